Source: an optimization exercise on an open RTL-to-GDS flow (aim: small area, a short achievable clock period and few clock cycles per item). Production flows keep margins and buffers that such runs may drop.
Function was checked by simulation only, so behaviour that the tests miss may differ from the original.
The runs stand in the order in which they began. Some may have run side by side, so a run need not build on the results above it, and the first need not be the original design.
The series may have gaps, and a smaller design here may also do less where the tests do not look.
Power and IR drop assume default switching activity.

## flow/design.v

```verilog
module hpsdr_telem (
    input  wire        clk,
    input  wire        rst,
    input  wire        in_valid,
    output wire        in_ready,
    input  wire [7:0]  in_c0,
    input  wire [31:0] in_data,
    output wire        out_valid,
    input  wire        out_ready,
    output reg  [2:0]  out_kind,
    output reg  [2:0]  out_keys,
    output reg  [31:0] out_a,
    output reg  [31:0] out_b
);
    localparam [2:0] K_INFO   = 3'd0;
    localparam [2:0] K_FWD    = 3'd1;
    localparam [2:0] K_REV    = 3'd2;
    localparam [2:0] K_SUPPLY = 3'd3;
    localparam [2:0] K_ADC    = 3'd4;
    localparam [2:0] K_RAW    = 3'd5;
    localparam [23:0] BRIDGE_DIV = 24'd16769025;
    localparam [23:0] SUPPLY_DIV = 24'd93275;
    localparam [15:0] REV_OFFSET = 16'd10;
    localparam [1:0] S_IDLE = 2'd0;
    localparam [1:0] S_MUL  = 2'd1;
    localparam [1:0] S_DIV  = 2'd2;
    localparam [1:0] S_DONE = 2'd3;
    reg [1:0]  state;
    reg [15:0] code;        
    reg        is_supply;   
    reg [55:0] numer;       
    reg [23:0] divisor;
    reg [23:0] rem;
    reg [55:0] quot;
    reg [5:0]  count;
    assign in_ready  = (state == S_IDLE);
    assign out_valid = (state == S_DONE);
    wire [7:0] c1 = in_data[31:24];
    wire [7:0] c2 = in_data[23:16];
    wire [7:0] c3 = in_data[15:8];
    wire [7:0] c4 = in_data[7:0];
    reg [2:0] kind;
    always @(*) begin
        case (in_c0 & 8'hF8)
            8'h00:   kind = K_INFO;
            8'h08:   kind = K_FWD;
            8'h10:   kind = K_REV;
            8'h18:   kind = K_SUPPLY;
            8'h20:   kind = K_ADC;
            default: kind = K_RAW;
        endcase
    end
    wire [7:0] c2_t = c2 / 8'd10;
    wire [7:0] c2_o = c2 % 8'd10;
    wire [7:0] c3_t = c3 / 8'd10;
    wire [7:0] c3_o = c3 % 8'd10;
    wire [7:0] c4_t = c4 / 8'd10;
    wire [7:0] c4_o = c4 % 8'd10;
    wire [24:0] trial = {rem, numer[55]} - {1'b0, divisor};
    wire        fits  = ~trial[24];
    wire [15:0] rev_code = (code > REV_OFFSET) ? (code - REV_OFFSET) : 16'd0;
    wire [15:0] sq_code  = (out_kind == K_REV) ? rev_code : code;
    wire [39:0] bridge_num = sq_code * sq_code * 40'd121;
    wire [39:0] supply_num = code * 40'd506;
    always @(posedge clk) begin
        if (rst) begin
            state <= S_IDLE;
        end else begin
            case (state)
                S_IDLE: begin
                    if (in_valid) begin
                        out_kind <= kind;
                        out_keys <= in_c0[2:0];
                        out_a    <= 32'd0;
                        out_b    <= 32'd0;
                        case (kind)
                            K_INFO: begin
                                out_a <= {25'd0, c1[6:0]};
                                out_b <= {5'd0, c2_t[4:0], c2_o[3:0], c3_t[4:0], c3_o[3:0],
                                          c4_t[4:0], c4_o[3:0]};
                                state <= S_DONE;
                            end
                            K_FWD: begin
                                out_a     <= {16'd0, in_data[31:16]};
                                code      <= in_data[15:0];
                                is_supply <= 1'b0;
                                state     <= S_MUL;
                            end
                            K_REV: begin
                                out_b     <= {16'd0, in_data[15:0]};
                                code      <= in_data[31:16];
                                is_supply <= 1'b0;
                                state     <= S_MUL;
                            end
                            K_SUPPLY: begin
                                out_a     <= {16'd0, in_data[31:16]};
                                code      <= in_data[15:0];
                                is_supply <= 1'b1;
                                state     <= S_MUL;
                            end
                            K_ADC: begin
                                out_a <= {28'd0, c4[0], c3[0], c2[0], c1[0]};
                                out_b <= {4'd0, c4[7:1], c3[7:1], c2[7:1], c1[7:1]};
                                state <= S_DONE;
                            end
                            default: begin
                                out_a <= in_data;
                                state <= S_DONE;
                            end
                        endcase
                    end
                end
                S_MUL: begin
                    numer   <= {(is_supply ? supply_num : bridge_num), 16'd0};
                    divisor <= is_supply ? SUPPLY_DIV : BRIDGE_DIV;
                    rem     <= 24'd0;
                    quot    <= 56'd0;
                    count   <= 6'd0;
                    state   <= S_DIV;
                end
                S_DIV: begin
                    rem   <= fits ? trial[23:0] : {rem[22:0], numer[55]};
                    quot  <= {quot[54:0], fits};
                    numer <= {numer[54:0], 1'b0};
                    count <= count + 6'd1;
                    if (count == 6'd55) begin
                        if (out_kind == K_REV)
                            out_a <= {quot[30:0], fits};
                        else
                            out_b <= {quot[30:0], fits};
                        state <= S_DONE;
                    end
                end
                S_DONE: begin
                    if (out_ready)
                        state <= S_IDLE;
                end
            endcase
        end
    end
endmodule
```

## flow/run.sh

```bash
#!/bin/bash
# synth_recipe.tcl (not shown) runs the flow's synth.tcl, then flattens the netlist and writes it again
# the make line also repeats each setting of config.mk as NAME=value (left out here)
make -C /OpenROAD-flow-scripts/flow DESIGN_CONFIG=/design/flow/config.mk WORK_HOME=/design/flow/orfs CLKGATE_MAP_FILE= SYNTH_SCRIPT=/design/flow/synth_recipe.tcl finish
```

## flow/config.mk

```make
export PLATFORM = sky130hd
export DESIGN_NAME = hpsdr_telem
export DESIGN_NICKNAME = hpsdr_telem
export VERILOG_FILES = /design/flow/design.v
export SDC_FILE = /design/flow/constraint.sdc
export NUM_CORES = 4
export LEC_CHECK = 0
export CAP_MARGIN = 20
export CORE_MARGIN = 2
export CORE_UTILIZATION = 40
export SLEW_MARGIN = 20
```

## flow/constraint.sdc

```tcl
create_clock -name core_clock -period 12.0 [get_ports {clk}]
set_input_delay 2.4000 -clock core_clock [delete_from_list [all_inputs] [get_ports {clk}]]
set_output_delay 2.4000 -clock core_clock [all_outputs]
set_load 0.01 [all_outputs]
```

==> results_dict.tcl, run 1 <==
set metrics [dict create \
    synth_top_area_share_pct 22.9 \
    cts_sinks 192 \
    synth_top_area_cell "fa_1" \
    timing.max_cap.violations 0 \
    cts_hold_buf 0 \
    synth_ff_type "edfxtp_1" \
    final_nets 3508 \
    async_reset_ff_share_pct 0 \
    ys_warn_count 1 \
    via_count 19994 \
    layout_min_cycle_time_ns 11.57 \
    path_class "reg2reg" \
    fmax_mhz 86.4 \
    start_util_pct 40.5 \
    syn_area_um2 25600 \
    antenna_found_initial 0 \
    netlist_top_cells_area "fa_1 (23%), edfxtp_1 (22%), ha_1 (14%)" \
    core-area_um2 63200 \
    max_stage_delay_ns 0.54 \
    worst_ep_required_time_ns 12.19 \
    dp_hpwl_um 56200 \
    diodes 0 \
    syn_inst 2688 \
    finalClockSkew_ns 0.0233 \
    slew_viol_final 0 \
    syn_area_per_cell_um2 9.52 \
    hold_path_depth 1 \
    critPathLaunchType "register" \
    r2r_cells 42 \
    avgRoutedWirePerCell_um 18.6 \
    grt.total_usage_pct 21.1 \
    drtIter0Drc 1386 \
    clk_pin_slew_ns 0.08 \
    slew_headroom_pct 33.4 \
    die-area_um2 66000 \
    numPortBuffers 115 \
    grt_max_degree 63 \
    synth.top_cells.by_count "inv_1 (496), fa_1 (293), ha_1 (280), nand2_1 (206), edfxtp_1 (190)" \
    ioPinCount 116 \
    min_path_type "reg2reg" \
    root_buffer "clkbuf_16" \
    final_hold_viol_count 0 \
    clk_path_buf_depth 2 \
    clock_latency_ns 0.46 \
    place_congestion 0.976 \
    tightest_slew_ns 0.996 \
    synth-edff-count 190 \
    drt_wl_total_um 69600 \
    timing.hold.ws_ns 0.528 \
    cp_max_fo 9 \
    die_h_um 257 \
    status "no timing/DRC/antenna violations" \
    area_delta_synth_final_pct 16.1 \
    ant_nets 0 \
    cts_buffers 17 \
    fin_cells 3750 \
    slowest_stage "fa_1" \
    endpoint_kind "register" \
    h-tree-depth 4 \
    die_w_um 257 \
    grt_pass1_wl_um 111000 \
    synthMostInstantiatedCell "inv_1" \
    worstPathArrival_ns 11.76 \
    synth_cell_types 86 \
    grt_pass1_vias 20570 \
    synth_seq_cells 192 \
    rsz0062_at_grt "true" \
    remaining_drc_errors 0 \
    grt-ovfl-total 0 \
    crit_top_cell "fa_1" \
    setup_tns_ns 0 \
    period_share_pct 96.5 \
    cts_tree "built" \
    ys_seq_area_share_pct 22.4 \
    finalSetupViolCount 0 \
    drive_above_1_share_pct 10.6 \
    drtPass1Iterations 6 \
    place_inst 3704 \
    viasPerCell 5.33 \
    rows 92 \
]
routing by layer:
metal | global-route usage, % | part of all wire [%] | up-vias
met5 | 0 | 0 | -
met3 | 3.48 | 5.8 | 99
met4 | 5.62 | 2.3 | 0
met2 | 35.1 | 48 | 570
met1 | 28.4 | 44 | 9893
li1 | - | - | 9432
cell families after synthesis:
family | share of synthesized area, %
simple gates | 11.1
buf+inv | 8.43
other cells | 0.0147
mux | 1.59
fa+ha+maj | 36.9
compound gates | 14.5
flops | 22.4
xor+xnor | 5.05
registers in the layout, indices dropped and copies added, names as in the netlist:
register,count
numer,40
out_a,32
rem,24
code,16
divisor,2
out_keys,3
quot,31
out_b,32
count,6
state,2
out_kind,3
is_supply,1
cell type report:
type,instances,area [µm²]
Multi-Input combinational cell,1925,18200
Inverter,498,1870
Fill cell,5918,33500
Clock buffer,17,425
Timing Repair Buffer,257,2220
Clock inverter,15,196
Tap cell,846,1060
Sequential cell,192,5750
path summary, 6_finish.rpt:
path | from | endpoint | slack [ns]
worst min register to register | numer[23] | numer[24] | 0.53
worst max-delay path | code[1] | numer[53] | 0.43
worst max register to register | code[1] | numer[53] | 0.43
worst min-delay path | numer[23] | numer[24] | 0.53
placed cells by master, fill, tap and decap left out, types with 107 or more instances in the layout:
cell type,instances
nand2_1,201
ha_1,269
edfxtp_1,190
clkdlybuf4s50_1,115
fa_1,293
buf_4,142
inv_1,492
a21oi_1,107
o21ai_0,114
nor2_1,175
repair_timing:
item,CTS,global route
endpoints found under the setup margin,5,15
cloned,0,0
resized for setup,3,92
pin swaps,0,25
setup buffers,0,14
worst max-delay path, delay by kind of cell, from the launching register on:
kind | cells | cell delay, ns
adder cells (fa/ha/maj) | 13 | 5.61
AO/OA/AOI/OAI | 12 | 3.15
AND/OR/NAND/NOR | 6 | 0.95
buffers and inverters | 9 | 0.87
flip-flops | 1 | 0.41
XOR/XNOR | 2 | 0.30
stage by stage:
step / area [µm²] / setup WS [ns] / utilization, %
floorplan: 25600 / 0.144 / -
global placement: 28500 / 0.0875 / 45.2
detailed placement: 28500 / -0.0185 / 45.2
CTS: 29200 / 0.000697 / 46.2
global route: 29700 / -0.146 / 47.0
finish: 29700 / 0.426 / 47.0
Testbench counts, summed over its fixed seeds: cycles 107,005, items 3,200.
Power of run 1 is left out: the tool's default activity adds up to more than one toggle a clock period on the data nets, which glitch-free logic cannot reach.
==> inputs of run 2 (changes only) <==
==> flow/design.v (replaced) <==
module hpsdr_telem (
    input  wire        clk,
    input  wire        rst,
    input  wire        in_valid,
    output wire        in_ready,
    input  wire [7:0]  in_c0,
    input  wire [31:0] in_data,
    output wire        out_valid,
    input  wire        out_ready,
    output reg  [2:0]  out_kind,
    output reg  [2:0]  out_keys,
    output reg  [31:0] out_a,
    output reg  [31:0] out_b
);
    localparam [2:0] K_INFO   = 3'd0;
    localparam [2:0] K_FWD    = 3'd1;
    localparam [2:0] K_REV    = 3'd2;
    localparam [2:0] K_SUPPLY = 3'd3;
    localparam [2:0] K_ADC    = 3'd4;
    localparam [2:0] K_RAW    = 3'd5;
    reg v1, v2, v3;
    wire en = ~v3 | out_ready;
    assign in_ready  = en;
    assign out_valid = v3;
    reg [2:0] kind;
    always @(*) begin
        case (in_c0[7:3])
            5'd0:    kind = K_INFO;
            5'd1:    kind = K_FWD;
            5'd2:    kind = K_REV;
            5'd3:    kind = K_SUPPLY;
            5'd4:    kind = K_ADC;
            default: kind = K_RAW;
        endcase
    end
    wire [15:0] hi  = in_data[31:16];
    wire [15:0] lo  = in_data[15:0];
    wire        rev = (in_c0[7:3] == 5'd2);
    wire [15:0] x    = rev ? hi : lo;
    wire [19:0] u    = {1'b0, x, 3'b0} + {3'b0, x, 1'b0} + {4'b0, x} - (rev ? 20'd110 : 20'd0);
    wire        rlow = (hi <= 16'd10);
    reg [2:0]  r1_kind, r2_kind;
    reg [2:0]  r1_keys, r2_keys;
    reg [31:0] r1_d, r2_d;
    reg [19:0] r1_u;
    reg [39:0] r2_t;
    wire [39:0] t;
    hpsdr_sq20 u_sq (.u(r1_u), .t(t));
    wire [30:0] qb;
    wire [24:0] qs;
    hpsdr_bridge u_br (.t(r2_t), .q(qb));
    hpsdr_supply u_su (.c(r2_d[15:0]), .q(qs));
    wire [7:0] c1 = r2_d[31:24];
    wire [7:0] c2 = r2_d[23:16];
    wire [7:0] c3 = r2_d[15:8];
    wire [7:0] c4 = r2_d[7:0];
    function [8:0] ver(input [7:0] v);
        reg [7:0] t, o;
        begin
            t = v / 8'd10;
            o = v % 8'd10;
            ver = {t[4:0], o[3:0]};
        end
    endfunction
    reg [31:0] a_n, b_n;
    always @(*) begin
        case (r2_kind)
            K_INFO:   begin a_n = {25'd0, c1[6:0]};
                            b_n = {5'd0, ver(c2), ver(c3), ver(c4)}; end
            K_FWD:    begin a_n = {16'd0, r2_d[31:16]}; b_n = {1'b0, qb}; end
            K_REV:    begin a_n = r2_d[16] ? 32'd0 : {1'b0, qb}; b_n = {16'd0, r2_d[15:0]}; end
            K_SUPPLY: begin a_n = {16'd0, r2_d[31:16]}; b_n = {7'd0, qs}; end
            K_ADC:    begin a_n = {28'd0, c4[0], c3[0], c2[0], c1[0]};
                            b_n = {4'd0, c4[7:1], c3[7:1], c2[7:1], c1[7:1]}; end
            default:  begin a_n = r2_d; b_n = 32'd0; end
        endcase
    end
    always @(posedge clk) begin
        if (rst) begin
            v1 <= 1'b0;
            v2 <= 1'b0;
            v3 <= 1'b0;
        end else if (en) begin
            v1 <= in_valid;
            v2 <= v1;
            v3 <= v2;
        end
    end
    always @(posedge clk) begin
        if (en) begin
            r1_kind <= kind;
            r1_keys <= in_c0[2:0];
            r1_d    <= {hi[15:1], rev ? rlow : hi[0], lo};
            r1_u    <= u;
            r2_kind <= r1_kind;
            r2_keys <= r1_keys;
            r2_d    <= r1_d;
            r2_t    <= t;
            out_kind <= r2_kind;
            out_keys <= r2_keys;
            out_a    <= a_n;
            out_b    <= b_n;
        end
    end
endmodule
module hpsdr_fa (a, b, c, s, co);
    input wire a, b, c;
    output wire s, co;
    assign {co, s} = a + b + c;
endmodule
module hpsdr_ha (a, b, s, co);
    input wire a, b;
    output wire s, co;
    assign {co, s} = a + b;
endmodule
module hpsdr_sq20 (u, t);
    input wire [19:0] u;
    output wire [39:0] t;
    wire p1;
    wire p2;
    wire p3;
    wire p4;
    wire p5;
    wire p6;
    wire p7;
    wire p8;
    wire p9;
    wire p10;
    wire p11;
    wire p12;
    wire p13;
    wire p14;
    wire p15;
    wire p16;
    wire p17;
    wire p18;
    wire p19;
    wire p20;
    wire p21;
    wire p22;
    wire p23;
    wire p24;
    wire p25;
    wire p26;
    wire p27;
    wire p28;
    wire p29;
    wire p30;
    wire p31;
    wire p32;
    wire p33;
    wire p34;
    wire p35;
    wire p36;
    wire p37;
    wire p38;
    wire p39;
    wire p40;
    wire p41;
    wire p42;
    wire p43;
    wire p44;
    wire p45;
    wire p46;
    wire p47;
    wire p48;
    wire p49;
    wire p50;
    wire p51;
    wire p52;
    wire p53;
    wire p54;
    wire p55;
    wire p56;
    wire p57;
    wire p58;
    wire p59;
    wire p60;
    wire p61;
    wire p62;
    wire p63;
    wire p64;
    wire p65;
    wire p66;
    wire p67;
    wire p68;
    wire p69;
    wire p70;
    wire p71;
    wire p72;
    wire p73;
    wire p74;
    wire p75;
    wire p76;
    wire p77;
    wire p78;
    wire p79;
    wire p80;
    wire p81;
    wire p82;
    wire p83;
    wire p84;
    wire p85;
    wire p86;
    wire p87;
    wire p88;
    wire p89;
    wire p90;
    wire p91;
    wire p92;
    wire p93;
    wire p94;
    wire p95;
    wire p96;
    wire p97;
    wire p98;
    wire p99;
    wire p100;
    wire p101;
    wire p102;
    wire p103;
    wire p104;
    wire p105;
    wire p106;
    wire p107;
    wire p108;
    wire p109;
    wire p110;
    wire p111;
    wire p112;
    wire p113;
    wire p114;
    wire p115;
    wire p116;
    wire p117;
    wire p118;
    wire p119;
    wire p120;
    wire p121;
    wire p122;
    wire p123;
    wire p124;
    wire p125;
    wire p126;
    wire p127;
    wire p128;
    wire p129;
    wire p130;
    wire p131;
    wire p132;
    wire p133;
    wire p134;
    wire p135;
    wire p136;
    wire p137;
    wire p138;
    wire p139;
    wire p140;
    wire p141;
    wire p142;
    wire p143;
    wire p144;
    wire p145;
    wire p146;
    wire p147;
    wire p148;
    wire p149;
    wire p150;
    wire p151;
    wire p152;
    wire p153;
    wire p154;
    wire p155;
    wire p156;
    wire p157;
    wire p158;
    wire p159;
    wire p160;
    wire p161;
    wire p162;
    wire p163;
    wire p164;
    wire p165;
    wire p166;
    wire p167;
    wire p168;
    wire p169;
    wire p170;
    wire p171;
    wire p172;
    wire p173;
    wire p174;
    wire p175;
    wire p176;
    wire p177;
    wire p178;
    wire p179;
    wire p180;
    wire p181;
    wire p182;
    wire p183;
    wire p184;
    wire p185;
    wire p186;
    wire p187;
    wire p188;
    wire p189;
    wire p190;
    wire s191;
    wire c192;
    wire s193;
    wire c194;
    wire s195;
    wire c196;
    wire s197;
    wire c198;
    wire s199;
    wire c200;
    wire s201;
    wire c202;
    wire s203;
    wire c204;
    wire s205;
    wire c206;
    wire s207;
    wire c208;
    wire s209;
    wire c210;
    wire s211;
    wire c212;
    wire s213;
    wire c214;
    wire s215;
    wire c216;
    wire s217;
    wire c218;
    wire s219;
    wire c220;
    wire s221;
    wire c222;
    wire s223;
    wire c224;
    wire s225;
    wire c226;
    wire s227;
    wire c228;
    wire s229;
    wire c230;
    wire s231;
    wire c232;
    wire s233;
    wire c234;
    wire s235;
    wire c236;
    wire s237;
    wire c238;
    wire s239;
    wire c240;
    wire s241;
    wire c242;
    wire s243;
    wire c244;
    wire s245;
    wire c246;
    wire s247;
    wire c248;
    wire s249;
    wire c250;
    wire s251;
    wire c252;
    wire s253;
    wire c254;
    wire s255;
    wire c256;
    wire s257;
    wire c258;
    wire s259;
    wire c260;
    wire s261;
    wire c262;
    wire s263;
    wire c264;
    wire s265;
    wire c266;
    wire s267;
    wire c268;
    wire s269;
    wire c270;
    wire s271;
    wire c272;
    wire s273;
    wire c274;
    wire s275;
    wire c276;
    wire s277;
    wire c278;
    wire s279;
    wire c280;
    wire s281;
    wire c282;
    wire s283;
    wire c284;
    wire s285;
    wire c286;
    wire s287;
    wire c288;
    wire s289;
    wire c290;
    wire s291;
    wire c292;
    wire s293;
    wire c294;
    wire s295;
    wire c296;
    wire s297;
    wire c298;
    wire s299;
    wire c300;
    wire s301;
    wire c302;
    wire s303;
    wire c304;
    wire s305;
    wire c306;
    wire s307;
    wire c308;
    wire s309;
    wire c310;
    wire s311;
    wire c312;
    wire s313;
    wire c314;
    wire s315;
    wire c316;
    wire s317;
    wire c318;
    wire s319;
    wire c320;
    wire s321;
    wire c322;
    wire s323;
    wire c324;
    wire s325;
    wire c326;
    wire s327;
    wire c328;
    wire s329;
    wire c330;
    wire s331;
    wire c332;
    wire s333;
    wire c334;
    wire s335;
    wire c336;
    wire s337;
    wire c338;
    wire s339;
    wire c340;
    wire s341;
    wire c342;
    wire s343;
    wire c344;
    wire s345;
    wire c346;
    wire s347;
    wire c348;
    wire s349;
    wire c350;
    wire s351;
    wire c352;
    wire s353;
    wire c354;
    wire s355;
    wire c356;
    wire s357;
    wire c358;
    wire s359;
    wire c360;
    wire s361;
    wire c362;
    wire s363;
    wire c364;
    wire s365;
    wire c366;
    wire s367;
    wire c368;
    wire s369;
    wire c370;
    wire s371;
    wire c372;
    wire s373;
    wire c374;
    wire s375;
    wire c376;
    wire s377;
    wire c378;
    wire s379;
    wire c380;
    wire s381;
    wire c382;
    wire s383;
    wire c384;
    wire s385;
    wire c386;
    wire s387;
    wire c388;
    wire s389;
    wire c390;
    wire s391;
    wire c392;
    wire s393;
    wire c394;
    wire s395;
    wire c396;
    wire s397;
    wire c398;
    wire s399;
    wire c400;
    wire s401;
    wire c402;
    wire s403;
    wire c404;
    wire s405;
    wire c406;
    wire s407;
    wire c408;
    wire s409;
    wire c410;
    wire s411;
    wire c412;
    wire s413;
    wire c414;
    wire s415;
    wire c416;
    wire s417;
    wire c418;
    wire s419;
    wire c420;
    wire s421;
    wire c422;
    wire s423;
    wire c424;
    wire s425;
    wire c426;
    wire s427;
    wire c428;
    wire s429;
    wire c430;
    wire s431;
    wire c432;
    wire s433;
    wire c434;
    wire s435;
    wire c436;
    wire s437;
    wire c438;
    wire s439;
    wire c440;
    wire s441;
    wire c442;
    wire s443;
    wire c444;
    wire s445;
    wire c446;
    wire s447;
    wire c448;
    wire s449;
    wire c450;
    wire s451;
    wire c452;
    wire s453;
    wire c454;
    wire s455;
    wire c456;
    wire s457;
    wire c458;
    wire s459;
    wire c460;
    wire s461;
    wire c462;
    wire s463;
    wire c464;
    wire s465;
    wire c466;
    wire s467;
    wire c468;
    wire s469;
    wire c470;
    wire s471;
    wire c472;
    wire s473;
    wire c474;
    wire s475;
    wire c476;
    wire s477;
    wire c478;
    wire s479;
    wire c480;
    wire s481;
    wire c482;
    wire s483;
    wire c484;
    wire s485;
    wire c486;
    wire s487;
    wire c488;
    wire s489;
    wire c490;
    wire s491;
    wire c492;
    wire s493;
    wire c494;
    wire s495;
    wire c496;
    assign p1 = u[0] & u[1];
    assign p2 = u[0] & u[2];
    assign p3 = u[0] & u[3];
    assign p4 = u[0] & u[4];
    assign p5 = u[0] & u[5];
    assign p6 = u[0] & u[6];
    assign p7 = u[0] & u[7];
    assign p8 = u[0] & u[8];
    assign p9 = u[0] & u[9];
    assign p10 = u[0] & u[10];
    assign p11 = u[0] & u[11];
    assign p12 = u[0] & u[12];
    assign p13 = u[0] & u[13];
    assign p14 = u[0] & u[14];
    assign p15 = u[0] & u[15];
    assign p16 = u[0] & u[16];
    assign p17 = u[0] & u[17];
    assign p18 = u[0] & u[18];
    assign p19 = u[0] & u[19];
    assign p20 = u[1] & u[2];
    assign p21 = u[1] & u[3];
    assign p22 = u[1] & u[4];
    assign p23 = u[1] & u[5];
    assign p24 = u[1] & u[6];
    assign p25 = u[1] & u[7];
    assign p26 = u[1] & u[8];
    assign p27 = u[1] & u[9];
    assign p28 = u[1] & u[10];
    assign p29 = u[1] & u[11];
    assign p30 = u[1] & u[12];
    assign p31 = u[1] & u[13];
    assign p32 = u[1] & u[14];
    assign p33 = u[1] & u[15];
    assign p34 = u[1] & u[16];
    assign p35 = u[1] & u[17];
    assign p36 = u[1] & u[18];
    assign p37 = u[1] & u[19];
    assign p38 = u[2] & u[3];
    assign p39 = u[2] & u[4];
    assign p40 = u[2] & u[5];
    assign p41 = u[2] & u[6];
    assign p42 = u[2] & u[7];
    assign p43 = u[2] & u[8];
    assign p44 = u[2] & u[9];
    assign p45 = u[2] & u[10];
    assign p46 = u[2] & u[11];
    assign p47 = u[2] & u[12];
    assign p48 = u[2] & u[13];
    assign p49 = u[2] & u[14];
    assign p50 = u[2] & u[15];
    assign p51 = u[2] & u[16];
    assign p52 = u[2] & u[17];
    assign p53 = u[2] & u[18];
    assign p54 = u[2] & u[19];
    assign p55 = u[3] & u[4];
    assign p56 = u[3] & u[5];
    assign p57 = u[3] & u[6];
    assign p58 = u[3] & u[7];
    assign p59 = u[3] & u[8];
    assign p60 = u[3] & u[9];
    assign p61 = u[3] & u[10];
    assign p62 = u[3] & u[11];
    assign p63 = u[3] & u[12];
    assign p64 = u[3] & u[13];
    assign p65 = u[3] & u[14];
    assign p66 = u[3] & u[15];
    assign p67 = u[3] & u[16];
    assign p68 = u[3] & u[17];
    assign p69 = u[3] & u[18];
    assign p70 = u[3] & u[19];
    assign p71 = u[4] & u[5];
    assign p72 = u[4] & u[6];
    assign p73 = u[4] & u[7];
    assign p74 = u[4] & u[8];
    assign p75 = u[4] & u[9];
    assign p76 = u[4] & u[10];
    assign p77 = u[4] & u[11];
    assign p78 = u[4] & u[12];
    assign p79 = u[4] & u[13];
    assign p80 = u[4] & u[14];
    assign p81 = u[4] & u[15];
    assign p82 = u[4] & u[16];
    assign p83 = u[4] & u[17];
    assign p84 = u[4] & u[18];
    assign p85 = u[4] & u[19];
    assign p86 = u[5] & u[6];
    assign p87 = u[5] & u[7];
    assign p88 = u[5] & u[8];
    assign p89 = u[5] & u[9];
    assign p90 = u[5] & u[10];
    assign p91 = u[5] & u[11];
    assign p92 = u[5] & u[12];
    assign p93 = u[5] & u[13];
    assign p94 = u[5] & u[14];
    assign p95 = u[5] & u[15];
    assign p96 = u[5] & u[16];
    assign p97 = u[5] & u[17];
    assign p98 = u[5] & u[18];
    assign p99 = u[5] & u[19];
    assign p100 = u[6] & u[7];
    assign p101 = u[6] & u[8];
    assign p102 = u[6] & u[9];
    assign p103 = u[6] & u[10];
    assign p104 = u[6] & u[11];
    assign p105 = u[6] & u[12];
    assign p106 = u[6] & u[13];
    assign p107 = u[6] & u[14];
    assign p108 = u[6] & u[15];
    assign p109 = u[6] & u[16];
    assign p110 = u[6] & u[17];
    assign p111 = u[6] & u[18];
    assign p112 = u[6] & u[19];
    assign p113 = u[7] & u[8];
    assign p114 = u[7] & u[9];
    assign p115 = u[7] & u[10];
    assign p116 = u[7] & u[11];
    assign p117 = u[7] & u[12];
    assign p118 = u[7] & u[13];
    assign p119 = u[7] & u[14];
    assign p120 = u[7] & u[15];
    assign p121 = u[7] & u[16];
    assign p122 = u[7] & u[17];
    assign p123 = u[7] & u[18];
    assign p124 = u[7] & u[19];
    assign p125 = u[8] & u[9];
    assign p126 = u[8] & u[10];
    assign p127 = u[8] & u[11];
    assign p128 = u[8] & u[12];
    assign p129 = u[8] & u[13];
    assign p130 = u[8] & u[14];
    assign p131 = u[8] & u[15];
    assign p132 = u[8] & u[16];
    assign p133 = u[8] & u[17];
    assign p134 = u[8] & u[18];
    assign p135 = u[8] & u[19];
    assign p136 = u[9] & u[10];
    assign p137 = u[9] & u[11];
    assign p138 = u[9] & u[12];
    assign p139 = u[9] & u[13];
    assign p140 = u[9] & u[14];
    assign p141 = u[9] & u[15];
    assign p142 = u[9] & u[16];
    assign p143 = u[9] & u[17];
    assign p144 = u[9] & u[18];
    assign p145 = u[9] & u[19];
    assign p146 = u[10] & u[11];
    assign p147 = u[10] & u[12];
    assign p148 = u[10] & u[13];
    assign p149 = u[10] & u[14];
    assign p150 = u[10] & u[15];
    assign p151 = u[10] & u[16];
    assign p152 = u[10] & u[17];
    assign p153 = u[10] & u[18];
    assign p154 = u[10] & u[19];
    assign p155 = u[11] & u[12];
    assign p156 = u[11] & u[13];
    assign p157 = u[11] & u[14];
    assign p158 = u[11] & u[15];
    assign p159 = u[11] & u[16];
    assign p160 = u[11] & u[17];
    assign p161 = u[11] & u[18];
    assign p162 = u[11] & u[19];
    assign p163 = u[12] & u[13];
    assign p164 = u[12] & u[14];
    assign p165 = u[12] & u[15];
    assign p166 = u[12] & u[16];
    assign p167 = u[12] & u[17];
    assign p168 = u[12] & u[18];
    assign p169 = u[12] & u[19];
    assign p170 = u[13] & u[14];
    assign p171 = u[13] & u[15];
    assign p172 = u[13] & u[16];
    assign p173 = u[13] & u[17];
    assign p174 = u[13] & u[18];
    assign p175 = u[13] & u[19];
    assign p176 = u[14] & u[15];
    assign p177 = u[14] & u[16];
    assign p178 = u[14] & u[17];
    assign p179 = u[14] & u[18];
    assign p180 = u[14] & u[19];
    assign p181 = u[15] & u[16];
    assign p182 = u[15] & u[17];
    assign p183 = u[15] & u[18];
    assign p184 = u[15] & u[19];
    assign p185 = u[16] & u[17];
    assign p186 = u[16] & u[18];
    assign p187 = u[16] & u[19];
    assign p188 = u[17] & u[18];
    assign p189 = u[17] & u[19];
    assign p190 = u[18] & u[19];
    hpsdr_ha s191_i (.a(p17), .b(p34), .s(s191), .co(c192));
    hpsdr_ha s193_i (.a(p18), .b(p35), .s(s193), .co(c194));
    hpsdr_fa s195_i (.a(p19), .b(p36), .c(p52), .s(s195), .co(c196));
    hpsdr_ha s197_i (.a(p67), .b(p81), .s(s197), .co(c198));
    hpsdr_fa s199_i (.a(p37), .b(p53), .c(p68), .s(s199), .co(c200));
    hpsdr_fa s201_i (.a(p54), .b(p69), .c(p83), .s(s201), .co(c202));
    hpsdr_ha s203_i (.a(p11), .b(p28), .s(s203), .co(c204));
    hpsdr_ha s205_i (.a(p12), .b(p29), .s(s205), .co(c206));
    hpsdr_fa s207_i (.a(p13), .b(p30), .c(p46), .s(s207), .co(c208));
    hpsdr_ha s209_i (.a(p61), .b(p75), .s(s209), .co(c210));
    hpsdr_fa s211_i (.a(p14), .b(p31), .c(p47), .s(s211), .co(c212));
    hpsdr_ha s213_i (.a(p62), .b(p76), .s(s213), .co(c214));
    hpsdr_fa s215_i (.a(p15), .b(p32), .c(p48), .s(s215), .co(c216));
    hpsdr_fa s217_i (.a(p63), .b(p77), .c(p90), .s(s217), .co(c218));
    hpsdr_ha s219_i (.a(p102), .b(p113), .s(s219), .co(c220));
    hpsdr_fa s221_i (.a(p16), .b(p33), .c(p49), .s(s221), .co(c222));
    hpsdr_fa s223_i (.a(p64), .b(p78), .c(p91), .s(s223), .co(c224));
    hpsdr_ha s225_i (.a(p103), .b(p114), .s(s225), .co(c226));
    hpsdr_fa s227_i (.a(p50), .b(p65), .c(p79), .s(s227), .co(c228));
    hpsdr_fa s229_i (.a(p92), .b(p104), .c(p115), .s(s229), .co(c230));
    hpsdr_fa s231_i (.a(p125), .b(u[9]), .c(s191), .s(s231), .co(c232));
    hpsdr_fa s233_i (.a(p51), .b(p66), .c(p80), .s(s233), .co(c234));
    hpsdr_fa s235_i (.a(p93), .b(p105), .c(p116), .s(s235), .co(c236));
    hpsdr_fa s237_i (.a(p126), .b(s193), .c(c192), .s(s237), .co(c238));
    hpsdr_fa s239_i (.a(p94), .b(p106), .c(p117), .s(s239), .co(c240));
    hpsdr_fa s241_i (.a(p127), .b(p136), .c(u[10]), .s(s241), .co(c242));
    hpsdr_fa s243_i (.a(s195), .b(s197), .c(c194), .s(s243), .co(c244));
    hpsdr_fa s245_i (.a(p82), .b(p95), .c(p107), .s(s245), .co(c246));
    hpsdr_fa s247_i (.a(p118), .b(p128), .c(p137), .s(s247), .co(c248));
    hpsdr_fa s249_i (.a(s199), .b(c196), .c(c198), .s(s249), .co(c250));
    hpsdr_fa s251_i (.a(p96), .b(p108), .c(p119), .s(s251), .co(c252));
    hpsdr_fa s253_i (.a(p129), .b(p138), .c(p146), .s(s253), .co(c254));
    hpsdr_fa s255_i (.a(u[11]), .b(s201), .c(c200), .s(s255), .co(c256));
    hpsdr_fa s257_i (.a(p70), .b(p84), .c(p97), .s(s257), .co(c258));
    hpsdr_fa s259_i (.a(p109), .b(p120), .c(p130), .s(s259), .co(c260));
    hpsdr_fa s261_i (.a(p139), .b(p147), .c(c202), .s(s261), .co(c262));
    hpsdr_fa s263_i (.a(p85), .b(p98), .c(p110), .s(s263), .co(c264));
    hpsdr_fa s265_i (.a(p121), .b(p131), .c(p140), .s(s265), .co(c266));
    hpsdr_fa s267_i (.a(p148), .b(p155), .c(u[12]), .s(s267), .co(c268));
    hpsdr_fa s269_i (.a(p99), .b(p111), .c(p122), .s(s269), .co(c270));
    hpsdr_fa s271_i (.a(p132), .b(p141), .c(p149), .s(s271), .co(c272));
    hpsdr_fa s273_i (.a(p112), .b(p123), .c(p133), .s(s273), .co(c274));
    hpsdr_fa s275_i (.a(p142), .b(p150), .c(p157), .s(s275), .co(c276));
    hpsdr_fa s277_i (.a(p124), .b(p134), .c(p143), .s(s277), .co(c278));
    hpsdr_fa s279_i (.a(p135), .b(p144), .c(p152), .s(s279), .co(c280));
    hpsdr_ha s281_i (.a(p7), .b(p24), .s(s281), .co(c282));
    hpsdr_ha s283_i (.a(p8), .b(p25), .s(s283), .co(c284));
    hpsdr_fa s285_i (.a(p9), .b(p26), .c(p42), .s(s285), .co(c286));
    hpsdr_ha s287_i (.a(p57), .b(p71), .s(s287), .co(c288));
    hpsdr_fa s289_i (.a(p10), .b(p27), .c(p43), .s(s289), .co(c290));
    hpsdr_ha s291_i (.a(p58), .b(p72), .s(s291), .co(c292));
    hpsdr_fa s293_i (.a(p44), .b(p59), .c(p73), .s(s293), .co(c294));
    hpsdr_fa s295_i (.a(p86), .b(u[6]), .c(s203), .s(s295), .co(c296));
    hpsdr_fa s297_i (.a(p45), .b(p60), .c(p74), .s(s297), .co(c298));
    hpsdr_fa s299_i (.a(p87), .b(s205), .c(c204), .s(s299), .co(c300));
    hpsdr_fa s301_i (.a(p88), .b(p100), .c(u[7]), .s(s301), .co(c302));
    hpsdr_fa s303_i (.a(s207), .b(s209), .c(c206), .s(s303), .co(c304));
    hpsdr_fa s305_i (.a(p89), .b(p101), .c(s211), .s(s305), .co(c306));
    hpsdr_fa s307_i (.a(s213), .b(c208), .c(c210), .s(s307), .co(c308));
    hpsdr_fa s309_i (.a(u[8]), .b(s215), .c(s217), .s(s309), .co(c310));
    hpsdr_fa s311_i (.a(s219), .b(c212), .c(c214), .s(s311), .co(c312));
    hpsdr_fa s313_i (.a(s221), .b(s223), .c(s225), .s(s313), .co(c314));
    hpsdr_fa s315_i (.a(c216), .b(c218), .c(c220), .s(s315), .co(c316));
    hpsdr_fa s317_i (.a(s227), .b(s229), .c(s231), .s(s317), .co(c318));
    hpsdr_fa s319_i (.a(c222), .b(c224), .c(c226), .s(s319), .co(c320));
    hpsdr_fa s321_i (.a(s233), .b(s235), .c(s237), .s(s321), .co(c322));
    hpsdr_fa s323_i (.a(c228), .b(c230), .c(c232), .s(s323), .co(c324));
    hpsdr_fa s325_i (.a(s239), .b(s241), .c(s243), .s(s325), .co(c326));
    hpsdr_fa s327_i (.a(c234), .b(c236), .c(c238), .s(s327), .co(c328));
    hpsdr_fa s329_i (.a(s245), .b(s247), .c(s249), .s(s329), .co(c330));
    hpsdr_fa s331_i (.a(c240), .b(c242), .c(c244), .s(s331), .co(c332));
    hpsdr_fa s333_i (.a(s251), .b(s253), .c(s255), .s(s333), .co(c334));
    hpsdr_fa s335_i (.a(c246), .b(c248), .c(c250), .s(s335), .co(c336));
    hpsdr_fa s337_i (.a(s257), .b(s259), .c(s261), .s(s337), .co(c338));
    hpsdr_fa s339_i (.a(c252), .b(c254), .c(c256), .s(s339), .co(c340));
    hpsdr_fa s341_i (.a(s263), .b(s265), .c(s267), .s(s341), .co(c342));
    hpsdr_fa s343_i (.a(c258), .b(c260), .c(c262), .s(s343), .co(c344));
    hpsdr_fa s345_i (.a(p156), .b(s269), .c(s271), .s(s345), .co(c346));
    hpsdr_fa s347_i (.a(c264), .b(c266), .c(c268), .s(s347), .co(c348));
    hpsdr_fa s349_i (.a(p163), .b(u[13]), .c(s273), .s(s349), .co(c350));
    hpsdr_fa s351_i (.a(s275), .b(c270), .c(c272), .s(s351), .co(c352));
    hpsdr_fa s353_i (.a(p151), .b(p158), .c(p164), .s(s353), .co(c354));
    hpsdr_fa s355_i (.a(s277), .b(c274), .c(c276), .s(s355), .co(c356));
    hpsdr_fa s357_i (.a(p159), .b(p165), .c(p170), .s(s357), .co(c358));
    hpsdr_fa s359_i (.a(u[14]), .b(s279), .c(c278), .s(s359), .co(c360));
    hpsdr_fa s361_i (.a(p145), .b(p153), .c(p160), .s(s361), .co(c362));
    hpsdr_fa s363_i (.a(p166), .b(p171), .c(c280), .s(s363), .co(c364));
    hpsdr_fa s365_i (.a(p154), .b(p161), .c(p167), .s(s365), .co(c366));
    hpsdr_fa s367_i (.a(p172), .b(p176), .c(u[15]), .s(s367), .co(c368));
    hpsdr_fa s369_i (.a(p162), .b(p168), .c(p173), .s(s369), .co(c370));
    hpsdr_fa s371_i (.a(p169), .b(p174), .c(p178), .s(s371), .co(c372));
    hpsdr_ha s373_i (.a(p5), .b(p22), .s(s373), .co(c374));
    hpsdr_ha s375_i (.a(p6), .b(p23), .s(s375), .co(c376));
    hpsdr_fa s377_i (.a(p40), .b(p55), .c(u[4]), .s(s377), .co(c378));
    hpsdr_fa s379_i (.a(p41), .b(p56), .c(s283), .s(s379), .co(c380));
    hpsdr_fa s381_i (.a(u[5]), .b(s285), .c(s287), .s(s381), .co(c382));
    hpsdr_fa s383_i (.a(s289), .b(s291), .c(c286), .s(s383), .co(c384));
    hpsdr_fa s385_i (.a(s293), .b(s295), .c(c290), .s(s385), .co(c386));
    hpsdr_fa s387_i (.a(s297), .b(s299), .c(c294), .s(s387), .co(c388));
    hpsdr_fa s389_i (.a(s301), .b(s303), .c(c298), .s(s389), .co(c390));
    hpsdr_fa s391_i (.a(s305), .b(s307), .c(c302), .s(s391), .co(c392));
    hpsdr_fa s393_i (.a(s309), .b(s311), .c(c306), .s(s393), .co(c394));
    hpsdr_fa s395_i (.a(s313), .b(s315), .c(c310), .s(s395), .co(c396));
    hpsdr_fa s397_i (.a(s317), .b(s319), .c(c314), .s(s397), .co(c398));
    hpsdr_fa s399_i (.a(s321), .b(s323), .c(c318), .s(s399), .co(c400));
    hpsdr_fa s401_i (.a(s325), .b(s327), .c(c322), .s(s401), .co(c402));
    hpsdr_fa s403_i (.a(s329), .b(s331), .c(c326), .s(s403), .co(c404));
    hpsdr_fa s405_i (.a(s333), .b(s335), .c(c330), .s(s405), .co(c406));
    hpsdr_fa s407_i (.a(s337), .b(s339), .c(c334), .s(s407), .co(c408));
    hpsdr_fa s409_i (.a(s341), .b(s343), .c(c338), .s(s409), .co(c410));
    hpsdr_fa s411_i (.a(s345), .b(s347), .c(c342), .s(s411), .co(c412));
    hpsdr_fa s413_i (.a(s349), .b(s351), .c(c346), .s(s413), .co(c414));
    hpsdr_fa s415_i (.a(s353), .b(s355), .c(c350), .s(s415), .co(c416));
    hpsdr_fa s417_i (.a(s357), .b(s359), .c(c354), .s(s417), .co(c418));
    hpsdr_fa s419_i (.a(s361), .b(s363), .c(c358), .s(s419), .co(c420));
    hpsdr_fa s421_i (.a(s365), .b(s367), .c(c362), .s(s421), .co(c422));
    hpsdr_fa s423_i (.a(p177), .b(s369), .c(c366), .s(s423), .co(c424));
    hpsdr_fa s425_i (.a(p181), .b(u[16]), .c(s371), .s(s425), .co(c426));
    hpsdr_fa s427_i (.a(p175), .b(p179), .c(p182), .s(s427), .co(c428));
    hpsdr_fa s429_i (.a(p180), .b(p183), .c(p185), .s(s429), .co(c430));
    hpsdr_ha s431_i (.a(p3), .b(p20), .s(s431), .co(c432));
    hpsdr_ha s433_i (.a(p4), .b(p21), .s(s433), .co(c434));
    hpsdr_fa s435_i (.a(p38), .b(u[3]), .c(s373), .s(s435), .co(c436));
    hpsdr_fa s437_i (.a(p39), .b(s375), .c(c374), .s(s437), .co(c438));
    hpsdr_fa s439_i (.a(s281), .b(s377), .c(c376), .s(s439), .co(c440));
    hpsdr_fa s441_i (.a(c282), .b(s379), .c(c378), .s(s441), .co(c442));
    hpsdr_fa s443_i (.a(c284), .b(s381), .c(c380), .s(s443), .co(c444));
    hpsdr_fa s445_i (.a(c288), .b(s383), .c(c382), .s(s445), .co(c446));
    hpsdr_fa s447_i (.a(c292), .b(s385), .c(c384), .s(s447), .co(c448));
    hpsdr_fa s449_i (.a(c296), .b(s387), .c(c386), .s(s449), .co(c450));
    hpsdr_fa s451_i (.a(c300), .b(s389), .c(c388), .s(s451), .co(c452));
    hpsdr_fa s453_i (.a(c304), .b(s391), .c(c390), .s(s453), .co(c454));
    hpsdr_fa s455_i (.a(c308), .b(s393), .c(c392), .s(s455), .co(c456));
    hpsdr_fa s457_i (.a(c312), .b(s395), .c(c394), .s(s457), .co(c458));
    hpsdr_fa s459_i (.a(c316), .b(s397), .c(c396), .s(s459), .co(c460));
    hpsdr_fa s461_i (.a(c320), .b(s399), .c(c398), .s(s461), .co(c462));
    hpsdr_fa s463_i (.a(c324), .b(s401), .c(c400), .s(s463), .co(c464));
    hpsdr_fa s465_i (.a(c328), .b(s403), .c(c402), .s(s465), .co(c466));
    hpsdr_fa s467_i (.a(c332), .b(s405), .c(c404), .s(s467), .co(c468));
    hpsdr_fa s469_i (.a(c336), .b(s407), .c(c406), .s(s469), .co(c470));
    hpsdr_fa s471_i (.a(c340), .b(s409), .c(c408), .s(s471), .co(c472));
    hpsdr_fa s473_i (.a(c344), .b(s411), .c(c410), .s(s473), .co(c474));
    hpsdr_fa s475_i (.a(c348), .b(s413), .c(c412), .s(s475), .co(c476));
    hpsdr_fa s477_i (.a(c352), .b(s415), .c(c414), .s(s477), .co(c478));
    hpsdr_fa s479_i (.a(c356), .b(s417), .c(c416), .s(s479), .co(c480));
    hpsdr_fa s481_i (.a(c360), .b(s419), .c(c418), .s(s481), .co(c482));
    hpsdr_fa s483_i (.a(c364), .b(s421), .c(c420), .s(s483), .co(c484));
    hpsdr_fa s485_i (.a(c368), .b(s423), .c(c422), .s(s485), .co(c486));
    hpsdr_fa s487_i (.a(c370), .b(s425), .c(c424), .s(s487), .co(c488));
    hpsdr_fa s489_i (.a(c372), .b(s427), .c(c426), .s(s489), .co(c490));
    hpsdr_fa s491_i (.a(u[17]), .b(s429), .c(c428), .s(s491), .co(c492));
    hpsdr_fa s493_i (.a(p184), .b(p186), .c(c430), .s(s493), .co(c494));
    hpsdr_fa s495_i (.a(p187), .b(p188), .c(u[18]), .s(s495), .co(c496));
    assign t = {1'b0, p190, p189, s495, s493, s491, s489, s487, s485, s483, s481, s479, s477, s475, s473, s471, s469, s467, s465, s463, s461, s459, s457, s455, s453, s451, s449, s447, s445, s443, s441, s439, s437, s435, s433, u[2], p2, p1, 1'b0, u[0]} + {1'b0, u[19], c496, c494, c492, c490, c488, c486, c484, c482, c480, c478, c476, c474, c472, c470, c468, c466, c464, c462, c460, c458, c456, c454, c452, c450, c448, c446, c444, c442, c440, c438, c436, c434, c432, s431, 1'b0, u[1], 1'b0, 1'b0};
endmodule
module hpsdr_bridge (t, q);
    input wire [39:0] t;
    output wire [30:0] q;
    wire n1;
    wire n2;
    wire n3;
    wire n4;
    wire n5;
    wire n6;
    wire n7;
    wire n8;
    wire n9;
    wire n10;
    wire n11;
    wire n12;
    wire n13;
    wire n14;
    wire n15;
    wire n16;
    wire n17;
    wire n18;
    wire n19;
    wire n20;
    wire n21;
    wire n22;
    wire n23;
    wire s24;
    wire c25;
    wire s26;
    wire c27;
    wire s28;
    wire c29;
    wire s30;
    wire c31;
    wire s32;
    wire c33;
    wire s34;
    wire c35;
    wire s36;
    wire c37;
    wire s38;
    wire c39;
    wire s40;
    wire c41;
    wire s42;
    wire c43;
    wire s44;
    wire c45;
    wire s46;
    wire c47;
    wire s48;
    wire c49;
    wire s50;
    wire c51;
    wire s52;
    wire c53;
    wire s54;
    wire c55;
    wire s56;
    wire c57;
    wire s58;
    wire c59;
    wire s60;
    wire c61;
    wire s62;
    wire c63;
    wire s64;
    wire c65;
    wire s66;
    wire c67;
    wire s68;
    wire c69;
    wire s70;
    wire c71;
    wire s72;
    wire c73;
    wire s74;
    wire c75;
    wire s76;
    wire c77;
    wire s78;
    wire c79;
    wire s80;
    wire c81;
    wire s82;
    wire c83;
    wire s84;
    wire c85;
    wire s86;
    wire c87;
    wire s88;
    wire c89;
    wire s90;
    wire c91;
    wire s92;
    wire c93;
    wire s94;
    wire c95;
    wire s96;
    wire c97;
    wire s98;
    wire c99;
    wire s100;
    wire c101;
    wire s102;
    wire c103;
    wire s104;
    wire c105;
    wire s106;
    wire c107;
    wire s108;
    wire c109;
    wire s110;
    wire c111;
    wire s112;
    wire c113;
    wire s114;
    wire c115;
    wire s116;
    wire c117;
    wire s118;
    wire c119;
    wire s120;
    wire c121;
    wire s122;
    wire c123;
    wire s124;
    wire c125;
    wire s126;
    wire c127;
    wire s128;
    wire c129;
    wire s130;
    wire c131;
    wire s132;
    wire c133;
    wire s134;
    wire c135;
    wire s136;
    wire c137;
    wire s138;
    wire c139;
    wire s140;
    wire c141;
    wire s142;
    wire c143;
    wire s144;
    wire c145;
    wire s146;
    wire c147;
    wire s148;
    wire c149;
    wire s150;
    wire c151;
    wire s152;
    wire c153;
    wire s154;
    wire c155;
    wire s156;
    wire c157;
    wire s158;
    wire c159;
    wire s160;
    wire c161;
    wire s162;
    wire c163;
    wire s164;
    wire c165;
    wire s166;
    wire c167;
    wire s168;
    wire c169;
    wire s170;
    wire c171;
    wire s172;
    wire c173;
    wire s174;
    wire c175;
    wire s176;
    wire c177;
    wire s178;
    wire c179;
    wire s180;
    wire c181;
    wire s182;
    wire c183;
    wire s184;
    wire c185;
    wire s186;
    wire c187;
    wire s188;
    wire c189;
    wire s190;
    wire c191;
    wire s192;
    wire c193;
    wire s194;
    wire c195;
    wire s196;
    wire c197;
    wire s198;
    wire c199;
    wire s200;
    wire c201;
    wire s202;
    wire c203;
    wire s204;
    wire c205;
    wire s206;
    wire c207;
    wire s208;
    wire c209;
    wire s210;
    wire c211;
    wire s212;
    wire c213;
    wire s214;
    wire c215;
    wire s216;
    wire c217;
    wire s218;
    wire c219;
    wire s220;
    wire c221;
    wire s222;
    wire c223;
    wire s224;
    wire c225;
    wire s226;
    wire c227;
    wire s228;
    wire c229;
    wire s230;
    wire c231;
    wire s232;
    wire c233;
    wire s234;
    wire c235;
    wire s236;
    wire c237;
    assign n1 = ~t[17];
    assign n2 = ~t[18];
    assign n3 = ~t[19];
    assign n4 = ~t[20];
    assign n5 = ~t[21];
    assign n6 = ~t[22];
    assign n7 = ~t[23];
    assign n8 = ~t[24];
    assign n9 = ~t[25];
    assign n10 = ~t[26];
    assign n11 = ~t[27];
    assign n12 = ~t[28];
    assign n13 = ~t[29];
    assign n14 = ~t[30];
    assign n15 = ~t[31];
    assign n16 = ~t[32];
    assign n17 = ~t[33];
    assign n18 = ~t[34];
    assign n19 = ~t[35];
    assign n20 = ~t[36];
    assign n21 = ~t[37];
    assign n22 = ~t[38];
    assign n23 = ~t[39];
    hpsdr_ha s24_i (.a(t[27]), .b(n1), .s(s24), .co(c25));
    hpsdr_fa s26_i (.a(t[28]), .b(n2), .c(t[16]), .s(s26), .co(c27));
    hpsdr_ha s28_i (.a(t[29]), .b(n3), .s(s28), .co(c29));
    hpsdr_ha s30_i (.a(t[30]), .b(n4), .s(s30), .co(c31));
    hpsdr_ha s32_i (.a(t[31]), .b(n5), .s(s32), .co(c33));
    hpsdr_ha s34_i (.a(t[32]), .b(n6), .s(s34), .co(c35));
    hpsdr_ha s36_i (.a(t[33]), .b(n7), .s(s36), .co(c37));
    hpsdr_fa s38_i (.a(t[34]), .b(n8), .c(t[22]), .s(s38), .co(c39));
    hpsdr_fa s40_i (.a(t[35]), .b(n9), .c(t[23]), .s(s40), .co(c41));
    hpsdr_fa s42_i (.a(t[36]), .b(n10), .c(t[24]), .s(s42), .co(c43));
    hpsdr_fa s44_i (.a(t[37]), .b(n11), .c(t[25]), .s(s44), .co(c45));
    hpsdr_fa s46_i (.a(t[38]), .b(n12), .c(t[26]), .s(s46), .co(c47));
    hpsdr_fa s48_i (.a(t[39]), .b(n13), .c(t[27]), .s(s48), .co(c49));
    hpsdr_ha s50_i (.a(n14), .b(t[28]), .s(s50), .co(c51));
    hpsdr_ha s52_i (.a(n15), .b(t[29]), .s(s52), .co(c53));
    hpsdr_ha s54_i (.a(n16), .b(t[30]), .s(s54), .co(c55));
    hpsdr_ha s56_i (.a(n17), .b(t[31]), .s(s56), .co(c57));
    hpsdr_ha s58_i (.a(n18), .b(t[32]), .s(s58), .co(c59));
    hpsdr_ha s60_i (.a(n19), .b(t[33]), .s(s60), .co(c61));
    hpsdr_ha s62_i (.a(n20), .b(t[34]), .s(s62), .co(c63));
    hpsdr_ha s64_i (.a(n21), .b(t[35]), .s(s64), .co(c65));
    hpsdr_ha s66_i (.a(n22), .b(t[36]), .s(s66), .co(c67));
    hpsdr_ha s68_i (.a(n23), .b(t[37]), .s(s68), .co(c69));
    hpsdr_ha s70_i (.a(t[38]), .b(t[27]), .s(s70), .co(c71));
    hpsdr_ha s72_i (.a(t[39]), .b(t[28]), .s(s72), .co(c73));
    hpsdr_ha s74_i (.a(t[15]), .b(t[4]), .s(s74), .co(c75));
    hpsdr_fa s76_i (.a(t[5]), .b(1'b1), .c(s26), .s(s76), .co(c77));
    hpsdr_fa s78_i (.a(t[17]), .b(t[6]), .c(s28), .s(s78), .co(c79));
    hpsdr_fa s80_i (.a(t[18]), .b(t[7]), .c(s30), .s(s80), .co(c81));
    hpsdr_fa s82_i (.a(t[19]), .b(t[8]), .c(s32), .s(s82), .co(c83));
    hpsdr_fa s84_i (.a(t[20]), .b(t[9]), .c(s34), .s(s84), .co(c85));
    hpsdr_fa s86_i (.a(t[21]), .b(t[10]), .c(s36), .s(s86), .co(c87));
    hpsdr_fa s88_i (.a(t[11]), .b(t[0]), .c(s38), .s(s88), .co(c89));
    hpsdr_fa s90_i (.a(t[12]), .b(t[1]), .c(s40), .s(s90), .co(c91));
    hpsdr_fa s92_i (.a(t[13]), .b(t[2]), .c(s42), .s(s92), .co(c93));
    hpsdr_fa s94_i (.a(t[14]), .b(t[3]), .c(s44), .s(s94), .co(c95));
    hpsdr_fa s96_i (.a(t[15]), .b(t[4]), .c(s46), .s(s96), .co(c97));
    hpsdr_fa s98_i (.a(t[16]), .b(t[5]), .c(s48), .s(s98), .co(c99));
    hpsdr_fa s100_i (.a(t[17]), .b(t[6]), .c(s50), .s(s100), .co(c101));
    hpsdr_fa s102_i (.a(t[18]), .b(t[7]), .c(s52), .s(s102), .co(c103));
    hpsdr_fa s104_i (.a(t[19]), .b(t[8]), .c(s54), .s(s104), .co(c105));
    hpsdr_fa s106_i (.a(t[20]), .b(t[9]), .c(s56), .s(s106), .co(c107));
    hpsdr_fa s108_i (.a(t[21]), .b(t[10]), .c(s58), .s(s108), .co(c109));
    hpsdr_fa s110_i (.a(t[22]), .b(t[11]), .c(s60), .s(s110), .co(c111));
    hpsdr_fa s112_i (.a(t[23]), .b(t[12]), .c(s62), .s(s112), .co(c113));
    hpsdr_fa s114_i (.a(t[24]), .b(t[13]), .c(s64), .s(s114), .co(c115));
    hpsdr_fa s116_i (.a(t[25]), .b(t[14]), .c(s66), .s(s116), .co(c117));
    hpsdr_fa s118_i (.a(t[26]), .b(t[15]), .c(s68), .s(s118), .co(c119));
    hpsdr_fa s120_i (.a(t[16]), .b(1'b1), .c(s70), .s(s120), .co(c121));
    hpsdr_fa s122_i (.a(t[17]), .b(1'b1), .c(s72), .s(s122), .co(c123));
    hpsdr_fa s124_i (.a(t[29]), .b(t[18]), .c(1'b1), .s(s124), .co(c125));
    hpsdr_ha s126_i (.a(t[30]), .b(t[19]), .s(s126), .co(c127));
    hpsdr_ha s128_i (.a(t[31]), .b(t[20]), .s(s128), .co(c129));
    hpsdr_ha s130_i (.a(t[32]), .b(t[21]), .s(s130), .co(c131));
    hpsdr_ha s132_i (.a(t[33]), .b(t[22]), .s(s132), .co(c133));
    hpsdr_ha s134_i (.a(t[34]), .b(t[23]), .s(s134), .co(c135));
    hpsdr_ha s136_i (.a(t[35]), .b(t[24]), .s(s136), .co(c137));
    hpsdr_ha s138_i (.a(t[36]), .b(t[25]), .s(s138), .co(c139));
    hpsdr_ha s140_i (.a(t[37]), .b(t[26]), .s(s140), .co(c141));
    hpsdr_ha s142_i (.a(t[38]), .b(t[27]), .s(s142), .co(c143));
    hpsdr_ha s144_i (.a(t[39]), .b(t[28]), .s(s144), .co(c145));
    hpsdr_ha s146_i (.a(1'b1), .b(s24), .s(s146), .co(c147));
    hpsdr_fa s148_i (.a(c25), .b(s76), .c(c75), .s(s148), .co(c149));
    hpsdr_fa s150_i (.a(c27), .b(s78), .c(c77), .s(s150), .co(c151));
    hpsdr_fa s152_i (.a(c29), .b(s80), .c(c79), .s(s152), .co(c153));
    hpsdr_fa s154_i (.a(c31), .b(s82), .c(c81), .s(s154), .co(c155));
    hpsdr_fa s156_i (.a(c33), .b(s84), .c(c83), .s(s156), .co(c157));
    hpsdr_fa s158_i (.a(c35), .b(s86), .c(c85), .s(s158), .co(c159));
    hpsdr_fa s160_i (.a(c37), .b(s88), .c(c87), .s(s160), .co(c161));
    hpsdr_fa s162_i (.a(c39), .b(s90), .c(c89), .s(s162), .co(c163));
    hpsdr_fa s164_i (.a(c41), .b(s92), .c(c91), .s(s164), .co(c165));
    hpsdr_fa s166_i (.a(c43), .b(s94), .c(c93), .s(s166), .co(c167));
    hpsdr_fa s168_i (.a(c45), .b(s96), .c(c95), .s(s168), .co(c169));
    hpsdr_fa s170_i (.a(c47), .b(s98), .c(c97), .s(s170), .co(c171));
    hpsdr_fa s172_i (.a(c49), .b(s100), .c(c99), .s(s172), .co(c173));
    hpsdr_fa s174_i (.a(c51), .b(s102), .c(c101), .s(s174), .co(c175));
    hpsdr_fa s176_i (.a(c53), .b(s104), .c(c103), .s(s176), .co(c177));
    hpsdr_fa s178_i (.a(c55), .b(s106), .c(c105), .s(s178), .co(c179));
    hpsdr_fa s180_i (.a(c57), .b(s108), .c(c107), .s(s180), .co(c181));
    hpsdr_fa s182_i (.a(c59), .b(s110), .c(c109), .s(s182), .co(c183));
    hpsdr_fa s184_i (.a(c61), .b(s112), .c(c111), .s(s184), .co(c185));
    hpsdr_fa s186_i (.a(c63), .b(s114), .c(c113), .s(s186), .co(c187));
    hpsdr_fa s188_i (.a(c65), .b(s116), .c(c115), .s(s188), .co(c189));
    hpsdr_fa s190_i (.a(c67), .b(s118), .c(c117), .s(s190), .co(c191));
    hpsdr_fa s192_i (.a(c69), .b(s120), .c(c119), .s(s192), .co(c193));
    hpsdr_fa s194_i (.a(c71), .b(s122), .c(c121), .s(s194), .co(c195));
    hpsdr_fa s196_i (.a(c73), .b(s124), .c(c123), .s(s196), .co(c197));
    hpsdr_fa s198_i (.a(1'b1), .b(s126), .c(c125), .s(s198), .co(c199));
    hpsdr_fa s200_i (.a(1'b1), .b(s128), .c(c127), .s(s200), .co(c201));
    hpsdr_fa s202_i (.a(1'b1), .b(s130), .c(c129), .s(s202), .co(c203));
    hpsdr_fa s204_i (.a(1'b1), .b(s132), .c(c131), .s(s204), .co(c205));
    hpsdr_fa s206_i (.a(1'b1), .b(s134), .c(c133), .s(s206), .co(c207));
    hpsdr_fa s208_i (.a(1'b1), .b(s136), .c(c135), .s(s208), .co(c209));
    hpsdr_fa s210_i (.a(1'b1), .b(s138), .c(c137), .s(s210), .co(c211));
    hpsdr_fa s212_i (.a(1'b1), .b(s140), .c(c139), .s(s212), .co(c213));
    hpsdr_fa s214_i (.a(1'b1), .b(s142), .c(c141), .s(s214), .co(c215));
    hpsdr_fa s216_i (.a(1'b1), .b(s144), .c(c143), .s(s216), .co(c217));
    hpsdr_fa s218_i (.a(t[29]), .b(1'b1), .c(c145), .s(s218), .co(c219));
    hpsdr_ha s220_i (.a(t[30]), .b(1'b1), .s(s220), .co(c221));
    hpsdr_ha s222_i (.a(t[31]), .b(1'b1), .s(s222), .co(c223));
    hpsdr_ha s224_i (.a(t[32]), .b(1'b1), .s(s224), .co(c225));
    hpsdr_ha s226_i (.a(t[33]), .b(1'b1), .s(s226), .co(c227));
    hpsdr_ha s228_i (.a(t[34]), .b(1'b1), .s(s228), .co(c229));
    hpsdr_ha s230_i (.a(t[35]), .b(1'b1), .s(s230), .co(c231));
    hpsdr_ha s232_i (.a(t[36]), .b(1'b1), .s(s232), .co(c233));
    hpsdr_ha s234_i (.a(t[37]), .b(1'b1), .s(s234), .co(c235));
    hpsdr_ha s236_i (.a(t[38]), .b(1'b1), .s(s236), .co(c237));
    wire [45:0] full = {s236, s234, s232, s230, s228, s226, s224, s222, s220, s218, s216, s214, s212, s210, s208, s206, s204, s202, s200, s198, s196, s194, s192, s190, s188, s186, s184, s182, s180, s178, s176, s174, s172, s170, s168, s166, s164, s162, s160, s158, s156, s154, s152, s150, s148, s74} + {c235, c233, c231, c229, c227, c225, c223, c221, c219, c217, c215, c213, c211, c209, c207, c205, c203, c201, c199, c197, c195, c193, c191, c189, c187, c185, c183, c181, c179, c177, c175, c173, c171, c169, c167, c165, c163, c161, c159, c157, c155, c153, c151, c149, c147, s146};
    assign q = full[45:15];
endmodule
module hpsdr_supply (c, q);
    input wire [15:0] c;
    output wire [24:0] q;
    wire n1;
    wire n2;
    wire n3;
    wire n4;
    wire n5;
    wire n6;
    wire n7;
    wire n8;
    wire n9;
    wire n10;
    wire n11;
    wire n12;
    wire n13;
    wire n14;
    wire n15;
    wire n16;
    wire s17;
    wire c18;
    wire s19;
    wire c20;
    wire s21;
    wire c22;
    wire s23;
    wire c24;
    wire s25;
    wire c26;
    wire s27;
    wire c28;
    wire s29;
    wire c30;
    wire s31;
    wire c32;
    wire s33;
    wire c34;
    wire s35;
    wire c36;
    wire s37;
    wire c38;
    wire s39;
    wire c40;
    wire s41;
    wire c42;
    wire s43;
    wire c44;
    wire s45;
    wire c46;
    wire s47;
    wire c48;
    wire s49;
    wire c50;
    wire s51;
    wire c52;
    wire s53;
    wire c54;
    wire s55;
    wire c56;
    wire s57;
    wire c58;
    wire s59;
    wire c60;
    wire s61;
    wire c62;
    wire s63;
    wire c64;
    wire s65;
    wire c66;
    wire s67;
    wire c68;
    wire s69;
    wire c70;
    wire s71;
    wire c72;
    wire s73;
    wire c74;
    wire s75;
    wire c76;
    wire s77;
    wire c78;
    wire s79;
    wire c80;
    wire s81;
    wire c82;
    wire s83;
    wire c84;
    wire s85;
    wire c86;
    wire s87;
    wire c88;
    wire s89;
    wire c90;
    wire s91;
    wire c92;
    wire s93;
    wire c94;
    wire s95;
    wire c96;
    wire s97;
    wire c98;
    wire s99;
    wire c100;
    wire s101;
    wire c102;
    wire s103;
    wire c104;
    wire s105;
    wire c106;
    wire s107;
    wire c108;
    wire s109;
    wire c110;
    wire s111;
    wire c112;
    wire s113;
    wire c114;
    wire s115;
    wire c116;
    wire s117;
    wire c118;
    wire s119;
    wire c120;
    wire s121;
    wire c122;
    wire s123;
    wire c124;
    wire s125;
    wire c126;
    wire s127;
    wire c128;
    wire s129;
    wire c130;
    wire s131;
    wire c132;
    wire s133;
    wire c134;
    wire s135;
    wire c136;
    wire s137;
    wire c138;
    wire s139;
    wire c140;
    wire s141;
    wire c142;
    wire s143;
    wire c144;
    wire s145;
    wire c146;
    wire s147;
    wire c148;
    wire s149;
    wire c150;
    wire s151;
    wire c152;
    wire s153;
    wire c154;
    wire s155;
    wire c156;
    wire s157;
    wire c158;
    wire s159;
    wire c160;
    wire s161;
    wire c162;
    wire s163;
    wire c164;
    wire s165;
    wire c166;
    wire s167;
    wire c168;
    wire s169;
    wire c170;
    wire s171;
    wire c172;
    wire s173;
    wire c174;
    wire s175;
    wire c176;
    wire s177;
    wire c178;
    wire s179;
    wire c180;
    wire s181;
    wire c182;
    wire s183;
    wire c184;
    wire s185;
    wire c186;
    wire s187;
    wire c188;
    wire s189;
    wire c190;
    wire s191;
    wire c192;
    wire s193;
    wire c194;
    wire s195;
    wire c196;
    wire s197;
    wire c198;
    wire s199;
    wire c200;
    wire s201;
    wire c202;
    wire s203;
    wire c204;
    wire s205;
    wire c206;
    wire s207;
    wire c208;
    wire s209;
    wire c210;
    wire s211;
    wire c212;
    wire s213;
    wire c214;
    wire s215;
    wire c216;
    wire s217;
    wire c218;
    wire s219;
    wire c220;
    wire s221;
    wire c222;
    wire s223;
    wire c224;
    wire s225;
    wire c226;
    wire s227;
    wire c228;
    wire s229;
    wire c230;
    wire s231;
    wire c232;
    wire s233;
    wire c234;
    wire s235;
    wire c236;
    wire s237;
    wire c238;
    wire s239;
    wire c240;
    wire s241;
    wire c242;
    wire s243;
    wire c244;
    wire s245;
    wire c246;
    wire s247;
    wire c248;
    wire s249;
    wire c250;
    wire s251;
    wire c252;
    wire s253;
    wire c254;
    wire s255;
    wire c256;
    wire s257;
    wire c258;
    wire s259;
    wire c260;
    wire s261;
    wire c262;
    wire s263;
    wire c264;
    wire s265;
    wire c266;
    wire s267;
    wire c268;
    wire s269;
    wire c270;
    wire s271;
    wire c272;
    wire s273;
    wire c274;
    wire s275;
    wire c276;
    wire s277;
    wire c278;
    wire s279;
    wire c280;
    wire s281;
    wire c282;
    wire s283;
    wire c284;
    wire s285;
    wire c286;
    wire s287;
    wire c288;
    wire s289;
    wire c290;
    wire s291;
    wire c292;
    wire s293;
    wire c294;
    wire s295;
    wire c296;
    wire s297;
    wire c298;
    wire s299;
    wire c300;
    wire s301;
    wire c302;
    wire s303;
    wire c304;
    wire s305;
    wire c306;
    wire s307;
    wire c308;
    wire s309;
    wire c310;
    wire s311;
    wire c312;
    wire s313;
    wire c314;
    wire s315;
    wire c316;
    wire s317;
    wire c318;
    wire s319;
    wire c320;
    wire s321;
    wire c322;
    wire s323;
    wire c324;
    wire s325;
    wire c326;
    wire s327;
    wire c328;
    wire s329;
    wire c330;
    wire s331;
    wire c332;
    wire s333;
    wire c334;
    wire s335;
    wire c336;
    wire s337;
    wire c338;
    wire s339;
    wire c340;
    wire s341;
    wire c342;
    wire s343;
    wire c344;
    wire s345;
    wire c346;
    wire s347;
    wire c348;
    wire s349;
    wire c350;
    wire s351;
    wire c352;
    wire s353;
    wire c354;
    wire s355;
    wire c356;
    wire s357;
    wire c358;
    wire s359;
    wire c360;
    wire s361;
    wire c362;
    wire s363;
    wire c364;
    wire s365;
    wire c366;
    wire s367;
    wire c368;
    wire s369;
    wire c370;
    wire s371;
    wire c372;
    wire s373;
    wire c374;
    wire s375;
    wire c376;
    wire s377;
    wire c378;
    wire s379;
    wire c380;
    wire s381;
    wire c382;
    wire s383;
    wire c384;
    wire s385;
    wire c386;
    assign n1 = ~c[14];
    assign n2 = ~c[15];
    assign n3 = ~c[11];
    assign n4 = ~c[12];
    assign n5 = ~c[13];
    assign n6 = ~c[7];
    assign n7 = ~c[8];
    assign n8 = ~c[9];
    assign n9 = ~c[10];
    assign n10 = ~c[0];
    assign n11 = ~c[1];
    assign n12 = ~c[2];
    assign n13 = ~c[3];
    assign n14 = ~c[4];
    assign n15 = ~c[5];
    assign n16 = ~c[6];
    hpsdr_ha s17_i (.a(n1), .b(n3), .s(s17), .co(c18));
    hpsdr_fa s19_i (.a(n2), .b(n4), .c(c[10]), .s(s19), .co(c20));
    hpsdr_ha s21_i (.a(n5), .b(c[11]), .s(s21), .co(c22));
    hpsdr_ha s23_i (.a(n1), .b(c[12]), .s(s23), .co(c24));
    hpsdr_fa s25_i (.a(n2), .b(c[13]), .c(n3), .s(s25), .co(c26));
    hpsdr_ha s27_i (.a(c[9]), .b(c[6]), .s(s27), .co(c28));
    hpsdr_fa s29_i (.a(c[14]), .b(n4), .c(c[10]), .s(s29), .co(c30));
    hpsdr_ha s31_i (.a(c[7]), .b(n14), .s(s31), .co(c32));
    hpsdr_fa s33_i (.a(c[15]), .b(n5), .c(c[11]), .s(s33), .co(c34));
    hpsdr_ha s35_i (.a(c[8]), .b(n15), .s(s35), .co(c36));
    hpsdr_fa s37_i (.a(n1), .b(c[12]), .c(c[9]), .s(s37), .co(c38));
    hpsdr_fa s39_i (.a(n2), .b(c[13]), .c(c[10]), .s(s39), .co(c40));
    hpsdr_ha s41_i (.a(n6), .b(n14), .s(s41), .co(c42));
    hpsdr_fa s43_i (.a(c[14]), .b(c[11]), .c(n7), .s(s43), .co(c44));
    hpsdr_ha s45_i (.a(n15), .b(n13), .s(s45), .co(c46));
    hpsdr_fa s47_i (.a(c[15]), .b(c[12]), .c(n8), .s(s47), .co(c48));
    hpsdr_fa s49_i (.a(n16), .b(n14), .c(n12), .s(s49), .co(c50));
    hpsdr_fa s51_i (.a(c[13]), .b(n9), .c(n6), .s(s51), .co(c52));
    hpsdr_ha s53_i (.a(n15), .b(n13), .s(s53), .co(c54));
    hpsdr_fa s55_i (.a(c[14]), .b(n3), .c(n7), .s(s55), .co(c56));
    hpsdr_ha s57_i (.a(n16), .b(n14), .s(s57), .co(c58));
    hpsdr_fa s59_i (.a(c[15]), .b(n4), .c(n8), .s(s59), .co(c60));
    hpsdr_ha s61_i (.a(n6), .b(n15), .s(s61), .co(c62));
    hpsdr_fa s63_i (.a(n5), .b(n9), .c(n7), .s(s63), .co(c64));
    hpsdr_ha s65_i (.a(n1), .b(n3), .s(s65), .co(c66));
    hpsdr_ha s67_i (.a(n2), .b(n4), .s(s67), .co(c68));
    hpsdr_fa s69_i (.a(n5), .b(n3), .c(n8), .s(s69), .co(c70));
    hpsdr_fa s71_i (.a(n1), .b(n4), .c(n9), .s(s71), .co(c72));
    hpsdr_fa s73_i (.a(n2), .b(n5), .c(n3), .s(s73), .co(c74));
    hpsdr_fa s75_i (.a(n1), .b(n4), .c(c[10]), .s(s75), .co(c76));
    hpsdr_fa s77_i (.a(n2), .b(n5), .c(c[11]), .s(s77), .co(c78));
    hpsdr_fa s79_i (.a(n1), .b(c[12]), .c(n7), .s(s79), .co(c80));
    hpsdr_fa s81_i (.a(n2), .b(c[13]), .c(n8), .s(s81), .co(c82));
    hpsdr_ha s83_i (.a(c[14]), .b(n9), .s(s83), .co(c84));
    hpsdr_fa s85_i (.a(c[15]), .b(n3), .c(c[8]), .s(s85), .co(c86));
    hpsdr_ha s87_i (.a(n4), .b(c[9]), .s(s87), .co(c88));
    hpsdr_ha s89_i (.a(n5), .b(c[10]), .s(s89), .co(c90));
    hpsdr_ha s91_i (.a(n1), .b(c[11]), .s(s91), .co(c92));
    hpsdr_ha s93_i (.a(n2), .b(c[12]), .s(s93), .co(c94));
    hpsdr_fa s95_i (.a(c[9]), .b(n6), .c(c[5]), .s(s95), .co(c96));
    hpsdr_fa s97_i (.a(n7), .b(c[6]), .c(c[3]), .s(s97), .co(c98));
    hpsdr_ha s99_i (.a(n10), .b(s19), .s(s99), .co(c100));
    hpsdr_fa s101_i (.a(n8), .b(c[7]), .c(c[4]), .s(s101), .co(c102));
    hpsdr_fa s103_i (.a(n11), .b(s21), .c(c20), .s(s103), .co(c104));
    hpsdr_fa s105_i (.a(n9), .b(c[8]), .c(c[5]), .s(s105), .co(c106));
    hpsdr_fa s107_i (.a(n12), .b(s23), .c(c22), .s(s107), .co(c108));
    hpsdr_fa s109_i (.a(n13), .b(n10), .c(1'b1), .s(s109), .co(c110));
    hpsdr_fa s111_i (.a(s25), .b(s27), .c(c24), .s(s111), .co(c112));
    hpsdr_fa s113_i (.a(n11), .b(1'b1), .c(s29), .s(s113), .co(c114));
    hpsdr_fa s115_i (.a(s31), .b(c26), .c(c28), .s(s115), .co(c116));
    hpsdr_fa s117_i (.a(n12), .b(n10), .c(s33), .s(s117), .co(c118));
    hpsdr_fa s119_i (.a(s35), .b(c30), .c(c32), .s(s119), .co(c120));
    hpsdr_fa s121_i (.a(n16), .b(n13), .c(n11), .s(s121), .co(c122));
    hpsdr_fa s123_i (.a(s37), .b(c34), .c(c36), .s(s123), .co(c124));
    hpsdr_fa s125_i (.a(n12), .b(n10), .c(1'b1), .s(s125), .co(c126));
    hpsdr_fa s127_i (.a(s39), .b(s41), .c(c38), .s(s127), .co(c128));
    hpsdr_fa s129_i (.a(n11), .b(1'b1), .c(s43), .s(s129), .co(c130));
    hpsdr_fa s131_i (.a(s45), .b(c40), .c(c42), .s(s131), .co(c132));
    hpsdr_fa s133_i (.a(c[0]), .b(1'b1), .c(s47), .s(s133), .co(c134));
    hpsdr_fa s135_i (.a(s49), .b(c44), .c(c46), .s(s135), .co(c136));
    hpsdr_fa s137_i (.a(c[1]), .b(1'b1), .c(s51), .s(s137), .co(c138));
    hpsdr_fa s139_i (.a(s53), .b(c48), .c(c50), .s(s139), .co(c140));
    hpsdr_fa s141_i (.a(c[2]), .b(1'b1), .c(s55), .s(s141), .co(c142));
    hpsdr_fa s143_i (.a(s57), .b(c52), .c(c54), .s(s143), .co(c144));
    hpsdr_fa s145_i (.a(c[3]), .b(1'b1), .c(s59), .s(s145), .co(c146));
    hpsdr_fa s147_i (.a(s61), .b(c56), .c(c58), .s(s147), .co(c148));
    hpsdr_fa s149_i (.a(n16), .b(c[4]), .c(n10), .s(s149), .co(c150));
    hpsdr_fa s151_i (.a(s63), .b(c60), .c(c62), .s(s151), .co(c152));
    hpsdr_fa s153_i (.a(n8), .b(n6), .c(c[5]), .s(s153), .co(c154));
    hpsdr_fa s155_i (.a(n11), .b(s65), .c(c64), .s(s155), .co(c156));
    hpsdr_fa s157_i (.a(n9), .b(n7), .c(c[6]), .s(s157), .co(c158));
    hpsdr_fa s159_i (.a(n12), .b(s67), .c(c66), .s(s159), .co(c160));
    hpsdr_fa s161_i (.a(c[7]), .b(n13), .c(c[0]), .s(s161), .co(c162));
    hpsdr_fa s163_i (.a(1'b1), .b(s69), .c(c68), .s(s163), .co(c164));
    hpsdr_fa s165_i (.a(c[8]), .b(n14), .c(c[1]), .s(s165), .co(c166));
    hpsdr_fa s167_i (.a(1'b1), .b(s71), .c(c70), .s(s167), .co(c168));
    hpsdr_fa s169_i (.a(c[9]), .b(n15), .c(c[2]), .s(s169), .co(c170));
    hpsdr_fa s171_i (.a(1'b1), .b(s73), .c(c72), .s(s171), .co(c172));
    hpsdr_fa s173_i (.a(n16), .b(c[3]), .c(n10), .s(s173), .co(c174));
    hpsdr_fa s175_i (.a(1'b1), .b(s75), .c(c74), .s(s175), .co(c176));
    hpsdr_fa s177_i (.a(n6), .b(c[4]), .c(n11), .s(s177), .co(c178));
    hpsdr_fa s179_i (.a(1'b1), .b(s77), .c(c76), .s(s179), .co(c180));
    hpsdr_fa s181_i (.a(c[5]), .b(n12), .c(n10), .s(s181), .co(c182));
    hpsdr_fa s183_i (.a(1'b1), .b(s79), .c(c78), .s(s183), .co(c184));
    hpsdr_fa s185_i (.a(c[6]), .b(n13), .c(n11), .s(s185), .co(c186));
    hpsdr_fa s187_i (.a(1'b1), .b(s81), .c(c80), .s(s187), .co(c188));
    hpsdr_fa s189_i (.a(c[7]), .b(n14), .c(n12), .s(s189), .co(c190));
    hpsdr_fa s191_i (.a(c[0]), .b(s83), .c(c82), .s(s191), .co(c192));
    hpsdr_fa s193_i (.a(n15), .b(n13), .c(c[1]), .s(s193), .co(c194));
    hpsdr_fa s195_i (.a(1'b1), .b(s85), .c(c84), .s(s195), .co(c196));
    hpsdr_fa s197_i (.a(n16), .b(n14), .c(c[2]), .s(s197), .co(c198));
    hpsdr_fa s199_i (.a(1'b1), .b(s87), .c(c86), .s(s199), .co(c200));
    hpsdr_fa s201_i (.a(n6), .b(n15), .c(c[3]), .s(s201), .co(c202));
    hpsdr_fa s203_i (.a(1'b1), .b(s89), .c(c88), .s(s203), .co(c204));
    hpsdr_fa s205_i (.a(n7), .b(n16), .c(c[4]), .s(s205), .co(c206));
    hpsdr_fa s207_i (.a(1'b1), .b(s91), .c(c90), .s(s207), .co(c208));
    hpsdr_fa s209_i (.a(n8), .b(n6), .c(c[5]), .s(s209), .co(c210));
    hpsdr_fa s211_i (.a(1'b1), .b(s93), .c(c92), .s(s211), .co(c212));
    hpsdr_fa s213_i (.a(c[13]), .b(n9), .c(n7), .s(s213), .co(c214));
    hpsdr_ha s215_i (.a(c[6]), .b(c94), .s(s215), .co(c216));
    hpsdr_fa s217_i (.a(c[14]), .b(n3), .c(n8), .s(s217), .co(c218));
    hpsdr_ha s219_i (.a(c[7]), .b(1'b1), .s(s219), .co(c220));
    hpsdr_fa s221_i (.a(c[15]), .b(n4), .c(n9), .s(s221), .co(c222));
    hpsdr_ha s223_i (.a(c[8]), .b(1'b1), .s(s223), .co(c224));
    hpsdr_fa s225_i (.a(n5), .b(n3), .c(c[9]), .s(s225), .co(c226));
    hpsdr_ha s227_i (.a(n1), .b(n4), .s(s227), .co(c228));
    hpsdr_ha s229_i (.a(n2), .b(n5), .s(s229), .co(c230));
    hpsdr_ha s231_i (.a(c[2]), .b(1'b1), .s(s231), .co(c232));
    hpsdr_fa s233_i (.a(c18), .b(s97), .c(s99), .s(s233), .co(c234));
    hpsdr_fa s235_i (.a(s101), .b(s103), .c(c98), .s(s235), .co(c236));
    hpsdr_fa s237_i (.a(s105), .b(s107), .c(c102), .s(s237), .co(c238));
    hpsdr_fa s239_i (.a(s109), .b(s111), .c(c106), .s(s239), .co(c240));
    hpsdr_fa s241_i (.a(s113), .b(s115), .c(c110), .s(s241), .co(c242));
    hpsdr_fa s243_i (.a(s117), .b(s119), .c(c114), .s(s243), .co(c244));
    hpsdr_fa s245_i (.a(s121), .b(s123), .c(c118), .s(s245), .co(c246));
    hpsdr_fa s247_i (.a(s125), .b(s127), .c(c122), .s(s247), .co(c248));
    hpsdr_fa s249_i (.a(s129), .b(s131), .c(c126), .s(s249), .co(c250));
    hpsdr_fa s251_i (.a(s133), .b(s135), .c(c130), .s(s251), .co(c252));
    hpsdr_fa s253_i (.a(s137), .b(s139), .c(c134), .s(s253), .co(c254));
    hpsdr_fa s255_i (.a(s141), .b(s143), .c(c138), .s(s255), .co(c256));
    hpsdr_fa s257_i (.a(s145), .b(s147), .c(c142), .s(s257), .co(c258));
    hpsdr_fa s259_i (.a(s149), .b(s151), .c(c146), .s(s259), .co(c260));
    hpsdr_fa s261_i (.a(s153), .b(s155), .c(c150), .s(s261), .co(c262));
    hpsdr_fa s263_i (.a(s157), .b(s159), .c(c154), .s(s263), .co(c264));
    hpsdr_fa s265_i (.a(s161), .b(s163), .c(c158), .s(s265), .co(c266));
    hpsdr_fa s267_i (.a(s165), .b(s167), .c(c162), .s(s267), .co(c268));
    hpsdr_fa s269_i (.a(s169), .b(s171), .c(c166), .s(s269), .co(c270));
    hpsdr_fa s271_i (.a(s173), .b(s175), .c(c170), .s(s271), .co(c272));
    hpsdr_fa s273_i (.a(s177), .b(s179), .c(c174), .s(s273), .co(c274));
    hpsdr_fa s275_i (.a(s181), .b(s183), .c(c178), .s(s275), .co(c276));
    hpsdr_fa s277_i (.a(s185), .b(s187), .c(c182), .s(s277), .co(c278));
    hpsdr_fa s279_i (.a(s189), .b(s191), .c(c186), .s(s279), .co(c280));
    hpsdr_fa s281_i (.a(s193), .b(s195), .c(c190), .s(s281), .co(c282));
    hpsdr_fa s283_i (.a(s197), .b(s199), .c(c194), .s(s283), .co(c284));
    hpsdr_fa s285_i (.a(s201), .b(s203), .c(c198), .s(s285), .co(c286));
    hpsdr_fa s287_i (.a(s205), .b(s207), .c(c202), .s(s287), .co(c288));
    hpsdr_fa s289_i (.a(s209), .b(s211), .c(c206), .s(s289), .co(c290));
    hpsdr_fa s291_i (.a(s213), .b(s215), .c(c210), .s(s291), .co(c292));
    hpsdr_fa s293_i (.a(s217), .b(s219), .c(c214), .s(s293), .co(c294));
    hpsdr_fa s295_i (.a(s221), .b(s223), .c(c218), .s(s295), .co(c296));
    hpsdr_fa s297_i (.a(1'b1), .b(s225), .c(c222), .s(s297), .co(c298));
    hpsdr_fa s299_i (.a(c[10]), .b(1'b1), .c(s227), .s(s299), .co(c300));
    hpsdr_fa s301_i (.a(c[11]), .b(1'b1), .c(s229), .s(s301), .co(c302));
    hpsdr_ha s303_i (.a(n1), .b(c[12]), .s(s303), .co(c304));
    hpsdr_ha s305_i (.a(n2), .b(c[13]), .s(s305), .co(c306));
    hpsdr_ha s307_i (.a(s17), .b(s95), .s(s307), .co(c308));
    hpsdr_fa s309_i (.a(c96), .b(s233), .c(c232), .s(s309), .co(c310));
    hpsdr_fa s311_i (.a(c100), .b(s235), .c(c234), .s(s311), .co(c312));
    hpsdr_fa s313_i (.a(c104), .b(s237), .c(c236), .s(s313), .co(c314));
    hpsdr_fa s315_i (.a(c108), .b(s239), .c(c238), .s(s315), .co(c316));
    hpsdr_fa s317_i (.a(c112), .b(s241), .c(c240), .s(s317), .co(c318));
    hpsdr_fa s319_i (.a(c116), .b(s243), .c(c242), .s(s319), .co(c320));
    hpsdr_fa s321_i (.a(c120), .b(s245), .c(c244), .s(s321), .co(c322));
    hpsdr_fa s323_i (.a(c124), .b(s247), .c(c246), .s(s323), .co(c324));
    hpsdr_fa s325_i (.a(c128), .b(s249), .c(c248), .s(s325), .co(c326));
    hpsdr_fa s327_i (.a(c132), .b(s251), .c(c250), .s(s327), .co(c328));
    hpsdr_fa s329_i (.a(c136), .b(s253), .c(c252), .s(s329), .co(c330));
    hpsdr_fa s331_i (.a(c140), .b(s255), .c(c254), .s(s331), .co(c332));
    hpsdr_fa s333_i (.a(c144), .b(s257), .c(c256), .s(s333), .co(c334));
    hpsdr_fa s335_i (.a(c148), .b(s259), .c(c258), .s(s335), .co(c336));
    hpsdr_fa s337_i (.a(c152), .b(s261), .c(c260), .s(s337), .co(c338));
    hpsdr_fa s339_i (.a(c156), .b(s263), .c(c262), .s(s339), .co(c340));
    hpsdr_fa s341_i (.a(c160), .b(s265), .c(c264), .s(s341), .co(c342));
    hpsdr_fa s343_i (.a(c164), .b(s267), .c(c266), .s(s343), .co(c344));
    hpsdr_fa s345_i (.a(c168), .b(s269), .c(c268), .s(s345), .co(c346));
    hpsdr_fa s347_i (.a(c172), .b(s271), .c(c270), .s(s347), .co(c348));
    hpsdr_fa s349_i (.a(c176), .b(s273), .c(c272), .s(s349), .co(c350));
    hpsdr_fa s351_i (.a(c180), .b(s275), .c(c274), .s(s351), .co(c352));
    hpsdr_fa s353_i (.a(c184), .b(s277), .c(c276), .s(s353), .co(c354));
    hpsdr_fa s355_i (.a(c188), .b(s279), .c(c278), .s(s355), .co(c356));
    hpsdr_fa s357_i (.a(c192), .b(s281), .c(c280), .s(s357), .co(c358));
    hpsdr_fa s359_i (.a(c196), .b(s283), .c(c282), .s(s359), .co(c360));
    hpsdr_fa s361_i (.a(c200), .b(s285), .c(c284), .s(s361), .co(c362));
    hpsdr_fa s363_i (.a(c204), .b(s287), .c(c286), .s(s363), .co(c364));
    hpsdr_fa s365_i (.a(c208), .b(s289), .c(c288), .s(s365), .co(c366));
    hpsdr_fa s367_i (.a(c212), .b(s291), .c(c290), .s(s367), .co(c368));
    hpsdr_fa s369_i (.a(c216), .b(s293), .c(c292), .s(s369), .co(c370));
    hpsdr_fa s371_i (.a(c220), .b(s295), .c(c294), .s(s371), .co(c372));
    hpsdr_fa s373_i (.a(c224), .b(s297), .c(c296), .s(s373), .co(c374));
    hpsdr_fa s375_i (.a(c226), .b(s299), .c(c298), .s(s375), .co(c376));
    hpsdr_fa s377_i (.a(c228), .b(s301), .c(c300), .s(s377), .co(c378));
    hpsdr_fa s379_i (.a(c230), .b(s303), .c(c302), .s(s379), .co(c380));
    hpsdr_fa s381_i (.a(1'b1), .b(s305), .c(c304), .s(s381), .co(c382));
    hpsdr_ha s383_i (.a(c[14]), .b(c306), .s(s383), .co(c384));
    hpsdr_ha s385_i (.a(c[15]), .b(1'b1), .s(s385), .co(c386));
    wire [39:0] full = {s385, s383, s381, s379, s377, s375, s373, s371, s369, s367, s365, s363, s361, s359, s357, s355, s353, s351, s349, s347, s345, s343, s341, s339, s337, s335, s333, s331, s329, s327, s325, s323, s321, s319, s317, s315, s313, s311, s309, s231} + {c384, c382, c380, c378, c376, c374, c372, c370, c368, c366, c364, c362, c360, c358, c356, c354, c352, c350, c348, c346, c344, c342, c340, c338, c336, c334, c332, c330, c328, c326, c324, c322, c320, c318, c316, c314, c312, c310, c308, s307};
    assign q = full[39:15];
endmodule
--- a/flow/config.mk
+++ b/flow/config.mk
@@ -11 +11,2 @@
 export SLEW_MARGIN = 20
+export SYNTH_HIERARCHICAL = 1
==> run 2 against run 1 <==
Worst hold slack got worse by 0.12 ns. Flip-flop and latch count rose by 16. Via count increased by 2.9%. Fmax rose by 67%. Global-route usage increased by 1.6 points. Non-clock buffer count down 124.
==> results_dict.tcl, run 2 <==
set metrics [dict create \
    synth_cell_types 117 \
    grt_max_degree 83 \
    syn_inst 2578 \
    drtPass1Iterations 5 \
    cts_tree "built" \
    syn_area_per_cell_um2 10.6 \
    drt_wl_total_um 79100 \
    dp_hpwl_um 61400 \
    syn_area_um2 27400 \
    final_hold_viol_count 0 \
    final_common_cell "fa_1" \
    antenna_found_initial 0 \
    clk_pin_slew_ns 0.07 \
    cts_hold_buf 0 \
    status "no timing/DRC/antenna violations" \
    finalClockSkew_ns 0.0169 \
    via_count 20570 \
    drive_above_1_share_pct 4.81 \
    place_congestion 0.933 \
    numPortBuffers 114 \
    netlist_top_cells_area "fa_1 (27%), edfxtp_1 (22%), ha_1 (11%)" \
    tightest_slew_ns 1.07 \
    drtIter0Drc 1803 \
    viasPerCell 5.78 \
    clock_latency_ns 0.57 \
    ys_seq_area_share_pct 22.7 \
    mostFrequentLayoutCells "fa_1 (376), ha_1 (237), edfxtp_1 (205), and2_1 (200), a21oi_1 (181)" \
    synth_seq_cells 208 \
    cp_max_fo 18 \
    grt_pass1_vias 21504 \
    synth_top_area_share_pct 27.5 \
    critPathLaunchType "input port" \
    diodes 0 \
    layout_min_cycle_time_ns 6.93 \
    die-area_um2 70600 \
    path_class "in2reg" \
    ant_nets 0 \
    grt_pass1_wl_um 125000 \
    min_path_type "reg2reg" \
    setup_tns_ns 0 \
    avgRoutedWirePerCell_um 22.3 \
    synth_top_area_cell "fa_1" \
    endpoint_kind "register" \
    cts_buffers 25 \
    worst_ep_required_time_ns 12.31 \
    fmax_mhz 144 \
    cts_sinks 208 \
    root_buffer "clkbuf_16" \
    die_h_um 266 \
    async_reset_ff_share_pct 0 \
    ys_warn_count 7 \
    cts_resized 0 \
    core-area_um2 67500 \
    die_w_um 266 \
    slew_headroom_pct 28.6 \
    cts_setup_buffers 0 \
    h-tree-depth 1 \
    rows 95 \
    rsz0062_at_grt "false" \
    synth.top_cells.by_count "fa_1 (376), ha_1 (237), edfxtp_1 (205), and2_1 (200), a21oi_1 (181)" \
    final_nets 3322 \
    synth-edff-count 205 \
    largest_register "r2_t" \
    clk_path_buf_depth 3 \
    area_delta_synth_final_pct 9.99 \
    slew_viol_final 0 \
    grt.total_usage_pct 22.7 \
    finalSetupViolCount 0 \
    remaining_drc_errors 0 \
    start_util_pct 40.6 \
    grt-ovfl-total 0 \
    period_share_pct 57.7 \
    largest_reg_flops 40 \
    synthMostInstantiatedCell "fa_1" \
    ioPinCount 116 \
    worstPathArrival_ns 7.24 \
    synth_ff_type "edfxtp_1" \
    timing.max_cap.violations 0 \
]
==> run 2: cell types whose count changed in the layout (fill, tap and decap cells not counted), moves of 15 or more <==
cell and change:
inv_1 -373, and2_1 +167, buf_4 -123, fa_1 +83
a21oi_1 +74, nand2_1 -59, conb_1 +53, ha_1 -32
nor2_1 -29, o21ai_0 -26, nand4_1 +20, a221oi_1 +18
edfxtp_1 +15
==> run 2: worst paths after layout <==
| kind | depth (start not counted) | endpoint | startpoint | slack (ns) |
|---|---|---|---|---|
| max | 18 | r1_u[16] | in_c0[6] | 5.07 |
| min | 0 | r2_d[29] | r1_d[29] | 0.41 |
| max reg2reg | 16 | out_b[23] | r2_d[2] | 5.14 |
| min reg2reg | 0 | r2_d[29] | r1_d[29] | 0.41 |
==> run 2: area by class of cell <==
class / count / area, µm²
fillers: 6368 / 37400
multi-input cells: 2175 / 20300
flip-flops and latches: 208 / 6220
repair buffers: 133 / 1280
well taps: 873 / 1090
clock buffers: 27 / 633
inverters: 122 / 465
clock inverters: 18 / 158
==> run 2: cells by family (layout without fill, tap and decap cells) <==
family | after synthesis | count (layout) | share of synthesized area (%)
AOI/OAI and AO/OA | 621 | 621 | 15.4
xor gates and xnor gates | 108 | 108 | 3.45
adders and majority gates | 615 | 615 | 38.3
buffers and inverters | 246 | 300 | 3.98
DFF | 208 | 208 | 22.7
muxes | 40 | 40 | 1.55
other | 4 | 55 | 0.0548
and+or+nand+nor | 736 | 736 | 14.5
==> run 2: per-layer routing <==
layer,GRT usage (%),wire (µm)
met1,33.3,37200
met2,35.4,35200
met3,3.43,4790
met4,5.30,1990
met5,0,0
==> run 2: modules after synthesis, one instance, submodules excluded <==
module        cells inside  cell area [µm²]
hpsdr_bridge           348             2370
hpsdr_supply           316             2080
hpsdr_sq20             501             3310
hpsdr_ha                 1             12.5
hpsdr_telem            968            11400
hpsdr_fa                 1             20.0
==> run 2: critical path, stage by stage <==
cell             delay [ns]
clkdlybuf4s50_1        0.42
nor3_1                 0.24
and2_1                 0.17
nand2b_1               0.24
inv_2                  0.47
mux2i_1                0.45
fa_1                   0.48
inv_1                  0.07
ha_1                   0.22
ha_1                   0.21
fa_1                   0.40
a21o_1                 0.17
a21oi_1                0.26
o21bai_1               0.14
a311oi_1               0.28
nor2_1                 0.14
o41ai_1                0.35
xnor2_1                0.10
==> run 2: metrics by stage <==
| step | hold WS (ns) | instances | instance area, µm² | worst slack, ns | utilization (%) |
|---|---|---|---|---|---|
| global route | 0.424 | 3556 | 30200 | 4.62 | 44.7 |
| finish | 0.408 | 3556 | 30200 | 5.07 | 44.7 |
| detailed placement | 0.405 | 3511 | 29400 | 4.48 | 43.5 |
| global placement | 0.401 | 3511 | 29400 | 4.48 | 43.5 |
| floorplan | 0.400 | 2629 | 27600 | 3.08 | - |
| CTS | 0.406 | 3556 | 30200 | 5.08 | 44.7 |
Testbench counts for the RTL of run 2, summed over its fixed seeds: cycles 3,224, items 3,200.
Power of run 2 is left out for the same reason.
## Run 3: large edit since run 2, in outline
flow/design.v: 1925 -> 1597 lines; modules unchanged: 3
  hpsdr_telem: edited, 105 -> 126 lines
  hpsdr_s2: new, 1088 lines, shown in part
  removed: hpsdr_sq20, hpsdr_supply
==> module hpsdr_telem as of run 3 <==
module hpsdr_telem (
    input  wire        clk,
    input  wire        rst,
    input  wire        in_valid,
    output wire        in_ready,
    input  wire [7:0]  in_c0,
    input  wire [31:0] in_data,
    output wire        out_valid,
    input  wire        out_ready,
    output reg  [2:0]  out_kind,
    output reg  [2:0]  out_keys,
    output reg  [31:0] out_a,
    output reg  [31:0] out_b
);
    localparam [2:0] K_INFO   = 3'd0;
    localparam [2:0] K_FWD    = 3'd1;
    localparam [2:0] K_REV    = 3'd2;
    localparam [2:0] K_SUPPLY = 3'd3;
    localparam [2:0] K_ADC    = 3'd4;
    localparam [2:0] K_RAW    = 3'd5;
    localparam [2:0] K_REV0   = 3'd6;    
    reg v1, v2, v3;
    reg skid_full;
    wire en   = ~v3 | out_ready;
    wire take = in_valid & ~skid_full;
    assign in_ready  = ~skid_full;
    assign out_valid = v3;
    reg [2:0] in_kind;
    always @(*) begin
        case (in_c0[7:3])
            5'd0:    in_kind = K_INFO;
            5'd1:    in_kind = K_FWD;
            5'd2:    in_kind = K_REV;
            5'd3:    in_kind = K_SUPPLY;
            5'd4:    in_kind = K_ADC;
            default: in_kind = K_RAW;
        endcase
    end
    reg [2:0]  sk_kind;
    reg [2:0]  sk_keys;
    reg [31:0] sk_data;
    wire [2:0]  s_kind = skid_full ? sk_kind : in_kind;
    wire [2:0]  s_keys = skid_full ? sk_keys : in_c0[2:0];
    wire [31:0] s_data = skid_full ? sk_data : in_data;
    wire [15:0] s_hi   = s_data[31:16];
    wire [15:0] s_lo   = s_data[15:0];
    wire [19:0] u_hi = {1'b0, s_hi, 3'b0} + {3'b0, s_hi, 1'b0} + {4'b0, s_hi} - 20'd110;
    wire [19:0] u_lo = {1'b0, s_lo, 3'b0} + {3'b0, s_lo, 1'b0} + {4'b0, s_lo};
    wire        s_rev = (s_kind == K_REV);
    wire        s_ul  = (s_kind == K_FWD) | (s_kind == K_SUPPLY);
    reg [2:0]  r1_kind, r2_kind;
    reg [2:0]  r1_keys, r2_keys;
    reg [15:0] r1_h, r2_h;
    reg [19:0] r1_u;
    reg [39:0] r2_t;
    wire        gb = (r1_kind == K_FWD) | (r1_kind == K_REV);
    wire        gs = (r1_kind == K_SUPPLY);
    wire [39:0] t;
    hpsdr_s2 u_s2 (.u(r1_u), .gb(gb), .gs(gs), .t(t));
    wire [30:0] qb;
    hpsdr_bridge u_br (.t(r2_t), .q(qb));
    wire [7:0] c1 = r2_h[15:8];
    wire [7:0] c2 = r2_h[7:0];
    wire [7:0] c3 = r2_t[15:8];
    wire [7:0] c4 = r2_t[7:0];
    function [8:0] ver(input [7:0] v);
        reg [7:0] q, r;
        begin
            q = v / 8'd10;
            r = v % 8'd10;
            ver = {q[4:0], r[3:0]};
        end
    endfunction
    reg [2:0]  k_n;
    reg [31:0] a_n, b_n;
    always @(*) begin
        k_n = r2_kind;
        case (r2_kind)
            K_INFO:   begin a_n = {25'd0, c1[6:0]};
                            b_n = {5'd0, ver(c2), ver(c3), ver(c4)}; end
            K_FWD:    begin a_n = {16'd0, r2_h}; b_n = {1'b0, qb}; end
            K_REV:    begin a_n = {1'b0, qb};    b_n = {16'd0, r2_h}; end
            K_REV0:   begin a_n = 32'd0;         b_n = {16'd0, r2_h}; k_n = K_REV; end
            K_SUPPLY: begin a_n = {16'd0, r2_h}; b_n = {7'd0, r2_t[24:0]}; end
            K_ADC:    begin a_n = {28'd0, c4[0], c3[0], c2[0], c1[0]};
                            b_n = {4'd0, c4[7:1], c3[7:1], c2[7:1], c1[7:1]}; end
            default:  begin a_n = {r2_h, r2_t[15:0]}; b_n = 32'd0; end
        endcase
    end
    always @(posedge clk) begin
        if (rst) begin
            v1 <= 1'b0;
            v2 <= 1'b0;
            v3 <= 1'b0;
            skid_full <= 1'b0;
        end else if (en) begin
            v1 <= skid_full | take;
            v2 <= v1;
            v3 <= v2;
            skid_full <= 1'b0;
        end else if (take) begin
            skid_full <= 1'b1;
        end
    end
    always @(posedge clk) begin
        if (~skid_full) begin
            sk_kind <= in_kind;
            sk_keys <= in_c0[2:0];
            sk_data <= in_data;
        end
        if (en) begin
            r1_kind <= (s_rev && s_hi <= 16'd10) ? K_REV0 : s_kind;
            r1_keys <= s_keys;
            r1_h    <= s_rev ? s_lo : s_hi;
            r1_u    <= s_rev ? u_hi : s_ul ? u_lo : {4'd0, s_lo};
            r2_kind <= r1_kind;
            r2_keys <= r1_keys;
            r2_h    <= r1_h;
            r2_t    <= {t[39:16], (gb | gs) ? t[15:0] : r1_u[15:0]};
            out_kind <= k_n;
            out_keys <= r2_keys;
            out_a    <= a_n;
            out_b    <= b_n;
        end
    end
endmodule
==> module hpsdr_s2 as of run 3, first 120 of 1088 lines <==
module hpsdr_s2 (u, gb, gs, t);
    input wire [19:0] u;
    input wire gb;
    input wire gs;
    output wire [39:0] t;
    wire [19:0] ub = u & {20{gb}};
    wire [19:0] us = u & {20{gs}};
    wire [19:0] un = ~u & {20{gs}};
    wire g1;
    wire g2;
    wire g3;
    wire g4;
    wire g5;
    wire g6;
    wire g7;
    wire g8;
    wire g9;
    wire g10;
    wire g11;
    wire g12;
    wire g13;
    wire g14;
    wire g15;
    wire g16;
    wire g17;
    wire g18;
    wire g19;
    wire g20;
    wire g21;
    wire g22;
    wire g23;
    wire g24;
    wire g25;
    wire g26;
    wire g27;
    wire g28;
    wire g29;
    wire g30;
    wire g31;
    wire g32;
    wire g33;
    wire g34;
    wire g35;
    wire g36;
    wire g37;
    wire g38;
    wire g39;
    wire g40;
    wire g41;
    wire g42;
    wire g43;
    wire g44;
    wire g45;
    wire g46;
    wire g47;
    wire g48;
    wire g49;
    wire g50;
    wire g51;
    wire g52;
    wire g53;
    wire g54;
    wire g55;
    wire g56;
    wire g57;
    wire g58;
    wire g59;
    wire g60;
    wire g61;
    wire g62;
    wire g63;
    wire g64;
    wire g65;
    wire g66;
    wire g67;
    wire g68;
    wire g69;
    wire g70;
    wire g71;
    wire g72;
    wire g73;
    wire g74;
    wire g75;
    wire g76;
    wire g77;
    wire g78;
    wire g79;
    wire g80;
    wire g81;
    wire g82;
    wire g83;
    wire g84;
    wire g85;
    wire g86;
    wire g87;
    wire g88;
    wire g89;
    wire g90;
    wire g91;
    wire g92;
    wire g93;
    wire g94;
    wire g95;
    wire g96;
    wire g97;
    wire g98;
    wire g99;
    wire g100;
    wire g101;
    wire g102;
    wire g103;
    wire g104;
    wire g105;
    wire g106;
    wire g107;
    wire g108;
    wire g109;
    wire g110;
    wire g111;
    wire g112;
==> run 3 against run 2 <==
Wire length increased by 1.4%. Synthesized area decreased by 5.0%. Worst hold slack got worse by 0.0018 ns. Cell count about the same. Count of clock-buffer cells in the layout increased by 8. Flip-flop and latch count increased by 7. Non-clock buffer count increased by 15. First-iteration DRC count increased by 3.3%. Synthesized cell count increased by 2.7%. Global-route usage increased by 0.96 points. Final area decreased by 4.5%. Via count increased by 2.0%.
==> results_dict.tcl, run 3 <==
set metrics [dict create \
    worstPathArrival_ns 7.25 \
    status "no timing/DRC/antenna violations" \
    grt_pass1_vias 20993 \
    remaining_drc_errors 0 \
    final_hold_viol_count 0 \
    min_path_type "reg2reg" \
    critPathBufInv 1 \
    cts_buffers 24 \
    ant_nets 0 \
    rsz0062_at_grt "false" \
    drtIter0Drc 1862 \
    die_w_um 259 \
    layout_min_cycle_time_ns 7.00 \
    fmax_mhz 143 \
    numPortBuffers 114 \
    place_inst 3513 \
    max_stage_delay_ns 0.71 \
    place_congestion 0.946 \
    drtPass1Iterations 6 \
    finalClockSkew_ns 0.0271 \
    synth_ff_type "edfxtp_1" \
    synth_top_area_cell "fa_1" \
    root_buffer "clkbuf_16" \
    syn_inst 2648 \
    final-seq-area_um2 6040 \
    intPower_mw 2.26 \
    slew_headroom_pct 29.6 \
    syn_area_per_cell_um2 9.83 \
    num-fill-cells 6154 \
    h-tree-depth 1 \
    die_h_um 259 \
    worst_ep_required_time_ns 12.26 \
    irDropWorstVdd_v 0.0000940 \
    slew_viol_final 0 \
    path_cells "xnor2_1 > nor2_4 > buf_4 > and2_1 > nand2_1 > nand2_1 > fa_1 > fa_1 > fa_1 > fa_1 > ha_1 > a21o_1 > a21o_1 > a21oi_1 > o21ai_1 > a221o_1 > a221o_1 > a21o_1 > a41o_1 > xnor2_1" \
    rows 93 \
    via_count 20989 \
    crit_top_cell "fa_1" \
    pwr-share-clk_pct 18.6 \
    ys_warn_count 7 \
    timing.max_cap.violations 0 \
    p_comb_share_pct 56.1 \
    largest_reg_flops 40 \
    die-area_um2 67100 \
    cts_sinks 215 \
    final_common_cell "fa_1" \
    netlist_top_cells_area "fa_1 (23%), edfxtp_1 (20%), ha_1 (10%)" \
    cts_resized 0 \
    synthMostInstantiatedCell "fa_1" \
    viasPerCell 5.90 \
    clk_pin_slew_ns 0.06 \
    grt_pass1_wl_um 124000 \
    setup_tns_ns 0 \
    crit_family "adder cells" \
    reg_top3 "r2_t (40), out_a (32), sk_data (32)" \
    synth_cell_types 105 \
    area_delta_synth_final_pct 10.6 \
    p_leak_nw 13.8 \
    async_reset_ff_share_pct 0 \
    largest_register "r2_t" \
    slowest_stage "buf_4" \
    clock_latency_ns 0.54 \
    seqPwrFrac_pct 25.3 \
    multi_input_area_um2 19000 \
    sw_frac_of_total_pct 44.2 \
    synth_top_area_share_pct 23.3 \
    core-area_um2 64300 \
    cts_setup_buffers 0 \
    drive_above_1_share_pct 5.77 \
    powerDensity_nw_per_um2 141 \
    cts_hold_buf 0 \
    ioPinCount 116 \
    critPathLaunchType "register" \
    avgRoutedWirePerCell_um 22.6 \
    synth-edff-count 173 \
    grt-ovfl-total 0 \
    synth_seq_cells 215 \
    period_share_pct 58.3 \
    mostFrequentLayoutCells "fa_1 (303), nand2_1 (257), ha_1 (215), a21oi_1 (177), edfxtp_1 (173)" \
    finalSetupViolCount 0 \
    ys_seq_area_share_pct 23.2 \
    cts_tree "built" \
    endpoint_kind "register" \
    syn_area_um2 26000 \
    clk_path_buf_depth 3 \
    tightest_slew_ns 1.06 \
    grt_max_degree 117 \
    grt.total_usage_pct 23.7 \
    path_class "reg2reg" \
    cp_max_fo 116 \
    synth.top_cells.by_count "fa_1 (303), nand2_1 (257), ha_1 (215), a21oi_1 (177), edfxtp_1 (173)" \
    antenna_found_initial 1 \
    dp_hpwl_um 62500 \
    final_nets 3246 \
    switchingPower_mw 1.79 \
    fin_cells 3558 \
    drt_wl_total_um 80200 \
    start_util_pct 40.5 \
]
run 3: cell count changes after synthesis, sizes merged, moves of 18 or more:
cell    before  now
a21o        68   86
and2       203   43
and3        24  127
clkbuf      85  132
dfxtp        3   42
edfxtp     205  173
fa         376  303
ha         237  215
mux2         7   34
mux2i       32   52
nand2      143  258
run 3: logic make-up (layout without fill, tap and decap cells):
logic type	after synthesis	after routing	synth area share, %
muxes	86	86	3.47
other	3	29	0.0432
xor gates and xnor gates	111	111	3.73
AOI/OAI and AO/OA	638	638	16.4
buffers and inverters	288	317	4.30
adders and majority gates	525	525	33.9
and+or+nand+nor	782	782	14.9
DFF	215	215	23.2
run 3: Yosys stat by module, one instance, submodules excluded:
module,cells inside,area (µm²)
hpsdr_bridge,348,2370
hpsdr_fa,1,20.0
hpsdr_ha,1,12.5
hpsdr_s2,789,4740
hpsdr_telem,1175,12700
run 3: layout make-up:
cell class	instances	area share, %
antenna	1	0.00869
clock buffer	35	2.52
clock inverter	9	0.335
inverter	125	1.63
multi-input combinational	2170	66.0
sequential	215	21.0
tap	855	3.72
timing repair buffer	148	4.85
run 3: worst paths after layout:
kind / startpoint / endpoint / slack [ns] / cells past startpoint
worst max-delay path: r1_kind[1] / r2_t[39] / 5.00 / 20
worst min-delay path: r1_h[5] / r2_h[5] / 0.41 / 0
worst max register to register: r1_kind[1] / r2_t[39] / 5.00 / 20
worst min register to register: r1_h[5] / r2_h[5] / 0.41 / 0
run 3: through the flow:
| step | hold WS, ns | util [%] | power (mW) | area [µm²] | worst slack, ns |
|---|---|---|---|---|---|
| floorplan | 0.400 | - | 2.53 | 26100 | 4.01 |
| global placement | 0.403 | 43.5 | 3.20 | 28000 | 5.16 |
| detailed placement | 0.405 | 43.5 | 3.25 | 28000 | 5.10 |
| CTS | 0.400 | 44.7 | 4.02 | 28800 | 5.08 |
| global route | 0.410 | 44.7 | 4.28 | 28800 | 4.56 |
| finish | 0.406 | 44.7 | 4.05 | 28800 | 5.00 |
run 3: per-layer routing:
layer	up-vias	part of all wire (%)	GRT usage, %
met5	-	0	0
met4	0	2.8	6.45
met3	138	6.1	2.94
met2	814	48	39.6
met1	10494	44	32.4
li1	9543	-	-
run 3: worst reg2reg max path, cell delays in order, from the launching register on:
cell and delay [ns]:
edfxtp_1 0.44, xnor2_1 0.19, nor2_4 0.35, buf_4 0.71
and2_1 0.58, nand2_1 0.12, nand2_1 0.11, fa_1 0.42
fa_1 0.49, fa_1 0.55, fa_1 0.44, ha_1 0.43
a21o_1 0.22, a21o_1 0.17, a21oi_1 0.14, o21ai_1 0.13
a221o_1 0.39, a221o_1 0.33, a21o_1 0.18, a41o_1 0.20
xnor2_1 0.12
run 3: power by group through the flow:
stage                     Clock (mW)  Combinational (mW)  Sequential [mW]
after floorplan                    0                1.52             1.00
after global placement             0                2.17             1.04
after detailed placement           0                2.21             1.04
after CTS                      0.772                2.22             1.02
after global routing           0.795                2.45             1.03
final                          0.754                2.27             1.02
Testbench counts for the RTL of run 3, summed over its fixed seeds: cycles 3,224, items 3,200.
==> inputs of run 4 (changes only) <==
--- a/flow/design.v
+++ b/flow/design.v
@@ -49,3 +49,7 @@
     wire        s_rev = (s_kind == K_REV);
-    wire        s_ul  = (s_kind == K_FWD) | (s_kind == K_SUPPLY);
+    wire        s_fwd = (s_kind == K_FWD);
+    wire        s_sup = (s_kind == K_SUPPLY);
+    wire        s_oth = ~(s_rev | s_fwd | s_sup);
+    wire [19:0] s_ub  = ({20{s_rev}} & u_hi) | ({20{s_fwd}} & u_lo);
+    wire [19:0] s_us  = ({20{s_sup}} & u_lo) | ({20{s_oth}} & {4'd0, s_lo});
     reg [2:0]  r1_kind, r2_kind;
@@ -53,8 +57,9 @@
     reg [15:0] r1_h, r2_h;
-    reg [19:0] r1_u;
+    reg [19:0] r1_ub, r1_us;
+    reg        r1_gs;
     reg [39:0] r2_t;
-    wire        gb = (r1_kind == K_FWD) | (r1_kind == K_REV);
-    wire        gs = (r1_kind == K_SUPPLY);
+    wire        conv = (r1_kind == K_FWD) | (r1_kind == K_REV) | (r1_kind == K_REV0) |
+                       (r1_kind == K_SUPPLY);
     wire [39:0] t;
-    hpsdr_s2 u_s2 (.u(r1_u), .gb(gb), .gs(gs), .t(t));
+    hpsdr_s2 u_s2 (.ub(r1_ub), .us(r1_us), .gs(r1_gs), .t(t));
     wire [30:0] qb;
@@ -114,3 +119,5 @@
             r1_h    <= s_rev ? s_lo : s_hi;
-            r1_u    <= s_rev ? u_hi : s_ul ? u_lo : {4'd0, s_lo};
+            r1_ub   <= s_ub;
+            r1_us   <= s_us;
+            r1_gs   <= s_sup;
             r2_kind <= r1_kind;
@@ -118,3 +125,3 @@
             r2_h    <= r1_h;
-            r2_t    <= {t[39:16], (gb | gs) ? t[15:0] : r1_u[15:0]};
+            r2_t    <= {t[39:16], conv ? t[15:0] : r1_us[15:0]};
             out_kind <= k_n;
@@ -136,10 +143,8 @@
 endmodule
-module hpsdr_s2 (u, gb, gs, t);
-    input wire [19:0] u;
-    input wire gb;
+module hpsdr_s2 (ub, us, gs, t);
+    input wire [19:0] ub;
+    input wire [19:0] us;
     input wire gs;
     output wire [39:0] t;
-    wire [19:0] ub = u & {20{gb}};
-    wire [19:0] us = u & {20{gs}};
-    wire [19:0] un = ~u & {20{gs}};
+    wire [19:0] un = ~us & {20{gs}};
     wire g1;
==> run 4 against run 3 <==
First-iteration DRC count is 4.7% lower. Wire length rose by 0.92%. Highest routed layer unchanged. Synthesized cell count fell by 2.9%. Clock skew is essentially flat. Combinational power up 120%. Largest cell class unchanged. Synthesized area grew 1.5%. Clock power is 12% higher. Non-clock buffer count down 15. Still clean. Critical path type unchanged.
==> results_dict.tcl, run 4 <==
set metrics [dict create \
    pre_cts_slack_ns 4.85 \
    cts_sinks 236 \
    die_w_um 261 \
    drtPass1Iterations 5 \
    fin_ws_ns 5.32 \
    dp_hpwl_um 62700 \
    core-area_um2 65600 \
    fmax_mhz 150 \
    p_leak_nw 13.1 \
    tightest_slew_ns 1.01 \
    synth_seq_cells 236 \
    worstPathArrival_ns 6.99 \
    min_path_type "reg2reg" \
    largest_reg_flops 40 \
    use_met3_pct 3.05 \
    place_congestion 0.962 \
    setup_tns_ns 0 \
    synth.top_cells.by_count "fa_1 (303), ha_1 (216), nand2_1 (211), edfxtp_1 (194), a21oi_1 (166)" \
    muxShareOfSynthArea_pct 3.72 \
    endpoint_kind "register" \
    clock_latency_ns 0.58 \
    r2r_start "r1_gs" \
    syn_area_per_cell_um2 10.3 \
    layout_min_cycle_time_ns 6.68 \
    antenna_found_initial 0 \
    cts_hold_buf 0 \
    syn_area_um2 26400 \
    min_from "r1_h[15]" \
    diodes 0 \
    irDropWorstVdd_v 0.000203 \
    remaining_drc_errors 0 \
    slew_headroom_pct 32.5 \
    via_count 20524 \
    finalSetupViolCount 0 \
    cp_max_fo 34 \
    use_met2_pct 40.3 \
    netlist_top_cells_area "fa_1 (23%), edfxtp_1 (22%), ha_1 (10%)" \
    rows 94 \
    die_h_um 261 \
    synth_top_area_cell "fa_1" \
    finalClockSkew_ns 0.0274 \
    grt.total_usage_pct 23.8 \
    avgRoutedWirePerCell_um 23.1 \
    worst_ep_required_time_ns 12.31 \
    ioPinCount 116 \
    root_buffer "clkbuf_16" \
    cts_buffers 27 \
    start_util_pct 40.3 \
    status "no timing/DRC/antenna violations" \
    cts_resized 0 \
    slew_viol_final 0 \
    syn_inst 2570 \
    synth-edff-count 194 \
    power_mw 7.33 \
    drt_wl_total_um 81000 \
    async_reset_ff_share_pct 0 \
    synthMostInstantiatedCell "fa_1" \
    ys_seq_area_share_pct 25.2 \
    synth_ff_type "edfxtp_1" \
    final_common_cell "fa_1" \
    synth_compound_area_share_pct 17.6 \
    crit_start "r1_gs" \
    powerDensity_nw_per_um2 250 \
    fin_cells 3512 \
    synthXorXnorAreaFrac_pct 3.25 \
    grt_pass1_wl_um 125000 \
    rsz0062_at_grt "false" \
    synth-adder-area-share_pct 33.3 \
    place_inst 3463 \
    grt_pass1_vias 21231 \
    timing.hold.ws_ns 0.417 \
    numPortBuffers 114 \
    mostFrequentLayoutCells "fa_1 (303), ha_1 (216), nand2_1 (211), edfxtp_1 (194), a21oi_1 (166)" \
    num-fill-cells 6205 \
    timing.max_cap.violations 0 \
    die-area_um2 68200 \
    final_nets 3191 \
    reg_top3 "r2_t (40), out_a (32), sk_data (32)" \
    clk_pin_slew_ns 0.06 \
    critPathLaunchType "register" \
    synth_simple_gate_area_share_pct 13.1 \
    cts_tree "built" \
    path_class "reg2reg" \
    grt-ovfl-total 0 \
    place_area_um2 28400 \
    clk_path_buf_depth 3 \
    synth_cell_types 110 \
    final_hold_viol_count 0 \
    drtIter0Drc 1775 \
    grt_max_degree 79 \
    drive_above_1_share_pct 5.78 \
    period_share_pct 55.7 \
    grt-busiest-layer "met2" \
    use_met1_pct 31.2 \
    h-tree-depth 1 \
    largest_register "r2_t" \
    viasPerCell 5.84 \
    synth_comb_area_leader "adder cells" \
    final_cell_area_um2 29300 \
    synth_top_area_share_pct 22.9 \
    area_delta_synth_final_pct 10.8 \
    fin_util_pct 44.6 \
    ys_warn_count 7 \
    cts_setup_buffers 0 \
    ant_nets 0 \
]
[run 4: cell types whose count changed after synthesis, moves of 18 or more]
cell | previous run | this run
and3_1 | 127 | 23
and2_1 | 37 | 119
nand2_1 | 257 | 211
clkbuf_1 | 132 | 101
a21o_1 | 86 | 115
nor2_1 | 150 | 124
nand3_1 | 47 | 23
edfxtp_1 | 173 | 194
o22ai_1 | 23 | 44
xnor2_1 | 68 | 50
[run 4: critical path: stages, from the launching register on]
cell      delay [ns]
edfxtp_1        0.57
inv_1           0.53
buf_4           0.49
nand2_1         0.15
fa_1            0.53
fa_1            0.57
fa_1            0.44
fa_1            0.52
fa_1            0.42
ha_1            0.43
a21oi_1         0.19
o21bai_1        0.10
a21o_1          0.19
a21o_1          0.21
a31o_1          0.23
a32oi_1         0.20
nand3_1         0.16
a221oi_1        0.36
xnor2_1         0.10
[run 4: final timing paths]
check	endpoint	slack, ns	cells after the start
hold / removal	r2_h[15]	0.42	0
setup reg to reg	r2_t[37]	5.32	18
hold reg to reg	r2_h[15]	0.42	0
setup / recovery	r2_t[37]	5.32	18
[run 4: kinds of logic (layout without fill, tap and decap cells)]
group	after synthesis	in the layout
simple gates	678	678
mux	95	95
other cells	3	28
buf+inv	258	311
compound gates	680	680
fa+ha+maj	522	522
xor+xnor	98	98
flops	236	236
[run 4: modules after synthesis, one instance, submodules excluded]
module	cells	copies in the design
hpsdr_bridge	348	1
hpsdr_fa	1	275
hpsdr_s2	692	1
hpsdr_telem	1194	1
hpsdr_ha	1	61
[run 4: report_power, final]
group,internal [mW],switching (mW)
combinational,2.03,3.06
sequential,1.06,0.334
clock,0.486,0.359
total,3.57,3.75
[run 4: metal layers]
layer	part of all wire, %	vias to the layer above
met4	4.3	0
li1	-	9350
met5	0	-
met1	42	10263
met3	5.6	181
met2	48	730
[run 4: cell type report]
cell class / instances / area [µm²] / area share, %
Sequential cell: 236 / 6670 / 22.8
Clock buffer: 33 / 739 / 2.52
Timing Repair Buffer: 133 / 1280 / 4.38
Clock inverter: 16 / 163 / 0.555
Multi-Input combinational cell: 2101 / 18900 / 64.4
Inverter: 129 / 484 / 1.65
Tap cell: 864 / 1080 / 3.69
Testbench counts for the RTL of run 4, summed over its fixed seeds: cycles 3,224, items 3,200.
==> inputs of run 5 (changes only) <==
--- a/flow/design.v
+++ b/flow/design.v
@@ -41,5 +41,6 @@
     reg [31:0] sk_data;
-    wire [2:0]  s_kind = skid_full ? sk_kind : in_kind;
-    wire [2:0]  s_keys = skid_full ? sk_keys : in_c0[2:0];
-    wire [31:0] s_data = skid_full ? sk_data : in_data;
+    reg        v0;
+    reg [2:0]  s_kind;
+    reg [2:0]  s_keys;
+    reg [31:0] s_data;
     wire [15:0] s_hi   = s_data[31:16];
@@ -96,2 +97,3 @@
         if (rst) begin
+            v0 <= 1'b0;
             v1 <= 1'b0;
@@ -101,3 +103,4 @@
         end else if (en) begin
-            v1 <= skid_full | take;
+            v0 <= skid_full | take;
+            v1 <= v0;
             v2 <= v1;
@@ -116,2 +119,5 @@
         if (en) begin
+            s_kind  <= skid_full ? sk_kind : in_kind;
+            s_keys  <= skid_full ? sk_keys : in_c0[2:0];
+            s_data  <= skid_full ? sk_data : in_data;
             r1_kind <= (s_rev && s_hi <= 16'd10) ? K_REV0 : s_kind;
==> run 5 against run 4 <==
Largest cell class unchanged. Core utilization increased by 0.26 points. Critical path depth fell by 1. Cell count up 1.1%. Setup slack better by 0.39 ns. Worst hold slack gained 0.0021 ns. Critical endpoint unchanged. Highest routed layer is now met5. Global-route usage fell by 0.89 points. First-iteration DRC count grew 4.7%. Sequential share of layout area rose by 3.1 points. Clock skew shrank 0.0088 ns. Still clean. Flip-flop and latch count increased by 39.
==> results_dict.tcl, run 5 <==
set metrics [dict create \
    syn_area_per_cell_um2 10.5 \
    rsz0062_at_grt "false" \
    final_hold_viol_count 0 \
    via_count 20661 \
    clock_latency_ns 0.59 \
    ys_warn_count 7 \
    r2r_cells 17 \
    synthMostInstantiatedCell "fa_1" \
    worstPathArrival_ns 6.62 \
    root_buffer "clkbuf_16" \
    grt_pass1_vias 21525 \
    p_leak_nw 13.5 \
    diodes 0 \
    min_path_type "reg2reg" \
    cts_buffers 29 \
    cts_hold_buf 0 \
    clk_pin_slew_ns 0.07 \
    synth_top_area_share_pct 25.4 \
    powerDensity_nw_per_um2 226 \
    cp_max_fo 48 \
    drt_wl_total_um 80300 \
    synth_cell_types 107 \
    synth-edff-count 232 \
    intPower_mw 3.50 \
    status "no timing/DRC/antenna violations" \
    largest_reg_flops 40 \
    grt.total_usage_pct 22.9 \
    drive_above_1_share_pct 6.35 \
    final_nets 3216 \
    finalSetupViolCount 0 \
    cts_resized 0 \
    critPathLaunchType "register" \
    period_share_pct 52.4 \
    slew_headroom_pct 29.9 \
    final_common_cell "fa_1" \
    dp_hpwl_um 62500 \
    path_class "reg2reg" \
    endpoint_kind "register" \
    syn_inst 2596 \
    cts_sinks 275 \
    die-area_um2 70600 \
    sw_frac_of_total_pct 48.9 \
    switchingPower_mw 3.35 \
    fin_util_pct 44.9 \
    power_mw 6.85 \
    timing.max_cap.violations 0 \
    netlist_top_cells_area "edfxtp_1 (25%), fa_1 (22%), ha_1 (9.8%)" \
    ant_nets 0 \
    place_congestion 0.929 \
    p_comb_share_pct 64.8 \
    pwr-share-clk_pct 13.0 \
    grt_max_degree 78 \
    tightest_slew_ns 1.05 \
    async_reset_ff_share_pct 0 \
    ys_seq_area_share_pct 28.6 \
    start_util_pct 40.6 \
    h-tree-depth 1 \
    largest_register "r2_t" \
    cts_tree "built" \
    slew_viol_final 0 \
    seqPwrFrac_pct 22.2 \
    fmax_mhz 159 \
    worst_ep_required_time_ns 12.33 \
    numPortBuffers 114 \
    core-area_um2 67500 \
    synth_seq_cells 275 \
    grt_pass1_wl_um 126000 \
    clk_path_buf_depth 3 \
    die_h_um 266 \
    area_delta_synth_final_pct 10.7 \
    finalClockSkew_ns 0.0185 \
    drtIter0Drc 1858 \
    avgRoutedWirePerCell_um 22.6 \
    drtPass1Iterations 5 \
    cts_setup_buffers 0 \
    die_w_um 266 \
    synth_ff_type "edfxtp_1" \
    synth.top_cells.by_count "fa_1 (303), nand2_1 (236), edfxtp_1 (232), ha_1 (215), a21oi_1 (154)" \
    ioPinCount 116 \
    rows 95 \
    syn_area_um2 27400 \
    antenna_found_initial 2 \
    irDropWorstVdd_v 0.000167 \
    grt-ovfl-total 0 \
    hold_path_depth 0 \
    viasPerCell 5.82 \
    layout_min_cycle_time_ns 6.29 \
    remaining_drc_errors 0 \
    setup_tns_ns 0 \
    synth_top_area_cell "edfxtp_1" \
    mostFrequentLayoutCells "fa_1 (303), nand2_1 (236), edfxtp_1 (232), ha_1 (215), a21oi_1 (154)" \
]
## run 5: kinds of logic (layout without fill, tap and decap cells)
kind of cell	after synthesis	count (layout)	synth area share [%]
AND/OR/NAND/NOR	692	692	12.5
AO/OA/AOI/OAI	686	686	17.0
adder cells (fa/ha/maj)	522	522	32.1
flip-flops	275	275	28.6
buffers and inverters	236	292	3.34
XOR/XNOR	105	105	3.36
multiplexers	77	77	3.06
other	3	28	0.0411
## run 5: metal layers
layer	GRT usage, %	part of all wire [%]	vias up
li1	-	-	9440
met1	30.0	42	10397
met2	39.1	49	673
met3	2.73	5.2	147
met4	8.31	4.1	4
met5	0	0.034	-
## run 5: modules after synthesis, one instance, submodules excluded
module | cell area (µm²) | cells
hpsdr_ha | 12.5 | 1
hpsdr_bridge | 2370 | 348
hpsdr_telem | 14400 | 1220
hpsdr_fa | 20.0 | 1
hpsdr_s2 | 4380 | 692
## run 5: path summary, 6_finish.rpt
path                            startpoint           to  slack [ns]
worst max-delay path                 r1_gs     r2_t[37]        5.71
worst min-delay path            r2_keys[2]  out_keys[2]        0.42
worst max register to register       r1_gs     r2_t[37]        5.71
worst min register to register  r2_keys[2]  out_keys[2]        0.42
## run 5: cell type report
class                      instances  area, µm²
fill                            6296      37200
multi-input combinational       2110      18800
sequential                       275       7830
timing repair buffer             136       1310
tap                              873       1090
clock buffer                      38        779
inverter                         102        383
clock inverter                    16        160
## run 5: worst max-delay path, cell delays in order (launching register included)
cell and delay, ns:
edfxtp_1 0.54, inv_2 0.74, nand2_1 0.17, fa_1 0.53, fa_1 0.58, fa_1 0.45
fa_1 0.51, fa_1 0.41, ha_1 0.43, a21oi_1 0.18, o21bai_1 0.10, a21o_1 0.20
a21o_1 0.20, a31o_1 0.21, a32oi_1 0.18, nand3_1 0.14, a221oi_1 0.34, xnor2_1 0.10
## run 5: power groups by stage
stage	clock, mW	sequential, mW	combinational, mW
2_1_floorplan	0	1.37	3.17
4_1_cts	0.913	1.52	4.39
3_3_place_gp	0	1.53	4.30
5_1_grt	0.952	1.54	4.87
6_report	0.891	1.52	4.43
3_5_place_dp	0	1.54	4.35
## run 5: stage by stage
stage,setup WS [ns],cell area [µm²],hold WS [ns],std cells
final,5.71,30300,0.419,3550
after global placement,5.75,29400,0.402,3496
after global routing,5.33,30300,0.440,3550
after floorplan,2.29,27500,0.400,2621
after CTS,5.66,30300,0.415,3550
after detailed placement,5.68,29400,0.406,3496
Testbench counts for the RTL of run 5, summed over its fixed seeds: cycles 3,232, items 3,200.
--- run 6: outline of the changes from run 5 ---
flow/design.v: 1608 -> 1700 lines; modules unchanged: 3
  hpsdr_telem: edited, 139 -> 141 lines
  hpsdr_s2: edited, 1086 -> 1176 lines, shown in part
==> module hpsdr_telem, changes in run 6 <==
@@ -59,3 +59,2 @@
     reg [19:0] r1_ub, r1_us;
-    reg        r1_gs;
     reg [39:0] r2_t;
@@ -64,3 +63,3 @@
     wire [39:0] t;
-    hpsdr_s2 u_s2 (.ub(r1_ub), .us(r1_us), .gs(r1_gs), .t(t));
+    hpsdr_s2 u_s2 (.ub(r1_ub), .us(r1_us), .t(t));
     wire [30:0] qb;
@@ -80,17 +79,21 @@
     reg [2:0]  k_n;
-    reg [31:0] a_n, b_n;
+    reg [31:0] a_r, b_r;
     always @(*) begin
         k_n = r2_kind;
+        a_r = 32'd0;
+        b_r = 32'd0;
         case (r2_kind)
-            K_INFO:   begin a_n = {25'd0, c1[6:0]};
-                            b_n = {5'd0, ver(c2), ver(c3), ver(c4)}; end
-            K_FWD:    begin a_n = {16'd0, r2_h}; b_n = {1'b0, qb}; end
-            K_REV:    begin a_n = {1'b0, qb};    b_n = {16'd0, r2_h}; end
-            K_REV0:   begin a_n = 32'd0;         b_n = {16'd0, r2_h}; k_n = K_REV; end
-            K_SUPPLY: begin a_n = {16'd0, r2_h}; b_n = {7'd0, r2_t[24:0]}; end
-            K_ADC:    begin a_n = {28'd0, c4[0], c3[0], c2[0], c1[0]};
-                            b_n = {4'd0, c4[7:1], c3[7:1], c2[7:1], c1[7:1]}; end
-            default:  begin a_n = {r2_h, r2_t[15:0]}; b_n = 32'd0; end
+            K_INFO:   begin a_r = {25'd0, c1[6:0]};
+                            b_r = {5'd0, ver(c2), ver(c3), ver(c4)}; end
+            K_FWD:    a_r = {16'd0, r2_h};
+            K_REV:    b_r = {16'd0, r2_h};
+            K_REV0:   begin b_r = {16'd0, r2_h}; k_n = K_REV; end
+            K_SUPPLY: begin a_r = {16'd0, r2_h}; b_r = {7'd0, r2_t[24:0]}; end
+            K_ADC:    begin a_r = {28'd0, c4[0], c3[0], c2[0], c1[0]};
+                            b_r = {4'd0, c4[7:1], c3[7:1], c2[7:1], c1[7:1]}; end
+            default:  a_r = {r2_h, r2_t[15:0]};
         endcase
     end
+    wire [31:0] a_n = a_r | ({32{r2_kind == K_REV}} & {1'b0, qb});
+    wire [31:0] b_n = b_r | ({32{r2_kind == K_FWD}} & {1'b0, qb});
     always @(posedge clk) begin
@@ -127,3 +130,2 @@
             r1_us   <= s_us;
-            r1_gs   <= s_sup;
             r2_kind <= r1_kind;
==> module hpsdr_s2 as of run 6, first 123 of 1176 lines <==
module hpsdr_s2 (ub, us, t);
    input wire [19:0] ub;
    input wire [19:0] us;
    output wire [39:0] t;
    wire [19:0] un = ~us;
    wire g1;
    wire g2;
    wire g3;
    wire g4;
    wire g5;
    wire g6;
    wire g7;
    wire g8;
    wire g9;
    wire g10;
    wire g11;
    wire g12;
    wire g13;
    wire g14;
    wire g15;
    wire g16;
    wire g17;
    wire g18;
    wire g19;
    wire g20;
    wire g21;
    wire g22;
    wire g23;
    wire g24;
    wire g25;
    wire g26;
    wire g27;
    wire g28;
    wire g29;
    wire g30;
    wire g31;
    wire g32;
    wire g33;
    wire g34;
    wire g35;
    wire g36;
    wire g37;
    wire g38;
    wire g39;
    wire g40;
    wire g41;
    wire g42;
    wire g43;
    wire g44;
    wire g45;
    wire g46;
    wire g47;
    wire g48;
    wire g49;
    wire g50;
    wire g51;
    wire g52;
    wire g53;
    wire g54;
    wire g55;
    wire g56;
    wire g57;
    wire g58;
    wire g59;
    wire g60;
    wire g61;
    wire g62;
    wire g63;
    wire g64;
    wire g65;
    wire g66;
    wire g67;
    wire g68;
    wire g69;
    wire g70;
    wire g71;
    wire g72;
    wire g73;
    wire g74;
    wire g75;
    wire g76;
    wire g77;
    wire g78;
    wire g79;
    wire g80;
    wire g81;
    wire g82;
    wire g83;
    wire g84;
    wire g85;
    wire g86;
    wire g87;
    wire g88;
    wire g89;
    wire g90;
    wire g91;
    wire g92;
    wire g93;
    wire g94;
    wire g95;
    wire g96;
    wire g97;
    wire g98;
    wire g99;
    wire g100;
    wire g101;
    wire g102;
    wire g103;
    wire g104;
    wire g105;
    wire g106;
    wire g107;
    wire g108;
    wire g109;
    wire g110;
    wire g111;
    wire g112;
    wire g113;
    wire g114;
    wire g115;
    wire g116;
    wire g117;
    wire g118;
==> run 6 against run 5 <==
Critical path depth decreased by 4. Global-route usage grew 0.50 points. Sequential share of layout area down 1.2 points. Non-clock buffer count shrank 4. Core utilization increased by 0.25 points. Setup slack better by 0.42 ns. Worst hold slack worse by 0.011 ns. Critical endpoint unchanged. Largest cell class unchanged.
==> results_dict.tcl, run 6 <==
set metrics [dict create \
    remaining_drc_errors 0 \
    cts_hold_buf 0 \
    clk_path_buf_depth 3 \
    status "no timing/DRC/antenna violations" \
    numPortBuffers 114 \
    num-fill-cells 6583 \
    clock_latency_ns 0.57 \
    final_common_cell "fa_1" \
    area_delta_synth_final_pct 11.6 \
    final_hold_viol_count 0 \
    grt-ovfl-total 0 \
    drt_wl_total_um 85600 \
    antenna_found_initial 1 \
    timing.max_cap.violations 0 \
    netlist_top_cells_area "edfxtp_1 (24%), fa_1 (23%), ha_1 (9.6%)" \
    slew_viol_final 0 \
    cts_tree "built" \
    rows 97 \
    highest_layer "met4" \
    ioPinCount 116 \
    finalSetupViolCount 0 \
    start_util_pct 40.4 \
    setup_tns_ns 0 \
    dp_hpwl_um 67200 \
    worst_ep_required_time_ns 12.34 \
    rsz0062_at_grt "false" \
    largest_register "r2_t" \
    clk_pin_slew_ns 0.06 \
    route.met3.wl_um 4420 \
    synth_top_area_cell "edfxtp_1" \
    cts_setup_buffers 0 \
    finalClockSkew_ns 0.0451 \
    drive_above_1_share_pct 6.42 \
    h-tree-depth 2 \
    die_w_um 270 \
    synth_ff_type "edfxtp_1" \
    final_nets 3386 \
    layout_min_cycle_time_ns 5.88 \
    cts_sinks 274 \
    grt_pass1_vias 21935 \
    grt_pass1_wl_um 132000 \
    synth_top_area_share_pct 24.5 \
    cts_buffers 34 \
    cp_max_fo 20 \
    synthMostInstantiatedCell "fa_1" \
    ys_seq_area_share_pct 27.5 \
    die_h_um 270 \
    drtPass1Iterations 8 \
    syn_area_um2 28300 \
    cts_resized 0 \
    final-seq-area_um2 7800 \
    core-area_um2 70000 \
    place_congestion 0.955 \
    path_class "reg2reg" \
    critPathLaunchType "register" \
    avgRoutedWirePerCell_um 22.8 \
    endpoint_kind "register" \
    syn_area_per_cell_um2 10.5 \
    synth_seq_cells 274 \
    syn_inst 2700 \
    synth.top_cells.by_count "fa_1 (332), nand2_1 (263), edfxtp_1 (231), ha_1 (217), a21oi_1 (176)" \
    mostFrequentLayoutCells "fa_1 (332), nand2_1 (263), edfxtp_1 (231), ha_1 (217), a21oi_1 (176)" \
    slew_headroom_pct 28.9 \
    die-area_um2 72900 \
    grt.total_usage_pct 23.4 \
    drtIter0Drc 1830 \
    multi_input_area_um2 19700 \
    period_share_pct 49.0 \
    synth_cell_types 107 \
    ys_warn_count 7 \
    viasPerCell 5.69 \
    async_reset_ff_share_pct 0 \
    diodes 0 \
    min_path_type "reg2reg" \
    root_buffer "clkbuf_16" \
    min_from "r2_keys[1]" \
    wl_met2_um 41300 \
    timing.hold.ws_ns 0.408 \
    largest_reg_flops 40 \
    crit_start "r1_ub[14]" \
    synth-edff-count 231 \
    grt_max_degree 173 \
    r2r_start "r1_ub[14]" \
    wl_met1_um 36300 \
    ant_nets 0 \
    tightest_slew_ns 1.07 \
    via_count 21377 \
    fmax_mhz 170 \
    worstPathArrival_ns 6.21 \
]
-- run 6: changes by cell type after synthesis, moves of 15 or more --
cell     delta
nand2_1    +27
a21o_1     -63
fa_1       +29
a21oi_1    +22
and2_1     +31
nor2_1     -15
inv_1      +37
-- run 6: Yosys stat by module, one instance, submodules excluded --
module,flip-flops and latches,cells,times used
hpsdr_bridge,0,348,1
hpsdr_s2,0,714,1
hpsdr_telem,274,1271,1
hpsdr_fa,0,1,304
hpsdr_ha,0,1,63
-- run 6: critical path: stages, from the launching register on --
cell      delay, ns
edfxtp_1       0.89
and2_1         0.25
fa_1           0.44
fa_1           0.58
fa_1           0.44
fa_1           0.58
fa_1           0.43
ha_1           0.51
nand4_1        0.19
nor4_1         0.45
and3_1         0.24
a21oi_1        0.10
o31a_1         0.28
nor3_1         0.27
-- run 6: metal layers --
layer,vias up,global-route usage (%)
li1,9782,-
met1,10694,30.6
met2,732,39.5
met3,169,2.75
met4,0,9.53
met5,-,0
-- run 6: final cells by class --
cell class              instances  share of cell area [%]
clock buffers                  40                    2.80
multi-input cells            2212                    62.2
well taps                     940                    3.72
clock inverters                22                   0.835
inverters                     139                    1.65
flip-flops and latches        274                    24.7
repair buffers                132                    4.14
-- run 6: path summary, 6_finish.rpt --
path | slack (ns) | cells past startpoint | end
setup / recovery | 6.12 | 13 | r2_t[37]
hold / removal | 0.41 | 0 | out_keys[1]
setup reg to reg | 6.12 | 13 | r2_t[37]
hold reg to reg | 0.41 | 0 | out_keys[1]
-- run 6: kinds of logic (layout without fill, tap and decap cells) --
group           Yosys count  count (layout)  share of synthesized area, %
simple gates            762             762                          13.6
other cells               3              60                        0.0398
buf+inv                 271             333                          3.89
mux                      86              86                          3.29
xor+xnor                101             101                          3.12
compound gates          652             652                          15.3
fa+ha+maj               551             551                          33.1
flops                   274             274                          27.5
-- run 6: metrics by stage --
stage	std cells	util [%]	cell area (µm²)	setup slack, ns
after CTS	3758	45.1	31600	6.20
final	3759	45.1	31600	6.12
after global routing	3759	45.1	31600	5.86
after floorplan	2757	-	28500	2.32
after detailed placement	3696	43.4	30400	6.24
after global placement	3696	43.4	30400	6.29
Testbench counts for the RTL of run 6, summed over its fixed seeds: cycles 3,232, items 3,200.
Power of run 6 is not shown: the default activity estimate is doubtful for this run.
==> inputs of run 7 (changes only) <==
--- a/flow/config.mk
+++ b/flow/config.mk
@@ -9,3 +9,3 @@
 export CORE_MARGIN = 2
-export CORE_UTILIZATION = 40
+export CORE_UTILIZATION = 70
 export SLEW_MARGIN = 20
==> run 7 against run 6 <==
Worst hold slack improved by 0.015 ns. Wire length is 0.75% higher. Setup slack got worse by 0.032 ns. Flip-flop and latch count stayed put. First-iteration DRC count increased by 57%. Clock skew down 0.011 ns. Final area fell by 2.3%. Sequential share of layout area up 0.59 points. Core utilization up 32 points. Global-route usage up 19 points. Cell count decreased by 11%.
==> results_dict.tcl, run 7 <==
set metrics [dict create \
    cp_max_fo 7 \
    h-tree-depth 1 \
    timing.max_cap.violations 0 \
    path_class "reg2reg" \
    grt_pass1_wl_um 134000 \
    min_from "r1_h[1]" \
    crit_start "r1_us[19]" \
    slew_headroom_pct 31.0 \
    synth.top_cells.by_count "fa_1 (332), nand2_1 (263), edfxtp_1 (231), ha_1 (217), a21oi_1 (176)" \
    r2r_start "r1_us[19]" \
    pre_cts_slack_ns 6.29 \
    netlist_top_cells_area "edfxtp_1 (24%), fa_1 (23%), ha_1 (9.6%)" \
    max_stage_delay_ns 0.60 \
    synth_top_area_cell "edfxtp_1" \
    area_delta_synth_final_pct 9.00 \
    ant_nets 0 \
    drive_above_1_share_pct 6.11 \
    crit_top_cell "fa_1" \
    fmax_mhz 169 \
    ys_warn_count 7 \
    grt_pass1_vias 23270 \
    synth_ff_type "edfxtp_1" \
    viasPerCell 6.94 \
    synth_top_area_share_pct 24.5 \
    mostFrequentLayoutCells "fa_1 (332), nand2_1 (263), edfxtp_1 (231), ha_1 (217), a21oi_1 (176)" \
    remaining_drc_errors 0 \
    tightest_slew_ns 1.02 \
    die_w_um 205 \
    slew_viol_final 0 \
    dp_hpwl_um 63300 \
    setup_tns_ns 0 \
    critPathBufInv 1 \
    die_h_um 205 \
    rows 73 \
    synth-edff-count 231 \
    synthMostInstantiatedCell "fa_1" \
    antenna_found_initial 5 \
    clk_path_buf_depth 3 \
    cts_hold_buf 0 \
    syn_area_per_cell_um2 10.5 \
    grt_max_degree 179 \
    drtIter0Drc 2865 \
    critPathLaunchType "register" \
    synth_seq_cells 274 \
    place_congestion 0.988 \
    root_buffer "clkbuf_16" \
    cts_buffers 27 \
    avgRoutedWirePerCell_um 25.9 \
    async_reset_ff_share_pct 0 \
    endpoint_kind "register" \
    hold_path_depth 0 \
    rsz0062_at_grt "false" \
    numPortBuffers 114 \
    finalSetupViolCount 0 \
    slowest_stage "fa_1" \
    syn_inst 2700 \
    clock_latency_ns 0.60 \
    cts_setup_buffers 0 \
    cts_resized 0 \
    start_util_pct 71.1 \
    via_count 23096 \
    crit_family "adder cells" \
    layout_min_cycle_time_ns 5.91 \
    die-area_um2 42100 \
    r2r_cells 17 \
    period_share_pct 49.2 \
    cp.depth 17 \
    synth_cell_types 107 \
    largest_reg_flops 40 \
    cts_tree "built" \
    timing.hold.ws_ns 0.423 \
    num-fill-cells 2465 \
    ys_seq_area_share_pct 27.5 \
    worst_ep_required_time_ns 12.45 \
    final_nets 3372 \
    core-area_um2 39800 \
    finalClockSkew_ns 0.0345 \
    drt_wl_total_um 86300 \
    drtPass1Iterations 8 \
    clk_pin_slew_ns 0.07 \
    grt-ovfl-total 0 \
    cts_sinks 274 \
    grt.total_usage_pct 42.2 \
    min_path_type "reg2reg" \
    final_hold_viol_count 0 \
    path_cells "inv_1 > nand2_1 > fa_1 > fa_1 > fa_1 > fa_1 > fa_1 > ha_1 > a21oi_1 > o21ai_1 > a21oi_1 > o21bai_1 > a221o_1 > a21o_1 > nor4_1 > a31oi_1 > nand4_1" \
    fin_ws_ns 6.09 \
    worstPathArrival_ns 6.36 \
    largest_register "r2_t" \
    status "no timing/DRC/antenna violations" \
    syn_area_um2 28300 \
    final_common_cell "fa_1" \
    ioPinCount 116 \
]
## run 7: kinds of logic after synthesis
kind of cell | synth area share [%]
muxes | 3.29
AOI/OAI and AO/OA | 15.3
buffers and inverters | 3.89
xor gates and xnor gates | 3.12
DFF | 27.5
other | 0.0398
adders and majority gates | 33.1
and+or+nand+nor | 13.6
## run 7: final timing paths
path               to  slack (ns)
min reg2reg   r2_h[1]        0.42
min           r2_h[1]        0.42
max reg2reg  r2_t[39]        6.09
max          r2_t[39]        6.09
## run 7: modules after synthesis (local to each module, per instance)
module        copies in the design  cell area [µm²]
hpsdr_bridge                     1             2370
hpsdr_s2                         1             4340
hpsdr_fa                       304             20.0
hpsdr_telem                      1            14700
hpsdr_ha                        63             12.5
## run 7: routing by layer
metal | track usage [%] | part of all wire, %
met5 | 0 | 0
met4 | 22.3 | 6.3
met3 | 8.75 | 11
met2 | 67.5 | 46
met1 | 54.6 | 36
## run 7: layout make-up
| type | instances | area, µm² | share of cell area [%] |
|---|---|---|---|
| Clock inverter | 22 | 309 | 1.00 |
| Clock buffer | 28 | 679 | 2.20 |
| Tap cell | 525 | 657 | 2.13 |
| Multi-Input combinational cell | 2212 | 19700 | 63.7 |
| Timing Repair Buffer | 125 | 1240 | 4.01 |
| Antenna cell | 5 | 12.5 | 0.0405 |
| Sequential cell | 274 | 7800 | 25.3 |
| Inverter | 139 | 522 | 1.69 |
## run 7: stage by stage
stage / util, % / instances / instance area, µm²
global route: 77.5 / 3325 / 30900
detailed placement: 75.0 / 3275 / 29900
CTS: 77.5 / 3325 / 30800
finish: 77.5 / 3330 / 30900
global placement: 75.0 / 3275 / 29900
floorplan: - / 2757 / 28500
Power of run 7 is not shown: the default activity estimate is doubtful for this run.
==> inputs of run 8 (changes only) <==
==> flow/flow/run.sh (new file) <==
#!/bin/bash
set -euo pipefail
bash standard.sh SETUP_SLACK_MARGIN=${MARGIN:-7} finish > standard_flow.log 2>&1
==> flow/standard.sh (new file) <==
#!/bin/bash
# synth_recipe.tcl (not shown) runs the flow's synth.tcl, then flattens the netlist and writes it again
# the make line also repeats each setting of config.mk as NAME=value (left out here)
make -C /OpenROAD-flow-scripts/flow DESIGN_CONFIG=/design/flow/config.mk WORK_HOME=/design/flow/orfs CLKGATE_MAP_FILE= SYNTH_SCRIPT=/design/flow/synth_recipe.tcl "${@:-finish}"
--- a/flow/config.mk
+++ b/flow/config.mk
@@ -9,3 +9,3 @@
 export CORE_MARGIN = 2
-export CORE_UTILIZATION = 70
+export CORE_UTILIZATION = 40
 export SLEW_MARGIN = 20
removed: flow/run.sh
==> run 8 against run 7 <==
Register-to-register slack improved by 0.79 ns. Fmax rose by 15%. Worst hold slack got worse by 0.011 ns. Clock skew rose by 0.010 ns. Sequential share of layout area shrank 1.9 points. First-iteration DRC count fell by 42%. Synthesized area stayed put. Flip-flop and latch count did not move. Wire length up 2.9%. Non-clock buffer count rose by 156. Critical endpoint is now r2_t[37].
==> results_dict.tcl, run 8 <==
set metrics [dict create \
    synth_top_area_share_pct 24.5 \
    clk_path_buf_depth 3 \
    synth.top_cells.by_count "fa_1 (332), nand2_1 (263), edfxtp_1 (231), ha_1 (217), a21oi_1 (176)" \
    antenna_found_initial 0 \
    tightest_slew_ns 1.02 \
    r2r_cells 15 \
    fmax_mhz 195 \
    synthMostInstantiatedCell "fa_1" \
    cp_max_fo 8 \
    reg2reg_slack_ns 6.88 \
    core-area_um2 70000 \
    endpoint_kind "register" \
    path_cells "buf_6 > and2_1 > fa_1 > fa_1 > fa_1 > fa_1 > fa_1 > ha_4 > a21o_1 > a211oi_4 > o221ai_2 > a21o_1 > a21oi_4 > o31a_1 > nor3_2" \
    grt-busiest-layer "met2" \
    grt.total_usage_pct 24.2 \
    start_util_pct 40.4 \
    timing.max_cap.violations 0 \
    place_congestion 0.945 \
    drive_above_1_share_pct 14.7 \
    cts_sinks 274 \
    layout_min_cycle_time_ns 5.12 \
    ioPinCount 116 \
    period_share_pct 42.7 \
    clk_pin_slew_ns 0.06 \
    remaining_drc_errors 0 \
    fin_ws_ns 6.88 \
    rows 97 \
    max_stage_delay_ns 0.56 \
    drtIter0Drc 1653 \
    setup_tns_ns 0 \
    pre_cts_slack_ns 6.09 \
    final_nets 3535 \
    path_class "reg2reg" \
    status "no timing/DRC/antenna violations" \
    finalSetupViolCount 0 \
    final_common_cell "fa_1" \
    crit_top_cell "fa_1" \
    worst_ep_required_time_ns 12.30 \
    diodes 0 \
    ys_warn_count 7 \
    synth_cell_types 107 \
    numPortBuffers 114 \
    root_buffer "clkbuf_16" \
    critPathLaunchType "register" \
    viasPerCell 5.60 \
    mostFrequentLayoutCells "fa_1 (329), nand2_1 (254), edfxtp_1 (231), ha_1 (194), buf_4 (157)" \
    syn_area_per_cell_um2 10.5 \
    rsz0062_at_grt "true" \
    largest_register "r2_t" \
    slew_viol_final 0 \
    slowest_stage "fa_1" \
    netlist_top_cells_area "edfxtp_1 (24%), fa_1 (23%), ha_1 (9.6%)" \
    critPathBufInv 1 \
    synth_seq_cells 274 \
    via_count 21883 \
    use_met2_pct 41.1 \
    ys_seq_area_share_pct 27.5 \
    die-area_um2 72900 \
    die_w_um 270 \
    syn_area_um2 28300 \
    grt_max_degree 76 \
    finalClockSkew_ns 0.0445 \
    clock_latency_ns 0.55 \
    final_hold_viol_count 0 \
    syn_inst 2700 \
    cts_buffers 34 \
    area_delta_synth_final_pct 17.7 \
    ant_nets 0 \
    dp_hpwl_um 66800 \
    use_met3_pct 2.89 \
    drt_wl_total_um 88800 \
    cts_hold_buf 0 \
    avgRoutedWirePerCell_um 22.7 \
    synth_top_area_cell "edfxtp_1" \
    grt_pass1_wl_um 136000 \
    min_from "r1_h[9]" \
    synth_ff_type "edfxtp_1" \
    async_reset_ff_share_pct 0 \
    slew_headroom_pct 31.8 \
    use_met1_pct 31.4 \
    die_h_um 270 \
    grt_pass1_vias 22376 \
    worstPathArrival_ns 5.42 \
    h-tree-depth 2 \
    r2r_end "r2_t[37]" \
    drtPass1Iterations 5 \
    largest_reg_flops 40 \
    whs_endpoint "r2_h[9]" \
    crit_family "adder cells" \
    r2r_start "r1_ub[2]" \
    grt-ovfl-total 0 \
    synth-edff-count 231 \
    min_path_type "reg2reg" \
    hold_path_depth 0 \
    cts_tree "built" \
]
run 8: changes by cell type in the layout (fill, tap and decap cells not counted), sizes merged:
cell,change
buf,+156
bufinv,-4
clkbuf,+18
clkinv,+2
clkinvlp,-3
diode,-5
inv,-3
run 8: worst max path at each step:
| stage | from | to | slack [ns] | depth (start not counted) |
|---|---|---|---|---|
| after CTS | r1_ub[2] | r2_t[35] | 6.90 | 16 |
| after detailed placement | r1_ub[14] | r2_t[35] | 6.09 | 13 |
| after floorplan | r1_ub[19] | r2_t[35] | 7.00 | 18 |
| final | r1_ub[2] | r2_t[37] | 6.88 | 15 |
| after global placement | r1_ub[14] | r2_t[35] | 6.07 | 13 |
| after global routing | r1_ub[19] | r2_t[39] | 6.74 | 16 |
run 8: cell families (layout without fill, tap and decap cells):
group                    after synthesis  after routing  share of synthesized area (%)
buffers and inverters                271            480                           3.89
AO/OA/AOI/OAI                        652            652                           15.3
AND/OR/NAND/NOR                      762            762                           13.6
adder cells (fa/ha/maj)              551            551                           33.1
flip-flops                           274            274                           27.5
other                                  3             60                         0.0398
multiplexers                          86             86                           3.29
XOR/XNOR                             101            101                           3.12
run 8: cell type report:
cell class / instances / area, µm²
tap: 940 / 1180
clock inverter: 14 / 106
sequential: 274 / 7800
clock buffer: 46 / 978
timing repair buffer: 281 / 2440
inverter: 139 / 526
multi-input combinational: 2212 / 20300
fill: 6449 / 36700
run 8: routing by layer:
layer  wire [µm]  vias up
met5           0        -
met4        3640        0
met1       37900    10970
li1            -    10073
met3        3930      169
met2       43300      671
run 8: metrics by stage:
stage	instances	hold slack [ns]	utilization (%)	cell area (µm²)
after floorplan	2757	0.400	-	28600
after global placement	3697	0.404	43.5	30400
after detailed placement	3697	0.405	43.5	30400
after CTS	3856	0.417	46.6	32600
after global routing	3906	0.419	47.6	33300
final	3906	0.412	47.6	33300
run 8: Yosys stat by module (local to each module, per instance):
module,cells inside,flops+latches,cell area (µm²)
hpsdr_ha,1,0,12.5
hpsdr_fa,1,0,20.0
hpsdr_s2,714,0,4340
hpsdr_telem,1271,274,14700
hpsdr_bridge,348,0,2370
run 8: timing repair:
item                                   in CTS  in global routing
setup buffers                              99                 50
pin swaps                                  18                 47
setup endpoints to repair                  40                 45
endpoints found under the hold margin       0                  0
resized for setup                          73                 76
Power of run 8 is not shown: the default activity estimate is doubtful for this run.
==> inputs of run 9 (changes only) <==
--- a/flow/design.v
+++ b/flow/design.v
@@ -1324,3 +1324,4 @@
     hpsdr_fa s713_i (.a(g194), .b(ub[19]), .c(1'b1), .s(s713), .co(c714));
-    wire [54:0] full = {1'b1, s713, s711, s709, s707, s705, s703, s701, s699, s697, s695, s693, s691, s689, s687, s685, s683, s681, s679, s677, s675, s673, s671, s669, s667, s665, s663, s661, s659, s657, s655, s653, s651, s649, s647, s645, s643, s641, s639, s637, s635, s633, s631, s629, s627, s625, s623, s621, s619, s617, s615, s613, s611, s609, s503} + {c714, c712, c710, c708, c706, c704, c702, c700, c698, c696, c694, c692, c690, c688, c686, c684, c682, c680, c678, c676, c674, c672, c670, c668, c666, c664, c662, c660, c658, c656, c654, c652, c650, c648, c646, c644, c642, c640, c638, c636, c634, c632, c630, c628, c626, c624, c622, c620, c618, c616, c614, c612, c610, c608, s607};
+    wire [54:0] full;
+    hpsdr_add55 u_add (.a({1'b1, s713, s711, s709, s707, s705, s703, s701, s699, s697, s695, s693, s691, s689, s687, s685, s683, s681, s679, s677, s675, s673, s671, s669, s667, s665, s663, s661, s659, s657, s655, s653, s651, s649, s647, s645, s643, s641, s639, s637, s635, s633, s631, s629, s627, s625, s623, s621, s619, s617, s615, s613, s611, s609, s503}), .b({c714, c712, c710, c708, c706, c704, c702, c700, c698, c696, c694, c692, c690, c688, c686, c684, c682, c680, c678, c676, c674, c672, c670, c668, c666, c664, c662, c660, c658, c656, c654, c652, c650, c648, c646, c644, c642, c640, c638, c636, c634, c632, c630, c628, c626, c624, c622, c620, c618, c616, c614, c612, c610, c608, s607}), .s(full));
     assign t = full[54:15];
@@ -1697,4 +1698,658 @@
     hpsdr_ha s236_i (.a(t[38]), .b(1'b1), .s(s236), .co(c237));
-    wire [45:0] full = {s236, s234, s232, s230, s228, s226, s224, s222, s220, s218, s216, s214, s212, s210, s208, s206, s204, s202, s200, s198, s196, s194, s192, s190, s188, s186, s184, s182, s180, s178, s176, s174, s172, s170, s168, s166, s164, s162, s160, s158, s156, s154, s152, s150, s148, s74} + {c235, c233, c231, c229, c227, c225, c223, c221, c219, c217, c215, c213, c211, c209, c207, c205, c203, c201, c199, c197, c195, c193, c191, c189, c187, c185, c183, c181, c179, c177, c175, c173, c171, c169, c167, c165, c163, c161, c159, c157, c155, c153, c151, c149, c147, s146};
+    wire [45:0] full;
+    hpsdr_add46 u_add (.a({s236, s234, s232, s230, s228, s226, s224, s222, s220, s218, s216, s214, s212, s210, s208, s206, s204, s202, s200, s198, s196, s194, s192, s190, s188, s186, s184, s182, s180, s178, s176, s174, s172, s170, s168, s166, s164, s162, s160, s158, s156, s154, s152, s150, s148, s74}), .b({c235, c233, c231, c229, c227, c225, c223, c221, c219, c217, c215, c213, c211, c209, c207, c205, c203, c201, c199, c197, c195, c193, c191, c189, c187, c185, c183, c181, c179, c177, c175, c173, c171, c169, c167, c165, c163, c161, c159, c157, c155, c153, c151, c149, c147, s146}), .s(full));
     assign q = full[45:15];
 endmodule
+module hpsdr_add55 (a, b, s);
+    input wire [54:0] a, b;
+    output wire [54:0] s;
+    wire [54:0] g0 = a & b;
+    wire [54:0] p0 = a ^ b;
+    wire g1 = g0[1] | (p0[1] & g0[0]);
+    wire p1 = p0[1] & p0[0];
+    wire g2 = g0[3] | (p0[3] & g0[2]);
+    wire p2 = p0[3] & p0[2];
+    wire g3 = g0[5] | (p0[5] & g0[4]);
+    wire p3 = p0[5] & p0[4];
+    wire g4 = g0[7] | (p0[7] & g0[6]);
+    wire p4 = p0[7] & p0[6];
+    wire g5 = g0[9] | (p0[9] & g0[8]);
+    wire p5 = p0[9] & p0[8];
+    wire g6 = g0[11] | (p0[11] & g0[10]);
+    wire p6 = p0[11] & p0[10];
+    wire g7 = g0[13] | (p0[13] & g0[12]);
+    wire p7 = p0[13] & p0[12];
+    wire g8 = g0[15] | (p0[15] & g0[14]);
+    wire p8 = p0[15] & p0[14];
+    wire g9 = g0[17] | (p0[17] & g0[16]);
+    wire p9 = p0[17] & p0[16];
+    wire g10 = g0[19] | (p0[19] & g0[18]);
+    wire p10 = p0[19] & p0[18];
+    wire g11 = g0[21] | (p0[21] & g0[20]);
+    wire p11 = p0[21] & p0[20];
+    wire g12 = g0[23] | (p0[23] & g0[22]);
+    wire p12 = p0[23] & p0[22];
+    wire g13 = g0[25] | (p0[25] & g0[24]);
+    wire p13 = p0[25] & p0[24];
+    wire g14 = g0[27] | (p0[27] & g0[26]);
+    wire p14 = p0[27] & p0[26];
+    wire g15 = g0[29] | (p0[29] & g0[28]);
+    wire p15 = p0[29] & p0[28];
+    wire g16 = g0[31] | (p0[31] & g0[30]);
+    wire p16 = p0[31] & p0[30];
+    wire g17 = g0[33] | (p0[33] & g0[32]);
+    wire p17 = p0[33] & p0[32];
+    wire g18 = g0[35] | (p0[35] & g0[34]);
+    wire p18 = p0[35] & p0[34];
+    wire g19 = g0[37] | (p0[37] & g0[36]);
+    wire p19 = p0[37] & p0[36];
+    wire g20 = g0[39] | (p0[39] & g0[38]);
+    wire p20 = p0[39] & p0[38];
+    wire g21 = g0[41] | (p0[41] & g0[40]);
+    wire p21 = p0[41] & p0[40];
+    wire g22 = g0[43] | (p0[43] & g0[42]);
+    wire p22 = p0[43] & p0[42];
+    wire g23 = g0[45] | (p0[45] & g0[44]);
+    wire p23 = p0[45] & p0[44];
+    wire g24 = g0[47] | (p0[47] & g0[46]);
+    wire p24 = p0[47] & p0[46];
+    wire g25 = g0[49] | (p0[49] & g0[48]);
+    wire p25 = p0[49] & p0[48];
+    wire g26 = g0[51] | (p0[51] & g0[50]);
+    wire p26 = p0[51] & p0[50];
+    wire g27 = g0[53] | (p0[53] & g0[52]);
+    wire p27 = p0[53] & p0[52];
+    wire g28 = g0[2] | (p0[2] & g1);
+    wire p28 = p0[2] & p1;
+    wire g29 = g2 | (p2 & g1);
+    wire p29 = p2 & p1;
+    wire g30 = g0[6] | (p0[6] & g3);
+    wire p30 = p0[6] & p3;
+    wire g31 = g4 | (p4 & g3);
+    wire p31 = p4 & p3;
+    wire g32 = g0[10] | (p0[10] & g5);
+    wire p32 = p0[10] & p5;
+    wire g33 = g6 | (p6 & g5);
+    wire p33 = p6 & p5;
+    wire g34 = g0[14] | (p0[14] & g7);
+    wire p34 = p0[14] & p7;
+    wire g35 = g8 | (p8 & g7);
+    wire p35 = p8 & p7;
+    wire g36 = g0[18] | (p0[18] & g9);
+    wire p36 = p0[18] & p9;
+    wire g37 = g10 | (p10 & g9);
+    wire p37 = p10 & p9;
+    wire g38 = g0[22] | (p0[22] & g11);
+    wire p38 = p0[22] & p11;
+    wire g39 = g12 | (p12 & g11);
+    wire p39 = p12 & p11;
+    wire g40 = g0[26] | (p0[26] & g13);
+    wire p40 = p0[26] & p13;
+    wire g41 = g14 | (p14 & g13);
+    wire p41 = p14 & p13;
+    wire g42 = g0[30] | (p0[30] & g15);
+    wire p42 = p0[30] & p15;
+    wire g43 = g16 | (p16 & g15);
+    wire p43 = p16 & p15;
+    wire g44 = g0[34] | (p0[34] & g17);
+    wire p44 = p0[34] & p17;
+    wire g45 = g18 | (p18 & g17);
+    wire p45 = p18 & p17;
+    wire g46 = g0[38] | (p0[38] & g19);
+    wire p46 = p0[38] & p19;
+    wire g47 = g20 | (p20 & g19);
+    wire p47 = p20 & p19;
+    wire g48 = g0[42] | (p0[42] & g21);
+    wire p48 = p0[42] & p21;
+    wire g49 = g22 | (p22 & g21);
+    wire p49 = p22 & p21;
+    wire g50 = g0[46] | (p0[46] & g23);
+    wire p50 = p0[46] & p23;
+    wire g51 = g24 | (p24 & g23);
+    wire p51 = p24 & p23;
+    wire g52 = g0[50] | (p0[50] & g25);
+    wire p52 = p0[50] & p25;
+    wire g53 = g26 | (p26 & g25);
+    wire p53 = p26 & p25;
+    wire g54 = g0[54] | (p0[54] & g27);
+    wire p54 = p0[54] & p27;
+    wire g55 = g0[4] | (p0[4] & g29);
+    wire p55 = p0[4] & p29;
+    wire g56 = g3 | (p3 & g29);
+    wire p56 = p3 & p29;
+    wire g57 = g30 | (p30 & g29);
+    wire p57 = p30 & p29;
+    wire g58 = g31 | (p31 & g29);
+    wire p58 = p31 & p29;
+    wire g59 = g0[12] | (p0[12] & g33);
+    wire p59 = p0[12] & p33;
+    wire g60 = g7 | (p7 & g33);
+    wire p60 = p7 & p33;
+    wire g61 = g34 | (p34 & g33);
+    wire p61 = p34 & p33;
+    wire g62 = g35 | (p35 & g33);
+    wire p62 = p35 & p33;
+    wire g63 = g0[20] | (p0[20] & g37);
+    wire p63 = p0[20] & p37;
+    wire g64 = g11 | (p11 & g37);
+    wire p64 = p11 & p37;
+    wire g65 = g38 | (p38 & g37);
+    wire p65 = p38 & p37;
+    wire g66 = g39 | (p39 & g37);
+    wire p66 = p39 & p37;
+    wire g67 = g0[28] | (p0[28] & g41);
+    wire p67 = p0[28] & p41;
+    wire g68 = g15 | (p15 & g41);
+    wire p68 = p15 & p41;
+    wire g69 = g42 | (p42 & g41);
+    wire p69 = p42 & p41;
+    wire g70 = g43 | (p43 & g41);
+    wire p70 = p43 & p41;
+    wire g71 = g0[36] | (p0[36] & g45);
+    wire p71 = p0[36] & p45;
+    wire g72 = g19 | (p19 & g45);
+    wire p72 = p19 & p45;
+    wire g73 = g46 | (p46 & g45);
+    wire p73 = p46 & p45;
+    wire g74 = g47 | (p47 & g45);
+    wire p74 = p47 & p45;
+    wire g75 = g0[44] | (p0[44] & g49);
+    wire p75 = p0[44] & p49;
+    wire g76 = g23 | (p23 & g49);
+    wire p76 = p23 & p49;
+    wire g77 = g50 | (p50 & g49);
+    wire p77 = p50 & p49;
+    wire g78 = g51 | (p51 & g49);
+    wire p78 = p51 & p49;
+    wire g79 = g0[52] | (p0[52] & g53);
+    wire p79 = p0[52] & p53;
+    wire g80 = g27 | (p27 & g53);
+    wire p80 = p27 & p53;
+    wire g81 = g54 | (p54 & g53);
+    wire p81 = p54 & p53;
+    wire g82 = g0[8] | (p0[8] & g58);
+    wire p82 = p0[8] & p58;
+    wire g83 = g5 | (p5 & g58);
+    wire p83 = p5 & p58;
+    wire g84 = g32 | (p32 & g58);
+    wire p84 = p32 & p58;
+    wire g85 = g33 | (p33 & g58);
+    wire p85 = p33 & p58;
+    wire g86 = g59 | (p59 & g58);
+    wire p86 = p59 & p58;
+    wire g87 = g60 | (p60 & g58);
+    wire p87 = p60 & p58;
+    wire g88 = g61 | (p61 & g58);
+    wire p88 = p61 & p58;
+    wire g89 = g62 | (p62 & g58);
+    wire p89 = p62 & p58;
+    wire g90 = g0[24] | (p0[24] & g66);
+    wire p90 = p0[24] & p66;
+    wire g91 = g13 | (p13 & g66);
+    wire p91 = p13 & p66;
+    wire g92 = g40 | (p40 & g66);
+    wire p92 = p40 & p66;
+    wire g93 = g41 | (p41 & g66);
+    wire p93 = p41 & p66;
+    wire g94 = g67 | (p67 & g66);
+    wire p94 = p67 & p66;
+    wire g95 = g68 | (p68 & g66);
+    wire p95 = p68 & p66;
+    wire g96 = g69 | (p69 & g66);
+    wire p96 = p69 & p66;
+    wire g97 = g70 | (p70 & g66);
+    wire p97 = p70 & p66;
+    wire g98 = g0[40] | (p0[40] & g74);
+    wire p98 = p0[40] & p74;
+    wire g99 = g21 | (p21 & g74);
+    wire p99 = p21 & p74;
+    wire g100 = g48 | (p48 & g74);
+    wire p100 = p48 & p74;
+    wire g101 = g49 | (p49 & g74);
+    wire p101 = p49 & p74;
+    wire g102 = g75 | (p75 & g74);
+    wire p102 = p75 & p74;
+    wire g103 = g76 | (p76 & g74);
+    wire p103 = p76 & p74;
+    wire g104 = g77 | (p77 & g74);
+    wire p104 = p77 & p74;
+    wire g105 = g78 | (p78 & g74);
+    wire p105 = p78 & p74;
+    wire g106 = g0[16] | (p0[16] & g89);
+    wire p106 = p0[16] & p89;
+    wire g107 = g9 | (p9 & g89);
+    wire p107 = p9 & p89;
+    wire g108 = g36 | (p36 & g89);
+    wire p108 = p36 & p89;
+    wire g109 = g37 | (p37 & g89);
+    wire p109 = p37 & p89;
+    wire g110 = g63 | (p63 & g89);
+    wire p110 = p63 & p89;
+    wire g111 = g64 | (p64 & g89);
+    wire p111 = p64 & p89;
+    wire g112 = g65 | (p65 & g89);
+    wire p112 = p65 & p89;
+    wire g113 = g66 | (p66 & g89);
+    wire p113 = p66 & p89;
+    wire g114 = g90 | (p90 & g89);
+    wire p114 = p90 & p89;
+    wire g115 = g91 | (p91 & g89);
+    wire p115 = p91 & p89;
+    wire g116 = g92 | (p92 & g89);
+    wire p116 = p92 & p89;
+    wire g117 = g93 | (p93 & g89);
+    wire p117 = p93 & p89;
+    wire g118 = g94 | (p94 & g89);
+    wire p118 = p94 & p89;
+    wire g119 = g95 | (p95 & g89);
+    wire p119 = p95 & p89;
+    wire g120 = g96 | (p96 & g89);
+    wire p120 = p96 & p89;
+    wire g121 = g97 | (p97 & g89);
+    wire p121 = p97 & p89;
+    wire g122 = g0[48] | (p0[48] & g105);
+    wire p122 = p0[48] & p105;
+    wire g123 = g25 | (p25 & g105);
+    wire p123 = p25 & p105;
+    wire g124 = g52 | (p52 & g105);
+    wire p124 = p52 & p105;
+    wire g125 = g53 | (p53 & g105);
+    wire p125 = p53 & p105;
+    wire g126 = g79 | (p79 & g105);
+    wire p126 = p79 & p105;
+    wire g127 = g80 | (p80 & g105);
+    wire p127 = p80 & p105;
+    wire g128 = g81 | (p81 & g105);
+    wire p128 = p81 & p105;
+    wire g129 = g0[32] | (p0[32] & g121);
+    wire p129 = p0[32] & p121;
+    wire g130 = g17 | (p17 & g121);
+    wire p130 = p17 & p121;
+    wire g131 = g44 | (p44 & g121);
+    wire p131 = p44 & p121;
+    wire g132 = g45 | (p45 & g121);
+    wire p132 = p45 & p121;
+    wire g133 = g71 | (p71 & g121);
+    wire p133 = p71 & p121;
+    wire g134 = g72 | (p72 & g121);
+    wire p134 = p72 & p121;
+    wire g135 = g73 | (p73 & g121);
+    wire p135 = p73 & p121;
+    wire g136 = g74 | (p74 & g121);
+    wire p136 = p74 & p121;
+    wire g137 = g98 | (p98 & g121);
+    wire p137 = p98 & p121;
+    wire g138 = g99 | (p99 & g121);
+    wire p138 = p99 & p121;
+    wire g139 = g100 | (p100 & g121);
+    wire p139 = p100 & p121;
+    wire g140 = g101 | (p101 & g121);
+    wire p140 = p101 & p121;
+    wire g141 = g102 | (p102 & g121);
+    wire p141 = p102 & p121;
+    wire g142 = g103 | (p103 & g121);
+    wire p142 = p103 & p121;
+    wire g143 = g104 | (p104 & g121);
+    wire p143 = p104 & p121;
+    wire g144 = g105 | (p105 & g121);
+    wire p144 = p105 & p121;
+    wire g145 = g122 | (p122 & g121);
+    wire p145 = p122 & p121;
+    wire g146 = g123 | (p123 & g121);
+    wire p146 = p123 & p121;
+    wire g147 = g124 | (p124 & g121);
+    wire p147 = p124 & p121;
+    wire g148 = g125 | (p125 & g121);
+    wire p148 = p125 & p121;
+    wire g149 = g126 | (p126 & g121);
+    wire p149 = p126 & p121;
+    wire g150 = g127 | (p127 & g121);
+    wire p150 = p127 & p121;
+    wire g151 = g128 | (p128 & g121);
+    wire p151 = p128 & p121;
+    assign s[0] = p0[0];
+    assign s[1] = p0[1] ^ g0[0];
+    assign s[2] = p0[2] ^ g1;
+    assign s[3] = p0[3] ^ g28;
+    assign s[4] = p0[4] ^ g29;
+    assign s[5] = p0[5] ^ g55;
+    assign s[6] = p0[6] ^ g56;
+    assign s[7] = p0[7] ^ g57;
+    assign s[8] = p0[8] ^ g58;
+    assign s[9] = p0[9] ^ g82;
+    assign s[10] = p0[10] ^ g83;
+    assign s[11] = p0[11] ^ g84;
+    assign s[12] = p0[12] ^ g85;
+    assign s[13] = p0[13] ^ g86;
+    assign s[14] = p0[14] ^ g87;
+    assign s[15] = p0[15] ^ g88;
+    assign s[16] = p0[16] ^ g89;
+    assign s[17] = p0[17] ^ g106;
+    assign s[18] = p0[18] ^ g107;
+    assign s[19] = p0[19] ^ g108;
+    assign s[20] = p0[20] ^ g109;
+    assign s[21] = p0[21] ^ g110;
+    assign s[22] = p0[22] ^ g111;
+    assign s[23] = p0[23] ^ g112;
+    assign s[24] = p0[24] ^ g113;
+    assign s[25] = p0[25] ^ g114;
+    assign s[26] = p0[26] ^ g115;
+    assign s[27] = p0[27] ^ g116;
+    assign s[28] = p0[28] ^ g117;
+    assign s[29] = p0[29] ^ g118;
+    assign s[30] = p0[30] ^ g119;
+    assign s[31] = p0[31] ^ g120;
+    assign s[32] = p0[32] ^ g121;
+    assign s[33] = p0[33] ^ g129;
+    assign s[34] = p0[34] ^ g130;
+    assign s[35] = p0[35] ^ g131;
+    assign s[36] = p0[36] ^ g132;
+    assign s[37] = p0[37] ^ g133;
+    assign s[38] = p0[38] ^ g134;
+    assign s[39] = p0[39] ^ g135;
+    assign s[40] = p0[40] ^ g136;
+    assign s[41] = p0[41] ^ g137;
+    assign s[42] = p0[42] ^ g138;
+    assign s[43] = p0[43] ^ g139;
+    assign s[44] = p0[44] ^ g140;
+    assign s[45] = p0[45] ^ g141;
+    assign s[46] = p0[46] ^ g142;
+    assign s[47] = p0[47] ^ g143;
+    assign s[48] = p0[48] ^ g144;
+    assign s[49] = p0[49] ^ g145;
+    assign s[50] = p0[50] ^ g146;
+    assign s[51] = p0[51] ^ g147;
+    assign s[52] = p0[52] ^ g148;
+    assign s[53] = p0[53] ^ g149;
+    assign s[54] = p0[54] ^ g150;
+endmodule
+module hpsdr_add46 (a, b, s);
+    input wire [45:0] a, b;
+    output wire [45:0] s;
+    wire [45:0] g0 = a & b;
+    wire [45:0] p0 = a ^ b;
+    wire g1 = g0[1] | (p0[1] & g0[0]);
+    wire p1 = p0[1] & p0[0];
+    wire g2 = g0[3] | (p0[3] & g0[2]);
+    wire p2 = p0[3] & p0[2];
+    wire g3 = g0[5] | (p0[5] & g0[4]);
+    wire p3 = p0[5] & p0[4];
+    wire g4 = g0[7] | (p0[7] & g0[6]);
+    wire p4 = p0[7] & p0[6];
+    wire g5 = g0[9] | (p0[9] & g0[8]);
+    wire p5 = p0[9] & p0[8];
+    wire g6 = g0[11] | (p0[11] & g0[10]);
+    wire p6 = p0[11] & p0[10];
+    wire g7 = g0[13] | (p0[13] & g0[12]);
+    wire p7 = p0[13] & p0[12];
+    wire g8 = g0[15] | (p0[15] & g0[14]);
+    wire p8 = p0[15] & p0[14];
+    wire g9 = g0[17] | (p0[17] & g0[16]);
+    wire p9 = p0[17] & p0[16];
+    wire g10 = g0[19] | (p0[19] & g0[18]);
+    wire p10 = p0[19] & p0[18];
+    wire g11 = g0[21] | (p0[21] & g0[20]);
+    wire p11 = p0[21] & p0[20];
+    wire g12 = g0[23] | (p0[23] & g0[22]);
+    wire p12 = p0[23] & p0[22];
+    wire g13 = g0[25] | (p0[25] & g0[24]);
+    wire p13 = p0[25] & p0[24];
+    wire g14 = g0[27] | (p0[27] & g0[26]);
+    wire p14 = p0[27] & p0[26];
+    wire g15 = g0[29] | (p0[29] & g0[28]);
+    wire p15 = p0[29] & p0[28];
+    wire g16 = g0[31] | (p0[31] & g0[30]);
+    wire p16 = p0[31] & p0[30];
+    wire g17 = g0[33] | (p0[33] & g0[32]);
+    wire p17 = p0[33] & p0[32];
+    wire g18 = g0[35] | (p0[35] & g0[34]);
+    wire p18 = p0[35] & p0[34];
+    wire g19 = g0[37] | (p0[37] & g0[36]);
+    wire p19 = p0[37] & p0[36];
+    wire g20 = g0[39] | (p0[39] & g0[38]);
+    wire p20 = p0[39] & p0[38];
+    wire g21 = g0[41] | (p0[41] & g0[40]);
+    wire p21 = p0[41] & p0[40];
+    wire g22 = g0[43] | (p0[43] & g0[42]);
+    wire p22 = p0[43] & p0[42];
+    wire g23 = g0[45] | (p0[45] & g0[44]);
+    wire p23 = p0[45] & p0[44];
+    wire g24 = g0[2] | (p0[2] & g1);
+    wire p24 = p0[2] & p1;
+    wire g25 = g2 | (p2 & g1);
+    wire p25 = p2 & p1;
+    wire g26 = g0[6] | (p0[6] & g3);
+    wire p26 = p0[6] & p3;
+    wire g27 = g4 | (p4 & g3);
+    wire p27 = p4 & p3;
+    wire g28 = g0[10] | (p0[10] & g5);
+    wire p28 = p0[10] & p5;
+    wire g29 = g6 | (p6 & g5);
+    wire p29 = p6 & p5;
+    wire g30 = g0[14] | (p0[14] & g7);
+    wire p30 = p0[14] & p7;
+    wire g31 = g8 | (p8 & g7);
+    wire p31 = p8 & p7;
+    wire g32 = g0[18] | (p0[18] & g9);
+    wire p32 = p0[18] & p9;
+    wire g33 = g10 | (p10 & g9);
+    wire p33 = p10 & p9;
+    wire g34 = g0[22] | (p0[22] & g11);
+    wire p34 = p0[22] & p11;
+    wire g35 = g12 | (p12 & g11);
+    wire p35 = p12 & p11;
+    wire g36 = g0[26] | (p0[26] & g13);
+    wire p36 = p0[26] & p13;
+    wire g37 = g14 | (p14 & g13);
+    wire p37 = p14 & p13;
+    wire g38 = g0[30] | (p0[30] & g15);
+    wire p38 = p0[30] & p15;
+    wire g39 = g16 | (p16 & g15);
+    wire p39 = p16 & p15;
+    wire g40 = g0[34] | (p0[34] & g17);
+    wire p40 = p0[34] & p17;
+    wire g41 = g18 | (p18 & g17);
+    wire p41 = p18 & p17;
+    wire g42 = g0[38] | (p0[38] & g19);
+    wire p42 = p0[38] & p19;
+    wire g43 = g20 | (p20 & g19);
+    wire p43 = p20 & p19;
+    wire g44 = g0[42] | (p0[42] & g21);
+    wire p44 = p0[42] & p21;
+    wire g45 = g22 | (p22 & g21);
+    wire p45 = p22 & p21;
+    wire g46 = g0[4] | (p0[4] & g25);
+    wire p46 = p0[4] & p25;
+    wire g47 = g3 | (p3 & g25);
+    wire p47 = p3 & p25;
+    wire g48 = g26 | (p26 & g25);
+    wire p48 = p26 & p25;
+    wire g49 = g27 | (p27 & g25);
+    wire p49 = p27 & p25;
+    wire g50 = g0[12] | (p0[12] & g29);
+    wire p50 = p0[12] & p29;
+    wire g51 = g7 | (p7 & g29);
+    wire p51 = p7 & p29;
+    wire g52 = g30 | (p30 & g29);
+    wire p52 = p30 & p29;
+    wire g53 = g31 | (p31 & g29);
+    wire p53 = p31 & p29;
+    wire g54 = g0[20] | (p0[20] & g33);
+    wire p54 = p0[20] & p33;
+    wire g55 = g11 | (p11 & g33);
+    wire p55 = p11 & p33;
+    wire g56 = g34 | (p34 & g33);
+    wire p56 = p34 & p33;
+    wire g57 = g35 | (p35 & g33);
+    wire p57 = p35 & p33;
+    wire g58 = g0[28] | (p0[28] & g37);
+    wire p58 = p0[28] & p37;
+    wire g59 = g15 | (p15 & g37);
+    wire p59 = p15 & p37;
+    wire g60 = g38 | (p38 & g37);
+    wire p60 = p38 & p37;
+    wire g61 = g39 | (p39 & g37);
+    wire p61 = p39 & p37;
+    wire g62 = g0[36] | (p0[36] & g41);
+    wire p62 = p0[36] & p41;
+    wire g63 = g19 | (p19 & g41);
+    wire p63 = p19 & p41;
+    wire g64 = g42 | (p42 & g41);
+    wire p64 = p42 & p41;
+    wire g65 = g43 | (p43 & g41);
+    wire p65 = p43 & p41;
+    wire g66 = g0[44] | (p0[44] & g45);
+    wire p66 = p0[44] & p45;
+    wire g67 = g23 | (p23 & g45);
+    wire p67 = p23 & p45;
+    wire g68 = g0[8] | (p0[8] & g49);
+    wire p68 = p0[8] & p49;
+    wire g69 = g5 | (p5 & g49);
+    wire p69 = p5 & p49;
+    wire g70 = g28 | (p28 & g49);
+    wire p70 = p28 & p49;
+    wire g71 = g29 | (p29 & g49);
+    wire p71 = p29 & p49;
+    wire g72 = g50 | (p50 & g49);
+    wire p72 = p50 & p49;
+    wire g73 = g51 | (p51 & g49);
+    wire p73 = p51 & p49;
+    wire g74 = g52 | (p52 & g49);
+    wire p74 = p52 & p49;
+    wire g75 = g53 | (p53 & g49);
+    wire p75 = p53 & p49;
+    wire g76 = g0[24] | (p0[24] & g57);
+    wire p76 = p0[24] & p57;
+    wire g77 = g13 | (p13 & g57);
+    wire p77 = p13 & p57;
+    wire g78 = g36 | (p36 & g57);
+    wire p78 = p36 & p57;
+    wire g79 = g37 | (p37 & g57);
+    wire p79 = p37 & p57;
+    wire g80 = g58 | (p58 & g57);
+    wire p80 = p58 & p57;
+    wire g81 = g59 | (p59 & g57);
+    wire p81 = p59 & p57;
+    wire g82 = g60 | (p60 & g57);
+    wire p82 = p60 & p57;
+    wire g83 = g61 | (p61 & g57);
+    wire p83 = p61 & p57;
+    wire g84 = g0[40] | (p0[40] & g65);
+    wire p84 = p0[40] & p65;
+    wire g85 = g21 | (p21 & g65);
+    wire p85 = p21 & p65;
+    wire g86 = g44 | (p44 & g65);
+    wire p86 = p44 & p65;
+    wire g87 = g45 | (p45 & g65);
+    wire p87 = p45 & p65;
+    wire g88 = g66 | (p66 & g65);
+    wire p88 = p66 & p65;
+    wire g89 = g67 | (p67 & g65);
+    wire p89 = p67 & p65;
+    wire g90 = g0[16] | (p0[16] & g75);
+    wire p90 = p0[16] & p75;
+    wire g91 = g9 | (p9 & g75);
+    wire p91 = p9 & p75;
+    wire g92 = g32 | (p32 & g75);
+    wire p92 = p32 & p75;
+    wire g93 = g33 | (p33 & g75);
+    wire p93 = p33 & p75;
+    wire g94 = g54 | (p54 & g75);
+    wire p94 = p54 & p75;
+    wire g95 = g55 | (p55 & g75);
+    wire p95 = p55 & p75;
+    wire g96 = g56 | (p56 & g75);
+    wire p96 = p56 & p75;
+    wire g97 = g57 | (p57 & g75);
+    wire p97 = p57 & p75;
+    wire g98 = g76 | (p76 & g75);
+    wire p98 = p76 & p75;
+    wire g99 = g77 | (p77 & g75);
+    wire p99 = p77 & p75;
+    wire g100 = g78 | (p78 & g75);
+    wire p100 = p78 & p75;
+    wire g101 = g79 | (p79 & g75);
+    wire p101 = p79 & p75;
+    wire g102 = g80 | (p80 & g75);
+    wire p102 = p80 & p75;
+    wire g103 = g81 | (p81 & g75);
+    wire p103 = p81 & p75;
+    wire g104 = g82 | (p82 & g75);
+    wire p104 = p82 & p75;
+    wire g105 = g83 | (p83 & g75);
+    wire p105 = p83 & p75;
+    wire g106 = g0[32] | (p0[32] & g105);
+    wire p106 = p0[32] & p105;
+    wire g107 = g17 | (p17 & g105);
+    wire p107 = p17 & p105;
+    wire g108 = g40 | (p40 & g105);
+    wire p108 = p40 & p105;
+    wire g109 = g41 | (p41 & g105);
+    wire p109 = p41 & p105;
+    wire g110 = g62 | (p62 & g105);
+    wire p110 = p62 & p105;
+    wire g111 = g63 | (p63 & g105);
+    wire p111 = p63 & p105;
+    wire g112 = g64 | (p64 & g105);
+    wire p112 = p64 & p105;
+    wire g113 = g65 | (p65 & g105);
+    wire p113 = p65 & p105;
+    wire g114 = g84 | (p84 & g105);
+    wire p114 = p84 & p105;
+    wire g115 = g85 | (p85 & g105);
+    wire p115 = p85 & p105;
+    wire g116 = g86 | (p86 & g105);
+    wire p116 = p86 & p105;
+    wire g117 = g87 | (p87 & g105);
+    wire p117 = p87 & p105;
+    wire g118 = g88 | (p88 & g105);
+    wire p118 = p88 & p105;
+    wire g119 = g89 | (p89 & g105);
+    wire p119 = p89 & p105;
+    assign s[0] = p0[0];
+    assign s[1] = p0[1] ^ g0[0];
+    assign s[2] = p0[2] ^ g1;
+    assign s[3] = p0[3] ^ g24;
+    assign s[4] = p0[4] ^ g25;
+    assign s[5] = p0[5] ^ g46;
+    assign s[6] = p0[6] ^ g47;
+    assign s[7] = p0[7] ^ g48;
+    assign s[8] = p0[8] ^ g49;
+    assign s[9] = p0[9] ^ g68;
+    assign s[10] = p0[10] ^ g69;
+    assign s[11] = p0[11] ^ g70;
+    assign s[12] = p0[12] ^ g71;
+    assign s[13] = p0[13] ^ g72;
+    assign s[14] = p0[14] ^ g73;
+    assign s[15] = p0[15] ^ g74;
+    assign s[16] = p0[16] ^ g75;
+    assign s[17] = p0[17] ^ g90;
+    assign s[18] = p0[18] ^ g91;
+    assign s[19] = p0[19] ^ g92;
+    assign s[20] = p0[20] ^ g93;
+    assign s[21] = p0[21] ^ g94;
+    assign s[22] = p0[22] ^ g95;
+    assign s[23] = p0[23] ^ g96;
+    assign s[24] = p0[24] ^ g97;
+    assign s[25] = p0[25] ^ g98;
+    assign s[26] = p0[26] ^ g99;
+    assign s[27] = p0[27] ^ g100;
+    assign s[28] = p0[28] ^ g101;
+    assign s[29] = p0[29] ^ g102;
+    assign s[30] = p0[30] ^ g103;
+    assign s[31] = p0[31] ^ g104;
+    assign s[32] = p0[32] ^ g105;
+    assign s[33] = p0[33] ^ g106;
+    assign s[34] = p0[34] ^ g107;
+    assign s[35] = p0[35] ^ g108;
+    assign s[36] = p0[36] ^ g109;
+    assign s[37] = p0[37] ^ g110;
+    assign s[38] = p0[38] ^ g111;
+    assign s[39] = p0[39] ^ g112;
+    assign s[40] = p0[40] ^ g113;
+    assign s[41] = p0[41] ^ g114;
+    assign s[42] = p0[42] ^ g115;
+    assign s[43] = p0[43] ^ g116;
+    assign s[44] = p0[44] ^ g117;
+    assign s[45] = p0[45] ^ g118;
+endmodule
==> flow/flow/run.sh (replaced) <==
#!/bin/bash
set -euo pipefail
bash standard.sh SETUP_SLACK_MARGIN=7.5 finish > standard_flow.log 2>&1
==> run 9 against run 8 <==
Worst hold slack worse by 0.023 ns. Sequential share of layout area is 0.088 points lower. Flip-flop and latch count stayed put. Clock skew is 0.012 ns lower. Setup slack worse by 0.46 ns. Wire length is 6.3% lower.
==> results_dict.tcl, run 9 <==
set metrics [dict create \
    mostFrequentLayoutCells "fa_1 (324), edfxtp_1 (231), ha_1 (186), buf_4 (165), inv_1 (138)" \
    min_path_type "reg2reg" \
    rows 94 \
    grt-ovfl-total 0 \
    clk_pin_slew_ns 0.06 \
    worst_ep_required_time_ns 12.34 \
    largest_register "r2_t" \
    diodes 0 \
    dp_hpwl_um 58500 \
    reg2reg_slack_ns 6.42 \
    layout_min_cycle_time_ns 5.58 \
    cts_buffers 30 \
    syn_area_per_cell_um2 11.3 \
    root_buffer "clkbuf_16" \
    die_h_um 263 \
    core-area_um2 66100 \
    ioPinCount 116 \
    final_common_cell "fa_1" \
    critPathLaunchType "register" \
    h-tree-depth 1 \
    timing.max_cap.violations 0 \
    via_count 20424 \
    grt_pass1_wl_um 125000 \
    cts_tree "built" \
    die_w_um 263 \
    fmax_mhz 179 \
    syn_inst 2380 \
    grt_max_degree 79 \
    min_from "r1_h[13]" \
    numPortBuffers 114 \
    whs_endpoint "r2_h[13]" \
    area_delta_synth_final_pct 24.7 \
    viasPerCell 5.67 \
    slew_headroom_pct 28.0 \
    largest_reg_flops 40 \
    rsz0062_at_grt "true" \
    antenna_found_initial 1 \
    endpoint_kind "register" \
    ys_warn_count 7 \
    r2r_cells 17 \
    fin_cells 3599 \
    final_nets 3310 \
    cts_sinks 274 \
    hold_path_depth 0 \
    cp_max_fo 7 \
    worstPathArrival_ns 5.92 \
    drtPass1Iterations 6 \
    status "no timing/DRC/antenna violations" \
    finalClockSkew_ns 0.0324 \
    clk_path_buf_depth 3 \
    place_inst 3325 \
    start_util_pct 40.6 \
    drtIter0Drc 1622 \
    avgRoutedWirePerCell_um 23.1 \
    ant_nets 0 \
    r2r_start "r1_ub[2]" \
    grt.total_usage_pct 23.5 \
    cts_hold_buf 0 \
    clock_latency_ns 0.61 \
    period_share_pct 46.5 \
    setup_tns_ns 0 \
    grt_pass1_vias 21168 \
    slew_viol_final 0 \
    drt_wl_total_um 83200 \
    drive_above_1_share_pct 22.6 \
    remaining_drc_errors 0 \
    path_class "reg2reg" \
    place_congestion 0.947 \
    tightest_slew_ns 1.08 \
    final_hold_viol_count 0 \
    r2r_end "r2_t[39]" \
    syn_area_um2 26900 \
    die-area_um2 69200 \
    finalSetupViolCount 0 \
]
run 9: how the worst max path moves through the flow:
stage | from | to | slack (ns) | depth (start not counted)
after global placement | r1_ub[2] | r2_t[39] | 6.17 | 17
after detailed placement | r1_ub[15] | r2_t[39] | 6.14 | 17
after floorplan | r1_ub[15] | r2_t[39] | 6.75 | 18
final | r1_ub[2] | r2_t[39] | 6.42 | 17
after global routing | r1_ub[0] | r2_t[39] | 6.21 | 17
after CTS | r1_ub[2] | r2_t[39] | 6.48 | 17
run 9: stage by stage:
stage	hold slack, ns	cell area, µm²	utilization [%]	setup slack [ns]
2_1_floorplan	0.400	27300	-	6.75
3_3_place_gp	0.401	29100	44.0	6.17
3_5_place_dp	0.405	29100	44.0	6.14
4_1_cts	0.387	32100	48.5	6.48
5_1_grt	0.410	33500	50.6	6.21
6_report	0.388	33500	50.6	6.42
run 9: cell type report:
type,instances,area [µm²]
clock buffer,41,833
clock inverter,15,159
fill,5790,32600
inverter,147,557
multi-input combinational,1915,19900
sequential,274,7800
tap,864,1080
timing repair buffer,343,3160
run 9: worst max-delay path, stage by stage, from the launching register on:
cell and delay (ns):
edfxtp_1 0.52, and2_4 0.22, fa_1 0.56, fa_1 0.46
fa_1 0.54, fa_1 0.43, fa_1 0.54, ha_4 0.23
a211oi_2 0.24, nor2_2 0.09, o211ai_1 0.18, o211ai_1 0.13
a31oi_2 0.31, o31a_1 0.23, nor3_2 0.06, o32a_1 0.34
a21oi_2 0.14, xnor2_1 0.08
run 9: timing repair:
item / 4_1_cts / 5_1_grt
setup buffers: 151 / 67
pin swaps: 81 / 124
gates resized for setup: 176 / 176
endpoints found under the setup margin: 102 / 96
run 9: per-layer routing:
layer	track usage [%]	wire length [µm]	vias to the layer above
met5	0	12	-
met3	3.16	4850	163
li1	-	-	9092
met2	40.3	40600	729
met4	6.75	2880	2
met1	31.1	34900	10438
Testbench counts for the RTL of run 9, summed over its fixed seeds: cycles 3,232, items 3,200.
Power of run 9 is not shown: the default activity estimate is doubtful for this run.
==> inputs of run 10 (changes only) <==
==> flow/flow/run.sh (replaced) <==
#!/bin/bash
set -euo pipefail
bash standard.sh SETUP_SLACK_MARGIN=7 finish > standard_flow.log 2>&1
==> run 10 against run 9 <==
First-iteration DRC count decreased by 0.18%. Core utilization decreased by 2.6 points. Final area decreased by 5.2%. Critical endpoint unchanged. Worst hold slack improved by 0.024 ns. Critical path type unchanged. Die area unchanged.
==> results_dict.tcl, run 10 <==
set metrics [dict create \
    core-area_um2 66100 \
    drt_wl_total_um 79300 \
    syn_area_um2 26900 \
    min_path_type "reg2reg" \
    syn_area_per_cell_um2 11.3 \
    tightest_slew_ns 1.08 \
    cp_max_fo 7 \
    syn_inst 2380 \
    finalClockSkew_ns 0.0524 \
    num-fill-cells 5954 \
    worstPathArrival_ns 5.97 \
    largest_register "r2_t" \
    rows 94 \
    ioPinCount 116 \
    ant_nets 0 \
    viasPerCell 5.67 \
    die_w_um 263 \
    final_common_cell "fa_1" \
    slew_headroom_pct 28.0 \
    final_nets 3233 \
    timing.max_cap.violations 0 \
    cts_hold_buf 0 \
    mostFrequentLayoutCells "fa_1 (327), edfxtp_1 (231), ha_1 (198), inv_1 (143), buf_4 (133)" \
    fmax_mhz 177 \
    grt.total_usage_pct 22.7 \
    largest_reg_flops 40 \
    endpoint_kind "register" \
    r2r_cells 17 \
    final-seq-area_um2 7800 \
    multi_input_area_um2 18900 \
    area_delta_synth_final_pct 18.2 \
    drtIter0Drc 1619 \
    dp_hpwl_um 57500 \
    avgRoutedWirePerCell_um 22.5 \
    path_class "reg2reg" \
    period_share_pct 47.1 \
    grt-ovfl-total 0 \
    place_area_um2 29000 \
    slew_viol_final 0 \
    grt_max_degree 77 \
    critPathLaunchType "register" \
    numPortBuffers 114 \
    via_count 19968 \
    setup_tns_ns 0 \
    place_congestion 0.943 \
    h-tree-depth 1 \
    status "no timing/DRC/antenna violations" \
    cts_tree "built" \
    final_hold_viol_count 0 \
    remaining_drc_errors 0 \
    clk_pin_slew_ns 0.07 \
    die-area_um2 69200 \
    diodes 0 \
    start_util_pct 40.6 \
    die_h_um 263 \
    antenna_found_initial 0 \
    reg2reg_slack_ns 6.35 \
    rsz0062_at_grt "true" \
    grt_pass1_vias 20772 \
    drtPass1Iterations 5 \
    finalSetupViolCount 0 \
    final_cell_area_um2 31700 \
    layout_min_cycle_time_ns 5.65 \
    cts_buffers 30 \
    grt_pass1_wl_um 122000 \
    drive_above_1_share_pct 15.7 \
    cts_sinks 274 \
    hold_path_depth 0 \
    ys_warn_count 7 \
    clk_path_buf_depth 3 \
    root_buffer "clkbuf_16" \
    worst_ep_required_time_ns 12.32 \
    clock_latency_ns 0.62 \
]
[run 10: final cells by class]
cell class	count	share of cell area, %
multi-input combinational	1915	59.6
sequential	274	24.6
timing repair buffer	266	7.44
tap	864	3.41
clock buffer	39	2.57
inverter	147	1.74
clock inverter	16	0.717
[run 10: path summary, 6_finish.rpt]
kind	from	endpoint
worst max-delay path	r1_ub[2]	r2_t[39]
worst min register to register	r1_h[12]	r2_h[12]
worst max register to register	r1_ub[2]	r2_t[39]
worst min-delay path	r1_h[12]	r2_h[12]
[run 10: routing by layer]
metal  wire, µm  GRT usage [%]  up-vias  share of wire, %
met5          0              0        -                 0
met4       2700           7.00        0               3.4
met3       5110           3.33      151               6.4
met2      38600           38.4      742                49
met1      32900           30.1    10138                42
li1           -              -     8937                 -
[run 10: critical path, cell delays in order (launching register included)]
cell and delay, ns:
edfxtp_1 0.55, and2_4 0.24, fa_1 0.55, fa_1 0.47, fa_2 0.57, fa_1 0.43
fa_1 0.49, ha_4 0.31, nand4_1 0.18, nor3_4 0.27, nand3_1 0.09, o211ai_1 0.29
a31oi_4 0.08, o31a_1 0.28, nor3_2 0.17, o32a_1 0.21, a21oi_2 0.07, xnor2_1 0.12
[run 10: repair_timing]
action / CTS / global route
endpoints found under the setup margin: 71 / 64
setup buffers: 107 / 31
gates cloned: 0 / 0
gates resized for setup: 63 / 75
pin swaps: 46 / 44
[run 10: through the flow]
stage	instances	setup slack, ns	util (%)	hold WS (ns)
4_1_cts	3490	6.41	47.1	0.418
3_3_place_gp	3328	5.98	43.9	0.400
5_1_grt	3521	6.16	48.0	0.426
6_report	3521	6.35	48.0	0.413
2_1_floorplan	2438	6.74	-	0.400
3_5_place_dp	3328	5.93	43.9	0.405
Power of run 10 is not shown: the default activity estimate is doubtful for this run.
==> inputs of run 11 (changes only) <==
--- a/flow/design.v
+++ b/flow/design.v
@@ -1324,4 +1324,3 @@
     hpsdr_fa s713_i (.a(g194), .b(ub[19]), .c(1'b1), .s(s713), .co(c714));
-    wire [54:0] full;
-    hpsdr_add55 u_add (.a({1'b1, s713, s711, s709, s707, s705, s703, s701, s699, s697, s695, s693, s691, s689, s687, s685, s683, s681, s679, s677, s675, s673, s671, s669, s667, s665, s663, s661, s659, s657, s655, s653, s651, s649, s647, s645, s643, s641, s639, s637, s635, s633, s631, s629, s627, s625, s623, s621, s619, s617, s615, s613, s611, s609, s503}), .b({c714, c712, c710, c708, c706, c704, c702, c700, c698, c696, c694, c692, c690, c688, c686, c684, c682, c680, c678, c676, c674, c672, c670, c668, c666, c664, c662, c660, c658, c656, c654, c652, c650, c648, c646, c644, c642, c640, c638, c636, c634, c632, c630, c628, c626, c624, c622, c620, c618, c616, c614, c612, c610, c608, s607}), .s(full));
+    wire [54:0] full = {1'b1, s713, s711, s709, s707, s705, s703, s701, s699, s697, s695, s693, s691, s689, s687, s685, s683, s681, s679, s677, s675, s673, s671, s669, s667, s665, s663, s661, s659, s657, s655, s653, s651, s649, s647, s645, s643, s641, s639, s637, s635, s633, s631, s629, s627, s625, s623, s621, s619, s617, s615, s613, s611, s609, s503} + {c714, c712, c710, c708, c706, c704, c702, c700, c698, c696, c694, c692, c690, c688, c686, c684, c682, c680, c678, c676, c674, c672, c670, c668, c666, c664, c662, c660, c658, c656, c654, c652, c650, c648, c646, c644, c642, c640, c638, c636, c634, c632, c630, c628, c626, c624, c622, c620, c618, c616, c614, c612, c610, c608, s607};
     assign t = full[54:15];
@@ -1702,365 +1701,2 @@
 endmodule
-module hpsdr_add55 (a, b, s);
-    input wire [54:0] a, b;
-    output wire [54:0] s;
-    wire [54:0] g0 = a & b;
-    wire [54:0] p0 = a ^ b;
-    wire g1 = g0[1] | (p0[1] & g0[0]);
-    wire p1 = p0[1] & p0[0];
-    wire g2 = g0[3] | (p0[3] & g0[2]);
-    wire p2 = p0[3] & p0[2];
-    wire g3 = g0[5] | (p0[5] & g0[4]);
-    wire p3 = p0[5] & p0[4];
-    wire g4 = g0[7] | (p0[7] & g0[6]);
-    wire p4 = p0[7] & p0[6];
-    wire g5 = g0[9] | (p0[9] & g0[8]);
-    wire p5 = p0[9] & p0[8];
-    wire g6 = g0[11] | (p0[11] & g0[10]);
-    wire p6 = p0[11] & p0[10];
-    wire g7 = g0[13] | (p0[13] & g0[12]);
-    wire p7 = p0[13] & p0[12];
-    wire g8 = g0[15] | (p0[15] & g0[14]);
-    wire p8 = p0[15] & p0[14];
-    wire g9 = g0[17] | (p0[17] & g0[16]);
-    wire p9 = p0[17] & p0[16];
-    wire g10 = g0[19] | (p0[19] & g0[18]);
-    wire p10 = p0[19] & p0[18];
-    wire g11 = g0[21] | (p0[21] & g0[20]);
-    wire p11 = p0[21] & p0[20];
-    wire g12 = g0[23] | (p0[23] & g0[22]);
-    wire p12 = p0[23] & p0[22];
-    wire g13 = g0[25] | (p0[25] & g0[24]);
-    wire p13 = p0[25] & p0[24];
-    wire g14 = g0[27] | (p0[27] & g0[26]);
-    wire p14 = p0[27] & p0[26];
-    wire g15 = g0[29] | (p0[29] & g0[28]);
-    wire p15 = p0[29] & p0[28];
-    wire g16 = g0[31] | (p0[31] & g0[30]);
-    wire p16 = p0[31] & p0[30];
-    wire g17 = g0[33] | (p0[33] & g0[32]);
-    wire p17 = p0[33] & p0[32];
-    wire g18 = g0[35] | (p0[35] & g0[34]);
-    wire p18 = p0[35] & p0[34];
-    wire g19 = g0[37] | (p0[37] & g0[36]);
-    wire p19 = p0[37] & p0[36];
-    wire g20 = g0[39] | (p0[39] & g0[38]);
-    wire p20 = p0[39] & p0[38];
-    wire g21 = g0[41] | (p0[41] & g0[40]);
-    wire p21 = p0[41] & p0[40];
-    wire g22 = g0[43] | (p0[43] & g0[42]);
-    wire p22 = p0[43] & p0[42];
-    wire g23 = g0[45] | (p0[45] & g0[44]);
-    wire p23 = p0[45] & p0[44];
-    wire g24 = g0[47] | (p0[47] & g0[46]);
-    wire p24 = p0[47] & p0[46];
-    wire g25 = g0[49] | (p0[49] & g0[48]);
-    wire p25 = p0[49] & p0[48];
-    wire g26 = g0[51] | (p0[51] & g0[50]);
-    wire p26 = p0[51] & p0[50];
-    wire g27 = g0[53] | (p0[53] & g0[52]);
-    wire p27 = p0[53] & p0[52];
-    wire g28 = g0[2] | (p0[2] & g1);
-    wire p28 = p0[2] & p1;
-    wire g29 = g2 | (p2 & g1);
-    wire p29 = p2 & p1;
-    wire g30 = g0[6] | (p0[6] & g3);
-    wire p30 = p0[6] & p3;
-    wire g31 = g4 | (p4 & g3);
-    wire p31 = p4 & p3;
-    wire g32 = g0[10] | (p0[10] & g5);
-    wire p32 = p0[10] & p5;
-    wire g33 = g6 | (p6 & g5);
-    wire p33 = p6 & p5;
-    wire g34 = g0[14] | (p0[14] & g7);
-    wire p34 = p0[14] & p7;
-    wire g35 = g8 | (p8 & g7);
-    wire p35 = p8 & p7;
-    wire g36 = g0[18] | (p0[18] & g9);
-    wire p36 = p0[18] & p9;
-    wire g37 = g10 | (p10 & g9);
-    wire p37 = p10 & p9;
-    wire g38 = g0[22] | (p0[22] & g11);
-    wire p38 = p0[22] & p11;
-    wire g39 = g12 | (p12 & g11);
-    wire p39 = p12 & p11;
-    wire g40 = g0[26] | (p0[26] & g13);
-    wire p40 = p0[26] & p13;
-    wire g41 = g14 | (p14 & g13);
-    wire p41 = p14 & p13;
-    wire g42 = g0[30] | (p0[30] & g15);
-    wire p42 = p0[30] & p15;
-    wire g43 = g16 | (p16 & g15);
-    wire p43 = p16 & p15;
-    wire g44 = g0[34] | (p0[34] & g17);
-    wire p44 = p0[34] & p17;
-    wire g45 = g18 | (p18 & g17);
-    wire p45 = p18 & p17;
-    wire g46 = g0[38] | (p0[38] & g19);
-    wire p46 = p0[38] & p19;
-    wire g47 = g20 | (p20 & g19);
-    wire p47 = p20 & p19;
-    wire g48 = g0[42] | (p0[42] & g21);
-    wire p48 = p0[42] & p21;
-    wire g49 = g22 | (p22 & g21);
-    wire p49 = p22 & p21;
-    wire g50 = g0[46] | (p0[46] & g23);
-    wire p50 = p0[46] & p23;
-    wire g51 = g24 | (p24 & g23);
-    wire p51 = p24 & p23;
-    wire g52 = g0[50] | (p0[50] & g25);
-    wire p52 = p0[50] & p25;
-    wire g53 = g26 | (p26 & g25);
-    wire p53 = p26 & p25;
-    wire g54 = g0[54] | (p0[54] & g27);
-    wire p54 = p0[54] & p27;
-    wire g55 = g0[4] | (p0[4] & g29);
-    wire p55 = p0[4] & p29;
-    wire g56 = g3 | (p3 & g29);
-    wire p56 = p3 & p29;
-    wire g57 = g30 | (p30 & g29);
-    wire p57 = p30 & p29;
-    wire g58 = g31 | (p31 & g29);
-    wire p58 = p31 & p29;
-    wire g59 = g0[12] | (p0[12] & g33);
-    wire p59 = p0[12] & p33;
-    wire g60 = g7 | (p7 & g33);
-    wire p60 = p7 & p33;
-    wire g61 = g34 | (p34 & g33);
-    wire p61 = p34 & p33;
-    wire g62 = g35 | (p35 & g33);
-    wire p62 = p35 & p33;
-    wire g63 = g0[20] | (p0[20] & g37);
-    wire p63 = p0[20] & p37;
-    wire g64 = g11 | (p11 & g37);
-    wire p64 = p11 & p37;
-    wire g65 = g38 | (p38 & g37);
-    wire p65 = p38 & p37;
-    wire g66 = g39 | (p39 & g37);
-    wire p66 = p39 & p37;
-    wire g67 = g0[28] | (p0[28] & g41);
-    wire p67 = p0[28] & p41;
-    wire g68 = g15 | (p15 & g41);
-    wire p68 = p15 & p41;
-    wire g69 = g42 | (p42 & g41);
-    wire p69 = p42 & p41;
-    wire g70 = g43 | (p43 & g41);
-    wire p70 = p43 & p41;
-    wire g71 = g0[36] | (p0[36] & g45);
-    wire p71 = p0[36] & p45;
-    wire g72 = g19 | (p19 & g45);
-    wire p72 = p19 & p45;
-    wire g73 = g46 | (p46 & g45);
-    wire p73 = p46 & p45;
-    wire g74 = g47 | (p47 & g45);
-    wire p74 = p47 & p45;
-    wire g75 = g0[44] | (p0[44] & g49);
-    wire p75 = p0[44] & p49;
-    wire g76 = g23 | (p23 & g49);
-    wire p76 = p23 & p49;
-    wire g77 = g50 | (p50 & g49);
-    wire p77 = p50 & p49;
-    wire g78 = g51 | (p51 & g49);
-    wire p78 = p51 & p49;
-    wire g79 = g0[52] | (p0[52] & g53);
-    wire p79 = p0[52] & p53;
-    wire g80 = g27 | (p27 & g53);
-    wire p80 = p27 & p53;
-    wire g81 = g54 | (p54 & g53);
-    wire p81 = p54 & p53;
-    wire g82 = g0[8] | (p0[8] & g58);
-    wire p82 = p0[8] & p58;
-    wire g83 = g5 | (p5 & g58);
-    wire p83 = p5 & p58;
-    wire g84 = g32 | (p32 & g58);
-    wire p84 = p32 & p58;
-    wire g85 = g33 | (p33 & g58);
-    wire p85 = p33 & p58;
-    wire g86 = g59 | (p59 & g58);
-    wire p86 = p59 & p58;
-    wire g87 = g60 | (p60 & g58);
-    wire p87 = p60 & p58;
-    wire g88 = g61 | (p61 & g58);
-    wire p88 = p61 & p58;
-    wire g89 = g62 | (p62 & g58);
-    wire p89 = p62 & p58;
-    wire g90 = g0[24] | (p0[24] & g66);
-    wire p90 = p0[24] & p66;
-    wire g91 = g13 | (p13 & g66);
-    wire p91 = p13 & p66;
-    wire g92 = g40 | (p40 & g66);
-    wire p92 = p40 & p66;
-    wire g93 = g41 | (p41 & g66);
-    wire p93 = p41 & p66;
-    wire g94 = g67 | (p67 & g66);
-    wire p94 = p67 & p66;
-    wire g95 = g68 | (p68 & g66);
-    wire p95 = p68 & p66;
-    wire g96 = g69 | (p69 & g66);
-    wire p96 = p69 & p66;
-    wire g97 = g70 | (p70 & g66);
-    wire p97 = p70 & p66;
-    wire g98 = g0[40] | (p0[40] & g74);
-    wire p98 = p0[40] & p74;
-    wire g99 = g21 | (p21 & g74);
-    wire p99 = p21 & p74;
-    wire g100 = g48 | (p48 & g74);
-    wire p100 = p48 & p74;
-    wire g101 = g49 | (p49 & g74);
-    wire p101 = p49 & p74;
-    wire g102 = g75 | (p75 & g74);
-    wire p102 = p75 & p74;
-    wire g103 = g76 | (p76 & g74);
-    wire p103 = p76 & p74;
-    wire g104 = g77 | (p77 & g74);
-    wire p104 = p77 & p74;
-    wire g105 = g78 | (p78 & g74);
-    wire p105 = p78 & p74;
-    wire g106 = g0[16] | (p0[16] & g89);
-    wire p106 = p0[16] & p89;
-    wire g107 = g9 | (p9 & g89);
-    wire p107 = p9 & p89;
-    wire g108 = g36 | (p36 & g89);
-    wire p108 = p36 & p89;
-    wire g109 = g37 | (p37 & g89);
-    wire p109 = p37 & p89;
-    wire g110 = g63 | (p63 & g89);
-    wire p110 = p63 & p89;
-    wire g111 = g64 | (p64 & g89);
-    wire p111 = p64 & p89;
-    wire g112 = g65 | (p65 & g89);
-    wire p112 = p65 & p89;
-    wire g113 = g66 | (p66 & g89);
-    wire p113 = p66 & p89;
-    wire g114 = g90 | (p90 & g89);
-    wire p114 = p90 & p89;
-    wire g115 = g91 | (p91 & g89);
-    wire p115 = p91 & p89;
-    wire g116 = g92 | (p92 & g89);
-    wire p116 = p92 & p89;
-    wire g117 = g93 | (p93 & g89);
-    wire p117 = p93 & p89;
-    wire g118 = g94 | (p94 & g89);
-    wire p118 = p94 & p89;
-    wire g119 = g95 | (p95 & g89);
-    wire p119 = p95 & p89;
-    wire g120 = g96 | (p96 & g89);
-    wire p120 = p96 & p89;
-    wire g121 = g97 | (p97 & g89);
-    wire p121 = p97 & p89;
-    wire g122 = g0[48] | (p0[48] & g105);
-    wire p122 = p0[48] & p105;
-    wire g123 = g25 | (p25 & g105);
-    wire p123 = p25 & p105;
-    wire g124 = g52 | (p52 & g105);
-    wire p124 = p52 & p105;
-    wire g125 = g53 | (p53 & g105);
-    wire p125 = p53 & p105;
-    wire g126 = g79 | (p79 & g105);
-    wire p126 = p79 & p105;
-    wire g127 = g80 | (p80 & g105);
-    wire p127 = p80 & p105;
-    wire g128 = g81 | (p81 & g105);
-    wire p128 = p81 & p105;
-    wire g129 = g0[32] | (p0[32] & g121);
-    wire p129 = p0[32] & p121;
-    wire g130 = g17 | (p17 & g121);
-    wire p130 = p17 & p121;
-    wire g131 = g44 | (p44 & g121);
-    wire p131 = p44 & p121;
-    wire g132 = g45 | (p45 & g121);
-    wire p132 = p45 & p121;
-    wire g133 = g71 | (p71 & g121);
-    wire p133 = p71 & p121;
-    wire g134 = g72 | (p72 & g121);
-    wire p134 = p72 & p121;
-    wire g135 = g73 | (p73 & g121);
-    wire p135 = p73 & p121;
-    wire g136 = g74 | (p74 & g121);
-    wire p136 = p74 & p121;
-    wire g137 = g98 | (p98 & g121);
-    wire p137 = p98 & p121;
-    wire g138 = g99 | (p99 & g121);
-    wire p138 = p99 & p121;
-    wire g139 = g100 | (p100 & g121);
-    wire p139 = p100 & p121;
-    wire g140 = g101 | (p101 & g121);
-    wire p140 = p101 & p121;
-    wire g141 = g102 | (p102 & g121);
-    wire p141 = p102 & p121;
-    wire g142 = g103 | (p103 & g121);
-    wire p142 = p103 & p121;
-    wire g143 = g104 | (p104 & g121);
-    wire p143 = p104 & p121;
-    wire g144 = g105 | (p105 & g121);
-    wire p144 = p105 & p121;
-    wire g145 = g122 | (p122 & g121);
-    wire p145 = p122 & p121;
-    wire g146 = g123 | (p123 & g121);
-    wire p146 = p123 & p121;
-    wire g147 = g124 | (p124 & g121);
-    wire p147 = p124 & p121;
-    wire g148 = g125 | (p125 & g121);
-    wire p148 = p125 & p121;
-    wire g149 = g126 | (p126 & g121);
-    wire p149 = p126 & p121;
-    wire g150 = g127 | (p127 & g121);
-    wire p150 = p127 & p121;
-    wire g151 = g128 | (p128 & g121);
-    wire p151 = p128 & p121;
-    assign s[0] = p0[0];
-    assign s[1] = p0[1] ^ g0[0];
-    assign s[2] = p0[2] ^ g1;
-    assign s[3] = p0[3] ^ g28;
-    assign s[4] = p0[4] ^ g29;
-    assign s[5] = p0[5] ^ g55;
-    assign s[6] = p0[6] ^ g56;
-    assign s[7] = p0[7] ^ g57;
-    assign s[8] = p0[8] ^ g58;
-    assign s[9] = p0[9] ^ g82;
-    assign s[10] = p0[10] ^ g83;
-    assign s[11] = p0[11] ^ g84;
-    assign s[12] = p0[12] ^ g85;
-    assign s[13] = p0[13] ^ g86;
-    assign s[14] = p0[14] ^ g87;
-    assign s[15] = p0[15] ^ g88;
-    assign s[16] = p0[16] ^ g89;
-    assign s[17] = p0[17] ^ g106;
-    assign s[18] = p0[18] ^ g107;
-    assign s[19] = p0[19] ^ g108;
-    assign s[20] = p0[20] ^ g109;
-    assign s[21] = p0[21] ^ g110;
-    assign s[22] = p0[22] ^ g111;
-    assign s[23] = p0[23] ^ g112;
-    assign s[24] = p0[24] ^ g113;
-    assign s[25] = p0[25] ^ g114;
-    assign s[26] = p0[26] ^ g115;
-    assign s[27] = p0[27] ^ g116;
-    assign s[28] = p0[28] ^ g117;
-    assign s[29] = p0[29] ^ g118;
-    assign s[30] = p0[30] ^ g119;
-    assign s[31] = p0[31] ^ g120;
-    assign s[32] = p0[32] ^ g121;
-    assign s[33] = p0[33] ^ g129;
-    assign s[34] = p0[34] ^ g130;
-    assign s[35] = p0[35] ^ g131;
-    assign s[36] = p0[36] ^ g132;
-    assign s[37] = p0[37] ^ g133;
-    assign s[38] = p0[38] ^ g134;
-    assign s[39] = p0[39] ^ g135;
-    assign s[40] = p0[40] ^ g136;
-    assign s[41] = p0[41] ^ g137;
-    assign s[42] = p0[42] ^ g138;
-    assign s[43] = p0[43] ^ g139;
-    assign s[44] = p0[44] ^ g140;
-    assign s[45] = p0[45] ^ g141;
-    assign s[46] = p0[46] ^ g142;
-    assign s[47] = p0[47] ^ g143;
-    assign s[48] = p0[48] ^ g144;
-    assign s[49] = p0[49] ^ g145;
-    assign s[50] = p0[50] ^ g146;
-    assign s[51] = p0[51] ^ g147;
-    assign s[52] = p0[52] ^ g148;
-    assign s[53] = p0[53] ^ g149;
-    assign s[54] = p0[54] ^ g150;
-endmodule
 module hpsdr_add46 (a, b, s);
==> run 11 against run 10 <==
Still clean. Synthesized cell count rose by 6.8%. Largest cell class unchanged. Flip-flop and latch count did not move. First-iteration DRC count rose by 6.5%. Sequential share of layout area fell by 0.98 points. Setup slack improved by 0.45 ns. Final area rose by 4.2%. Worst hold slack got worse by 0.0012 ns.
==> results_dict.tcl, run 11 <==
set metrics [dict create \
    status "no timing/DRC/antenna violations" \
    die_h_um 266 \
    grt-ovfl-total 0 \
    drtPass1Iterations 6 \
    timing.hold.ws_ns 0.412 \
    crit_top_cell "fa_1" \
    timing.max_cap.violations 0 \
    final_nets 3416 \
    reg2reg_slack_ns 6.81 \
    final_common_cell "fa_1" \
    final_hold_viol_count 0 \
    viasPerCell 5.71 \
    ant_nets 0 \
    rows 96 \
    cts_buffers 34 \
    path_class "reg2reg" \
    grt_max_degree 73 \
    root_buffer "clkbuf_16" \
    ys_warn_count 7 \
    max_stage_delay_ns 0.58 \
    num-fill-cells 6191 \
    grt_pass1_wl_um 133000 \
    clock_latency_ns 0.56 \
    worstPathArrival_ns 5.59 \
    finalClockSkew_ns 0.0401 \
    largest_register "r2_t" \
    syn_area_um2 27500 \
    cts_sinks 274 \
    ioPinCount 116 \
    clk_path_buf_depth 3 \
    endpoint_kind "register" \
    syn_inst 2542 \
    multi_input_area_um2 19800 \
    numPortBuffers 114 \
    fin_cells 3729 \
    grt.total_usage_pct 24.8 \
    slew_viol_final 0 \
    cts_tree "built" \
    place_inst 3496 \
    drtIter0Drc 1724 \
    tightest_slew_ns 1.10 \
    mostFrequentLayoutCells "fa_1 (322), edfxtp_1 (231), nand2_1 (222), ha_1 (194), buf_4 (150)" \
    largest_reg_flops 40 \
    drive_above_1_share_pct 17.3 \
    grt_pass1_vias 21706 \
    crit_family "adder cells" \
    die-area_um2 70800 \
    drt_wl_total_um 88000 \
    fmax_mhz 193 \
    via_count 21291 \
    h-tree-depth 2 \
    core-area_um2 68200 \
    avgRoutedWirePerCell_um 23.6 \
    layout_min_cycle_time_ns 5.19 \
    slew_headroom_pct 26.4 \
    finalSetupViolCount 0 \
    final-seq-area_um2 7800 \
    area_delta_synth_final_pct 20.4 \
    worst_ep_required_time_ns 12.39 \
    dp_hpwl_um 63600 \
    path_cells "buf_6 > buf_6 > and2_4 > fa_1 > fa_1 > fa_1 > fa_1 > fa_1 > ha_4 > a21oi_4 > o21ai_2 > a21oi_2 > o21bai_1 > a221o_1 > a21o_1 > or3_1 > nand4_1" \
    critPathBufInv 2 \
    critPathLaunchType "register" \
    period_share_pct 43.3 \
    cp_max_fo 5 \
    rsz0062_at_grt "true" \
    clk_pin_slew_ns 0.06 \
    place_congestion 0.932 \
    setup_tns_ns 0 \
    min_path_type "reg2reg" \
    start_util_pct 40.3 \
    syn_area_per_cell_um2 10.8 \
    die_w_um 266 \
    remaining_drc_errors 0 \
    antenna_found_initial 2 \
    slowest_stage "fa_1" \
]
==> run 11: layout make-up <==
| type | instances | area share [%] |
|---|---|---|
| Multi-Input combinational cell | 2069 | 59.9 |
| Sequential cell | 274 | 23.6 |
| Timing Repair Buffer | 298 | 8.14 |
| Tap cell | 882 | 3.34 |
| Clock buffer | 49 | 3.02 |
| Inverter | 143 | 1.65 |
| Clock inverter | 13 | 0.375 |
| Antenna cell | 1 | 0.00757 |
==> run 11: stage by stage <==
step	util (%)	setup WS (ns)	area [µm²]
2_1_floorplan	-	7.00	27700
3_3_place_gp	43.3	6.03	29600
3_5_place_dp	43.3	6.01	29600
4_1_cts	47.0	6.77	32100
5_1_grt	48.5	6.62	33100
6_report	48.5	6.81	33100
==> run 11: path summary, 6_finish.rpt <==
kind,from,cells after the start,end
worst max-delay path,r1_ub[18],17,r2_t[39]
worst min-delay path,r1_h[2],0,r2_h[2]
worst max register to register,r1_ub[18],17,r2_t[39]
worst min register to register,r1_h[2],0,r2_h[2]
==> run 11: worst reg2reg max path, stage by stage, from the launching register on <==
cell and delay [ns]:
edfxtp_1 0.40, buf_6 0.15, buf_6 0.13, and2_4 0.13, fa_1 0.48, fa_1 0.56
fa_1 0.43, fa_1 0.51, fa_1 0.58, ha_4 0.24, a21oi_4 0.14, o21ai_2 0.08
a21oi_2 0.15, o21bai_1 0.09, a221o_1 0.32, a21o_1 0.20, or3_1 0.35, nand4_1 0.09
==> run 11: metal layers <==
metal | global-route usage (%) | routed length [µm] | part of all wire, %
met4 | 7.56 | 2840 | 3.2
met1 | 33.4 | 36900 | 42
met2 | 41.5 | 42600 | 48
met3 | 3.75 | 5740 | 6.5
met5 | 0 | 0 | 0
==> run 11: timing repair <==
item,CTS,global route
resized for setup,128,95
setup endpoints to repair,43,119
hold buffers,0,0
pin swaps,60,82
setup buffers,108,62
Testbench counts for the RTL of run 11, summed over its fixed seeds: cycles 3,232, items 3,200.
Power of run 11 is not shown: the default activity estimate is doubtful for this run.
==> inputs of run 12 (changes only) <==
--- a/flow/design.v
+++ b/flow/design.v
@@ -41,6 +41,5 @@
     reg [31:0] sk_data;
-    reg        v0;
-    reg [2:0]  s_kind;
-    reg [2:0]  s_keys;
-    reg [31:0] s_data;
+    wire [2:0]  s_kind = skid_full ? sk_kind : in_kind;
+    wire [2:0]  s_keys = skid_full ? sk_keys : in_c0[2:0];
+    wire [31:0] s_data = skid_full ? sk_data : in_data;
     wire [15:0] s_hi   = s_data[31:16];
@@ -100,3 +99,2 @@
         if (rst) begin
-            v0 <= 1'b0;
             v1 <= 1'b0;
@@ -106,4 +104,3 @@
         end else if (en) begin
-            v0 <= skid_full | take;
-            v1 <= v0;
+            v1 <= skid_full | take;
             v2 <= v1;
@@ -122,5 +119,2 @@
         if (en) begin
-            s_kind  <= skid_full ? sk_kind : in_kind;
-            s_keys  <= skid_full ? sk_keys : in_c0[2:0];
-            s_data  <= skid_full ? sk_data : in_data;
             r1_kind <= (s_rev && s_hi <= 16'd10) ? K_REV0 : s_kind;
==> run 12 against run 11 <==
Register-to-register slack better by 0.03 ns. Via count down 1.3%. Synthesized cell count decreased by 2.0%. Global-route usage is 0.51 points lower. Critical path depth is 3 lower. Non-clock buffer count grew 51. Setup slack improved by 0.026 ns. Die area shrank 4.8%. Critical path type is now in2reg. Largest cell class unchanged.
==> results_dict.tcl, run 12 <==
set metrics [dict create \
    status "no timing/DRC/antenna violations" \
    place_inst 3419 \
    path_class "in2reg" \
    syn_inst 2492 \
    ys_warn_count 7 \
    drtIter0Drc 1428 \
    syn_area_um2 26100 \
    numPortBuffers 114 \
    rows 93 \
    wl_met2_um 39900 \
    place_congestion 0.913 \
    endpoint_kind "register" \
    critPathLaunchType "input port" \
    finalSetupViolCount 0 \
    period_share_pct 43.1 \
    tightest_slew_ns 0.898 \
    drtPass1Iterations 5 \
    ant_nets 0 \
    root_buffer "clkbuf_16" \
    final_hold_viol_count 0 \
    largest_reg_flops 40 \
    dp_hpwl_um 59100 \
    die_w_um 260 \
    cts_tree "built" \
    syn_area_per_cell_um2 10.5 \
    core-area_um2 64600 \
    slew_headroom_pct 40.2 \
    fin_cells 3686 \
    area_delta_synth_final_pct 24.5 \
    largest_register "r2_t" \
    worstPathArrival_ns 5.43 \
    via_count 21008 \
    grt_max_degree 80 \
    grt.total_usage_pct 24.3 \
    setup_tns_ns 0 \
    worst_ep_required_time_ns 12.26 \
    antenna_found_initial 5 \
    ioPinCount 116 \
    drt_wl_total_um 83300 \
    finalClockSkew_ns 0.0248 \
    clk_pin_slew_ns 0.06 \
    cts_buffers 26 \
    final_nets 3409 \
    diodes 0 \
    h-tree-depth 1 \
    min_path_type "reg2reg" \
    timing.hold.ws_ns 0.408 \
    rsz0062_at_grt "true" \
    pre_cts_slack_ns 5.81 \
    cp_max_fo 4 \
    start_util_pct 40.5 \
    cts_hold_buf 0 \
    remaining_drc_errors 0 \
    reg_top3 "r2_t (40), out_a (32), sk_data (32)" \
    timing.max_cap.violations 0 \
    viasPerCell 5.70 \
    reg2reg_slack_ns 6.84 \
    highest_layer "met5" \
    cts_sinks 235 \
    drive_above_1_share_pct 21.5 \
    clock_latency_ns 0.57 \
    layout_min_cycle_time_ns 5.17 \
    grt_pass1_vias 21587 \
    grt_pass1_wl_um 126000 \
    wl_met1_um 33900 \
    final_common_cell "fa_1" \
    slew_viol_final 0 \
    die-area_um2 67400 \
    die_h_um 260 \
    route.met3.wl_um 4660 \
    mostFrequentLayoutCells "fa_1 (313), buf_4 (207), nand2_1 (205), edfxtp_1 (193), ha_1 (171)" \
    fin_ws_ns 6.83 \
    grt-ovfl-total 0 \
    clk_path_buf_depth 3 \
    fmax_mhz 193 \
    avgRoutedWirePerCell_um 22.6 \
]
-- run 12: final cells by class --
| type | instances | area, µm² |
|---|---|---|
| Multi-Input combinational cell | 2040 | 20400 |
| Clock buffer | 31 | 679 |
| Clock inverter | 15 | 141 |
| Timing Repair Buffer | 349 | 3020 |
| Tap cell | 855 | 1070 |
| Fill cell | 5695 | 32000 |
| Sequential cell | 235 | 6640 |
| Inverter | 161 | 612 |
-- run 12: repair_timing --
action                     in CTS  in global routing
setup endpoints to repair     149                 53
resized for setup             206                164
setup buffers                 160                 61
hold endpoints to repair        0                  0
pin swaps                      93                116
cloned                          0                  0
-- run 12: critical path, cell delays in order --
cell and delay (ns):
buf_6 0.09, mux2_4 0.31, buf_12 0.14, fa_2 0.35, fa_2 0.56, ha_4 0.21, buf_4 0.14, nor3_4 0.15
nor2_2 0.07, nand3_2 0.10, nand3b_1 0.11, or3_4 0.41, a211oi_4 0.26, o32ai_2 0.13
-- run 12: path summary, 6_finish.rpt --
| kind | endpoint | from | depth (start not counted) |
|---|---|---|---|
| hold / removal | out_keys[0] | r2_keys[0] | 0 |
| hold reg to reg | out_keys[0] | r2_keys[0] | 0 |
| setup reg to reg | r2_t[38] | r1_ub[15] | 16 |
| setup / recovery | r1_ub[16] | in_data[19] | 14 |
-- run 12: routing by layer --
metal  up-vias  track usage [%]
met5         -                0
met4         2             11.8
met3       236             2.91
met2       847             40.6
met1     10506             31.4
li1       9417                -
-- run 12: metrics by stage --
step	utilization, %	area (µm²)
6_report	50.4	32500
5_1_grt	50.4	32500
4_1_cts	48.5	31300
3_5_place_dp	44.0	28400
3_3_place_gp	44.0	28400
2_1_floorplan	-	26600
Testbench counts for the RTL of run 12, summed over its fixed seeds: cycles 3,224, items 3,200.
Power of run 12 is not shown: the default activity estimate is doubtful for this run.
==> inputs of run 13 (changes only) <==
--- a/flow/config.mk
+++ b/flow/config.mk
@@ -9,3 +9,3 @@
 export CORE_MARGIN = 2
-export CORE_UTILIZATION = 40
+export CORE_UTILIZATION = 55
 export SLEW_MARGIN = 20
==> run 13 against run 12 <==
Setup slack worse by 0.00087 ns. Die area is 27% lower. Register-to-register slack hardly changed. Worst hold slack better by 0.011 ns. Critical endpoint is now r2_t[38]. Via count is 0.59% higher. Still clean on timing, DRC and antenna. Largest cell class unchanged.
==> results_dict.tcl, run 13 <==
set metrics [dict create \
    die-area_um2 49300 \
    syn_inst 2492 \
    largest_reg_flops 40 \
    final_common_cell "fa_1" \
    grt.total_usage_pct 32.7 \
    root_buffer "clkbuf_16" \
    cts_tree "built" \
    antenna_found_initial 0 \
    grt_max_degree 86 \
    area_delta_synth_final_pct 23.3 \
    layout_min_cycle_time_ns 5.17 \
    slew_headroom_pct 25.2 \
    diodes 0 \
    place_congestion 0.928 \
    drtIter0Drc 1838 \
    viasPerCell 6.20 \
    fmax_mhz 193 \
    setup_tns_ns 0 \
    reg_top3 "r2_t (40), out_a (32), sk_data (32)" \
    ioPinCount 116 \
    clock_latency_ns 0.58 \
    drtPass1Iterations 6 \
    slew_viol_final 0 \
    cts_sinks 235 \
    path_class "reg2reg" \
    finalSetupViolCount 0 \
    syn_area_per_cell_um2 10.5 \
    timing.max_cap.violations 0 \
    slowest_stage "fa_1" \
    die_h_um 222 \
    cts_buffers 27 \
    max_stage_delay_ns 0.57 \
    grt_pass1_wl_um 124000 \
    drt_wl_total_um 82000 \
    remaining_drc_errors 0 \
    final_hold_viol_count 0 \
    largest_register "r2_t" \
    grt_pass1_vias 21319 \
    final_nets 3378 \
    die_w_um 222 \
    num-fill-cells 3576 \
    worst_ep_required_time_ns 12.32 \
    grt-ovfl-total 0 \
    drive_above_1_share_pct 21.2 \
    cp_max_fo 8 \
    rows 79 \
    core-area_um2 46800 \
    mostFrequentLayoutCells "fa_1 (312), nand2_1 (202), edfxtp_1 (193), buf_4 (175), ha_1 (164)" \
    worstPathArrival_ns 5.49 \
    start_util_pct 55.9 \
    via_count 21131 \
    path_cells "buf_6 > nand2_2 > nand2_2 > fa_1 > fa_1 > fa_1 > fa_1 > fa_2 > ha_4 > nand4_1 > nor4_2 > a31oi_1 > nand2_2 > a21oi_4 > o21ai_1 > xor2_1" \
    clk_pin_slew_ns 0.07 \
    status "no timing/DRC/antenna violations" \
    critPathLaunchType "register" \
    tightest_slew_ns 1.11 \
    clk_path_buf_depth 3 \
    endpoint_kind "register" \
    numPortBuffers 114 \
    h-tree-depth 1 \
    crit_top_cell "fa_1" \
    finalClockSkew_ns 0.0137 \
    ys_warn_count 7 \
    avgRoutedWirePerCell_um 24.1 \
    min_path_type "reg2reg" \
    ant_nets 0 \
    syn_area_um2 26100 \
    dp_hpwl_um 58000 \
    rsz0062_at_grt "true" \
    period_share_pct 43.1 \
]
## run 13: layer usage
layer  global-route usage, %  routed length, µm
met2                    54.6              39200
met4                    15.3               4890
met5                       0                  0
met1                    43.4              33100
met3                    3.18               4820
## run 13: path summary, 6_finish.rpt
path,start,endpoint,slack [ns],cells past startpoint
worst max-delay path,r1_ub[1],r2_t[38],6.83,16
worst min-delay path,r1_keys[0],r2_keys[0],0.42,0
worst max register to register,r1_ub[1],r2_t[38],6.83,16
worst min register to register,r1_keys[0],r2_keys[0],0.42,0
## run 13: layout make-up
| class | count | area, µm² | area share, % |
|---|---|---|---|
| repair buffers | 317 | 2780 | 8.63 |
| inverters | 161 | 627 | 1.95 |
| clock inverters | 15 | 216 | 0.672 |
| multi-input cells | 2040 | 20500 | 63.5 |
| clock buffers | 35 | 726 | 2.25 |
| well taps | 607 | 759 | 2.36 |
| flip-flops and latches | 235 | 6640 | 20.6 |
## run 13: stage by stage
step	cell area [µm²]	hold slack, ns	util (%)	cells	setup slack [ns]
floorplan	26600	0.400	-	2549	6.51
global placement	28100	0.403	60.1	3169	5.86
detailed placement	28100	0.405	60.1	3169	5.73
CTS	31000	0.420	66.4	3361	6.90
global route	32200	0.422	68.9	3410	6.73
finish	32200	0.419	68.9	3410	6.83
## run 13: critical path: cells and delay by family, from the launching register on
family | cells | cell delay, ns
fa+ha+maj | 6 | 2.88
simple gates | 5 | 0.77
flops | 1 | 0.54
compound gates | 3 | 0.42
buf+inv | 1 | 0.19
xor+xnor | 1 | 0.09
## run 13: timing repair
action,in CTS,in global routing
pin swaps,104,119
hold buffers,0,0
endpoints found under the setup margin,97,73
gates cloned,0,0
gates resized for setup,212,171
setup buffers,142,49
Power of run 13 is not shown: the default activity estimate is doubtful for this run.
==> inputs of run 14 (changes only) <==
==> flow/flow/run.sh (replaced) <==
#!/bin/bash
set -euo pipefail
bash standard.sh SETUP_SLACK_MARGIN=6.8 finish > standard_flow.log 2>&1
--- a/flow/config.mk
+++ b/flow/config.mk
@@ -9,3 +9,3 @@
 export CORE_MARGIN = 2
-export CORE_UTILIZATION = 55
+export CORE_UTILIZATION = 40
 export SLEW_MARGIN = 20
==> run 14 against run 13 <==
Global-route usage down 8.5 points. First-iteration DRC count down 17%. Flip-flop and latch count unchanged. Count of clock-buffer cells in the layout down 1. Core utilization down 20 points. Non-clock buffer count down 3. Setup slack worse by 0.041 ns. Cell count up 7.2%. Synthesized cell count unchanged. Critical path type is now in2reg.
==> results_dict.tcl, run 14 <==
set metrics [dict create \
    cts_tree "built" \
    cp.depth 22 \
    start_util_pct 40.5 \
    largest_register "r2_t" \
    crit_family "buffers and inverters" \
    viasPerCell 5.67 \
    pre_cts_slack_ns 5.69 \
    r2r_end "r2_t[39]" \
    remaining_drc_errors 0 \
    grt_max_degree 82 \
    reg2reg_slack_ns 6.81 \
    status "no timing/DRC/antenna violations" \
    syn_area_per_cell_um2 10.5 \
    r2r_start "r1_ub[18]" \
    slowest_stage "a2111oi_0" \
    diodes 0 \
    final_common_cell "fa_1" \
    r2r_cells 16 \
    grt-ovfl-total 0 \
    syn_area_um2 26100 \
    die_w_um 260 \
    grt.total_usage_pct 24.2 \
    h-tree-depth 1 \
    antenna_found_initial 3 \
    place_congestion 0.953 \
    reg_top3 "r2_t (40), out_a (32), sk_data (32)" \
    tightest_slew_ns 1.12 \
    worstPathArrival_ns 5.57 \
    final_cell_area_um2 31800 \
    endpoint_kind "register" \
    slew_viol_final 0 \
    max_stage_delay_ns 0.70 \
    cts_sinks 235 \
    crit_start "in_data[18]" \
    grt_pass1_wl_um 125000 \
    setup_tns_ns 0 \
    via_count 20725 \
    clk_path_buf_depth 3 \
    critPathLaunchType "input port" \
    clk_pin_slew_ns 0.06 \
    area_delta_synth_final_pct 21.7 \
    drtIter0Drc 1521 \
    grt_pass1_vias 21431 \
    path_cells "clkbuf_2 > mux2i_2 > buf_4 > buf_4 > buf_4 > buf_4 > buf_4 > buf_4 > buf_4 > buf_4 > buf_4 > buf_4 > buf_4 > buf_4 > buf_4 > buf_4 > buf_4 > buf_4 > buf_4 > o21ai_0 > a2111oi_0 > a41o_1" \
    clock_latency_ns 0.57 \
    finalClockSkew_ns 0.0163 \
    drive_above_1_share_pct 18.4 \
    drtPass1Iterations 8 \
    path_class "in2reg" \
    rows 93 \
    ys_warn_count 7 \
    syn_inst 2492 \
    cp-endpoint "r1_kind[2]" \
    root_buffer "clkbuf_16" \
    slew_headroom_pct 25.0 \
    num-fill-cells 5725 \
    core-area_um2 64600 \
    timing.max_cap.violations 0 \
    fin_ws_ns 6.79 \
    min_path_type "reg2reg" \
    cp_max_fo 2 \
    mostFrequentLayoutCells "fa_1 (317), nand2_1 (206), edfxtp_1 (193), ha_1 (185), buf_4 (184)" \
    fmax_mhz 192 \
    die_h_um 260 \
    period_share_pct 43.4 \
    cts_hold_buf 0 \
    layout_min_cycle_time_ns 5.21 \
    dp_hpwl_um 59100 \
    final_hold_viol_count 0 \
    worst_ep_required_time_ns 12.36 \
    die-area_um2 67400 \
    place_area_um2 28300 \
    critPathBufInv 18 \
    final_nets 3376 \
    avgRoutedWirePerCell_um 22.5 \
    cts_buffers 28 \
    drt_wl_total_um 82400 \
    ioPinCount 116 \
    ant_nets 0 \
    finalSetupViolCount 0 \
    numPortBuffers 114 \
    rsz0062_at_grt "true" \
    largest_reg_flops 40 \
    crit_top_cell "buf_4" \
]
run 14: worst min path at each step:
stage | startpoint | end | slack, ns | depth (start not counted)
global route | r2_keys[1] | out_keys[1] | 0.41 | 0
global placement | r1_keys[2] | r2_keys[2] | 0.40 | 0
finish | r2_keys[1] | out_keys[1] | 0.41 | 0
floorplan | r2_keys[0] | out_keys[0] | 0.40 | 0
CTS | r2_keys[1] | out_keys[1] | 0.39 | 0
detailed placement | r1_h[14] | r2_h[14] | 0.40 | 0
run 14: routing by layer:
| metal | track usage [%] | part of all wire, % | vias to the layer above |
|---|---|---|---|
| met5 | 0 | 0.011 | - |
| met4 | 12.8 | 5.5 | 2 |
| met3 | 3.27 | 6.3 | 213 |
| met2 | 39.9 | 47 | 859 |
| met1 | 31.1 | 41 | 10302 |
| li1 | - | - | 9349 |
run 14: stage by stage:
stage	hold WS (ns)	instances	util [%]
global placement	0.401	3418	43.8
CTS	0.393	3582	47.3
finish	0.405	3657	49.2
floorplan	0.400	2549	-
global route	0.409	3657	49.2
detailed placement	0.405	3418	43.8
run 14: area by class of cell:
class	instances	area (µm²)	area share (%)
Tap cell	855	1070	3.36
Clock buffer	34	764	2.40
Clock inverter	18	159	0.500
Inverter	161	608	1.91
Timing Repair Buffer	314	2720	8.56
Sequential cell	235	6640	20.9
Multi-Input combinational cell	2040	19800	62.4
run 14: worst reg2reg max path, stage by stage, from the launching register on:
cell and delay, ns:
edfxtp_1 0.51, buf_6 0.18, and2_4 0.15, fa_1 0.50
fa_1 0.53, fa_2 0.55, fa_1 0.43, fa_1 0.54
ha_4 0.23, a21oi_4 0.15, o21ai_2 0.08, a21oi_2 0.18
o21bai_1 0.09, a221o_1 0.31, a21o_1 0.20, or3_1 0.34
nand4_1 0.10
run 14: what timing repair did:
item / in CTS / in global routing
pin swaps: 31 / 85
setup endpoints to repair: 76 / 92
setup buffers: 112 / 75
gates resized for setup: 125 / 140
Power of run 14 is not shown: the default activity estimate is doubtful for this run.
==> inputs of run 15 (changes only) <==
--- a/flow/design.v
+++ b/flow/design.v
@@ -21,3 +21,3 @@
     localparam [2:0] K_REV0   = 3'd6;    
-    reg v1, v2, v3;
+    reg v1, v2a, v2, v3;
     reg skid_full;
@@ -41,5 +41,6 @@
     reg [31:0] sk_data;
-    wire [2:0]  s_kind = skid_full ? sk_kind : in_kind;
-    wire [2:0]  s_keys = skid_full ? sk_keys : in_c0[2:0];
-    wire [31:0] s_data = skid_full ? sk_data : in_data;
+    reg        v0;
+    reg [2:0]  s_kind;
+    reg [2:0]  s_keys;
+    reg [31:0] s_data;
     wire [15:0] s_hi   = s_data[31:16];
@@ -54,11 +55,17 @@
     wire [19:0] s_us  = ({20{s_sup}} & u_lo) | ({20{s_oth}} & {4'd0, s_lo});
-    reg [2:0]  r1_kind, r2_kind;
-    reg [2:0]  r1_keys, r2_keys;
-    reg [15:0] r1_h, r2_h;
+    reg [2:0]  r1_kind, r2a_kind, r2_kind;
+    reg [2:0]  r1_keys, r2a_keys, r2_keys;
+    reg [15:0] r1_h, r2a_h, r2_h;
+    reg [15:0] r2a_lo;
+    reg [39:0] r2a_ra, r2a_rb;
+    reg        r2a_fc;
     reg [19:0] r1_ub, r1_us;
     reg [39:0] r2_t;
-    wire        conv = (r1_kind == K_FWD) | (r1_kind == K_REV) | (r1_kind == K_REV0) |
-                       (r1_kind == K_SUPPLY);
+    wire [39:0] ra, rb;
+    wire        fc;
+    hpsdr_s2 u_s2 (.ub(r1_ub), .us(r1_us), .ra(ra), .rb(rb), .fc(fc));
+    wire        conv = (r2a_kind == K_FWD) | (r2a_kind == K_REV) | (r2a_kind == K_REV0) |
+                       (r2a_kind == K_SUPPLY);
     wire [39:0] t;
-    hpsdr_s2 u_s2 (.ub(r1_ub), .us(r1_us), .t(t));
+    hpsdr_cpa40 u_cpa (.ra(r2a_ra), .rb(r2a_rb), .fc(r2a_fc), .t(t));
     wire [30:0] qb;
@@ -99,3 +106,5 @@
         if (rst) begin
+            v0 <= 1'b0;
             v1 <= 1'b0;
+            v2a <= 1'b0;
             v2 <= 1'b0;
@@ -104,4 +113,6 @@
         end else if (en) begin
-            v1 <= skid_full | take;
-            v2 <= v1;
+            v0 <= skid_full | take;
+            v1 <= v0;
+            v2a <= v1;
+            v2 <= v2a;
             v3 <= v2;
@@ -119,2 +130,5 @@
         if (en) begin
+            s_kind  <= skid_full ? sk_kind : in_kind;
+            s_keys  <= skid_full ? sk_keys : in_c0[2:0];
+            s_data  <= skid_full ? sk_data : in_data;
             r1_kind <= (s_rev && s_hi <= 16'd10) ? K_REV0 : s_kind;
@@ -124,6 +138,13 @@
             r1_us   <= s_us;
-            r2_kind <= r1_kind;
-            r2_keys <= r1_keys;
-            r2_h    <= r1_h;
-            r2_t    <= {t[39:16], conv ? t[15:0] : r1_us[15:0]};
+            r2a_kind <= r1_kind;
+            r2a_keys <= r1_keys;
+            r2a_h    <= r1_h;
+            r2a_lo   <= r1_us[15:0];
+            r2a_ra   <= ra;
+            r2a_rb   <= rb;
+            r2a_fc   <= fc;
+            r2_kind <= r2a_kind;
+            r2_keys <= r2a_keys;
+            r2_h    <= r2a_h;
+            r2_t    <= {t[39:16], conv ? t[15:0] : r2a_lo};
             out_kind <= k_n;
@@ -145,6 +166,8 @@
 endmodule
-module hpsdr_s2 (ub, us, t);
+module hpsdr_s2 (ub, us, ra, rb, fc);
     input wire [19:0] ub;
     input wire [19:0] us;
-    output wire [39:0] t;
+    output wire [39:0] ra;
+    output wire [39:0] rb;
+    output wire fc;
     wire [19:0] un = ~us;
@@ -1318,4 +1341,8 @@
     hpsdr_fa s713_i (.a(g194), .b(ub[19]), .c(1'b1), .s(s713), .co(c714));
-    wire [54:0] full = {1'b1, s713, s711, s709, s707, s705, s703, s701, s699, s697, s695, s693, s691, s689, s687, s685, s683, s681, s679, s677, s675, s673, s671, s669, s667, s665, s663, s661, s659, s657, s655, s653, s651, s649, s647, s645, s643, s641, s639, s637, s635, s633, s631, s629, s627, s625, s623, s621, s619, s617, s615, s613, s611, s609, s503} + {c714, c712, c710, c708, c706, c704, c702, c700, c698, c696, c694, c692, c690, c688, c686, c684, c682, c680, c678, c676, c674, c672, c670, c668, c666, c664, c662, c660, c658, c656, c654, c652, c650, c648, c646, c644, c642, c640, c638, c636, c634, c632, c630, c628, c626, c624, c622, c620, c618, c616, c614, c612, c610, c608, s607};
-    assign t = full[54:15];
+    wire [54:0] ra_ = {1'b1, s713, s711, s709, s707, s705, s703, s701, s699, s697, s695, s693, s691, s689, s687, s685, s683, s681, s679, s677, s675, s673, s671, s669, s667, s665, s663, s661, s659, s657, s655, s653, s651, s649, s647, s645, s643, s641, s639, s637, s635, s633, s631, s629, s627, s625, s623, s621, s619, s617, s615, s613, s611, s609, s503};
+    wire [54:0] rb_ = {c714, c712, c710, c708, c706, c704, c702, c700, c698, c696, c694, c692, c690, c688, c686, c684, c682, c680, c678, c676, c674, c672, c670, c668, c666, c664, c662, c660, c658, c656, c654, c652, c650, c648, c646, c644, c642, c640, c638, c636, c634, c632, c630, c628, c626, c624, c622, c620, c618, c616, c614, c612, c610, c608, s607};
+    wire [15:0] fs_ = {1'b0, ra_[14:0]} + {1'b0, rb_[14:0]};
+    assign fc = fs_[15];
+    assign ra = ra_[54:15];
+    assign rb = rb_[54:15];
 endmodule
@@ -1695,2 +1722,9 @@
 endmodule
+module hpsdr_cpa40 (ra, rb, fc, t);
+    input wire [39:0] ra, rb;
+    input wire fc;
+    output wire [39:0] t;
+    wire [40:0] s = {ra, 1'b1} + {rb, fc};
+    assign t = s[40:1];
+endmodule
 module hpsdr_add46 (a, b, s);
==> flow/flow/run.sh (replaced) <==
#!/bin/bash
set -euo pipefail
bash standard.sh SETUP_SLACK_MARGIN=7.5 finish > standard_flow.log 2>&1
==> run 15 against run 14 <==
Critical path depth is 5 lower. Global-route usage is 3.5 points lower. Die area grew 20%. Non-clock buffer count fell by 130. Count of clock-buffer cells in the layout grew 16. Clock skew rose by 0.015 ns. Sequential share of layout area grew 11 points. Register-to-register slack gained 0.62 ns. Cell count is 6.3% higher. Final area rose by 12%. Via count grew 3.2%. Highest routed layer is now met4.
==> results_dict.tcl, run 15 <==
set metrics [dict create \
    worstPathArrival_ns 4.90 \
    slowest_stage "fa_1" \
    drtPass1Iterations 6 \
    h-tree-depth 2 \
    tightest_slew_ns 1.03 \
    powerDensity_nw_per_um2 263 \
    cp_max_fo 5 \
    syn_inst 2712 \
    final_common_cell "edfxtp_1" \
    path_cells "buf_4 > ha_1 > fa_1 > fa_1 > ha_4 > a21o_1 > a21o_1 > a211o_4 > o21ai_4 > buf_6 > a31oi_4 > buf_6 > buf_6 > o41ai_4 > xnor2_1 > mux2i_1 > o22ai_1" \
    endpoint_kind "register" \
    drtIter0Drc 1858 \
    slew_headroom_pct 31.1 \
    path_class "reg2reg" \
    num-fill-cells 7024 \
    remaining_drc_errors 0 \
    place_congestion 0.951 \
    clock_latency_ns 0.61 \
    finalClockSkew_ns 0.0311 \
    mostFrequentLayoutCells "edfxtp_1 (350), fa_1 (332), nand2_1 (227), ha_1 (213), inv_1 (144)" \
    syn_area_per_cell_um2 11.6 \
    wl_met2_um 41200 \
    diodes 0 \
    route.met3.wl_um 4470 \
    rsz0062_at_grt "true" \
    via_count 21396 \
    fmax_mhz 219 \
    root_buffer "clkbuf_16" \
    multi_input_area_um2 19100 \
    p_leak_nw 15.2 \
    grt_pass1_wl_um 131000 \
    final_hold_viol_count 0 \
    rows 102 \
    grt-ovfl-total 0 \
    cts_buffers 46 \
    ant_nets 0 \
    numPortBuffers 114 \
    die-area_um2 81100 \
    start_util_pct 40.6 \
    wl_met1_um 35600 \
    syn_area_um2 31500 \
    worst_ep_required_time_ns 12.33 \
    area_delta_synth_final_pct 13.4 \
    cts_sinks 394 \
    dp_hpwl_um 63600 \
    die_h_um 285 \
    ioPinCount 116 \
    critPathLaunchType "register" \
    max_stage_delay_ns 0.60 \
    reg_top3 "r2_t (40), r2a_ra (40), r2a_rb (40)" \
    cts_hold_buf 0 \
    clk_path_buf_depth 3 \
    irDropWorstVdd_v 0.000274 \
    setup_tns_ns 0 \
    period_share_pct 38.1 \
    cts_tree "built" \
    layout_min_cycle_time_ns 4.57 \
    final_nets 3409 \
    avgRoutedWirePerCell_um 21.8 \
    clk_pin_slew_ns 0.06 \
    crit_top_cell "buf_6" \
    finalSetupViolCount 0 \
    core-area_um2 77700 \
    grt_pass1_vias 22288 \
    drt_wl_total_um 84700 \
    die_w_um 285 \
    highest_layer "met4" \
    status "no timing/DRC/antenna violations" \
    viasPerCell 5.50 \
    final-seq-area_um2 11400 \
    grt.total_usage_pct 20.8 \
    grt_max_degree 165 \
    min_path_type "reg2reg" \
    timing.max_cap.violations 0 \
    antenna_found_initial 0 \
    drive_above_1_share_pct 11.1 \
    timing.hold.ws_ns 0.417 \
    ys_warn_count 7 \
    slew_viol_final 0 \
]
-- run 15: timing repair --
item | in CTS | in global routing
resized for setup | 25 | 58
setup buffers | 39 | 16
setup endpoints to repair | 57 | 44
pin swaps | 18 | 46
-- run 15: layout make-up --
cell class                      instances  share of cell area, %
Timing Repair Buffer                  184                   4.81
Sequential cell                       394                   31.9
Clock buffer                           50                   3.26
Clock inverter                         34                   1.37
Inverter                              147                   1.54
Multi-Input combinational cell       2038                   53.5
Tap cell                             1040                   3.64
-- run 15: metrics by stage --
stage	area (µm²)	cells	power, mW	setup WS (ns)	utilization, %
floorplan	31800	2770	5.58	7.51	-
global placement	33200	3748	6.92	6.94	42.8
detailed placement	33300	3748	6.98	6.96	42.8
CTS	35300	3871	8.85	7.44	45.4
global route	35700	3887	10.0	7.28	46.0
finish	35700	3887	9.40	7.43	46.0
-- run 15: worst paths after layout --
check | to | cells past startpoint | startpoint | slack (ns)
setup / recovery | out_b[16] | 17 | r2_t[33] | 7.43
setup reg to reg | out_b[16] | 17 | r2_t[33] | 7.43
hold reg to reg | r2a_h[2] | 0 | r1_h[2] | 0.42
hold / removal | r2a_h[2] | 0 | r1_h[2] | 0.42
-- run 15: metal layers --
metal,global-route usage [%],vias to the layer above
li1,-,9711
met1,26.9,10735
met2,35.3,751
met3,2.97,199
met4,8.01,0
met5,0,-
-- run 15: power by group --
| group | internal [mW] | leakage [nW] | total, mW | switching, mW |
|---|---|---|---|---|
| clock | 0.910 | 0.800 | 1.51 | 0.602 |
| sequential | 1.78 | 4.21 | 2.02 | 0.244 |
| combinational | 2.56 | 10.2 | 5.87 | 3.31 |
| total | 5.25 | 15.2 | 9.40 | 4.15 |
-- run 15: worst max-delay path, delay by kind of cell (launching register included) --
kind	cells	cell delay [ns]
AO/OA/AOI/OAI	7	1.32
multiplexers	1	0.16
buffers and inverters	4	0.59
adder cells (fa/ha/maj)	4	1.61
XOR/XNOR	1	0.15
flip-flops	1	0.48
Testbench counts for the RTL of run 15, summed over its fixed seeds: cycles 3,240, items 3,200.
==> inputs of run 16 (changes only) <==
==> flow/flow/run.sh (replaced) <==
#!/bin/bash
set -euo pipefail
bash standard.sh SETUP_SLACK_MARGIN=7.8 finish > standard_flow.log 2>&1
==> run 16 against run 15 <==
Cell count is 0.85% higher. Critical path depth is 1 lower. Clock skew is 0.0066 ns lower. Global-route usage is 0.64 points higher. Combinational power is 14% higher. Sequential power hardly changed. Flip-flop and latch count stayed put. Register-to-register slack hardly changed. Fmax hardly changed. Non-clock buffer count is 34 higher. Count of clock-buffer cells in the layout is 2 higher.
==> results_dict.tcl, run 16 <==
set metrics [dict create \
    status "no timing/DRC/antenna violations" \
    die-area_um2 81100 \
    worst_ep_required_time_ns 12.31 \
    fin_ws_ns 7.42 \
    powerDensity_nw_per_um2 278 \
    avgRoutedWirePerCell_um 22.1 \
    drtPass1Iterations 5 \
    reg_top3 "r2_t (40), r2a_ra (40), r2a_rb (40)" \
    rsz0062_at_grt "true" \
    highest_layer "met4" \
    timing.max_cap.violations 0 \
    place_congestion 0.924 \
    area_delta_synth_final_pct 15.3 \
    drt_wl_total_um 86600 \
    final_cell_area_um2 36400 \
    final_common_cell "edfxtp_1" \
    crit_top_cell "fa_1" \
    final_hold_viol_count 0 \
    grt_pass1_vias 22582 \
    syn_area_per_cell_um2 11.6 \
    grt_max_degree 79 \
    cp_max_fo 2 \
    ys_warn_count 7 \
    via_count 21611 \
    period_share_pct 38.1 \
    fin_util_pct 46.8 \
    drive_above_1_share_pct 13.8 \
    slew_viol_final 0 \
    grt.total_usage_pct 21.4 \
    cts_sinks 394 \
    die_w_um 285 \
    layout_min_cycle_time_ns 4.58 \
    endpoint_kind "register" \
    core-area_um2 77700 \
    max_stage_delay_ns 0.56 \
    grt_pass1_wl_um 134000 \
    viasPerCell 5.51 \
    route.met3.wl_um 4170 \
    clk_pin_slew_ns 0.06 \
    wl_met1_um 36000 \
    antenna_found_initial 0 \
    mostFrequentLayoutCells "edfxtp_1 (350), fa_1 (328), nand2_1 (226), ha_1 (200), and2_1 (143)" \
    worstPathArrival_ns 4.89 \
    finalSetupViolCount 0 \
    syn_inst 2712 \
    clk_path_buf_depth 3 \
    irDropWorstVdd_v 0.000343 \
    dp_hpwl_um 64600 \
    setup_tns_ns 0 \
    cts_buffers 45 \
    ant_nets 0 \
    cts_tree "built" \
    rows 102 \
    ioPinCount 116 \
    wl_met2_um 43300 \
    h-tree-depth 2 \
    fmax_mhz 219 \
    root_buffer "clkbuf_16" \
    grt-ovfl-total 0 \
    start_util_pct 40.6 \
    p_leak_nw 15.4 \
    slowest_stage "fa_2" \
    syn_area_um2 31500 \
    drtIter0Drc 1792 \
    final_nets 3442 \
    numPortBuffers 114 \
    diodes 0 \
    cts_hold_buf 0 \
    die_h_um 285 \
    min_path_type "reg2reg" \
    slew_headroom_pct 32.0 \
    path_class "reg2reg" \
    clock_latency_ns 0.60 \
    place_area_um2 33300 \
    critPathLaunchType "register" \
    tightest_slew_ns 1.02 \
    remaining_drc_errors 0 \
    finalClockSkew_ns 0.0245 \
    path_cells "buf_4 > inv_1 > fa_1 > fa_1 > fa_1 > ha_4 > nand3_4 > a211oi_4 > buf_4 > nor2_1 > nor3_1 > nor3_1 > fa_2 > inv_1 > a221oi_2 > o22ai_1" \
    pre_cts_slack_ns 6.74 \
]
==> run 16: cell count changes in the layout (fill, tap and decap cells not counted), moves of 5 or more <==
cell / before / now
xnor2_1: 57 / 49
xor2_1: 31 / 26
buf_6: 5 / 12
a21oi_1: 128 / 117
ha_4: 5 / 16
xnor2_2: 4 / 11
a21oi_2: 10 / 17
buf_4: 63 / 87
ha_1: 213 / 200
==> run 16: metrics by stage <==
| step | std cells | hold slack [ns] | power [mW] |
|---|---|---|---|
| final | 3920 | 0.415 | 10.1 |
| after global routing | 3920 | 0.432 | 10.7 |
| after CTS | 3911 | 0.419 | 9.57 |
| after detailed placement | 3750 | 0.405 | 7.05 |
| after global placement | 3750 | 0.402 | 6.97 |
| after floorplan | 2770 | 0.400 | 5.61 |
==> run 16: area by class of cell <==
cell class,instances,area [µm²]
clock buffer,52,1150
clock inverter,31,339
fill,6932,41400
inverter,147,552
multi-input combinational,2038,19600
sequential,394,11400
tap,1040,1300
timing repair buffer,218,2030
==> run 16: worst max-delay path, delay by kind of cell (launching register included) <==
| family | cells | cell delay [ns] |
|---|---|---|
| compound gates | 3 | 0.68 |
| fa+ha+maj | 5 | 2.31 |
| buf+inv | 4 | 0.48 |
| flops | 1 | 0.41 |
| simple gates | 4 | 0.43 |
==> run 16: what timing repair did <==
action                     4_1_cts  5_1_grt
pin swaps                       64       27
setup buffers                   78        9
resized for setup              116       47
setup endpoints to repair      192      171
==> run 16: layer usage <==
layer | track usage [%] | vias to the layer above
met5 | 0 | -
met4 | 7.38 | 0
met3 | 2.74 | 170
met2 | 37.5 | 717
met1 | 27.3 | 10938
li1 | - | 9786
==> run 16: worst paths after layout <==
check / slack [ns] / startpoint / cells past startpoint / endpoint
max reg2reg: 7.42 / r2_t[24] / 16 / out_b[1]
min reg2reg: 0.41 / r2a_h[0] / 0 / r2_h[0]
min: 0.41 / r2a_h[0] / 0 / r2_h[0]
max: 7.42 / r2_t[24] / 16 / out_b[1]
==> run 16: power breakdown <==
group / internal (mW) / switching [mW] / total [mW]
combinational: 3.02 / 3.65 / 6.67
sequential: 1.78 / 0.253 / 2.03
clock: 0.808 / 0.588 / 1.40
==> inputs of run 17 (changes only) <==
--- a/flow/design.v
+++ b/flow/design.v
@@ -1718,4 +1718,3 @@
     hpsdr_ha s236_i (.a(t[38]), .b(1'b1), .s(s236), .co(c237));
-    wire [45:0] full;
-    hpsdr_add46 u_add (.a({s236, s234, s232, s230, s228, s226, s224, s222, s220, s218, s216, s214, s212, s210, s208, s206, s204, s202, s200, s198, s196, s194, s192, s190, s188, s186, s184, s182, s180, s178, s176, s174, s172, s170, s168, s166, s164, s162, s160, s158, s156, s154, s152, s150, s148, s74}), .b({c235, c233, c231, c229, c227, c225, c223, c221, c219, c217, c215, c213, c211, c209, c207, c205, c203, c201, c199, c197, c195, c193, c191, c189, c187, c185, c183, c181, c179, c177, c175, c173, c171, c169, c167, c165, c163, c161, c159, c157, c155, c153, c151, c149, c147, s146}), .s(full));
+    wire [45:0] full = {s236, s234, s232, s230, s228, s226, s224, s222, s220, s218, s216, s214, s212, s210, s208, s206, s204, s202, s200, s198, s196, s194, s192, s190, s188, s186, s184, s182, s180, s178, s176, s174, s172, s170, s168, s166, s164, s162, s160, s158, s156, s154, s152, s150, s148, s74} + {c235, c233, c231, c229, c227, c225, c223, c221, c219, c217, c215, c213, c211, c209, c207, c205, c203, c201, c199, c197, c195, c193, c191, c189, c187, c185, c183, c181, c179, c177, c175, c173, c171, c169, c167, c165, c163, c161, c159, c157, c155, c153, c151, c149, c147, s146};
     assign q = full[45:15];
@@ -1729,291 +1728 @@
 endmodule
-module hpsdr_add46 (a, b, s);
-    input wire [45:0] a, b;
-    output wire [45:0] s;
-    wire [45:0] g0 = a & b;
-    wire [45:0] p0 = a ^ b;
-    wire g1 = g0[1] | (p0[1] & g0[0]);
-    wire p1 = p0[1] & p0[0];
-    wire g2 = g0[3] | (p0[3] & g0[2]);
-    wire p2 = p0[3] & p0[2];
-    wire g3 = g0[5] | (p0[5] & g0[4]);
-    wire p3 = p0[5] & p0[4];
-    wire g4 = g0[7] | (p0[7] & g0[6]);
-    wire p4 = p0[7] & p0[6];
-    wire g5 = g0[9] | (p0[9] & g0[8]);
-    wire p5 = p0[9] & p0[8];
-    wire g6 = g0[11] | (p0[11] & g0[10]);
-    wire p6 = p0[11] & p0[10];
-    wire g7 = g0[13] | (p0[13] & g0[12]);
-    wire p7 = p0[13] & p0[12];
-    wire g8 = g0[15] | (p0[15] & g0[14]);
-    wire p8 = p0[15] & p0[14];
-    wire g9 = g0[17] | (p0[17] & g0[16]);
-    wire p9 = p0[17] & p0[16];
-    wire g10 = g0[19] | (p0[19] & g0[18]);
-    wire p10 = p0[19] & p0[18];
-    wire g11 = g0[21] | (p0[21] & g0[20]);
-    wire p11 = p0[21] & p0[20];
-    wire g12 = g0[23] | (p0[23] & g0[22]);
-    wire p12 = p0[23] & p0[22];
-    wire g13 = g0[25] | (p0[25] & g0[24]);
-    wire p13 = p0[25] & p0[24];
-    wire g14 = g0[27] | (p0[27] & g0[26]);
-    wire p14 = p0[27] & p0[26];
-    wire g15 = g0[29] | (p0[29] & g0[28]);
-    wire p15 = p0[29] & p0[28];
-    wire g16 = g0[31] | (p0[31] & g0[30]);
-    wire p16 = p0[31] & p0[30];
-    wire g17 = g0[33] | (p0[33] & g0[32]);
-    wire p17 = p0[33] & p0[32];
-    wire g18 = g0[35] | (p0[35] & g0[34]);
-    wire p18 = p0[35] & p0[34];
-    wire g19 = g0[37] | (p0[37] & g0[36]);
-    wire p19 = p0[37] & p0[36];
-    wire g20 = g0[39] | (p0[39] & g0[38]);
-    wire p20 = p0[39] & p0[38];
-    wire g21 = g0[41] | (p0[41] & g0[40]);
-    wire p21 = p0[41] & p0[40];
-    wire g22 = g0[43] | (p0[43] & g0[42]);
-    wire p22 = p0[43] & p0[42];
-    wire g23 = g0[45] | (p0[45] & g0[44]);
-    wire p23 = p0[45] & p0[44];
-    wire g24 = g0[2] | (p0[2] & g1);
-    wire p24 = p0[2] & p1;
-    wire g25 = g2 | (p2 & g1);
-    wire p25 = p2 & p1;
-    wire g26 = g0[6] | (p0[6] & g3);
-    wire p26 = p0[6] & p3;
-    wire g27 = g4 | (p4 & g3);
-    wire p27 = p4 & p3;
-    wire g28 = g0[10] | (p0[10] & g5);
-    wire p28 = p0[10] & p5;
-    wire g29 = g6 | (p6 & g5);
-    wire p29 = p6 & p5;
-    wire g30 = g0[14] | (p0[14] & g7);
-    wire p30 = p0[14] & p7;
-    wire g31 = g8 | (p8 & g7);
-    wire p31 = p8 & p7;
-    wire g32 = g0[18] | (p0[18] & g9);
-    wire p32 = p0[18] & p9;
-    wire g33 = g10 | (p10 & g9);
-    wire p33 = p10 & p9;
-    wire g34 = g0[22] | (p0[22] & g11);
-    wire p34 = p0[22] & p11;
-    wire g35 = g12 | (p12 & g11);
-    wire p35 = p12 & p11;
-    wire g36 = g0[26] | (p0[26] & g13);
-    wire p36 = p0[26] & p13;
-    wire g37 = g14 | (p14 & g13);
-    wire p37 = p14 & p13;
-    wire g38 = g0[30] | (p0[30] & g15);
-    wire p38 = p0[30] & p15;
-    wire g39 = g16 | (p16 & g15);
-    wire p39 = p16 & p15;
-    wire g40 = g0[34] | (p0[34] & g17);
-    wire p40 = p0[34] & p17;
-    wire g41 = g18 | (p18 & g17);
-    wire p41 = p18 & p17;
-    wire g42 = g0[38] | (p0[38] & g19);
-    wire p42 = p0[38] & p19;
-    wire g43 = g20 | (p20 & g19);
-    wire p43 = p20 & p19;
-    wire g44 = g0[42] | (p0[42] & g21);
-    wire p44 = p0[42] & p21;
-    wire g45 = g22 | (p22 & g21);
-    wire p45 = p22 & p21;
-    wire g46 = g0[4] | (p0[4] & g25);
-    wire p46 = p0[4] & p25;
-    wire g47 = g3 | (p3 & g25);
-    wire p47 = p3 & p25;
-    wire g48 = g26 | (p26 & g25);
-    wire p48 = p26 & p25;
-    wire g49 = g27 | (p27 & g25);
-    wire p49 = p27 & p25;
-    wire g50 = g0[12] | (p0[12] & g29);
-    wire p50 = p0[12] & p29;
-    wire g51 = g7 | (p7 & g29);
-    wire p51 = p7 & p29;
-    wire g52 = g30 | (p30 & g29);
-    wire p52 = p30 & p29;
-    wire g53 = g31 | (p31 & g29);
-    wire p53 = p31 & p29;
-    wire g54 = g0[20] | (p0[20] & g33);
-    wire p54 = p0[20] & p33;
-    wire g55 = g11 | (p11 & g33);
-    wire p55 = p11 & p33;
-    wire g56 = g34 | (p34 & g33);
-    wire p56 = p34 & p33;
-    wire g57 = g35 | (p35 & g33);
-    wire p57 = p35 & p33;
-    wire g58 = g0[28] | (p0[28] & g37);
-    wire p58 = p0[28] & p37;
-    wire g59 = g15 | (p15 & g37);
-    wire p59 = p15 & p37;
-    wire g60 = g38 | (p38 & g37);
-    wire p60 = p38 & p37;
-    wire g61 = g39 | (p39 & g37);
-    wire p61 = p39 & p37;
-    wire g62 = g0[36] | (p0[36] & g41);
-    wire p62 = p0[36] & p41;
-    wire g63 = g19 | (p19 & g41);
-    wire p63 = p19 & p41;
-    wire g64 = g42 | (p42 & g41);
-    wire p64 = p42 & p41;
-    wire g65 = g43 | (p43 & g41);
-    wire p65 = p43 & p41;
-    wire g66 = g0[44] | (p0[44] & g45);
-    wire p66 = p0[44] & p45;
-    wire g67 = g23 | (p23 & g45);
-    wire p67 = p23 & p45;
-    wire g68 = g0[8] | (p0[8] & g49);
-    wire p68 = p0[8] & p49;
-    wire g69 = g5 | (p5 & g49);
-    wire p69 = p5 & p49;
-    wire g70 = g28 | (p28 & g49);
-    wire p70 = p28 & p49;
-    wire g71 = g29 | (p29 & g49);
-    wire p71 = p29 & p49;
-    wire g72 = g50 | (p50 & g49);
-    wire p72 = p50 & p49;
-    wire g73 = g51 | (p51 & g49);
-    wire p73 = p51 & p49;
-    wire g74 = g52 | (p52 & g49);
-    wire p74 = p52 & p49;
-    wire g75 = g53 | (p53 & g49);
-    wire p75 = p53 & p49;
-    wire g76 = g0[24] | (p0[24] & g57);
-    wire p76 = p0[24] & p57;
-    wire g77 = g13 | (p13 & g57);
-    wire p77 = p13 & p57;
-    wire g78 = g36 | (p36 & g57);
-    wire p78 = p36 & p57;
-    wire g79 = g37 | (p37 & g57);
-    wire p79 = p37 & p57;
-    wire g80 = g58 | (p58 & g57);
-    wire p80 = p58 & p57;
-    wire g81 = g59 | (p59 & g57);
-    wire p81 = p59 & p57;
-    wire g82 = g60 | (p60 & g57);
-    wire p82 = p60 & p57;
-    wire g83 = g61 | (p61 & g57);
-    wire p83 = p61 & p57;
-    wire g84 = g0[40] | (p0[40] & g65);
-    wire p84 = p0[40] & p65;
-    wire g85 = g21 | (p21 & g65);
-    wire p85 = p21 & p65;
-    wire g86 = g44 | (p44 & g65);
-    wire p86 = p44 & p65;
-    wire g87 = g45 | (p45 & g65);
-    wire p87 = p45 & p65;
-    wire g88 = g66 | (p66 & g65);
-    wire p88 = p66 & p65;
-    wire g89 = g67 | (p67 & g65);
-    wire p89 = p67 & p65;
-    wire g90 = g0[16] | (p0[16] & g75);
-    wire p90 = p0[16] & p75;
-    wire g91 = g9 | (p9 & g75);
-    wire p91 = p9 & p75;
-    wire g92 = g32 | (p32 & g75);
-    wire p92 = p32 & p75;
-    wire g93 = g33 | (p33 & g75);
-    wire p93 = p33 & p75;
-    wire g94 = g54 | (p54 & g75);
-    wire p94 = p54 & p75;
-    wire g95 = g55 | (p55 & g75);
-    wire p95 = p55 & p75;
-    wire g96 = g56 | (p56 & g75);
-    wire p96 = p56 & p75;
-    wire g97 = g57 | (p57 & g75);
-    wire p97 = p57 & p75;
-    wire g98 = g76 | (p76 & g75);
-    wire p98 = p76 & p75;
-    wire g99 = g77 | (p77 & g75);
-    wire p99 = p77 & p75;
-    wire g100 = g78 | (p78 & g75);
-    wire p100 = p78 & p75;
-    wire g101 = g79 | (p79 & g75);
-    wire p101 = p79 & p75;
-    wire g102 = g80 | (p80 & g75);
-    wire p102 = p80 & p75;
-    wire g103 = g81 | (p81 & g75);
-    wire p103 = p81 & p75;
-    wire g104 = g82 | (p82 & g75);
-    wire p104 = p82 & p75;
-    wire g105 = g83 | (p83 & g75);
-    wire p105 = p83 & p75;
-    wire g106 = g0[32] | (p0[32] & g105);
-    wire p106 = p0[32] & p105;
-    wire g107 = g17 | (p17 & g105);
-    wire p107 = p17 & p105;
-    wire g108 = g40 | (p40 & g105);
-    wire p108 = p40 & p105;
-    wire g109 = g41 | (p41 & g105);
-    wire p109 = p41 & p105;
-    wire g110 = g62 | (p62 & g105);
-    wire p110 = p62 & p105;
-    wire g111 = g63 | (p63 & g105);
-    wire p111 = p63 & p105;
-    wire g112 = g64 | (p64 & g105);
-    wire p112 = p64 & p105;
-    wire g113 = g65 | (p65 & g105);
-    wire p113 = p65 & p105;
-    wire g114 = g84 | (p84 & g105);
-    wire p114 = p84 & p105;
-    wire g115 = g85 | (p85 & g105);
-    wire p115 = p85 & p105;
-    wire g116 = g86 | (p86 & g105);
-    wire p116 = p86 & p105;
-    wire g117 = g87 | (p87 & g105);
-    wire p117 = p87 & p105;
-    wire g118 = g88 | (p88 & g105);
-    wire p118 = p88 & p105;
-    wire g119 = g89 | (p89 & g105);
-    wire p119 = p89 & p105;
-    assign s[0] = p0[0];
-    assign s[1] = p0[1] ^ g0[0];
-    assign s[2] = p0[2] ^ g1;
-    assign s[3] = p0[3] ^ g24;
-    assign s[4] = p0[4] ^ g25;
-    assign s[5] = p0[5] ^ g46;
-    assign s[6] = p0[6] ^ g47;
-    assign s[7] = p0[7] ^ g48;
-    assign s[8] = p0[8] ^ g49;
-    assign s[9] = p0[9] ^ g68;
-    assign s[10] = p0[10] ^ g69;
-    assign s[11] = p0[11] ^ g70;
-    assign s[12] = p0[12] ^ g71;
-    assign s[13] = p0[13] ^ g72;
-    assign s[14] = p0[14] ^ g73;
-    assign s[15] = p0[15] ^ g74;
-    assign s[16] = p0[16] ^ g75;
-    assign s[17] = p0[17] ^ g90;
-    assign s[18] = p0[18] ^ g91;
-    assign s[19] = p0[19] ^ g92;
-    assign s[20] = p0[20] ^ g93;
-    assign s[21] = p0[21] ^ g94;
-    assign s[22] = p0[22] ^ g95;
-    assign s[23] = p0[23] ^ g96;
-    assign s[24] = p0[24] ^ g97;
-    assign s[25] = p0[25] ^ g98;
-    assign s[26] = p0[26] ^ g99;
-    assign s[27] = p0[27] ^ g100;
-    assign s[28] = p0[28] ^ g101;
-    assign s[29] = p0[29] ^ g102;
-    assign s[30] = p0[30] ^ g103;
-    assign s[31] = p0[31] ^ g104;
-    assign s[32] = p0[32] ^ g105;
-    assign s[33] = p0[33] ^ g106;
-    assign s[34] = p0[34] ^ g107;
-    assign s[35] = p0[35] ^ g108;
-    assign s[36] = p0[36] ^ g109;
-    assign s[37] = p0[37] ^ g110;
-    assign s[38] = p0[38] ^ g111;
-    assign s[39] = p0[39] ^ g112;
-    assign s[40] = p0[40] ^ g113;
-    assign s[41] = p0[41] ^ g114;
-    assign s[42] = p0[42] ^ g115;
-    assign s[43] = p0[43] ^ g116;
-    assign s[44] = p0[44] ^ g117;
-    assign s[45] = p0[45] ^ g118;
-endmodule
==> flow/flow/run.sh (replaced) <==
#!/bin/bash
set -euo pipefail
bash standard.sh SETUP_SLACK_MARGIN=7.5 finish > standard_flow.log 2>&1
==> run 17 against run 16 <==
Fmax fell by 3.2%. Non-clock buffer count shrank 32. Count of clock-buffer cells in the layout up 10. Worst hold slack lost 0.0032 ns. Wire length decreased by 0.37%. Via count fell by 0.10%. Core utilization decreased by 0.81 points. Critical path depth increased by 1. Synthesized area grew 0.33%. Final area decreased by 0.62%. Flip-flop and latch count is the same. Critical path type unchanged. Critical endpoint is now out_b[12].
==> results_dict.tcl, run 17 <==
set metrics [dict create \
    status "no timing/DRC/antenna violations" \
    slew_viol_final 0 \
    core-area_um2 78600 \
    grt_pass1_wl_um 132000 \
    drtIter0Drc 1685 \
    ys_warn_count 7 \
    crit_top_cell "fa_1" \
    area_delta_synth_final_pct 14.2 \
    critPathBufInv 2 \
    viasPerCell 5.49 \
    drt_wl_total_um 86300 \
    min_path_type "reg2reg" \
    cts_hold_buf 0 \
    ioPinCount 116 \
    synth_cell_types 105 \
    cts_sinks 394 \
    grt_pass1_vias 22457 \
    drive_above_1_share_pct 11.7 \
    fin_ws_ns 7.27 \
    critPathLaunchType "register" \
    num-fill-cells 7152 \
    cts_buffers 46 \
    clock_latency_ns 0.60 \
    pre_cts_slack_ns 6.38 \
    timing.max_cap.violations 0 \
    synth.top_cells.by_count "edfxtp_1 (350), fa_1 (333), nand2_1 (260), ha_1 (218), a21oi_1 (160)" \
    place_inst 3789 \
    place_congestion 0.951 \
    max_stage_delay_ns 0.55 \
    worstPathArrival_ns 5.05 \
    drtPass1Iterations 5 \
    reg2reg_slack_ns 7.27 \
    timing.hold.ws_ns 0.412 \
    avgRoutedWirePerCell_um 21.9 \
    via_count 21589 \
    syn_area_um2 31600 \
    slowest_stage "fa_1" \
    setup_tns_ns 0 \
    period_share_pct 39.4 \
    rsz0062_at_grt "true" \
    clk_pin_slew_ns 0.06 \
    root_buffer "clkbuf_16" \
    worst_ep_required_time_ns 12.32 \
    synthMostInstantiatedCell "edfxtp_1" \
    dp_hpwl_um 65400 \
    path_cells "buf_4 > inv_2 > fa_1 > fa_1 > fa_2 > ha_4 > nand2_4 > nor4_4 > o2111ai_4 > a31oi_4 > o21ai_4 > and2_4 > o21ai_2 > xnor2_2 > mux2i_1 > o22ai_1 > or3_1" \
    start_util_pct 40.2 \
    grt.total_usage_pct 21.0 \
    clk_path_buf_depth 3 \
    mostFrequentLayoutCells "edfxtp_1 (350), fa_1 (330), nand2_1 (257), ha_1 (206), and2_1 (148)" \
    cp_max_fo 4 \
    finalSetupViolCount 0 \
    die_h_um 285 \
    numPortBuffers 114 \
    h-tree-depth 2 \
    syn_area_per_cell_um2 11.5 \
    crit_family "adder cells" \
    syn_inst 2747 \
    final_nets 3441 \
    synth_top_area_cell "edfxtp_1" \
    finalClockSkew_ns 0.0393 \
    final_hold_viol_count 0 \
    tightest_slew_ns 1.02 \
    antenna_found_initial 3 \
    async_reset_ff_share_pct 0 \
    remaining_drc_errors 0 \
    netlist_top_cells_area "edfxtp_1 (33%), fa_1 (21%), ha_1 (8.6%)" \
    slew_headroom_pct 31.6 \
    fin_cells 3932 \
    grt_max_degree 96 \
    endpoint_kind "register" \
    reg_top3 "r2_t (40), r2a_ra (40), r2a_rb (40)" \
    ant_nets 0 \
    die-area_um2 81300 \
    synth_ff_type "edfxtp_1" \
    synth-edff-count 350 \
    layout_min_cycle_time_ns 4.73 \
    fmax_mhz 212 \
    rows 103 \
    path_class "reg2reg" \
    synth_top_area_share_pct 33.2 \
    grt-ovfl-total 0 \
    synth_seq_cells 394 \
    cts_tree "built" \
    ys_seq_area_share_pct 36.0 \
    final_common_cell "edfxtp_1" \
    diodes 0 \
    die_w_um 285 \
]
[run 17: worst paths after layout]
path                            cells after the start        end     start
worst min register to register                      0  r2a_h[12]  r1_h[12]
worst max register to register                     17  out_b[12]  r2_t[28]
worst min-delay path                                0  r2a_h[12]  r1_h[12]
worst max-delay path                               17  out_b[12]  r2_t[28]
[run 17: cell type report]
type                       instances  area (µm²)  share of cell area (%)
tap                             1050        1310                    3.64
clock inverter                    22         224                   0.620
timing repair buffer             186        1740                    4.82
clock buffer                      62        1260                    3.50
inverter                         136         510                    1.41
multi-input combinational       2082       19700                    54.5
sequential                       394       11400                    31.5
[run 17: cell families after synthesis]
logic type	after synthesis	synth area share (%)
compound gates	573	12.3
flops	394	36.0
other cells	3	0.0356
buf+inv	330	5.02
simple gates	696	10.9
mux	88	3.00
xor+xnor	107	2.96
fa+ha+maj	556	29.9
[run 17: repair_timing]
item                       in CTS  in global routing
pin swaps                      30                 28
setup endpoints to repair     130                 82
setup buffers                  40                 17
gates resized for setup        86                 48
gates cloned                    1                  1
[run 17: layer usage]
layer / vias up / routed length [µm] / global-route usage (%) / share of wire (%)
li1: 9822 / - / - / -
met1: 10794 / 36200 / 27.0 / 42
met2: 786 / 42100 / 35.7 / 49
met3: 187 / 4310 / 2.73 / 5.0
met4: 0 / 3650 / 8.61 / 4.2
met5: - / 0 / 0 / 0
[run 17: Yosys stat by module (local to each module, per instance)]
module        flops+latches  copies in the design
hpsdr_s2                  0                     1
hpsdr_cpa40               0                     1
hpsdr_bridge              0                     1
hpsdr_fa                  0                   304
hpsdr_ha                  0                    63
hpsdr_telem             394                     1
[run 17: per-stage QoR]
| stage | utilization [%] | instance area (µm²) |
|---|---|---|
| 5_1_grt | 46.0 | 36100 |
| 3_5_place_dp | 42.4 | 33400 |
| 4_1_cts | 45.5 | 35800 |
| 6_report | 46.0 | 36100 |
| 2_1_floorplan | - | 31900 |
| 3_3_place_gp | 42.4 | 33400 |
Testbench counts for the RTL of run 17, summed over its fixed seeds: cycles 3,240, items 3,200.
Power of run 17 is not shown: the default activity estimate is doubtful for this run.
==> inputs of run 18 (changes only) <==
==> flow/flow/run.sh (replaced) <==
#!/bin/bash
set -euo pipefail
bash standard.sh SETUP_SLACK_MARGIN=7.7 finish > standard_flow.log 2>&1
==> run 18 against run 17 <==
First-iteration DRC count grew 6.1%. Sequential share of layout area shrank 0.084 points. Die area is the same. Critical endpoint is now out_b[21]. Highest routed layer unchanged.
==> results_dict.tcl, run 18 <==
set metrics [dict create \
    status "no timing/DRC/antenna violations" \
    place_congestion 0.959 \
    min_from "r1_h[14]" \
    fin_ws_ns 7.33 \
    place_inst 3789 \
    critPathBufInv 1 \
    root_buffer "clkbuf_16" \
    rows 103 \
    synth_ff_type "edfxtp_1" \
    clk_path_buf_depth 3 \
    slew_headroom_pct 22.9 \
    num-fill-cells 7131 \
    via_count 21594 \
    clock_latency_ns 0.61 \
    synth_compound_area_share_pct 12.3 \
    cts_hold_buf 0 \
    hold_path_depth 0 \
    pre_cts_slack_ns 6.35 \
    r2r_cells 16 \
    timing.max_cap.violations 0 \
    grt_max_degree 89 \
    start_util_pct 40.2 \
    drtPass1Iterations 6 \
    reg_top3 "r2_t (40), r2a_ra (40), r2a_rb (40)" \
    finalSetupViolCount 0 \
    synth-adder-area-share_pct 29.9 \
    grt.total_usage_pct 21.3 \
    ioPinCount 116 \
    synth_top_area_share_pct 33.2 \
    die-area_um2 81300 \
    die_w_um 285 \
    max_stage_delay_ns 0.57 \
    syn_area_um2 31600 \
    final_hold_viol_count 0 \
    final_common_cell "edfxtp_1" \
    dp_hpwl_um 65100 \
    drtIter0Drc 1788 \
    antenna_found_initial 5 \
    path_class "reg2reg" \
    cts_sinks 394 \
    crit_family "adder cells" \
    period_share_pct 39.0 \
    grt_pass1_wl_um 134000 \
    layout_min_cycle_time_ns 4.67 \
    whs_endpoint "r2a_h[14]" \
    mostFrequentLayoutCells "edfxtp_1 (350), fa_1 (333), nand2_1 (258), ha_1 (207), and2_1 (148)" \
    area_delta_synth_final_pct 14.5 \
    tightest_slew_ns 1.15 \
    drt_wl_total_um 86400 \
    numPortBuffers 114 \
    die_h_um 285 \
    grt_pass1_vias 22862 \
    slowest_stage "fa_1" \
    remaining_drc_errors 0 \
    path_cells "fa_1 > fa_1 > fa_1 > ha_4 > nand4_1 > a21boi_1 > o2111ai_2 > a211oi_2 > buf_4 > o211ai_4 > a2111oi_4 > nor3_2 > xnor2_2 > mux2i_1 > nor2_1 > a221o_1" \
    synthMostInstantiatedCell "edfxtp_1" \
    viasPerCell 5.48 \
    r2r_end "out_b[21]" \
    slew_viol_final 0 \
    reg2reg_slack_ns 7.33 \
    synth_comb_area_leader "adder cells" \
    cp_max_fo 4 \
    final_cell_area_um2 36200 \
    synth_seq_cells 394 \
    synth_simple_gate_area_share_pct 10.9 \
    grt-ovfl-total 0 \
    crit_top_cell "fa_1" \
    ys_seq_area_share_pct 36.0 \
    syn_area_per_cell_um2 11.5 \
    netlist_top_cells_area "edfxtp_1 (33%), fa_1 (21%), ha_1 (8.6%)" \
    cts_buffers 45 \
    clk_pin_slew_ns 0.06 \
    finalClockSkew_ns 0.0524 \
    rsz0062_at_grt "true" \
    async_reset_ff_share_pct 0 \
    drive_above_1_share_pct 12.1 \
    setup_tns_ns 0 \
    critPathLaunchType "register" \
    fin_cells 3940 \
    r2r_start "r2_t[28]" \
    synth_top_area_cell "edfxtp_1" \
    diodes 0 \
    synth-edff-count 350 \
    worst_ep_required_time_ns 12.31 \
    fmax_mhz 214 \
    min_path_type "reg2reg" \
    worstPathArrival_ns 4.99 \
    h-tree-depth 2 \
    muxShareOfSynthArea_pct 3.00 \
    core-area_um2 78600 \
    cts_tree "built" \
    synth_cell_types 105 \
    synth.top_cells.by_count "edfxtp_1 (350), fa_1 (333), nand2_1 (260), ha_1 (218), a21oi_1 (160)" \
    syn_inst 2747 \
    final_nets 3451 \
    ant_nets 0 \
    endpoint_kind "register" \
    ys_warn_count 7 \
    avgRoutedWirePerCell_um 21.9 \
    synthXorXnorAreaFrac_pct 2.96 \
    place_area_um2 33400 \
]
run 18: cell counts after synthesis:
No cell type changed its count.
run 18: cell type report:
type / instances / area (µm²) / area share, %
clock buffer: 56 / 1190 / 3.28
timing repair buffer: 197 / 1860 / 5.14
inverter: 136 / 510 / 1.41
tap: 1050 / 1310 / 3.63
multi-input combinational: 2082 / 19600 / 54.2
clock inverter: 25 / 340 / 0.939
sequential: 394 / 11400 / 31.5
run 18: kinds of logic (layout without fill, tap and decap cells):
| group | after synthesis | in the layout |
|---|---|---|
| other | 3 | 61 |
| xor gates and xnor gates | 107 | 107 |
| DFF | 394 | 394 |
| muxes | 88 | 88 |
| buffers and inverters | 330 | 414 |
| adders and majority gates | 556 | 556 |
| and+or+nand+nor | 696 | 697 |
| AOI/OAI and AO/OA | 573 | 573 |
run 18: modules after synthesis, one instance, submodules excluded:
module,cells inside,copies in the design
hpsdr_bridge,348,1
hpsdr_cpa40,318,1
hpsdr_fa,1,304
hpsdr_ha,1,63
hpsdr_s2,404,1
hpsdr_telem,1310,1
run 18: layer usage:
layer	global-route usage, %	vias up	part of all wire [%]
li1	-	9839	-
met4	10.2	0	5.2
met5	0	-	0
met2	35.6	747	48
met1	27.5	10797	42
met3	2.69	211	5.1
run 18: worst max path at each step:
stage | slack [ns] | endpoint | startpoint | depth (start not counted)
global route | 7.12 | out_b[25] | r2_t[28] | 18
CTS | 7.36 | out_b[21] | r2_t[28] | 16
floorplan | 7.71 | out_b[12] | r2_t[38] | 15
detailed placement | 6.35 | out_a[23] | out_ready | 4
finish | 7.33 | out_b[21] | r2_t[28] | 16
global placement | 6.44 | out_b[16] | out_ready | 4
run 18: stage by stage:
stage / hold slack, ns / utilization, %
finish: 0.381 / 46.1
global route: 0.395 / 46.1
CTS: 0.398 / 45.7
detailed placement: 0.405 / 42.4
global placement: 0.402 / 42.4
floorplan: 0.400 / -
run 18: timing repair:
item,CTS,global route
pin swaps,39,18
endpoints found under the setup margin,144,60
resized for setup,90,37
setup buffers,54,14
gates cloned,2,0
hold endpoints to repair,0,0
Power of run 18 is not shown: the default activity estimate is doubtful for this run.
==> inputs of run 19 (changes only) <==
--- a/flow/design.v
+++ b/flow/design.v
@@ -23,5 +23,6 @@
     reg skid_full;
+    reg rdy;             
     wire en   = ~v3 | out_ready;
     wire take = in_valid & ~skid_full;
-    assign in_ready  = ~skid_full;
+    assign in_ready  = rdy;
     assign out_valid = v3;
@@ -63,2 +64,3 @@
     reg [39:0] r2_t;
+    reg        r2_selq_a, r2_selq_b;    
     wire [39:0] ra, rb;
@@ -102,4 +104,5 @@
     end
-    wire [31:0] a_n = a_r | ({32{r2_kind == K_REV}} & {1'b0, qb});
-    wire [31:0] b_n = b_r | ({32{r2_kind == K_FWD}} & {1'b0, qb});
+    wire [31:0] a_n, b_n;
+    hpsdr_aor u_aor_a (.r(a_r), .s(r2_selq_a), .q({1'b0, qb}), .y(a_n));
+    hpsdr_aor u_aor_b (.r(b_r), .s(r2_selq_b), .q({1'b0, qb}), .y(b_n));
     always @(posedge clk) begin
@@ -112,2 +115,3 @@
             skid_full <= 1'b0;
+            rdy <= 1'b1;
         end else if (en) begin
@@ -119,4 +123,6 @@
             skid_full <= 1'b0;
+            rdy <= 1'b1;
         end else if (take) begin
             skid_full <= 1'b1;
+            rdy <= 1'b0;
         end
@@ -146,2 +152,4 @@
             r2_kind <= r2a_kind;
+            r2_selq_a <= (r2a_kind == K_REV);
+            r2_selq_b <= (r2a_kind == K_FWD);
             r2_keys <= r2a_keys;
@@ -156,2 +164,8 @@
 endmodule
+module hpsdr_aor (r, s, q, y);
+    input wire [31:0] r, q;
+    input wire s;
+    output wire [31:0] y;
+    assign y = r | ({32{s}} & q);
+endmodule
 module hpsdr_fa (a, b, c, s, co);
==> run 19 against run 18 <==
Core utilization is essentially flat. Final area is 0.73% higher. Sequential share of layout area increased by 0.066 points. Critical path type unchanged. Flip-flop and latch count rose by 4. Count of clock-buffer cells in the layout fell by 3.
==> results_dict.tcl, run 19 <==
set metrics [dict create \
    dp_hpwl_um 66300 \
    worstPathArrival_ns 4.86 \
    diodes 0 \
    synth.top_cells.by_count "edfxtp_1 (353), fa_1 (333), nand2_1 (260), ha_1 (218), and2_1 (153)" \
    r2r_start "r2_t[26]" \
    critPathLaunchType "register" \
    min_from "r1_h[9]" \
    synth_cell_types 109 \
    final_hold_viol_count 0 \
    cp_max_fo 3 \
    tightest_slew_ns 1.02 \
    clk_pin_slew_ns 0.06 \
    slowest_stage "fa_2" \
    grt_pass1_wl_um 135000 \
    drt_wl_total_um 87100 \
    finalClockSkew_ns 0.0444 \
    crit_start "r2_t[26]" \
    crit_top_cell "fa_2" \
    die_w_um 288 \
    syn_area_um2 32200 \
    netlist_top_cells_area "edfxtp_1 (33%), fa_1 (21%), ha_1 (8.5%)" \
    drtIter0Drc 1522 \
    numPortBuffers 115 \
    cts_sinks 398 \
    setup_tns_ns 0 \
    grt-ovfl-total 0 \
    reg_top3 "r2_t (40), r2a_ra (40), r2a_rb (40)" \
    rsz0062_at_grt "true" \
    worst_ep_required_time_ns 12.35 \
    min_path_type "reg2reg" \
    drive_above_1_share_pct 11.8 \
    synth_top_area_share_pct 33.0 \
    place_congestion 0.922 \
    antenna_found_initial 0 \
    avgRoutedWirePerCell_um 21.7 \
    grt.total_usage_pct 21.2 \
    syn_inst 2820 \
    timing.max_cap.violations 0 \
    remaining_drc_errors 0 \
    synth_seq_cells 398 \
    layout_min_cycle_time_ns 4.52 \
    synthMostInstantiatedCell "edfxtp_1" \
    final_nets 3524 \
    die_h_um 288 \
    slew_viol_final 0 \
    timing.hold.ws_ns 0.415 \
    cts_tree "built" \
    cts_hold_buf 0 \
    rows 103 \
    drtPass1Iterations 5 \
    root_buffer "clkbuf_16" \
    cts_buffers 46 \
    start_util_pct 40.6 \
    mostFrequentLayoutCells "edfxtp_1 (353), fa_1 (329), nand2_1 (254), ha_1 (204), and2_1 (152)" \
    async_reset_ff_share_pct 0 \
    syn_area_per_cell_um2 11.4 \
    final_cell_area_um2 36500 \
    finalSetupViolCount 0 \
    period_share_pct 37.6 \
    final_common_cell "edfxtp_1" \
    status "no timing/DRC/antenna violations" \
    core-area_um2 79300 \
    slew_headroom_pct 31.6 \
    die-area_um2 82700 \
    ioPinCount 116 \
    fin_util_pct 46.0 \
    via_count 21800 \
    fmax_mhz 221 \
    synth_ff_type "edfxtp_1" \
    clock_latency_ns 0.61 \
    grt_pass1_vias 22481 \
    clk_path_buf_depth 3 \
    viasPerCell 5.43 \
    ys_warn_count 7 \
    synth_top_area_cell "edfxtp_1" \
    area_delta_synth_final_pct 13.4 \
    ant_nets 0 \
    path_cells "buf_4 > fa_1 > fa_2 > fa_2 > ha_4 > nand2_4 > nor4_4 > o2111ai_4 > a31oi_4 > o21ai_2 > o21ai_4 > a31oi_2 > xnor2_2 > a21o_1" \
    ys_seq_area_share_pct 35.8 \
    max_stage_delay_ns 0.54 \
    reg2reg_slack_ns 7.48 \
    grt_max_degree 94 \
    endpoint_kind "register" \
    path_class "reg2reg" \
    synth-edff-count 353 \
    place_area_um2 33900 \
    h-tree-depth 2 \
]
[run 19: cell families after synthesis]
kind of cell | count (synthesis) | share of synthesized area (%)
AND/OR/NAND/NOR | 740 | 11.6
AO/OA/AOI/OAI | 612 | 12.8
adder cells (fa/ha/maj) | 555 | 29.3
flip-flops | 398 | 35.8
buffers and inverters | 336 | 5.19
XOR/XNOR | 102 | 2.78
multiplexers | 74 | 2.56
other | 3 | 0.0350
[run 19: timing repair]
| item | CTS | global route |
|---|---|---|
| endpoints found under the setup margin | 194 | 185 |
| resized for setup | 67 | 50 |
| pin swaps | 46 | 32 |
| setup buffers | 36 | 23 |
| cloned | 1 | 1 |
[run 19: cell type report]
class | instances | area [µm²]
Fill cell | 7215 | 42800
Multi-Input combinational cell | 2150 | 19900
Sequential cell | 398 | 11500
Timing Repair Buffer | 190 | 1790
Tap cell | 1050 | 1310
Clock buffer | 53 | 1180
Inverter | 143 | 537
Clock inverter | 32 | 302
[run 19: worst max-delay path, delay by kind of cell (launching register included)]
kind                       cells  cell delay [ns]
adders and majority gates      4             1.76
AOI/OAI and AO/OA              6             1.27
DFF                            1             0.49
and+or+nand+nor                2             0.32
xor gates and xnor gates       1             0.23
buffers and inverters          1             0.19
[run 19: final timing paths]
| kind | endpoint | cells past startpoint |
|---|---|---|
| max | out_a[22] | 14 |
| max reg2reg | out_a[22] | 14 |
| min reg2reg | r2a_h[9] | 0 |
| min | r2a_h[9] | 0 |
[run 19: per-layer routing]
metal / vias to the layer above / GRT usage, % / share of wire (%) / wire [µm]
met2: 652 / 34.9 / 47 / 40900
met3: 135 / 2.52 / 4.7 / 4100
met1: 10956 / 29.3 / 45 / 39100
li1: 10057 / - / - / -
met4: 0 / 6.97 / 3.4 / 2970
met5: - / 0 / 0 / 0
[run 19: Yosys stat by module (local to each module, per instance)]
| module | cell area (µm²) | copies in the design | flip-flops and latches | cells inside |
|---|---|---|---|---|
| hpsdr_telem | 17800 | 1 | 398 | 1313 |
| hpsdr_bridge | 2370 | 1 | 0 | 348 |
| hpsdr_s2 | 2360 | 1 | 0 | 404 |
| hpsdr_cpa40 | 2240 | 1 | 0 | 318 |
| hpsdr_aor | 277 | 2 | 0 | 35 |
| hpsdr_fa | 20.0 | 304 | 0 | 1 |
| hpsdr_ha | 12.5 | 63 | 0 | 1 |
[run 19: through the flow]
step           setup WS, ns  instances
6_report               7.48       4016
5_1_grt                7.37       4016
4_1_cts                7.53       3992
3_5_place_dp           6.37       3870
3_3_place_gp           6.44       3870
2_1_floorplan          7.90       2883
Testbench counts for the RTL of run 19, summed over its fixed seeds: cycles 3,240, items 3,200.
Power of run 19 is not shown: the default activity estimate is doubtful for this run.
==> inputs of run 20 (changes only) <==
==> flow/flow/run.sh (replaced) <==
#!/bin/bash
set -euo pipefail
bash standard.sh SETUP_SLACK_MARGIN=8 finish > standard_flow.log 2>&1
==> run 20 against run 19 <==
Final area up 1.1%. Flip-flop and latch count unchanged. First-iteration DRC count rose by 25%. Largest cell class unchanged. Die area stayed put. Non-clock buffer count rose by 26. Critical path type unchanged. Still clean. Wire length increased by 3.8%. Fmax down 0.17%. Count of clock-buffer cells in the layout up 5. Sequential share of layout area down 0.35 points.
==> results_dict.tcl, run 20 <==
set metrics [dict create \
    cts_hold_buf 0 \
    synth.top_cells.by_count "edfxtp_1 (353), fa_1 (333), nand2_1 (260), ha_1 (218), and2_1 (153)" \
    start_util_pct 40.6 \
    worst_ep_required_time_ns 12.33 \
    synth_seq_cells 398 \
    ioPinCount 116 \
    final_hold_viol_count 0 \
    drive_above_1_share_pct 12.7 \
    synth_simple_gate_area_share_pct 11.6 \
    synth_top_area_cell "edfxtp_1" \
    critPathLaunchType "register" \
    hold_path_depth 0 \
    rsz0062_at_grt "true" \
    synthMostInstantiatedCell "edfxtp_1" \
    ant_nets 0 \
    core-area_um2 79300 \
    endpoint_kind "register" \
    tightest_slew_ns 1.12 \
    clock_latency_ns 0.59 \
    muxShareOfSynthArea_pct 2.56 \
    timing.max_cap.violations 0 \
    via_count 22252 \
    finalClockSkew_ns 0.0418 \
    min_path_type "reg2reg" \
    synthXorXnorAreaFrac_pct 2.78 \
    grt_pass1_vias 22833 \
    remaining_drc_errors 0 \
    layout_min_cycle_time_ns 4.52 \
    reg_top3 "r2_t (40), r2a_ra (40), r2a_rb (40)" \
    finalSetupViolCount 0 \
    min_from "r2a_h[14]" \
    highest_layer "met4" \
    place_area_um2 34000 \
    grt_max_degree 94 \
    fmax_mhz 221 \
    numPortBuffers 115 \
    root_buffer "clkbuf_16" \
    cts_buffers 45 \
    wl_met1_um 38800 \
    grt_pass1_wl_um 138000 \
    synth_compound_area_share_pct 12.8 \
    synth_top_area_share_pct 33.0 \
    synth_cell_types 109 \
    place_congestion 0.921 \
    diodes 0 \
    clk_path_buf_depth 3 \
    route.met3.wl_um 5170 \
    slew_headroom_pct 25.1 \
    cts_tree "built" \
    worstPathArrival_ns 4.86 \
    cts_sinks 398 \
    whs_endpoint "r2_h[14]" \
    r2r_cells 14 \
    slew_viol_final 0 \
    avgRoutedWirePerCell_um 22.4 \
    final_common_cell "edfxtp_1" \
    path_class "reg2reg" \
    dp_hpwl_um 67600 \
    mostFrequentLayoutCells "edfxtp_1 (353), fa_1 (328), nand2_1 (255), ha_1 (206), and2_1 (152)" \
    rows 103 \
    drtPass1Iterations 6 \
    viasPerCell 5.51 \
    die_h_um 288 \
    ys_seq_area_share_pct 35.8 \
    area_delta_synth_final_pct 14.7 \
    clk_pin_slew_ns 0.07 \
    synth-edff-count 353 \
    netlist_top_cells_area "edfxtp_1 (33%), fa_1 (21%), ha_1 (8.5%)" \
    ys_warn_count 7 \
    syn_inst 2820 \
    final_nets 3548 \
    synth_comb_area_leader "adder cells" \
    reg2reg_slack_ns 7.48 \
    grt.total_usage_pct 21.7 \
    syn_area_per_cell_um2 11.4 \
    final_cell_area_um2 36900 \
    drtIter0Drc 1903 \
    syn_area_um2 32200 \
    wl_met2_um 42900 \
    synth-adder-area-share_pct 29.3 \
    grt-ovfl-total 0 \
    status "no timing/DRC/antenna violations" \
    r2r_end "out_a[30]" \
    r2r_start "r2_t[26]" \
    period_share_pct 37.7 \
    synth_ff_type "edfxtp_1" \
    cp_max_fo 3 \
    die_w_um 288 \
    antenna_found_initial 7 \
    async_reset_ff_share_pct 0 \
    drt_wl_total_um 90400 \
    die-area_um2 82700 \
    setup_tns_ns 0 \
    h-tree-depth 2 \
]
==> run 20: changes by cell type in the layout (fill, tap and decap cells not counted), sizes merged <==
cell	previous run	this run
dlymetal6s2s	0	1
clkdlybuf4s50	115	114
inv	147	144
clkinvlp	1	0
clkbuf	53	59
bufbuf	1	2
clkinv	25	19
bufinv	2	3
nand2b	23	22
buf	74	98
==> run 20: routing by layer <==
metal | track usage (%) | vias to the layer above
li1 | - | 10099
met1 | 29.3 | 11172
met2 | 35.6 | 810
met3 | 3.07 | 171
met4 | 8.01 | 0
met5 | 0 | -
==> run 20: logic make-up after synthesis <==
| kind of cell | after synthesis |
|---|---|
| and+or+nand+nor | 740 |
| AOI/OAI and AO/OA | 612 |
| buffers and inverters | 336 |
| DFF | 398 |
| other | 3 |
| muxes | 74 |
| xor gates and xnor gates | 102 |
| adders and majority gates | 555 |
==> run 20: through the flow <==
| step | utilization (%) | worst slack, ns | cells | hold slack (ns) |
|---|---|---|---|---|
| 2_1_floorplan | - | 7.95 | 2883 | 0.400 |
| 3_3_place_gp | 42.8 | 7.08 | 3868 | 0.401 |
| 3_5_place_dp | 42.8 | 7.03 | 3868 | 0.405 |
| 4_1_cts | 46.0 | 7.54 | 4003 | 0.418 |
| 5_1_grt | 46.6 | 7.39 | 4037 | 0.423 |
| 6_report | 46.6 | 7.48 | 4037 | 0.410 |
==> run 20: repair_timing <==
| item | 4_1_cts | 5_1_grt |
|---|---|---|
| gates cloned | 2 | 0 |
| setup buffers | 52 | 34 |
| pin swaps | 71 | 54 |
| endpoints found under the setup margin | 244 | 79 |
| resized for setup | 104 | 34 |
==> run 20: final cells by class <==
type / count / area [µm²]
Multi-Input combinational cell: 2149 / 20000
Clock buffer: 58 / 1270
Fill cell: 7156 / 42400
Tap cell: 1050 / 1310
Clock inverter: 23 / 230
Inverter: 143 / 537
Timing Repair Buffer: 216 / 2080
Sequential cell: 398 / 11500
==> run 20: critical path, stage by stage (launching register included) <==
cell and delay, ns:
edfxtp_1 0.40, buf_4 0.18, fa_1 0.48, fa_1 0.57, fa_1 0.48, ha_4 0.31, nand2_4 0.06, nor4_4 0.31
o2111ai_4 0.20, and4_4 0.23, nor3_4 0.25, o21ai_1 0.13, a21oi_2 0.27, xnor2_4 0.17, a21o_2 0.23
==> run 20: per-module statistics from Yosys, one instance, submodules excluded <==
module,flip-flops and latches,copies in the design,cells inside,cell area [µm²]
hpsdr_aor,0,2,35,277
hpsdr_ha,0,63,1,12.5
hpsdr_cpa40,0,1,318,2240
hpsdr_fa,0,304,1,20.0
hpsdr_telem,398,1,1313,17800
hpsdr_s2,0,1,404,2360
hpsdr_bridge,0,1,348,2370
==> run 20: worst max path at each step <==
stage                    from   endpoint  slack [ns]
floorplan            r2_t[24]  out_a[27]        7.95
global placement    out_ready  out_b[11]        7.08
detailed placement  out_ready  out_a[28]        7.03
CTS                  r2_t[34]  out_a[27]        7.54
global route         r2_t[25]  out_a[30]        7.39
finish               r2_t[26]  out_a[30]        7.48
Power of run 20 is not shown: the default activity estimate is doubtful for this run.
==> inputs of run 21 (changes only) <==
--- a/flow/design.v
+++ b/flow/design.v
@@ -59,3 +59,2 @@
     reg [15:0] r1_h, r2a_h, r2_h;
-    reg [15:0] r2a_lo;
     reg [39:0] r2a_ra, r2a_rb;
@@ -68,2 +67,6 @@
     hpsdr_s2 u_s2 (.ub(r1_ub), .us(r1_us), .ra(ra), .rb(rb), .fc(fc));
+    wire        conv1 = (r1_kind == K_FWD) | (r1_kind == K_REV) | (r1_kind == K_REV0) |
+                        (r1_kind == K_SUPPLY);
+    wire [39:0] ra_m = {conv1 ? ra[39:32] : r1_us[15:8], ra[31:0]};
+    wire [39:0] rb_m = {conv1 ? rb[39:32] : r1_us[7:0],  rb[31:0]};
     wire        conv = (r2a_kind == K_FWD) | (r2a_kind == K_REV) | (r2a_kind == K_REV0) |
@@ -147,5 +150,4 @@
             r2a_h    <= r1_h;
-            r2a_lo   <= r1_us[15:0];
-            r2a_ra   <= ra;
-            r2a_rb   <= rb;
+            r2a_ra   <= ra_m;
+            r2a_rb   <= rb_m;
             r2a_fc   <= fc;
@@ -156,3 +158,3 @@
             r2_h    <= r2a_h;
-            r2_t    <= {t[39:16], conv ? t[15:0] : r2a_lo};
+            r2_t    <= {t[39:16], conv ? t[15:0] : {r2a_ra[39:32], r2a_rb[39:32]}};
             out_kind <= k_n;
==> flow/flow/run.sh (replaced) <==
#!/bin/bash
set -euo pipefail
bash standard.sh SETUP_SLACK_MARGIN=7.7 finish > standard_flow.log 2>&1
==> run 21 against run 20 <==
Wire length is 0.65% higher. Worst hold slack improved by 0.0057 ns. Count of clock-buffer cells in the layout up 8. Clock skew fell by 0.0029 ns. Die area increased by 0.32%. Synthesized cell count is 2.1% higher. Register-to-register slack better by 0.04 ns. Synthesized area is 0.33% higher. Critical path type unchanged.
==> results_dict.tcl, run 21 <==
set metrics [dict create \
    avgRoutedWirePerCell_um 22.4 \
    cts_sinks 382 \
    drtPass1Iterations 6 \
    synth.top_cells.by_count "edfxtp_1 (337), fa_1 (333), nand2_1 (262), ha_1 (217), and2_1 (151)" \
    num-fill-cells 7422 \
    remaining_drc_errors 0 \
    grt_pass1_vias 23333 \
    drive_above_1_share_pct 11.4 \
    grt-ovfl-total 0 \
    place_congestion 0.941 \
    final_nets 3562 \
    clock_latency_ns 0.60 \
    drtIter0Drc 1960 \
    synth_cell_types 110 \
    rows 104 \
    multi_input_area_um2 20400 \
    endpoint_kind "register" \
    ys_warn_count 7 \
    place_inst 3929 \
    status "no timing/DRC/antenna violations" \
    die-area_um2 83000 \
    clk_pin_slew_ns 0.06 \
    setup_tns_ns 0 \
    syn_inst 2878 \
    slew_viol_final 0 \
    tightest_slew_ns 1.10 \
    ant_nets 0 \
    grt_pass1_wl_um 139000 \
    period_share_pct 37.4 \
    synth_seq_cells 382 \
    viasPerCell 5.55 \
    critPathLaunchType "register" \
    finalSetupViolCount 0 \
    slew_headroom_pct 26.4 \
    syn_area_um2 32300 \
    start_util_pct 40.3 \
    die_w_um 288 \
    final_hold_viol_count 0 \
    layout_min_cycle_time_ns 4.49 \
    netlist_top_cells_area "edfxtp_1 (31%), fa_1 (21%), ha_1 (8.4%)" \
    crit_top_cell "fa_1" \
    min_path_type "reg2reg" \
    antenna_found_initial 2 \
    area_delta_synth_final_pct 13.3 \
    final_common_cell "edfxtp_1" \
    reg_top3 "r2_t (40), r2a_ra (40), r2a_rb (40)" \
    max_stage_delay_ns 0.52 \
    h-tree-depth 2 \
    dp_hpwl_um 68200 \
    grt.total_usage_pct 21.9 \
    synthMostInstantiatedCell "edfxtp_1" \
    async_reset_ff_share_pct 0 \
    rsz0062_at_grt "true" \
    finalClockSkew_ns 0.0390 \
    diodes 0 \
    final-seq-area_um2 11000 \
    core-area_um2 80200 \
    critPathBufInv 2 \
    syn_area_per_cell_um2 11.2 \
    worst_ep_required_time_ns 12.33 \
    ioPinCount 116 \
    crit_family "adder cells" \
    fmax_mhz 223 \
    cts_tree "built" \
    clk_path_buf_depth 3 \
    cts_buffers 45 \
    root_buffer "clkbuf_16" \
    cts_hold_buf 0 \
    numPortBuffers 115 \
    synth_ff_type "edfxtp_1" \
    path_class "reg2reg" \
    cp_max_fo 4 \
    ys_seq_area_share_pct 34.1 \
    drt_wl_total_um 91000 \
    slowest_stage "fa_1" \
    die_h_um 288 \
    fin_cells 4065 \
    path_cells "inv_1 > fa_1 > fa_1 > fa_1 > ha_1 > nand2_1 > nor2_1 > o2111ai_2 > a211oi_4 > o211ai_4 > a211o_1 > a21oi_2 > a311oi_2 > buf_4 > a21o_1" \
    synth-edff-count 337 \
    worstPathArrival_ns 4.81 \
    synth_top_area_share_pct 31.4 \
    synth_top_area_cell "edfxtp_1" \
    grt_max_degree 89 \
    timing.max_cap.violations 0 \
    via_count 22574 \
    mostFrequentLayoutCells "edfxtp_1 (337), fa_1 (327), nand2_1 (258), ha_1 (207), and2_1 (150)" \
]
[run 21: cell types whose count changed after synthesis, sizes merged, moves of 7 or more]
cell    previous run  this run
a31oi             20        27
clkbuf            76        90
edfxtp           353       337
mux2              56        72
nor2             103       115
nor3              39        30
o21ai            147       134
or3               14         5
[run 21: worst paths after layout]
check	start	end	slack (ns)	cells after the start
max reg2reg	r2_t[24]	out_a[25]	7.51	15
min reg2reg	r1_h[2]	r2a_h[2]	0.42	0
max	r2_t[24]	out_a[25]	7.51	15
min	r1_h[2]	r2a_h[2]	0.42	0
[run 21: final cells by class]
class	instances	area share (%)
multi-input cells	2214	55.8
flip-flops and latches	382	30.1
repair buffers	187	4.80
well taps	1060	3.63
clock buffers	66	3.58
inverters	138	1.42
clock inverters	18	0.595
[run 21: layer usage]
metal / share of wire, % / track usage, % / vias up
li1: - / - / 10260
met1: 42 / 28.4 / 11402
met2: 48 / 36.6 / 754
met3: 6.8 / 4.33 / 158
met4: 3.5 / 7.47 / 0
met5: 0 / 0 / -
[run 21: Yosys stat by module (local to each module, per instance)]
module	flops+latches	area, µm²	cells inside	times used
hpsdr_telem	382	17900	1371	1
hpsdr_bridge	0	2370	348	1
hpsdr_cpa40	0	2240	318	1
hpsdr_aor	0	277	35	2
hpsdr_fa	0	20.0	1	304
hpsdr_s2	0	2360	404	1
hpsdr_ha	0	12.5	1	63
[run 21: kinds of logic (layout without fill, tap and decap cells)]
family / Yosys count / in the layout / synth area share (%)
simple gates: 758 / 759 / 11.9
fa+ha+maj: 552 / 552 / 29.1
other cells: 3 / 66 / 0.0349
xor+xnor: 109 / 109 / 3.02
mux: 93 / 93 / 3.20
buf+inv: 346 / 409 / 5.26
compound gates: 635 / 635 / 13.3
flops: 382 / 382 / 34.1
[run 21: through the flow]
step                hold WS [ns]  setup WS, ns  util, %  area (µm²)
detailed placement         0.405          6.70     42.4       34000
finish                     0.416          7.51     45.6       36600
floorplan                  0.400          7.90        -       32500
global route               0.424          7.30     45.6       36600
global placement           0.400          6.77     42.4       34000
CTS                        0.415          7.57     45.1       36200
[run 21: what timing repair did]
item,in CTS,in global routing
pin swaps,39,49
gates resized for setup,54,58
setup buffers,38,12
setup endpoints to repair,236,227
cloned,1,1
Testbench counts for the RTL of run 21, summed over its fixed seeds: cycles 3,240, items 3,200.
Power of run 21 is not shown: the default activity estimate is doubtful for this run.
==> inputs of run 22 (changes only) <==
==> flow/flow/run.sh (replaced) <==
#!/bin/bash
set -euo pipefail
bash standard.sh SETUP_SLACK_MARGIN=7.4 finish > standard_flow.log 2>&1
==> run 22 against run 21 <==
Synthesized area did not move. Die area did not move. Fmax fell by 2.3%. Cell count fell by 0.39%. Synthesized cell count did not move. Core utilization fell by 0.69 points. Highest routed layer unchanged. Setup slack got worse by 0.11 ns. Wire length barely moved. Count of clock-buffer cells in the layout fell by 16. First-iteration DRC count rose by 0.51%. Register-to-register slack got worse by 0.11 ns.
==> results_dict.tcl, run 22 <==
set metrics [dict create \
    async_reset_ff_share_pct 0 \
    min_path_type "reg2reg" \
    syn_area_per_cell_um2 11.2 \
    tightest_slew_ns 1.08 \
    multi_input_area_um2 20000 \
    final_nets 3548 \
    place_congestion 0.967 \
    cts_buffers 42 \
    drive_above_1_share_pct 9.54 \
    crit_start "r2_t[18]" \
    timing.max_cap.violations 0 \
    netlist_top_cells_area "edfxtp_1 (31%), fa_1 (21%), ha_1 (8.4%)" \
    syn_inst 2878 \
    synth_top_area_share_pct 31.4 \
    synthMostInstantiatedCell "edfxtp_1" \
    reg2reg_slack_ns 7.41 \
    clk_path_buf_depth 3 \
    place_area_um2 34000 \
    rows 104 \
    grt.total_usage_pct 21.8 \
    h-tree-depth 2 \
    final_cell_area_um2 36000 \
    clk_pin_slew_ns 0.07 \
    final_hold_viol_count 0 \
    core-area_um2 80200 \
    timing.hold.ws_ns 0.406 \
    drtPass1Iterations 7 \
    synth_top_area_cell "edfxtp_1" \
    fin_cells 4049 \
    ant_nets 0 \
    reg_top3 "r2_t (40), r2a_ra (40), r2a_rb (40)" \
    avgRoutedWirePerCell_um 22.5 \
    cp_max_fo 5 \
    layout_min_cycle_time_ns 4.59 \
    final-seq-area_um2 11000 \
    cp-endpoint "out_a[25]" \
    cts_sinks 382 \
    endpoint_kind "register" \
    worstPathArrival_ns 4.94 \
    r2r_cells 15 \
    die-area_um2 83000 \
    die_h_um 288 \
    finalSetupViolCount 0 \
    synth_cell_types 110 \
    remaining_drc_errors 0 \
    cts_tree "built" \
    mostFrequentLayoutCells "edfxtp_1 (337), fa_1 (333), nand2_1 (261), ha_1 (214), and2_1 (151)" \
    grt_pass1_vias 23171 \
    ioPinCount 116 \
    clock_latency_ns 0.60 \
    grt_max_degree 189 \
    r2r_start "r2_t[18]" \
    syn_area_um2 32300 \
    grt-ovfl-total 0 \
    setup_tns_ns 0 \
    drtIter0Drc 1970 \
    critPathLaunchType "register" \
    synth-edff-count 337 \
    status "no timing/DRC/antenna violations" \
    viasPerCell 5.58 \
    r2r_end "out_a[25]" \
    synth.top_cells.by_count "edfxtp_1 (337), fa_1 (333), nand2_1 (262), ha_1 (217), and2_1 (151)" \
    rsz0062_at_grt "true" \
    dp_hpwl_um 68600 \
    worst_ep_required_time_ns 12.34 \
    ys_warn_count 7 \
    place_inst 3926 \
    finalClockSkew_ns 0.0376 \
    path_class "reg2reg" \
    drt_wl_total_um 91000 \
    area_delta_synth_final_pct 11.6 \
    grt_pass1_wl_um 138000 \
    numPortBuffers 115 \
    period_share_pct 38.3 \
    fmax_mhz 218 \
    num-fill-cells 7387 \
    via_count 22607 \
    start_util_pct 40.3 \
    synth_seq_cells 382 \
    final_common_cell "edfxtp_1" \
    antenna_found_initial 1 \
    root_buffer "clkbuf_16" \
    ys_seq_area_share_pct 34.1 \
    die_w_um 288 \
    slew_headroom_pct 27.8 \
    synth_ff_type "edfxtp_1" \
    slew_viol_final 0 \
]
## run 22: cell counts after synthesis
Identical to the previous run, type by type.
## run 22: how the worst min path moves through the flow
| stage | from | endpoint | slack (ns) | depth (start not counted) |
|---|---|---|---|---|
| floorplan | r2_keys[0] | out_keys[0] | 0.40 | 0 |
| global placement | r2a_h[12] | r2_h[12] | 0.40 | 0 |
| detailed placement | s_keys[0] | r1_keys[0] | 0.40 | 0 |
| CTS | r2_keys[0] | out_keys[0] | 0.40 | 0 |
| global route | r2_keys[0] | out_keys[0] | 0.41 | 0 |
| finish | r2_keys[0] | out_keys[0] | 0.41 | 0 |
## run 22: area by class of cell
type / count / area share [%]
clock inverter: 28 / 0.927
antenna: 1 / 0.00695
clock buffer: 50 / 3.17
sequential: 382 / 30.6
tap: 1060 / 3.68
timing repair buffer: 177 / 4.60
inverter: 138 / 1.44
multi-input combinational: 2213 / 55.6
## run 22: cell families (layout without fill, tap and decap cells)
family,count (synthesis),count (layout),synth area share [%]
adders and majority gates,552,552,29.1
and+or+nand+nor,758,758,11.9
AOI/OAI and AO/OA,635,635,13.3
other,3,67,0.0349
xor gates and xnor gates,109,109,3.02
DFF,382,382,34.1
buffers and inverters,346,393,5.26
muxes,93,93,3.20
## run 22: timing repair
action / 4_1_cts / 5_1_grt
gates resized for setup: 10 / 27
setup endpoints to repair: 222 / 232
hold buffers: 0 / 0
setup buffers: 18 / 25
pin swaps: 1 / 25
cloned: 0 / 1
## run 22: critical path, cell delays in order, from the launching register on
cell       delay (ns)
edfxtp_1         0.43
inv_2            0.06
fa_1             0.52
fa_1             0.55
fa_1             0.43
ha_1             0.28
nand4_1          0.12
a21boi_2         0.19
o2111ai_2        0.16
a211oi_2         0.36
o211ai_2         0.22
a211o_1          0.35
a21oi_2          0.21
a311oi_2         0.12
buf_4            0.18
a21o_1           0.17
## run 22: routing by layer
metal	vias to the layer above	wire (µm)	part of all wire, %	global-route usage [%]
li1	10222	-	-	-
met1	11568	40400	44	30.1
met2	671	44100	48	36.7
met3	146	3900	4.3	2.06
met4	0	2570	2.8	6.32
met5	-	0	0	0
## run 22: per-module statistics from Yosys (local to each module, per instance)
| module | cells | flip-flops and latches | cell area, µm² |
|---|---|---|---|
| hpsdr_aor | 35 | 0 | 277 |
| hpsdr_bridge | 348 | 0 | 2370 |
| hpsdr_cpa40 | 318 | 0 | 2240 |
| hpsdr_ha | 1 | 0 | 12.5 |
| hpsdr_s2 | 404 | 0 | 2360 |
| hpsdr_telem | 1371 | 382 | 17900 |
| hpsdr_fa | 1 | 0 | 20.0 |
## run 22: per-stage QoR
stage          worst slack (ns)  util, %
2_1_floorplan              7.58        -
3_3_place_gp               6.78     42.4
3_5_place_dp               6.73     42.4
4_1_cts                    7.38     44.5
5_1_grt                    7.27     44.9
6_report                   7.41     44.9
Power of run 22 is not shown: the default activity estimate is doubtful for this run.
==> inputs of run 23 (changes only) <==
==> flow/flow/run.sh (replaced) <==
#!/bin/bash
set -euo pipefail
bash standard.sh SETUP_SLACK_MARGIN=7.2 finish > standard_flow.log 2>&1
==> run 23 against run 22 <==
Die area did not move. Synthesized cell count did not move. Wire length fell by 0.86%. Setup slack got worse by 0.14 ns. Critical path depth fell by 2. Critical endpoint unchanged. Register-to-register slack got worse by 0.14 ns. Worst hold slack barely moved. Fmax fell by 3.0%. Via count fell by 0.88%. Core utilization fell by 0.39 points. Still clean. Synthesized area did not move. Cell count fell by 0.47%. Critical path type unchanged.
==> results_dict.tcl, run 23 <==
set metrics [dict create \
    status "no timing/DRC/antenna violations" \
    clk_path_buf_depth 3 \
    drtPass1Iterations 7 \
    synth_ff_type "edfxtp_1" \
    synth-edff-count 337 \
    synth_top_area_share_pct 31.4 \
    synth_cell_types 110 \
    synth.top_cells.by_count "edfxtp_1 (337), fa_1 (333), nand2_1 (262), ha_1 (217), and2_1 (151)" \
    critPathLaunchType "register" \
    cts_buffers 42 \
    antenna_found_initial 1 \
    place_congestion 0.967 \
    worst_ep_required_time_ns 12.46 \
    async_reset_ff_share_pct 0 \
    h-tree-depth 2 \
    drtIter0Drc 1891 \
    finalSetupViolCount 0 \
    slew_headroom_pct 27.9 \
    grt_pass1_wl_um 138000 \
    ys_warn_count 7 \
    root_buffer "clkbuf_16" \
    die-area_um2 83000 \
    grt.total_usage_pct 21.8 \
    slew_viol_final 0 \
    endpoint_kind "register" \
    drt_wl_total_um 90200 \
    cp_max_fo 5 \
    setup_tns_ns 0 \
    drive_above_1_share_pct 8.29 \
    grt_max_degree 189 \
    timing.max_cap.violations 0 \
    mostFrequentLayoutCells "edfxtp_1 (337), fa_1 (333), nand2_1 (262), ha_1 (217), and2_1 (151)" \
    final_common_cell "edfxtp_1" \
    numPortBuffers 115 \
    path_class "reg2reg" \
    reg_top3 "r2_t (40), r2a_ra (40), r2a_rb (40)" \
    syn_inst 2878 \
    grt_pass1_vias 23081 \
    final_hold_viol_count 0 \
    die_w_um 288 \
    finalClockSkew_ns 0.0364 \
    ys_seq_area_share_pct 34.1 \
    period_share_pct 39.4 \
    area_delta_synth_final_pct 10.6 \
    ant_nets 0 \
    rows 104 \
    via_count 22408 \
    start_util_pct 40.3 \
    rsz0062_at_grt "true" \
    min_path_type "reg2reg" \
    syn_area_um2 32300 \
    netlist_top_cells_area "edfxtp_1 (31%), fa_1 (21%), ha_1 (8.4%)" \
    cts_tree "built" \
    num-fill-cells 7413 \
    clk_pin_slew_ns 0.07 \
    tightest_slew_ns 1.08 \
    avgRoutedWirePerCell_um 22.4 \
    viasPerCell 5.56 \
    fmax_mhz 211 \
    timing.hold.ws_ns 0.406 \
    grt-ovfl-total 0 \
    worstPathArrival_ns 5.20 \
    syn_area_per_cell_um2 11.2 \
    synthMostInstantiatedCell "edfxtp_1" \
    final_nets 3527 \
    ioPinCount 116 \
    core-area_um2 80200 \
    die_h_um 288 \
    cts_sinks 382 \
    synth_top_area_cell "edfxtp_1" \
    layout_min_cycle_time_ns 4.73 \
    remaining_drc_errors 0 \
    synth_seq_cells 382 \
    dp_hpwl_um 68600 \
    clock_latency_ns 0.61 \
    cts_hold_buf 0 \
]
[run 23: cell counts after synthesis]
No cell type changed its count.
[run 23: through the flow]
stage               setup slack [ns]  cell area, µm²  utilization (%)  std cells
floorplan                       7.58           32500                -       2941
global placement                6.78           34000             42.4       3926
detailed placement              6.73           34000             42.4       3926
CTS                             7.21           35500             44.2       4005
global route                    7.19           35700             44.5       4027
finish                          7.27           35700             44.6       4030
[run 23: worst paths after layout]
check	startpoint	to	slack (ns)	cells after the start
worst max-delay path	r2_t[35]	out_a[25]	7.27	13
worst min-delay path	r2_keys[0]	out_keys[0]	0.41	0
worst max register to register	r2_t[35]	out_a[25]	7.27	13
worst min register to register	r2_keys[0]	out_keys[0]	0.41	0
[run 23: layout make-up]
cell class                      count  area (µm²)  share of cell area (%)
Clock buffer                       50        1140                    3.20
Timing Repair Buffer              156        1480                    4.15
Sequential cell                   382       11000                    30.9
Multi-Input combinational cell   2213       19900                    55.7
Tap cell                         1060        1330                    3.71
Clock inverter                     28         334                   0.935
Inverter                          138         518                    1.45
Antenna cell                        3        7.51                  0.0210
[run 23: kinds of logic after synthesis]
family          Yosys count  synth area share [%]
compound gates          635                  13.3
xor+xnor                109                  3.02
mux                      93                  3.20
simple gates            758                  11.9
flops                   382                  34.1
fa+ha+maj               552                  29.1
other cells               3                0.0349
buf+inv                 346                  5.26
[run 23: what timing repair did]
item	4_1_cts	5_1_grt
gates resized for setup	3	11
setup endpoints to repair	11	132
setup buffers	1	22
pin swaps	0	2
[run 23: modules after synthesis (local to each module, per instance)]
module | cells | flip-flops and latches | copies in the design
hpsdr_s2 | 404 | 0 | 1
hpsdr_bridge | 348 | 0 | 1
hpsdr_cpa40 | 318 | 0 | 1
hpsdr_telem | 1371 | 382 | 1
hpsdr_ha | 1 | 0 | 63
hpsdr_aor | 35 | 0 | 2
hpsdr_fa | 1 | 0 | 304
[run 23: worst max-delay path, stage by stage (launching register included)]
cell and delay, ns:
edfxtp_1 0.52, fa_1 0.60, fa_1 0.43, fa_1 0.48, ha_1 0.38, nand2_1 0.09
nor2_1 0.13, o2111ai_2 0.16, a211oi_2 0.38, o211ai_2 0.21, a2111oi_4 0.47, nor3_1 0.12
a311oi_2 0.46, a21o_1 0.18
[run 23: routing by layer]
layer | track usage [%] | vias up | share of wire [%]
met5 | 0 | - | 0
li1 | - | 10178 | -
met3 | 2.15 | 154 | 4.3
met2 | 36.5 | 672 | 48
met1 | 29.9 | 11404 | 44
met4 | 6.41 | 0 | 3.0
Power of run 23 is not shown: the default activity estimate is doubtful for this run.
==> inputs of run 24 (changes only) <==
==> flow/flow/run.sh (replaced) <==
#!/bin/bash
set -euo pipefail
bash standard.sh SETUP_SLACK_MARGIN=7.7 finish > standard_flow.log 2>&1
--- a/flow/config.mk
+++ b/flow/config.mk
@@ -10,2 +10,3 @@
 export CORE_UTILIZATION = 40
+export CTS_BUF_LIST = sky130_fd_sc_hd__clkbuf_4 sky130_fd_sc_hd__clkbuf_8
 export SLEW_MARGIN = 20
==> run 24 against run 23 <==
Still clean on timing, DRC and antenna. Fmax increased by 5.1%. First-iteration DRC count increased by 6.4%. Sequential share of layout area is 0.88 points lower. Setup slack better by 0.23 ns. Non-clock buffer count grew 42. Critical endpoint is now out_a[22]. Largest cell class unchanged.
==> results_dict.tcl, run 24 <==
set metrics [dict create \
    period_share_pct 37.6 \
    grt_max_degree 89 \
    async_reset_ff_share_pct 0 \
    ys_seq_area_share_pct 34.1 \
    slowest_stage "edfxtp_1" \
    cts_buffers 70 \
    drtIter0Drc 2012 \
    muxShareOfSynthArea_pct 3.20 \
    synth_simple_gate_area_share_pct 11.9 \
    synth-edff-count 337 \
    grt_pass1_vias 23633 \
    final_nets 3598 \
    r2r_start "r2_t[3]" \
    drt_wl_total_um 91700 \
    whs_endpoint "r2_h[4]" \
    multi_input_area_um2 20400 \
    syn_area_um2 32300 \
    hold_path_depth 0 \
    reg_top3 "r2_t (40), r2a_ra (40), r2a_rb (40)" \
    worst_ep_required_time_ns 12.38 \
    min_path_type "reg2reg" \
    grt_pass1_wl_um 140000 \
    synth_cell_types 110 \
    place_congestion 0.941 \
    die-area_um2 83000 \
    status "no timing/DRC/antenna violations" \
    synth_top_area_share_pct 31.4 \
    synthMostInstantiatedCell "edfxtp_1" \
    synthXorXnorAreaFrac_pct 3.02 \
    critPathBufInv 1 \
    fmax_mhz 222 \
    die_h_um 288 \
    clk_pin_slew_ns 0.07 \
    netlist_top_cells_area "edfxtp_1 (31%), fa_1 (21%), ha_1 (8.4%)" \
    cp_max_fo 16 \
    crit_family "adder cells" \
    antenna_found_initial 3 \
    synth_ff_type "edfxtp_1" \
    grt-ovfl-total 0 \
    h-tree-depth 3 \
    diodes 0 \
    synth.top_cells.by_count "edfxtp_1 (337), fa_1 (333), nand2_1 (262), ha_1 (217), and2_1 (151)" \
    drtPass1Iterations 6 \
    viasPerCell 5.52 \
    slew_headroom_pct 25.7 \
    layout_min_cycle_time_ns 4.51 \
    r2r_cells 13 \
    grt.total_usage_pct 22.1 \
    setup_tns_ns 0 \
    root_buffer "clkbuf_8" \
    critPathLaunchType "register" \
    start_util_pct 40.3 \
    cts_sinks 382 \
    ioPinCount 116 \
    finalClockSkew_ns 0.0602 \
    synth_comb_area_leader "adder cells" \
    die_w_um 288 \
    rsz0062_at_grt "true" \
    timing.hold.ws_ns 0.417 \
    numPortBuffers 115 \
    endpoint_kind "register" \
    fin_util_pct 45.9 \
    finalSetupViolCount 0 \
    mostFrequentLayoutCells "edfxtp_1 (337), fa_1 (330), nand2_1 (258), ha_1 (206), and2_1 (150)" \
    rows 104 \
    final_hold_viol_count 0 \
    final_common_cell "edfxtp_1" \
    num-fill-cells 7422 \
    worstPathArrival_ns 4.89 \
    core-area_um2 80200 \
    synth_seq_cells 382 \
    area_delta_synth_final_pct 13.9 \
    synth-adder-area-share_pct 29.1 \
    reg2reg_slack_ns 7.49 \
    syn_inst 2878 \
    drive_above_1_share_pct 12.9 \
    synth_compound_area_share_pct 13.3 \
    cts_hold_buf 0 \
    cts_tree "built" \
    slew_viol_final 0 \
    ant_nets 0 \
    final-seq-area_um2 11000 \
    timing.max_cap.violations 0 \
    path_cells "fa_1 > fa_1 > ha_4 > nand2_4 > nor4_4 > o2111ai_2 > buf_4 > a31oi_4 > o21ai_2 > o21ai_2 > a31oi_2 > xnor2_2 > a21o_1" \
    synth_top_area_cell "edfxtp_1" \
    min_from "r2a_h[4]" \
    clock_latency_ns 0.67 \
    via_count 22725 \
    ys_warn_count 7 \
    max_stage_delay_ns 0.97 \
    dp_hpwl_um 68200 \
    path_class "reg2reg" \
    syn_area_per_cell_um2 11.2 \
    remaining_drc_errors 0 \
    r2r_end "out_a[22]" \
    avgRoutedWirePerCell_um 22.3 \
    tightest_slew_ns 1.11 \
    clk_path_buf_depth 3 \
]
## run 24: cell count changes in the layout (fill, tap and decap cells not counted), moves of 8 or more
cell	delta
clkbuf_16	-44
ha_4	+10
ha_1	-11
clkinv_1	+11
buf_4	+36
clkbuf_4	+15
xnor2_1	-13
clkbuf_8	+70
a21oi_1	-9
xnor2_2	+13
bufinv_16	+8
## run 24: layer usage
metal / routed length [µm] / up-vias / part of all wire, % / track usage [%]
li1: - / 10349 / - / -
met1: 38400 / 11449 / 42 / 28.7
met2: 44300 / 742 / 48 / 36.8
met3: 5850 / 183 / 6.4 / 4.68
met4: 3130 / 2 / 3.4 / 7.41
met5: 13 / - / 0.014 / 0
## run 24: Yosys stat by module (local to each module, per instance)
module,copies in the design,area [µm²],cells,flops+latches
hpsdr_ha,63,12.5,1,0
hpsdr_telem,1,17900,1371,382
hpsdr_s2,1,2360,404,0
hpsdr_bridge,1,2370,348,0
hpsdr_aor,2,277,35,0
hpsdr_fa,304,20.0,1,0
hpsdr_cpa40,1,2240,318,0
## run 24: logic make-up (layout without fill, tap and decap cells)
family          count (synthesis)  in the layout
buf+inv                       346            463
xor+xnor                      109            109
simple gates                  758            759
flops                         382            382
other cells                     3             66
compound gates                635            635
mux                            93             93
fa+ha+maj                     552            552
## run 24: cell type report
cell class                      count  area share, %
Inverter                          138           1.41
Multi-Input combinational cell   2214           55.5
Clock inverter                     40           1.44
Sequential cell                   382           30.0
Timing Repair Buffer              198           5.01
Tap cell                         1060           3.61
Clock buffer                       87           3.00
## run 24: worst max path at each step
stage / startpoint / endpoint / slack, ns / cells after the start
after CTS: r2_t[28] / out_b[21] / 7.52 / 13
after floorplan: r2_t[18] / out_a[27] / 7.90 / 14
final: r2_t[3] / out_a[22] / 7.49 / 13
after global placement: out_ready / r2a_rb[24] / 6.77 / 4
after global routing: r2_t[28] / out_a[25] / 7.32 / 14
after detailed placement: out_ready / r2a_ra[22] / 6.70 / 4
## run 24: what timing repair did
| item | CTS | global route |
|---|---|---|
| gates resized for setup | 61 | 49 |
| setup buffers | 45 | 16 |
| pin swaps | 54 | 42 |
| gates cloned | 1 | 1 |
| endpoints found under the setup margin | 236 | 151 |
## run 24: per-stage QoR
step	std cells	instance area, µm²	worst slack (ns)
after global routing	4119	36800	7.32
after global placement	3929	34000	6.77
after CTS	4102	36400	7.52
after floorplan	2941	32500	7.90
final	4119	36800	7.49
after detailed placement	3929	34000	6.70
Power of run 24 is not shown: the default activity estimate is doubtful for this run.
==> inputs of run 25 (changes only) <==
==> flow/design.v: back to that of run 12 <==
==> flow/flow/run.sh (replaced) <==
#!/bin/bash
set -euo pipefail
bash standard.sh SETUP_SLACK_MARGIN=6.8 finish > standard_flow.log 2>&1
==> run 25 against run 24 <==
Still clean. Flip-flop and latch count is 147 lower. Synthesized area is 19% lower. Final area is 14% lower. Worst hold slack better by 0.00065 ns. Register-to-register slack worse by 0.65 ns. Sequential share of layout area is 8.9 points lower. Via count is 8.7% lower. First-iteration DRC count is 28% lower. Critical path depth stayed put. Non-clock buffer count is 109 higher. Clock skew is 0.017 ns lower. Core utilization is 3.0 points higher.
==> results_dict.tcl, run 25 <==
set metrics [dict create \
    final_nets 3382 \
    use_met3_pct 3.28 \
    grt_pass1_vias 21383 \
    via_count 20754 \
    ant_nets 0 \
    reg_top3 "r2_t (40), out_a (32), sk_data (32)" \
    crit_family "adder cells" \
    largest_register "r2_t" \
    drtIter0Drc 1455 \
    viasPerCell 5.65 \
    cp_max_fo 5 \
    slowest_stage "clkdlybuf4s50_1" \
    clk_pin_slew_ns 0.06 \
    r2r_end "r2_t[34]" \
    rsz0062_at_grt "true" \
    die_h_um 260 \
    worst_ep_required_time_ns 12.31 \
    largest_reg_flops 40 \
    drive_above_1_share_pct 18.3 \
    path_class "in2reg" \
    die-area_um2 67400 \
    layout_min_cycle_time_ns 5.18 \
    antenna_found_initial 5 \
    timing.max_cap.violations 0 \
    place_area_um2 28300 \
    cp-endpoint "r1_ub[16]" \
    cts_tree "built" \
    grt-busiest-layer "met2" \
    r2r_cells 16 \
    cp.depth 13 \
    pre_cts_slack_ns 5.69 \
    numPortBuffers 114 \
    syn_area_per_cell_um2 10.5 \
    slew_viol_final 0 \
    grt.total_usage_pct 24.3 \
    finalSetupViolCount 0 \
    final_cell_area_um2 31500 \
    cts_hold_buf 0 \
    clock_latency_ns 0.63 \
    die_w_um 260 \
    ioPinCount 116 \
    h-tree-depth 2 \
    drt_wl_total_um 82300 \
    avgRoutedWirePerCell_um 22.4 \
    status "no timing/DRC/antenna violations" \
    use_met1_pct 31.2 \
    critPathBufInv 2 \
    tightest_slew_ns 1.13 \
    grt_max_degree 82 \
    final_common_cell "fa_1" \
    period_share_pct 43.2 \
    mostFrequentLayoutCells "fa_1 (317), nand2_1 (207), edfxtp_1 (193), ha_1 (180), buf_4 (179)" \
    ys_warn_count 7 \
    fmax_mhz 193 \
    r2r_start "r1_ub[2]" \
    final_hold_viol_count 0 \
    dp_hpwl_um 59100 \
    cts_buffers 41 \
    worstPathArrival_ns 5.49 \
    core-area_um2 64600 \
    syn_area_um2 26100 \
    area_delta_synth_final_pct 20.7 \
    rows 93 \
    root_buffer "clkbuf_8" \
    critPathLaunchType "input port" \
    place_congestion 0.953 \
    remaining_drc_errors 0 \
    reg2reg_slack_ns 6.84 \
    grt_pass1_wl_um 125000 \
    grt-ovfl-total 0 \
    clk_path_buf_depth 3 \
    use_met2_pct 39.9 \
    path_cells "clkdlybuf4s50_1 > mux2i_4 > ha_1 > inv_1 > fa_1 > ha_2 > a21oi_4 > nor2b_1 > a41oi_2 > nand3b_1 > or3_1 > a211oi_2 > o32ai_1" \
    finalClockSkew_ns 0.0428 \
    endpoint_kind "register" \
    drtPass1Iterations 6 \
    crit_start "in_data[26]" \
    max_stage_delay_ns 0.50 \
    cts_sinks 235 \
    syn_inst 2492 \
    min_path_type "reg2reg" \
    slew_headroom_pct 24.0 \
    setup_tns_ns 0 \
    fin_ws_ns 6.82 \
    start_util_pct 40.5 \
]
run 25: timing repair:
| action | in CTS | in global routing |
|---|---|---|
| gates resized for setup | 104 | 147 |
| endpoints found under the setup margin | 66 | 44 |
| setup buffers | 112 | 68 |
| pin swaps | 25 | 98 |
run 25: cell type report:
type,count,area [µm²]
fill,5750,33000
multi-input combinational,2040,19800
sequential,235,6640
timing repair buffer,307,2650
tap,855,1070
clock buffer,49,624
inverter,161,608
clock inverter,23,198
antenna,1,2.50
run 25: metrics by stage:
| step | utilization (%) | instances | hold slack [ns] |
|---|---|---|---|
| 2_1_floorplan | - | 2549 | 0.400 |
| 3_3_place_gp | 43.8 | 3418 | 0.401 |
| 3_5_place_dp | 43.8 | 3418 | 0.405 |
| 4_1_cts | 47.1 | 3602 | 0.418 |
| 5_1_grt | 48.9 | 3671 | 0.421 |
| 6_report | 48.9 | 3671 | 0.418 |
run 25: how the worst min path moves through the flow:
stage | endpoint | startpoint | depth (start not counted) | slack, ns
after CTS | r2_h[14] | r1_h[14] | 0 | 0.42
after detailed placement | r2_h[14] | r1_h[14] | 0 | 0.40
after global placement | r2_keys[2] | r1_keys[2] | 0 | 0.40
final | r2_h[14] | r1_h[14] | 0 | 0.42
after global routing | r2_h[14] | r1_h[14] | 0 | 0.42
after floorplan | out_keys[0] | r2_keys[0] | 0 | 0.40
run 25: per-layer routing:
layer  part of all wire [%]  vias up  wire, µm
met5                  0.016        -        13
met4                    5.7        2      4680
met3                    5.8      228      4760
met2                     47      815     38900
met1                     41    10340     34000
li1                       -     9369         -
Testbench counts for the RTL of run 25, summed over its fixed seeds: cycles 3,224, items 3,200.
Power of run 25 is not shown: the default activity estimate is doubtful for this run.
--- run 26: outline of the changes from run 25 ---
flow/design.v: 1985 -> 1626 lines; modules unchanged: 2
  hpsdr_telem: edited, 135 -> 166 lines
  hpsdr_aor: new, 6 lines
  hpsdr_s2: edited, 1176 -> 1182 lines
  hpsdr_bridge: edited, 374 -> 255 lines, shown in part
  hpsdr_cpa40: new, 7 lines
  removed: hpsdr_add46
==> module hpsdr_telem, changes in run 26 <==
@@ -21,7 +21,8 @@
     localparam [2:0] K_REV0   = 3'd6;    
-    reg v1, v2, v3;
+    reg v1, v2a, v2, v3;
     reg skid_full;
+    reg rdy;             
     wire en   = ~v3 | out_ready;
     wire take = in_valid & ~skid_full;
-    assign in_ready  = ~skid_full;
+    assign in_ready  = rdy;
     assign out_valid = v3;
@@ -41,5 +42,6 @@
     reg [31:0] sk_data;
-    wire [2:0]  s_kind = skid_full ? sk_kind : in_kind;
-    wire [2:0]  s_keys = skid_full ? sk_keys : in_c0[2:0];
-    wire [31:0] s_data = skid_full ? sk_data : in_data;
+    reg        v0;
+    reg [2:0]  s_kind;
+    reg [2:0]  s_keys;
+    reg [31:0] s_data;
     wire [15:0] s_hi   = s_data[31:16];
@@ -54,11 +56,21 @@
     wire [19:0] s_us  = ({20{s_sup}} & u_lo) | ({20{s_oth}} & {4'd0, s_lo});
-    reg [2:0]  r1_kind, r2_kind;
-    reg [2:0]  r1_keys, r2_keys;
-    reg [15:0] r1_h, r2_h;
+    reg [2:0]  r1_kind, r2a_kind, r2_kind;
+    reg [2:0]  r1_keys, r2a_keys, r2_keys;
+    reg [15:0] r1_h, r2a_h, r2_h;
+    reg [39:0] r2a_ra, r2a_rb;
+    reg        r2a_fc;
     reg [19:0] r1_ub, r1_us;
     reg [39:0] r2_t;
-    wire        conv = (r1_kind == K_FWD) | (r1_kind == K_REV) | (r1_kind == K_REV0) |
-                       (r1_kind == K_SUPPLY);
+    reg        r2_selq_a, r2_selq_b;    
+    wire [39:0] ra, rb;
+    wire        fc;
+    hpsdr_s2 u_s2 (.ub(r1_ub), .us(r1_us), .ra(ra), .rb(rb), .fc(fc));
+    wire        conv1 = (r1_kind == K_FWD) | (r1_kind == K_REV) | (r1_kind == K_REV0) |
+                        (r1_kind == K_SUPPLY);
+    wire [39:0] ra_m = {conv1 ? ra[39:32] : r1_us[15:8], ra[31:0]};
+    wire [39:0] rb_m = {conv1 ? rb[39:32] : r1_us[7:0],  rb[31:0]};
+    wire        conv = (r2a_kind == K_FWD) | (r2a_kind == K_REV) | (r2a_kind == K_REV0) |
+                       (r2a_kind == K_SUPPLY);
     wire [39:0] t;
-    hpsdr_s2 u_s2 (.ub(r1_ub), .us(r1_us), .t(t));
+    hpsdr_cpa40 u_cpa (.ra(r2a_ra), .rb(r2a_rb), .fc(r2a_fc), .t(t));
     wire [30:0] qb;
@@ -95,7 +107,10 @@
     end
-    wire [31:0] a_n = a_r | ({32{r2_kind == K_REV}} & {1'b0, qb});
-    wire [31:0] b_n = b_r | ({32{r2_kind == K_FWD}} & {1'b0, qb});
+    wire [31:0] a_n, b_n;
+    hpsdr_aor u_aor_a (.r(a_r), .s(r2_selq_a), .q({1'b0, qb}), .y(a_n));
+    hpsdr_aor u_aor_b (.r(b_r), .s(r2_selq_b), .q({1'b0, qb}), .y(b_n));
     always @(posedge clk) begin
         if (rst) begin
+            v0 <= 1'b0;
             v1 <= 1'b0;
+            v2a <= 1'b0;
             v2 <= 1'b0;
@@ -103,9 +118,14 @@
             skid_full <= 1'b0;
+            rdy <= 1'b1;
         end else if (en) begin
-            v1 <= skid_full | take;
-            v2 <= v1;
+            v0 <= skid_full | take;
+            v1 <= v0;
+            v2a <= v1;
+            v2 <= v2a;
             v3 <= v2;
             skid_full <= 1'b0;
+            rdy <= 1'b1;
         end else if (take) begin
             skid_full <= 1'b1;
+            rdy <= 1'b0;
         end
@@ -119,2 +139,5 @@
         if (en) begin
+            s_kind  <= skid_full ? sk_kind : in_kind;
+            s_keys  <= skid_full ? sk_keys : in_c0[2:0];
+            s_data  <= skid_full ? sk_data : in_data;
             r1_kind <= (s_rev && s_hi <= 16'd10) ? K_REV0 : s_kind;
@@ -124,6 +147,14 @@
             r1_us   <= s_us;
-            r2_kind <= r1_kind;
-            r2_keys <= r1_keys;
-            r2_h    <= r1_h;
-            r2_t    <= {t[39:16], conv ? t[15:0] : r1_us[15:0]};
+            r2a_kind <= r1_kind;
+            r2a_keys <= r1_keys;
+            r2a_h    <= r1_h;
+            r2a_ra   <= ra_m;
+            r2a_rb   <= rb_m;
+            r2a_fc   <= fc;
+            r2_kind <= r2a_kind;
+            r2_selq_a <= (r2a_kind == K_REV);
+            r2_selq_b <= (r2a_kind == K_FWD);
+            r2_keys <= r2a_keys;
+            r2_h    <= r2a_h;
+            r2_t    <= {t[39:16], conv ? t[15:0] : {r2a_ra[39:32], r2a_rb[39:32]}};
             out_kind <= k_n;
==> module hpsdr_aor as of run 26 <==
module hpsdr_aor (r, s, q, y);
    input wire [31:0] r, q;
    input wire s;
    output wire [31:0] y;
    assign y = r | ({32{s}} & q);
endmodule
==> module hpsdr_s2, changes in run 26 <==
@@ -1,5 +1,7 @@
-module hpsdr_s2 (ub, us, t);
+module hpsdr_s2 (ub, us, ra, rb, fc);
     input wire [19:0] ub;
     input wire [19:0] us;
-    output wire [39:0] t;
+    output wire [39:0] ra;
+    output wire [39:0] rb;
+    output wire fc;
     wire [19:0] un = ~us;
@@ -1173,4 +1175,8 @@
     hpsdr_fa s713_i (.a(g194), .b(ub[19]), .c(1'b1), .s(s713), .co(c714));
-    wire [54:0] full = {1'b1, s713, s711, s709, s707, s705, s703, s701, s699, s697, s695, s693, s691, s689, s687, s685, s683, s681, s679, s677, s675, s673, s671, s669, s667, s665, s663, s661, s659, s657, s655, s653, s651, s649, s647, s645, s643, s641, s639, s637, s635, s633, s631, s629, s627, s625, s623, s621, s619, s617, s615, s613, s611, s609, s503} + {c714, c712, c710, c708, c706, c704, c702, c700, c698, c696, c694, c692, c690, c688, c686, c684, c682, c680, c678, c676, c674, c672, c670, c668, c666, c664, c662, c660, c658, c656, c654, c652, c650, c648, c646, c644, c642, c640, c638, c636, c634, c632, c630, c628, c626, c624, c622, c620, c618, c616, c614, c612, c610, c608, s607};
-    assign t = full[54:15];
+    wire [54:0] ra_ = {1'b1, s713, s711, s709, s707, s705, s703, s701, s699, s697, s695, s693, s691, s689, s687, s685, s683, s681, s679, s677, s675, s673, s671, s669, s667, s665, s663, s661, s659, s657, s655, s653, s651, s649, s647, s645, s643, s641, s639, s637, s635, s633, s631, s629, s627, s625, s623, s621, s619, s617, s615, s613, s611, s609, s503};
+    wire [54:0] rb_ = {c714, c712, c710, c708, c706, c704, c702, c700, c698, c696, c694, c692, c690, c688, c686, c684, c682, c680, c678, c676, c674, c672, c670, c668, c666, c664, c662, c660, c658, c656, c654, c652, c650, c648, c646, c644, c642, c640, c638, c636, c634, c632, c630, c628, c626, c624, c622, c620, c618, c616, c614, c612, c610, c608, s607};
+    wire [15:0] fs_ = {1'b0, ra_[14:0]} + {1'b0, rb_[14:0]};
+    assign fc = fs_[15];
+    assign ra = ra_[54:15];
+    assign rb = rb_[54:15];
 endmodule
==> module hpsdr_bridge as of run 26, first 124 of 255 lines <==
module hpsdr_bridge (t, q);
    input wire [39:0] t;
    output wire [30:0] q;
    wire s1;
    wire c2;
    wire s3;
    wire c4;
    wire s5;
    wire c6;
    wire s7;
    wire c8;
    wire s9;
    wire c10;
    wire s11;
    wire c12;
    wire s13;
    wire c14;
    wire s15;
    wire c16;
    wire s17;
    wire c18;
    wire s19;
    wire c20;
    wire s21;
    wire c22;
    wire s23;
    wire c24;
    wire s25;
    wire c26;
    wire s27;
    wire c28;
    wire s29;
    wire c30;
    wire s31;
    wire c32;
    wire s33;
    wire c34;
    wire s35;
    wire c36;
    wire s37;
    wire c38;
    wire s39;
    wire c40;
    wire s41;
    wire c42;
    wire s43;
    wire c44;
    wire s45;
    wire c46;
    wire s47;
    wire c48;
    wire s49;
    wire c50;
    wire s51;
    wire c52;
    wire s53;
    wire c54;
    wire s55;
    wire c56;
    wire s57;
    wire c58;
    wire s59;
    wire c60;
    wire s61;
    wire c62;
    wire s63;
    wire c64;
    wire s65;
    wire c66;
    wire s67;
    wire c68;
    wire s69;
    wire c70;
    wire s71;
    wire c72;
    wire s73;
    wire c74;
    wire s75;
    wire c76;
    wire s77;
    wire c78;
    wire s79;
    wire c80;
    wire s81;
    wire c82;
    wire s83;
    wire c84;
    wire s85;
    wire c86;
    wire s87;
    wire c88;
    wire s89;
    wire c90;
    wire s91;
    wire c92;
    wire s93;
    wire c94;
    wire s95;
    wire c96;
    wire s97;
    wire c98;
    wire s99;
    wire c100;
    wire s101;
    wire c102;
    wire s103;
    wire c104;
    wire s105;
    wire c106;
    wire s107;
    wire c108;
    wire s109;
    wire c110;
    wire s111;
    wire c112;
    wire s113;
    wire c114;
    wire s115;
    wire c116;
    wire s117;
    wire c118;
    wire s119;
    wire c120;
    wire s121;
==> module hpsdr_cpa40 as of run 26 <==
module hpsdr_cpa40 (ra, rb, fc, t);
    input wire [39:0] ra, rb;
    input wire fc;
    output wire [39:0] t;
    wire [40:0] s = {ra, 1'b1} + {rb, fc};
    assign t = s[40:1];
endmodule
==> flow/flow/run.sh (replaced) <==
#!/bin/bash
set -euo pipefail
bash standard.sh SETUP_SLACK_MARGIN=7.7 finish > standard_flow.log 2>&1
--- a/flow/config.mk
+++ b/flow/config.mk
@@ -10,3 +10,2 @@
 export CORE_UTILIZATION = 40
-export CTS_BUF_LIST = sky130_fd_sc_hd__clkbuf_4 sky130_fd_sc_hd__clkbuf_8
 export SLEW_MARGIN = 20
==> run 26 against run 25 <==
Fmax increased by 16%. Worst hold slack got worse by 0.0077 ns. Critical path depth increased by 3. Register-to-register slack improved by 0.70 ns. Cell count increased by 6.6%. Global-route usage decreased by 2.5 points. Via count increased by 5.4%. Die area increased by 19%. Core utilization decreased by 3.0 points. Critical path type is now reg2reg. Critical endpoint is now out_b[30]. Largest cell class unchanged.
==> results_dict.tcl, run 26 <==
set metrics [dict create \
    cts_sinks 382 \
    syn_inst 2751 \
    finalSetupViolCount 0 \
    tightest_slew_ns 1.17 \
    critPathBufInv 3 \
    worst_ep_required_time_ns 12.47 \
    die_h_um 283 \
    synth.top_cells.by_count "edfxtp_1 (337), fa_1 (319), nand2_1 (247), ha_1 (199), and2_1 (150)" \
    core-area_um2 77300 \
    synth_ff_type "edfxtp_1" \
    grt_max_degree 86 \
    async_reset_ff_share_pct 0 \
    timing.max_cap.violations 0 \
    die_w_um 283 \
    drt_wl_total_um 88600 \
    clk_pin_slew_ns 0.06 \
    cp_max_fo 10 \
    fmax_mhz 224 \
    netlist_top_cells_area "edfxtp_1 (32%), fa_1 (20%), ha_1 (8.0%)" \
    finalClockSkew_ns 0.0377 \
    drive_above_1_share_pct 12.0 \
    start_util_pct 40.4 \
    path_cells "buf_4 > fa_1 > fa_1 > fa_1 > ha_4 > nand2_4 > a21oi_2 > o211a_1 > and3b_1 > a21oi_2 > buf_4 > o31ai_4 > buf_12 > o2111ai_1 > xnor2_1 > a21o_2" \
    rsz0062_at_grt "true" \
    ys_warn_count 7 \
    via_count 21877 \
    syn_area_per_cell_um2 11.3 \
    cts_buffers 43 \
    drtIter0Drc 1712 \
    max_stage_delay_ns 0.51 \
    grt_pass1_wl_um 135000 \
    period_share_pct 37.2 \
    antenna_found_initial 2 \
    endpoint_kind "register" \
    cts_hold_buf 0 \
    cts_tree "built" \
    synth_top_area_cell "edfxtp_1" \
    slew_headroom_pct 21.7 \
    viasPerCell 5.59 \
    slowest_stage "fa_1" \
    reg_top3 "r2_t (40), r2a_ra (40), r2a_rb (40)" \
    syn_area_um2 31200 \
    dp_hpwl_um 65800 \
    final_common_cell "edfxtp_1" \
    mostFrequentLayoutCells "edfxtp_1 (337), fa_1 (316), nand2_1 (245), ha_1 (183), and2_1 (150)" \
    min_path_type "reg2reg" \
    rows 102 \
    remaining_drc_errors 0 \
    status "no timing/DRC/antenna violations" \
    numPortBuffers 115 \
    clk_path_buf_depth 3 \
    synth-edff-count 337 \
    layout_min_cycle_time_ns 4.46 \
    setup_tns_ns 0 \
    fin_util_pct 45.8 \
    worstPathArrival_ns 4.93 \
    grt_pass1_vias 22673 \
    ant_nets 0 \
    synth_top_area_share_pct 32.4 \
    synthMostInstantiatedCell "edfxtp_1" \
    root_buffer "clkbuf_16" \
    area_delta_synth_final_pct 13.5 \
    critPathLaunchType "register" \
    grt.total_usage_pct 21.9 \
    grt-ovfl-total 0 \
    crit_family "adder cells" \
    drtPass1Iterations 6 \
    place_congestion 0.948 \
    die-area_um2 80300 \
    synth_cell_types 101 \
    avgRoutedWirePerCell_um 22.6 \
    h-tree-depth 2 \
    clock_latency_ns 0.59 \
    ioPinCount 116 \
    ys_seq_area_share_pct 35.3 \
    synth_seq_cells 382 \
    crit_top_cell "fa_1" \
    final_nets 3400 \
    slew_viol_final 0 \
    path_class "reg2reg" \
    final_hold_viol_count 0 \
]
[run 26: timing repair]
action,CTS,global route
pin swaps,25,48
gates resized for setup,54,57
cloned,1,0
endpoints found under the setup margin,281,145
setup buffers,51,11
[run 26: cells by family (layout without fill, tap and decap cells)]
logic type	count (synthesis)	count (layout)	share of synthesized area [%]
buffers and inverters	313	393	5.04
flip-flops	382	382	35.3
XOR/XNOR	106	106	2.97
AO/OA/AOI/OAI	614	614	13.2
adder cells (fa/ha/maj)	522	522	28.6
multiplexers	84	84	3.01
other	3	44	0.0361
AND/OR/NAND/NOR	727	728	11.8
[run 26: metal layers]
| metal | vias up | GRT usage, % | routed length [µm] |
|---|---|---|---|
| met4 | 0 | 7.13 | 2910 |
| met2 | 730 | 36.7 | 42900 |
| met3 | 140 | 3.00 | 5150 |
| li1 | 9871 | - | - |
| met5 | - | 0 | 0 |
| met1 | 11136 | 29.2 | 37600 |
[run 26: path summary, 6_finish.rpt]
| check | from | to | slack (ns) | cells after the start |
|---|---|---|---|---|
| setup / recovery | r2_t[27] | out_b[30] | 7.54 | 16 |
| hold / removal | r2a_keys[2] | r2_keys[2] | 0.41 | 0 |
| setup reg to reg | r2_t[27] | out_b[30] | 7.54 | 16 |
| hold reg to reg | r2a_keys[2] | r2_keys[2] | 0.41 | 0 |
[run 26: modules after synthesis, one instance, submodules excluded]
module	times used	cell area, µm²
hpsdr_fa	290	20.0
hpsdr_cpa40	1	2240
hpsdr_telem	1	17700
hpsdr_s2	1	2360
hpsdr_aor	2	277
hpsdr_ha	53	12.5
hpsdr_bridge	1	1910
[run 26: layout make-up]
type | instances | area (µm²)
clock inverters | 26 | 288
clock buffers | 53 | 1180
multi-input cells | 2097 | 19400
well taps | 1040 | 1300
inverters | 113 | 424
flip-flops and latches | 382 | 11000
diodes | 1 | 2.50
fillers | 7050 | 41900
repair buffers | 201 | 1860
[run 26: metrics by stage]
stage	setup WS [ns]	instances	area, µm²	hold slack, ns
2_1_floorplan	7.89	2791	31400	0.400
3_3_place_gp	6.43	3770	32900	0.401
3_5_place_dp	6.37	3770	32900	0.405
4_1_cts	7.68	3901	35000	0.420
5_1_grt	7.49	3912	35400	0.424
6_report	7.54	3913	35400	0.410
Testbench counts for the RTL of run 26, summed over its fixed seeds: cycles 3,240, items 3,200.
Power of run 26 is not shown: the default activity estimate is doubtful for this run.
==> inputs of run 27 (changes only) <==
--- a/flow/design.v
+++ b/flow/design.v
@@ -21,8 +21,7 @@
     localparam [2:0] K_REV0   = 3'd6;    
-    reg v1, v2a, v2, v3;
+    reg v1, v2, v3;
     reg skid_full;
-    reg rdy;             
     wire en   = ~v3 | out_ready;
     wire take = in_valid & ~skid_full;
-    assign in_ready  = rdy;
+    assign in_ready  = ~skid_full;
     assign out_valid = v3;
@@ -42,6 +41,5 @@
     reg [31:0] sk_data;
-    reg        v0;
-    reg [2:0]  s_kind;
-    reg [2:0]  s_keys;
-    reg [31:0] s_data;
+    wire [2:0]  s_kind = skid_full ? sk_kind : in_kind;
+    wire [2:0]  s_keys = skid_full ? sk_keys : in_c0[2:0];
+    wire [31:0] s_data = skid_full ? sk_data : in_data;
     wire [15:0] s_hi   = s_data[31:16];
@@ -56,21 +54,11 @@
     wire [19:0] s_us  = ({20{s_sup}} & u_lo) | ({20{s_oth}} & {4'd0, s_lo});
-    reg [2:0]  r1_kind, r2a_kind, r2_kind;
-    reg [2:0]  r1_keys, r2a_keys, r2_keys;
-    reg [15:0] r1_h, r2a_h, r2_h;
-    reg [39:0] r2a_ra, r2a_rb;
-    reg        r2a_fc;
+    reg [2:0]  r1_kind, r2_kind;
+    reg [2:0]  r1_keys, r2_keys;
+    reg [15:0] r1_h, r2_h;
     reg [19:0] r1_ub, r1_us;
     reg [39:0] r2_t;
-    reg        r2_selq_a, r2_selq_b;    
-    wire [39:0] ra, rb;
-    wire        fc;
-    hpsdr_s2 u_s2 (.ub(r1_ub), .us(r1_us), .ra(ra), .rb(rb), .fc(fc));
-    wire        conv1 = (r1_kind == K_FWD) | (r1_kind == K_REV) | (r1_kind == K_REV0) |
-                        (r1_kind == K_SUPPLY);
-    wire [39:0] ra_m = {conv1 ? ra[39:32] : r1_us[15:8], ra[31:0]};
-    wire [39:0] rb_m = {conv1 ? rb[39:32] : r1_us[7:0],  rb[31:0]};
-    wire        conv = (r2a_kind == K_FWD) | (r2a_kind == K_REV) | (r2a_kind == K_REV0) |
-                       (r2a_kind == K_SUPPLY);
+    wire        conv = (r1_kind == K_FWD) | (r1_kind == K_REV) | (r1_kind == K_REV0) |
+                       (r1_kind == K_SUPPLY);
     wire [39:0] t;
-    hpsdr_cpa40 u_cpa (.ra(r2a_ra), .rb(r2a_rb), .fc(r2a_fc), .t(t));
+    hpsdr_s2 u_s2 (.ub(r1_ub), .us(r1_us), .t(t));
     wire [30:0] qb;
@@ -107,10 +95,7 @@
     end
-    wire [31:0] a_n, b_n;
-    hpsdr_aor u_aor_a (.r(a_r), .s(r2_selq_a), .q({1'b0, qb}), .y(a_n));
-    hpsdr_aor u_aor_b (.r(b_r), .s(r2_selq_b), .q({1'b0, qb}), .y(b_n));
+    wire [31:0] a_n = a_r | ({32{r2_kind == K_REV}} & {1'b0, qb});
+    wire [31:0] b_n = b_r | ({32{r2_kind == K_FWD}} & {1'b0, qb});
     always @(posedge clk) begin
         if (rst) begin
-            v0 <= 1'b0;
             v1 <= 1'b0;
-            v2a <= 1'b0;
             v2 <= 1'b0;
@@ -118,14 +103,9 @@
             skid_full <= 1'b0;
-            rdy <= 1'b1;
         end else if (en) begin
-            v0 <= skid_full | take;
-            v1 <= v0;
-            v2a <= v1;
-            v2 <= v2a;
+            v1 <= skid_full | take;
+            v2 <= v1;
             v3 <= v2;
             skid_full <= 1'b0;
-            rdy <= 1'b1;
         end else if (take) begin
             skid_full <= 1'b1;
-            rdy <= 1'b0;
         end
@@ -139,5 +119,2 @@
         if (en) begin
-            s_kind  <= skid_full ? sk_kind : in_kind;
-            s_keys  <= skid_full ? sk_keys : in_c0[2:0];
-            s_data  <= skid_full ? sk_data : in_data;
             r1_kind <= (s_rev && s_hi <= 16'd10) ? K_REV0 : s_kind;
@@ -147,14 +124,6 @@
             r1_us   <= s_us;
-            r2a_kind <= r1_kind;
-            r2a_keys <= r1_keys;
-            r2a_h    <= r1_h;
-            r2a_ra   <= ra_m;
-            r2a_rb   <= rb_m;
-            r2a_fc   <= fc;
-            r2_kind <= r2a_kind;
-            r2_selq_a <= (r2a_kind == K_REV);
-            r2_selq_b <= (r2a_kind == K_FWD);
-            r2_keys <= r2a_keys;
-            r2_h    <= r2a_h;
-            r2_t    <= {t[39:16], conv ? t[15:0] : {r2a_ra[39:32], r2a_rb[39:32]}};
+            r2_kind <= r1_kind;
+            r2_keys <= r1_keys;
+            r2_h    <= r1_h;
+            r2_t    <= {t[39:16], conv ? t[15:0] : r1_us[15:0]};
             out_kind <= k_n;
@@ -166,8 +135,2 @@
 endmodule
-module hpsdr_aor (r, s, q, y);
-    input wire [31:0] r, q;
-    input wire s;
-    output wire [31:0] y;
-    assign y = r | ({32{s}} & q);
-endmodule
 module hpsdr_fa (a, b, c, s, co);
@@ -182,8 +145,6 @@
 endmodule
-module hpsdr_s2 (ub, us, ra, rb, fc);
+module hpsdr_s2 (ub, us, t);
     input wire [19:0] ub;
     input wire [19:0] us;
-    output wire [39:0] ra;
-    output wire [39:0] rb;
-    output wire fc;
+    output wire [39:0] t;
     wire [19:0] un = ~us;
@@ -1357,8 +1318,4 @@
     hpsdr_fa s713_i (.a(g194), .b(ub[19]), .c(1'b1), .s(s713), .co(c714));
-    wire [54:0] ra_ = {1'b1, s713, s711, s709, s707, s705, s703, s701, s699, s697, s695, s693, s691, s689, s687, s685, s683, s681, s679, s677, s675, s673, s671, s669, s667, s665, s663, s661, s659, s657, s655, s653, s651, s649, s647, s645, s643, s641, s639, s637, s635, s633, s631, s629, s627, s625, s623, s621, s619, s617, s615, s613, s611, s609, s503};
-    wire [54:0] rb_ = {c714, c712, c710, c708, c706, c704, c702, c700, c698, c696, c694, c692, c690, c688, c686, c684, c682, c680, c678, c676, c674, c672, c670, c668, c666, c664, c662, c660, c658, c656, c654, c652, c650, c648, c646, c644, c642, c640, c638, c636, c634, c632, c630, c628, c626, c624, c622, c620, c618, c616, c614, c612, c610, c608, s607};
-    wire [15:0] fs_ = {1'b0, ra_[14:0]} + {1'b0, rb_[14:0]};
-    assign fc = fs_[15];
-    assign ra = ra_[54:15];
-    assign rb = rb_[54:15];
+    wire [54:0] full = {1'b1, s713, s711, s709, s707, s705, s703, s701, s699, s697, s695, s693, s691, s689, s687, s685, s683, s681, s679, s677, s675, s673, s671, s669, s667, s665, s663, s661, s659, s657, s655, s653, s651, s649, s647, s645, s643, s641, s639, s637, s635, s633, s631, s629, s627, s625, s623, s621, s619, s617, s615, s613, s611, s609, s503} + {c714, c712, c710, c708, c706, c704, c702, c700, c698, c696, c694, c692, c690, c688, c686, c684, c682, c680, c678, c676, c674, c672, c670, c668, c666, c664, c662, c660, c658, c656, c654, c652, c650, c648, c646, c644, c642, c640, c638, c636, c634, c632, c630, c628, c626, c624, c622, c620, c618, c616, c614, c612, c610, c608, s607};
+    assign t = full[54:15];
 endmodule
@@ -1616,11 +1573,295 @@
     hpsdr_ha s165_i (.a(t[39]), .b(t[28]), .s(s165), .co(c166));
-    wire [45:0] full = {t[38], t[37], t[36], t[35], t[34], t[33], t[32], t[31], t[30], t[29], s165, s163, s161, s159, s157, s155, s153, s151, s149, s147, s145, s143, s141, s139, s137, s135, s133, s131, s129, s127, s125, s123, s121, s119, s117, s115, s113, s111, s109, s107, s105, s103, s101, s99, s97, s47} + {1'b0, 1'b0, 1'b0, 1'b0, 1'b0, 1'b0, 1'b0, 1'b0, 1'b0, c166, c164, c162, c160, c158, c156, c154, c152, c150, c148, c146, c144, c142, c140, c138, c136, c134, c132, c130, c128, c126, c124, c122, c120, c118, c116, c114, c112, c110, c108, c106, c104, c102, c100, c98, c96, s95};
+    wire [45:0] full;
+    hpsdr_add46 u_add (.a({t[38], t[37], t[36], t[35], t[34], t[33], t[32], t[31], t[30], t[29], s165, s163, s161, s159, s157, s155, s153, s151, s149, s147, s145, s143, s141, s139, s137, s135, s133, s131, s129, s127, s125, s123, s121, s119, s117, s115, s113, s111, s109, s107, s105, s103, s101, s99, s97, s47}), .b({1'b0, 1'b0, 1'b0, 1'b0, 1'b0, 1'b0, 1'b0, 1'b0, 1'b0, c166, c164, c162, c160, c158, c156, c154, c152, c150, c148, c146, c144, c142, c140, c138, c136, c134, c132, c130, c128, c126, c124, c122, c120, c118, c116, c114, c112, c110, c108, c106, c104, c102, c100, c98, c96, s95}), .s(full));
     assign q = full[45:15];
 endmodule
-module hpsdr_cpa40 (ra, rb, fc, t);
-    input wire [39:0] ra, rb;
-    input wire fc;
-    output wire [39:0] t;
-    wire [40:0] s = {ra, 1'b1} + {rb, fc};
-    assign t = s[40:1];
+module hpsdr_add46 (a, b, s);
+    input wire [45:0] a, b;
+    output wire [45:0] s;
+    wire [45:0] g0 = a & b;
+    wire [45:0] p0 = a ^ b;
+    wire g1 = g0[1] | (p0[1] & g0[0]);
+    wire p1 = p0[1] & p0[0];
+    wire g2 = g0[3] | (p0[3] & g0[2]);
+    wire p2 = p0[3] & p0[2];
+    wire g3 = g0[5] | (p0[5] & g0[4]);
+    wire p3 = p0[5] & p0[4];
+    wire g4 = g0[7] | (p0[7] & g0[6]);
+    wire p4 = p0[7] & p0[6];
+    wire g5 = g0[9] | (p0[9] & g0[8]);
+    wire p5 = p0[9] & p0[8];
+    wire g6 = g0[11] | (p0[11] & g0[10]);
+    wire p6 = p0[11] & p0[10];
+    wire g7 = g0[13] | (p0[13] & g0[12]);
+    wire p7 = p0[13] & p0[12];
+    wire g8 = g0[15] | (p0[15] & g0[14]);
+    wire p8 = p0[15] & p0[14];
+    wire g9 = g0[17] | (p0[17] & g0[16]);
+    wire p9 = p0[17] & p0[16];
+    wire g10 = g0[19] | (p0[19] & g0[18]);
+    wire p10 = p0[19] & p0[18];
+    wire g11 = g0[21] | (p0[21] & g0[20]);
+    wire p11 = p0[21] & p0[20];
+    wire g12 = g0[23] | (p0[23] & g0[22]);
+    wire p12 = p0[23] & p0[22];
+    wire g13 = g0[25] | (p0[25] & g0[24]);
+    wire p13 = p0[25] & p0[24];
+    wire g14 = g0[27] | (p0[27] & g0[26]);
+    wire p14 = p0[27] & p0[26];
+    wire g15 = g0[29] | (p0[29] & g0[28]);
+    wire p15 = p0[29] & p0[28];
+    wire g16 = g0[31] | (p0[31] & g0[30]);
+    wire p16 = p0[31] & p0[30];
+    wire g17 = g0[33] | (p0[33] & g0[32]);
+    wire p17 = p0[33] & p0[32];
+    wire g18 = g0[35] | (p0[35] & g0[34]);
+    wire p18 = p0[35] & p0[34];
+    wire g19 = g0[37] | (p0[37] & g0[36]);
+    wire p19 = p0[37] & p0[36];
+    wire g20 = g0[39] | (p0[39] & g0[38]);
+    wire p20 = p0[39] & p0[38];
+    wire g21 = g0[41] | (p0[41] & g0[40]);
+    wire p21 = p0[41] & p0[40];
+    wire g22 = g0[43] | (p0[43] & g0[42]);
+    wire p22 = p0[43] & p0[42];
+    wire g23 = g0[45] | (p0[45] & g0[44]);
+    wire p23 = p0[45] & p0[44];
+    wire g24 = g0[2] | (p0[2] & g1);
+    wire p24 = p0[2] & p1;
+    wire g25 = g2 | (p2 & g1);
+    wire p25 = p2 & p1;
+    wire g26 = g0[6] | (p0[6] & g3);
+    wire p26 = p0[6] & p3;
+    wire g27 = g4 | (p4 & g3);
+    wire p27 = p4 & p3;
+    wire g28 = g0[10] | (p0[10] & g5);
+    wire p28 = p0[10] & p5;
+    wire g29 = g6 | (p6 & g5);
+    wire p29 = p6 & p5;
+    wire g30 = g0[14] | (p0[14] & g7);
+    wire p30 = p0[14] & p7;
+    wire g31 = g8 | (p8 & g7);
+    wire p31 = p8 & p7;
+    wire g32 = g0[18] | (p0[18] & g9);
+    wire p32 = p0[18] & p9;
+    wire g33 = g10 | (p10 & g9);
+    wire p33 = p10 & p9;
+    wire g34 = g0[22] | (p0[22] & g11);
+    wire p34 = p0[22] & p11;
+    wire g35 = g12 | (p12 & g11);
+    wire p35 = p12 & p11;
+    wire g36 = g0[26] | (p0[26] & g13);
+    wire p36 = p0[26] & p13;
+    wire g37 = g14 | (p14 & g13);
+    wire p37 = p14 & p13;
+    wire g38 = g0[30] | (p0[30] & g15);
+    wire p38 = p0[30] & p15;
+    wire g39 = g16 | (p16 & g15);
+    wire p39 = p16 & p15;
+    wire g40 = g0[34] | (p0[34] & g17);
+    wire p40 = p0[34] & p17;
+    wire g41 = g18 | (p18 & g17);
+    wire p41 = p18 & p17;
+    wire g42 = g0[38] | (p0[38] & g19);
+    wire p42 = p0[38] & p19;
+    wire g43 = g20 | (p20 & g19);
+    wire p43 = p20 & p19;
+    wire g44 = g0[42] | (p0[42] & g21);
+    wire p44 = p0[42] & p21;
+    wire g45 = g22 | (p22 & g21);
+    wire p45 = p22 & p21;
+    wire g46 = g0[4] | (p0[4] & g25);
+    wire p46 = p0[4] & p25;
+    wire g47 = g3 | (p3 & g25);
+    wire p47 = p3 & p25;
+    wire g48 = g26 | (p26 & g25);
+    wire p48 = p26 & p25;
+    wire g49 = g27 | (p27 & g25);
+    wire p49 = p27 & p25;
+    wire g50 = g0[12] | (p0[12] & g29);
+    wire p50 = p0[12] & p29;
+    wire g51 = g7 | (p7 & g29);
+    wire p51 = p7 & p29;
+    wire g52 = g30 | (p30 & g29);
+    wire p52 = p30 & p29;
+    wire g53 = g31 | (p31 & g29);
+    wire p53 = p31 & p29;
+    wire g54 = g0[20] | (p0[20] & g33);
+    wire p54 = p0[20] & p33;
+    wire g55 = g11 | (p11 & g33);
+    wire p55 = p11 & p33;
+    wire g56 = g34 | (p34 & g33);
+    wire p56 = p34 & p33;
+    wire g57 = g35 | (p35 & g33);
+    wire p57 = p35 & p33;
+    wire g58 = g0[28] | (p0[28] & g37);
+    wire p58 = p0[28] & p37;
+    wire g59 = g15 | (p15 & g37);
+    wire p59 = p15 & p37;
+    wire g60 = g38 | (p38 & g37);
+    wire p60 = p38 & p37;
+    wire g61 = g39 | (p39 & g37);
+    wire p61 = p39 & p37;
+    wire g62 = g0[36] | (p0[36] & g41);
+    wire p62 = p0[36] & p41;
+    wire g63 = g19 | (p19 & g41);
+    wire p63 = p19 & p41;
+    wire g64 = g42 | (p42 & g41);
+    wire p64 = p42 & p41;
+    wire g65 = g43 | (p43 & g41);
+    wire p65 = p43 & p41;
+    wire g66 = g0[44] | (p0[44] & g45);
+    wire p66 = p0[44] & p45;
+    wire g67 = g23 | (p23 & g45);
+    wire p67 = p23 & p45;
+    wire g68 = g0[8] | (p0[8] & g49);
+    wire p68 = p0[8] & p49;
+    wire g69 = g5 | (p5 & g49);
+    wire p69 = p5 & p49;
+    wire g70 = g28 | (p28 & g49);
+    wire p70 = p28 & p49;
+    wire g71 = g29 | (p29 & g49);
+    wire p71 = p29 & p49;
+    wire g72 = g50 | (p50 & g49);
+    wire p72 = p50 & p49;
+    wire g73 = g51 | (p51 & g49);
+    wire p73 = p51 & p49;
+    wire g74 = g52 | (p52 & g49);
+    wire p74 = p52 & p49;
+    wire g75 = g53 | (p53 & g49);
+    wire p75 = p53 & p49;
+    wire g76 = g0[24] | (p0[24] & g57);
+    wire p76 = p0[24] & p57;
+    wire g77 = g13 | (p13 & g57);
+    wire p77 = p13 & p57;
+    wire g78 = g36 | (p36 & g57);
+    wire p78 = p36 & p57;
+    wire g79 = g37 | (p37 & g57);
+    wire p79 = p37 & p57;
+    wire g80 = g58 | (p58 & g57);
+    wire p80 = p58 & p57;
+    wire g81 = g59 | (p59 & g57);
+    wire p81 = p59 & p57;
+    wire g82 = g60 | (p60 & g57);
+    wire p82 = p60 & p57;
+    wire g83 = g61 | (p61 & g57);
+    wire p83 = p61 & p57;
+    wire g84 = g0[40] | (p0[40] & g65);
+    wire p84 = p0[40] & p65;
+    wire g85 = g21 | (p21 & g65);
+    wire p85 = p21 & p65;
+    wire g86 = g44 | (p44 & g65);
+    wire p86 = p44 & p65;
+    wire g87 = g45 | (p45 & g65);
+    wire p87 = p45 & p65;
+    wire g88 = g66 | (p66 & g65);
+    wire p88 = p66 & p65;
+    wire g89 = g67 | (p67 & g65);
+    wire p89 = p67 & p65;
+    wire g90 = g0[16] | (p0[16] & g75);
+    wire p90 = p0[16] & p75;
+    wire g91 = g9 | (p9 & g75);
+    wire p91 = p9 & p75;
+    wire g92 = g32 | (p32 & g75);
+    wire p92 = p32 & p75;
+    wire g93 = g33 | (p33 & g75);
+    wire p93 = p33 & p75;
+    wire g94 = g54 | (p54 & g75);
+    wire p94 = p54 & p75;
+    wire g95 = g55 | (p55 & g75);
+    wire p95 = p55 & p75;
+    wire g96 = g56 | (p56 & g75);
+    wire p96 = p56 & p75;
+    wire g97 = g57 | (p57 & g75);
+    wire p97 = p57 & p75;
+    wire g98 = g76 | (p76 & g75);
+    wire p98 = p76 & p75;
+    wire g99 = g77 | (p77 & g75);
+    wire p99 = p77 & p75;
+    wire g100 = g78 | (p78 & g75);
+    wire p100 = p78 & p75;
+    wire g101 = g79 | (p79 & g75);
+    wire p101 = p79 & p75;
+    wire g102 = g80 | (p80 & g75);
+    wire p102 = p80 & p75;
+    wire g103 = g81 | (p81 & g75);
+    wire p103 = p81 & p75;
+    wire g104 = g82 | (p82 & g75);
+    wire p104 = p82 & p75;
+    wire g105 = g83 | (p83 & g75);
+    wire p105 = p83 & p75;
+    wire g106 = g0[32] | (p0[32] & g105);
+    wire p106 = p0[32] & p105;
+    wire g107 = g17 | (p17 & g105);
+    wire p107 = p17 & p105;
+    wire g108 = g40 | (p40 & g105);
+    wire p108 = p40 & p105;
+    wire g109 = g41 | (p41 & g105);
+    wire p109 = p41 & p105;
+    wire g110 = g62 | (p62 & g105);
+    wire p110 = p62 & p105;
+    wire g111 = g63 | (p63 & g105);
+    wire p111 = p63 & p105;
+    wire g112 = g64 | (p64 & g105);
+    wire p112 = p64 & p105;
+    wire g113 = g65 | (p65 & g105);
+    wire p113 = p65 & p105;
+    wire g114 = g84 | (p84 & g105);
+    wire p114 = p84 & p105;
+    wire g115 = g85 | (p85 & g105);
+    wire p115 = p85 & p105;
+    wire g116 = g86 | (p86 & g105);
+    wire p116 = p86 & p105;
+    wire g117 = g87 | (p87 & g105);
+    wire p117 = p87 & p105;
+    wire g118 = g88 | (p88 & g105);
+    wire p118 = p88 & p105;
+    wire g119 = g89 | (p89 & g105);
+    wire p119 = p89 & p105;
+    assign s[0] = p0[0];
+    assign s[1] = p0[1] ^ g0[0];
+    assign s[2] = p0[2] ^ g1;
+    assign s[3] = p0[3] ^ g24;
+    assign s[4] = p0[4] ^ g25;
+    assign s[5] = p0[5] ^ g46;
+    assign s[6] = p0[6] ^ g47;
+    assign s[7] = p0[7] ^ g48;
+    assign s[8] = p0[8] ^ g49;
+    assign s[9] = p0[9] ^ g68;
+    assign s[10] = p0[10] ^ g69;
+    assign s[11] = p0[11] ^ g70;
+    assign s[12] = p0[12] ^ g71;
+    assign s[13] = p0[13] ^ g72;
+    assign s[14] = p0[14] ^ g73;
+    assign s[15] = p0[15] ^ g74;
+    assign s[16] = p0[16] ^ g75;
+    assign s[17] = p0[17] ^ g90;
+    assign s[18] = p0[18] ^ g91;
+    assign s[19] = p0[19] ^ g92;
+    assign s[20] = p0[20] ^ g93;
+    assign s[21] = p0[21] ^ g94;
+    assign s[22] = p0[22] ^ g95;
+    assign s[23] = p0[23] ^ g96;
+    assign s[24] = p0[24] ^ g97;
+    assign s[25] = p0[25] ^ g98;
+    assign s[26] = p0[26] ^ g99;
+    assign s[27] = p0[27] ^ g100;
+    assign s[28] = p0[28] ^ g101;
+    assign s[29] = p0[29] ^ g102;
+    assign s[30] = p0[30] ^ g103;
+    assign s[31] = p0[31] ^ g104;
+    assign s[32] = p0[32] ^ g105;
+    assign s[33] = p0[33] ^ g106;
+    assign s[34] = p0[34] ^ g107;
+    assign s[35] = p0[35] ^ g108;
+    assign s[36] = p0[36] ^ g109;
+    assign s[37] = p0[37] ^ g110;
+    assign s[38] = p0[38] ^ g111;
+    assign s[39] = p0[39] ^ g112;
+    assign s[40] = p0[40] ^ g113;
+    assign s[41] = p0[41] ^ g114;
+    assign s[42] = p0[42] ^ g115;
+    assign s[43] = p0[43] ^ g116;
+    assign s[44] = p0[44] ^ g117;
+    assign s[45] = p0[45] ^ g118;
 endmodule
==> flow/flow/run.sh (replaced) <==
#!/bin/bash
set -euo pipefail
bash standard.sh SETUP_SLACK_MARGIN=6.8 finish > standard_flow.log 2>&1
--- a/flow/config.mk
+++ b/flow/config.mk
@@ -10,2 +10,3 @@
 export CORE_UTILIZATION = 40
+export CTS_BUF_LIST = sky130_fd_sc_hd__clkbuf_4 sky130_fd_sc_hd__clkbuf_8
 export SLEW_MARGIN = 20
==> run 27 against run 26 <==
Still clean. Wire length down 9.4%. Worst hold slack worse by 0.0050 ns. First-iteration DRC count decreased by 24%. Via count down 6.7%. Setup slack got worse by 0.73 ns. Synthesized cell count fell by 10%. Synthesized area down 17%. Clock skew rose by 0.043 ns. Largest cell class unchanged.
==> results_dict.tcl, run 27 <==
set metrics [dict create \
    status "no timing/DRC/antenna violations" \
    syn_area_per_cell_um2 10.4 \
    clock_latency_ns 0.63 \
    timing.max_cap.violations 0 \
    syn_area_um2 25800 \
    ioPinCount 116 \
    cts_buffers 41 \
    ant_nets 0 \
    numPortBuffers 114 \
    final_hold_viol_count 0 \
    path_class "reg2reg" \
    largest_reg_flops 40 \
    via_count 20408 \
    drive_above_1_share_pct 17.5 \
    drt_wl_total_um 80300 \
    h-tree-depth 2 \
    antenna_found_initial 4 \
    die-area_um2 66500 \
    critPathLaunchType "register" \
    clk_path_buf_depth 3 \
    largest_register "r2_t" \
    endpoint_kind "register" \
    grt_pass1_vias 20855 \
    slew_viol_final 0 \
    place_inst 3379 \
    clk_pin_slew_ns 0.07 \
    dp_hpwl_um 57500 \
    reg_top3 "r2_t (40), out_a (32), sk_data (32)" \
    r2r_cells 17 \
    root_buffer "clkbuf_8" \
    setup_tns_ns 0 \
    worst_ep_required_time_ns 12.34 \
    viasPerCell 5.68 \
    grt.total_usage_pct 23.7 \
    crit_start "r1_ub[4]" \
    core-area_um2 64100 \
    drtPass1Iterations 6 \
    finalSetupViolCount 0 \
    fin_util_pct 48.2 \
    period_share_pct 43.3 \
    place_congestion 0.911 \
    final_common_cell "fa_1" \
    r2r_end "r2_t[35]" \
    fmax_mhz 193 \
    grt_max_degree 79 \
    tightest_slew_ns 1.08 \
    min_path_type "reg2reg" \
    layout_min_cycle_time_ns 5.19 \
    rows 93 \
    grt_pass1_wl_um 122000 \
    cts_sinks 235 \
    cts_tree "built" \
    grt-ovfl-total 0 \
    rsz0062_at_grt "true" \
    r2r_start "r1_ub[4]" \
    worstPathArrival_ns 5.53 \
    die_h_um 258 \
    fin_cells 3594 \
    syn_inst 2470 \
    slew_headroom_pct 27.9 \
    finalClockSkew_ns 0.0811 \
    cp-endpoint "r2_t[35]" \
    cp_max_fo 8 \
    start_util_pct 40.2 \
    area_delta_synth_final_pct 19.9 \
    die_w_um 258 \
    drtIter0Drc 1298 \
    ys_warn_count 7 \
    reg2reg_slack_ns 6.81 \
    mostFrequentLayoutCells "fa_1 (307), nand2_1 (206), edfxtp_1 (193), ha_1 (179), and2_1 (141)" \
    remaining_drc_errors 0 \
    final_nets 3277 \
    avgRoutedWirePerCell_um 22.3 \
]
==> run 27: per-layer routing <==
metal,global-route usage [%],share of wire (%)
met5,0,0.039
met4,9.97,4.6
met3,3.64,6.5
met2,40.2,48
met1,30.2,40
==> run 27: stage by stage <==
stage	setup WS [ns]	instance area [µm²]	hold slack, ns
after floorplan	6.48	26000	0.400
after global placement	5.58	27900	0.401
after detailed placement	5.64	27900	0.405
after CTS	6.74	29800	0.409
after global routing	6.63	30900	0.417
final	6.81	30900	0.405
==> run 27: timing repair <==
item	4_1_cts	5_1_grt
endpoints found under the hold margin	0	0
resized for setup	116	123
setup buffers	83	51
pin swaps	25	84
gates cloned	0	4
setup endpoints to repair	52	50
hold buffers	0	0
==> run 27: worst min-delay path by stage <==
stage | start | to | slack (ns) | depth (start not counted)
global placement | r1_keys[0] | r2_keys[0] | 0.40 | 0
CTS | r1_h[10] | r2_h[10] | 0.41 | 0
finish | r1_h[10] | r2_h[10] | 0.41 | 0
detailed placement | r1_h[0] | r2_h[0] | 0.40 | 0
floorplan | r2_keys[0] | out_keys[0] | 0.40 | 0
global route | r1_h[10] | r2_h[10] | 0.42 | 0
==> run 27: cell type report <==
cell class | instances | area, µm²
Clock inverter | 23 | 238
Antenna cell | 3 | 7.51
Tap cell | 855 | 1070
Fill cell | 5811 | 33200
Sequential cell | 235 | 6640
Timing Repair Buffer | 266 | 2430
Multi-Input combinational cell | 2015 | 19300
Inverter | 146 | 548
Clock buffer | 51 | 639
==> run 27: critical path, cell delays in order (launching register included) <==
cell	delay [ns]
edfxtp_1	0.45
buf_6	0.17
clkbuf_16	0.15
and2_4	0.15
fa_1	0.49
fa_1	0.43
fa_1	0.54
fa_1	0.44
fa_2	0.59
ha_4	0.25
a21o_1	0.19
a21o_1	0.21
a21oi_2	0.15
o21ai_0	0.12
a21oi_1	0.17
nor2_1	0.07
nor3_2	0.20
xnor2_1	0.12
Testbench counts for the RTL of run 27, summed over its fixed seeds: cycles 3,224, items 3,200.
Power of run 27 is not shown: the default activity estimate is doubtful for this run.
--- run 28: outline of the changes from run 27 ---
flow/design.v: 1867 -> 1538 lines; modules unchanged: 2
  hpsdr_telem: edited, 135 -> 168 lines
  hpsdr_aor: new, 6 lines
  hpsdr_s2: edited, 1176 -> 1092 lines, shown in part
  hpsdr_bridge: edited, 256 -> 255 lines
  hpsdr_cpa40: new, 7 lines
  removed: hpsdr_add46
==> module hpsdr_telem, changes in run 28 <==
@@ -21,7 +21,8 @@
     localparam [2:0] K_REV0   = 3'd6;    
-    reg v1, v2, v3;
+    reg v1, v2a, v2, v3;
     reg skid_full;
+    reg rdy;             
     wire en   = ~v3 | out_ready;
     wire take = in_valid & ~skid_full;
-    assign in_ready  = ~skid_full;
+    assign in_ready  = rdy;
     assign out_valid = v3;
@@ -41,5 +42,6 @@
     reg [31:0] sk_data;
-    wire [2:0]  s_kind = skid_full ? sk_kind : in_kind;
-    wire [2:0]  s_keys = skid_full ? sk_keys : in_c0[2:0];
-    wire [31:0] s_data = skid_full ? sk_data : in_data;
+    reg        v0;
+    reg [2:0]  s_kind;
+    reg [2:0]  s_keys;
+    reg [31:0] s_data;
     wire [15:0] s_hi   = s_data[31:16];
@@ -54,11 +56,22 @@
     wire [19:0] s_us  = ({20{s_sup}} & u_lo) | ({20{s_oth}} & {4'd0, s_lo});
-    reg [2:0]  r1_kind, r2_kind;
-    reg [2:0]  r1_keys, r2_keys;
-    reg [15:0] r1_h, r2_h;
+    reg [2:0]  r1_kind, r2a_kind, r2_kind;
+    reg [2:0]  r1_keys, r2a_keys, r2_keys;
+    reg [15:0] r1_h, r2a_h, r2_h;
+    reg [39:0] r2a_ra, r2a_rb;
+    reg        r2a_fc;
     reg [19:0] r1_ub, r1_us;
+    reg        r1_gs;
     reg [39:0] r2_t;
-    wire        conv = (r1_kind == K_FWD) | (r1_kind == K_REV) | (r1_kind == K_REV0) |
-                       (r1_kind == K_SUPPLY);
+    reg        r2_selq_a, r2_selq_b;    
+    wire [39:0] ra, rb;
+    wire        fc;
+    hpsdr_s2 u_s2 (.ub(r1_ub), .us(r1_us), .gs(r1_gs), .ra(ra), .rb(rb), .fc(fc));
+    wire        conv1 = (r1_kind == K_FWD) | (r1_kind == K_REV) | (r1_kind == K_REV0) |
+                        (r1_kind == K_SUPPLY);
+    wire [39:0] ra_m = {conv1 ? ra[39:32] : r1_us[15:8], ra[31:0]};
+    wire [39:0] rb_m = {conv1 ? rb[39:32] : r1_us[7:0],  rb[31:0]};
+    wire        conv = (r2a_kind == K_FWD) | (r2a_kind == K_REV) | (r2a_kind == K_REV0) |
+                       (r2a_kind == K_SUPPLY);
     wire [39:0] t;
-    hpsdr_s2 u_s2 (.ub(r1_ub), .us(r1_us), .t(t));
+    hpsdr_cpa40 u_cpa (.ra(r2a_ra), .rb(r2a_rb), .fc(r2a_fc), .t(t));
     wire [30:0] qb;
@@ -95,7 +108,10 @@
     end
-    wire [31:0] a_n = a_r | ({32{r2_kind == K_REV}} & {1'b0, qb});
-    wire [31:0] b_n = b_r | ({32{r2_kind == K_FWD}} & {1'b0, qb});
+    wire [31:0] a_n, b_n;
+    hpsdr_aor u_aor_a (.r(a_r), .s(r2_selq_a), .q({1'b0, qb}), .y(a_n));
+    hpsdr_aor u_aor_b (.r(b_r), .s(r2_selq_b), .q({1'b0, qb}), .y(b_n));
     always @(posedge clk) begin
         if (rst) begin
+            v0 <= 1'b0;
             v1 <= 1'b0;
+            v2a <= 1'b0;
             v2 <= 1'b0;
@@ -103,9 +119,14 @@
             skid_full <= 1'b0;
+            rdy <= 1'b1;
         end else if (en) begin
-            v1 <= skid_full | take;
-            v2 <= v1;
+            v0 <= skid_full | take;
+            v1 <= v0;
+            v2a <= v1;
+            v2 <= v2a;
             v3 <= v2;
             skid_full <= 1'b0;
+            rdy <= 1'b1;
         end else if (take) begin
             skid_full <= 1'b1;
+            rdy <= 1'b0;
         end
@@ -119,2 +140,5 @@
         if (en) begin
+            s_kind  <= skid_full ? sk_kind : in_kind;
+            s_keys  <= skid_full ? sk_keys : in_c0[2:0];
+            s_data  <= skid_full ? sk_data : in_data;
             r1_kind <= (s_rev && s_hi <= 16'd10) ? K_REV0 : s_kind;
@@ -124,6 +148,15 @@
             r1_us   <= s_us;
-            r2_kind <= r1_kind;
-            r2_keys <= r1_keys;
-            r2_h    <= r1_h;
-            r2_t    <= {t[39:16], conv ? t[15:0] : r1_us[15:0]};
+            r1_gs   <= s_sup;
+            r2a_kind <= r1_kind;
+            r2a_keys <= r1_keys;
+            r2a_h    <= r1_h;
+            r2a_ra   <= ra_m;
+            r2a_rb   <= rb_m;
+            r2a_fc   <= fc;
+            r2_kind <= r2a_kind;
+            r2_selq_a <= (r2a_kind == K_REV);
+            r2_selq_b <= (r2a_kind == K_FWD);
+            r2_keys <= r2a_keys;
+            r2_h    <= r2a_h;
+            r2_t    <= {t[39:16], conv ? t[15:0] : {r2a_ra[39:32], r2a_rb[39:32]}};
             out_kind <= k_n;
==> module hpsdr_aor as of run 28 <==
module hpsdr_aor (r, s, q, y);
    input wire [31:0] r, q;
    input wire s;
    output wire [31:0] y;
    assign y = r | ({32{s}} & q);
endmodule
==> module hpsdr_s2, changes in run 28, first 103 of 1873 lines <==
@@ -1,6 +1,9 @@
-module hpsdr_s2 (ub, us, t);
+module hpsdr_s2 (ub, us, gs, ra, rb, fc);
     input wire [19:0] ub;
     input wire [19:0] us;
-    output wire [39:0] t;
-    wire [19:0] un = ~us;
+    input wire gs;
+    output wire [39:0] ra;
+    output wire [39:0] rb;
+    output wire fc;
+    wire [19:0] un = ~us & {20{gs}};
     wire g1;
@@ -199,538 +202,477 @@
     wire g194;
-    wire s195;
-    wire c196;
-    wire s197;
-    wire c198;
-    wire s199;
-    wire c200;
-    wire s201;
-    wire c202;
-    wire s203;
-    wire c204;
-    wire s205;
-    wire c206;
-    wire s207;
-    wire c208;
-    wire s209;
-    wire c210;
-    wire s211;
-    wire c212;
-    wire s213;
-    wire c214;
-    wire s215;
-    wire c216;
-    wire s217;
-    wire c218;
-    wire s219;
-    wire c220;
-    wire s221;
-    wire c222;
-    wire s223;
-    wire c224;
-    wire s225;
-    wire c226;
-    wire s227;
-    wire c228;
-    wire s229;
-    wire c230;
-    wire s231;
-    wire c232;
-    wire s233;
-    wire c234;
-    wire s235;
-    wire c236;
-    wire s237;
-    wire c238;
-    wire s239;
-    wire c240;
-    wire s241;
-    wire c242;
-    wire s243;
-    wire c244;
-    wire s245;
-    wire c246;
-    wire s247;
-    wire c248;
-    wire s249;
-    wire c250;
-    wire s251;
-    wire c252;
-    wire s253;
-    wire c254;
-    wire s255;
-    wire c256;
-    wire s257;
-    wire c258;
-    wire s259;
-    wire c260;
-    wire s261;
-    wire c262;
-    wire s263;
-    wire c264;
-    wire s265;
-    wire c266;
-    wire s267;
-    wire c268;
-    wire s269;
-    wire c270;
-    wire s271;
-    wire c272;
-    wire s273;
-    wire c274;
-    wire s275;
-    wire c276;
-    wire s277;
-    wire c278;
-    wire s279;
-    wire c280;
-    wire s281;
-    wire c282;
==> module hpsdr_bridge, changes in run 28 <==
@@ -252,4 +252,3 @@
     hpsdr_ha s165_i (.a(t[39]), .b(t[28]), .s(s165), .co(c166));
-    wire [45:0] full;
-    hpsdr_add46 u_add (.a({t[38], t[37], t[36], t[35], t[34], t[33], t[32], t[31], t[30], t[29], s165, s163, s161, s159, s157, s155, s153, s151, s149, s147, s145, s143, s141, s139, s137, s135, s133, s131, s129, s127, s125, s123, s121, s119, s117, s115, s113, s111, s109, s107, s105, s103, s101, s99, s97, s47}), .b({1'b0, 1'b0, 1'b0, 1'b0, 1'b0, 1'b0, 1'b0, 1'b0, 1'b0, c166, c164, c162, c160, c158, c156, c154, c152, c150, c148, c146, c144, c142, c140, c138, c136, c134, c132, c130, c128, c126, c124, c122, c120, c118, c116, c114, c112, c110, c108, c106, c104, c102, c100, c98, c96, s95}), .s(full));
+    wire [45:0] full = {t[38], t[37], t[36], t[35], t[34], t[33], t[32], t[31], t[30], t[29], s165, s163, s161, s159, s157, s155, s153, s151, s149, s147, s145, s143, s141, s139, s137, s135, s133, s131, s129, s127, s125, s123, s121, s119, s117, s115, s113, s111, s109, s107, s105, s103, s101, s99, s97, s47} + {1'b0, 1'b0, 1'b0, 1'b0, 1'b0, 1'b0, 1'b0, 1'b0, 1'b0, c166, c164, c162, c160, c158, c156, c154, c152, c150, c148, c146, c144, c142, c140, c138, c136, c134, c132, c130, c128, c126, c124, c122, c120, c118, c116, c114, c112, c110, c108, c106, c104, c102, c100, c98, c96, s95};
     assign q = full[45:15];
==> module hpsdr_cpa40 as of run 28 <==
module hpsdr_cpa40 (ra, rb, fc, t);
    input wire [39:0] ra, rb;
    input wire fc;
    output wire [39:0] t;
    wire [40:0] s = {ra, 1'b1} + {rb, fc};
    assign t = s[40:1];
endmodule
==> flow/flow/run.sh (replaced) <==
#!/bin/bash
set -euo pipefail
bash standard.sh SETUP_SLACK_MARGIN=7.7 finish > standard_flow.log 2>&1
--- a/flow/config.mk
+++ b/flow/config.mk
@@ -10,3 +10,2 @@
 export CORE_UTILIZATION = 40
-export CTS_BUF_LIST = sky130_fd_sc_hd__clkbuf_4 sky130_fd_sc_hd__clkbuf_8
 export SLEW_MARGIN = 20
==> run 28 against run 27 <==
Still clean. Fmax increased by 20%. Global-route usage decreased by 2.0 points. Core utilization decreased by 2.5 points. Count of clock-buffer cells in the layout increased by 2. Worst hold slack improved by 0.011 ns. Synthesized area increased by 20%. Synthesized cell count increased by 10%. Register-to-register slack improved by 0.86 ns. First-iteration DRC count increased by 41%. Sequential share of layout area increased by 10 points. Die area increased by 20%. Flip-flop and latch count increased by 148. Critical endpoint is now out_a[16]. Highest routed layer is now met4.
==> results_dict.tcl, run 28 <==
set metrics [dict create \
    status "no timing/DRC/antenna violations" \
    netlist_top_cells_area "edfxtp_1 (33%), fa_1 (19%), ha_1 (8.0%)" \
    remaining_drc_errors 0 \
    max_stage_delay_ns 0.59 \
    syn_area_per_cell_um2 11.4 \
    die_h_um 282 \
    grt_max_degree 82 \
    die-area_um2 79600 \
    crit_start "r2_t[27]" \
    slew_headroom_pct 28.5 \
    rows 101 \
    min_from "r1_h[11]" \
    r2r_start "r2_t[27]" \
    r2r_cells 14 \
    root_buffer "clkbuf_16" \
    h-tree-depth 2 \
    ys_warn_count 7 \
    mostFrequentLayoutCells "edfxtp_1 (338), fa_1 (287), ha_1 (180), nand2_1 (176), a21o_1 (152)" \
    grt.total_usage_pct 21.7 \
    finalSetupViolCount 0 \
    synth.top_cells.by_count "edfxtp_1 (338), fa_1 (290), ha_1 (197), nand2_1 (178), a21o_1 (152)" \
    reg2reg_slack_ns 7.66 \
    p_leak_nw 15.3 \
    timing.hold.ws_ns 0.416 \
    whs_endpoint "r2a_h[11]" \
    synth_seq_cells 383 \
    grt-ovfl-total 0 \
    critPathLaunchType "register" \
    finalClockSkew_ns 0.0183 \
    synth_top_area_cell "edfxtp_1" \
    rsz0062_at_grt "true" \
    avgRoutedWirePerCell_um 22.4 \
    cp_max_fo 5 \
    synthMostInstantiatedCell "edfxtp_1" \
    die_w_um 282 \
    place_congestion 0.933 \
    numPortBuffers 115 \
    tightest_slew_ns 1.07 \
    synth-edff-count 338 \
    num-fill-cells 6951 \
    cts_sinks 383 \
    min_path_type "reg2reg" \
    drive_above_1_share_pct 12.4 \
    reg_top3 "r2_t (40), r2a_ra (40), r2a_rb (40)" \
    ant_nets 0 \
    clock_latency_ns 0.58 \
    final_common_cell "edfxtp_1" \
    syn_area_um2 30900 \
    fmax_mhz 231 \
    final_hold_viol_count 0 \
    drtIter0Drc 1835 \
    irDropWorstVdd_v 0.000282 \
    async_reset_ff_share_pct 0 \
    synth_cell_types 105 \
    antenna_found_initial 1 \
    cts_buffers 43 \
    area_delta_synth_final_pct 12.6 \
    syn_inst 2723 \
    cts_tree "built" \
    endpoint_kind "register" \
    drtPass1Iterations 7 \
    slew_viol_final 0 \
    setup_tns_ns 0 \
    path_cells "fa_1 > fa_1 > fa_1 > ha_4 > nand2_2 > o31ai_1 > nand2_1 > a31oi_2 > buf_4 > o41ai_4 > or2_4 > nor2b_1 > xnor2_1 > a21o_1" \
    timing.max_cap.violations 0 \
    worst_ep_required_time_ns 12.32 \
    drt_wl_total_um 86200 \
    clk_pin_slew_ns 0.06 \
    core-area_um2 76200 \
    final_nets 3310 \
    dp_hpwl_um 63000 \
    synth_top_area_share_pct 32.8 \
    start_util_pct 40.6 \
    via_count 21926 \
    path_class "reg2reg" \
    synth_ff_type "edfxtp_1" \
    layout_min_cycle_time_ns 4.34 \
    ys_seq_area_share_pct 35.7 \
    worstPathArrival_ns 4.66 \
    fin_util_pct 45.7 \
    clk_path_buf_depth 3 \
    r2r_end "out_a[16]" \
    period_share_pct 36.1 \
    crit_top_cell "fa_1" \
    slowest_stage "fa_1" \
    grt_pass1_wl_um 132000 \
    ioPinCount 116 \
    grt_pass1_vias 22365 \
    hold_path_depth 0 \
    powerDensity_nw_per_um2 239 \
    viasPerCell 5.71 \
]
[run 28: cell count changes in the layout (fill, tap and decap cells not counted), moves of 30 or more]
cell	before	now
edfxtp_1	193	338
a21o_1	37	152
mux2_2	23	70
clkbuf_16	4	46
o21ai_0	69	111
clkbuf_8	41	1
buf_4	131	95
conb_1	46	12
nand2_1	206	176
[run 28: modules after synthesis (local to each module, per instance), a selection]
module / flops+latches / cell area (µm²) / cells inside / copies in the design
hpsdr_telem: 383 / 18000 / 1369 / 1
hpsdr_aor: 0 / 277 / 35 / 2
hpsdr_ha: 0 / 12.5 / 1 / 51
hpsdr_bridge: 0 / 1910 / 276 / 1
hpsdr_s2: 0 / 2410 / 378 / 1
hpsdr_fa: 0 / 20.0 / 1 / 261
[run 28: timing repair]
action / in CTS / in global routing
gates cloned: 1 / 0
setup endpoints to repair: 136 / 133
resized for setup: 52 / 34
setup buffers: 60 / 12
hold buffers: 0 / 0
pin swaps: 19 / 21
[run 28: how the worst max path moves through the flow]
stage,end
after floorplan,out_a[17]
after global placement,r2a_ra[26]
after detailed placement,r2a_ra[24]
after CTS,out_a[17]
after global routing,out_a[25]
final,out_a[16]
[run 28: power breakdown]
| group | total (mW) | switching, mW | internal, mW |
|---|---|---|---|
| registers | 1.95 | 0.256 | 1.70 |
| logic | 5.05 | 2.87 | 2.18 |
| clock network | 1.32 | 0.548 | 0.775 |
[run 28: cell families after synthesis]
group / count (synthesis) / synth area share, %
xor+xnor: 105 / 2.97
fa+ha+maj: 493 / 26.9
other cells: 4 / 0.0485
flops: 383 / 35.7
mux: 83 / 3.01
simple gates: 667 / 11.2
compound gates: 678 / 15.1
buf+inv: 310 / 5.08
[run 28: worst max-delay path: cells and delay by family (launching register included)]
kind / cells / cell delay, ns
AND/OR/NAND/NOR: 4 / 0.65
AO/OA/AOI/OAI: 4 / 0.76
XOR/XNOR: 1 / 0.14
adder cells (fa/ha/maj): 4 / 1.85
flip-flops: 1 / 0.51
buffers and inverters: 1 / 0.18
[run 28: layout make-up]
class | count | area, µm² | share of cell area, %
diodes | 1 | 2.50 | 0.00718
clock buffers | 53 | 1190 | 3.42
clock inverters | 25 | 230 | 0.661
inverters | 98 | 372 | 1.07
multi-input cells | 2039 | 18800 | 53.9
flip-flops and latches | 383 | 11100 | 31.7
well taps | 1030 | 1290 | 3.70
repair buffers | 214 | 1920 | 5.52
[run 28: per-stage QoR]
step	instance area [µm²]	total power, mW	cells	setup WS, ns
detailed placement	32400	6.06	3691	6.31
CTS	34600	7.99	3830	7.64
global placement	32400	5.99	3691	6.38
floorplan	31000	4.85	2731	7.89
global route	34800	8.86	3842	7.54
finish	34800	8.33	3843	7.66
[run 28: per-layer routing]
layer  global-route usage (%)  share of wire [%]  up-vias  wire length (µm)
li1                         -                  -     9865                 -
met1                     29.5                 43    11070             37400
met2                     36.3                 48      826             41300
met3                     2.57                5.5      165              4730
met4                     6.82                3.3        0              2800
met5                        0                  0        -                 0
Testbench counts for the RTL of run 28, summed over its fixed seeds: cycles 3,240, items 3,200.
==> inputs of run 29 (changes only) <==
==> flow/flow/run.sh (replaced) <==
#!/bin/bash
set -euo pipefail
bash standard.sh SETUP_SLACK_MARGIN=8 finish > standard_flow.log 2>&1
==> run 29 against run 28 <==
Synthesized area stayed put. Cell count is 0.99% higher. Count of clock-buffer cells in the layout is 6 higher. Highest routed layer unchanged. Sequential power hardly changed. Final area is 2.6% higher. Clock power is 7% higher. Synthesized cell count stayed put. Core utilization is 1.2 points higher. Worst hold slack better by 0.0022 ns. Global-route usage is 0.17 points higher. Setup slack worse by 0.077 ns.
==> results_dict.tcl, run 29 <==
set metrics [dict create \
    status "no timing/DRC/antenna violations" \
    tightest_slew_ns 1.08 \
    mostFrequentLayoutCells "edfxtp_1 (338), fa_1 (288), ha_1 (181), nand2_1 (175), a21o_1 (152)" \
    seqPwrFrac_pct 21.3 \
    sw_frac_of_total_pct 43.6 \
    avgRoutedWirePerCell_um 22.7 \
    reg2reg_slack_ns 7.59 \
    cts_buffers 45 \
    drtPass1Iterations 6 \
    die_w_um 282 \
    final_hold_viol_count 0 \
    p_comb_share_pct 63.1 \
    hold_path_depth 0 \
    rsz0062_at_grt "true" \
    grt_pass1_vias 22224 \
    finalClockSkew_ns 0.0275 \
    grt.total_usage_pct 21.9 \
    area_delta_synth_final_pct 15.5 \
    worstPathArrival_ns 4.73 \
    slew_headroom_pct 27.7 \
    place_congestion 0.963 \
    clk_path_buf_depth 3 \
    setup_tns_ns 0 \
    root_buffer "clkbuf_16" \
    drive_above_1_share_pct 14.8 \
    viasPerCell 5.64 \
    cts_tree "built" \
    synth_seq_cells 383 \
    synthMostInstantiatedCell "edfxtp_1" \
    final_nets 3343 \
    synth_top_area_cell "edfxtp_1" \
    p_leak_nw 15.7 \
    die-area_um2 79600 \
    ys_seq_area_share_pct 35.7 \
    whs_endpoint "r2a_h[14]" \
    start_util_pct 40.6 \
    period_share_pct 36.8 \
    place_inst 3694 \
    irDropWorstVdd_v 0.000289 \
    finalSetupViolCount 0 \
    drtIter0Drc 1967 \
    core-area_um2 76200 \
    synth_top_area_share_pct 32.8 \
    syn_area_per_cell_um2 11.4 \
    endpoint_kind "register" \
    clk_pin_slew_ns 0.06 \
    layout_min_cycle_time_ns 4.41 \
    synth-edff-count 338 \
    reg_top3 "r2_t (40), r2a_ra (40), r2a_rb (40)" \
    syn_area_um2 30900 \
    final_common_cell "edfxtp_1" \
    async_reset_ff_share_pct 0 \
    num-fill-cells 6831 \
    timing.max_cap.violations 0 \
    cts_sinks 383 \
    intPower_mw 5.10 \
    slew_viol_final 0 \
    ant_nets 0 \
    power_mw 9.03 \
    r2r_cells 15 \
    die_h_um 282 \
    grt_pass1_wl_um 133000 \
    grt-ovfl-total 0 \
    syn_inst 2723 \
    h-tree-depth 2 \
    r2r_end "out_b[16]" \
    critPathLaunchType "register" \
    ys_warn_count 7 \
    ioPinCount 116 \
    rows 101 \
    drt_wl_total_um 88100 \
    powerDensity_nw_per_um2 253 \
    grt_max_degree 86 \
    antenna_found_initial 3 \
    via_count 21890 \
    r2r_start "r2_t[27]" \
    synth_cell_types 105 \
    numPortBuffers 115 \
    cp_max_fo 4 \
    dp_hpwl_um 63000 \
    netlist_top_cells_area "edfxtp_1 (33%), fa_1 (19%), ha_1 (8.0%)" \
    synth.top_cells.by_count "edfxtp_1 (338), fa_1 (290), ha_1 (197), nand2_1 (178), a21o_1 (152)" \
    path_class "reg2reg" \
    pwr-share-clk_pct 15.6 \
    switchingPower_mw 3.93 \
    min_from "r1_h[14]" \
    synth_ff_type "edfxtp_1" \
    clock_latency_ns 0.60 \
    worst_ep_required_time_ns 12.32 \
    fmax_mhz 227 \
    min_path_type "reg2reg" \
    remaining_drc_errors 0 \
    fin_cells 3881 \
]
## run 29: area by class of cell
cell class | count | area, µm² | area share (%)
clock inverters | 25 | 260 | 0.728
multi-input cells | 2039 | 19200 | 53.6
flip-flops and latches | 383 | 11100 | 30.9
repair buffers | 245 | 2310 | 6.45
diodes | 2 | 5.00 | 0.0140
inverters | 98 | 368 | 1.03
well taps | 1030 | 1290 | 3.61
clock buffers | 59 | 1300 | 3.64
## run 29: worst max-delay path: stages (launching register included)
cell	delay (ns)
edfxtp_1	0.49
fa_1	0.59
fa_1	0.45
fa_1	0.53
ha_4	0.35
nand2_2	0.09
nor3_4	0.21
o211ai_1	0.15
a31oi_2	0.18
buf_4	0.16
o41ai_4	0.08
buf_4	0.19
or2_4	0.24
nor2b_4	0.13
xnor2_2	0.13
a21o_1	0.17
## run 29: per-module statistics from Yosys (local to each module, per instance)
module / area [µm²] / times used
hpsdr_aor: 277 / 2
hpsdr_bridge: 1910 / 1
hpsdr_cpa40: 2240 / 1
hpsdr_fa: 20.0 / 261
hpsdr_ha: 12.5 / 51
hpsdr_s2: 2410 / 1
hpsdr_telem: 18000 / 1
## run 29: kinds of logic (layout without fill, tap and decap cells)
family	count (synthesis)	after routing	share of synthesized area, %
compound gates	678	678	15.1
xor+xnor	105	105	2.97
fa+ha+maj	493	493	26.9
buf+inv	310	427	5.08
flops	383	383	35.7
mux	83	83	3.01
other cells	4	14	0.0485
simple gates	667	668	11.2
## run 29: per-layer routing
layer | vias up | global-route usage (%) | wire [µm]
li1 | 9938 | - | -
met1 | 11063 | 29.6 | 38100
met2 | 732 | 36.7 | 42700
met3 | 157 | 2.75 | 4480
met4 | 0 | 6.70 | 2830
met5 | - | 0 | 0
## run 29: power groups by stage
stage | sequential, mW | clock (mW) | combinational (mW)
floorplan | 1.89 | 0 | 3.04
global placement | 2.03 | 0 | 4.04
detailed placement | 2.04 | 0 | 4.07
CTS | 1.93 | 1.45 | 4.77
global route | 1.95 | 1.50 | 6.13
finish | 1.92 | 1.41 | 5.70
## run 29: metrics by stage
stage	util (%)	area [µm²]	setup slack, ns	hold WS [ns]
2_1_floorplan	-	31000	7.98	0.400
3_3_place_gp	42.7	32500	6.75	0.402
3_5_place_dp	42.7	32500	6.65	0.405
4_1_cts	46.0	35000	7.61	0.416
5_1_grt	46.9	35700	7.43	0.422
6_report	46.9	35700	7.59	0.418
## run 29: worst max path at each step
stage                end  slack, ns       from
2_1_floorplan  out_a[16]       7.98   r2_t[39]
3_3_place_gp    out_b[7]       6.75  out_ready
3_5_place_dp    out_b[1]       6.65  out_ready
4_1_cts        out_a[17]       7.61   r2_t[28]
5_1_grt        out_a[29]       7.43   r2_t[34]
6_report       out_b[16]       7.59   r2_t[27]
## run 29: repair_timing
| item | CTS | global route |
|---|---|---|
| setup buffers | 67 | 31 |
| pin swaps | 70 | 75 |
| setup endpoints to repair | 132 | 210 |
| resized for setup | 83 | 75 |
| gates cloned | 1 | 2 |
| hold buffers | 0 | 0 |
==> inputs of run 30 (changes only) <==
--- a/flow/design.v
+++ b/flow/design.v
@@ -22,5 +22,6 @@
     reg v1, v2a, v2, v3;
+    reg nv3;             
     reg skid_full;
     reg rdy;             
-    wire en   = ~v3 | out_ready;
+    wire en   = nv3 | out_ready;
     wire take = in_valid & ~skid_full;
@@ -118,2 +119,3 @@
             v3 <= 1'b0;
+            nv3 <= 1'b1;
             skid_full <= 1'b0;
@@ -126,2 +128,3 @@
             v3 <= v2;
+            nv3 <= ~v2;
             skid_full <= 1'b0;
==> run 30 against run 29 <==
Global-route usage decreased by 0.14 points. Via count decreased by 2.2%. Count of clock-buffer cells in the layout decreased by 7. Fmax increased by 1.3%. Register-to-register slack improved by 0.06 ns. Worst hold slack got worse by 0.0013 ns. Critical endpoint is now out_b[17]. Largest cell class unchanged.
==> results_dict.tcl, run 30 <==
set metrics [dict create \
    status "no timing/DRC/antenna violations" \
    reg_top3 "r2_t (40), r2a_ra (40), r2a_rb (40)" \
    cp_max_fo 3 \
    grt-ovfl-total 0 \
    irDropWorstVdd_v 0.000300 \
    syn_area_per_cell_um2 11.4 \
    final_nets 3280 \
    drive_above_1_share_pct 14.1 \
    die-area_um2 78800 \
    fin_util_pct 46.1 \
    finalSetupViolCount 0 \
    worstPathArrival_ns 4.69 \
    timing.hold.ws_ns 0.417 \
    slew_headroom_pct 32.3 \
    synth_seq_cells 384 \
    synth_top_area_cell "edfxtp_1" \
    netlist_top_cells_area "edfxtp_1 (33%), fa_1 (19%), ha_1 (8.0%)" \
    p_comb_share_pct 63.4 \
    dp_hpwl_um 62200 \
    period_share_pct 36.3 \
    drtIter0Drc 1851 \
    syn_inst 2678 \
    path_class "reg2reg" \
    critPathLaunchType "register" \
    clk_path_buf_depth 3 \
    mostFrequentLayoutCells "edfxtp_1 (338), fa_1 (285), nand2_1 (188), ha_1 (178), a21o_1 (150)" \
    pwr-share-clk_pct 14.7 \
    async_reset_ff_share_pct 0 \
    final-seq-area_um2 11100 \
    min_path_type "reg2reg" \
    clk_pin_slew_ns 0.06 \
    cts_buffers 43 \
    clock_latency_ns 0.60 \
    tightest_slew_ns 1.01 \
    ys_warn_count 7 \
    place_inst 3598 \
    grt_pass1_vias 22219 \
    syn_area_um2 30600 \
    final_hold_viol_count 0 \
    drt_wl_total_um 84800 \
    remaining_drc_errors 0 \
    grt.total_usage_pct 21.7 \
    powerDensity_nw_per_um2 252 \
    worst_ep_required_time_ns 12.33 \
    fin_cells 3762 \
    numPortBuffers 115 \
    grt_max_degree 137 \
    diodes 0 \
    timing.max_cap.violations 0 \
    start_util_pct 40.4 \
    place_area_um2 32100 \
    final_cell_area_um2 35000 \
    fmax_mhz 230 \
    synth_top_area_share_pct 33.1 \
    synth_ff_type "edfxtp_1" \
    seqPwrFrac_pct 21.9 \
    intPower_mw 4.89 \
    synth-edff-count 338 \
    use_met3_pct 3.25 \
    cts_sinks 384 \
    place_congestion 0.910 \
    rows 101 \
    slew_viol_final 0 \
    use_met1_pct 28.4 \
    root_buffer "clkbuf_16" \
    sw_frac_of_total_pct 44.5 \
    synth.top_cells.by_count "edfxtp_1 (338), fa_1 (290), ha_1 (197), nand2_1 (191), a21o_1 (150)" \
    grt_pass1_wl_um 132000 \
    setup_tns_ns 0 \
    grt-busiest-layer "met2" \
    die_w_um 281 \
    synth_cell_types 103 \
    endpoint_kind "register" \
    use_met2_pct 37.0 \
    switchingPower_mw 3.93 \
    num-fill-cells 6846 \
    h-tree-depth 2 \
    via_count 21409 \
    layout_min_cycle_time_ns 4.36 \
    antenna_found_initial 1 \
    ys_seq_area_share_pct 36.1 \
    finalClockSkew_ns 0.0255 \
    die_h_um 281 \
    avgRoutedWirePerCell_um 22.5 \
    multi_input_area_um2 18800 \
    ant_nets 0 \
    area_delta_synth_final_pct 14.2 \
    viasPerCell 5.69 \
    synthMostInstantiatedCell "edfxtp_1" \
    cts_tree "built" \
    ioPinCount 116 \
    p_leak_nw 15.3 \
    rsz0062_at_grt "true" \
    drtPass1Iterations 6 \
    final_common_cell "edfxtp_1" \
    core-area_um2 75800 \
]
[run 30: changes by cell type after synthesis, sizes merged, moves of 6 or more]
| cell | delta |
|---|---|
| o21ai | +25 |
| clkbuf | -15 |
| nand2 | +13 |
| nand3 | -7 |
| nor2 | -7 |
| nor3b | -7 |
| o2111ai | -7 |
| a22oi | -6 |
| buf | +6 |
| xor2 | +6 |
[run 30: cell families after synthesis]
kind of cell / Yosys count / share of synthesized area (%)
flip-flops: 384 / 36.1
adder cells (fa/ha/maj): 490 / 27.1
AO/OA/AOI/OAI: 669 / 14.8
buffers and inverters: 299 / 5.03
AND/OR/NAND/NOR: 639 / 10.6
XOR/XNOR: 109 / 3.14
other: 4 / 0.0490
multiplexers: 84 / 3.08
[run 30: area by class of cell]
cell class | instances | area share, %
multi-input combinational | 2003 | 53.9
sequential | 384 | 31.7
timing repair buffer | 220 | 5.81
tap | 978 | 3.50
clock buffer | 52 | 3.26
inverter | 96 | 1.11
clock inverter | 28 | 0.737
timing repair inverter | 1 | 0.0465
[run 30: what timing repair did]
action | 4_1_cts | 5_1_grt
hold buffers | 0 | 0
gates resized for setup | 65 | 84
endpoints found under the setup margin | 149 | 70
gates cloned | 2 | 0
hold endpoints to repair | 0 | 0
pin swaps | 58 | 70
setup buffers | 56 | 26
[run 30: per-layer routing]
layer | vias to the layer above | routed length, µm
li1 | 9678 | -
met2 | 687 | 41800
met3 | 172 | 4470
met4 | 2 | 2740
met5 | - | 18
met1 | 10870 | 35800
[run 30: worst max-delay path, cell delays in order (launching register included)]
cell and delay (ns):
edfxtp_1 0.43, buf_6 0.14, fa_1 0.51, fa_2 0.56, fa_2 0.45, ha_4 0.27
nand4_1 0.15, a211oi_2 0.29, o2111ai_1 0.19, o211ai_1 0.20, a221oi_4 0.14, o31ai_4 0.28
a31oi_1 0.15, xnor2_1 0.16, a21o_1 0.19
[run 30: Yosys stat by module, one instance, submodules excluded]
module        copies in the design  cells
hpsdr_telem                      1   1324
hpsdr_s2                         1    378
hpsdr_cpa40                      1    318
hpsdr_bridge                     1    276
hpsdr_aor                        2     35
hpsdr_fa                       261      1
hpsdr_ha                        51      1
[run 30: worst paths after layout]
check / startpoint / endpoint / slack, ns / cells after the start
max: r2_t[28] / out_b[17] / 7.64 / 14
min: r2a_h[8] / r2_h[8] / 0.42 / 0
max reg2reg: r2_t[28] / out_b[17] / 7.64 / 14
min reg2reg: r2a_h[8] / r2_h[8] / 0.42 / 0
[run 30: power by group through the flow]
stage / Combinational [mW] / Clock, mW / Sequential [mW]
after floorplan: 2.91 / 0 / 1.87
after global placement: 4.02 / 0 / 2.03
after detailed placement: 4.05 / 0 / 2.03
after CTS: 4.71 / 1.33 / 1.94
after global routing: 6.03 / 1.39 / 1.96
final: 5.59 / 1.30 / 1.93
[run 30: per-stage QoR]
| step | power (mW) | setup slack (ns) |
|---|---|---|
| floorplan | 4.78 | 7.98 |
| global placement | 6.05 | 7.17 |
| detailed placement | 6.08 | 7.03 |
| CTS | 7.97 | 7.64 |
| global route | 9.38 | 7.50 |
| finish | 8.82 | 7.64 |
Testbench counts for the RTL of run 30, summed over its fixed seeds: cycles 3,240, items 3,200.
==> inputs of run 31 (changes only) <==
--- a/flow/design.v
+++ b/flow/design.v
@@ -55,4 +55,4 @@
     wire        s_oth = ~(s_rev | s_fwd | s_sup);
-    wire [19:0] s_ub  = ({20{s_rev}} & u_hi) | ({20{s_fwd}} & u_lo);
-    wire [19:0] s_us  = ({20{s_sup}} & u_lo) | ({20{s_oth}} & {4'd0, s_lo});
+    wire [19:0] s_u   = ({20{s_rev}} & u_hi) | ({20{s_fwd | s_sup}} & u_lo) |
+                        ({20{s_oth}} & {4'd0, s_lo});
     reg [2:0]  r1_kind, r2a_kind, r2_kind;
@@ -62,4 +62,4 @@
     reg        r2a_fc;
-    reg [19:0] r1_ub, r1_us;
-    reg        r1_gs;
+    reg [19:0] r1_u;
+    reg        r1_gb, r1_gs;    
     reg [39:0] r2_t;
@@ -68,7 +68,9 @@
     wire        fc;
-    hpsdr_s2 u_s2 (.ub(r1_ub), .us(r1_us), .gs(r1_gs), .ra(ra), .rb(rb), .fc(fc));
+    wire [19:0] ub, us;
+    hpsdr_gate u_gate (.u(r1_u), .gb(r1_gb), .gs(r1_gs), .ub(ub), .us(us));
+    hpsdr_s2 u_s2 (.ub(ub), .us(us), .gs(r1_gs), .ra(ra), .rb(rb), .fc(fc));
     wire        conv1 = (r1_kind == K_FWD) | (r1_kind == K_REV) | (r1_kind == K_REV0) |
                         (r1_kind == K_SUPPLY);
-    wire [39:0] ra_m = {conv1 ? ra[39:32] : r1_us[15:8], ra[31:0]};
-    wire [39:0] rb_m = {conv1 ? rb[39:32] : r1_us[7:0],  rb[31:0]};
+    wire [39:0] ra_m = {conv1 ? ra[39:32] : r1_u[15:8], ra[31:0]};
+    wire [39:0] rb_m = {conv1 ? rb[39:32] : r1_u[7:0],  rb[31:0]};
     wire        conv = (r2a_kind == K_FWD) | (r2a_kind == K_REV) | (r2a_kind == K_REV0) |
@@ -149,4 +151,4 @@
             r1_h    <= s_rev ? s_lo : s_hi;
-            r1_ub   <= s_ub;
-            r1_us   <= s_us;
+            r1_u    <= s_u;
+            r1_gb   <= s_rev | s_fwd;
             r1_gs   <= s_sup;
@@ -177,2 +179,9 @@
 endmodule
+module hpsdr_gate (u, gb, gs, ub, us);
+    input wire [19:0] u;
+    input wire gb, gs;
+    output wire [19:0] ub, us;
+    assign ub = u & {20{gb}};
+    assign us = u & {20{gs}};
+endmodule
 module hpsdr_fa (a, b, c, s, co);
==> flow/flow/run.sh (replaced) <==
#!/bin/bash
set -euo pipefail
bash standard.sh SETUP_SLACK_MARGIN=7.7 finish > standard_flow.log 2>&1
==> run 31 against run 30 <==
Via count up 0.48%. Critical endpoint is now out_a[19]. Critical path depth up 1. Final area decreased by 1.1%. Clock skew grew 0.013 ns. Sequential share of layout area is 1.3 points lower. Wire length grew 3.1%. Largest power group unchanged. Die area is 0.81% lower.
==> results_dict.tcl, run 31 <==
set metrics [dict create \
    cts_tree "built" \
    drtIter0Drc 1925 \
    syn_area_um2 30400 \
    worstPathArrival_ns 4.83 \
    synth_ff_type "edfxtp_1" \
    path_class "reg2reg" \
    slew_viol_final 0 \
    final_hold_viol_count 0 \
    reg2reg_slack_ns 7.51 \
    switchingPower_mw 2.27 \
    period_share_pct 37.5 \
    numPortBuffers 115 \
    place_inst 3641 \
    drt_wl_total_um 87500 \
    ys_warn_count 7 \
    intPower_mw 3.47 \
    avgRoutedWirePerCell_um 23.1 \
    die_w_um 280 \
    syn_area_per_cell_um2 11.2 \
    critPathBufInv 2 \
    grt_pass1_vias 22056 \
    pwr-share-clk_pct 22.9 \
    clk_path_buf_depth 3 \
    layout_min_cycle_time_ns 4.49 \
    timing.max_cap.violations 0 \
    synth_top_area_cell "edfxtp_1" \
    setup_tns_ns 0 \
    sw_frac_of_total_pct 39.5 \
    netlist_top_cells_area "edfxtp_1 (32%), fa_1 (19%), ha_1 (8.1%)" \
    clock_latency_ns 0.60 \
    max_stage_delay_ns 0.60 \
    finalSetupViolCount 0 \
    drtPass1Iterations 5 \
    p_comb_share_pct 48.9 \
    power_mw 5.74 \
    via_count 21512 \
    path_cells "fa_1 > fa_1 > fa_1 > ha_4 > nand2_2 > nor3_2 > o211ai_1 > buf_4 > a31oi_4 > o41ai_4 > buf_4 > or2_4 > a21oi_2 > xor2_2 > a21o_1" \
    cts_buffers 42 \
    seqPwrFrac_pct 28.2 \
    synthMostInstantiatedCell "edfxtp_1" \
    crit_family "adder cells" \
    async_reset_ff_share_pct 0 \
    reg_top3 "r2_t (40), r2a_ra (40), r2a_rb (40)" \
    p_leak_nw 15.8 \
    final_nets 3308 \
    area_delta_synth_final_pct 13.8 \
    grt-ovfl-total 0 \
    place_area_um2 31800 \
    syn_inst 2720 \
    fin_cells 3788 \
    powerDensity_nw_per_um2 166 \
    critPathLaunchType "register" \
    ys_seq_area_share_pct 34.6 \
    die_h_um 280 \
    synth_compound_area_share_pct 14.9 \
    synth-adder-area-share_pct 27.3 \
    synth.top_cells.by_count "edfxtp_1 (319), fa_1 (290), ha_1 (197), nand2_1 (196), and2_1 (174)" \
    slowest_stage "fa_1" \
    status "no timing/DRC/antenna violations" \
    muxShareOfSynthArea_pct 3.15 \
    antenna_found_initial 3 \
    grt_pass1_wl_um 134000 \
    final_cell_area_um2 34600 \
    fmax_mhz 223 \
    rsz0062_at_grt "true" \
    die-area_um2 78200 \
    remaining_drc_errors 0 \
    diodes 0 \
    place_congestion 0.920 \
    ioPinCount 116 \
    endpoint_kind "register" \
    finalClockSkew_ns 0.0381 \
    rows 101 \
    mostFrequentLayoutCells "edfxtp_1 (319), fa_1 (287), nand2_1 (195), ha_1 (178), and2_1 (164)" \
    dp_hpwl_um 64500 \
    min_path_type "reg2reg" \
    grt_max_degree 149 \
    synth_comb_area_leader "adder cells" \
    final_common_cell "edfxtp_1" \
    viasPerCell 5.68 \
    worst_ep_required_time_ns 12.34 \
    core-area_um2 75600 \
    tightest_slew_ns 1.12 \
    grt.total_usage_pct 22.3 \
    synthXorXnorAreaFrac_pct 3.00 \
    synth_simple_gate_area_share_pct 12.0 \
    synth_top_area_share_pct 31.5 \
    num-fill-cells 7001 \
    slew_headroom_pct 25.4 \
    start_util_pct 40.2 \
    synth_cell_types 106 \
    cts_sinks 365 \
    crit_top_cell "fa_1" \
    clk_pin_slew_ns 0.06 \
    drive_above_1_share_pct 13.7 \
    synth-edff-count 319 \
    h-tree-depth 2 \
    root_buffer "clkbuf_16" \
    irDropWorstVdd_v 0.000163 \
    synth_seq_cells 365 \
    cts_hold_buf 0 \
    timing.hold.ws_ns 0.392 \
    ant_nets 0 \
    cp_max_fo 5 \
]
## run 31: power by group through the flow
stage | clock (mW) | combinational, mW | sequential (mW)
floorplan | 0 | 1.46 | 1.62
global route | 1.39 | 3.02 | 1.63
finish | 1.31 | 2.81 | 1.62
CTS | 1.34 | 2.44 | 1.62
global placement | 0 | 2.18 | 1.67
detailed placement | 0 | 2.16 | 1.68
## run 31: Yosys stat by module (local to each module, per instance)
module        flip-flops and latches  cells inside
hpsdr_fa                           0             1
hpsdr_ha                           0             1
hpsdr_gate                         0            44
hpsdr_aor                          0            35
hpsdr_bridge                       0           276
hpsdr_cpa40                        0           318
hpsdr_s2                           0           378
hpsdr_telem                      365          1322
## run 31: cell type report
cell class	instances	area (µm²)	area share, %
Multi-Input combinational cell	2064	19200	55.4
Sequential cell	365	10500	30.4
Timing Repair Buffer	209	1890	5.47
Tap cell	978	1220	3.54
Clock buffer	52	1110	3.21
Inverter	94	379	1.10
Clock inverter	25	305	0.883
Timing Repair inverter	1	11.3	0.0326
## run 31: what timing repair did
| item | in CTS | in global routing |
|---|---|---|
| resized for setup | 73 | 78 |
| setup buffers | 48 | 21 |
| gates cloned | 0 | 1 |
| pin swaps | 27 | 60 |
| endpoints found under the setup margin | 183 | 197 |
## run 31: worst reg2reg max path: cells and delay by family (launching register included)
kind | cells | cell delay, ns
fa+ha+maj | 4 | 1.88
flops | 1 | 0.50
compound gates | 5 | 0.81
buf+inv | 2 | 0.35
simple gates | 3 | 0.59
xor+xnor | 1 | 0.13
## run 31: cells by family (layout without fill, tap and decap cells)
family | count (synthesis) | count (layout)
other | 4 | 12
muxes | 85 | 85
buffers and inverters | 299 | 381
and+or+nand+nor | 712 | 712
DFF | 365 | 365
AOI/OAI and AO/OA | 665 | 665
adders and majority gates | 488 | 488
xor gates and xnor gates | 102 | 102
## run 31: routing by layer
metal  global-route usage [%]  vias to the layer above  wire length [µm]
li1                         -                     9742                 -
met1                     30.5                    10834             37600
met2                     36.7                      763             41200
met3                     2.44                      173              5010
met4                     8.28                        0              3630
met5                        0                        -                 0
## run 31: final timing paths
kind | start | to | depth (start not counted)
max | r2_t[38] | out_a[19] | 15
min reg2reg | r1_h[13] | r2a_h[13] | 0
min | r1_h[13] | r2a_h[13] | 0
max reg2reg | r2_t[38] | out_a[19] | 15
## run 31: stage by stage
stage | util (%) | setup WS (ns)
after global placement | 42.1 | 7.02
final | 45.7 | 7.51
after detailed placement | 42.1 | 6.96
after CTS | 45.0 | 7.63
after global routing | 45.7 | 7.42
after floorplan | - | 7.72
Testbench counts for the RTL of run 31, summed over its fixed seeds: cycles 3,240, items 3,200.
==> inputs of run 32 (changes only) <==
--- a/flow/design.v
+++ b/flow/design.v
@@ -55,4 +55,4 @@
     wire        s_oth = ~(s_rev | s_fwd | s_sup);
-    wire [19:0] s_u   = ({20{s_rev}} & u_hi) | ({20{s_fwd | s_sup}} & u_lo) |
-                        ({20{s_oth}} & {4'd0, s_lo});
+    wire [19:0] s_ub  = ({20{s_rev}} & u_hi) | ({20{s_fwd}} & u_lo);
+    wire [19:0] s_us  = ({20{s_sup}} & u_lo) | ({20{s_oth}} & {4'd0, s_lo});
     reg [2:0]  r1_kind, r2a_kind, r2_kind;
@@ -62,4 +62,4 @@
     reg        r2a_fc;
-    reg [19:0] r1_u;
-    reg        r1_gb, r1_gs;    
+    reg [19:0] r1_ub, r1_us;
+    reg        r1_gs;
     reg [39:0] r2_t;
@@ -68,9 +68,7 @@
     wire        fc;
-    wire [19:0] ub, us;
-    hpsdr_gate u_gate (.u(r1_u), .gb(r1_gb), .gs(r1_gs), .ub(ub), .us(us));
-    hpsdr_s2 u_s2 (.ub(ub), .us(us), .gs(r1_gs), .ra(ra), .rb(rb), .fc(fc));
+    hpsdr_s2 u_s2 (.ub(r1_ub), .us(r1_us), .gs(r1_gs), .ra(ra), .rb(rb), .fc(fc));
     wire        conv1 = (r1_kind == K_FWD) | (r1_kind == K_REV) | (r1_kind == K_REV0) |
                         (r1_kind == K_SUPPLY);
-    wire [39:0] ra_m = {conv1 ? ra[39:32] : r1_u[15:8], ra[31:0]};
-    wire [39:0] rb_m = {conv1 ? rb[39:32] : r1_u[7:0],  rb[31:0]};
+    wire [39:0] ra_m = {conv1 ? ra[39:32] : r1_us[15:8], ra[31:0]};
+    wire [39:0] rb_m = {conv1 ? rb[39:32] : r1_us[7:0],  rb[31:0]};
     wire        conv = (r2a_kind == K_FWD) | (r2a_kind == K_REV) | (r2a_kind == K_REV0) |
@@ -151,4 +149,4 @@
             r1_h    <= s_rev ? s_lo : s_hi;
-            r1_u    <= s_u;
-            r1_gb   <= s_rev | s_fwd;
+            r1_ub   <= s_ub;
+            r1_us   <= s_us;
             r1_gs   <= s_sup;
@@ -179,9 +177,2 @@
 endmodule
-module hpsdr_gate (u, gb, gs, ub, us);
-    input wire [19:0] u;
-    input wire gb, gs;
-    output wire [19:0] ub, us;
-    assign ub = u & {20{gb}};
-    assign us = u & {20{gs}};
-endmodule
 module hpsdr_fa (a, b, c, s, co);
==> run 32 against run 31 <==
Clock skew is 0.028 ns higher. Total power up 45%. Count of clock-buffer cells in the layout increased by 5. Flip-flop and latch count up 19. Synthesized area up 0.83%. Critical path depth fell by 1. Worst hold slack improved by 0.024 ns. Wire length down 1.8%. Global-route usage decreased by 0.36 points. Core utilization hardly changed. Setup slack better by 0.14 ns.
==> results_dict.tcl, run 32 <==
set metrics [dict create \
    slew_headroom_pct 27.7 \
    worst_ep_required_time_ns 12.36 \
    final_cell_area_um2 34700 \
    max_stage_delay_ns 0.56 \
    remaining_drc_errors 0 \
    clk_pin_slew_ns 0.06 \
    cts_hold_buf 0 \
    synth_top_area_cell "edfxtp_1" \
    rows 101 \
    period_share_pct 36.3 \
    diodes 0 \
    avgRoutedWirePerCell_um 22.9 \
    ant_nets 0 \
    synth.top_cells.by_count "edfxtp_1 (338), fa_1 (290), ha_1 (197), nand2_1 (191), a21o_1 (150)" \
    mostFrequentLayoutCells "edfxtp_1 (338), fa_1 (288), nand2_1 (187), ha_1 (181), a21o_1 (150)" \
    slowest_stage "fa_1" \
    root_buffer "clkbuf_16" \
    clock_latency_ns 0.61 \
    finalSetupViolCount 0 \
    place_congestion 0.940 \
    path_class "reg2reg" \
    drive_above_1_share_pct 13.1 \
    crit_start "r2_t[28]" \
    synth_top_area_share_pct 33.1 \
    area_delta_synth_final_pct 13.4 \
    synthMostInstantiatedCell "edfxtp_1" \
    setup_tns_ns 0 \
    drtPass1Iterations 10 \
    async_reset_ff_share_pct 0 \
    cts_tree "built" \
    netlist_top_cells_area "edfxtp_1 (33%), fa_1 (19%), ha_1 (8.0%)" \
    power_mw 8.30 \
    irDropWorstVdd_v 0.000223 \
    r2r_cells 14 \
    synth-edff-count 338 \
    h-tree-depth 2 \
    min_from "r1_h[6]" \
    dp_hpwl_um 63900 \
    cts_buffers 44 \
    via_count 21327 \
    ys_warn_count 7 \
    r2r_start "r2_t[28]" \
    synth_cell_types 103 \
    timing.hold.ws_ns 0.416 \
    final_common_cell "edfxtp_1" \
    place_inst 3594 \
    powerDensity_nw_per_um2 239 \
    syn_inst 2678 \
    grt_pass1_vias 21897 \
    die_h_um 281 \
    syn_area_um2 30600 \
    grt.total_usage_pct 21.9 \
    ioPinCount 116 \
    pre_cts_slack_ns 6.99 \
    grt-ovfl-total 0 \
    endpoint_kind "register" \
    fin_util_pct 45.8 \
    final_hold_viol_count 0 \
    layout_min_cycle_time_ns 4.35 \
    synth_ff_type "edfxtp_1" \
    slew_viol_final 0 \
    viasPerCell 5.68 \
    synth_seq_cells 384 \
    die_w_um 281 \
    final_nets 3272 \
    reg_top3 "r2_t (40), r2a_ra (40), r2a_rb (40)" \
    fin_cells 3755 \
    path_cells "buf_6 > fa_1 > fa_1 > fa_1 > ha_4 > a21o_1 > o211a_1 > and3b_2 > a21oi_4 > o31ai_4 > buf_6 > o211ai_1 > xnor2_2 > a21o_1" \
    antenna_found_initial 1 \
    drt_wl_total_um 85900 \
    hold_path_depth 0 \
    cts_sinks 384 \
    start_util_pct 40.4 \
    cp_max_fo 6 \
    ys_seq_area_share_pct 36.1 \
    rsz0062_at_grt "true" \
    min_path_type "reg2reg" \
    clk_path_buf_depth 3 \
    num-fill-cells 6891 \
    grt_pass1_wl_um 132000 \
    timing.max_cap.violations 0 \
    critPathLaunchType "register" \
    worstPathArrival_ns 4.71 \
    numPortBuffers 115 \
    fin_ws_ns 7.65 \
    drtIter0Drc 1577 \
    crit_top_cell "fa_1" \
    tightest_slew_ns 1.08 \
    place_area_um2 32000 \
    fmax_mhz 230 \
    p_leak_nw 15.3 \
    finalClockSkew_ns 0.0657 \
    syn_area_per_cell_um2 11.4 \
    die-area_um2 78800 \
    core-area_um2 75800 \
    status "no timing/DRC/antenna violations" \
    grt_max_degree 95 \
]
==> run 32: cell count changes in the layout (fill, tap and decap cells not counted), sizes merged, moves of 7 or more <==
| cell | change |
|---|---|
| and2 | -40 |
| edfxtp | +19 |
| nor2 | -16 |
| a22o | +13 |
| a21oi | -11 |
| o21ai | +11 |
| nand2b | -10 |
| a22oi | -9 |
| nand3 | -7 |
| nor2b | +7 |
==> run 32: path summary, 6_finish.rpt <==
path	to	slack, ns
worst max-delay path	out_b[25]	7.65
worst min-delay path	r2a_h[6]	0.42
worst min register to register	r2a_h[6]	0.42
worst max register to register	out_b[25]	7.65
==> run 32: cell families after synthesis <==
group	Yosys count	share of synthesized area [%]
AOI/OAI and AO/OA	669	14.8
DFF	384	36.1
and+or+nand+nor	639	10.6
other	4	0.0490
adders and majority gates	490	27.1
xor gates and xnor gates	109	3.14
muxes	84	3.08
buffers and inverters	299	5.03
==> run 32: cell type report <==
type	count	area [µm²]	area share, %
Timing Repair inverter	1	16.3	0.0468
Multi-Input combinational cell	2003	18600	53.6
Clock buffer	57	1170	3.37
Inverter	96	387	1.11
Sequential cell	384	11100	31.9
Tap cell	978	1220	3.52
Clock inverter	25	365	1.05
Timing Repair Buffer	211	1890	5.45
==> run 32: routing by layer <==
layer | share of wire (%) | routed length (µm) | GRT usage, % | vias up
li1 | - | - | - | 9650
met4 | 3.3 | 2880 | 6.91 | 0
met5 | 0 | 0 | 0 | -
met3 | 6.0 | 5140 | 2.90 | 169
met2 | 49 | 42200 | 37.7 | 751
met1 | 42 | 35700 | 28.8 | 10757
==> run 32: repair_timing <==
item / 4_1_cts / 5_1_grt
setup buffers: 52 / 26
pin swaps: 18 / 13
resized for setup: 48 / 57
cloned: 1 / 0
endpoints found under the setup margin: 150 / 56
==> run 32: power breakdown <==
group          internal (mW)  switching, mW
Clock                  0.848          0.554
Sequential              1.69          0.247
Combinational           2.10           2.86
Total                   4.64           3.66
==> run 32: per-module statistics from Yosys (local to each module, per instance) <==
module	cells	flip-flops and latches	cell area (µm²)	times used
hpsdr_aor	35	0	277	2
hpsdr_ha	1	0	12.5	51
hpsdr_s2	378	0	2410	1
hpsdr_cpa40	318	0	2240	1
hpsdr_bridge	276	0	1910	1
hpsdr_telem	1324	384	17600	1
hpsdr_fa	1	0	20.0	261
==> run 32: critical path, delay by kind of cell, from the launching register on <==
family,cells,cell delay [ns]
DFF,1,0.43
and+or+nand+nor,1,0.24
AOI/OAI and AO/OA,6,1.28
xor gates and xnor gates,1,0.19
buffers and inverters,2,0.30
adders and majority gates,4,1.72
Testbench counts for the RTL of run 32, summed over its fixed seeds: cycles 3,240, items 3,200.
==> inputs of run 33 (changes only) <==
--- a/flow/design.v
+++ b/flow/design.v
@@ -22,6 +22,5 @@
     reg v1, v2a, v2, v3;
-    reg nv3;             
     reg skid_full;
     reg rdy;             
-    wire en   = nv3 | out_ready;
+    wire en   = ~v3 | out_ready;
     wire take = in_valid & ~skid_full;
@@ -119,3 +118,2 @@
             v3 <= 1'b0;
-            nv3 <= 1'b1;
             skid_full <= 1'b0;
@@ -128,3 +126,2 @@
             v3 <= v2;
-            nv3 <= ~v2;
             skid_full <= 1'b0;
--- a/flow/config.mk
+++ b/flow/config.mk
@@ -10,2 +10,3 @@
 export CORE_UTILIZATION = 40
+export CTS_BUF_LIST = sky130_fd_sc_hd__clkbuf_4 sky130_fd_sc_hd__clkbuf_8
 export SLEW_MARGIN = 20
==> run 33 against run 32 <==
Clock power down 7%. Setup slack got worse by 0.051 ns. Synthesized cell count up 1.7%. Via count increased by 3.5%. Sequential power hardly changed. First-iteration DRC count is 18% higher. Clock skew shrank 0.014 ns. Fmax decreased by 1.1%. Sequential share of layout area fell by 0.27 points. Combinational power up 4.2%. Critical endpoint is now out_a[25]. Highest routed layer is now met5.
==> results_dict.tcl, run 33 <==
set metrics [dict create \
    h-tree-depth 3 \
    synth_ff_type "edfxtp_1" \
    finalClockSkew_ns 0.0516 \
    wl_met2_um 42000 \
    endpoint_kind "register" \
    setup_tns_ns 0 \
    whs_endpoint "r2a_h[0]" \
    fmax_mhz 227 \
    path_class "reg2reg" \
    crit_top_cell "fa_1" \
    worst_ep_required_time_ns 12.41 \
    r2r_start "r2_t[27]" \
    die_h_um 282 \
    final_cell_area_um2 34900 \
    min_from "r1_h[0]" \
    antenna_found_initial 2 \
    period_share_pct 36.7 \
    switchingPower_mw 3.73 \
    mostFrequentLayoutCells "edfxtp_1 (338), fa_1 (288), ha_1 (178), nand2_1 (176), a21o_1 (152)" \
    reg_top3 "r2_t (40), r2a_ra (40), r2a_rb (40)" \
    cts_hold_buf 0 \
    grt_max_degree 82 \
    ant_nets 0 \
    seqPwrFrac_pct 23.2 \
    cp_max_fo 5 \
    grt_pass1_vias 22434 \
    core-area_um2 76200 \
    cts_tree "built" \
    synthMostInstantiatedCell "edfxtp_1" \
    syn_area_per_cell_um2 11.4 \
    root_buffer "clkbuf_8" \
    remaining_drc_errors 0 \
    synth_top_area_cell "edfxtp_1" \
    p_comb_share_pct 61.4 \
    hold_path_depth 0 \
    synth_cell_types 105 \
    netlist_top_cells_area "edfxtp_1 (33%), fa_1 (19%), ha_1 (8.0%)" \
    slew_headroom_pct 30.2 \
    max_stage_delay_ns 0.61 \
    drtPass1Iterations 6 \
    status "no timing/DRC/antenna violations" \
    async_reset_ff_share_pct 0 \
    drive_above_1_share_pct 13.9 \
    critPathLaunchType "register" \
    p_leak_nw 15.4 \
    power_mw 8.42 \
    final_hold_viol_count 0 \
    place_congestion 0.933 \
    dp_hpwl_um 63000 \
    final_nets 3328 \
    syn_area_um2 30900 \
    grt_pass1_wl_um 133000 \
    area_delta_synth_final_pct 12.9 \
    slowest_stage "fa_1" \
    synth-edff-count 338 \
    cts_sinks 383 \
    synth.top_cells.by_count "edfxtp_1 (338), fa_1 (290), ha_1 (197), nand2_1 (178), a21o_1 (152)" \
    powerDensity_nw_per_um2 241 \
    layout_min_cycle_time_ns 4.40 \
    die_w_um 282 \
    wl_met1_um 37300 \
    highest_layer "met5" \
    drtIter0Drc 1854 \
    fin_ws_ns 7.60 \
    min_path_type "reg2reg" \
    irDropWorstVdd_v 0.000348 \
    viasPerCell 5.69 \
    syn_inst 2723 \
    rows 101 \
    avgRoutedWirePerCell_um 22.5 \
    via_count 22067 \
    route.met3.wl_um 5250 \
    slew_viol_final 0 \
    timing.max_cap.violations 0 \
    sw_frac_of_total_pct 44.3 \
    grt.total_usage_pct 21.9 \
    die-area_um2 79600 \
    rsz0062_at_grt "true" \
    pwr-share-clk_pct 15.4 \
    reg2reg_slack_ns 7.60 \
    ioPinCount 116 \
    intPower_mw 4.69 \
    worstPathArrival_ns 4.81 \
    synth_top_area_share_pct 32.8 \
    ys_seq_area_share_pct 35.7 \
    clk_path_buf_depth 3 \
    tightest_slew_ns 1.05 \
    pre_cts_slack_ns 6.31 \
    place_area_um2 32400 \
    clock_latency_ns 0.68 \
    start_util_pct 40.6 \
    diodes 0 \
    finalSetupViolCount 0 \
    numPortBuffers 115 \
    clk_pin_slew_ns 0.06 \
    ys_warn_count 7 \
    r2r_cells 14 \
    final_common_cell "edfxtp_1" \
    drt_wl_total_um 87300 \
    cts_buffers 67 \
    r2r_end "out_a[25]" \
    path_cells "fa_1 > fa_1 > fa_1 > ha_4 > o21ai_0 > a21oi_1 > o211a_1 > and3b_1 > a21oi_2 > buf_12 > o31ai_4 > o211ai_1 > xnor2_1 > a21o_1" \
    grt-ovfl-total 0 \
    synth_seq_cells 383 \
]
==> run 33: worst max-delay path, delay by kind of cell (launching register included) <==
kind | cells | cell delay, ns
adder cells (fa/ha/maj) | 4 | 1.86
AO/OA/AOI/OAI | 7 | 1.24
flip-flops | 1 | 0.52
XOR/XNOR | 1 | 0.20
AND/OR/NAND/NOR | 1 | 0.18
buffers and inverters | 1 | 0.14
==> run 33: layer usage <==
metal	vias up	global-route usage, %
li1	9901	-
met3	175	3.92
met2	855	36.4
met4	2	6.92
met5	-	0
met1	11134	29.2
==> run 33: layout make-up <==
class / instances / area [µm²]
tap: 1030 / 1290
clock inverter: 18 / 191
inverter: 98 / 372
fill: 6950 / 41300
multi-input combinational: 2040 / 18900
sequential: 383 / 11100
clock buffer: 104 / 1260
timing repair buffer: 207 / 1870
==> run 33: worst max path at each step <==
stage                     startpoint          to  slack (ns)
after global routing        r2_t[38]   out_a[23]        7.48
after floorplan             r2_t[36]   out_a[17]        7.89
final                       r2_t[27]   out_a[25]        7.60
after detailed placement   out_ready  r2a_ra[24]        6.31
after CTS                   r2_t[28]   out_a[17]        7.67
after global placement     out_ready  r2a_ra[26]        6.38
==> run 33: metrics by stage <==
stage | util, % | hold slack, ns | instances
after floorplan | - | 0.400 | 2731
after global placement | 42.5 | 0.402 | 3691
after detailed placement | 42.5 | 0.405 | 3691
after CTS | 45.3 | 0.404 | 3863
after global routing | 45.9 | 0.414 | 3880
final | 45.9 | 0.402 | 3880
==> run 33: kinds of logic after synthesis <==
logic type               count (synthesis)  share of synthesized area [%]
buffers and inverters                  310                           5.08
XOR/XNOR                               105                           2.97
adder cells (fa/ha/maj)                493                           26.9
AND/OR/NAND/NOR                        667                           11.2
multiplexers                            83                           3.01
AO/OA/AOI/OAI                          678                           15.1
other                                    4                         0.0485
flip-flops                             383                           35.7
==> run 33: power by group through the flow <==
stage / combinational, mW / sequential, mW / clock (mW)
3_5_place_dp: 3.98 / 2.08 / 0
4_1_cts: 4.52 / 1.97 / 1.33
6_report: 5.17 / 1.95 / 1.30
3_3_place_gp: 3.92 / 2.07 / 0
5_1_grt: 5.59 / 1.98 / 1.39
2_1_floorplan: 2.97 / 1.89 / 0
==> run 33: timing repair <==
item / CTS / global route
endpoints found under the setup margin: 135 / 136
setup buffers: 48 / 17
cloned: 2 / 0
resized for setup: 45 / 54
pin swaps: 24 / 49
==> run 33: modules after synthesis, one instance, submodules excluded <==
module | cell area (µm²) | flip-flops and latches | times used | cells inside
hpsdr_ha | 12.5 | 0 | 51 | 1
hpsdr_bridge | 1910 | 0 | 1 | 276
hpsdr_cpa40 | 2240 | 0 | 1 | 318
hpsdr_fa | 20.0 | 0 | 261 | 1
hpsdr_telem | 18000 | 383 | 1 | 1369
hpsdr_s2 | 2410 | 0 | 1 | 378
hpsdr_aor | 277 | 0 | 2 | 35
Testbench counts for the RTL of run 33, summed over its fixed seeds: cycles 3,240, items 3,200.

==> what the ideal ports hide <==
No port has a modelled driver above. Below, the same layouts with a new extraction and two added sets of constraints. Step 1: set_driving_cell puts a clkbuf_16 on clk and a buf_2 on each other input, an assumption about the parent block. Step 2 moves the port delays by t, midway between the first and last clock arrival at a register: inputs arrive t later, outputs are due t later. That takes back most of the time a late clock gives input paths. a / b / c = no drivers / after step 1 / after step 2; a / b = the first two.
run | shift t [ns] | slack for setup (ns) | worst register clock-pin slew, ns
run 1 | 0.506 | 0.426 / 0.426 / 0.426 | 0.09 / 0.09
run 2 | 0.619 | 5.072 / 5.107 / 4.488 | 0.07 / 0.07
run 3 | 0.587 | 5.003 / 5.003 / 5.003 | 0.06 / 0.06
run 4 | 0.631 | 5.320 / 5.320 / 4.818 | 0.07 / 0.07
run 5 | 0.633 | 5.707 / 5.707 / 5.707 | 0.07 / 0.07
run 6 | 0.615 | 6.124 / 6.124 / 6.124 | 0.06 / 0.06
run 7 | 0.643 | 6.092 / 6.092 / 6.092 | 0.08 / 0.08
run 8 | 0.587 | 6.878 / 6.878 / 6.878 | 0.07 / 0.07
run 9 | 0.654 | 6.416 / 6.416 / 6.416 | 0.07 / 0.07
run 10 | 0.646 | 6.354 / 6.354 / 6.354 | 0.07 / 0.07
run 11 | 0.599 | 6.805 / 6.805 / 6.756 | 0.07 / 0.07
run 12 | 0.621 | 6.832 / 6.836 / 6.245 | 0.07 / 0.07
run 13 | 0.634 | 6.831 / 6.831 / 6.277 | 0.07 / 0.07
run 14 | 0.627 | 6.790 / 6.806 / 6.200 | 0.07 / 0.07
run 15 | 0.660 | 7.428 / 7.428 / 7.251 | 0.07 / 0.07
run 16 | 0.643 | 7.423 / 7.423 / 7.321 | 0.07 / 0.07
run 17 | 0.648 | 7.273 / 7.273 / 7.088 | 0.07 / 0.07
run 18 | 0.643 | 7.326 / 7.326 / 7.326 | 0.07 / 0.07
run 19 | 0.645 | 7.485 / 7.485 / 7.243 | 0.06 / 0.06
run 20 | 0.629 | 7.477 / 7.477 / 7.477 | 0.07 / 0.07
run 21 | 0.649 | 7.514 / 7.514 / 7.201 | 0.07 / 0.07
run 22 | 0.639 | 7.407 / 7.407 / 6.913 | 0.07 / 0.07
run 23 | 0.641 | 7.266 / 7.266 / 6.787 | 0.07 / 0.07
run 24 | 0.708 | 7.494 / 7.494 / 7.178 | 0.07 / 0.07
run 25 | 0.676 | 6.818 / 6.838 / 6.179 | 0.08 / 0.08
run 26 | 0.630 | 7.539 / 7.539 / 7.291 | 0.06 / 0.06
run 27 | 0.652 | 6.806 / 6.806 / 6.196 | 0.07 / 0.07
run 28 | 0.625 | 7.662 / 7.662 / 7.203 | 0.06 / 0.06
run 29 | 0.643 | 7.585 / 7.585 / 7.529 | 0.07 / 0.07
run 30 | 0.647 | 7.643 / 7.643 / 7.567 | 0.07 / 0.07
run 31 | 0.642 | 7.506 / 7.506 / 7.479 | 0.07 / 0.07
run 32 | 0.638 | 7.649 / 7.649 / 7.223 | 0.06 / 0.06
run 33 | 0.708 | 7.598 / 7.598 / 7.176 | 0.07 / 0.07
After both steps setup and hold are still met in every run listed. For run 25, which loses most, drivers alone change the setup slack by +0.020 ns; drivers and shift together by -0.639 ns.
